This design comes from an exercise in tuning for small area, a short achievable clock period and few clock cycles per item on the open sky130 flow, not from production work. RTL that was checked went through simulation tests only; none was proved equivalent to the original. Runs are listed by start time; runs that overlapped did not see each other's results, and the first one shown may already differ from the original design. The series may have gaps, and a smaller design here may also do less where the tests do not look. For runs 3 to 10, 13 and 18 to 22, only the layout was checked, not whether the RTL still works. Power and IR drop assume default switching activity.

**flow/constraint.sdc**
```tcl
create_clock -name core_clock -period 13.0 [get_ports {clk}]
set_input_delay 2.6000 -clock core_clock [delete_from_list [all_inputs] [get_ports {clk}]]
set_output_delay 2.6000 -clock core_clock [all_outputs]
set_load 0.01 [all_outputs]
```
**flow/design.v**
```verilog
module si7021_unit (
    input  wire        clk,
    input  wire        rst,           
    input  wire        in_valid,
    output wire        in_ready,
    input  wire [7:0]  in_op,
    input  wire [63:0] in_a,
    input  wire [47:0] in_b,
    input  wire [7:0]  in_c,
    input  wire [23:0] in_n,
    output reg         out_valid,
    output reg  [1:0]  out_fault,
    output reg  [63:0] out_r0,
    output reg  [31:0] out_r1
);
    localparam OP_CRC_UPD  = 8'h10;
    localparam OP_CRC_STR  = 8'h11;
    localparam OP_CRC_STEP = 8'h12;
    localparam OP_DEC_ID   = 8'h20;
    localparam OP_DEC_LEN  = 8'h21;
    localparam OP_DEC_ID1  = 8'h22;
    localparam OP_DEC_ID2  = 8'h23;
    localparam OP_DEC_SN   = 8'h24;
    localparam OP_DEC_MOD  = 8'h25;
    localparam OP_DEC_FW   = 8'h26;
    localparam OP_DEC_USER = 8'h28;
    localparam OP_DEC_HTR  = 8'h29;
    localparam OP_HTR_CUR  = 8'h2A;
    localparam OP_ENC_USER = 8'h2B;
    localparam OP_ENC_HTR  = 8'h2C;
    localparam OP_DEC_CFG  = 8'h2D;
    localparam OP_CODE16   = 8'h30;
    localparam OP_CNV_RH   = 8'h31;
    localparam OP_CNV_T    = 8'h32;
    localparam [7:0] VDDS_MASK = 8'h40;
    function [15:0] crc_step;            
        input [7:0] b;
        input [7:0] c;
        reg t;
        reg [7:0] cn;
        begin
            t  = b[7] ^ c[7];
            cn = {c[6:0], 1'b0};
            if (t) cn = cn ^ 8'h31;
            crc_step = {b[6:0], 1'b0, cn};
        end
    endfunction
    function [7:0] crc_update;
        input [7:0] byte_in;
        input [7:0] seed;
        reg [15:0] bc;
        integer i;
        begin
            bc = {byte_in, seed};
            for (i = 0; i < 8; i = i + 1)
                bc = crc_step(bc[15:8], bc[7:0]);
            crc_update = bc[7:0];
        end
    endfunction
    function [7:0] crc_stream;
        input [7:0]  seed;
        input [63:0] list;
        input [3:0]  len;
        reg [7:0] c;
        integer i;
        begin
            c = seed;
            for (i = 0; i < 8; i = i + 1)
                if (i < len)
                    c = crc_update(list[8*i +: 8], c);
            crc_stream = c;
        end
    endfunction
    wire [7:0] n1 = in_n[7:0];
    wire [7:0] n2 = in_n[15:8];
    wire [7:0] n3 = in_n[23:16];
    wire lengths_good = (n1 == 8'd8) && (n2 == 8'd6) && (n3 == 8'd1);
    wire [7:0] g1_acc0 = crc_update(in_a[7:0],   8'h00);
    wire [7:0] g1_acc1 = crc_update(in_a[23:16], g1_acc0);
    wire [7:0] g1_acc2 = crc_update(in_a[39:32], g1_acc1);
    wire [7:0] g1_acc3 = crc_update(in_a[55:48], g1_acc2);
    wire g1bad = (g1_acc0 != in_a[15:8])  || (g1_acc1 != in_a[31:24]) ||
                 (g1_acc2 != in_a[47:40]) || (g1_acc3 != in_a[63:56]);
    wire [7:0] g2_acc0 = crc_update(in_b[15:8],
                                    crc_update(in_b[7:0], 8'h00));
    wire [7:0] g2_acc1 = crc_update(in_b[39:32],
                                    crc_update(in_b[31:24], 8'h00));
    wire g2bad = (g2_acc0 != in_b[23:16]) || (g2_acc1 != in_b[47:40]);
    wire [63:0] serial = {in_b[39:32], in_b[31:24], in_b[15:8], in_b[7:0],
                          in_a[55:48], in_a[39:32], in_a[23:16], in_a[7:0]};
    function [2:0] dev_label;
        input [7:0] m;
        begin
            if (m == 8'h00 || m == 8'hFF) dev_label = 3'd0;
            else if (m == 8'h0D)          dev_label = 3'd1;
            else if (m == 8'h14)          dev_label = 3'd2;
            else if (m == 8'h15)          dev_label = 3'd3;
            else                          dev_label = 3'd4;
        end
    endfunction
    function [1:0] fw_label;
        input [7:0] f;
        begin
            if (f == 8'hFF)      fw_label = 2'd0;
            else if (f == 8'h20) fw_label = 2'd1;
            else                 fw_label = 2'd2;
        end
    endfunction
    wire [63:0] sentinel_sn = {40'hFF_FFFF_FFFF, n3, n2, n1};
    wire [31:0] sentinel_r1 = {5'd0, 3'b100, 2'd0, 2'd2, 1'b0, 3'd5, 8'h00, 8'hFF};
    wire [7:0] u = in_a[7:0];
    wire [1:0] sel = {u[7], u[0]};
    reg  [3:0] hres, tres;
    always @(*) begin
        case (sel)
            2'd0: begin hres = 4'd12; tres = 4'd14; end
            2'd1: begin hres = 4'd8;  tres = 4'd12; end
            2'd2: begin hres = 4'd10; tres = 4'd13; end
            default: begin hres = 4'd11; tres = 4'd11; end
        endcase
    end
    wire htre = u[2];
    wire vdds = (u & VDDS_MASK) != 8'h00;
    function [15:0] heater_current;
        input [3:0] level;
        begin
            heater_current = ({12'd0, level} + 16'd1) * 16'd608 - 16'd299;
        end
    endfunction
    wire [7:0] cfg_h   = in_b[7:0];
    wire [3:0] cfg_lvl = cfg_h[3:0];
    function [15:0] round_q16;
        input signed [31:0] n;
        reg signed [31:0] f;
        reg [15:0] r;
        begin
            f = n >>> 16;
            r = n[15:0];
            if (r < 16'h8000)
                round_q16 = f[15:0];
            else if (r > 16'h8000)
                round_q16 = f[15:0] + 16'd1;
            else if (f[0] == 1'b0)
                round_q16 = f[15:0];
            else
                round_q16 = f[15:0] + 16'd1;
        end
    endfunction
    wire [15:0] raw = in_a[15:0];
    wire signed [31:0] rh_n = $signed({16'd0, raw}) * 32'sd12500 - 32'sd39321600;
    wire signed [31:0] t_n  = $signed({16'd0, raw}) * 32'sd17572 - 32'sd307036160;
    wire [15:0] rh = round_q16(rh_n);
    wire [15:0] t  = round_q16(t_n);
    reg [1:0]  fault;
    reg [63:0] r0;
    reg [31:0] r1;
    always @(*) begin
        fault = 2'd0;
        r0    = 64'd0;
        r1    = 32'd0;
        case (in_op)
            OP_CRC_UPD:  r0[7:0]  = crc_update(in_a[7:0], in_c);
            OP_CRC_STR:  r0[7:0]  = crc_stream(in_c, in_a,
                                               (n1 > 8'd8) ? 4'd8 : n1[3:0]);
            OP_CRC_STEP: r0[15:0] = crc_step(in_a[7:0], in_c);
            OP_DEC_ID: begin
                if (lengths_good) begin
                    r0          = serial;
                    r1[7:0]     = in_b[7:0];
                    r1[15:8]    = in_c;
                    r1[18:16]   = dev_label(in_b[7:0]);
                    r1[21:20]   = fw_label(in_c);
                    r1[26:24]   = {1'b0, g2bad, g1bad};
                    r1[28]      = 1'b1;
                end else begin
                    r0 = sentinel_sn;
                    r1 = sentinel_r1;
                end
            end
            OP_DEC_LEN: begin
                if (lengths_good) begin
                    r1[28] = 1'b1;
                end else begin
                    r0 = sentinel_sn;
                    r1 = sentinel_r1;
                end
            end
            OP_DEC_ID1:  r1[24] = g1bad;
            OP_DEC_ID2:  r1[25] = g2bad;
            OP_DEC_SN:   r0 = serial;
            OP_DEC_MOD: begin
                r1[7:0]   = in_a[7:0];
                r1[18:16] = dev_label(in_a[7:0]);
            end
            OP_DEC_FW: begin
                r1[15:8]  = in_a[7:0];
                r1[21:20] = fw_label(in_a[7:0]);
            end
            OP_DEC_USER: begin
                r0[1:0]   = sel;
                r0[11:8]  = hres;
                r0[19:16] = tres;
                r0[24]    = htre;
                r0[32]    = vdds;
            end
            OP_DEC_HTR:  r0[3:0]  = in_a[3:0];
            OP_HTR_CUR:  r0[15:0] = heater_current(in_a[3:0]);
            OP_ENC_USER: r0[7:0]  = (u & 8'h7E) | {in_c[1], 6'd0, in_c[0]};
            OP_ENC_HTR:  r0[7:0]  = {4'd0, in_a[3:0]};
            OP_DEC_CFG: begin
                r0[3:0]   = hres;
                r0[7:4]   = tres;
                r0[8]     = htre;
                r0[15:12] = cfg_lvl;
                r0[23:16] = u;
                r0[31:24] = cfg_h;
                r0[47:32] = heater_current(cfg_lvl);
                r0[48]    = vdds;
            end
            OP_CODE16:   r0[15:0] = {in_a[7:0], in_a[15:8]};
            OP_CNV_RH:   r0[15:0] = rh;
            OP_CNV_T:    r0[15:0] = t;
            default: begin
                fault   = 2'd3;           
                r0[7:0] = in_op;
            end
        endcase
    end
    assign in_ready = 1'b1;
    always @(posedge clk) begin
        if (rst) begin
            out_valid <= 1'b0;
        end else begin
            out_valid <= in_valid;
        end
        if (in_valid) begin
            out_fault <= fault;
            out_r0    <= r0;
            out_r1    <= r1;
        end
    end
endmodule
```
**flow/run.sh**
```bash
#!/bin/bash
# synth_recipe.tcl (not shown) runs the flow's synth.tcl, then flattens the netlist and writes it again
# the make line also repeats each setting of config.mk as NAME=value (left out here)
make -C /OpenROAD-flow-scripts/flow DESIGN_CONFIG=/design/flow/config.mk WORK_HOME=/design/flow/orfs CLKGATE_MAP_FILE= SYNTH_SCRIPT=/design/flow/synth_recipe.tcl finish
```
**flow/config.mk**
```make
export PLATFORM = sky130hd
export DESIGN_NAME = si7021_unit
export DESIGN_NICKNAME = si7021_unit
export VERILOG_FILES = /design/flow/design.v
export SDC_FILE = /design/flow/constraint.sdc
export NUM_CORES = 4
export LEC_CHECK = 0
export CAP_MARGIN = 20
export CORE_MARGIN = 2
export CORE_UTILIZATION = 40
export SLEW_MARGIN = 20
```
==> results of run 1 <==
[synth_stat cells, types with 7 or more instances]
library cell and instances:
sky130_fd_sc_hd__xor2_1 126, sky130_fd_sc_hd__mux2i_1 16, sky130_fd_sc_hd__and3_1 10, sky130_fd_sc_hd__a221o_1 15
sky130_fd_sc_hd__a222oi_1 10, sky130_fd_sc_hd__ha_1 238, sky130_fd_sc_hd__a22oi_1 12, sky130_fd_sc_hd__or2_2 11
sky130_fd_sc_hd__nor2b_1 22, sky130_fd_sc_hd__a211oi_1 17, sky130_fd_sc_hd__nand4_1 24, sky130_fd_sc_hd__buf_4 12
sky130_fd_sc_hd__a31oi_1 11, sky130_fd_sc_hd__clkbuf_1 52, sky130_fd_sc_hd__nand2_1 166, sky130_fd_sc_hd__xnor2_2 16
sky130_fd_sc_hd__xnor3_2 7, sky130_fd_sc_hd__nor4_1 18, sky130_fd_sc_hd__nand2b_1 18, sky130_fd_sc_hd__nand3_1 37
sky130_fd_sc_hd__a211o_1 9, sky130_fd_sc_hd__inv_1 220, sky130_fd_sc_hd__o21bai_1 21, sky130_fd_sc_hd__edfxtp_1 90
sky130_fd_sc_hd__nor3b_1 9, sky130_fd_sc_hd__o211ai_1 16, sky130_fd_sc_hd__or3_1 12, sky130_fd_sc_hd__xnor2_1 258
sky130_fd_sc_hd__a221oi_1 16, sky130_fd_sc_hd__o221ai_1 8, sky130_fd_sc_hd__a22o_1 10, sky130_fd_sc_hd__nor2_1 142
sky130_fd_sc_hd__a21o_1 26, sky130_fd_sc_hd__nor3_1 39, sky130_fd_sc_hd__a21oi_1 82, sky130_fd_sc_hd__buf_2 9
sky130_fd_sc_hd__o22ai_1 13, sky130_fd_sc_hd__fa_1 77, sky130_fd_sc_hd__o21a_1 10, sky130_fd_sc_hd__o21ai_0 85
sky130_fd_sc_hd__and2_1 13, sky130_fd_sc_hd__xnor3_1 31
[registers in the layout (all words and copies together), names as in the netlist]
name and cells:
out_fault 1, out_r0 64, out_r1 25, out_valid 1
[routing by layer]
layer	share of wire	vias up	track usage
met5	0.00031	-	0
met4	0.041	4	0.1174
met3	0.069	131	0.05024
met2	0.47	626	0.4708
met1	0.42	8279	0.3586
li1	-	8020	-
[per-stage QoR]
| step | instance area, um^2 | worst slack [ns] | util | std cells |
|---|---|---|---|---|
| 2_1_floorplan | 19390 | 2.258 | - | 2176 |
| 3_3_place_gp | 22530 | 0.8722 | 0.4719 | 2993 |
| 3_5_place_dp | 22530 | 0.7144 | 0.4719 | 2993 |
| 4_1_cts | 22830 | 1.093 | 0.4781 | 3009 |
| 5_1_grt | 22830 | 0.4906 | 0.4782 | 3011 |
| 6_report | 22840 | 1.015 | 0.4783 | 3012 |
[worst paths after layout]
check,startpoint,cells past startpoint,to
worst max-delay path,in_n[0],29,out_r0[5]$_DFFE_PP_
worst min-delay path,in_valid,1,out_r1[17]$_DFFE_PP_
[critical path, delay by kind of cell]
family                 cells  cell delay [ns]
AND/OR/NAND/NOR            7             2.16
AO/OA/AOI/OAI              7             2.02
multiplexers               2             0.92
buffers and inverters      1             0.65
XOR/XNOR                  12             3.74
[cell type report]
class,count,share of cell area
Inverter,220,0.03616
Clock inverter,7,0.003123
Multi-Input combinational cell,1784,0.6777
Antenna cell,3,0.0003287
Timing Repair Buffer,283,0.1199
Sequential cell,91,0.1192
Clock buffer,9,0.009862
Tap cell,615,0.03369
[logic make-up after synthesis]
| group | count (synthesis) | synth area share |
|---|---|---|
| adder cells (fa/ha/maj) | 315 | 0.2333 |
| XOR/XNOR | 452 | 0.2481 |
| AO/OA/AOI/OAI | 423 | 0.1542 |
| other | 2 | 0.0003877 |
| multiplexers | 25 | 0.01557 |
| flip-flops | 91 | 0.1406 |
| buffers and inverters | 301 | 0.06214 |
| AND/OR/NAND/NOR | 561 | 0.1457 |
==> Implementation_results.wiki, run 1 <==
{| class="wikitable"
! Metric !! Value
|-
| Outcome || finished clean
|-
| Worst-Margin Slew || between 1 and 1.5 ns
|-
| Filler Cells Inserted || approximately 4600
|-
| Top cell type by total area after synthesis || sky130_fd_sc_hd__ha_1
|-
| Area of the mapped netlist || around 19000 um^2
|-
| Synth Area per Inst || roughly 8.9 um^2
|-
| Number of clock sinks || between 90 and 100
|-
| Area used by sequential logic in the layout || between 2000 and 3000 um^2
|-
| Final GP Congestion || slightly below 1
|-
| Largest net degree at the start of global routing || 68
|-
| Detail-routed via count per cell || approximately 5.7
|-
| Final-layout setup total negative slack || 0 ns
|-
| Layout cell share with drive strength beyond 1 || 0.06140
|-
| Worst slew margin relative to its limit || 0.1853
|-
| Global Route Usage Sum || 0.2820
|-
| First-pass GRT wire length || 105600 um
|-
| Area Growth Syn to Fin || 17.89%
|-
| Clock edge transition at the registers on the reported setup and hold paths || 0.10 ns
|-
| Number of warnings printed during yosys synthesis || 1
|-
| Netlist cell types || 102
|-
| Starting Density || 0.4057
|-
| Core region area || roughly 48000 um^2
|-
| Final Hold Viols || 0
|-
| Pre-antenna DRT Iters || 8
|-
| Startpoint-to-endpoint class of the critical path || input pin to register
|-
| RSZ-0062 raised after global routing || false
|-
| Final setup violation count || 0
|-
| Overflow left after global routing || 0
|-
| Die width || approximately 220 um
|-
| CTS tree || built
|-
| # Max-Cap Violations || 0
|-
| Worst slack on hold paths || roughly 2.6 ns
|-
| Area of the die || between 50000 and 60000 um^2
|-
| Highest-delay cell along the critical path || sky130_fd_sc_hd__clkdlybuf4s50_1
|-
| Prevailing post-synth register cell || sky130_fd_sc_hd__edfxtp_1
|-
| Fraction of post-synthesis cell area in the top cell type by area || 0.1537
|-
| Number of enable-type register cells in the synthesized netlist || 90
|-
| Worst Path Arrival || around 12 ns
|-
| Crit path time final || roughly 12 ns
|-
| Drt drc || 0
|-
| Sequential element share of the synthesized area || 0.1406
|-
| Cts-stage hold buffer count || 0
|-
| Die Span Y || roughly 220 um
|-
| Sort of element at the end of the critical path || register
|-
| Number of buffers created by CTS || 9
|-
| Mapped Cells || roughly 2200
|-
| Footprint of the multi-input gates || around 15000 um^2
|-
| Crit-path max cell delay || around 0.65 ns
|-
| Via total after detailed routing || around 17000
|-
| Sort of element at the start of the critical path || input pin
|-
| Most used cells in the layout excluding fill and tap cells || 258 x sky130_fd_sc_hd__xnor2_1, 245 x sky130_fd_sc_hd__clkdlybuf4s50_1, 238 x sky130_fd_sc_hd__ha_1
|-
| Resized cells post-CTS || 0
|-
| DRT Wirelength || between 70000 and 80000 um
|-
| Largest cells by area after synthesis || sky130_fd_sc_hd__ha_1 15%, sky130_fd_sc_hd__edfxtp_1 14%, sky130_fd_sc_hd__xnor2_1 12%
|-
| Most common cell after layout, fill and taps aside || sky130_fd_sc_hd__xnor2_1
|-
| Cell at the root of the clock tree || sky130_fd_sc_hd__clkbuf_16
|-
| Asr flop ratio synth || 0
|-
| Port Buffers || between 200 and 250
|-
| Initial antenna violation count || 6
|-
| Num ports || between 200 and 300
|-
| # rows || 80
|-
| Clk buf depth || 2
|-
| Violation count after the first detailed-routing iteration || about 1300
|-
| CP required || ~13 ns
|-
| Number of nets in the layout || between 2000 and 3000
|-
| Flops & latches, synth || slightly above 90
|-
| Achievable clock frequency || ~83 MHz
|-
| Hold crit path type || input pin to register
|-
| Antenna viol nets, final || 0
|-
| Largest driver fanout on the critical path || 11
|-
| Number of pins exceeding their max-slew limit in the final report || 0
|-
| Routed length per instance || 23.66 um
|-
| Share of the cycle needed by the critical path after routing || 0.9219
|-
| Critical Path Most Common Cell || sky130_fd_sc_hd__xnor3_1
|-
| Vias in the first global route || 17160
|-
| DPL Wire Length || around 60000 um
|-
| Post-CTS Setup Repair Bufs || 0
|-
| Max H-tree Level || 3
|}
Testbench counts, summed over its fixed seeds: cycles 4,808, ops 4,800.
Power of run 1 is not shown: default switching activity piles up to over one toggle a cycle in this logic, so the estimate is an artifact.
==> inputs of run 2 (changes only) <==
==> flow/design.v (replaced) <==
module si7021_unit (
    input  wire        clk,
    input  wire        rst,           
    input  wire        in_valid,
    output wire        in_ready,
    input  wire [7:0]  in_op,
    input  wire [63:0] in_a,
    input  wire [47:0] in_b,
    input  wire [7:0]  in_c,
    input  wire [23:0] in_n,
    output reg         out_valid,
    output wire [1:0]  out_fault,
    output reg  [63:0] out_r0,
    output reg  [31:0] out_r1
);
    wire [7:0] op = in_op;
    wire op_10 = (op == 8'h10);
    wire op_11 = (op == 8'h11);
    wire op_12 = (op == 8'h12);
    wire op_20 = (op == 8'h20);
    wire op_21 = (op == 8'h21);
    wire op_22 = (op == 8'h22);
    wire op_23 = (op == 8'h23);
    wire op_24 = (op == 8'h24);
    wire op_25 = (op == 8'h25);
    wire op_26 = (op == 8'h26);
    wire op_28 = (op == 8'h28);
    wire op_29 = (op == 8'h29);
    wire op_2a = (op == 8'h2A);
    wire op_2b = (op == 8'h2B);
    wire op_2c = (op == 8'h2C);
    wire op_2d = (op == 8'h2D);
    wire op_30 = (op == 8'h30);
    wire op_31 = (op == 8'h31);
    wire op_32 = (op == 8'h32);
    wire legal = op_10 | op_11 | op_12 | op_20 | op_21 | op_22 | op_23 |
                 op_24 | op_25 | op_26 | op_28 | op_29 | op_2a | op_2b |
                 op_2c | op_2d | op_30 | op_31 | op_32;
    wire crc_op = op_10 | op_11;
    wire cnv_op = op_31 | op_32;
    wire [7:0] n1 = in_n[7:0];
    wire [7:0] n2 = in_n[15:8];
    wire [7:0] n3 = in_n[23:16];
    wire lengths_good = (n1 == 8'd8) && (n2 == 8'd6) && (n3 == 8'd1);
    wire sentinel = (op_20 | op_21) & ~lengths_good;
    wire id_ok    = op_20 & lengths_good;
    wire [7:0] a0 = in_a[7:0];
    wire [7:0] b0 = in_b[7:0];
    wire n1_ge8 = (n1[7:3] != 5'd0);
    wire [7:0] en;
    genvar gk;
    generate
        for (gk = 0; gk < 8; gk = gk + 1) begin : g_en
            assign en[gk] = op_10 ? (gk == 0) : (n1_ge8 | (n1[2:0] > gk));
        end
    endgenerate
    wire [7:0] c_tinv;
    assign c_tinv[0] = ^(in_c & 8'h18);
    assign c_tinv[1] = ^(in_c & 8'h30);
    assign c_tinv[2] = ^(in_c & 8'h61);
    assign c_tinv[3] = ^(in_c & 8'hC2);
    assign c_tinv[4] = ^(in_c & 8'h9D);
    assign c_tinv[5] = ^(in_c & 8'h23);
    assign c_tinv[6] = ^(in_c & 8'h46);
    assign c_tinv[7] = ^(in_c & 8'h8C);
    wire [63:0] crc_d;
    assign crc_d[7:0]   = en[0] ? (a0 ^ in_c) : 8'h00;
    generate
        for (gk = 1; gk < 7; gk = gk + 1) begin : g_crcd
            assign crc_d[8*gk +: 8] = en[gk] ? in_a[8*gk +: 8] : 8'h00;
        end
    endgenerate
    assign crc_d[63:56] = en[7] ? in_a[63:56] : (en[0] ? 8'h00 : c_tinv);
    wire [2:0] crc_back = op_10 ? 3'd7 : (n1_ge8 ? 3'd0 : 3'd0 - n1[2:0]);
    wire [7:0] g1_x0 = in_a[7:0];
    wire [7:0] g1_x1 = in_a[15:8]  ^ in_a[23:16];
    wire [7:0] g1_x2 = in_a[31:24] ^ in_a[39:32];
    wire [7:0] g1_x3 = in_a[47:40] ^ in_a[55:48];
    wire [7:0] g1_t0, g1_t1, g1_t2, g1_t3;
    assign g1_t0[0] = ^(g1_x0 & 8'h59);
    assign g1_t0[1] = ^(g1_x0 & 8'hB2);
    assign g1_t0[2] = ^(g1_x0 & 8'h64);
    assign g1_t0[3] = ^(g1_x0 & 8'hC8);
    assign g1_t0[4] = ^(g1_x0 & 8'hC9);
    assign g1_t0[5] = ^(g1_x0 & 8'hCB);
    assign g1_t0[6] = ^(g1_x0 & 8'h96);
    assign g1_t0[7] = ^(g1_x0 & 8'h2C);
    assign g1_t1[0] = ^(g1_x1 & 8'h59);
    assign g1_t1[1] = ^(g1_x1 & 8'hB2);
    assign g1_t1[2] = ^(g1_x1 & 8'h64);
    assign g1_t1[3] = ^(g1_x1 & 8'hC8);
    assign g1_t1[4] = ^(g1_x1 & 8'hC9);
    assign g1_t1[5] = ^(g1_x1 & 8'hCB);
    assign g1_t1[6] = ^(g1_x1 & 8'h96);
    assign g1_t1[7] = ^(g1_x1 & 8'h2C);
    assign g1_t2[0] = ^(g1_x2 & 8'h59);
    assign g1_t2[1] = ^(g1_x2 & 8'hB2);
    assign g1_t2[2] = ^(g1_x2 & 8'h64);
    assign g1_t2[3] = ^(g1_x2 & 8'hC8);
    assign g1_t2[4] = ^(g1_x2 & 8'hC9);
    assign g1_t2[5] = ^(g1_x2 & 8'hCB);
    assign g1_t2[6] = ^(g1_x2 & 8'h96);
    assign g1_t2[7] = ^(g1_x2 & 8'h2C);
    assign g1_t3[0] = ^(g1_x3 & 8'h59);
    assign g1_t3[1] = ^(g1_x3 & 8'hB2);
    assign g1_t3[2] = ^(g1_x3 & 8'h64);
    assign g1_t3[3] = ^(g1_x3 & 8'hC8);
    assign g1_t3[4] = ^(g1_x3 & 8'hC9);
    assign g1_t3[5] = ^(g1_x3 & 8'hCB);
    assign g1_t3[6] = ^(g1_x3 & 8'h96);
    assign g1_t3[7] = ^(g1_x3 & 8'h2C);
    wire g1bad = (g1_t0 != in_a[15:8])  | (g1_t1 != in_a[31:24]) |
                 (g1_t2 != in_a[47:40]) | (g1_t3 != in_a[63:56]);
    wire [7:0] g2_p0 = in_b[7:0],   g2_q0 = in_b[15:8];
    wire [7:0] g2_p1 = in_b[31:24], g2_q1 = in_b[39:32];
    wire [7:0] g2_u0, g2_v0, g2_u1, g2_v1;
    assign g2_u0[0] = ^(g2_p0 & 8'hCE);
    assign g2_u0[1] = ^(g2_p0 & 8'h9C);
    assign g2_u0[2] = ^(g2_p0 & 8'h39);
    assign g2_u0[3] = ^(g2_p0 & 8'h72);
    assign g2_u0[4] = ^(g2_p0 & 8'h2B);
    assign g2_u0[5] = ^(g2_p0 & 8'h99);
    assign g2_u0[6] = ^(g2_p0 & 8'h33);
    assign g2_u0[7] = ^(g2_p0 & 8'h67);
    assign g2_v0[0] = ^(g2_q0 & 8'h59);
    assign g2_v0[1] = ^(g2_q0 & 8'hB2);
    assign g2_v0[2] = ^(g2_q0 & 8'h64);
    assign g2_v0[3] = ^(g2_q0 & 8'hC8);
    assign g2_v0[4] = ^(g2_q0 & 8'hC9);
    assign g2_v0[5] = ^(g2_q0 & 8'hCB);
    assign g2_v0[6] = ^(g2_q0 & 8'h96);
    assign g2_v0[7] = ^(g2_q0 & 8'h2C);
    assign g2_u1[0] = ^(g2_p1 & 8'hCE);
    assign g2_u1[1] = ^(g2_p1 & 8'h9C);
    assign g2_u1[2] = ^(g2_p1 & 8'h39);
    assign g2_u1[3] = ^(g2_p1 & 8'h72);
    assign g2_u1[4] = ^(g2_p1 & 8'h2B);
    assign g2_u1[5] = ^(g2_p1 & 8'h99);
    assign g2_u1[6] = ^(g2_p1 & 8'h33);
    assign g2_u1[7] = ^(g2_p1 & 8'h67);
    assign g2_v1[0] = ^(g2_q1 & 8'h59);
    assign g2_v1[1] = ^(g2_q1 & 8'hB2);
    assign g2_v1[2] = ^(g2_q1 & 8'h64);
    assign g2_v1[3] = ^(g2_q1 & 8'hC8);
    assign g2_v1[4] = ^(g2_q1 & 8'hC9);
    assign g2_v1[5] = ^(g2_q1 & 8'hCB);
    assign g2_v1[6] = ^(g2_q1 & 8'h96);
    assign g2_v1[7] = ^(g2_q1 & 8'h2C);
    wire g2bad = ((g2_u0 ^ g2_v0) != in_b[23:16]) | ((g2_u1 ^ g2_v1) != in_b[47:40]);
    function [2:0] dev_label;
        input [7:0] m;
        begin
            if (m == 8'h00 || m == 8'hFF) dev_label = 3'd0;
            else if (m == 8'h0D)          dev_label = 3'd1;
            else if (m == 8'h14)          dev_label = 3'd2;
            else if (m == 8'h15)          dev_label = 3'd3;
            else                          dev_label = 3'd4;
        end
    endfunction
    function [1:0] fw_label;
        input [7:0] f;
        begin
            if (f == 8'hFF)      fw_label = 2'd0;
            else if (f == 8'h20) fw_label = 2'd1;
            else                 fw_label = 2'd2;
        end
    endfunction
    function [15:0] heater_current;
        input [3:0] l;
        begin
            heater_current = {12'd0, l} * 16'd608 + 16'd309;
        end
    endfunction
    wire [1:0] sel = {a0[7], a0[0]};
    reg  [3:0] hres, tres;
    always @(*) begin
        case (sel)
            2'd0: begin hres = 4'd12; tres = 4'd14; end
            2'd1: begin hres = 4'd8;  tres = 4'd12; end
            2'd2: begin hres = 4'd10; tres = 4'd13; end
            default: begin hres = 4'd11; tres = 4'd11; end
        endcase
    end
    wire [63:0] serial = {in_b[39:32], in_b[31:24], in_b[15:8], b0,
                          in_a[55:48], in_a[39:32], in_a[23:16], a0};
    reg [63:0] d_n;       
    reg [28:0] f_n;       
    wire [7:0] dev_in = op_25 ? a0 : b0;
    wire [7:0] fw_in  = op_26 ? a0 : in_c;
    wire [2:0] dev_l  = dev_label(dev_in);
    wire [1:0] fw_l   = fw_label(fw_in);
    always @(*) begin
        d_n = 64'd0;
        if (crc_op)         d_n = crc_d;
        if (cnv_op)         d_n[15:0] = in_a[15:0];
        if (id_ok | op_24)  d_n = serial;
        if (sentinel)       d_n = {40'hFF_FFFF_FFFF, n3, n2, n1};
        if (op_12)          d_n[15:0] = {in_a[6:0], 1'b0,
                                         {in_c[6:0], 1'b0} ^ ((a0[7] ^ in_c[7]) ? 8'h31 : 8'h00)};
        if (op_28) begin
            d_n[1:0]   = sel;
            d_n[11:8]  = hres;
            d_n[19:16] = tres;
            d_n[24]    = a0[2];
            d_n[32]    = a0[6];
        end
        if (op_29 | op_2c)  d_n[3:0] = a0[3:0];
        if (op_2a)          d_n[15:0] = heater_current(a0[3:0]);
        if (op_2b)          d_n[7:0] = {in_c[1], a0[6:1], in_c[0]};
        if (op_2d) begin
            d_n[3:0]   = hres;
            d_n[7:4]   = tres;
            d_n[8]     = a0[2];
            d_n[15:12] = b0[3:0];
            d_n[23:16] = a0;
            d_n[31:24] = b0;
            d_n[47:32] = heater_current(b0[3:0]);
            d_n[48]    = a0[6];
        end
        if (op_30)          d_n[15:0] = {a0, in_a[15:8]};
        if (!legal)         d_n[7:0] = op;
        f_n = 29'd0;
        if (id_ok) begin
            f_n[7:0]   = b0;
            f_n[15:8]  = in_c;
        end
        if (op_25)          f_n[7:0]  = a0;
        if (op_26)          f_n[15:8] = a0;
        if (id_ok | op_25)  f_n[18:16] = dev_l;
        if (id_ok | op_26)  f_n[21:20] = fw_l;
        if (sentinel)       f_n = {2'b00, 3'b100, 2'd0, 2'd2, 1'b0, 3'd5, 8'h00, 8'hFF};
        if ((op_20 | op_21) & lengths_good) f_n[28] = 1'b1;
    end
    reg        v_q;
    reg [63:0] d_q;
    reg [28:0] f_q;
    reg        crc_q, cnv_q, is_t_q, fault_q;
    reg [2:0]  back_q;
    reg        g1_q, g2_q, g1s_q, g2s_q;
    reg        out_fault_q;
    always @(posedge clk) begin
        if (rst)
            v_q <= 1'b0;
        else
            v_q <= in_valid;
        d_q     <= d_n;
        f_q     <= f_n;
        crc_q   <= crc_op;
        cnv_q   <= cnv_op;
        is_t_q  <= op[1];
        back_q  <= crc_back;
        fault_q <= ~legal;
        g1_q    <= g1bad;
        g2_q    <= g2bad;
        g1s_q   <= op_22 | id_ok;
        g2s_q   <= op_23 | id_ok;
    end
    wire [7:0] crc_c8, crc_i4, crc_i2, crc_i1;
    assign crc_c8[0] = ^(d_q & 64'h59CEA483C7353F45);
    assign crc_c8[1] = ^(d_q & 64'hB29C49078F6B7E8A);
    assign crc_c8[2] = ^(d_q & 64'h6439930E1ED7FC14);
    assign crc_c8[3] = ^(d_q & 64'hC872261D3CAEF929);
    assign crc_c8[4] = ^(d_q & 64'hC92BE8B9BF69CC16);
    assign crc_c8[5] = ^(d_q & 64'hCB9974F0B8E6A768);
    assign crc_c8[6] = ^(d_q & 64'h9633E9E071CD4FD1);
    assign crc_c8[7] = ^(d_q & 64'h2C67D2C1E39A9FA2);
    assign crc_i4[0] = ^(crc_c8 & 8'hDB);
    assign crc_i4[1] = ^(crc_c8 & 8'hB7);
    assign crc_i4[2] = ^(crc_c8 & 8'h6E);
    assign crc_i4[3] = ^(crc_c8 & 8'hDD);
    assign crc_i4[4] = ^(crc_c8 & 8'h60);
    assign crc_i4[5] = ^(crc_c8 & 8'h1B);
    assign crc_i4[6] = ^(crc_c8 & 8'h36);
    assign crc_i4[7] = ^(crc_c8 & 8'h6D);
    wire [7:0] crc_s4 = back_q[2] ? crc_i4 : crc_c8;
    assign crc_i2[0] = ^(crc_s4 & 8'h5F);
    assign crc_i2[1] = ^(crc_s4 & 8'hBE);
    assign crc_i2[2] = ^(crc_s4 & 8'h7D);
    assign crc_i2[3] = ^(crc_s4 & 8'hFA);
    assign crc_i2[4] = ^(crc_s4 & 8'hAA);
    assign crc_i2[5] = ^(crc_s4 & 8'h0B);
    assign crc_i2[6] = ^(crc_s4 & 8'h17);
    assign crc_i2[7] = ^(crc_s4 & 8'h2F);
    wire [7:0] crc_s2 = back_q[1] ? crc_i2 : crc_s4;
    assign crc_i1[0] = ^(crc_s2 & 8'h18);
    assign crc_i1[1] = ^(crc_s2 & 8'h30);
    assign crc_i1[2] = ^(crc_s2 & 8'h61);
    assign crc_i1[3] = ^(crc_s2 & 8'hC2);
    assign crc_i1[4] = ^(crc_s2 & 8'h9D);
    assign crc_i1[5] = ^(crc_s2 & 8'h23);
    assign crc_i1[6] = ^(crc_s2 & 8'h46);
    assign crc_i1[7] = ^(crc_s2 & 8'h8C);
    wire [7:0] crc_res = back_q[0] ? crc_i1 : crc_s2;
    wire [15:0] code = d_q[15:0];
    wire is_t = is_t_q;
    wire tie = (code[13:0] == 14'h2000);
    wire rnd_down = tie & (code[14] ^ ~is_t);
    wire [29:0] cz = {14'd0, code};
    wire [29:0] pp2 = is_t ? (cz << 3)  : (cz << 2);
    wire [29:0] pp3 = is_t ? (cz << 8)  : (cz << 4);
    wire [29:0] pp4 = is_t ? (cz << 12) : (cz << 10);
    wire [29:0] pp5 = is_t ? 30'd0      : (cz << 11);
    wire [29:0] kof = is_t ? (30'h1FFF - (30'd4685 << 14)) : (30'h1FFF - (30'd600 << 14));
    wire [29:0] cnv_sum = cz + (cz << 5) + pp2 + pp3 + pp4 + pp5 + kof + {29'd0, ~rnd_down};
    wire [15:0] cnv = cnv_sum[29:14];
    reg [63:0] r0;
    always @(*) begin
        r0 = d_q;
        if (crc_q) r0 = {56'd0, crc_res};
        if (cnv_q) r0[15:0] = cnv;
    end
    assign in_ready  = 1'b1;
    assign out_fault = {out_fault_q, out_fault_q};
    always @(posedge clk) begin
        if (rst)
            out_valid <= 1'b0;
        else
            out_valid <= v_q;
        out_fault_q <= fault_q;
        out_r0      <= r0;
        out_r1      <= {f_q[28:26], g2_q & g2s_q, g1_q & g1s_q, f_q[23:0]};
    end
endmodule
==> Implementation_results.wiki, run 2 <==
{| class="wikitable"
! Metric !! Value
|-
| Number of pins exceeding their max-slew limit in the final report || 0 (unchanged)
|-
| Placed Cells incl. Taps || 2437 (-19%)
|-
| Number of enable-type register cells in the synthesized netlist || 0 (-100%)
|-
| LEAKAGE || approximately 8.3 nW
|-
| Worst slew margin relative to its limit || 0.3104 (+0.1251)
|-
| Clock edge transition at the registers on the reported setup and hold paths || 0.07 ns (-0.03 ns)
|-
| Family with the most delay on the worst path || simple AND/OR/NAND/NOR gates
|-
| Max H-tree Level || 4 (+1)
|-
| Mapped Cells || 1746 (-20%)
|-
| Final-layout setup total negative slack || 0 ns (unchanged)
|-
| Fraction of post-synthesis cell area in the top cell type by area || 0.2397 (+0.08600)
|-
| Via total after detailed routing || 13650 (-20%)
|-
| First-pass GRT wire length || 84980 um (-20%)
|-
| Commonest cells in the synthesized netlist || 247 x sky130_fd_sc_hd__xnor2_1, 190 x sky130_fd_sc_hd__dfxtp_1, 134 x sky130_fd_sc_hd__nand2_1
|-
| DPL Wire Length || 45340 um (-23%)
|-
| Starting Density || 0.4077 (+0.001984)
|-
| Antenna diode instance count || 0 (-3)
|-
| Sequential element share of the synthesized area || 0.2397 (+0.09918)
|-
| Asr flop ratio synth || 0 (unchanged)
|-
| Area used by sequential logic in the layout || 3805 um^2 (+40%)
|-
| Post-place setup slack || 6.200 ns (+5.485 ns)
|-
| Largest driver fanout on the critical path || 9 (-2)
|-
| Number of buffers created by CTS || 17 (+8)
|-
| Routed length per instance || 22.90 um (-3.2%)
|-
| Final Hold Viols || 0 (unchanged)
|-
| Startpoint-to-endpoint class of the critical path || input pin to register
|-
| Cts-stage hold buffer count || 0 (unchanged)
|-
| Initial antenna violation count || 4 (-2)
|-
| Worst-Margin Slew || 1.027 ns (-0.1910 ns)
|-
| Achievable clock frequency || 154.0 MHz (+85%)
|-
| Number of nets in the layout || 2268 (-21%)
|-
| RSZ-0062 raised after global routing || false
|-
| Ordered cell list for the critical path || clkdlybuf4s50_1, nor4_1, nor2b_1, nor2b_1, nand2_1, nor3_1, nand2b_1, nor2_1, o21ai_0, o211ai_1, a221oi_1, a21oi_1, a211o_1
|-
| Area of the die || 41280 um^2 (-18%)
|-
| Max rail drop VDD || ~0.000097 V
|-
| Sort of element at the end of the critical path || register
|-
| Critical Path Most Common Cell || sky130_fd_sc_hd__nor2b_1
|-
| Critical path buffers and inverters || 1 (unchanged)
|-
| Biggest registers after layout || d_q x64, out_r0 x64, out_r1 x25
|-
| Post-CTS Setup Repair Bufs || 0 (unchanged)
|-
| Die width || 203.2 um (-9.3%)
|-
| Area of the mapped netlist || 15870 um^2 (-18%)
|-
| CTS tree || built
|-
| Resized cells post-CTS || 0 (unchanged)
|-
| Worst slack on hold paths || 0.3281 ns (-2.294 ns)
|-
| Number of clock sinks || 190 (+110%)
|-
| P per Cell Area || 128.8 nW/um^2
|-
| Largest cells by area after synthesis || sky130_fd_sc_hd__dfxtp_1 24%, sky130_fd_sc_hd__xnor2_1 14%, sky130_fd_sc_hd__ha_1 9.5%
|-
| Worst Path Arrival || 6.84 ns (-5.27 ns)
|-
| Antenna viol nets, final || 0 (unchanged)
|-
| Crit-path max cell delay || 0.80 ns (+0.15 ns)
|-
| Flops & latches, synth || 190 (+110%)
|-
| Cell with the most instances after synthesis || sky130_fd_sc_hd__xnor2_1
|-
| CP required || 13.34 ns (+0.22 ns)
|-
| Cell at the root of the clock tree || sky130_fd_sc_hd__clkbuf_16
|-
| Final GP Congestion || 0.9642 (about the same)
|-
| Cell Count, Final, Fillers Out || 2468 (-18%)
|-
| Share of the cycle needed by the critical path after routing || 0.4995 (-0.4224)
|-
| Footprint of the multi-input gates || 11180 um^2 (-28%)
|-
| Largest net degree at the start of global routing || 64 (-5.9%)
|-
| Prevailing post-synth register cell || sky130_fd_sc_hd__dfxtp_1
|-
| Vias in the first global route || 13900 (-19%)
|-
| Pre-antenna DRT Iters || 6 (-2)
|-
| Hold crit path type || register to register
|-
| Overflow left after global routing || 0 (unchanged)
|-
| Filler Cells Inserted || 3724 (-19%)
|-
| Drt drc || 0 (unchanged)
|-
| Die Span Y || 203.2 um (-9.3%)
|-
| Final design area excluding fillers || 19280 um^2 (-16%)
|-
| # rows || 72 (-10%)
|-
| Synth Area per Inst || 9.087 um^2 (+1.8%)
|-
| Num ports || 255 (unchanged)
|-
| Clk buf depth || 2 (unchanged)
|-
| Clk_skew || about 0.011 ns
|-
| Clock insertion delay at the later pin of the skew report || around 0.46 ns
|-
| Setup slack after layout || 6.506 ns (+5.491 ns)
|-
| Highest-delay cell along the critical path || sky130_fd_sc_hd__nor3_1
|-
| DRT Wirelength || 56520 um (-21%)
|-
| Area Growth Syn to Fin || 21.52%
|-
| Most common cell after layout, fill and taps aside || sky130_fd_sc_hd__xnor2_1
|-
| Number of warnings printed during yosys synthesis || 1 (unchanged)
|-
| Area after detailed placement || 18710 um^2 (-17%)
|-
| Detail-routed via count per cell || 5.531 (-2.4%)
|-
| Post-route total power || around 2.5 mW
|-
| Violation count after the first detailed-routing iteration || 1385 (+10%)
|-
| Outcome || finished clean
|-
| Sort of element at the start of the critical path || input pin
|-
| Top cell type by total area after synthesis || sky130_fd_sc_hd__dfxtp_1
|-
| Port Buffers || 246 (unchanged)
|-
| # Max-Cap Violations || 0 (unchanged)
|-
| Crit path time final || 6.494 ns (-5.491 ns)
|-
| Netlist cell types || 77 (-25%)
|-
| Final setup violation count || 0 (unchanged)
|-
| Core region area || 38920 um^2 (-18%)
|-
| Final core utilization || 0.4954 (+0.01713)
|-
| Layout cell share with drive strength beyond 1 || 0.03846 (-0.02294)
|-
| Most used cells in the layout excluding fill and tap cells || 247 x sky130_fd_sc_hd__xnor2_1, 246 x sky130_fd_sc_hd__clkdlybuf4s50_1, 189 x sky130_fd_sc_hd__dfxtp_1
|-
| Global Route Usage Sum || 0.2753 (-0.006648)
|}
==> run 2: cell types whose count changed in the layout (fill, tap and decap cells not counted), sizes merged, moves of 16 or more <==
| cell | change |
|---|---|
| xnor2 | -22 |
| nor2b | +37 |
| nand2 | -32 |
| o21ai | -33 |
| ha | -117 |
| o21bai | -18 |
| nand4 | -16 |
| buf | -22 |
| dfxtp | +189 |
| fa | -23 |
| xor2 | -53 |
| edfxtp | -90 |
| inv | -84 |
| nor2 | -53 |
==> run 2: where the power goes <==
| part | leakage (nW) | internal (mW) | switching (mW) |
|---|---|---|---|
| combinational | 6.48 | 0.670 | 0.674 |
| clock | 0.271 | 0.271 | 0.259 |
| sequential | 1.54 | 0.593 | 0.0161 |
| total | 8.29 | 1.53 | 0.949 |
==> run 2: area by class of cell <==
cell class,instances,area share
Tap cell,518,0.03361
Clock inverter,11,0.006619
Inverter,133,0.02589
Sequential cell,190,0.1973
Multi-Input combinational cell,1334,0.5799
Timing Repair Buffer,262,0.1339
Clock buffer,20,0.02265
==> run 2: kinds of logic (layout without fill, tap and decap cells) <==
group	Yosys count	count (layout)	synth area share
simple gates	420	420	0.1280
compound gates	345	345	0.1491
xor+xnor	379	379	0.2571
flops	190	190	0.2397
mux	7	7	0.004416
fa+ha+maj	175	175	0.1636
other cells	2	8	0.0004733
buf+inv	228	426	0.05764
==> run 2: worst register-to-register path, cell delays in order (launching register included) <==
cell and delay (ns):
sky130_fd_sc_hd__dfxtp_1 0.31, sky130_fd_sc_hd__buf_4 0.39, sky130_fd_sc_hd__inv_1 0.36, sky130_fd_sc_hd__nand2_1 0.22
sky130_fd_sc_hd__inv_1 0.12, sky130_fd_sc_hd__ha_1 0.29, sky130_fd_sc_hd__inv_1 0.05, sky130_fd_sc_hd__fa_1 0.53
sky130_fd_sc_hd__inv_1 0.04, sky130_fd_sc_hd__ha_1 0.27, sky130_fd_sc_hd__ha_1 0.28, sky130_fd_sc_hd__ha_1 0.26
sky130_fd_sc_hd__and3_1 0.16, sky130_fd_sc_hd__a41o_1 0.23, sky130_fd_sc_hd__a21o_1 0.18, sky130_fd_sc_hd__a21o_1 0.18
sky130_fd_sc_hd__a21o_1 0.18, sky130_fd_sc_hd__a21o_1 0.18, sky130_fd_sc_hd__a21o_1 0.17, sky130_fd_sc_hd__a21oi_1 0.14
sky130_fd_sc_hd__o21ai_0 0.17, sky130_fd_sc_hd__a21oi_1 0.30, sky130_fd_sc_hd__o21bai_1 0.18, sky130_fd_sc_hd__a21o_1 0.26
sky130_fd_sc_hd__a211oi_1 0.40, sky130_fd_sc_hd__xnor2_1 0.11, sky130_fd_sc_hd__a21o_1 0.18
==> run 2: path summary, 6_finish.rpt <==
path                 startpoint                  to  slack, ns  cells past startpoint
max reg2reg      is_t_q$_DFF_P_  out_r0[13]$_DFF_P_       6.78                     26
min reg2reg  f_q[10]$_SDFF_PP0_  out_r1[10]$_DFF_P_       0.33                      0
max                     in_n[6]      d_q[6]$_DFF_P_       6.51                     13
min          f_q[10]$_SDFF_PP0_  out_r1[10]$_DFF_P_       0.33                      0
==> run 2: metal layers <==
metal	wire length, um	up-vias	GRT usage
li1	-	6347	-
met4	1733	6	0.09228
met1	25040	6551	0.3813
met3	3973	100	0.04203
met5	37	-	0
met2	25730	646	0.4386
Testbench counts for the RTL of run 2, summed over its fixed seeds: cycles 4,816, ops 4,800.
==> inputs of run 3 (changes only) <==
==> flow/design.v (replaced) <==
module si7021_unit (
    input  wire        clk,
    input  wire        rst,           
    input  wire        in_valid,
    output wire        in_ready,
    input  wire [7:0]  in_op,
    input  wire [63:0] in_a,
    input  wire [47:0] in_b,
    input  wire [7:0]  in_c,
    input  wire [23:0] in_n,
    output reg         out_valid,
    output wire [1:0]  out_fault,
    output reg  [63:0] out_r0,
    output reg  [31:0] out_r1
);
    wire [7:0] n1 = in_n[7:0];
    wire [7:0] n2 = in_n[15:8];
    wire [7:0] n3 = in_n[23:16];
    wire lengths_good = (n1 == 8'd8) && (n2 == 8'd6) && (n3 == 8'd1);
    wire i_20 = (in_op == 8'h20);
    wire i_21 = (in_op == 8'h21);
    wire i_24 = (in_op == 8'h24);
    wire i_2d = (in_op == 8'h2D);
    wire i_10 = (in_op == 8'h10);
    wire i_32 = (in_op == 8'h32);
    wire sel_sn = i_20 | i_24;                        
    wire sel_n  = (i_20 & ~lengths_good) | i_21;      
    wire [7:0] a0 = in_a[7:0],   a1 = in_a[15:8],  a2 = in_a[23:16], a3 = in_a[31:24];
    wire [7:0] a4 = in_a[39:32], a5 = in_a[47:40], a6 = in_a[55:48], a7 = in_a[63:56];
    wire [7:0] b0 = in_b[7:0],   b1 = in_b[15:8],  b3 = in_b[31:24], b4 = in_b[39:32];
    wire [63:0] pack;
    assign pack[7:0]   = sel_n ? n1 : a0;
    assign pack[15:8]  = sel_n ? n2 : sel_sn ? a2 : i_2d ? b0 : a1;
    assign pack[23:16] = sel_n ? n3 : sel_sn ? a4 : a2;
    assign pack[31:24] = sel_sn ? a6 : a3;
    assign pack[39:32] = sel_sn ? b0 : a4;
    assign pack[47:40] = sel_sn ? b1 : a5;
    assign pack[55:48] = sel_sn ? b3 : a6;
    assign pack[63:56] = sel_sn ? b4 : a7;
    wire [3:0] len = i_10 ? 4'd1 : ((n1[7:3] != 5'd0) ? 4'd8 : {1'b0, n1[2:0]});
    wire [7:0] g1_x0 = a0;
    wire [7:0] g1_x1 = a1 ^ a2;
    wire [7:0] g1_x2 = a3 ^ a4;
    wire [7:0] g1_x3 = a5 ^ a6;
    wire [7:0] g1_t0, g1_t1, g1_t2, g1_t3;
    assign g1_t0[0] = ^(g1_x0 & 8'h59);
    assign g1_t0[1] = ^(g1_x0 & 8'hB2);
    assign g1_t0[2] = ^(g1_x0 & 8'h64);
    assign g1_t0[3] = ^(g1_x0 & 8'hC8);
    assign g1_t0[4] = ^(g1_x0 & 8'hC9);
    assign g1_t0[5] = ^(g1_x0 & 8'hCB);
    assign g1_t0[6] = ^(g1_x0 & 8'h96);
    assign g1_t0[7] = ^(g1_x0 & 8'h2C);
    assign g1_t1[0] = ^(g1_x1 & 8'h59);
    assign g1_t1[1] = ^(g1_x1 & 8'hB2);
    assign g1_t1[2] = ^(g1_x1 & 8'h64);
    assign g1_t1[3] = ^(g1_x1 & 8'hC8);
    assign g1_t1[4] = ^(g1_x1 & 8'hC9);
    assign g1_t1[5] = ^(g1_x1 & 8'hCB);
    assign g1_t1[6] = ^(g1_x1 & 8'h96);
    assign g1_t1[7] = ^(g1_x1 & 8'h2C);
    assign g1_t2[0] = ^(g1_x2 & 8'h59);
    assign g1_t2[1] = ^(g1_x2 & 8'hB2);
    assign g1_t2[2] = ^(g1_x2 & 8'h64);
    assign g1_t2[3] = ^(g1_x2 & 8'hC8);
    assign g1_t2[4] = ^(g1_x2 & 8'hC9);
    assign g1_t2[5] = ^(g1_x2 & 8'hCB);
    assign g1_t2[6] = ^(g1_x2 & 8'h96);
    assign g1_t2[7] = ^(g1_x2 & 8'h2C);
    assign g1_t3[0] = ^(g1_x3 & 8'h59);
    assign g1_t3[1] = ^(g1_x3 & 8'hB2);
    assign g1_t3[2] = ^(g1_x3 & 8'h64);
    assign g1_t3[3] = ^(g1_x3 & 8'hC8);
    assign g1_t3[4] = ^(g1_x3 & 8'hC9);
    assign g1_t3[5] = ^(g1_x3 & 8'hCB);
    assign g1_t3[6] = ^(g1_x3 & 8'h96);
    assign g1_t3[7] = ^(g1_x3 & 8'h2C);
    wire g1bad = (g1_t0 != a1) | (g1_t1 != a3) | (g1_t2 != a5) | (g1_t3 != a7);
    wire [7:0] g2_p0 = b0, g2_q0 = b1;
    wire [7:0] g2_p1 = b3, g2_q1 = b4;
    wire [7:0] g2_u0, g2_v0, g2_u1, g2_v1;
    assign g2_u0[0] = ^(g2_p0 & 8'hCE);
    assign g2_u0[1] = ^(g2_p0 & 8'h9C);
    assign g2_u0[2] = ^(g2_p0 & 8'h39);
    assign g2_u0[3] = ^(g2_p0 & 8'h72);
    assign g2_u0[4] = ^(g2_p0 & 8'h2B);
    assign g2_u0[5] = ^(g2_p0 & 8'h99);
    assign g2_u0[6] = ^(g2_p0 & 8'h33);
    assign g2_u0[7] = ^(g2_p0 & 8'h67);
    assign g2_v0[0] = ^(g2_q0 & 8'h59);
    assign g2_v0[1] = ^(g2_q0 & 8'hB2);
    assign g2_v0[2] = ^(g2_q0 & 8'h64);
    assign g2_v0[3] = ^(g2_q0 & 8'hC8);
    assign g2_v0[4] = ^(g2_q0 & 8'hC9);
    assign g2_v0[5] = ^(g2_q0 & 8'hCB);
    assign g2_v0[6] = ^(g2_q0 & 8'h96);
    assign g2_v0[7] = ^(g2_q0 & 8'h2C);
    assign g2_u1[0] = ^(g2_p1 & 8'hCE);
    assign g2_u1[1] = ^(g2_p1 & 8'h9C);
    assign g2_u1[2] = ^(g2_p1 & 8'h39);
    assign g2_u1[3] = ^(g2_p1 & 8'h72);
    assign g2_u1[4] = ^(g2_p1 & 8'h2B);
    assign g2_u1[5] = ^(g2_p1 & 8'h99);
    assign g2_u1[6] = ^(g2_p1 & 8'h33);
    assign g2_u1[7] = ^(g2_p1 & 8'h67);
    assign g2_v1[0] = ^(g2_q1 & 8'h59);
    assign g2_v1[1] = ^(g2_q1 & 8'hB2);
    assign g2_v1[2] = ^(g2_q1 & 8'h64);
    assign g2_v1[3] = ^(g2_q1 & 8'hC8);
    assign g2_v1[4] = ^(g2_q1 & 8'hC9);
    assign g2_v1[5] = ^(g2_q1 & 8'hCB);
    assign g2_v1[6] = ^(g2_q1 & 8'h96);
    assign g2_v1[7] = ^(g2_q1 & 8'h2C);
    wire g2bad = ((g2_u0 ^ g2_v0) != in_b[23:16]) | ((g2_u1 ^ g2_v1) != in_b[47:40]);
    reg        v_q;
    reg [63:0] d_q;
    reg [7:0]  c_q;
    reg [7:0]  op_q;
    reg [3:0]  len_q;
    reg        good_q, g1_q, g2_q;
    reg [15:0] t_q;                  
    always @(posedge clk) begin
        if (rst)
            v_q <= 1'b0;
        else
            v_q <= in_valid;
        d_q    <= pack;
        c_q    <= in_c;
        op_q   <= in_op;
        len_q  <= len;
        good_q <= lengths_good;
        g1_q   <= g1bad;
        g2_q   <= g2bad;
        t_q    <= in_a[15:0] & {16{i_32}};
    end
    wire [7:0] op = op_q;
    wire op_10 = (op == 8'h10);
    wire op_11 = (op == 8'h11);
    wire op_12 = (op == 8'h12);
    wire op_20 = (op == 8'h20);
    wire op_21 = (op == 8'h21);
    wire op_22 = (op == 8'h22);
    wire op_23 = (op == 8'h23);
    wire op_24 = (op == 8'h24);
    wire op_25 = (op == 8'h25);
    wire op_26 = (op == 8'h26);
    wire op_28 = (op == 8'h28);
    wire op_29 = (op == 8'h29);
    wire op_2a = (op == 8'h2A);
    wire op_2b = (op == 8'h2B);
    wire op_2c = (op == 8'h2C);
    wire op_2d = (op == 8'h2D);
    wire op_30 = (op == 8'h30);
    wire op_31 = (op == 8'h31);
    wire op_32 = (op == 8'h32);
    wire legal = op_10 | op_11 | op_12 | op_20 | op_21 | op_22 | op_23 |
                 op_24 | op_25 | op_26 | op_28 | op_29 | op_2a | op_2b |
                 op_2c | op_2d | op_30 | op_31 | op_32;
    wire sentinel = (op_20 | op_21) & ~good_q;
    wire id_ok    = op_20 & good_q;
    wire [7:0] en;
    genvar gk;
    generate
        for (gk = 0; gk < 8; gk = gk + 1) begin : g_en
            assign en[gk] = (len_q > gk);
        end
    endgenerate
    wire [7:0] c_tinv;
    assign c_tinv[0] = ^(c_q & 8'h18);
    assign c_tinv[1] = ^(c_q & 8'h30);
    assign c_tinv[2] = ^(c_q & 8'h61);
    assign c_tinv[3] = ^(c_q & 8'hC2);
    assign c_tinv[4] = ^(c_q & 8'h9D);
    assign c_tinv[5] = ^(c_q & 8'h23);
    assign c_tinv[6] = ^(c_q & 8'h46);
    assign c_tinv[7] = ^(c_q & 8'h8C);
    wire [63:0] crc_x;
    assign crc_x[7:0] = en[0] ? (d_q[7:0] ^ c_q) : 8'h00;
    generate
        for (gk = 1; gk < 7; gk = gk + 1) begin : g_crcx
            assign crc_x[8*gk +: 8] = en[gk] ? d_q[8*gk +: 8] : 8'h00;
        end
    endgenerate
    assign crc_x[63:56] = en[7] ? d_q[63:56] : (en[0] ? 8'h00 : c_tinv);
    wire [2:0] back = 3'd0 - len_q[2:0];
    wire [7:0] crc_c8;
    assign crc_c8[0] = ^(crc_x & 64'h59CEA483C7353F45);
    assign crc_c8[1] = ^(crc_x & 64'hB29C49078F6B7E8A);
    assign crc_c8[2] = ^(crc_x & 64'h6439930E1ED7FC14);
    assign crc_c8[3] = ^(crc_x & 64'hC872261D3CAEF929);
    assign crc_c8[4] = ^(crc_x & 64'hC92BE8B9BF69CC16);
    assign crc_c8[5] = ^(crc_x & 64'hCB9974F0B8E6A768);
    assign crc_c8[6] = ^(crc_x & 64'h9633E9E071CD4FD1);
    assign crc_c8[7] = ^(crc_x & 64'h2C67D2C1E39A9FA2);
    reg [63:0] inv_rows;
    always @(*) begin
        case (back)
            3'd0: inv_rows = 64'h8040201008040201;
            3'd1: inv_rows = 64'h8C46239DC2613018;
            3'd2: inv_rows = 64'h2F170BAAFA7DBE5F;
            3'd3: inv_rows = 64'hA8D4EA5D8643A150;
            3'd4: inv_rows = 64'h6D361B60DD6EB7DB;
            3'd5: inv_rows = 64'hDEEF7765ECF67BBD;
            3'd6: inv_rows = 64'hC462B11C4A251289;
            3'd7: inv_rows = 64'hAB552A3EB45AAD56;
        endcase
    end
    wire [7:0] crc_res;
    generate
        for (gk = 0; gk < 8; gk = gk + 1) begin : g_inv
            assign crc_res[gk] = ^(crc_c8 & inv_rows[8*gk +: 8]);
        end
    endgenerate
    wire [15:0] code = d_q[15:0];
    wire is_t = op_q[1];
    wire tie = (code[13:0] == 14'h2000);
    wire rnd_down = tie & (code[14] ^ ~is_t);
    wire [29:0] cz = {14'd0, code};
    wire [29:0] ct = {14'd0, t_q};                  
    wire [29:0] ch = {14'd0, code & ~t_q};          
    wire [29:0] pp0 = cz;
    wire [29:0] pp1 = cz << 5;
    wire [29:0] pp2 = (ch << 2)  | (ct << 3);
    wire [29:0] pp3 = (ch << 4)  | (ct << 8);
    wire [29:0] pp4 = (ch << 10) | (ct << 12);
    wire [29:0] pp5 = (ch << 11);
    wire [29:0] kof = is_t ? (30'h1FFF - (30'd4685 << 14)) : (30'h1FFF - (30'd600 << 14));
    wire cin = ~rnd_down;
    function [59:0] csa;             
        input [29:0] x, y, z;
        begin
            csa[29:0]  = x ^ y ^ z;
            csa[59:30] = {((x & y) | (x & z) | (y & z)), 1'b0};
        end
    endfunction
    wire [59:0] l1a = csa(pp0, pp1, pp2);
    wire [59:0] l1b = csa(pp3, pp4, pp5);
    wire [59:0] l2a = csa(l1a[29:0], l1a[59:30], l1b[29:0]);
    wire [59:0] l3a = csa(l2a[29:0], l2a[59:30], l1b[59:30]);
    wire [59:0] l4a = csa(l3a[29:0], l3a[59:30], kof);
    wire [29:0] sx = l4a[29:0];
    wire [29:0] sy = l4a[59:30];
    wire [30:0] ax = {sx, cin}, ay = {sy, cin};
    wire [30:0] kg0 = ax & ay, kp0 = ax ^ ay;
    wire [30:0] kg1 = kg0 | (kp0 & {kg0[29:0], 1'b0});
    wire [30:0] kp1 = kp0 & {kp0[29:0], 1'b0};
    wire [30:0] kg2 = kg1 | (kp1 & {kg1[28:0], 2'b0});
    wire [30:0] kp2 = kp1 & {kp1[28:0], 2'b0};
    wire [30:0] kg3 = kg2 | (kp2 & {kg2[26:0], 4'b0});
    wire [30:0] kp3 = kp2 & {kp2[26:0], 4'b0};
    wire [30:0] kg4 = kg3 | (kp3 & {kg3[22:0], 8'b0});
    wire [30:0] kp4 = kp3 & {kp3[22:0], 8'b0};
    wire [30:0] kg5 = kg4 | (kp4 & {kg4[14:0], 16'b0});
    wire [30:0] sum31 = kp0 ^ {kg5[29:0], 1'b0};
    wire [29:0] cnv_sum = sum31[30:1];
    wire [15:0] cnv = cnv_sum[29:14];
    function [2:0] dev_label;
        input [7:0] m;
        begin
            if (m == 8'h00 || m == 8'hFF) dev_label = 3'd0;
            else if (m == 8'h0D)          dev_label = 3'd1;
            else if (m == 8'h14)          dev_label = 3'd2;
            else if (m == 8'h15)          dev_label = 3'd3;
            else                          dev_label = 3'd4;
        end
    endfunction
    function [1:0] fw_label;
        input [7:0] f;
        begin
            if (f == 8'hFF)      fw_label = 2'd0;
            else if (f == 8'h20) fw_label = 2'd1;
            else                 fw_label = 2'd2;
        end
    endfunction
    function [15:0] heater_current;
        input [3:0] l;
        begin
            heater_current = {12'd0, l} * 16'd608 + 16'd309;
        end
    endfunction
    wire [7:0] u = d_q[7:0];
    wire [7:0] h = d_q[15:8];
    wire [1:0] sel = {u[7], u[0]};
    reg  [3:0] hres, tres;
    always @(*) begin
        case (sel)
            2'd0: begin hres = 4'd12; tres = 4'd14; end
            2'd1: begin hres = 4'd8;  tres = 4'd12; end
            2'd2: begin hres = 4'd10; tres = 4'd13; end
            default: begin hres = 4'd11; tres = 4'd11; end
        endcase
    end
    wire [7:0] dev_in = op_25 ? u : d_q[39:32];
    wire [7:0] fw_in  = op_26 ? u : c_q;
    wire [2:0] dev_l  = dev_label(dev_in);
    wire [1:0] fw_l   = fw_label(fw_in);
    reg [63:0] r0;
    reg [31:0] r1;
    always @(*) begin
        r0 = 64'd0;
        if (id_ok | op_24)  r0 = d_q;
        if (sentinel)       r0 = {40'hFF_FFFF_FFFF, d_q[23:0]};
        if (op_10 | op_11)  r0[7:0] = crc_res;
        if (op_12)          r0[15:0] = {u[6:0], 1'b0,
                                        {c_q[6:0], 1'b0} ^ ((u[7] ^ c_q[7]) ? 8'h31 : 8'h00)};
        if (op_28) begin
            r0[1:0]   = sel;
            r0[11:8]  = hres;
            r0[19:16] = tres;
            r0[24]    = u[2];
            r0[32]    = u[6];
        end
        if (op_29 | op_2c)  r0[3:0] = u[3:0];
        if (op_2a)          r0[15:0] = heater_current(u[3:0]);
        if (op_2b)          r0[7:0] = {c_q[1], u[6:1], c_q[0]};
        if (op_2d) begin
            r0[3:0]   = hres;
            r0[7:4]   = tres;
            r0[8]     = u[2];
            r0[15:12] = h[3:0];
            r0[23:16] = u;
            r0[31:24] = h;
            r0[47:32] = heater_current(h[3:0]);
            r0[48]    = u[6];
        end
        if (op_30)          r0[15:0] = {u, h};
        if (!legal)         r0[7:0] = op;
        if (op_31 | op_32)  r0[15:0] = cnv;
        r1 = 32'd0;
        if (id_ok) begin
            r1[7:0]   = d_q[39:32];
            r1[15:8]  = c_q;
        end
        if (op_25)          r1[7:0]  = u;
        if (op_26)          r1[15:8] = u;
        if (id_ok | op_25)  r1[18:16] = dev_l;
        if (id_ok | op_26)  r1[21:20] = fw_l;
        if (id_ok | op_22)  r1[24] = g1_q;
        if (id_ok | op_23)  r1[25] = g2_q;
        if (sentinel)       r1 = {5'd0, 3'b100, 2'd0, 2'd2, 1'b0, 3'd5, 8'h00, 8'hFF};
        if ((op_20 | op_21) & good_q) r1[28] = 1'b1;
    end
    reg fault_q;
    assign in_ready  = 1'b1;
    assign out_fault = {fault_q, fault_q};
    always @(posedge clk) begin
        if (rst)
            out_valid <= 1'b0;
        else
            out_valid <= v_q;
        fault_q <= ~legal;
        out_r0  <= r0;
        out_r1  <= r1;
    end
endmodule
==> flow/flow/run.sh (new file) <==
#!/bin/bash
set -euo pipefail
bash standard.sh SETUP_SLACK_MARGIN=7 finish > standard_flow.log 2>&1
==> flow/standard.sh (new file) <==
#!/bin/bash
# synth_recipe.tcl (not shown) runs the flow's synth.tcl, then flattens the netlist and writes it again
# the make line also repeats each setting of config.mk as NAME=value (left out here)
make -C /OpenROAD-flow-scripts/flow DESIGN_CONFIG=/design/flow/config.mk WORK_HOME=/design/flow/orfs CLKGATE_MAP_FILE= SYNTH_SCRIPT=/design/flow/synth_recipe.tcl "${@:-finish}"
removed: flow/run.sh
==> Implementation_results.wiki, run 3 <==
{| class="wikitable"
! Metric !! Value
|-
| Number of warnings printed during yosys synthesis || 1 (unchanged)
|-
| Combinational family with the most area after synthesis || XOR/XNOR gates
|-
| Top cell type by total area after synthesis || sky130_fd_sc_hd__dfxtp_1
|-
| Prevailing post-synth register cell || sky130_fd_sc_hd__dfxtp_1
|-
| Detail-routed via count per cell || 5.444 (-1.6%)
|-
| Largest driver fanout on the critical path || 12 (+3)
|-
| LEAKAGE || 9.028 nW (+8.9%)
|-
| Final design area excluding fillers || 21070 um^2 (+9.3%)
|-
| Net Switching || 1.463 mW (+54%)
|-
| Mapped Cells || 2010 (+15%)
|-
| Crit path time final || 5.640 ns (-0.8538 ns)
|-
| Biggest registers after layout || d_q x64, out_r0 x64, out_r1 x25
|-
| Most common cell after layout, fill and taps aside || sky130_fd_sc_hd__xnor2_1
|-
| Startpoint-to-endpoint class of the critical path || register to register
|-
| Placed Cells incl. Taps || 2770 (+14%)
|-
| Combinational share of power || 0.631 (+0.090)
|-
| Commonest cells in the synthesized netlist || 248 x sky130_fd_sc_hd__xnor2_1, 195 x sky130_fd_sc_hd__dfxtp_1, 181 x sky130_fd_sc_hd__nor2_1
|-
| Flops & latches, synth || 195 (+2.6%)
|-
| Sort of element at the start of the critical path || register
|-
| Pre-antenna DRT Iters || 8 (+2)
|-
| Clock insertion delay at the later pin of the skew report || 0.48 ns (+0.02 ns)
|-
| P per Cell Area || 152.7 nW/um^2 (+19%)
|-
| Max H-tree Level || 4 (unchanged)
|-
| Reg power frac || 0.203 (-0.042)
|-
| Beginning of the worst register-to-register path || d_q[5]$_DFF_P_
|-
| CTS tree || built
|-
| Min-Delay Startpoint || v_q$_SDFF_PP0_
|-
| Number of enable-type register cells in the synthesized netlist || 0 (unchanged)
|-
| Antenna viol nets, final || 0 (unchanged)
|-
| Initial antenna violation count || 2 (-2)
|-
| Core region area || 43080 um^2 (+11%)
|-
| CP required || 13.32 ns (-0.02 ns)
|-
| Area Growth Syn to Fin || 20.60%
|-
| Post-place setup slack || 7.211 ns (+1.011 ns)
|-
| Final setup violation count || 0 (unchanged)
|-
| Worst slack on hold paths || 0.4510 ns (+0.1228 ns)
|-
| Vias in the first global route || 14980 (+7.8%)
|-
| Outcome || finished clean
|-
| Num ports || 255 (unchanged)
|-
| GR Util met1 || 0.3979 (+0.01667)
|-
| Path depth of the worst reg2reg path || 20 (-23%)
|-
| Layout cell share with drive strength beyond 1 || 0.06856 (+0.03010)
|-
| Die Span Y || 213.0 um (+4.8%)
|-
| DRT Wirelength || 66490 um (+18%)
|-
| Clk buf depth || 2 (unchanged)
|-
| Fraction of post-synthesis cell area in the top cell type by area || 0.2235 (-0.01623)
|-
| Synth Area per Inst || 8.690 um^2 (-4.4%)
|-
| Basic-gate share of the synthesized area counting and, or, nand and nor cells || 0.1382 (+0.01019)
|-
| Starting Density || 0.4055 (-0.002213)
|-
| Share of the synthesized netlist area taken by xor and xnor gates || 0.2388 (-0.01832)
|-
| Achievable clock frequency || 177.3 MHz (+15%)
|-
| Most used cells in the layout excluding fill and tap cells || 248 x sky130_fd_sc_hd__xnor2_1, 246 x sky130_fd_sc_hd__clkdlybuf4s50_1, 191 x sky130_fd_sc_hd__dfxtp_1
|-
| Number of clock sinks || 195 (+2.6%)
|-
| Number of buffers created by CTS || 17 (unchanged)
|-
| Port Buffers || 246 (unchanged)
|-
| Largest net degree at the start of global routing || 65 (+1.6%)
|-
| Met3 track demand over resource || 0.05148 (+0.009452)
|-
| Area of the die || 45350 um^2 (+9.9%)
|-
| Global Route Usage Sum || 0.2938 (+0.01848)
|-
| Grt peak-use layer || met2
|-
| # rows || 76 (+5.6%)
|-
| Drt drc || 0 (unchanged)
|-
| Fraction of the mapped netlist area in compound gates || 0.1395 (-0.009651)
|-
| Clock edge transition at the registers on the reported setup and hold paths || 0.08 ns (about the same)
|-
| Met2 track demand over resource in global routing || 0.4623 (+0.02375)
|-
| Area after detailed placement || 20450 um^2 (+9.3%)
|-
| Cell Count, Final, Fillers Out || 2802 (+14%)
|-
| Number of nets in the layout || 2523 (+11%)
|-
| First-pass GRT wire length || 96370 um (+13%)
|-
| Final core utilization || 0.4890 (-0.006414)
|-
| Antenna diode instance count || 0 (unchanged)
|-
| RSZ-0062 raised after global routing || false
|-
| Final Hold Viols || 0 (unchanged)
|-
| Depth of the worst hold-timing path || 1 (+1)
|-
| Area of the mapped netlist || 17470 um^2 (+10%)
|-
| Final-layout setup total negative slack || 0 ns (unchanged)
|-
| Terminating pin of the worst hold path || out_valid$_SDFF_PP0_
|-
| Worst-Margin Slew || 1.079 ns (+0.05233 ns)
|-
| Setup slack after layout || 7.360 ns (+0.8538 ns)
|-
| FF-to-FF setup slack || 7.36 ns (+0.58 ns)
|-
| Switch share || 0.4549 (+0.07276)
|-
| Violation count after the first detailed-routing iteration || 1390 (+0.36%)
|-
| Worst Path Arrival || 5.96 ns (-0.88 ns)
|-
| Share of the cycle needed by the critical path after routing || 0.4338 (-0.06567)
|-
| Cell at the root of the clock tree || sky130_fd_sc_hd__clkbuf_16
|-
| Netlist cell types || 81 (+5.2%)
|-
| Final GP Congestion || 1.004 (+4.1%)
|-
| Int Pwr || 1.753 mW (+14%)
|-
| Via total after detailed routing || 15250 (+12%)
|-
| DPL Wire Length || 54140 um (+19%)
|-
| Die width || 213.0 um (+4.8%)
|-
| Multiplexer area fraction after synthesis || 0.05458 (+0.05017)
|-
| Clk_skew || 0.01729 ns (+0.006472 ns)
|-
| Post-route total power || 3.217 mW (+29%)
|-
| Hold crit path type || register to register
|-
| Max rail drop VDD || 0.00009954 V (+2.6%)
|-
| Endpoint of the worst-slack reg-to-reg timing path || out_r0[15]$_DFF_P_
|-
| Largest cells by area after synthesis || sky130_fd_sc_hd__dfxtp_1 22%, sky130_fd_sc_hd__xnor2_1 12%, sky130_fd_sc_hd__ha_1 7.7%
|-
| Number of pins exceeding their max-slew limit in the final report || 0 (unchanged)
|-
| Routed length per instance || 23.73 um (+3.6%)
|-
| Cell with the most instances after synthesis || sky130_fd_sc_hd__xnor2_1
|-
| Sort of element at the end of the critical path || register
|-
| Sequential element share of the synthesized area || 0.2235 (-0.01623)
|-
| Adder-cell share of the synthesized area || 0.1415 (-0.02200)
|-
| Post-CTS Setup Repair Bufs || 0 (unchanged)
|-
| Part of the power in the clock network || 0.166 (-0.048)
|-
| Overflow left after global routing || 0 (unchanged)
|-
| Asr flop ratio synth || 0 (unchanged)
|-
| # Max-Cap Violations || 0 (unchanged)
|-
| Worst slew margin relative to its limit || 0.2756 (-0.03479)
|}
==> run 3: cell types whose count changed in the layout (fill, tap and decap cells not counted), sizes merged, moves of 16 or more <==
cell,delta
nor2,+92
mux2,+58
o21ai,+50
nor2b,-43
inv,+33
xor2,+33
a21o,+23
mux2i,+23
nand2,-22
nand2b,+17
a21oi,-16
a221oi,-16
==> run 3: final cells by class <==
type / count / area (um^2)
fill: 4140 / 22010
multi-input combinational: 1548 / 12530
sequential: 195 / 3909
timing repair buffer: 273 / 2665
tap: 585 / 732.0
inverter: 169 / 634.4
clock buffer: 18 / 439.2
clock inverter: 14 / 160.2
==> run 3: worst max path at each step <==
stage                    from                  to  depth (start not counted)
2_1_floorplan  d_q[2]$_DFF_P_  out_r0[15]$_DFF_P_                         22
3_3_place_gp   d_q[3]$_DFF_P_  out_r0[15]$_DFF_P_                         19
5_1_grt        d_q[5]$_DFF_P_  out_r0[15]$_DFF_P_                         20
3_5_place_dp   d_q[3]$_DFF_P_  out_r0[15]$_DFF_P_                         19
6_report       d_q[5]$_DFF_P_  out_r0[15]$_DFF_P_                         20
4_1_cts        d_q[3]$_DFF_P_  out_r0[15]$_DFF_P_                         19
==> run 3: layer usage <==
layer | share of wire | up-vias
li1 | - | 7146
met1 | 0.44 | 7258
met2 | 0.45 | 733
met3 | 0.078 | 114
met4 | 0.038 | 2
met5 | 0.00020 | -
==> run 3: cell families (layout without fill, tap and decap cells) <==
group,Yosys count,count (layout)
buffers and inverters,273,474
flip-flops,195,195
AND/OR/NAND/NOR,504,504
other,2,8
AO/OA/AOI/OAI,378,378
adder cells (fa/ha/maj),164,164
multiplexers,88,88
XOR/XNOR,406,406
==> run 3: power by group through the flow <==
stage / Clock (mW) / Sequential, mW / Combinational, mW
finish: 0.534 / 0.654 / 2.03
global route: 0.568 / 0.656 / 2.19
CTS: 0.544 / 0.653 / 2.01
detailed placement: 0 / 0.667 / 1.99
global placement: 0 / 0.666 / 1.99
floorplan: 0 / 0.646 / 1.45
==> run 3: worst max-delay path, stage by stage (launching register included) <==
cell	delay [ns]
sky130_fd_sc_hd__dfxtp_1	0.32
sky130_fd_sc_hd__buf_4	0.24
sky130_fd_sc_hd__inv_1	0.26
sky130_fd_sc_hd__nor2_1	0.32
sky130_fd_sc_hd__nor2_1	0.10
sky130_fd_sc_hd__fa_1	0.51
sky130_fd_sc_hd__inv_1	0.05
sky130_fd_sc_hd__fa_1	0.54
sky130_fd_sc_hd__inv_1	0.05
sky130_fd_sc_hd__fa_1	0.52
sky130_fd_sc_hd__inv_1	0.06
sky130_fd_sc_hd__fa_1	0.37
sky130_fd_sc_hd__ha_1	0.37
sky130_fd_sc_hd__a21o_1	0.19
sky130_fd_sc_hd__a21oi_1	0.23
sky130_fd_sc_hd__o21ai_0	0.20
sky130_fd_sc_hd__nor3b_2	0.34
sky130_fd_sc_hd__o41ai_2	0.16
sky130_fd_sc_hd__o41ai_1	0.33
sky130_fd_sc_hd__mux2i_1	0.24
sky130_fd_sc_hd__nand3_1	0.10
==> run 3: timing repair <==
action | in CTS | in global routing
hold buffers | 0 | 0
endpoints found under the setup margin | 0 | 3
resized for setup | 0 | 6
==> inputs of run 4 (changes only) <==
==> flow/flow/run.sh (replaced) <==
#!/bin/bash
set -euo pipefail
bash standard.sh SETUP_SLACK_MARGIN=9 finish > standard_flow.log 2>&1
==> Implementation_results.wiki, run 4 <==
{| class="wikitable"
! Metric !! Value
|-
| Cts-stage hold buffer count || 0 (unchanged)
|-
| Most used cells in the layout excluding fill and tap cells || 205 x sky130_fd_sc_hd__xnor2_1, 176 x sky130_fd_sc_hd__dfxtp_1, 163 x sky130_fd_sc_hd__nor2_1
|-
| Starting Density || 0.4055 (unchanged)
|-
| Most common cell after layout, fill and taps aside || sky130_fd_sc_hd__xnor2_1
|-
| DRT Wirelength || 69710 um (+4.8%)
|-
| Synth Area per Inst || 8.690 um^2 (unchanged)
|-
| # rows || 76 (unchanged)
|-
| Routed length per instance || 24.20 um (+2.0%)
|-
| Clk_skew || 0.01601 ns (-0.001280 ns)
|-
| Violation count after the first detailed-routing iteration || 1456 (+4.7%)
|-
| Outcome || finished clean
|-
| Clock insertion delay at the later pin of the skew report || 0.50 ns (+0.02 ns)
|-
| Clk buf depth || 2 (unchanged)
|-
| Initial antenna violation count || 0 (-2)
|-
| Layout cell share with drive strength beyond 1 || 0.2049 (+0.1363)
|-
| Area of the mapped netlist || 17470 um^2 (unchanged)
|-
| Worst setup path startpoint || d_q[3]$_DFF_P_
|-
| Global Route Usage Sum || 0.3077 (+0.01391)
|-
| Cell at the root of the clock tree || sky130_fd_sc_hd__clkbuf_16
|-
| FF-to-FF setup slack || 8.24 ns (+0.88 ns)
|-
| Biggest registers after layout || d_q x64, out_r0 x64, out_r1 x25
|-
| Hold crit path type || register to register
|-
| First-pass GRT wire length || 101200 um (+5.0%)
|-
| Area of the die || 45350 um^2 (unchanged)
|-
| Worst slew margin relative to its limit || 0.2852 (+0.009652)
|-
| Startpoint-to-endpoint class of the critical path || register to register
|-
| Final Hold Viols || 0 (unchanged)
|-
| Footprint of the multi-input gates || 13870 um^2 (+11%)
|-
| Final GP Congestion || 0.9695 (-3.4%)
|-
| Crit path to || out_r0[12]$_DFF_P_
|-
| Flops & latches, synth || 195 (unchanged)
|-
| Number of nets in the layout || 2600 (+3.1%)
|-
| Detail-routed via count per cell || 5.595 (+2.8%)
|-
| Cell Count, Final, Fillers Out || 2880 (+2.8%)
|-
| CTS tree || built
|-
| Placed Cells incl. Taps || 2759 (-0.40%)
|-
| Antenna viol nets, final || 0 (unchanged)
|-
| Final-layout setup total negative slack || 0 ns (unchanged)
|-
| Number of pins exceeding their max-slew limit in the final report || 0 (unchanged)
|-
| Die width || 213.0 um (unchanged)
|-
| Largest net degree at the start of global routing || 65 (unchanged)
|-
| Depth of the worst hold-timing path || 1 (unchanged)
|-
| Asr flop ratio synth || 0 (unchanged)
|-
| LEAKAGE || 10.42 nW (+15%)
|-
| # Max-Cap Violations || 0 (unchanged)
|-
| Number of enable-type register cells in the synthesized netlist || 0 (unchanged)
|-
| Final setup violation count || 0 (unchanged)
|-
| Vias in the first global route || 15920 (+6.3%)
|-
| Path depth of the worst reg2reg path || 22 (+10%)
|-
| Setup slack after layout || 8.238 ns (+0.8784 ns)
|-
| Via total after detailed routing || 16110 (+5.6%)
|-
| Prevailing post-synth register cell || sky130_fd_sc_hd__dfxtp_1
|-
| Number of buffers created by CTS || 17 (unchanged)
|-
| Fraction of post-synthesis cell area in the top cell type by area || 0.2235 (unchanged)
|-
| Core region area || 43080 um^2 (unchanged)
|-
| Largest driver fanout on the critical path || 3 (-9)
|-
| Share of the cycle needed by the critical path after routing || 0.3663 (-0.06757)
|-
| Max H-tree Level || 4 (unchanged)
|-
| Area used by sequential logic in the layout || 3965 um^2 (+1.4%)
|-
| CP required || 13.39 ns (+0.07 ns)
|-
| Commonest cells in the synthesized netlist || 248 x sky130_fd_sc_hd__xnor2_1, 195 x sky130_fd_sc_hd__dfxtp_1, 181 x sky130_fd_sc_hd__nor2_1
|-
| Number of warnings printed during yosys synthesis || 1 (unchanged)
|-
| Num ports || 255 (unchanged)
|-
| Overflow left after global routing || 0 (unchanged)
|-
| Mapped Cells || 2010 (unchanged)
|-
| Top cell type by total area after synthesis || sky130_fd_sc_hd__dfxtp_1
|-
| Sort of element at the start of the critical path || register
|-
| Area after detailed placement || 20700 um^2 (+1.3%)
|-
| Number of clock sinks || 195 (unchanged)
|-
| Sequential element share of the synthesized area || 0.2235 (unchanged)
|-
| P per Cell Area || 170.9 nW/um^2 (+12%)
|-
| Port Buffers || 246 (unchanged)
|-
| Achievable clock frequency || 210.0 MHz (+18%)
|-
| Endpoint of the worst-slack reg-to-reg timing path || out_r0[12]$_DFF_P_
|-
| DPL Wire Length || 53440 um (-1.3%)
|-
| RSZ-0062 raised after global routing || true
|-
| Die Span Y || 213.0 um (unchanged)
|-
| Area Growth Syn to Fin || 32.32%
|-
| Clock edge transition at the registers on the reported setup and hold paths || 0.08 ns (about the same)
|-
| Filler Cells Inserted || 3996 (-3.5%)
|-
| Pre-antenna DRT Iters || 7 (-1)
|-
| Netlist cell types || 81 (unchanged)
|-
| Largest cells by area after synthesis || sky130_fd_sc_hd__dfxtp_1 22%, sky130_fd_sc_hd__xnor2_1 12%, sky130_fd_sc_hd__ha_1 7.7%
|-
| Post-place setup slack || 7.529 ns (+0.3183 ns)
|-
| Final design area excluding fillers || 23110 um^2 (+9.7%)
|-
| Crit path time final || 4.762 ns (-0.8784 ns)
|-
| Worst Path Arrival || 5.15 ns (-0.81 ns)
|-
| Beginning of the worst register-to-register path || d_q[3]$_DFF_P_
|-
| Sort of element at the end of the critical path || register
|-
| Max rail drop VDD || 0.0001293 V (+30%)
|-
| Drt drc || 0 (unchanged)
|-
| Cell with the most instances after synthesis || sky130_fd_sc_hd__xnor2_1
|-
| Worst-Margin Slew || 1.062 ns (-0.01652 ns)
|}
## run 4: worst max-delay path, cell delays in order (launching register included)
cell,delay (ns)
sky130_fd_sc_hd__dfxtp_4,0.40
sky130_fd_sc_hd__clkinvlp_4,0.18
sky130_fd_sc_hd__nor2_4,0.19
sky130_fd_sc_hd__inv_2,0.06
sky130_fd_sc_hd__fa_1,0.49
sky130_fd_sc_hd__inv_2,0.04
sky130_fd_sc_hd__fa_1,0.48
sky130_fd_sc_hd__inv_1,0.05
sky130_fd_sc_hd__fa_1,0.46
sky130_fd_sc_hd__fa_1,0.51
sky130_fd_sc_hd__inv_2,0.06
sky130_fd_sc_hd__ha_4,0.21
sky130_fd_sc_hd__nand4_1,0.10
sky130_fd_sc_hd__buf_4,0.14
sky130_fd_sc_hd__nor2_4,0.03
sky130_fd_sc_hd__a21oi_2,0.15
sky130_fd_sc_hd__nand2_2,0.09
sky130_fd_sc_hd__a31oi_4,0.19
sky130_fd_sc_hd__o21ai_2,0.11
sky130_fd_sc_hd__a31oi_4,0.22
sky130_fd_sc_hd__a211oi_2,0.11
sky130_fd_sc_hd__o21a_1,0.18
sky130_fd_sc_hd__o31ai_2,0.20
## run 4: repair_timing
action / in CTS / in global routing
pin swaps: 88 / 56
gates resized for setup: 332 / 133
gates cloned: 2 / 0
endpoints found under the setup margin: 118 / 49
setup buffers: 68 / 18
## run 4: final cells by class
class | count | share of cell area
tap | 585 | 0.03167
antenna | 1 | 0.0001083
sequential | 195 | 0.1716
clock buffer | 19 | 0.01960
clock inverter | 13 | 0.007850
multi-input combinational | 1548 | 0.6001
inverter | 169 | 0.02880
timing repair buffer | 350 | 0.1403
## run 4: through the flow
step	utilization	power, mW	hold slack, ns
after floorplan	-	2.205	0.4138
after global placement	0.4807	2.727	0.4196
after detailed placement	0.4807	2.744	0.4484
after CTS	0.5234	3.653	0.4625
after global routing	0.5365	4.152	0.4656
final	0.5365	3.951	0.4614
## run 4: kinds of logic (layout without fill, tap and decap cells)
| logic type | after synthesis | count (layout) | synth area share |
|---|---|---|---|
| compound gates | 378 | 378 | 0.1395 |
| xor+xnor | 406 | 406 | 0.2388 |
| fa+ha+maj | 164 | 164 | 0.1415 |
| buf+inv | 273 | 551 | 0.06354 |
| flops | 195 | 195 | 0.2235 |
| mux | 88 | 88 | 0.05458 |
| other cells | 2 | 9 | 0.0004300 |
| simple gates | 504 | 504 | 0.1382 |
## run 4: how the worst min path moves through the flow
stage                   startpoint              endpoint  slack, ns
floorplan           v_q$_SDFF_PP0_  out_valid$_SDFF_PP0_       0.41
global placement    v_q$_SDFF_PP0_  out_valid$_SDFF_PP0_       0.42
detailed placement  v_q$_SDFF_PP0_  out_valid$_SDFF_PP0_       0.45
CTS                 v_q$_SDFF_PP0_  out_valid$_SDFF_PP0_       0.46
global route        v_q$_SDFF_PP0_  out_valid$_SDFF_PP0_       0.47
finish              v_q$_SDFF_PP0_  out_valid$_SDFF_PP0_       0.46
## run 4: layer usage
layer	track usage	wire length, um	up-vias
met2	0.4817	30870	911
met3	0.06119	6077	164
met1	0.4104	29620	7731
met4	0.1372	3139	0
met5	0	0	-
li1	-	-	7307
## run 4: where the power goes
| group | internal, mW | total [mW] | switching [mW] |
|---|---|---|---|
| logic | 1.27 | 2.72 | 1.45 |
| registers | 0.615 | 0.653 | 0.0374 |
| clock network | 0.304 | 0.578 | 0.274 |
| total | 2.19 | 3.95 | 1.76 |
==> inputs of run 5 (changes only) <==
--- a/flow/design.v
+++ b/flow/design.v
@@ -15,2 +15,3 @@
 );
+    genvar gk;
     wire [7:0] n1 = in_n[7:0];
@@ -24,3 +25,2 @@
     wire i_10 = (in_op == 8'h10);
-    wire i_32 = (in_op == 8'h32);
     wire sel_sn = i_20 | i_24;                        
@@ -77,3 +77,3 @@
     assign g1_t3[7] = ^(g1_x3 & 8'h2C);
-    wire g1bad = (g1_t0 != a1) | (g1_t1 != a3) | (g1_t2 != a5) | (g1_t3 != a7);
+    wire [3:0] g1bad = {g1_t3 != a7, g1_t2 != a5, g1_t1 != a3, g1_t0 != a1};
     wire [7:0] g2_p0 = b0, g2_q0 = b1;
@@ -113,3 +113,3 @@
     assign g2_v1[7] = ^(g2_q1 & 8'h2C);
-    wire g2bad = ((g2_u0 ^ g2_v0) != in_b[23:16]) | ((g2_u1 ^ g2_v1) != in_b[47:40]);
+    wire [1:0] g2bad = {(g2_u1 ^ g2_v1) != in_b[47:40], (g2_u0 ^ g2_v0) != in_b[23:16]};
     reg        v_q;
@@ -119,4 +119,5 @@
     reg [3:0]  len_q;
-    reg        good_q, g1_q, g2_q;
-    reg [15:0] t_q;                  
+    reg        good_q;
+    reg [3:0]  g1_q;
+    reg [1:0]  g2_q;
     always @(posedge clk) begin
@@ -133,3 +134,2 @@
         g2_q   <= g2bad;
-        t_q    <= in_a[15:0] & {16{i_32}};
     end
@@ -158,2 +158,4 @@
                  op_2c | op_2d | op_30 | op_31 | op_32;
+    wire crc_op   = op_10 | op_11;
+    wire cnv_op   = op_31 | op_32;
     wire sentinel = (op_20 | op_21) & ~good_q;
@@ -161,3 +163,2 @@
     wire [7:0] en;
-    genvar gk;
     generate
@@ -194,21 +195,2 @@
     assign crc_c8[7] = ^(crc_x & 64'h2C67D2C1E39A9FA2);
-    reg [63:0] inv_rows;
-    always @(*) begin
-        case (back)
-            3'd0: inv_rows = 64'h8040201008040201;
-            3'd1: inv_rows = 64'h8C46239DC2613018;
-            3'd2: inv_rows = 64'h2F170BAAFA7DBE5F;
-            3'd3: inv_rows = 64'hA8D4EA5D8643A150;
-            3'd4: inv_rows = 64'h6D361B60DD6EB7DB;
-            3'd5: inv_rows = 64'hDEEF7765ECF67BBD;
-            3'd6: inv_rows = 64'hC462B11C4A251289;
-            3'd7: inv_rows = 64'hAB552A3EB45AAD56;
-        endcase
-    end
-    wire [7:0] crc_res;
-    generate
-        for (gk = 0; gk < 8; gk = gk + 1) begin : g_inv
-            assign crc_res[gk] = ^(crc_c8 & inv_rows[8*gk +: 8]);
-        end
-    endgenerate
     wire [15:0] code = d_q[15:0];
@@ -218,12 +200,9 @@
     wire [29:0] cz = {14'd0, code};
-    wire [29:0] ct = {14'd0, t_q};                  
-    wire [29:0] ch = {14'd0, code & ~t_q};          
     wire [29:0] pp0 = cz;
     wire [29:0] pp1 = cz << 5;
-    wire [29:0] pp2 = (ch << 2)  | (ct << 3);
-    wire [29:0] pp3 = (ch << 4)  | (ct << 8);
-    wire [29:0] pp4 = (ch << 10) | (ct << 12);
-    wire [29:0] pp5 = (ch << 11);
+    wire [29:0] pp2 = is_t ? (cz << 3)  : (cz << 2);
+    wire [29:0] pp3 = is_t ? (cz << 8)  : (cz << 4);
+    wire [29:0] pp4 = is_t ? (cz << 12) : (cz << 10);
+    wire [29:0] pp5 = is_t ? 30'd0      : (cz << 11);
     wire [29:0] kof = is_t ? (30'h1FFF - (30'd4685 << 14)) : (30'h1FFF - (30'd600 << 14));
-    wire cin = ~rnd_down;
     function [59:0] csa;             
@@ -241,17 +220,3 @@
     wire [29:0] sx = l4a[29:0];
-    wire [29:0] sy = l4a[59:30];
-    wire [30:0] ax = {sx, cin}, ay = {sy, cin};
-    wire [30:0] kg0 = ax & ay, kp0 = ax ^ ay;
-    wire [30:0] kg1 = kg0 | (kp0 & {kg0[29:0], 1'b0});
-    wire [30:0] kp1 = kp0 & {kp0[29:0], 1'b0};
-    wire [30:0] kg2 = kg1 | (kp1 & {kg1[28:0], 2'b0});
-    wire [30:0] kp2 = kp1 & {kp1[28:0], 2'b0};
-    wire [30:0] kg3 = kg2 | (kp2 & {kg2[26:0], 4'b0});
-    wire [30:0] kp3 = kp2 & {kp2[26:0], 4'b0};
-    wire [30:0] kg4 = kg3 | (kp3 & {kg3[22:0], 8'b0});
-    wire [30:0] kp4 = kp3 & {kp3[22:0], 8'b0};
-    wire [30:0] kg5 = kg4 | (kp4 & {kg4[14:0], 16'b0});
-    wire [30:0] sum31 = kp0 ^ {kg5[29:0], 1'b0};
-    wire [29:0] cnv_sum = sum31[30:1];
-    wire [15:0] cnv = cnv_sum[29:14];
+    wire [29:0] sy = l4a[59:30];      
     function [2:0] dev_label;
@@ -297,3 +262,3 @@
     reg [63:0] r0;
-    reg [31:0] r1;
+    reg [28:0] r1;
     always @(*) begin
@@ -302,3 +267,3 @@
         if (sentinel)       r0 = {40'hFF_FFFF_FFFF, d_q[23:0]};
-        if (op_10 | op_11)  r0[7:0] = crc_res;
+        if (crc_op)         r0[10:0] = {back, crc_c8};
         if (op_12)          r0[15:0] = {u[6:0], 1'b0,
@@ -327,4 +292,4 @@
         if (!legal)         r0[7:0] = op;
-        if (op_31 | op_32)  r0[15:0] = cnv;
-        r1 = 32'd0;
+        if (cnv_op)         r0[30:0] = {~rnd_down, sx};
+        r1 = 29'd0;
         if (id_ok) begin
@@ -337,10 +302,66 @@
         if (id_ok | op_26)  r1[21:20] = fw_l;
-        if (id_ok | op_22)  r1[24] = g1_q;
-        if (id_ok | op_23)  r1[25] = g2_q;
-        if (sentinel)       r1 = {5'd0, 3'b100, 2'd0, 2'd2, 1'b0, 3'd5, 8'h00, 8'hFF};
+        if (id_ok | op_22)  r1[24] = |g1_q;
+        if (id_ok | op_23)  r1[25] = |g2_q;
+        if (sentinel)       r1 = {2'b00, 3'b100, 2'd0, 2'd2, 1'b0, 3'd5, 8'h00, 8'hFF};
         if ((op_20 | op_21) & good_q) r1[28] = 1'b1;
+        if (cnv_op)         r1 = sy[29:1];
+    end
+    reg        v2_q;
+    reg [63:0] r0_q;
+    reg [28:0] r1_q;
+    reg        crc_q, cnv_q, fault_q;
+    always @(posedge clk) begin
+        if (rst)
+            v2_q <= 1'b0;
+        else
+            v2_q <= v_q;
+        r0_q    <= r0;
+        r1_q    <= r1;
+        crc_q   <= crc_op;
+        cnv_q   <= cnv_op;
+        fault_q <= ~legal;
     end
-    reg fault_q;
+    wire [7:0] crc_c8q = r0_q[7:0];
+    reg [63:0] inv_rows;
+    always @(*) begin
+        case (r0_q[10:8])
+            3'd0: inv_rows = 64'h8040201008040201;
+            3'd1: inv_rows = 64'h8C46239DC2613018;
+            3'd2: inv_rows = 64'h2F170BAAFA7DBE5F;
+            3'd3: inv_rows = 64'hA8D4EA5D8643A150;
+            3'd4: inv_rows = 64'h6D361B60DD6EB7DB;
+            3'd5: inv_rows = 64'hDEEF7765ECF67BBD;
+            3'd6: inv_rows = 64'hC462B11C4A251289;
+            3'd7: inv_rows = 64'hAB552A3EB45AAD56;
+        endcase
+    end
+    wire [7:0] crc_res;
+    generate
+        for (gk = 0; gk < 8; gk = gk + 1) begin : g_inv
+            assign crc_res[gk] = ^(crc_c8q & inv_rows[8*gk +: 8]);
+        end
+    endgenerate
+    wire [30:0] ax = {r0_q[29:0], r0_q[30]};
+    wire [30:0] ay = {r1_q[28:0], 1'b0, r0_q[30]};
+    wire [30:0] kg0 = ax & ay, kp0 = ax ^ ay;
+    wire [30:0] kg1 = kg0 | (kp0 & {kg0[29:0], 1'b0});
+    wire [30:0] kp1 = kp0 & {kp0[29:0], 1'b0};
+    wire [30:0] kg2 = kg1 | (kp1 & {kg1[28:0], 2'b0});
+    wire [30:0] kp2 = kp1 & {kp1[28:0], 2'b0};
+    wire [30:0] kg3 = kg2 | (kp2 & {kg2[26:0], 4'b0});
+    wire [30:0] kp3 = kp2 & {kp2[26:0], 4'b0};
+    wire [30:0] kg4 = kg3 | (kp3 & {kg3[22:0], 8'b0});
+    wire [30:0] kp4 = kp3 & {kp3[22:0], 8'b0};
+    wire [30:0] kg5 = kg4 | (kp4 & {kg4[14:0], 16'b0});
+    wire [30:0] sum31 = kp0 ^ {kg5[29:0], 1'b0};
+    wire [15:0] cnv = sum31[30:15];
+    reg [63:0] r0f;
+    always @(*) begin
+        r0f = r0_q;
+        if (crc_q) r0f = {56'd0, crc_res};
+        if (cnv_q) r0f = {48'd0, cnv};
+    end
+    reg fault3_q;
     assign in_ready  = 1'b1;
-    assign out_fault = {fault_q, fault_q};
+    assign out_fault = {fault3_q, fault3_q};
     always @(posedge clk) begin
@@ -349,6 +370,6 @@
         else
-            out_valid <= v_q;
-        fault_q <= ~legal;
-        out_r0  <= r0;
-        out_r1  <= r1;
+            out_valid <= v2_q;
+        fault3_q <= fault_q;
+        out_r0   <= r0f;
+        out_r1   <= cnv_q ? 32'd0 : {3'd0, r1_q};
     end
==> Implementation_results.wiki, run 5 <==
{| class="wikitable"
! Metric !! Value
|-
| Number of clock sinks || 306 (+57%)
|-
| Mapped Cells || 2265 (+13%)
|-
| Routed length per instance || 22.63 um (-6.5%)
|-
| CTS tree || built
|-
| Via total after detailed routing || 17160 (+6.5%)
|-
| Startpoint-to-endpoint class of the critical path || input pin to register
|-
| Prevailing post-synth register cell || sky130_fd_sc_hd__dfxtp_1
|-
| Min-Delay Startpoint || fault_q$_DFF_P_
|-
| Final core utilization || 0.5052 (-0.03136)
|-
| Sequential element share of the synthesized area || 0.3080 (+0.08449)
|-
| Asr flop ratio synth || 0 (unchanged)
|-
| Metal-1 WL || 29330 um (-0.98%)
|-
| Synth Area per Inst || 8.782 um^2 (+1.1%)
|-
| Highest-delay cell along the critical path || sky130_fd_sc_hd__clkdlybuf4s50_1
|-
| FF-to-FF setup slack || 9.05 ns (+0.81 ns)
|-
| Beginning of the worst register-to-register path || op_q[1]$_DFF_P_
|-
| Initial antenna violation count || 0 (unchanged)
|-
| Clk_skew || 0.03278 ns (+0.01677 ns)
|-
| LEAKAGE || 11.31 nW (+8.5%)
|-
| Ordered cell list for the critical path || clkdlybuf4s50_1, nor4b_4, nand4_1, nor3_2, or3b_4, clkbuf_16, mux2_2
|-
| Layout cell share with drive strength beyond 1 || 0.09351 (-0.1114)
|-
| Cell with the most instances after synthesis || sky130_fd_sc_hd__dfxtp_1
|-
| # rows || 81 (+6.6%)
|-
| Terminating pin of the worst hold path || fault3_q$_DFF_P_
|-
| Final Hold Viols || 0 (unchanged)
|-
| Wire length on met3 || 5414 um (-11%)
|-
| Netlist cell types || 83 (+2.5%)
|-
| Number of buffers created by CTS || 35 (+18)
|-
| Cell at the root of the clock tree || sky130_fd_sc_hd__clkbuf_16
|-
| Most common cell after layout, fill and taps aside || sky130_fd_sc_hd__dfxtp_1
|-
| First-pass GRT wire length || 104300 um (+3.1%)
|-
| Area of the die || 51520 um^2 (+14%)
|-
| Largest cells by area after synthesis || sky130_fd_sc_hd__dfxtp_1 31%, sky130_fd_sc_hd__xnor2_1 13%, sky130_fd_sc_hd__ha_1 7.0%
|-
| Flops & latches, synth || 306 (+57%)
|-
| P per Cell Area || 117.9 nW/um^2 (-31%)
|-
| Top cell type by total area after synthesis || sky130_fd_sc_hd__dfxtp_1
|-
| Final setup violation count || 0 (unchanged)
|-
| Highest metal layer with signal wires || met4
|-
| Commonest cells in the synthesized netlist || 306 x sky130_fd_sc_hd__dfxtp_1, 287 x sky130_fd_sc_hd__nand2_1, 287 x sky130_fd_sc_hd__xnor2_1
|-
| # Max-Cap Violations || 0 (unchanged)
|-
| Area Growth Syn to Fin || 24.58%
|-
| Antenna viol nets, final || 0 (unchanged)
|-
| Global Route Usage Sum || 0.2725 (-0.03522)
|-
| Pre-antenna DRT Iters || 9 (+2)
|-
| Hold crit path type || register to register
|-
| Crit-path max cell delay || 0.51 ns (about the same)
|-
| Setup slack after layout || 8.983 ns (+0.7447 ns)
|-
| Detail-routed via count per cell || 5.401 (-3.5%)
|-
| Depth of the worst hold-timing path || 0 (-1)
|-
| Die Span Y || 227.0 um (+6.6%)
|-
| Cts-stage hold buffer count || 0 (unchanged)
|-
| Max H-tree Level || 2 (-2)
|-
| Final GP Congestion || 0.9629 (-0.68%)
|-
| Number of pins exceeding their max-slew limit in the final report || 0 (unchanged)
|-
| Violation count after the first detailed-routing iteration || 1442 (-0.96%)
|-
| DPL Wire Length || 55060 um (+3.0%)
|-
| Drt drc || 0 (unchanged)
|-
| Num ports || 255 (unchanged)
|-
| Max rail drop VDD || 0.00008057 V (-38%)
|-
| Port Buffers || 250 (+1.6%)
|-
| Worst Path Arrival || 4.48 ns (-0.67 ns)
|-
| Final-layout setup total negative slack || 0 ns (unchanged)
|-
| Number of enable-type register cells in the synthesized netlist || 0 (unchanged)
|-
| Post-place setup slack || 7.741 ns (+0.2117 ns)
|-
| Biggest registers after layout || d_q x64, out_r0 x64, r0_q x64
|-
| Largest driver fanout on the critical path || 8 (+5)
|-
| Largest net degree at the start of global routing || 43 (-34%)
|-
| Die width || 227.0 um (+6.6%)
|-
| Outcome || finished clean
|-
| Total length of routed met2 wires || 33190 um (+7.5%)
|-
| Area after detailed placement || 23000 um^2 (+11%)
|-
| Number of nets in the layout || 2812 (+8.2%)
|-
| Achievable clock frequency || 248.9 MHz (+19%)
|-
| DRT Wirelength || 71920 um (+3.2%)
|-
| Vias in the first global route || 17260 (+8.4%)
|-
| Sort of element at the start of the critical path || input pin
|-
| Number of warnings printed during yosys synthesis || 1 (unchanged)
|-
| Endpoint of the worst-slack reg-to-reg timing path || r0_q[18]$_DFF_P_
|-
| Area of the mapped netlist || 19890 um^2 (+14%)
|-
| Sort of element at the end of the critical path || register
|-
| Clock edge transition at the registers on the reported setup and hold paths || 0.06 ns (-0.02 ns)
|-
| Share of the cycle needed by the critical path after routing || 0.3090 (-0.05728)
|-
| Post-route total power || 2.921 mW (-26%)
|-
| Crit path time final || 4.017 ns (-0.7447 ns)
|-
| Clk buf depth || 3 (+1)
|-
| Core region area || 49050 um^2 (+14%)
|-
| RSZ-0062 raised after global routing || false
|-
| Overflow left after global routing || 0 (unchanged)
|-
| Final design area excluding fillers || 24780 um^2 (+7.2%)
|-
| Worst-Margin Slew || 1.143 ns (+0.08095 ns)
|-
| Clock insertion delay at the later pin of the skew report || 0.58 ns (+0.08 ns)
|-
| Path depth of the worst reg2reg path || 12 (-45%)
|-
| Fraction of post-synthesis cell area in the top cell type by area || 0.3080 (+0.08449)
|-
| Most used cells in the layout excluding fill and tap cells || 302 x sky130_fd_sc_hd__dfxtp_1, 286 x sky130_fd_sc_hd__nand2_1, 279 x sky130_fd_sc_hd__xnor2_1
|-
| Starting Density || 0.4055 (about the same)
|-
| Worst slew margin relative to its limit || 0.2350 (-0.05025)
|-
| CP required || 13.46 ns (+0.07 ns)
|}
[run 5: final cells by class]
type	count	area, um^2
fill	4674	24270
multi-input combinational	1693	13000
sequential	306	6131
timing repair buffer	303	3077
clock buffer	41	949.7
tap	664	830.8
inverter	150	568.0
clock inverter	20	220.2
antenna	1	2.502
[run 5: layer usage]
metal	track usage	vias up
met3	0.04556	213
met5	0	-
met2	0.4555	833
li1	-	7985
met4	0.1307	0
met1	0.3423	8132
[run 5: metrics by stage]
step | instances | hold WS, ns
final | 3178 | 0.3343
after global routing | 3177 | 0.3566
after CTS | 3170 | 0.3406
after detailed placement | 3091 | 0.3269
after global placement | 3090 | 0.3149
after floorplan | 2267 | 0.3096
[run 5: what timing repair did]
item                                   4_1_cts  5_1_grt
gates cloned                                 6        3
endpoints found under the hold margin        0        0
setup buffers                               12        4
resized for setup                          152       48
pin swaps                                    6       18
setup endpoints to repair                  186       60
[run 5: how the worst max path moves through the flow]
stage                          startpoint               to
global route                      in_n[5]   d_q[0]$_DFF_P_
detailed placement               in_op[4]  d_q[10]$_DFF_P_
floorplan                        in_op[4]  d_q[13]$_DFF_P_
global placement                 in_op[4]  d_q[13]$_DFF_P_
finish                           in_n[16]   d_q[6]$_DFF_P_
CTS                 out_r1[17]$_SDFF_PP0_       out_r1[17]
[run 5: logic make-up after synthesis]
family          share of synthesized area
buf+inv                           0.05347
flops                              0.3080
mux                               0.04642
simple gates                       0.1520
xor+xnor                           0.2004
other cells                     0.0003776
fa+ha+maj                          0.1268
compound gates                     0.1126
[run 5: worst max-delay path: cells and delay by family]
kind	cells	cell delay (ns)
simple gates	4	0.86
mux	1	0.33
buf+inv	2	0.69
[run 5: report_power, final]
part           leakage [nW]  switching, mW  internal (mW)
Clock                 0.558          0.407          0.587
Combinational          8.24          0.481          0.427
Sequential             2.51         0.0514          0.968
==> inputs of run 6 (changes only) <==
==> flow/flow/run.sh (replaced) <==
#!/bin/bash
set -euo pipefail
bash standard.sh SETUP_SLACK_MARGIN=10 finish > standard_flow.log 2>&1
==> Implementation_results.wiki, run 6 <==
{| class="wikitable"
! Metric !! Value
|-
| Footprint of the multi-input gates || 15260 um^2 (+17%)
|-
| Net Switching || 1.031 mW (+9.8%)
|-
| Min-Delay Startpoint || fault_q$_DFF_P_
|-
| Prevailing post-synth register cell || sky130_fd_sc_hd__dfxtp_1
|-
| Most used cells in the layout excluding fill and tap cells || 248 x sky130_fd_sc_hd__dfxtp_1, 234 x sky130_fd_sc_hd__nand2_1, 229 x sky130_fd_sc_hd__xnor2_1
|-
| Via total after detailed routing || 17900 (+4.3%)
|-
| Hold crit path type || register to register
|-
| Reg power frac || 0.327 (-0.022)
|-
| Drt drc || 0 (unchanged)
|-
| Flops & latches, synth || 306 (unchanged)
|-
| Synth Area per Inst || 8.782 um^2 (unchanged)
|-
| Terminating pin of the worst hold path || fault3_q$_DFF_P_
|-
| Core region area || 49050 um^2 (unchanged)
|-
| Largest cells by area after synthesis || sky130_fd_sc_hd__dfxtp_1 31%, sky130_fd_sc_hd__xnor2_1 13%, sky130_fd_sc_hd__ha_1 7.0%
|-
| Vias in the first global route || 18370 (+6.5%)
|-
| Final setup violation count || 0 (unchanged)
|-
| Achievable clock frequency || 252.6 MHz (+1.5%)
|-
| First-pass GRT wire length || 110900 um (+6.3%)
|-
| Biggest registers after layout || d_q x64, out_r0 x64, r0_q x64
|-
| Max rail drop VDD || 0.00006661 V (-17%)
|-
| Overflow left after global routing || 0 (unchanged)
|-
| Initial antenna violation count || 2 (+2)
|-
| Area Growth Syn to Fin || 41.54%
|-
| Combinational share of power || 0.369 (+0.058)
|-
| Fraction of post-synthesis cell area in the top cell type by area || 0.3080 (unchanged)
|-
| Cell at the root of the clock tree || sky130_fd_sc_hd__clkbuf_16
|-
| Clk buf depth || 3 (unchanged)
|-
| Worst Path Arrival || 4.40 ns (-0.08 ns)
|-
| Endpoint of the worst-slack reg-to-reg timing path || r0_q[14]$_DFF_P_
|-
| Area of the mapped netlist || 19890 um^2 (unchanged)
|-
| Path depth of the worst reg2reg path || 14 (+2)
|-
| FF-to-FF setup slack || 9.57 ns (+0.52 ns)
|-
| Int Pwr || 2.092 mW (+5.6%)
|-
| Worst-Margin Slew || 1.119 ns (-0.02383 ns)
|-
| Worst setup path startpoint || in_op[6]
|-
| Starting Density || 0.4055 (unchanged)
|-
| Layout cell share with drive strength beyond 1 || 0.3466 (+0.2531)
|-
| LEAKAGE || 12.26 nW (+8.4%)
|-
| Detail-routed via count per cell || 5.418 (+0.32%)
|-
| CTS tree || built
|-
| Number of nets in the layout || 2942 (+4.6%)
|-
| Depth of the worst hold-timing path || 0 (unchanged)
|-
| RSZ-0062 raised after global routing || true
|-
| Top cell type by total area after synthesis || sky130_fd_sc_hd__dfxtp_1
|-
| Asr flop ratio synth || 0 (unchanged)
|-
| Largest driver fanout on the critical path || 8 (unchanged)
|-
| DPL Wire Length || 54830 um (-0.42%)
|-
| Post-route total power || 3.124 mW (+6.9%)
|-
| Beginning of the worst register-to-register path || op_q[1]$_DFF_P_
|-
| Filler Cells Inserted || 4346 (-7.0%)
|-
| Routed length per instance || 22.99 um (+1.6%)
|-
| Violation count after the first detailed-routing iteration || 1461 (+1.3%)
|-
| Die width || 227.0 um (unchanged)
|-
| Sort of element at the start of the critical path || input pin
|-
| P per Cell Area || 111.0 nW/um^2 (-5.9%)
|-
| Number of pins exceeding their max-slew limit in the final report || 0 (unchanged)
|-
| Final core utilization || 0.5739 (+0.06874)
|-
| Sort of element at the end of the critical path || register
|-
| Port Buffers || 250 (unchanged)
|-
| Largest net degree at the start of global routing || 41 (-4.7%)
|-
| Worst slew margin relative to its limit || 0.2519 (+0.01690)
|-
| Area used by sequential logic in the layout || 6226 um^2 (+1.6%)
|-
| Area of the die || 51520 um^2 (unchanged)
|-
| Number of buffers created by CTS || 35 (unchanged)
|-
| Final GP Congestion || 0.9249 (-3.9%)
|-
| Commonest cells in the synthesized netlist || 306 x sky130_fd_sc_hd__dfxtp_1, 287 x sky130_fd_sc_hd__nand2_1, 287 x sky130_fd_sc_hd__xnor2_1
|-
| Clock insertion delay at the later pin of the skew report || 0.57 ns (about the same)
|-
| Die Span Y || 227.0 um (unchanged)
|-
| Antenna diode instance count || 0 (-1)
|-
| Cell with the most instances after synthesis || sky130_fd_sc_hd__dfxtp_1
|-
| Num ports || 255 (unchanged)
|-
| Number of clock sinks || 306 (unchanged)
|-
| Global Route Usage Sum || 0.2886 (+0.01606)
|-
| Crit path time final || 3.959 ns (-0.05807 ns)
|-
| Netlist cell types || 83 (unchanged)
|-
| Antenna viol nets, final || 0 (unchanged)
|-
| Outcome || finished clean
|-
| Part of the power in the clock network || 0.304 (-0.036)
|-
| Sequential element share of the synthesized area || 0.3080 (unchanged)
|-
| Pre-antenna DRT Iters || 6 (-3)
|-
| Clock edge transition at the registers on the reported setup and hold paths || 0.06 ns (about the same)
|-
| Final-layout setup total negative slack || 0 ns (unchanged)
|-
| Most common cell after layout, fill and taps aside || sky130_fd_sc_hd__dfxtp_1
|-
| Startpoint-to-endpoint class of the critical path || input pin to register
|-
| Clk_skew || 0.03949 ns (+0.006712 ns)
|-
| Mapped Cells || 2265 (unchanged)
|-
| # rows || 81 (unchanged)
|-
| Switch share || 0.3302 (+0.008688)
|-
| # Max-Cap Violations || 0 (unchanged)
|-
| DRT Wirelength || 75970 um (+5.6%)
|-
| Number of warnings printed during yosys synthesis || 1 (unchanged)
|-
| Max H-tree Level || 2 (unchanged)
|-
| CP required || 13.44 ns (-0.02 ns)
|-
| Share of the cycle needed by the critical path after routing || 0.3045 (-0.004467)
|-
| Final Hold Viols || 0 (unchanged)
|-
| Number of enable-type register cells in the synthesized netlist || 0 (unchanged)
|}
-- run 6: metrics by stage --
step	std cells	setup WS [ns]	hold WS (ns)	cell area, um^2
after global routing	3304	9.034	0.3363	28150
after detailed placement	3087	7.727	0.3190	23610
after CTS	3269	9.003	0.3308	26970
after floorplan	2267	8.660	0.3095	20730
final	3304	9.041	0.3280	28150
after global placement	3086	7.603	0.3169	23590
-- run 6: repair_timing --
action	4_1_cts	5_1_grt
hold endpoints to repair	0	0
gates cloned	12	2
pin swaps	175	131
endpoints found under the setup margin	255	231
gates resized for setup	1250	238
setup buffers	112	33
hold buffers	0	0
-- run 6: power groups by stage --
stage          clock (mW)  sequential [mW]  combinational [mW]
2_1_floorplan           0             1.01               0.655
3_3_place_gp            0             1.04               0.918
3_5_place_dp            0             1.04               0.928
4_1_cts             0.963             1.02                1.07
5_1_grt             0.998             1.02                1.24
6_report            0.949             1.02                1.15
-- run 6: layer usage --
metal | share of wire | vias up | track usage | wire length, um
li1 | - | 8232 | - | -
met1 | 0.40 | 8549 | 0.3582 | 30480
met2 | 0.47 | 894 | 0.4807 | 35630
met3 | 0.074 | 226 | 0.04879 | 5624
met4 | 0.056 | 0 | 0.1524 | 4229
met5 | 0 | - | 0 | 0
-- run 6: critical path, stage by stage --
cell and delay [ns]:
sky130_fd_sc_hd__buf_8 0.09, sky130_fd_sc_hd__or4b_4 0.55, sky130_fd_sc_hd__or4_4 0.52, sky130_fd_sc_hd__buf_12 0.19
sky130_fd_sc_hd__clkbuf_16 0.17, sky130_fd_sc_hd__mux2_2 0.27
-- run 6: worst max-delay path by stage --
stage                                 end  slack (ns)  depth (start not counted)
after global placement     d_q[5]$_DFF_P_        7.60                          6
after detailed placement  d_q[10]$_DFF_P_        7.73                          7
after global routing      d_q[36]$_DFF_P_        9.03                          6
after CTS                 d_q[33]$_DFF_P_        9.00                          6
after floorplan           d_q[13]$_DFF_P_        8.66                          7
final                     d_q[52]$_DFF_P_        9.04                          6
-- run 6: area by class of cell --
| type | instances | share of cell area |
|---|---|---|
| multi-input cells | 1697 | 0.5420 |
| flip-flops and latches | 306 | 0.2212 |
| repair buffers | 428 | 0.1450 |
| clock buffers | 47 | 0.03524 |
| well taps | 664 | 0.02951 |
| inverters | 150 | 0.02293 |
| clock inverters | 11 | 0.003733 |
| repair inverters | 1 | 0.0004000 |
-- run 6: logic make-up after synthesis --
family,count (synthesis),share of synthesized area
muxes,85,0.04642
buffers and inverters,269,0.05347
AOI/OAI and AO/OA,345,0.1126
DFF,306,0.3080
and+or+nand+nor,656,0.1520
xor gates and xnor gates,434,0.2004
other,2,0.0003776
adders and majority gates,168,0.1268
==> inputs of run 7 (changes only) <==
--- a/flow/design.v
+++ b/flow/design.v
@@ -20,9 +20,5 @@
     wire lengths_good = (n1 == 8'd8) && (n2 == 8'd6) && (n3 == 8'd1);
-    wire i_20 = (in_op == 8'h20);
-    wire i_21 = (in_op == 8'h21);
-    wire i_24 = (in_op == 8'h24);
-    wire i_2d = (in_op == 8'h2D);
     wire i_10 = (in_op == 8'h10);
-    wire sel_sn = i_20 | i_24;                        
-    wire sel_n  = (i_20 & ~lengths_good) | i_21;      
+    wire raw_a = in_op[4];
+    wire sel_n = ~in_op[4] & ~in_op[3] & ~in_op[2] & ~in_op[1] & (in_op[0] | ~lengths_good);
     wire [7:0] a0 = in_a[7:0],   a1 = in_a[15:8],  a2 = in_a[23:16], a3 = in_a[31:24];
@@ -32,9 +28,9 @@
     assign pack[7:0]   = sel_n ? n1 : a0;
-    assign pack[15:8]  = sel_n ? n2 : sel_sn ? a2 : i_2d ? b0 : a1;
-    assign pack[23:16] = sel_n ? n3 : sel_sn ? a4 : a2;
-    assign pack[31:24] = sel_sn ? a6 : a3;
-    assign pack[39:32] = sel_sn ? b0 : a4;
-    assign pack[47:40] = sel_sn ? b1 : a5;
-    assign pack[55:48] = sel_sn ? b3 : a6;
-    assign pack[63:56] = sel_sn ? b4 : a7;
+    assign pack[15:8]  = raw_a ? a1 : sel_n ? n2 : in_op[3] ? b0 : a2;
+    assign pack[23:16] = raw_a ? a2 : sel_n ? n3 : a4;
+    assign pack[31:24] = raw_a ? a3 : a6;
+    assign pack[39:32] = raw_a ? a4 : b0;
+    assign pack[47:40] = raw_a ? a5 : b1;
+    assign pack[55:48] = raw_a ? a6 : b3;
+    assign pack[63:56] = raw_a ? a7 : b4;
     wire [3:0] len = i_10 ? 4'd1 : ((n1[7:3] != 5'd0) ? 4'd8 : {1'b0, n1[2:0]});
==> flow/flow/run.sh (replaced) <==
#!/bin/bash
set -euo pipefail
bash standard.sh SETUP_SLACK_MARGIN=9.2 finish > standard_flow.log 2>&1
==> Implementation_results.wiki, run 7 <==
{| class="wikitable"
! Metric !! Value
|-
| Outcome || finished clean
|-
| Drt drc || 0 (unchanged)
|-
| Starting Density || 0.4023 (-0.003181)
|-
| Detail-routed via count per cell || 5.316 (-1.9%)
|-
| Largest cells by area after synthesis || sky130_fd_sc_hd__dfxtp_1 31%, sky130_fd_sc_hd__xnor2_1 13%, sky130_fd_sc_hd__ha_1 6.9%
|-
| CP required || 13.41 ns (-0.03 ns)
|-
| First-pass GRT wire length || 109000 um (-1.7%)
|-
| DRT Wirelength || 73250 um (-3.6%)
|-
| Vias in the first global route || 17590 (-4.3%)
|-
| DPL Wire Length || 56760 um (+3.5%)
|-
| Final-layout setup total negative slack || 0 ns (unchanged)
|-
| # Max-Cap Violations || 0 (unchanged)
|-
| Final GP Congestion || 0.9538 (+3.1%)
|-
| Clk_skew || 0.01999 ns (-0.01950 ns)
|-
| Hold crit path type || register to register
|-
| P per Cell Area || 127.5 nW/um^2 (+15%)
|-
| Final core utilization || 0.5030 (-0.07093)
|-
| Cell at the root of the clock tree || sky130_fd_sc_hd__clkbuf_16
|-
| Cell Count, Final, Fillers Out || 3203 (-3.1%)
|-
| Via total after detailed routing || 17030 (-4.9%)
|-
| Terminating pin of the worst hold path || fault3_q$_DFF_P_
|-
| Clk buf depth || 3 (unchanged)
|-
| Clock insertion delay at the later pin of the skew report || 0.56 ns (about the same)
|-
| Number of enable-type register cells in the synthesized netlist || 0 (unchanged)
|-
| Biggest registers after layout || d_q x64, out_r0 x64, r0_q x64
|-
| Area of the mapped netlist || 20060 um^2 (+0.86%)
|-
| Commonest cells in the synthesized netlist || 306 x sky130_fd_sc_hd__dfxtp_1, 297 x sky130_fd_sc_hd__nand2_1, 292 x sky130_fd_sc_hd__xnor2_1
|-
| Filler Cells Inserted || 4832 (+11%)
|-
| Core region area || 49860 um^2 (+1.7%)
|-
| Pre-antenna DRT Iters || 5 (-1)
|-
| Num ports || 255 (unchanged)
|-
| Achievable clock frequency || 263.9 MHz (+4.5%)
|-
| Synth Area per Inst || 8.791 um^2 (+0.10%)
|-
| Area of the die || 51960 um^2 (+0.84%)
|-
| Overflow left after global routing || 0 (unchanged)
|-
| Flops & latches, synth || 306 (unchanged)
|-
| Clock edge transition at the registers on the reported setup and hold paths || 0.06 ns (about the same)
|-
| Worst slew margin relative to its limit || 0.2844 (+0.03251)
|-
| Fraction of post-synthesis cell area in the top cell type by area || 0.3054 (-0.002612)
|-
| Worst Path Arrival || 4.20 ns (-0.20 ns)
|-
| Die width || 227.9 um (+0.42%)
|-
| Violation count after the first detailed-routing iteration || 1350 (-7.6%)
|-
| Beginning of the worst register-to-register path || op_q[1]$_DFF_P_
|-
| Depth of the worst hold-timing path || 0 (unchanged)
|-
| Endpoint of the worst-slack reg-to-reg timing path || r0_q[20]$_DFF_P_
|-
| Min-Delay Startpoint || fault_q$_DFF_P_
|-
| RSZ-0062 raised after global routing || true
|-
| Most common cell after layout, fill and taps aside || sky130_fd_sc_hd__dfxtp_1
|-
| Post-route total power || 3.198 mW (+2.4%)
|-
| Share of the cycle needed by the critical path after routing || 0.2915 (-0.01305)
|-
| Number of nets in the layout || 2827 (-3.9%)
|-
| Crit path time final || 3.789 ns (-0.1697 ns)
|-
| Max H-tree Level || 2 (unchanged)
|-
| Cts-stage hold buffer count || 0 (unchanged)
|-
| Number of buffers created by CTS || 35 (unchanged)
|-
| Port Buffers || 250 (unchanged)
|-
| Initial antenna violation count || 4 (+2)
|-
| Sort of element at the end of the critical path || register
|-
| FF-to-FF setup slack || 9.32 ns (-0.25 ns)
|-
| # rows || 82 (+1.2%)
|-
| Placed Cells incl. Taps || 3108 (+0.68%)
|-
| Routed length per instance || 22.87 um (-0.54%)
|-
| Die Span Y || 227.9 um (+0.42%)
|-
| Netlist cell types || 90 (+8.4%)
|-
| Largest driver fanout on the critical path || 8 (unchanged)
|-
| Number of pins exceeding their max-slew limit in the final report || 0 (unchanged)
|-
| Area Growth Syn to Fin || 25.02%
|-
| Number of warnings printed during yosys synthesis || 1 (unchanged)
|-
| Prevailing post-synth register cell || sky130_fd_sc_hd__dfxtp_1
|-
| Asr flop ratio synth || 0 (unchanged)
|-
| Path depth of the worst reg2reg path || 12 (-2)
|-
| Mapped Cells || 2282 (+0.75%)
|-
| Number of clock sinks || 306 (unchanged)
|-
| Sequential element share of the synthesized area || 0.3054 (-0.002612)
|-
| Layout cell share with drive strength beyond 1 || 0.1162 (-0.2304)
|-
| Largest net degree at the start of global routing || 76 (+85%)
|-
| Final setup violation count || 0 (unchanged)
|-
| Final Hold Viols || 0 (unchanged)
|-
| Antenna viol nets, final || 0 (unchanged)
|-
| Global Route Usage Sum || 0.2758 (-0.01280)
|-
| Worst-Margin Slew || 1.068 ns (-0.05187 ns)
|-
| Max rail drop VDD || 0.00008322 V (+25%)
|-
| Startpoint-to-endpoint class of the critical path || input pin to register
|-
| Sort of element at the start of the critical path || input pin
|-
| Most used cells in the layout excluding fill and tap cells || 302 x sky130_fd_sc_hd__dfxtp_1, 285 x sky130_fd_sc_hd__nand2_1, 270 x sky130_fd_sc_hd__xnor2_1
|-
| Top cell type by total area after synthesis || sky130_fd_sc_hd__dfxtp_1
|-
| CTS tree || built
|-
| LEAKAGE || 11.43 nW (-6.8%)
|-
| Antenna diode instance count || 0 (unchanged)
|-
| Cell with the most instances after synthesis || sky130_fd_sc_hd__dfxtp_1
|}
## run 7: area by class of cell
cell class              instances  area (um^2)  share of cell area
clock buffers                  48         1016             0.04051
clock inverters                15        191.4            0.007633
inverters                     149        559.3             0.02230
multi-input cells            1701        13420              0.5351
flip-flops and latches        306         6133              0.2445
well taps                     672        840.8             0.03352
repair buffers                312         2919              0.1164
## run 7: worst max-delay path, cell delays in order
cell and delay [ns]:
sky130_fd_sc_hd__buf_8 0.10, sky130_fd_sc_hd__nor4_4 0.32, sky130_fd_sc_hd__nand4_1 0.23, sky130_fd_sc_hd__o311ai_4 0.35, sky130_fd_sc_hd__buf_4 0.16, sky130_fd_sc_hd__buf_6 0.12, sky130_fd_sc_hd__buf_16 0.13, sky130_fd_sc_hd__nand2_4 0.04
sky130_fd_sc_hd__o21ai_2 0.05, sky130_fd_sc_hd__o21ai_1 0.08
## run 7: routing by layer
| metal | wire length, um | vias to the layer above | GRT usage |
|---|---|---|---|
| li1 | - | 8010 | - |
| met1 | 31550 | 8096 | 0.3607 |
| met2 | 32690 | 719 | 0.4372 |
| met3 | 5155 | 199 | 0.05313 |
| met4 | 3816 | 4 | 0.1334 |
| met5 | 28 | - | 0 |
## run 7: worst max path at each step
stage	slack [ns]	start	cells past startpoint	end
final	9.21	in_n[6]	10	d_q[8]$_DFF_P_
after global routing	9.09	in_n[3]	10	d_q[9]$_DFF_P_
after global placement	8.13	in_n[18]	6	d_q[7]$_DFF_P_
after detailed placement	8.11	in_n[4]	6	d_q[0]$_DFF_P_
after floorplan	8.91	in_n[4]	5	d_q[1]$_DFF_P_
after CTS	9.20	in_b[5]	6	g2_q[0]$_DFF_P_
## run 7: kinds of logic (layout without fill, tap and decap cells)
logic type / after synthesis / in the layout / share of synthesized area
AOI/OAI and AO/OA: 378 / 379 / 0.1234
xor gates and xnor gates: 439 / 439 / 0.1994
adders and majority gates: 167 / 167 / 0.1251
buffers and inverters: 278 / 524 / 0.05563
DFF: 306 / 306 / 0.3054
muxes: 73 / 73 / 0.03942
other: 2 / 4 / 0.0003744
and+or+nand+nor: 639 / 639 / 0.1513
## run 7: what timing repair did
action                                  in CTS  in global routing
cloned                                       4                  0
setup buffers                               21                  7
endpoints found under the setup margin     165                 45
resized for setup                          193                106
pin swaps                                   22                 23
hold endpoints to repair                     0                  0
## run 7: report_power, final
part	internal [mW]	switching, mW	leakage, nW
clock	0.615	0.409	0.590
sequential	0.971	0.0545	2.51
combinational	0.527	0.620	8.33
total	2.11	1.08	11.4
## run 7: stage by stage
step	worst slack [ns]	hold slack, ns	area (um^2)
5_1_grt	9.091	0.3523	25080
2_1_floorplan	8.911	0.3096	20210
6_report	9.211	0.3379	25080
4_1_cts	9.201	0.3453	24780
3_5_place_dp	8.105	0.3320	23230
3_3_place_gp	8.133	0.3163	23230
==> inputs of run 8 (changes only) <==
==> flow/flow/run.sh (replaced) <==
#!/bin/bash
set -euo pipefail
bash standard.sh SETUP_SLACK_MARGIN=9.5 finish > standard_flow.log 2>&1
==> Implementation_results.wiki, run 8 <==
{| class="wikitable"
! Metric !! Value
|-
| Outcome || finished clean
|-
| Combinational share of power || 0.393 (+0.034)
|-
| Post-route total power || 3.188 mW (-0.31%)
|-
| Overflow left after global routing || 0 (unchanged)
|-
| Post-place setup slack || 7.690 ns (-0.4152 ns)
|-
| Most common cell after layout, fill and taps aside || sky130_fd_sc_hd__nand2_1
|-
| Most used cells in the layout excluding fill and tap cells || 264 x sky130_fd_sc_hd__nand2_1, 258 x sky130_fd_sc_hd__dfxtp_1, 244 x sky130_fd_sc_hd__xnor2_1
|-
| Clock edge transition at the registers on the reported setup and hold paths || 0.06 ns (about the same)
|-
| Largest cells by area after synthesis || sky130_fd_sc_hd__dfxtp_1 31%, sky130_fd_sc_hd__xnor2_1 13%, sky130_fd_sc_hd__ha_1 6.9%
|-
| Violation count after the first detailed-routing iteration || 1426 (+5.6%)
|-
| Cell at the root of the clock tree || sky130_fd_sc_hd__clkbuf_16
|-
| Global Route Usage Sum || 0.2740 (-0.001742)
|-
| Top cell type by total area after synthesis || sky130_fd_sc_hd__dfxtp_1
|-
| Largest net degree at the start of global routing || 76 (unchanged)
|-
| Area of the die || 51960 um^2 (unchanged)
|-
| Share of the cycle needed by the critical path after routing || 0.2879 (-0.003579)
|-
| Port Buffers || 250 (unchanged)
|-
| Cell with the most instances after synthesis || sky130_fd_sc_hd__dfxtp_1
|-
| Sequential element share of the synthesized area || 0.3054 (unchanged)
|-
| Routed length per instance || 22.63 um (-1.0%)
|-
| Final-layout setup total negative slack || 0 ns (unchanged)
|-
| Max H-tree Level || 1 (-1)
|-
| Clk buf depth || 3 (unchanged)
|-
| Final design area excluding fillers || 25880 um^2 (+3.2%)
|-
| P per Cell Area || 123.2 nW/um^2 (-3.4%)
|-
| Mapped Cells || 2282 (unchanged)
|-
| Clock insertion delay at the later pin of the skew report || 0.58 ns (+0.02 ns)
|-
| Sort of element at the start of the critical path || input pin
|-
| Fraction of post-synthesis cell area in the top cell type by area || 0.3054 (unchanged)
|-
| DPL Wire Length || 56530 um (-0.41%)
|-
| Net Switching || 1.093 mW (+0.81%)
|-
| Startpoint-to-endpoint class of the critical path || input pin to register
|-
| Die width || 227.9 um (unchanged)
|-
| Cell Count, Final, Fillers Out || 3236 (+1.0%)
|-
| Int Pwr || 2.095 mW (-0.88%)
|-
| Initial antenna violation count || 0 (-4)
|-
| Hold crit path type || register to register
|-
| Area of the mapped netlist || 20060 um^2 (unchanged)
|-
| Vias in the first global route || 17640 (+0.28%)
|-
| Commonest cells in the synthesized netlist || 306 x sky130_fd_sc_hd__dfxtp_1, 297 x sky130_fd_sc_hd__nand2_1, 292 x sky130_fd_sc_hd__xnor2_1
|-
| Number of clock sinks || 306 (unchanged)
|-
| Largest driver fanout on the critical path || 6 (-2)
|-
| Biggest registers after layout || d_q x64, out_r0 x64, r0_q x64
|-
| Beginning of the worst register-to-register path || op_q[1]$_DFF_P_
|-
| Crit path time final || 3.743 ns (-0.04653 ns)
|-
| Worst slew margin relative to its limit || 0.3424 (+0.05799)
|-
| Placed Cells incl. Taps || 3110 (+0.064%)
|-
| Setup slack after layout || 9.257 ns (+0.04653 ns)
|-
| Achievable clock frequency || 267.2 MHz (+1.2%)
|-
| Detail-routed via count per cell || 5.290 (-0.50%)
|-
| Number of warnings printed during yosys synthesis || 1 (unchanged)
|-
| Core region area || 49860 um^2 (unchanged)
|-
| Endpoint of the worst-slack reg-to-reg timing path || r0_q[18]$_DFF_P_
|-
| Filler Cells Inserted || 4647 (-3.8%)
|-
| # Max-Cap Violations || 0 (unchanged)
|-
| Number of enable-type register cells in the synthesized netlist || 0 (unchanged)
|-
| Reg power frac || 0.321 (about the same)
|-
| Drt drc || 0 (unchanged)
|-
| Number of pins exceeding their max-slew limit in the final report || 0 (unchanged)
|-
| CTS tree || built
|-
| Worst Path Arrival || 4.18 ns (-0.02 ns)
|-
| Worst slack on hold paths || 0.3277 ns (-0.01020 ns)
|-
| Max rail drop VDD || 0.0001112 V (+34%)
|-
| Part of the power in the clock network || 0.286 (-0.034)
|-
| Sort of element at the end of the critical path || register
|-
| Antenna viol nets, final || 0 (unchanged)
|-
| Layout cell share with drive strength beyond 1 || 0.2391 (+0.1229)
|-
| Netlist cell types || 90 (unchanged)
|-
| Via total after detailed routing || 17120 (+0.52%)
|-
| First-pass GRT wire length || 109000 um (about the same)
|-
| Prevailing post-synth register cell || sky130_fd_sc_hd__dfxtp_1
|-
| Depth of the worst hold-timing path || 0 (unchanged)
|-
| Asr flop ratio synth || 0 (unchanged)
|-
| Starting Density || 0.4023 (unchanged)
|-
| Final setup violation count || 0 (unchanged)
|-
| LEAKAGE || 11.57 nW (+1.3%)
|-
| Flops & latches, synth || 306 (unchanged)
|-
| Worst-Margin Slew || 0.9833 ns (-0.08436 ns)
|-
| # rows || 82 (unchanged)
|-
| Die Span Y || 227.9 um (unchanged)
|-
| Area after detailed placement || 23580 um^2 (+1.5%)
|-
| Number of nets in the layout || 2862 (+1.2%)
|-
| Final core utilization || 0.5190 (+0.01598)
|-
| Pre-antenna DRT Iters || 6 (+1)
|-
| CP required || 13.44 ns (+0.03 ns)
|-
| RSZ-0062 raised after global routing || true
|-
| Terminating pin of the worst hold path || fault3_q$_DFF_P_
|-
| Switch share || 0.3428 (+0.003799)
|-
| Final Hold Viols || 0 (unchanged)
|-
| DRT Wirelength || 73250 um (about the same)
|-
| Clk_skew || 0.01246 ns (-0.007530 ns)
|-
| Num ports || 255 (unchanged)
|-
| Area Growth Syn to Fin || 29.00%
|-
| Final GP Congestion || 0.9890 (+3.7%)
|-
| Synth Area per Inst || 8.791 um^2 (unchanged)
|-
| FF-to-FF setup slack || 9.36 ns (+0.04 ns)
|-
| Antenna diode instance count || 0 (unchanged)
|-
| Number of buffers created by CTS || 31 (-11%)
|-
| Path depth of the worst reg2reg path || 12 (unchanged)
|-
| Min-Delay Startpoint || fault_q$_DFF_P_
|}
[run 8: power groups by stage]
stage / Sequential (mW) / Clock, mW / Combinational (mW)
2_1_floorplan: 1.02 / 0 / 0.795
3_3_place_gp: 1.04 / 0 / 1.14
3_5_place_dp: 1.04 / 0 / 1.14
4_1_cts: 1.02 / 0.932 / 1.18
5_1_grt: 1.03 / 0.969 / 1.35
6_report: 1.02 / 0.912 / 1.25
[run 8: worst max path at each step]
| stage | endpoint | cells after the start | from |
|---|---|---|---|
| 2_1_floorplan | d_q[1]$_DFF_P_ | 5 | in_n[4] |
| 3_3_place_gp | d_q[7]$_DFF_P_ | 6 | in_n[4] |
| 3_5_place_dp | d_q[0]$_DFF_P_ | 6 | in_n[4] |
| 4_1_cts | d_q[20]$_DFF_P_ | 7 | in_n[7] |
| 5_1_grt | d_q[20]$_DFF_P_ | 7 | in_n[20] |
| 6_report | d_q[20]$_DFF_P_ | 7 | in_n[23] |
[run 8: repair_timing]
action                                  CTS  global route
hold buffers                              0             0
setup buffers                            36            28
gates resized for setup                 734           243
pin swaps                                62            79
gates cloned                              4             0
endpoints found under the setup margin  183           168
[run 8: worst max-delay path: stages]
cell and delay [ns]:
sky130_fd_sc_hd__clkdlybuf4s15_2 0.20, sky130_fd_sc_hd__nor4_2 0.21, sky130_fd_sc_hd__nand4_1 0.20, sky130_fd_sc_hd__o311ai_4 0.44, sky130_fd_sc_hd__buf_6 0.21, sky130_fd_sc_hd__mux2i_2 0.24, sky130_fd_sc_hd__o21ai_1 0.08
[run 8: kinds of logic after synthesis]
| family | count (synthesis) | synth area share |
|---|---|---|
| AOI/OAI and AO/OA | 378 | 0.1234 |
| xor gates and xnor gates | 439 | 0.1994 |
| adders and majority gates | 167 | 0.1251 |
| buffers and inverters | 278 | 0.05563 |
| DFF | 306 | 0.3054 |
| muxes | 73 | 0.03942 |
| other | 2 | 0.0003744 |
| and+or+nand+nor | 639 | 0.1513 |
[run 8: layout make-up]
cell class / instances / area (um^2) / share of cell area
flip-flops and latches: 306 / 6188 / 0.2391
multi-input cells: 1701 / 14110 / 0.5453
repair buffers: 350 / 3064 / 0.1184
clock buffers: 43 / 900.9 / 0.03481
repair inverters: 1 / 16.27 / 0.0006286
well taps: 672 / 840.8 / 0.03249
inverters: 149 / 595.6 / 0.02302
clock inverters: 14 / 161.4 / 0.006237
[run 8: layer usage]
layer | GRT usage | vias to the layer above | share of wire
li1 | - | 8078 | -
met1 | 0.3594 | 8150 | 0.43
met2 | 0.4455 | 731 | 0.46
met3 | 0.04788 | 158 | 0.072
met4 | 0.1146 | 0 | 0.044
met5 | 0 | - | 0
==> inputs of run 9 (changes only) <==
--- a/flow/design.v
+++ b/flow/design.v
@@ -183,10 +183,63 @@
     wire [7:0] crc_c8;
-    assign crc_c8[0] = ^(crc_x & 64'h59CEA483C7353F45);
-    assign crc_c8[1] = ^(crc_x & 64'hB29C49078F6B7E8A);
-    assign crc_c8[2] = ^(crc_x & 64'h6439930E1ED7FC14);
-    assign crc_c8[3] = ^(crc_x & 64'hC872261D3CAEF929);
-    assign crc_c8[4] = ^(crc_x & 64'hC92BE8B9BF69CC16);
-    assign crc_c8[5] = ^(crc_x & 64'hCB9974F0B8E6A768);
-    assign crc_c8[6] = ^(crc_x & 64'h9633E9E071CD4FD1);
-    assign crc_c8[7] = ^(crc_x & 64'h2C67D2C1E39A9FA2);
+    wire cx_0 = crc_x[10] ^ crc_x[11];
+    wire cx_1 = crc_x[16] ^ cx_0;
+    wire cx_2 = crc_x[8] ^ crc_x[9];
+    wire cx_3 = crc_x[12] ^ crc_x[13];
+    wire cx_4 = crc_x[14] ^ crc_x[19];
+    wire cx_5 = crc_x[15] ^ crc_x[17];
+    wire cx_6 = crc_x[18] ^ crc_x[23];
+    wire cx_7 = crc_x[21] ^ crc_x[26];
+    wire cx_8 = crc_x[22] ^ crc_x[27];
+    wire cx_9 = crc_x[24] ^ crc_x[25];
+    wire cx_10 = crc_x[28] ^ crc_x[29];
+    wire cx_11 = crc_x[31] ^ crc_x[32];
+    wire cx_12 = crc_x[39] ^ crc_x[45];
+    wire cx_13 = crc_x[46] ^ crc_x[48];
+    wire cx_14 = crc_x[47] ^ crc_x[49];
+    wire cx_15 = crc_x[51] ^ crc_x[62];
+    wire cx_16 = crc_x[52] ^ crc_x[63];
+    wire cx_17 = cx_9 ^ cx_11;
+    wire cx_18 = crc_x[1] ^ cx_17;
+    wire cx_19 = crc_x[2] ^ cx_1;
+    wire cx_20 = crc_x[3] ^ cx_16;
+    wire cx_21 = crc_x[4] ^ crc_x[53];
+    wire cx_22 = crc_x[5] ^ crc_x[59];
+    wire cx_23 = crc_x[6] ^ cx_2;
+    wire cx_24 = crc_x[30] ^ cx_14;
+    wire cx_25 = crc_x[33] ^ cx_3;
+    wire cx_26 = crc_x[36] ^ cx_10;
+    wire cx_27 = crc_x[37] ^ cx_12;
+    wire cx_28 = crc_x[38] ^ cx_13;
+    wire cx_29 = crc_x[41] ^ cx_5;
+    wire cx_30 = crc_x[43] ^ cx_4;
+    wire cx_31 = crc_x[56] ^ cx_15;
+    wire cx_32 = crc_x[0] ^ crc_x[42];
+    wire cx_33 = crc_x[7] ^ crc_x[40];
+    wire cx_34 = crc_x[20] ^ crc_x[44];
+    wire cx_35 = crc_x[34] ^ crc_x[35];
+    wire cx_36 = crc_x[50] ^ crc_x[54];
+    wire cx_37 = crc_x[53] ^ cx_22;
+    wire cx_38 = crc_x[55] ^ crc_x[57];
+    wire cx_39 = crc_x[58] ^ crc_x[61];
+    wire cx_40 = crc_x[59] ^ cx_7;
+    wire cx_41 = crc_x[60] ^ cx_1;
+    wire cx_42 = cx_6 ^ cx_8;
+    wire cx_43 = cx_7 ^ cx_20;
+    wire cx_44 = cx_8 ^ cx_18;
+    wire cx_45 = cx_19 ^ cx_21;
+    wire cx_46 = cx_23 ^ cx_24;
+    wire cx_47 = cx_26 ^ cx_27;
+    wire cx_48 = cx_29 ^ cx_34;
+    wire cx_49 = cx_30 ^ cx_33;
+    wire cx_50 = cx_31 ^ cx_40;
+    wire cx_51 = cx_39 ^ cx_48;
+    wire cx_52 = cx_41 ^ cx_49;
+    assign crc_c8[0] = ^{crc_x[18], crc_x[20], crc_x[55], crc_x[60], cx_12, cx_17, cx_19, cx_25, cx_32, cx_36, cx_46, cx_50};
+    assign crc_c8[1] = ^{crc_x[9], crc_x[17], crc_x[34], crc_x[46], crc_x[50], crc_x[51], crc_x[61], cx_25, cx_38, cx_43, cx_44, cx_52};
+    assign crc_c8[2] = ^{crc_x[14], crc_x[25], crc_x[26], crc_x[28], crc_x[40], crc_x[47], crc_x[48], crc_x[52], cx_15, cx_25, cx_35, cx_42, cx_45, cx_51};
+    assign crc_c8[3] = ^{crc_x[8], crc_x[11], crc_x[27], crc_x[32], crc_x[45], crc_x[49], crc_x[54], crc_x[62], cx_3, cx_4, cx_6, cx_26, cx_29, cx_32, cx_35, cx_37, cx_43};
+    assign crc_c8[4] = ^{crc_x[15], crc_x[35], crc_x[63], cx_13, cx_14, cx_30, cx_44, cx_45, cx_47, cx_50};
+    assign crc_c8[5] = ^{crc_x[10], crc_x[13], crc_x[21], crc_x[31], crc_x[42], crc_x[44], cx_5, cx_20, cx_22, cx_23, cx_28, cx_31, cx_38, cx_42, cx_47};
+    assign crc_c8[6] = ^{crc_x[0], crc_x[22], crc_x[24], crc_x[57], crc_x[58], cx_6, cx_10, cx_16, cx_21, cx_27, cx_28, cx_46, cx_52};
+    assign crc_c8[7] = ^{crc_x[7], crc_x[12], crc_x[19], crc_x[23], crc_x[29], crc_x[39], cx_0, cx_2, cx_18, cx_24, cx_28, cx_36, cx_37, cx_51};
     wire [15:0] code = d_q[15:0];
==> flow/flow/run.sh (replaced) <==
#!/bin/bash
set -euo pipefail
bash standard.sh SETUP_SLACK_MARGIN=9.0 finish > standard_flow.log 2>&1
==> Implementation_results.wiki, run 9 <==
{| class="wikitable"
! Metric !! Value
|-
| Top cell type by total area after synthesis || sky130_fd_sc_hd__dfxtp_1
|-
| Routed length per instance || 23.04 um (+1.8%)
|-
| Post-place setup slack || 7.722 ns (+0.03166 ns)
|-
| Area of the mapped netlist || 19620 um^2 (-2.2%)
|-
| Multiplexer area fraction after synthesis || 0.04291 (+0.003491)
|-
| Commonest cells in the synthesized netlist || 306 x sky130_fd_sc_hd__dfxtp_1, 283 x sky130_fd_sc_hd__nand2_1, 255 x sky130_fd_sc_hd__xnor2_1
|-
| Clk_skew || 0.02866 ns (+0.01620 ns)
|-
| Cell at the root of the clock tree || sky130_fd_sc_hd__clkbuf_16
|-
| Number of buffers created by CTS || 34 (+9.7%)
|-
| CP required || 13.43 ns (about the same)
|-
| Final Hold Viols || 0 (unchanged)
|-
| # rows || 81 (-1.2%)
|-
| Synth Area per Inst || 8.888 um^2 (+1.1%)
|-
| Ordered cell list for the critical path || clkdlybuf4s15_1, nor4_4, nand4_1, o311ai_4, buf_4, mux2_2
|-
| Via total after detailed routing || 16820 (-1.7%)
|-
| Netlist cell types || 76 (-16%)
|-
| Setup slack after layout || 9.028 ns (-0.2297 ns)
|-
| Sort of element at the start of the critical path || input pin
|-
| Biggest registers after layout || d_q x64, out_r0 x64, r0_q x64
|-
| Number of pins exceeding their max-slew limit in the final report || 0 (unchanged)
|-
| Clock edge transition at the registers on the reported setup and hold paths || 0.05 ns (about the same)
|-
| Die Span Y || 225.5 um (-1.1%)
|-
| Flops & latches, synth || 306 (unchanged)
|-
| Worst-Margin Slew || 1.095 ns (+0.1117 ns)
|-
| First-pass GRT wire length || 104400 um (-4.2%)
|-
| CTS tree || built
|-
| DPL Wire Length || 55200 um (-2.4%)
|-
| Num ports || 255 (unchanged)
|-
| Worst Path Arrival || 4.40 ns (+0.22 ns)
|-
| Area of the die || 50850 um^2 (-2.1%)
|-
| Number of clock sinks || 306 (unchanged)
|-
| LEAKAGE || 11.41 nW (-1.4%)
|-
| Largest net degree at the start of global routing || 77 (+1.3%)
|-
| Sort of element at the end of the critical path || register
|-
| FF-to-FF setup slack || 9.08 ns (-0.28 ns)
|-
| Final core utilization || 0.5021 (-0.01684)
|-
| Prevailing post-synth register cell || sky130_fd_sc_hd__dfxtp_1
|-
| # Max-Cap Violations || 0 (unchanged)
|-
| Max rail drop VDD || 0.00006804 V (-39%)
|-
| Share of the synthesized netlist area taken by xor and xnor gates || 0.1897 (-0.009654)
|-
| Basic-gate share of the synthesized area counting and, or, nand and nor cells || 0.1490 (-0.002245)
|-
| Final GP Congestion || 0.9775 (-1.2%)
|-
| Startpoint-to-endpoint class of the critical path || input pin to register
|-
| Starting Density || 0.4034 (+0.001081)
|-
| Area after detailed placement || 22760 um^2 (-3.4%)
|-
| Final design area excluding fillers || 24430 um^2 (-5.6%)
|-
| Worst slew margin relative to its limit || 0.2677 (-0.07471)
|-
| Number of nets in the layout || 2748 (-4.0%)
|-
| Highest-delay cell along the critical path || sky130_fd_sc_hd__o311ai_4
|-
| Initial antenna violation count || 2 (+2)
|-
| Drt drc || 0 (unchanged)
|-
| Combinational family with the most area after synthesis || XOR/XNOR gates
|-
| Max H-tree Level || 2 (+1)
|-
| Layout cell share with drive strength beyond 1 || 0.09710 (-0.1420)
|-
| Fraction of post-synthesis cell area in the top cell type by area || 0.3122 (+0.006795)
|-
| P per Cell Area || 127.7 nW/um^2 (+3.6%)
|-
| Vias in the first global route || 16910 (-4.2%)
|-
| Violation count after the first detailed-routing iteration || 1520 (+6.6%)
|-
| Clock insertion delay at the later pin of the skew report || 0.55 ns (-0.03 ns)
|-
| Number of warnings printed during yosys synthesis || 1 (unchanged)
|-
| Crit path time final || 3.972 ns (+0.2297 ns)
|-
| Adder-cell share of the synthesized area || 0.1273 (+0.002147)
|-
| Overflow left after global routing || 0 (unchanged)
|-
| Clk buf depth || 3 (unchanged)
|-
| Final-layout setup total negative slack || 0 ns (unchanged)
|-
| Detail-routed via count per cell || 5.472 (+3.4%)
|-
| Crit-path max cell delay || 0.41 ns (-0.03 ns)
|-
| Cts-stage hold buffer count || 0 (unchanged)
|-
| Sequential element share of the synthesized area || 0.3122 (+0.006795)
|-
| Area Growth Syn to Fin || 24.48%
|-
| Global Route Usage Sum || 0.2756 (+0.001575)
|-
| Core region area || 48650 um^2 (-2.4%)
|-
| Pre-antenna DRT Iters || 6 (unchanged)
|-
| Outcome || finished clean
|-
| Number of enable-type register cells in the synthesized netlist || 0 (unchanged)
|-
| Achievable clock frequency || 251.7 MHz (-5.8%)
|-
| RSZ-0062 raised after global routing || true
|-
| Antenna viol nets, final || 0 (unchanged)
|-
| Largest driver fanout on the critical path || 9 (+3)
|-
| Die width || 225.5 um (-1.1%)
|-
| Mapped Cells || 2208 (-3.2%)
|-
| Cell with the most instances after synthesis || sky130_fd_sc_hd__dfxtp_1
|-
| Port Buffers || 250 (unchanged)
|-
| Fraction of the mapped netlist area in compound gates || 0.1252 (+0.001726)
|-
| Asr flop ratio synth || 0 (unchanged)
|-
| Most common cell after layout, fill and taps aside || sky130_fd_sc_hd__dfxtp_1
|-
| Most used cells in the layout excluding fill and tap cells || 300 x sky130_fd_sc_hd__dfxtp_1, 279 x sky130_fd_sc_hd__nand2_1, 243 x sky130_fd_sc_hd__xnor2_1
|-
| Hold crit path type || register to register
|-
| Final setup violation count || 0 (unchanged)
|-
| Largest cells by area after synthesis || sky130_fd_sc_hd__dfxtp_1 31%, sky130_fd_sc_hd__xnor2_1 11%, sky130_fd_sc_hd__ha_1 7.0%
|-
| Share of the cycle needed by the critical path after routing || 0.3056 (+0.01767)
|-
| DRT Wirelength || 70810 um (-3.3%)
|}
[run 9: cell count changes after synthesis, sizes merged, moves of 11 or more]
cell,previous run,this run
xnor2,296,256
xor2,134,106
a21oi,88,70
buf,38,23
nand2,298,283
nor2,100,88
xnor3,8,20
clkbuf,91,102
[run 9: metal layers]
layer / vias to the layer above / track usage / wire length (um)
li1: 7838 / - / -
met1: 8019 / 0.3714 / 30470
met2: 795 / 0.4433 / 32000
met3: 166 / 0.05319 / 5855
met4: 2 / 0.08951 / 2477
met5: - / 0 / 11
[run 9: area by class of cell]
class	count	area [um^2]
Antenna cell	1	2.502
Fill cell	4590	24220
Multi-Input combinational cell	1637	12820
Sequential cell	306	6138
Tap cell	622	778.2
Clock buffer	49	1041
Clock inverter	11	91.34
Inverter	142	539.3
Timing Repair Buffer	306	3017
[run 9: final timing paths]
| kind | start | endpoint | depth (start not counted) |
|---|---|---|---|
| worst max-delay path | in_n[21] | d_q[0]$_DFF_P_ | 6 |
| worst min-delay path | fault_q$_DFF_P_ | fault3_q$_DFF_P_ | 0 |
| worst max register to register | op_q[1]$_DFF_P_ | r0_q[18]$_DFF_P_ | 13 |
| worst min register to register | fault_q$_DFF_P_ | fault3_q$_DFF_P_ | 0 |
[run 9: report_power, final]
group	internal [mW]	switching [mW]	total [mW]	leakage (nW)
clock	0.578	0.392	0.970	0.555
combinational	0.521	0.597	1.12	8.35
sequential	0.972	0.0593	1.03	2.51
total	2.07	1.05	3.12	11.4
[run 9: what timing repair did]
action,4_1_cts,5_1_grt
hold endpoints to repair,0,0
cloned,2,1
setup endpoints to repair,125,80
pin swaps,8,10
setup buffers,8,13
gates resized for setup,101,80
[run 9: worst max-delay path: cells and delay by family]
| family | cells | cell delay, ns |
|---|---|---|
| AOI/OAI and AO/OA | 1 | 0.41 |
| buffers and inverters | 2 | 0.47 |
| muxes | 1 | 0.35 |
| and+or+nand+nor | 2 | 0.57 |
[run 9: kinds of logic (layout without fill, tap and decap cells)]
| kind of cell | Yosys count | after routing |
|---|---|---|
| AO/OA/AOI/OAI | 381 | 381 |
| XOR/XNOR | 386 | 386 |
| adder cells (fa/ha/maj) | 166 | 166 |
| buffers and inverters | 267 | 508 |
| flip-flops | 306 | 306 |
| multiplexers | 78 | 78 |
| other | 2 | 5 |
| AND/OR/NAND/NOR | 622 | 622 |
[run 9: stage by stage]
step,total power [mW],cells,hold slack (ns)
floorplan,1.761,2210,0.3096
global placement,2.120,2989,0.3118
detailed placement,2.134,2989,0.3146
CTS,3.119,3059,0.3282
global route,3.268,3073,0.3569
finish,3.119,3074,0.3248
==> inputs of run 10 (changes only) <==
==> flow/flow/run.sh (replaced) <==
#!/bin/bash
set -euo pipefail
bash standard.sh SETUP_SLACK_MARGIN=9.2 finish > standard_flow.log 2>&1
==> Implementation_results.wiki, run 10 <==
{| class="wikitable"
! Metric !! Value
|-
| Sort of element at the end of the critical path || register
|-
| Metal-1 WL || 31140 um (+2.2%)
|-
| Number of pins exceeding their max-slew limit in the final report || 0 (unchanged)
|-
| DPL Wire Length || 55930 um (+1.3%)
|-
| Most used cells in the layout excluding fill and tap cells || 299 x sky130_fd_sc_hd__dfxtp_1, 271 x sky130_fd_sc_hd__nand2_1, 230 x sky130_fd_sc_hd__xnor2_1
|-
| Final Hold Viols || 0 (unchanged)
|-
| Number of warnings printed during yosys synthesis || 1 (unchanged)
|-
| Via total after detailed routing || 16940 (+0.73%)
|-
| Final-layout setup total negative slack || 0 ns (unchanged)
|-
| Port Buffers || 250 (unchanged)
|-
| Cell with the most instances after synthesis || sky130_fd_sc_hd__dfxtp_1
|-
| Biggest registers after layout || d_q x64, out_r0 x64, r0_q x64
|-
| Area used by sequential logic in the layout || 6145 um^2 (+0.10%)
|-
| Total length of routed met2 wires || 32570 um (+1.8%)
|-
| Max rail drop VDD || 0.00006952 V (+2.2%)
|-
| Pre-antenna DRT Iters || 9 (+3)
|-
| Worst Path Arrival || 4.22 ns (-0.18 ns)
|-
| Die Span Y || 225.5 um (unchanged)
|-
| Top cell type by total area after synthesis || sky130_fd_sc_hd__dfxtp_1
|-
| Asr flop ratio synth || 0 (unchanged)
|-
| Prevailing post-synth register cell || sky130_fd_sc_hd__dfxtp_1
|-
| Highest metal layer with signal wires || met5
|-
| DRT Wirelength || 71570 um (+1.1%)
|-
| # Max-Cap Violations || 0 (unchanged)
|-
| Beginning of the worst register-to-register path || op_q[1]$_DFF_P_
|-
| Wire length on met3 || 5384 um (-8.0%)
|-
| # rows || 81 (unchanged)
|-
| Number of buffers created by CTS || 35 (+2.9%)
|-
| Crit path time final || 3.801 ns (-0.1710 ns)
|-
| Most common cell after layout, fill and taps aside || sky130_fd_sc_hd__dfxtp_1
|-
| Cts-stage hold buffer count || 0 (unchanged)
|-
| Achievable clock frequency || 263.1 MHz (+4.5%)
|-
| Footprint of the multi-input gates || 13080 um^2 (+2.0%)
|-
| Outcome || finished clean
|-
| CTS tree || built
|-
| Detail-routed via count per cell || 5.455 (-0.31%)
|-
| Flops & latches, synth || 306 (unchanged)
|-
| Filler Cells Inserted || 4608 (+0.39%)
|-
| Largest cells by area after synthesis || sky130_fd_sc_hd__dfxtp_1 31%, sky130_fd_sc_hd__xnor2_1 11%, sky130_fd_sc_hd__ha_1 7.0%
|-
| Clk_skew || 0.01245 ns (-0.01621 ns)
|-
| RSZ-0062 raised after global routing || true
|-
| Drt drc || 0 (unchanged)
|-
| Worst-Margin Slew || 1.192 ns (+0.09666 ns)
|-
| Netlist cell types || 76 (unchanged)
|-
| Number of enable-type register cells in the synthesized netlist || 0 (unchanged)
|-
| Min-Delay Startpoint || fault_q$_DFF_P_
|-
| Clock insertion delay at the later pin of the skew report || 0.54 ns (about the same)
|-
| Number of clock sinks || 306 (unchanged)
|-
| Area of the die || 50850 um^2 (unchanged)
|-
| Largest driver fanout on the critical path || 5 (-4)
|-
| LEAKAGE || 11.47 nW (+0.50%)
|-
| Share of the cycle needed by the critical path after routing || 0.2924 (-0.01316)
|-
| Worst slew margin relative to its limit || 0.2030 (-0.06465)
|-
| Final setup violation count || 0 (unchanged)
|-
| Violation count after the first detailed-routing iteration || 1663 (+9.4%)
|-
| Global Route Usage Sum || 0.2767 (+0.001092)
|-
| Max H-tree Level || 2 (unchanged)
|-
| Number of nets in the layout || 2779 (+1.1%)
|-
| Starting Density || 0.4034 (unchanged)
|-
| Core region area || 48650 um^2 (unchanged)
|-
| Antenna viol nets, final || 0 (unchanged)
|-
| Hold crit path type || register to register
|-
| CP required || 13.42 ns (about the same)
|-
| Num ports || 255 (unchanged)
|-
| Initial antenna violation count || 2 (unchanged)
|-
| Post-route total power || 3.155 mW (+1.2%)
|-
| Routed length per instance || 23.04 um (about the same)
|-
| Mapped Cells || 2208 (unchanged)
|-
| Sort of element at the start of the critical path || input pin
|-
| Cell at the root of the clock tree || sky130_fd_sc_hd__clkbuf_16
|-
| Area of the mapped netlist || 19620 um^2 (unchanged)
|-
| Clk buf depth || 3 (unchanged)
|-
| Area Growth Syn to Fin || 26.64%
|-
| Final GP Congestion || 0.9694 (-0.83%)
|-
| Clock edge transition at the registers on the reported setup and hold paths || 0.06 ns (about the same)
|-
| Sequential element share of the synthesized area || 0.3122 (unchanged)
|-
| Overflow left after global routing || 0 (unchanged)
|-
| Fraction of post-synthesis cell area in the top cell type by area || 0.3122 (unchanged)
|-
| Startpoint-to-endpoint class of the critical path || input pin to register
|-
| P per Cell Area || 127.0 nW/um^2 (-0.57%)
|-
| Synth Area per Inst || 8.888 um^2 (unchanged)
|-
| Commonest cells in the synthesized netlist || 306 x sky130_fd_sc_hd__dfxtp_1, 283 x sky130_fd_sc_hd__nand2_1, 255 x sky130_fd_sc_hd__xnor2_1
|-
| Worst setup path startpoint || in_n[6]
|-
| Largest net degree at the start of global routing || 77 (unchanged)
|-
| First-pass GRT wire length || 104900 um (+0.46%)
|-
| Vias in the first global route || 16920 (+0.077%)
|-
| Die width || 225.5 um (unchanged)
|-
| Layout cell share with drive strength beyond 1 || 0.1317 (+0.03459)
|}
## run 10: worst paths after layout
check / endpoint / slack, ns / cells after the start
worst max-delay path: d_q[6]$_DFF_P_ / 9.20 / 7
worst min-delay path: fault3_q$_DFF_P_ / 0.33 / 0
worst max register to register: inv_rows[58]$_DFF_P_ / 9.22 / 16
worst min register to register: fault3_q$_DFF_P_ / 0.33 / 0
## run 10: logic make-up after synthesis
group | after synthesis | share of synthesized area
adders and majority gates | 166 | 0.1273
buffers and inverters | 267 | 0.05337
other | 2 | 0.0003827
muxes | 78 | 0.04291
xor gates and xnor gates | 386 | 0.1897
AOI/OAI and AO/OA | 381 | 0.1252
DFF | 306 | 0.3122
and+or+nand+nor | 622 | 0.1490
## run 10: report_power, final
group	leakage (nW)	internal, mW	switching, mW	total (mW)
sequential	2.51	0.972	0.0561	1.03
clock	0.576	0.598	0.387	0.985
combinational	8.38	0.538	0.604	1.14
total	11.5	2.11	1.05	3.16
## run 10: layout make-up
class,count,area share
antenna,1,0.0001007
multi-input combinational,1638,0.5264
clock buffer,54,0.04385
timing repair inverter,2,0.0007049
clock inverter,8,0.003122
sequential,306,0.2473
tap,622,0.03132
inverter,142,0.02220
timing repair buffer,333,0.1251
## run 10: worst max-delay path, stage by stage
cell	delay (ns)
sky130_fd_sc_hd__buf_2	0.12
sky130_fd_sc_hd__nor4_4	0.28
sky130_fd_sc_hd__nand4_1	0.21
sky130_fd_sc_hd__o311ai_4	0.41
sky130_fd_sc_hd__buf_6	0.17
sky130_fd_sc_hd__buf_6	0.13
sky130_fd_sc_hd__mux2_4	0.30
## run 10: stage by stage
step	setup slack [ns]	utilization	hold WS (ns)	cell area [um^2]	cells
2_1_floorplan	8.911	-	0.3096	19790	2210
3_3_place_gp	7.738	0.4683	0.3180	22780	2988
3_5_place_dp	7.737	0.4683	0.3179	22780	2988
4_1_cts	9.201	0.4998	0.3310	24310	3075
5_1_grt	9.119	0.5108	0.3443	24850	3105
6_report	9.199	0.5109	0.3338	24850	3106
## run 10: metal layers
metal | vias to the layer above | global-route usage
met1 | 8181 | 0.3710
met5 | - | 0
met4 | 4 | 0.09806
met2 | 719 | 0.4439
met3 | 144 | 0.05306
li1 | 7894 | -
## run 10: repair_timing
item	CTS	global route
cloned	4	2
setup buffers	21	28
resized for setup	219	111
setup endpoints to repair	167	56
pin swaps	18	28
==> inputs of run 11 (changes only) <==
--- a/flow/design.v
+++ b/flow/design.v
@@ -373,21 +373,31 @@
     wire [7:0] crc_c8q = r0_q[7:0];
-    reg [63:0] inv_rows;
-    always @(*) begin
-        case (r0_q[10:8])
-            3'd0: inv_rows = 64'h8040201008040201;
-            3'd1: inv_rows = 64'h8C46239DC2613018;
-            3'd2: inv_rows = 64'h2F170BAAFA7DBE5F;
-            3'd3: inv_rows = 64'hA8D4EA5D8643A150;
-            3'd4: inv_rows = 64'h6D361B60DD6EB7DB;
-            3'd5: inv_rows = 64'hDEEF7765ECF67BBD;
-            3'd6: inv_rows = 64'hC462B11C4A251289;
-            3'd7: inv_rows = 64'hAB552A3EB45AAD56;
-        endcase
-    end
-    wire [7:0] crc_res;
-    generate
-        for (gk = 0; gk < 8; gk = gk + 1) begin : g_inv
-            assign crc_res[gk] = ^(crc_c8q & inv_rows[8*gk +: 8]);
-        end
-    endgenerate
+    wire [2:0] back_q = r0_q[10:8];
+    wire [7:0] crc_i4, crc_i2, crc_i1;
+    assign crc_i4[0] = ^(crc_c8q & 8'hDB);
+    assign crc_i4[1] = ^(crc_c8q & 8'hB7);
+    assign crc_i4[2] = ^(crc_c8q & 8'h6E);
+    assign crc_i4[3] = ^(crc_c8q & 8'hDD);
+    assign crc_i4[4] = ^(crc_c8q & 8'h60);
+    assign crc_i4[5] = ^(crc_c8q & 8'h1B);
+    assign crc_i4[6] = ^(crc_c8q & 8'h36);
+    assign crc_i4[7] = ^(crc_c8q & 8'h6D);
+    wire [7:0] crc_s4 = back_q[2] ? crc_i4 : crc_c8q;
+    assign crc_i2[0] = ^(crc_s4 & 8'h5F);
+    assign crc_i2[1] = ^(crc_s4 & 8'hBE);
+    assign crc_i2[2] = ^(crc_s4 & 8'h7D);
+    assign crc_i2[3] = ^(crc_s4 & 8'hFA);
+    assign crc_i2[4] = ^(crc_s4 & 8'hAA);
+    assign crc_i2[5] = ^(crc_s4 & 8'h0B);
+    assign crc_i2[6] = ^(crc_s4 & 8'h17);
+    assign crc_i2[7] = ^(crc_s4 & 8'h2F);
+    wire [7:0] crc_s2 = back_q[1] ? crc_i2 : crc_s4;
+    assign crc_i1[0] = ^(crc_s2 & 8'h18);
+    assign crc_i1[1] = ^(crc_s2 & 8'h30);
+    assign crc_i1[2] = ^(crc_s2 & 8'h61);
+    assign crc_i1[3] = ^(crc_s2 & 8'hC2);
+    assign crc_i1[4] = ^(crc_s2 & 8'h9D);
+    assign crc_i1[5] = ^(crc_s2 & 8'h23);
+    assign crc_i1[6] = ^(crc_s2 & 8'h46);
+    assign crc_i1[7] = ^(crc_s2 & 8'h8C);
+    wire [7:0] crc_res = back_q[0] ? crc_i1 : crc_s2;
     wire [30:0] ax = {r0_q[29:0], r0_q[30]};
==> flow/flow/run.sh (replaced) <==
#!/bin/bash
set -euo pipefail
bash standard.sh SETUP_SLACK_MARGIN=9.2 "BUFFER_PORTS_ARGS=-buffer_cell sky130_fd_sc_hd__buf_2" finish > standard_flow.log 2>&1
==> Implementation_results.wiki, run 11 <==
{| class="wikitable"
! Metric !! Value
|-
| Die Span Y || 221.3 um (-1.8%)
|-
| Prevailing post-synth register cell || sky130_fd_sc_hd__dfxtp_1
|-
| Largest cells by area after synthesis || sky130_fd_sc_hd__dfxtp_1 30%, sky130_fd_sc_hd__xnor2_1 13%, sky130_fd_sc_hd__ha_1 7.0%
|-
| Path depth of the worst reg2reg path || 10 (-6)
|-
| Worst Path Arrival || 4.19 ns (-0.03 ns)
|-
| Number of pins exceeding their max-slew limit in the final report || 0 (unchanged)
|-
| Reg power frac || 0.315 (-0.011)
|-
| Ordered cell list for the critical path || nand2_1, nand2_1, fa_1, fa_1, inv_1, fa_1, fa_1, o22ai_1, a21oi_1, o21ai_0
|-
| Setup slack after layout || 9.173 ns (-0.02525 ns)
|-
| Final design area excluding fillers || 22170 um^2 (-11%)
|-
| Endpoint of the worst-slack reg-to-reg timing path || r0_q[17]$_DFF_P_
|-
| DPL Wire Length || 52590 um (-6.0%)
|-
| Flops & latches, synth || 284 (-7.2%)
|-
| Worst slack on hold paths || 0.3250 ns (-0.008789 ns)
|-
| Beginning of the worst register-to-register path || d_q[6]$_DFF_P_
|-
| Clock edge transition at the registers on the reported setup and hold paths || 0.06 ns (about the same)
|-
| Initial antenna violation count || 2 (unchanged)
|-
| Switch share || 0.3646 (+0.03273)
|-
| Final Hold Viols || 0 (unchanged)
|-
| P per Cell Area || 137.3 nW/um^2 (+8.1%)
|-
| Net Switching || 1.110 mW (+6.0%)
|-
| Pre-antenna DRT Iters || 6 (-3)
|-
| Int Pwr || 1.934 mW (-8.2%)
|-
| # Max-Cap Violations || 0 (unchanged)
|-
| Most common cell after layout, fill and taps aside || sky130_fd_sc_hd__dfxtp_1
|-
| Number of nets in the layout || 2643 (-4.9%)
|-
| Placed Cells incl. Taps || 2892 (-3.2%)
|-
| Clk buf depth || 3 (unchanged)
|-
| Area of the die || 48990 um^2 (-3.6%)
|-
| FF-to-FF setup slack || 9.17 ns (-0.05 ns)
|-
| Crit-path max cell delay || 0.66 ns (+0.25 ns)
|-
| Terminating pin of the worst hold path || fault3_q$_DFF_P_
|-
| Number of enable-type register cells in the synthesized netlist || 0 (unchanged)
|-
| Num ports || 255 (unchanged)
|-
| Outcome || finished clean
|-
| Drt drc || 0 (unchanged)
|-
| Cell with the most instances after synthesis || sky130_fd_sc_hd__dfxtp_1
|-
| Post-place setup slack || 8.083 ns (+0.3461 ns)
|-
| Asr flop ratio synth || 0 (unchanged)
|-
| Detail-routed via count per cell || 5.502 (+0.86%)
|-
| Core region area || 46560 um^2 (-4.3%)
|-
| Number of warnings printed during yosys synthesis || 1 (unchanged)
|-
| Final setup violation count || 0 (unchanged)
|-
| Netlist cell types || 74 (-2.6%)
|-
| Final core utilization || 0.4762 (-0.03463)
|-
| Biggest registers after layout || d_q x64, out_r0 x64, r0_q x64
|-
| CTS tree || built
|-
| Highest-delay cell along the critical path || sky130_fd_sc_hd__dfxtp_2
|-
| Max rail drop VDD || 0.0001299 V (+87%)
|-
| Worst-Margin Slew || 1.040 ns (-0.1521 ns)
|-
| Critical Path Most Common Cell || sky130_fd_sc_hd__fa_1
|-
| Sort of element at the end of the critical path || register
|-
| Synth Area per Inst || 8.917 um^2 (+0.33%)
|-
| Crit path time final || 3.827 ns (+0.02525 ns)
|-
| LEAKAGE || 10.21 nW (-11%)
|-
| Startpoint-to-endpoint class of the critical path || register to register
|-
| Share of the cycle needed by the critical path after routing || 0.2944 (+0.001942)
|-
| Starting Density || 0.4059 (+0.002474)
|-
| Layout cell share with drive strength beyond 1 || 0.1889 (+0.05724)
|-
| Vias in the first global route || 16080 (-5.0%)
|-
| # rows || 79 (-2.5%)
|-
| Hold crit path type || register to register
|-
| Overflow left after global routing || 0 (unchanged)
|-
| Fraction of post-synthesis cell area in the top cell type by area || 0.3009 (-0.01128)
|-
| Max H-tree Level || 2 (unchanged)
|-
| Number of buffers created by CTS || 34 (-2.9%)
|-
| Largest driver fanout on the critical path || 13 (+8)
|-
| Global Route Usage Sum || 0.2651 (-0.01161)
|-
| Sequential element share of the synthesized area || 0.3009 (-0.01128)
|-
| Cell at the root of the clock tree || sky130_fd_sc_hd__clkbuf_16
|-
| Post-route total power || 3.044 mW (-3.5%)
|-
| Top cell type by total area after synthesis || sky130_fd_sc_hd__dfxtp_1
|-
| Cell Count, Final, Fillers Out || 2958 (-4.8%)
|-
| Final-layout setup total negative slack || 0 ns (unchanged)
|-
| First-pass GRT wire length || 99540 um (-5.1%)
|-
| Part of the power in the clock network || 0.305 (-0.007)
|-
| Die width || 221.3 um (-1.8%)
|-
| Most used cells in the layout excluding fill and tap cells || 277 x sky130_fd_sc_hd__dfxtp_1, 269 x sky130_fd_sc_hd__xnor2_1, 250 x sky130_fd_sc_hd__buf_2
|-
| DRT Wirelength || 66750 um (-6.7%)
|-
| Violation count after the first detailed-routing iteration || 1559 (-6.3%)
|-
| Number of clock sinks || 284 (-7.2%)
|-
| Via total after detailed routing || 16270 (-3.9%)
|-
| Clk_skew || 0.02447 ns (+0.01202 ns)
|-
| Routed length per instance || 22.57 um (-2.1%)
|-
| Filler Cells Inserted || 4486 (-2.6%)
|-
| Clock insertion delay at the later pin of the skew report || 0.56 ns (+0.02 ns)
|-
| Worst slew margin relative to its limit || 0.3017 (+0.09865)
|-
| Achievable clock frequency || 261.3 MHz (-0.66%)
|-
| Area of the mapped netlist || 18900 um^2 (-3.7%)
|-
| Depth of the worst hold-timing path || 0 (unchanged)
|-
| Largest net degree at the start of global routing || 76 (-1.3%)
|-
| Port Buffers || 250 (unchanged)
|-
| Min-Delay Startpoint || fault_q$_DFF_P_
|-
| Commonest cells in the synthesized netlist || 284 x sky130_fd_sc_hd__dfxtp_1, 281 x sky130_fd_sc_hd__xnor2_1, 199 x sky130_fd_sc_hd__nand2_1
|-
| Combinational share of power || 0.379 (+0.017)
|-
| Sort of element at the start of the critical path || register
|-
| Mapped Cells || 2119 (-4.0%)
|-
| Final GP Congestion || 0.9791 (+1.0%)
|-
| Antenna viol nets, final || 0 (unchanged)
|-
| CP required || 13.36 ns (-0.06 ns)
|-
| Area after detailed placement || 20920 um^2 (-8.2%)
|-
| Area Growth Syn to Fin || 17.34%
|-
| RSZ-0062 raised after global routing || true
|}
-- run 11: cell types whose count changed after synthesis, moves of 11 or more --
cell	previous run	this run
sky130_fd_sc_hd__nand2_1	283	199
sky130_fd_sc_hd__dfxtp_1	306	284
sky130_fd_sc_hd__xnor3_1	20	9
sky130_fd_sc_hd__xnor2_1	255	281
sky130_fd_sc_hd__a21oi_1	70	81
sky130_fd_sc_hd__a21o_1	17	29
sky130_fd_sc_hd__clkbuf_1	102	84
-- run 11: metal layers --
| metal | share of wire | up-vias | track usage |
|---|---|---|---|
| met5 | 0.00019 | - | 0 |
| met2 | 0.45 | 783 | 0.4173 |
| met3 | 0.074 | 164 | 0.04568 |
| met1 | 0.43 | 7755 | 0.3556 |
| met4 | 0.046 | 2 | 0.1189 |
| li1 | - | 7570 | - |
-- run 11: kinds of logic (layout without fill, tap and decap cells) --
logic type,after synthesis,after routing,share of synthesized area
adder cells (fa/ha/maj),162,162,0.1295
flip-flops,284,284,0.3009
AND/OR/NAND/NOR,530,530,0.1343
AO/OA/AOI/OAI,407,408,0.1394
other,2,5,0.0003974
buffers and inverters,255,483,0.05271
multiplexers,75,75,0.04364
XOR/XNOR,404,404,0.1992
-- run 11: area by class of cell --
| class | count | area (um^2) | area share |
|---|---|---|---|
| inverters | 140 | 534.3 | 0.02410 |
| multi-input cells | 1583 | 12520 | 0.5645 |
| well taps | 607 | 759.5 | 0.03426 |
| repair buffers | 283 | 1569 | 0.07077 |
| diodes | 1 | 2.502 | 0.0001129 |
| flip-flops and latches | 284 | 5697 | 0.2569 |
| clock inverters | 20 | 180.2 | 0.008126 |
| clock buffers | 40 | 913.4 | 0.04120 |
-- run 11: how the worst max path moves through the flow --
stage	endpoint	slack (ns)	start	cells past startpoint
after floorplan	d_q[1]$_DFF_P_	8.91	in_n[4]	5
after global placement	d_q[7]$_DFF_P_	8.11	in_n[20]	6
after detailed placement	d_q[7]$_DFF_P_	8.08	in_n[20]	6
after CTS	d_q[7]$_DFF_P_	9.21	in_op[4]	6
after global routing	r0_q[13]$_DFF_P_	9.14	op_q[1]$_DFF_P_	16
final	r0_q[17]$_DFF_P_	9.17	d_q[6]$_DFF_P_	10
-- run 11: worst max-delay path, delay by kind of cell (launching register included) --
family | cells | cell delay [ns]
compound gates | 3 | 0.52
fa+ha+maj | 4 | 2.02
buf+inv | 1 | 0.05
flops | 1 | 0.66
simple gates | 2 | 0.38
-- run 11: power by group through the flow --
| stage | sequential, mW | combinational, mW | clock, mW |
|---|---|---|---|
| after floorplan | 0.945 | 0.803 | 0 |
| after global placement | 0.975 | 1.12 | 0 |
| after detailed placement | 0.975 | 1.13 | 0 |
| after CTS | 0.956 | 1.14 | 0.950 |
| after global routing | 0.960 | 1.25 | 0.984 |
| final | 0.959 | 1.16 | 0.930 |
-- run 11: timing repair --
| item | in CTS | in global routing |
|---|---|---|
| endpoints found under the setup margin | 37 | 35 |
| setup buffers | 1 | 1 |
| pin swaps | 2 | 1 |
| gates cloned | 1 | 1 |
| hold buffers | 0 | 0 |
| gates resized for setup | 13 | 15 |
Testbench counts for the RTL of run 11, summed over its fixed seeds: cycles 4,824, ops 4,800.
==> inputs of run 12 (changes only) <==
==> flow/flow/run.sh (replaced) <==
#!/bin/bash
set -euo pipefail
bash standard.sh SETUP_SLACK_MARGIN=9.4 "BUFFER_PORTS_ARGS=-buffer_cell sky130_fd_sc_hd__buf_2" finish > standard_flow.log 2>&1
==> Implementation_results.wiki, run 12 <==
{| class="wikitable"
! Metric !! Value
|-
| # rows || 79 (unchanged)
|-
| Sequential element share of the synthesized area || 0.3009 (unchanged)
|-
| CTS tree || built
|-
| Starting Density || 0.4059 (unchanged)
|-
| Sort of element at the end of the critical path || register
|-
| Die width || 221.3 um (unchanged)
|-
| Worst slew margin relative to its limit || 0.2919 (-0.009790)
|-
| Final GP Congestion || 0.9855 (+0.65%)
|-
| Number of nets in the layout || 2675 (+1.2%)
|-
| DPL Wire Length || 52610 um (about the same)
|-
| Clk buf depth || 3 (unchanged)
|-
| Port Buffers || 250 (unchanged)
|-
| Share of the cycle needed by the critical path after routing || 0.2819 (-0.01242)
|-
| Layout cell share with drive strength beyond 1 || 0.2296 (+0.04067)
|-
| Asr flop ratio synth || 0 (unchanged)
|-
| Max rail drop VDD || 0.0001093 V (-16%)
|-
| Outcome || finished clean
|-
| DRT Wirelength || 67340 um (+0.88%)
|-
| Synth Area per Inst || 8.917 um^2 (unchanged)
|-
| Cell with the most instances after synthesis || sky130_fd_sc_hd__dfxtp_1
|-
| Clock edge transition at the registers on the reported setup and hold paths || 0.06 ns (about the same)
|-
| Clock insertion delay at the later pin of the skew report || 0.58 ns (+0.02 ns)
|-
| Most used cells in the layout excluding fill and tap cells || 262 x sky130_fd_sc_hd__xnor2_1, 236 x sky130_fd_sc_hd__dfxtp_1, 208 x sky130_fd_sc_hd__buf_2
|-
| First-pass GRT wire length || 99570 um (about the same)
|-
| # Max-Cap Violations || 0 (unchanged)
|-
| Number of enable-type register cells in the synthesized netlist || 0 (unchanged)
|-
| CP required || 13.47 ns (+0.11 ns)
|-
| Antenna viol nets, final || 0 (unchanged)
|-
| Largest cells by area after synthesis || sky130_fd_sc_hd__dfxtp_1 30%, sky130_fd_sc_hd__xnor2_1 13%, sky130_fd_sc_hd__ha_1 7.0%
|-
| Largest driver fanout on the critical path || 3 (-10)
|-
| Vias in the first global route || 16340 (+1.6%)
|-
| Commonest cells in the synthesized netlist || 284 x sky130_fd_sc_hd__dfxtp_1, 281 x sky130_fd_sc_hd__xnor2_1, 199 x sky130_fd_sc_hd__nand2_1
|-
| P per Cell Area || 133.1 nW/um^2 (-3.1%)
|-
| Core region area || 46560 um^2 (unchanged)
|-
| Largest net degree at the start of global routing || 76 (unchanged)
|-
| Top cell type by total area after synthesis || sky130_fd_sc_hd__dfxtp_1
|-
| Initial antenna violation count || 4 (+2)
|-
| Number of pins exceeding their max-slew limit in the final report || 0 (unchanged)
|-
| Final setup violation count || 0 (unchanged)
|-
| Num ports || 255 (unchanged)
|-
| Area Growth Syn to Fin || 22.43%
|-
| Violation count after the first detailed-routing iteration || 1361 (-13%)
|-
| Pre-antenna DRT Iters || 5 (-1)
|-
| Ordered cell list for the critical path || clkbuf_4, xor2_4, xor2_2, nor3_2, a21oi_2, nor3_2, o21ai_1, a2111o_1
|-
| Routed length per instance || 22.55 um (about the same)
|-
| RSZ-0062 raised after global routing || true
|-
| Startpoint-to-endpoint class of the critical path || input pin to register
|-
| Area of the die || 48990 um^2 (unchanged)
|-
| Number of clock sinks || 284 (unchanged)
|-
| Mapped Cells || 2119 (unchanged)
|-
| Final Hold Viols || 0 (unchanged)
|-
| Global Route Usage Sum || 0.2644 (-0.0006415)
|-
| Setup slack after layout || 9.335 ns (+0.1614 ns)
|-
| Crit path time final || 3.665 ns (-0.1614 ns)
|-
| Final-layout setup total negative slack || 0 ns (unchanged)
|-
| Fraction of post-synthesis cell area in the top cell type by area || 0.3009 (unchanged)
|-
| Max H-tree Level || 1 (-1)
|-
| Worst-Margin Slew || 1.058 ns (+0.01877 ns)
|-
| Hold crit path type || register to register
|-
| Detail-routed via count per cell || 5.487 (-0.26%)
|-
| Area of the mapped netlist || 18900 um^2 (unchanged)
|-
| LEAKAGE || 10.54 nW (+3.2%)
|-
| Drt drc || 0 (unchanged)
|-
| Sort of element at the start of the critical path || input pin
|-
| Via total after detailed routing || 16390 (+0.68%)
|-
| Prevailing post-synth register cell || sky130_fd_sc_hd__dfxtp_1
|-
| Number of buffers created by CTS || 31 (-8.8%)
|-
| Number of warnings printed during yosys synthesis || 1 (unchanged)
|-
| Netlist cell types || 74 (unchanged)
|-
| Die Span Y || 221.3 um (unchanged)
|-
| Cell at the root of the clock tree || sky130_fd_sc_hd__clkbuf_16
|-
| Clk_skew || 0.009808 ns (-0.01466 ns)
|-
| Post-place setup slack || 8.001 ns (-0.08170 ns)
|-
| Achievable clock frequency || 272.8 MHz (+4.4%)
|-
| Overflow left after global routing || 0 (unchanged)
|-
| Biggest registers after layout || d_q x64, out_r0 x64, r0_q x64
|-
| Crit-path max cell delay || 0.41 ns (-0.25 ns)
|-
| Highest-delay cell along the critical path || sky130_fd_sc_hd__a2111o_1
|-
| Final core utilization || 0.4969 (+0.02069)
|-
| Flops & latches, synth || 284 (unchanged)
|-
| Filler Cells Inserted || 4373 (-2.5%)
|-
| Critical Path Most Common Cell || sky130_fd_sc_hd__nor3_2
|-
| Most common cell after layout, fill and taps aside || sky130_fd_sc_hd__xnor2_1
|-
| Worst Path Arrival || 4.13 ns (-0.06 ns)
|}
==> run 12: changes by cell type in the layout (fill, tap and decap cells not counted), moves of 6 or more <==
cell                      delta
sky130_fd_sc_hd__inv_1       -6
sky130_fd_sc_hd__dfxtp_2    +39
sky130_fd_sc_hd__dfxtp_1    -41
sky130_fd_sc_hd__buf_6      +39
sky130_fd_sc_hd__buf_4      +25
sky130_fd_sc_hd__xor2_1      -6
sky130_fd_sc_hd__buf_2      -42
sky130_fd_sc_hd__o21ai_0     -6
sky130_fd_sc_hd__xnor2_1     -7
==> run 12: logic make-up after synthesis <==
family	Yosys count	share of synthesized area
AND/OR/NAND/NOR	530	0.1343
XOR/XNOR	404	0.1992
AO/OA/AOI/OAI	407	0.1394
adder cells (fa/ha/maj)	162	0.1295
buffers and inverters	255	0.05271
other	2	0.0003974
flip-flops	284	0.3009
multiplexers	75	0.04364
==> run 12: final cells by class <==
class,instances,area [um^2],share of cell area
Timing Repair Buffer,318,2166,0.09362
Sequential cell,284,5753,0.2487
Timing Repair inverter,1,8.758,0.0003786
Clock inverter,13,230.2,0.009951
Antenna cell,1,2.502,0.0001082
Inverter,140,549.3,0.02374
Multi-Input combinational cell,1582,12810,0.5535
Clock buffer,40,859.6,0.03716
Tap cell,607,759.5,0.03283
==> run 12: layer usage <==
metal,global-route usage,vias to the layer above,share of wire
met4,0.1115,4,0.045
met2,0.4208,765,0.45
met1,0.3553,7811,0.43
met5,0,-,0.00045
met3,0.04315,177,0.077
li1,-,7628,-
==> run 12: worst max-delay path, delay by kind of cell <==
kind / cells / cell delay (ns)
AOI/OAI and AO/OA: 3 / 0.56
and+or+nand+nor: 2 / 0.43
xor gates and xnor gates: 2 / 0.39
buffers and inverters: 1 / 0.16
==> run 12: power breakdown <==
group	internal, mW	switching (mW)
Combinational	0.526	0.661
Clock	0.581	0.351
Sequential	0.904	0.0552
Total	2.01	1.07
==> run 12: stage by stage <==
stage	total power [mW]	area (um^2)	hold WS [ns]	instances
floorplan	1.753	19320	0.3096	2121
global placement	2.094	21050	0.3119	2891
detailed placement	2.100	21060	0.3121	2891
CTS	3.063	22570	0.3251	2958
global route	3.230	23130	0.3506	2985
finish	3.079	23130	0.3249	2986
==> run 12: final timing paths <==
| path | start | end | slack, ns | depth (start not counted) |
|---|---|---|---|---|
| min | fault_q$_DFF_P_ | fault3_q$_DFF_P_ | 0.32 | 0 |
| max | in_a[26] | g1_q[2]$_DFF_P_ | 9.33 | 8 |
| max reg2reg | c_q[2]$_DFF_P_ | r0_q[4]$_DFF_P_ | 9.43 | 10 |
| min reg2reg | fault_q$_DFF_P_ | fault3_q$_DFF_P_ | 0.32 | 0 |
==> run 12: repair_timing <==
action,in CTS,in global routing
endpoints found under the setup margin,155,137
setup buffers,12,25
gates resized for setup,82,95
endpoints found under the hold margin,0,0
pin swaps,3,19
hold buffers,0,0
cloned,2,1
==> inputs of run 13 (changes only) <==
--- a/flow/design.v
+++ b/flow/design.v
@@ -341,3 +341,3 @@
         if (!legal)         r0[7:0] = op;
-        if (cnv_op)         r0[30:0] = {~rnd_down, sx};
+        if (cnv_op)         r0 = {4'd0, sy[29:1], ~rnd_down, sx};
         r1 = 29'd0;
@@ -355,3 +355,2 @@
         if ((op_20 | op_21) & good_q) r1[28] = 1'b1;
-        if (cnv_op)         r1 = sy[29:1];
     end
@@ -403,3 +402,3 @@
     wire [30:0] ax = {r0_q[29:0], r0_q[30]};
-    wire [30:0] ay = {r1_q[28:0], 1'b0, r0_q[30]};
+    wire [30:0] ay = {r0_q[59:31], 1'b0, r0_q[30]};
     wire [30:0] kg0 = ax & ay, kp0 = ax ^ ay;
@@ -419,4 +418,4 @@
         r0f = r0_q;
-        if (crc_q) r0f = {56'd0, crc_res};
-        if (cnv_q) r0f = {48'd0, cnv};
+        if (crc_q) r0f[10:0] = {3'd0, crc_res};
+        if (cnv_q) r0f[59:0] = {44'd0, cnv};
     end
@@ -432,3 +431,3 @@
         out_r0   <= r0f;
-        out_r1   <= cnv_q ? 32'd0 : {3'd0, r1_q};
+        out_r1   <= {3'd0, r1_q};
     end
==> flow/flow/run.sh (replaced) <==
#!/bin/bash
set -euo pipefail
bash standard.sh SETUP_SLACK_MARGIN=9.3 "BUFFER_PORTS_ARGS=-buffer_cell sky130_fd_sc_hd__buf_2" finish > standard_flow.log 2>&1
--- a/flow/config.mk
+++ b/flow/config.mk
@@ -9,3 +9,3 @@
 export CORE_MARGIN = 2
-export CORE_UTILIZATION = 40
+export CORE_UTILIZATION = 60
 export SLEW_MARGIN = 20
==> Implementation_results.wiki, run 13 <==
{| class="wikitable"
! Metric !! Value
|-
| Hold crit path type || register to register
|-
| Antenna viol nets, final || 0 (unchanged)
|-
| Drt drc || 0 (unchanged)
|-
| P per Cell Area || 131.9 nW/um^2 (-0.87%)
|-
| LEAKAGE || 10.15 nW (-3.7%)
|-
| Num ports || 255 (unchanged)
|-
| Most used cells in the layout excluding fill and tap cells || 267 x sky130_fd_sc_hd__dfxtp_1, 246 x sky130_fd_sc_hd__buf_2, 219 x sky130_fd_sc_hd__xnor2_1
|-
| Wire length on met3 || 6559 um (+27%)
|-
| Global Route Usage Sum || 0.3813 (+0.1169)
|-
| # Max-Cap Violations || 0 (unchanged)
|-
| Die width || 181.1 um (-18%)
|-
| CTS tree || built
|-
| Clock insertion delay at the later pin of the skew report || 0.58 ns (about the same)
|-
| Clk buf depth || 3 (unchanged)
|-
| Area of the die || 32790 um^2 (-33%)
|-
| DPL Wire Length || 50060 um (-4.8%)
|-
| Number of pins exceeding their max-slew limit in the final report || 0 (unchanged)
|-
| Area Growth Syn to Fin || 15.02%
|-
| Most common cell after layout, fill and taps aside || sky130_fd_sc_hd__dfxtp_1
|-
| Ordered cell list for the critical path || buf_2, nor4_2, nand4_1, o311ai_4, buf_6, mux2_2
|-
| Cell at the root of the clock tree || sky130_fd_sc_hd__clkbuf_16
|-
| Area after detailed placement || 20500 um^2 (-2.6%)
|-
| Detail-routed via count per cell || 6.087 (+11%)
|-
| Cell with the most instances after synthesis || sky130_fd_sc_hd__dfxtp_1
|-
| Initial antenna violation count || 1 (-3)
|-
| Violation count after the first detailed-routing iteration || 1921 (+41%)
|-
| Outcome || finished clean
|-
| Layout cell share with drive strength beyond 1 || 0.2012 (-0.02838)
|-
| Worst slew margin relative to its limit || 0.3787 (+0.08681)
|-
| Placed Cells incl. Taps || 2621 (-9.3%)
|-
| Asr flop ratio synth || 0 (unchanged)
|-
| Crit-path max cell delay || 0.34 ns (-0.07 ns)
|-
| Final setup violation count || 0 (unchanged)
|-
| Commonest cells in the synthesized netlist || 276 x sky130_fd_sc_hd__dfxtp_1, 237 x sky130_fd_sc_hd__xnor2_1, 213 x sky130_fd_sc_hd__nand2_1
|-
| Vias in the first global route || 15980 (-2.2%)
|-
| Family with the most delay on the worst path || simple AND/OR/NAND/NOR gates
|-
| Overflow left after global routing || 0 (unchanged)
|-
| Via total after detailed routing || 16310 (-0.48%)
|-
| Clk_skew || 0.03699 ns (+0.02718 ns)
|-
| Mapped Cells || 2069 (-2.4%)
|-
| Core region area || 30750 um^2 (-34%)
|-
| Clock edge transition at the registers on the reported setup and hold paths || 0.06 ns (about the same)
|-
| DRT Wirelength || 64420 um (-4.3%)
|-
| Critical path buffers and inverters || 2 (+1)
|-
| Sort of element at the end of the critical path || register
|-
| Metal-1 WL || 24130 um (-16%)
|-
| Number of warnings printed during yosys synthesis || 1 (unchanged)
|-
| Number of nets in the layout || 2579 (-3.6%)
|-
| Netlist cell types || 85 (+15%)
|-
| Port Buffers || 246 (-1.6%)
|-
| Sort of element at the start of the critical path || input pin
|-
| Worst-Margin Slew || 0.9249 ns (-0.1334 ns)
|-
| Cts-stage hold buffer count || 0 (unchanged)
|-
| Starting Density || 0.6119 (+0.2060)
|-
| Biggest registers after layout || d_q x64, out_r0 x64, r0_q x64
|-
| Largest cells by area after synthesis || sky130_fd_sc_hd__dfxtp_1 29%, sky130_fd_sc_hd__xnor2_1 11%, sky130_fd_sc_hd__ha_1 7.0%
|-
| CP required || 13.46 ns (about the same)
|-
| Routed length per instance || 24.04 um (+6.6%)
|-
| Highest metal layer with signal wires || met4
|-
| Sequential element share of the synthesized area || 0.2937 (-0.007231)
|-
| Worst Path Arrival || 4.15 ns (+0.02 ns)
|-
| Post-route total power || 2.855 mW (-7.3%)
|-
| Total length of routed met2 wires || 29110 um (-3.9%)
|-
| Final GP Congestion || 1.050 (+6.6%)
|-
| Area used by sequential logic in the layout || 5539 um^2 (-3.7%)
|-
| Number of buffers created by CTS || 27 (-13%)
|-
| Flops & latches, synth || 276 (-2.8%)
|-
| Pre-antenna DRT Iters || 9 (+4)
|-
| Largest net degree at the start of global routing || 76 (unchanged)
|-
| Largest driver fanout on the critical path || 8 (+5)
|-
| Crit path time final || 3.685 ns (+0.01943 ns)
|-
| Area of the mapped netlist || 18820 um^2 (-0.42%)
|-
| Footprint of the multi-input gates || 12670 um^2 (-1.1%)
|-
| Cell Count, Final, Fillers Out || 2679 (-10%)
|-
| # rows || 64 (-19%)
|-
| Startpoint-to-endpoint class of the critical path || input pin to register
|-
| Synth Area per Inst || 9.094 um^2 (+2.0%)
|-
| Max rail drop VDD || 0.0001511 V (+38%)
|-
| First-pass GRT wire length || 95070 um (-4.5%)
|-
| Final design area excluding fillers || 21640 um^2 (-6.5%)
|-
| Final-layout setup total negative slack || 0 ns (unchanged)
|-
| Share of the cycle needed by the critical path after routing || 0.2834 (+0.001495)
|-
| Number of clock sinks || 276 (-2.8%)
|-
| Top cell type by total area after synthesis || sky130_fd_sc_hd__dfxtp_1
|-
| Die Span Y || 181.1 um (-18%)
|-
| Max H-tree Level || 1 (unchanged)
|-
| Fraction of post-synthesis cell area in the top cell type by area || 0.2937 (-0.007231)
|-
| Prevailing post-synth register cell || sky130_fd_sc_hd__dfxtp_1
|-
| Number of enable-type register cells in the synthesized netlist || 0 (unchanged)
|-
| Filler Cells Inserted || 2486 (-43%)
|-
| Achievable clock frequency || 271.4 MHz (-0.53%)
|-
| Final Hold Viols || 0 (unchanged)
|-
| RSZ-0062 raised after global routing || true
|-
| Highest-delay cell along the critical path || sky130_fd_sc_hd__nor4_2
|}
[run 13: cell count changes in the layout (fill, tap and decap cells not counted), moves of 11 or more]
cell                       before  now
sky130_fd_sc_hd__buf_4         50   22
sky130_fd_sc_hd__xnor2_1      262  219
sky130_fd_sc_hd__dfxtp_2       45    8
sky130_fd_sc_hd__buf_2        208  246
sky130_fd_sc_hd__o211ai_1       9   20
sky130_fd_sc_hd__nand2_1      194  213
sky130_fd_sc_hd__dfxtp_1      236  267
sky130_fd_sc_hd__xor2_1        97  137
sky130_fd_sc_hd__nor2_1        85   61
sky130_fd_sc_hd__buf_6         43    2
sky130_fd_sc_hd__nor2b_1       43   62
sky130_fd_sc_hd__and2_1        58    8
[run 13: final timing paths]
kind / cells after the start / startpoint / end / slack (ns)
hold reg to reg: 0 / r1_q[21]$_SDFF_PP1_ / out_r1[21]$_DFF_P_ / 0.32
hold / removal: 0 / r1_q[21]$_SDFF_PP1_ / out_r1[21]$_DFF_P_ / 0.32
setup reg to reg: 11 / len_q[1]$_SDFF_PP0_ / r0_q[1]$_DFF_P_ / 9.36
setup / recovery: 6 / in_n[20] / d_q[7]$_DFF_P_ / 9.32
[run 13: final cells by class]
class,instances,share of cell area
repair buffers,276,0.07135
flip-flops and latches,276,0.2560
diodes,2,0.0002313
clock inverters,11,0.005030
clock buffers,37,0.03527
well taps,396,0.02290
multi-input cells,1548,0.5855
inverters,133,0.02382
[run 13: where the power goes]
| group | internal (mW) | leakage, nW | total, mW | switching, mW |
|---|---|---|---|---|
| clock network | 0.434 | 0.431 | 0.772 | 0.338 |
| registers | 0.878 | 2.27 | 0.939 | 0.0607 |
| logic | 0.515 | 7.45 | 1.14 | 0.630 |
[run 13: cell families (layout without fill, tap and decap cells)]
| logic type | Yosys count | in the layout | synth area share |
|---|---|---|---|
| AOI/OAI and AO/OA | 396 | 396 | 0.1378 |
| xor gates and xnor gates | 407 | 407 | 0.2065 |
| adders and majority gates | 164 | 164 | 0.1311 |
| buffers and inverters | 252 | 457 | 0.05453 |
| DFF | 276 | 276 | 0.2937 |
| muxes | 89 | 89 | 0.05253 |
| other | 2 | 10 | 0.0003991 |
| and+or+nand+nor | 483 | 484 | 0.1234 |
[run 13: routing by layer]
| metal | global-route usage | vias up |
|---|---|---|
| met5 | 0 | - |
| met4 | 0.2315 | 0 |
| met3 | 0.06934 | 263 |
| met2 | 0.6238 | 1010 |
| met1 | 0.4691 | 7656 |
| li1 | - | 7378 |
[run 13: metrics by stage]
step | hold slack [ns] | utilization | worst slack [ns]
floorplan | 0.3096 | - | 8.911
detailed placement | 0.3121 | 0.6668 | 8.131
CTS | 0.3242 | 0.6971 | 9.303
global route | 0.3277 | 0.7036 | 9.265
finish | 0.3200 | 0.7038 | 9.315
global placement | 0.3106 | 0.6666 | 8.172
[run 13: repair_timing]
action                                  CTS  global route
cloned                                    0             3
setup buffers                             1             4
resized for setup                        15            27
pin swaps                                 1             1
endpoints found under the setup margin   67            41
[run 13: worst register-to-register path: cells and delay by family (launching register included)]
family / cells / cell delay (ns)
fa+ha+maj: 1 / 0.29
compound gates: 4 / 0.85
flops: 1 / 0.43
xor+xnor: 4 / 1.42
buf+inv: 1 / 0.11
simple gates: 1 / 0.39
==> inputs of run 14 (changes only) <==
--- a/flow/design.v
+++ b/flow/design.v
@@ -249,9 +249,11 @@
     wire [29:0] cz = {14'd0, code};
+    wire [29:0] cn = {14'd0, ~code};
     wire [29:0] pp0 = cz;
     wire [29:0] pp1 = cz << 5;
-    wire [29:0] pp2 = is_t ? (cz << 3)  : (cz << 2);
-    wire [29:0] pp3 = is_t ? (cz << 8)  : (cz << 4);
-    wire [29:0] pp4 = is_t ? (cz << 12) : (cz << 10);
-    wire [29:0] pp5 = is_t ? 30'd0      : (cz << 11);
-    wire [29:0] kof = is_t ? (30'h1FFF - (30'd4685 << 14)) : (30'h1FFF - (30'd600 << 14));
+    wire [29:0] pp2 = cz << 12;
+    wire [29:0] pp3 = is_t ? (cz << 8) : (cn << 10);
+    wire [29:0] pp4 = is_t ? (cz << 3) : (cz << 4);
+    wire [29:0] pp5 = is_t ? 30'd0     : (cz << 2);
+    wire [29:0] kof = is_t ? (30'h1FFF - (30'd4685 << 14))
+                           : (30'h1FFF - (30'd600 << 14) + 30'h3C000400);
     function [59:0] csa;             
@@ -291,3 +293,20 @@
         begin
-            heater_current = {12'd0, l} * 16'd608 + 16'd309;
+            case (l)
+                4'd0: heater_current = 16'd309;
+                4'd1: heater_current = 16'd917;
+                4'd2: heater_current = 16'd1525;
+                4'd3: heater_current = 16'd2133;
+                4'd4: heater_current = 16'd2741;
+                4'd5: heater_current = 16'd3349;
+                4'd6: heater_current = 16'd3957;
+                4'd7: heater_current = 16'd4565;
+                4'd8: heater_current = 16'd5173;
+                4'd9: heater_current = 16'd5781;
+                4'd10: heater_current = 16'd6389;
+                4'd11: heater_current = 16'd6997;
+                4'd12: heater_current = 16'd7605;
+                4'd13: heater_current = 16'd8213;
+                4'd14: heater_current = 16'd8821;
+                4'd15: heater_current = 16'd9429;
+            endcase
         end
@@ -306,2 +325,3 @@
     end
+    wire [15:0] hcur  = heater_current(op_q[0] ? h[3:0] : u[3:0]);
     wire [7:0] dev_in = op_25 ? u : d_q[39:32];
@@ -327,3 +347,3 @@
         if (op_29 | op_2c)  r0[3:0] = u[3:0];
-        if (op_2a)          r0[15:0] = heater_current(u[3:0]);
+        if (op_2a)          r0[15:0] = hcur;
         if (op_2b)          r0[7:0] = {c_q[1], u[6:1], c_q[0]};
@@ -336,3 +356,3 @@
             r0[31:24] = h;
-            r0[47:32] = heater_current(h[3:0]);
+            r0[47:32] = hcur;
             r0[48]    = u[6];
--- a/flow/config.mk
+++ b/flow/config.mk
@@ -9,3 +9,4 @@
 export CORE_MARGIN = 2
-export CORE_UTILIZATION = 60
+export CORE_UTILIZATION = 40
 export SLEW_MARGIN = 20
+export TNS_END_PERCENT = 0
==> Implementation_results.wiki, run 14 <==
{| class="wikitable"
! Metric !! Value
|-
| Cell with the most instances after synthesis || sky130_fd_sc_hd__dfxtp_1
|-
| # Max-Cap Violations || 0 (unchanged)
|-
| Max rail drop VDD || 0.00009156 V (-39%)
|-
| Top cell type by total area after synthesis || sky130_fd_sc_hd__dfxtp_1
|-
| Sort of element at the start of the critical path || input pin
|-
| Asr flop ratio synth || 0 (unchanged)
|-
| Crit-path max cell delay || 0.33 ns (about the same)
|-
| Reg power frac || 0.340 (+0.011)
|-
| Cts-stage hold buffer count || 0 (unchanged)
|-
| First-pass GRT wire length || 91510 um (-3.7%)
|-
| Switch share || 0.3491 (-0.01111)
|-
| Num ports || 255 (unchanged)
|-
| Startpoint-to-endpoint class of the critical path || input pin to register
|-
| Grt peak-use layer || met2
|-
| Overflow left after global routing || 0 (unchanged)
|-
| Outcome || finished clean
|-
| Net Switching || 0.9610 mW (-6.6%)
|-
| Worst-Margin Slew || 1.094 ns (+0.1696 ns)
|-
| Worst Path Arrival || 4.24 ns (+0.09 ns)
|-
| Placed Cells incl. Taps || 2759 (+5.3%)
|-
| Hold crit path type || register to register
|-
| Clock edge transition at the registers on the reported setup and hold paths || 0.07 ns (about the same)
|-
| Final GP Congestion || 0.9663 (-8.0%)
|-
| Number of buffers created by CTS || 29 (+7.4%)
|-
| Commonest cells in the synthesized netlist || 276 x sky130_fd_sc_hd__dfxtp_1, 254 x sky130_fd_sc_hd__xnor2_1, 166 x sky130_fd_sc_hd__nand2_1
|-
| RSZ-0062 raised after global routing || true
|-
| CTS tree || built
|-
| Int Pwr || 1.791 mW (-1.9%)
|-
| Mapped Cells || 2006 (-3.0%)
|-
| Family with the most delay on the worst path || simple AND/OR/NAND/NOR gates
|-
| Starting Density || 0.4053 (-0.2066)
|-
| Number of nets in the layout || 2504 (-2.9%)
|-
| Critical path buffers and inverters || 4 (+2)
|-
| Port Buffers || 246 (unchanged)
|-
| Min-Delay Startpoint || r1_q[13]$_SDFF_PP0_
|-
| Core region area || 44320 um^2 (+44%)
|-
| Number of enable-type register cells in the synthesized netlist || 0 (unchanged)
|-
| Number of clock sinks || 276 (unchanged)
|-
| Die Span Y || 215.9 um (+19%)
|-
| Ordered cell list for the critical path || buf_2, nor4b_4, nand4_1, o311ai_4, buf_6, buf_4, clkbuf_16, nand2_1, o21ai_0, o21ai_0
|-
| Number of warnings printed during yosys synthesis || 1 (unchanged)
|-
| P per Cell Area || 131.9 nW/um^2 (about the same)
|-
| Most used cells in the layout excluding fill and tap cells || 269 x sky130_fd_sc_hd__dfxtp_1, 253 x sky130_fd_sc_hd__xnor2_1, 246 x sky130_fd_sc_hd__buf_2
|-
| Layout cell share with drive strength beyond 1 || 0.1932 (-0.008056)
|-
| Part of the power in the clock network || 0.301 (+0.031)
|-
| Share of the cycle needed by the critical path after routing || 0.2924 (+0.008928)
|-
| Sort of element at the end of the critical path || register
|-
| Biggest registers after layout || d_q x64, out_r0 x64, r0_q x64
|-
| Most common cell after layout, fill and taps aside || sky130_fd_sc_hd__dfxtp_1
|-
| Prevailing post-synth register cell || sky130_fd_sc_hd__dfxtp_1
|-
| Vias in the first global route || 15310 (-4.2%)
|-
| GR Util met1 || 0.3268 (-0.1423)
|-
| Sequential element share of the synthesized area || 0.3076 (+0.01395)
|-
| Worst slew margin relative to its limit || 0.2704 (-0.1083)
|-
| Cell Count, Final, Fillers Out || 2819 (+5.2%)
|-
| Global Route Usage Sum || 0.2571 (-0.1243)
|-
| Flops & latches, synth || 276 (unchanged)
|-
| Initial antenna violation count || 1 (unchanged)
|-
| Post-route total power || 2.752 mW (-3.6%)
|-
| Beginning of the worst register-to-register path || d_q[15]$_DFF_P_
|-
| LEAKAGE || 9.380 nW (-7.6%)
|-
| Via total after detailed routing || 15110 (-7.4%)
|-
| Critical Path Most Common Cell || sky130_fd_sc_hd__o21ai_0
|-
| CP required || 13.43 ns (-0.03 ns)
|-
| Antenna viol nets, final || 0 (unchanged)
|-
| Highest-delay cell along the critical path || sky130_fd_sc_hd__o311ai_4
|-
| Clk buf depth || 3 (unchanged)
|-
| Area of the die || 46620 um^2 (+42%)
|-
| Largest driver fanout on the critical path || 12 (+4)
|-
| Fraction of post-synthesis cell area in the top cell type by area || 0.3076 (+0.01395)
|-
| Met2 track demand over resource in global routing || 0.4368 (-0.1870)
|-
| Number of pins exceeding their max-slew limit in the final report || 0 (unchanged)
|-
| Synth Area per Inst || 8.954 um^2 (-1.5%)
|-
| Pre-antenna DRT Iters || 7 (-2)
|-
| Netlist cell types || 74 (-13%)
|-
| Crit path time final || 3.801 ns (+0.1161 ns)
|-
| Depth of the critical timing path with buffers and inverters included || 10 (+4)
|-
| Depth of the worst hold-timing path || 0 (unchanged)
|-
| FF-to-FF setup slack || 9.26 ns (-0.10 ns)
|-
| Endpoint of the worst-slack reg-to-reg timing path || r0_q[18]$_DFF_P_
|-
| Final Hold Viols || 0 (unchanged)
|-
| Final setup violation count || 0 (unchanged)
|-
| Cell at the root of the clock tree || sky130_fd_sc_hd__clkbuf_16
|-
| Clock insertion delay at the later pin of the skew report || 0.58 ns (about the same)
|-
| # rows || 77 (+20%)
|-
| Routed length per instance || 21.75 um (-9.5%)
|-
| Drt drc || 0 (unchanged)
|-
| Combinational share of power || 0.360 (-0.041)
|-
| Area Growth Syn to Fin || 16.20%
|-
| Terminating pin of the worst hold path || out_r1[13]$_DFF_P_
|-
| Largest cells by area after synthesis || sky130_fd_sc_hd__dfxtp_1 31%, sky130_fd_sc_hd__xnor2_1 12%, sky130_fd_sc_hd__xor2_1 6.3%
|-
| Largest net degree at the start of global routing || 76 (unchanged)
|-
| Violation count after the first detailed-routing iteration || 1084 (-44%)
|-
| Met3 track demand over resource || 0.03580 (-0.03354)
|-
| Achievable clock frequency || 263.1 MHz (-3.1%)
|-
| DRT Wirelength || 61310 um (-4.8%)
|-
| Max H-tree Level || 1 (unchanged)
|-
| Die width || 215.9 um (+19%)
|-
| Clk_skew || 0.02900 ns (-0.007985 ns)
|-
| Area of the mapped netlist || 17960 um^2 (-4.5%)
|-
| Final-layout setup total negative slack || 0 ns (unchanged)
|-
| Detail-routed via count per cell || 5.358 (-12%)
|-
| DPL Wire Length || 48940 um (-2.2%)
|-
| Path depth of the worst reg2reg path || 10 (-1)
|}
-- run 14: changes by cell type after synthesis, moves of 12 or more --
cell	before	now
sky130_fd_sc_hd__buf_2	19	4
sky130_fd_sc_hd__ha_1	106	90
sky130_fd_sc_hd__nand2_1	213	166
sky130_fd_sc_hd__nor2_1	61	113
sky130_fd_sc_hd__xnor2_1	237	254
sky130_fd_sc_hd__xnor3_1	16	4
sky130_fd_sc_hd__xor2_1	145	130
-- run 14: metrics by stage --
step                        util  area (um^2)  worst slack (ns)  hold slack [ns]
after global placement    0.4452        19730             8.233           0.3121
after floorplan                -        18070             8.910           0.3096
after CTS                 0.4678        20730             9.216           0.3246
final                     0.4709        20870             9.199           0.3254
after global routing      0.4709        20870             9.151           0.3332
after detailed placement  0.4452        19730             8.107           0.3121
-- run 14: cell families (layout without fill, tap and decap cells) --
family,Yosys count,after routing,share of synthesized area
xor gates and xnor gates,391,391,0.1956
buffers and inverters,243,456,0.05524
adders and majority gates,145,145,0.1240
other,2,10,0.0004181
and+or+nand+nor,475,475,0.1245
muxes,93,93,0.05566
AOI/OAI and AO/OA,381,381,0.1370
DFF,276,276,0.3076
-- run 14: layout make-up --
cell class,count,area (um^2)
antenna,1,2.502
fill,4417,23450
multi-input combinational,1494,11610
timing repair buffer,277,1539
clock buffer,35,788.3
tap,592,740.7
clock inverter,18,180.2
inverter,126,476.7
sequential,276,5534
-- run 14: routing by layer --
metal | up-vias | wire length (um)
met5 | - | 0
met4 | 0 | 2663
met3 | 135 | 4299
met2 | 642 | 28930
met1 | 7184 | 25430
li1 | 7144 | -
-- run 14: worst register-to-register path, stage by stage (launching register included) --
cell	delay, ns
sky130_fd_sc_hd__dfxtp_1	0.73
sky130_fd_sc_hd__inv_1	0.26
sky130_fd_sc_hd__nor2_1	0.24
sky130_fd_sc_hd__fa_1	0.47
sky130_fd_sc_hd__fa_1	0.54
sky130_fd_sc_hd__inv_1	0.05
sky130_fd_sc_hd__fa_1	0.35
sky130_fd_sc_hd__inv_1	0.08
sky130_fd_sc_hd__fa_1	0.47
sky130_fd_sc_hd__a22oi_1	0.20
sky130_fd_sc_hd__o211ai_1	0.19
-- run 14: timing repair --
action / 4_1_cts / 5_1_grt
pin swaps: 2 / 2
resized for setup: 10 / 19
cloned: 0 / 2
endpoints found under the setup margin: 43 / 49
setup buffers: 1 / 3
-- run 14: worst max-delay path by stage --
stage                     startpoint               to  slack (ns)
after global placement      in_n[20]  d_q[18]$_DFF_P_        8.23
after global routing        in_n[17]  d_q[10]$_DFF_P_        9.15
after floorplan              in_n[4]   d_q[1]$_DFF_P_        8.91
after detailed placement    in_n[20]  d_q[23]$_DFF_P_        8.11
after CTS                   in_n[17]  d_q[17]$_DFF_P_        9.22
final                       in_n[17]  d_q[10]$_DFF_P_        9.20
-- run 14: power groups by stage --
| stage | logic (mW) | clock network [mW] | registers (mW) |
|---|---|---|---|
| final | 0.991 | 0.827 | 0.934 |
| after global routing | 1.09 | 0.883 | 0.936 |
| after CTS | 0.984 | 0.848 | 0.932 |
| after detailed placement | 0.979 | 0 | 0.951 |
| after global placement | 0.970 | 0 | 0.951 |
| after floorplan | 0.732 | 0 | 0.917 |
Testbench counts for the RTL of run 14, summed over its fixed seeds: cycles 4,824, ops 4,800.
==> inputs of run 15 (changes only) <==
--- a/flow/config.mk
+++ b/flow/config.mk
@@ -11,2 +11 @@
 export SLEW_MARGIN = 20
-export TNS_END_PERCENT = 0
==> Implementation_results.wiki, run 15 <==
{| class="wikitable"
! Metric !! Value
|-
| Outcome || finished clean
|-
| Pre-antenna DRT Iters || 6 (-1)
|-
| Ordered cell list for the critical path || buf_6, nor4_4, nand4_1, o311ai_4, buf_6, buf_12, mux2_2
|-
| Number of warnings printed during yosys synthesis || 1 (unchanged)
|-
| Area of the mapped netlist || 17960 um^2 (unchanged)
|-
| Via total after detailed routing || 15260 (+1.0%)
|-
| Routed length per instance || 22.33 um (+2.6%)
|-
| First-pass GRT wire length || 92910 um (+1.5%)
|-
| Final-layout setup total negative slack || 0 ns (unchanged)
|-
| Most used cells in the layout excluding fill and tap cells || 264 x sky130_fd_sc_hd__dfxtp_1, 245 x sky130_fd_sc_hd__xnor2_1, 242 x sky130_fd_sc_hd__buf_2
|-
| Switch share || 0.3594 (+0.01024)
|-
| Worst-Margin Slew || 1.105 ns (+0.01102 ns)
|-
| Final GP Congestion || 1.007 (+4.2%)
|-
| Clock insertion delay at the later pin of the skew report || 0.58 ns (about the same)
|-
| Beginning of the worst register-to-register path || d_q[2]$_DFF_P_
|-
| Sort of element at the start of the critical path || input pin
|-
| Antenna diode instance count || 0 (-1)
|-
| Largest cells by area after synthesis || sky130_fd_sc_hd__dfxtp_1 31%, sky130_fd_sc_hd__xnor2_1 12%, sky130_fd_sc_hd__xor2_1 6.3%
|-
| Critical Path Most Common Cell || sky130_fd_sc_hd__buf_6
|-
| Int Pwr || 1.808 mW (+0.91%)
|-
| Part of the power in the clock network || 0.300 (about the same)
|-
| Netlist cell types || 74 (unchanged)
|-
| Crit path time final || 3.684 ns (-0.1166 ns)
|-
| Depth of the worst hold-timing path || 0 (unchanged)
|-
| Final core utilization || 0.4774 (+0.006465)
|-
| Achievable clock frequency || 271.4 MHz (+3.2%)
|-
| Net Switching || 1.014 mW (+5.5%)
|-
| Clock edge transition at the registers on the reported setup and hold paths || 0.07 ns (about the same)
|-
| Filler Cells Inserted || 4336 (-1.8%)
|-
| Startpoint-to-endpoint class of the critical path || input pin to register
|-
| Number of nets in the layout || 2508 (+0.16%)
|-
| Clk buf depth || 3 (unchanged)
|-
| Num ports || 255 (unchanged)
|-
| Synth Area per Inst || 8.954 um^2 (unchanged)
|-
| Path depth of the worst reg2reg path || 11 (+1)
|-
| Die Span Y || 215.9 um (unchanged)
|-
| Global Route Usage Sum || 0.2627 (+0.005608)
|-
| Worst slew margin relative to its limit || 0.2590 (-0.01136)
|-
| Family with the most delay on the worst path || simple AND/OR/NAND/NOR gates
|-
| P per Cell Area || 133.4 nW/um^2 (+1.1%)
|-
| Min-Delay Startpoint || r0_q[62]$_SDFF_PN0_
|-
| Area Growth Syn to Fin || 17.79%
|-
| Number of buffers created by CTS || 29 (unchanged)
|-
| Port Buffers || 246 (unchanged)
|-
| Area of the die || 46620 um^2 (unchanged)
|-
| Commonest cells in the synthesized netlist || 276 x sky130_fd_sc_hd__dfxtp_1, 254 x sky130_fd_sc_hd__xnor2_1, 166 x sky130_fd_sc_hd__nand2_1
|-
| Final Hold Viols || 0 (unchanged)
|-
| Endpoint of the worst-slack reg-to-reg timing path || r0_q[10]$_DFF_P_
|-
| DRT Wirelength || 63030 um (+2.8%)
|-
| Largest driver fanout on the critical path || 6 (-6)
|-
| Antenna viol nets, final || 0 (unchanged)
|-
| Number of clock sinks || 276 (unchanged)
|-
| CTS tree || built
|-
| Violation count after the first detailed-routing iteration || 1260 (+16%)
|-
| Mapped Cells || 2006 (unchanged)
|-
| # Max-Cap Violations || 0 (unchanged)
|-
| Number of enable-type register cells in the synthesized netlist || 0 (unchanged)
|-
| DPL Wire Length || 50060 um (+2.3%)
|-
| Vias in the first global route || 15100 (-1.3%)
|-
| Sequential element share of the synthesized area || 0.3076 (unchanged)
|-
| Largest net degree at the start of global routing || 76 (unchanged)
|-
| RSZ-0062 raised after global routing || true
|-
| Cell Count, Final, Fillers Out || 2823 (+0.14%)
|-
| Clk_skew || 0.01786 ns (-0.01115 ns)
|-
| Starting Density || 0.4053 (unchanged)
|-
| CP required || 13.46 ns (+0.03 ns)
|-
| # rows || 77 (unchanged)
|-
| Core region area || 44320 um^2 (unchanged)
|-
| Detail-routed via count per cell || 5.404 (+0.86%)
|-
| Cell at the root of the clock tree || sky130_fd_sc_hd__clkbuf_16
|-
| Most common cell after layout, fill and taps aside || sky130_fd_sc_hd__dfxtp_1
|-
| Flops & latches, synth || 276 (unchanged)
|-
| Overflow left after global routing || 0 (unchanged)
|-
| Asr flop ratio synth || 0 (unchanged)
|-
| Die width || 215.9 um (unchanged)
|-
| Drt drc || 0 (unchanged)
|-
| Terminating pin of the worst hold path || out_r0[62]$_DFF_P_
|-
| Number of pins exceeding their max-slew limit in the final report || 0 (unchanged)
|-
| Placed Cells incl. Taps || 2762 (+0.11%)
|-
| FF-to-FF setup slack || 9.34 ns (+0.08 ns)
|-
| Reg power frac || 0.331 (-0.009)
|-
| Critical path buffers and inverters || 3 (-1)
|-
| Max rail drop VDD || 0.0001036 V (+13%)
|-
| Initial antenna violation count || 1 (unchanged)
|-
| Top cell type by total area after synthesis || sky130_fd_sc_hd__dfxtp_1
|-
| Hold crit path type || register to register
|-
| Final setup violation count || 0 (unchanged)
|-
| LEAKAGE || 9.510 nW (+1.4%)
|-
| Layout cell share with drive strength beyond 1 || 0.2053 (+0.01212)
|-
| Cell with the most instances after synthesis || sky130_fd_sc_hd__dfxtp_1
|-
| Share of the cycle needed by the critical path after routing || 0.2834 (-0.008972)
|-
| Prevailing post-synth register cell || sky130_fd_sc_hd__dfxtp_1
|-
| Combinational share of power || 0.369 (+0.009)
|-
| Cts-stage hold buffer count || 0 (unchanged)
|-
| Fraction of post-synthesis cell area in the top cell type by area || 0.3076 (unchanged)
|-
| Max H-tree Level || 1 (unchanged)
|-
| Worst Path Arrival || 4.14 ns (-0.10 ns)
|-
| Crit-path max cell delay || 0.34 ns (about the same)
|-
| Sort of element at the end of the critical path || register
|-
| Highest-delay cell along the critical path || sky130_fd_sc_hd__mux2_2
|-
| Biggest registers after layout || d_q x64, out_r0 x64, r0_q x64
|}
-- run 15: worst max-delay path by stage --
stage	start	end	slack [ns]	depth (start not counted)
floorplan	in_n[4]	d_q[1]$_DFF_P_	8.91	5
detailed placement	in_n[20]	d_q[22]$_DFF_P_	8.09	7
global placement	in_n[20]	d_q[7]$_DFF_P_	8.11	6
global route	in_n[20]	d_q[19]$_DFF_P_	9.28	8
CTS	d_q[2]$_DFF_P_	r0_q[12]$_DFF_P_	9.26	12
finish	in_n[4]	d_q[7]$_DFF_P_	9.32	7
-- run 15: layout make-up --
cell class	count	area [um^2]	share of cell area
Clock buffer	33	750.7	0.03548
Clock inverter	21	229.0	0.01082
Inverter	126	484.2	0.02289
Multi-Input combinational cell	1494	11760	0.5559
Sequential cell	276	5545	0.2621
Tap cell	592	740.7	0.03501
Timing Repair Buffer	281	1647	0.07782
-- run 15: logic make-up (layout without fill, tap and decap cells) --
family | count (synthesis) | after routing | synth area share
AO/OA/AOI/OAI | 381 | 381 | 0.1370
XOR/XNOR | 391 | 391 | 0.1956
adder cells (fa/ha/maj) | 145 | 145 | 0.1240
buffers and inverters | 243 | 461 | 0.05524
flip-flops | 276 | 276 | 0.3076
multiplexers | 93 | 93 | 0.05566
other | 2 | 9 | 0.0004181
AND/OR/NAND/NOR | 475 | 475 | 0.1245
-- run 15: repair_timing --
item / CTS / global route
pin swaps: 1 / 1
resized for setup: 19 / 48
endpoints found under the hold margin: 0 / 0
setup buffers: 1 / 3
endpoints found under the setup margin: 43 / 23
gates cloned: 0 / 3
-- run 15: power by group through the flow --
stage | registers [mW] | logic (mW) | clock network (mW)
final | 0.934 | 1.04 | 0.847
after global routing | 0.935 | 1.13 | 0.903
after CTS | 0.931 | 1.02 | 0.868
after detailed placement | 0.950 | 1.02 | 0
after global placement | 0.949 | 1.01 | 0
after floorplan | 0.917 | 0.735 | 0
-- run 15: per-layer routing --
| metal | wire length (um) | vias up | track usage | share of wire |
|---|---|---|---|---|
| li1 | - | 7164 | - | - |
| met1 | 26930 | 7260 | 0.3461 | 0.43 |
| met2 | 28330 | 674 | 0.4235 | 0.45 |
| met3 | 4513 | 158 | 0.03665 | 0.072 |
| met4 | 3249 | 0 | 0.1274 | 0.052 |
| met5 | 0 | - | 0 | 0 |
-- run 15: through the flow --
step	power (mW)	worst slack (ns)	hold WS (ns)	instance area [um^2]
floorplan	1.652	8.911	0.3096	18170
global placement	1.956	8.112	0.3120	19840
detailed placement	1.965	8.085	0.3121	19850
CTS	2.823	9.257	0.3263	20890
global route	2.967	9.277	0.3317	21160
finish	2.822	9.316	0.3235	21160
==> inputs of run 16 (changes only) <==
==> flow/flow/run.sh (replaced) <==
#!/bin/bash
set -euo pipefail
bash standard.sh SETUP_SLACK_MARGIN=9.45 "BUFFER_PORTS_ARGS=-buffer_cell sky130_fd_sc_hd__buf_2" finish > standard_flow.log 2>&1
==> Implementation_results.wiki, run 16 <==
{| class="wikitable"
! Metric !! Value
|-
| Number of clock sinks || 276 (unchanged)
|-
| Number of nets in the layout || 2528 (+0.80%)
|-
| Routed length per instance || 22.08 um (-1.1%)
|-
| Mapped Cells || 2006 (unchanged)
|-
| P per Cell Area || 131.2 nW/um^2 (-1.6%)
|-
| Final-layout setup total negative slack || 0 ns (unchanged)
|-
| Commonest cells in the synthesized netlist || 276 x sky130_fd_sc_hd__dfxtp_1, 254 x sky130_fd_sc_hd__xnor2_1, 166 x sky130_fd_sc_hd__nand2_1
|-
| Top cell type by total area after synthesis || sky130_fd_sc_hd__dfxtp_1
|-
| Most common cell after layout, fill and taps aside || sky130_fd_sc_hd__xnor2_1
|-
| Switch share || 0.3492 (-0.01017)
|-
| Critical path buffers and inverters || 3 (unchanged)
|-
| Final core utilization || 0.4938 (+0.01643)
|-
| Net Switching || 1.003 mW (-1.1%)
|-
| Worst Path Arrival || 4.24 ns (+0.10 ns)
|-
| Number of pins exceeding their max-slew limit in the final report || 0 (unchanged)
|-
| Global Route Usage Sum || 0.2617 (-0.001010)
|-
| Filler Cells Inserted || 4252 (-1.9%)
|-
| Clock insertion delay at the later pin of the skew report || 0.56 ns (-0.02 ns)
|-
| Family with the most delay on the worst path || compound AO/OA/AOI/OAI gates
|-
| Int Pwr || 1.868 mW (+3.4%)
|-
| Min-Delay Startpoint || r1_q[26]$_DFF_P_
|-
| DRT Wirelength || 62800 um (-0.35%)
|-
| Final GP Congestion || 0.9856 (-2.1%)
|-
| Clk_skew || 0.009966 ns (-0.007892 ns)
|-
| Overflow left after global routing || 0 (unchanged)
|-
| Starting Density || 0.4053 (unchanged)
|-
| Die Span Y || 215.9 um (unchanged)
|-
| Post-route total power || 2.871 mW (+1.7%)
|-
| Pre-antenna DRT Iters || 8 (+2)
|-
| Area used by sequential logic in the layout || 5617 um^2 (+1.3%)
|-
| # Max-Cap Violations || 0 (unchanged)
|-
| Clock edge transition at the registers on the reported setup and hold paths || 0.06 ns (about the same)
|-
| Flops & latches, synth || 276 (unchanged)
|-
| Cell with the most instances after synthesis || sky130_fd_sc_hd__dfxtp_1
|-
| Beginning of the worst register-to-register path || d_q[4]$_DFF_P_
|-
| Largest driver fanout on the critical path || 6 (unchanged)
|-
| Highest-delay cell along the critical path || sky130_fd_sc_hd__o311ai_4
|-
| FF-to-FF setup slack || 9.28 ns (-0.06 ns)
|-
| Number of enable-type register cells in the synthesized netlist || 0 (unchanged)
|-
| # rows || 77 (unchanged)
|-
| Part of the power in the clock network || 0.312 (+0.012)
|-
| Cell at the root of the clock tree || sky130_fd_sc_hd__clkbuf_16
|-
| Most used cells in the layout excluding fill and tap cells || 240 x sky130_fd_sc_hd__xnor2_1, 213 x sky130_fd_sc_hd__dfxtp_1, 195 x sky130_fd_sc_hd__buf_2
|-
| Asr flop ratio synth || 0 (unchanged)
|-
| Critical Path Most Common Cell || sky130_fd_sc_hd__buf_4
|-
| Path depth of the worst reg2reg path || 11 (unchanged)
|-
| LEAKAGE || 9.724 nW (+2.3%)
|-
| CTS tree || built
|-
| RSZ-0062 raised after global routing || true
|-
| Crit-path max cell delay || 0.42 ns (+0.08 ns)
|-
| Netlist cell types || 74 (unchanged)
|-
| Crit path time final || 3.818 ns (+0.1340 ns)
|-
| Drt drc || 0 (unchanged)
|-
| First-pass GRT wire length || 93160 um (+0.27%)
|-
| Worst slew margin relative to its limit || 0.2831 (+0.02406)
|-
| Prevailing post-synth register cell || sky130_fd_sc_hd__dfxtp_1
|-
| Depth of the worst hold-timing path || 0 (unchanged)
|-
| Worst-Margin Slew || 1.066 ns (-0.03989 ns)
|-
| Footprint of the multi-input gates || 11890 um^2 (+1.1%)
|-
| Port Buffers || 246 (unchanged)
|-
| Startpoint-to-endpoint class of the critical path || input pin to register
|-
| DPL Wire Length || 49170 um (-1.8%)
|-
| Sequential element share of the synthesized area || 0.3076 (unchanged)
|-
| Fraction of post-synthesis cell area in the top cell type by area || 0.3076 (unchanged)
|-
| Violation count after the first detailed-routing iteration || 1162 (-7.8%)
|-
| Num ports || 255 (unchanged)
|-
| Die width || 215.9 um (unchanged)
|-
| Hold crit path type || register to register
|-
| Combinational share of power || 0.362 (-0.007)
|-
| Synth Area per Inst || 8.954 um^2 (unchanged)
|-
| Achievable clock frequency || 261.9 MHz (-3.5%)
|-
| Initial antenna violation count || 0 (-1)
|-
| Vias in the first global route || 15310 (+1.4%)
|-
| Sort of element at the end of the critical path || register
|-
| Max H-tree Level || 1 (unchanged)
|-
| Ordered cell list for the critical path || buf_4, nor4_4, nand4_1, o311ai_4, buf_4, buf_12, mux2i_1, o21ai_0
|-
| Reg power frac || 0.326 (-0.005)
|-
| Via total after detailed routing || 15280 (+0.18%)
|-
| Core region area || 44320 um^2 (unchanged)
|-
| Detail-routed via count per cell || 5.374 (-0.56%)
|-
| Number of warnings printed during yosys synthesis || 1 (unchanged)
|-
| Endpoint of the worst-slack reg-to-reg timing path || r0_q[12]$_DFF_P_
|-
| Cell Count, Final, Fillers Out || 2844 (+0.74%)
|-
| Number of buffers created by CTS || 30 (+3.4%)
|-
| Final setup violation count || 0 (unchanged)
|-
| Biggest registers after layout || d_q x64, out_r0 x64, r0_q x64
|-
| Max rail drop VDD || 0.00009462 V (-8.7%)
|-
| Placed Cells incl. Taps || 2763 (+0.036%)
|-
| CP required || 13.42 ns (-0.04 ns)
|-
| Terminating pin of the worst hold path || out_r1[26]$_DFF_P_
|-
| Layout cell share with drive strength beyond 1 || 0.2433 (+0.03805)
|-
| Area of the die || 46620 um^2 (unchanged)
|-
| Sort of element at the start of the critical path || input pin
|-
| Area of the mapped netlist || 17960 um^2 (unchanged)
|-
| Final Hold Viols || 0 (unchanged)
|-
| Largest net degree at the start of global routing || 76 (unchanged)
|-
| Area Growth Syn to Fin || 21.84%
|-
| Clk buf depth || 3 (unchanged)
|-
| Outcome || finished clean
|-
| Largest cells by area after synthesis || sky130_fd_sc_hd__dfxtp_1 31%, sky130_fd_sc_hd__xnor2_1 12%, sky130_fd_sc_hd__xor2_1 6.3%
|-
| Worst slack on hold paths || 0.3261 ns (+0.002632 ns)
|-
| Antenna diode instance count || 0 (unchanged)
|-
| Cts-stage hold buffer count || 0 (unchanged)
|-
| Share of the cycle needed by the critical path after routing || 0.2937 (+0.01030)
|-
| Antenna viol nets, final || 0 (unchanged)
|}
==> run 16: cell types whose count changed in the layout (fill, tap and decap cells not counted), moves of 3 or more <==
cell / before / now
sky130_fd_sc_hd__buf_6: 10 / 60
sky130_fd_sc_hd__buf_2: 242 / 195
sky130_fd_sc_hd__nor2_1: 109 / 106
sky130_fd_sc_hd__xnor2_1: 245 / 240
sky130_fd_sc_hd__dfxtp_1: 264 / 213
sky130_fd_sc_hd__clkbuf_8: 1 / 4
sky130_fd_sc_hd__clkinvlp_4: 2 / 6
sky130_fd_sc_hd__xnor2_4: 1 / 4
sky130_fd_sc_hd__xor2_1: 129 / 123
sky130_fd_sc_hd__buf_4: 22 / 39
sky130_fd_sc_hd__xor2_2: 3 / 7
sky130_fd_sc_hd__dfxtp_2: 10 / 58
sky130_fd_sc_hd__dfxtp_4: 2 / 5
==> run 16: logic make-up after synthesis <==
family                     Yosys count  synth area share
xor gates and xnor gates           391            0.1956
and+or+nand+nor                    475            0.1245
adders and majority gates          145            0.1240
AOI/OAI and AO/OA                  381            0.1370
muxes                               93           0.05566
other                                2         0.0004181
buffers and inverters              243           0.05524
DFF                                276            0.3076
==> run 16: power groups by stage <==
stage	Clock (mW)	Combinational, mW	Sequential (mW)
after floorplan	0	0.741	0.917
after global placement	0	0.999	0.954
after detailed placement	0	1.01	0.954
after CTS	0.917	1.03	0.932
after global routing	0.956	1.14	0.936
final	0.896	1.04	0.935
==> run 16: repair_timing <==
action,CTS,global route
endpoints found under the hold margin,0,0
pin swaps,2,7
cloned,1,2
endpoints found under the setup margin,158,142
resized for setup,88,89
setup buffers,8,14
==> run 16: final cells by class <==
type | count | area share
clock buffers | 37 | 0.03928
clock inverters | 19 | 0.009662
inverters | 126 | 0.02258
multi-input cells | 1494 | 0.5434
flip-flops and latches | 276 | 0.2566
well taps | 592 | 0.03384
repair buffers | 300 | 0.09456
==> run 16: how the worst max path moves through the flow <==
stage / startpoint / to / slack, ns / cells after the start
after floorplan: in_n[4] / d_q[1]$_DFF_P_ / 8.91 / 5
after global placement: in_n[20] / d_q[22]$_DFF_P_ / 8.20 / 7
after detailed placement: in_n[20] / d_q[21]$_DFF_P_ / 8.17 / 7
after CTS: d_q[2]$_DFF_P_ / r0_q[12]$_DFF_P_ / 9.27 / 12
after global routing: in_n[4] / d_q[17]$_DFF_P_ / 9.13 / 8
final: in_n[22] / d_q[22]$_DFF_P_ / 9.18 / 8
==> run 16: worst reg2reg max path: stages, from the launching register on <==
cell	delay [ns]
sky130_fd_sc_hd__dfxtp_1	0.32
sky130_fd_sc_hd__buf_6	0.24
sky130_fd_sc_hd__clkinvlp_4	0.22
sky130_fd_sc_hd__a21oi_1	0.36
sky130_fd_sc_hd__fa_1	0.50
sky130_fd_sc_hd__fa_1	0.54
sky130_fd_sc_hd__inv_1	0.05
sky130_fd_sc_hd__fa_1	0.47
sky130_fd_sc_hd__inv_1	0.06
sky130_fd_sc_hd__fa_1	0.43
sky130_fd_sc_hd__a222oi_1	0.32
sky130_fd_sc_hd__nand2_1	0.08
==> run 16: per-layer routing <==
metal | global-route usage | share of wire | vias to the layer above
met3 | 0.03580 | 0.073 | 161
met4 | 0.1112 | 0.046 | 0
li1 | - | - | 7200
met1 | 0.3449 | 0.42 | 7213
met2 | 0.4296 | 0.46 | 710
met5 | 0 | 0 | -
==> run 16: through the flow <==
step / worst slack, ns / cell area (um^2)
global route: 9.127 / 21890
finish: 9.182 / 21890
detailed placement: 8.174 / 19970
CTS: 9.269 / 21420
floorplan: 8.911 / 18330
global placement: 8.204 / 19970
==> inputs of run 17 (changes only) <==
==> flow/flow/run.sh (replaced) <==
#!/bin/bash
set -euo pipefail
bash standard.sh SETUP_SLACK_MARGIN=9.3 "BUFFER_PORTS_ARGS=-buffer_cell sky130_fd_sc_hd__buf_1" finish > standard_flow.log 2>&1
==> Implementation_results.wiki, run 17 <==
{| class="wikitable"
! Metric !! Value
|-
| Cts-stage hold buffer count || 0 (unchanged)
|-
| CTS tree || built
|-
| Worst setup path startpoint || in_n[18]
|-
| Switch share || 0.3496 (+0.0003952)
|-
| Number of nets in the layout || 2512 (-0.63%)
|-
| Cell at the root of the clock tree || sky130_fd_sc_hd__clkbuf_16
|-
| Endpoint of the worst-slack reg-to-reg timing path || r0_q[12]$_DFF_P_
|-
| Clk_skew || 0.03387 ns (+0.02391 ns)
|-
| Critical path buffers and inverters || 3 (unchanged)
|-
| Mapped Cells || 2006 (unchanged)
|-
| Post-place setup slack || 8.033 ns (-0.1414 ns)
|-
| Share of the cycle needed by the critical path after routing || 0.2923 (-0.001358)
|-
| Die Span Y || 215.9 um (unchanged)
|-
| Core region area || 44320 um^2 (unchanged)
|-
| Vias in the first global route || 15210 (-0.65%)
|-
| Crit path time final || 3.800 ns (-0.01765 ns)
|-
| Layout cell share with drive strength beyond 1 || 0.1082 (-0.1351)
|-
| Final GP Congestion || 0.9845 (-0.11%)
|-
| Path depth of the worst reg2reg path || 11 (unchanged)
|-
| Cell with the most instances after synthesis || sky130_fd_sc_hd__dfxtp_1
|-
| P per Cell Area || 137.2 nW/um^2 (+4.6%)
|-
| Ordered cell list for the critical path || clkbuf_2, nor4b_2, nand4_1, o311ai_4, buf_6, buf_8, mux2i_1, o21ai_1
|-
| Die width || 215.9 um (unchanged)
|-
| Pre-antenna DRT Iters || 6 (-2)
|-
| Violation count after the first detailed-routing iteration || 1266 (+9.0%)
|-
| Final setup violation count || 0 (unchanged)
|-
| Worst-Margin Slew || 1.103 ns (+0.03696 ns)
|-
| Max rail drop VDD || 0.00009370 V (-0.96%)
|-
| Number of enable-type register cells in the synthesized netlist || 0 (unchanged)
|-
| Clk buf depth || 3 (unchanged)
|-
| Net Switching || 1.007 mW (+0.40%)
|-
| Drt drc || 0 (unchanged)
|-
| Area Growth Syn to Fin || 16.88%
|-
| Biggest registers after layout || d_q x64, out_r0 x64, r0_q x64
|-
| Port Buffers || 246 (unchanged)
|-
| Worst Path Arrival || 4.22 ns (-0.02 ns)
|-
| Setup slack after layout || 9.200 ns (+0.01765 ns)
|-
| Fraction of post-synthesis cell area in the top cell type by area || 0.3076 (unchanged)
|-
| Clock edge transition at the registers on the reported setup and hold paths || 0.06 ns (about the same)
|-
| Beginning of the worst register-to-register path || d_q[4]$_DFF_P_
|-
| Max H-tree Level || 1 (unchanged)
|-
| Number of warnings printed during yosys synthesis || 1 (unchanged)
|-
| Overflow left after global routing || 0 (unchanged)
|-
| Sort of element at the end of the critical path || register
|-
| Sequential element share of the synthesized area || 0.3076 (unchanged)
|-
| FF-to-FF setup slack || 9.39 ns (+0.11 ns)
|-
| Achievable clock frequency || 263.1 MHz (+0.46%)
|-
| Worst slew margin relative to its limit || 0.2582 (-0.02487)
|-
| Global Route Usage Sum || 0.2591 (-0.002593)
|-
| Number of clock sinks || 276 (unchanged)
|-
| Via total after detailed routing || 15300 (+0.085%)
|-
| Largest net degree at the start of global routing || 76 (unchanged)
|-
| Family with the most delay on the worst path || simple AND/OR/NAND/NOR gates
|-
| Crit-path max cell delay || 0.39 ns (-0.03 ns)
|-
| Most common cell after layout, fill and taps aside || sky130_fd_sc_hd__dfxtp_1
|-
| Final-layout setup total negative slack || 0 ns (unchanged)
|-
| Top cell type by total area after synthesis || sky130_fd_sc_hd__dfxtp_1
|-
| Highest-delay cell along the critical path || sky130_fd_sc_hd__o311ai_4
|-
| Starting Density || 0.4053 (unchanged)
|-
| Netlist cell types || 74 (unchanged)
|-
| Number of pins exceeding their max-slew limit in the final report || 0 (unchanged)
|-
| Outcome || finished clean
|-
| CP required || 13.42 ns (about the same)
|-
| Depth of the worst hold-timing path || 0 (unchanged)
|-
| Asr flop ratio synth || 0 (unchanged)
|-
| Antenna viol nets, final || 0 (unchanged)
|-
| Most used cells in the layout excluding fill and tap cells || 265 x sky130_fd_sc_hd__dfxtp_1, 244 x sky130_fd_sc_hd__xnor2_1, 226 x sky130_fd_sc_hd__buf_1
|-
| # Max-Cap Violations || 0 (unchanged)
|-
| DRT Wirelength || 62020 um (-1.2%)
|-
| RSZ-0062 raised after global routing || true
|-
| Part of the power in the clock network || 0.321 (+0.009)
|-
| Number of buffers created by CTS || 30 (unchanged)
|-
| Terminating pin of the worst hold path || out_r0[62]$_DFF_P_
|-
| Num ports || 255 (unchanged)
|-
| Prevailing post-synth register cell || sky130_fd_sc_hd__dfxtp_1
|-
| Min-Delay Startpoint || r0_q[62]$_SDFF_PN0_
|-
| Area of the mapped netlist || 17960 um^2 (unchanged)
|-
| DPL Wire Length || 48720 um (-0.91%)
|-
| Startpoint-to-endpoint class of the critical path || input pin to register
|-
| Clock insertion delay at the later pin of the skew report || 0.58 ns (+0.02 ns)
|-
| Routed length per instance || 21.92 um (-0.72%)
|-
| Hold crit path type || register to register
|-
| First-pass GRT wire length || 92580 um (-0.62%)
|-
| Area of the die || 46620 um^2 (unchanged)
|-
| Final core utilization || 0.4737 (-0.02013)
|-
| Initial antenna violation count || 1 (+1)
|-
| LEAKAGE || 8.810 nW (-9.4%)
|-
| Detail-routed via count per cell || 5.407 (+0.62%)
|-
| Combinational share of power || 0.354 (-0.008)
|-
| Sort of element at the start of the critical path || input pin
|-
| Commonest cells in the synthesized netlist || 276 x sky130_fd_sc_hd__dfxtp_1, 254 x sky130_fd_sc_hd__xnor2_1, 166 x sky130_fd_sc_hd__nand2_1
|-
| Largest driver fanout on the critical path || 5 (-1)
|-
| Flops & latches, synth || 276 (unchanged)
|-
| Largest cells by area after synthesis || sky130_fd_sc_hd__dfxtp_1 31%, sky130_fd_sc_hd__xnor2_1 12%, sky130_fd_sc_hd__xor2_1 6.3%
|-
| # rows || 77 (unchanged)
|-
| Int Pwr || 1.873 mW (+0.23%)
|-
| Synth Area per Inst || 8.954 um^2 (unchanged)
|-
| Reg power frac || 0.325 (about the same)
|-
| Final Hold Viols || 0 (unchanged)
|}
## run 17: cell counts after synthesis
Identical to the previous run, type by type.
## run 17: through the flow
stage / cells / cell area (um^2) / hold WS, ns / power [mW]
global placement: 2757 / 19500 / 0.3144 / 1.935
CTS: 2819 / 20700 / 0.3233 / 2.882
global route: 2828 / 20990 / 0.3359 / 3.023
finish: 2829 / 20990 / 0.3227 / 2.879
detailed placement: 2757 / 19510 / 0.3135 / 1.946
floorplan: 2013 / 18170 / 0.3096 / 1.652
## run 17: cell type report
class	count	area (um^2)
sequential	276	5544
tap	592	740.7
antenna	1	2.502
timing repair buffer	284	1354
inverter	126	483.0
clock buffer	36	824.5
fill	4357	23320
clock inverter	20	269.0
multi-input combinational	1494	11780
## run 17: per-layer routing
metal  up-vias  global-route usage  wire length, um
li1       7178                   -                -
met1      7265              0.3468            26340
met2       717              0.4220            28240
met3       137             0.03214             4624
met4         0              0.1087             2815
met5         -                   0                0
## run 17: cells by family (layout without fill, tap and decap cells)
kind of cell,count (synthesis),after routing,synth area share
compound gates,381,381,0.1370
xor+xnor,391,391,0.1956
fa+ha+maj,145,145,0.1240
buf+inv,243,466,0.05524
flops,276,276,0.3076
mux,93,93,0.05566
other cells,2,10,0.0004181
simple gates,475,475,0.1245
## run 17: power groups by stage
| stage | sequential (mW) | clock [mW] | combinational, mW |
|---|---|---|---|
| global placement | 0.954 | 0 | 0.981 |
| CTS | 0.933 | 0.942 | 1.01 |
| detailed placement | 0.954 | 0 | 0.992 |
| floorplan | 0.917 | 0 | 0.735 |
| finish | 0.935 | 0.925 | 1.02 |
| global route | 0.936 | 0.977 | 1.11 |
## run 17: how the worst max path moves through the flow
stage                       to  slack (ns)  cells past startpoint
2_1_floorplan   d_q[1]$_DFF_P_        8.91                      5
3_3_place_gp    d_q[7]$_DFF_P_        8.07                      6
3_5_place_dp    d_q[7]$_DFF_P_        8.03                      6
4_1_cts         d_q[7]$_DFF_P_        9.25                      6
5_1_grt        d_q[22]$_DFF_P_        9.15                      8
6_report       d_q[17]$_DFF_P_        9.20                      8
## run 17: timing repair
item                                    in CTS  in global routing
resized for setup                           18                 63
gates cloned                                 1                  2
pin swaps                                    3                  5
endpoints found under the setup margin      63                 44
setup buffers                                5                  7
==> inputs of run 18 (changes only) <==
--- a/flow/design.v
+++ b/flow/design.v
@@ -330,48 +330,26 @@
     wire [1:0] fw_l   = fw_label(fw_in);
-    reg [63:0] r0;
-    reg [28:0] r1;
-    always @(*) begin
-        r0 = 64'd0;
-        if (id_ok | op_24)  r0 = d_q;
-        if (sentinel)       r0 = {40'hFF_FFFF_FFFF, d_q[23:0]};
-        if (crc_op)         r0[10:0] = {back, crc_c8};
-        if (op_12)          r0[15:0] = {u[6:0], 1'b0,
-                                        {c_q[6:0], 1'b0} ^ ((u[7] ^ c_q[7]) ? 8'h31 : 8'h00)};
-        if (op_28) begin
-            r0[1:0]   = sel;
-            r0[11:8]  = hres;
-            r0[19:16] = tres;
-            r0[24]    = u[2];
-            r0[32]    = u[6];
-        end
-        if (op_29 | op_2c)  r0[3:0] = u[3:0];
-        if (op_2a)          r0[15:0] = hcur;
-        if (op_2b)          r0[7:0] = {c_q[1], u[6:1], c_q[0]};
-        if (op_2d) begin
-            r0[3:0]   = hres;
-            r0[7:4]   = tres;
-            r0[8]     = u[2];
-            r0[15:12] = h[3:0];
-            r0[23:16] = u;
-            r0[31:24] = h;
-            r0[47:32] = hcur;
-            r0[48]    = u[6];
-        end
-        if (op_30)          r0[15:0] = {u, h};
-        if (!legal)         r0[7:0] = op;
-        if (cnv_op)         r0 = {4'd0, sy[29:1], ~rnd_down, sx};
-        r1 = 29'd0;
-        if (id_ok) begin
-            r1[7:0]   = d_q[39:32];
-            r1[15:8]  = c_q;
-        end
-        if (op_25)          r1[7:0]  = u;
-        if (op_26)          r1[15:8] = u;
-        if (id_ok | op_25)  r1[18:16] = dev_l;
-        if (id_ok | op_26)  r1[21:20] = fw_l;
-        if (id_ok | op_22)  r1[24] = |g1_q;
-        if (id_ok | op_23)  r1[25] = |g2_q;
-        if (sentinel)       r1 = {2'b00, 3'b100, 2'd0, 2'd2, 1'b0, 3'd5, 8'h00, 8'hFF};
-        if ((op_20 | op_21) & good_q) r1[28] = 1'b1;
-    end
+    wire [7:0] step = {c_q[6:0], 1'b0} ^ ((u[7] ^ c_q[7]) ? 8'h31 : 8'h00);
+    wire g1_any = |g1_q;
+    wire g2_any = |g2_q;
+    wire [63:0] r0 =
+          ({64{id_ok | op_24}}   & d_q)
+        | ({64{sentinel}}        & {40'hFF_FFFF_FFFF, d_q[23:0]})
+        | ({64{crc_op}}          & {53'd0, back, crc_c8})
+        | ({64{op_12}}           & {48'd0, u[6:0], 1'b0, step})
+        | ({64{op_28}}           & {31'd0, u[6], 7'd0, u[2], 4'd0, tres, 4'd0, hres, 6'd0, sel})
+        | ({64{op_29 | op_2c}}   & {60'd0, u[3:0]})
+        | ({64{op_2a}}           & {48'd0, hcur})
+        | ({64{op_2b}}           & {56'd0, c_q[1], u[6:1], c_q[0]})
+        | ({64{op_2d}}           & {15'd0, u[6], hcur, h, u, h[3:0], 3'd0, u[2], tres, hres})
+        | ({64{op_30}}           & {48'd0, u, h})
+        | ({64{~legal}}          & {56'd0, op})
+        | ({64{cnv_op}}          & {4'd0, sy[29:1], ~rnd_down, sx});
+    wire [28:0] r1 =
+          ({29{id_ok}}           & {3'b100, g2_any, g1_any, 2'd0, fw_l, 1'b0, dev_l, c_q, d_q[39:32]})
+        | ({29{op_21 & good_q}}  & {1'b1, 28'd0})
+        | ({29{op_22}}           & {4'd0, g1_any, 24'd0})
+        | ({29{op_23}}           & {3'd0, g2_any, 25'd0})
+        | ({29{op_25}}           & {10'd0, dev_l, 8'd0, u})
+        | ({29{op_26}}           & {7'd0, fw_l, 4'd0, u, 8'd0})
+        | ({29{sentinel}}        & {2'b00, 3'b100, 2'd0, 2'd2, 1'b0, 3'd5, 8'h00, 8'hFF});
     reg        v2_q;
==> flow/flow/run.sh (replaced) <==
#!/bin/bash
set -euo pipefail
bash standard.sh SETUP_SLACK_MARGIN=9.3 "BUFFER_PORTS_ARGS=-buffer_cell sky130_fd_sc_hd__buf_2" finish > standard_flow.log 2>&1
==> Implementation_results.wiki, run 18 <==
{| class="wikitable"
! Metric !! Value
|-
| Number of pins exceeding their max-slew limit in the final report || 0 (unchanged)
|-
| Placed Cells incl. Taps || 2689 (-2.5%)
|-
| Netlist cell types || 80 (+8.1%)
|-
| Core region area || 44120 um^2 (-0.43%)
|-
| Routed length per instance || 22.76 um (+3.8%)
|-
| Cell Count, Final, Fillers Out || 2775 (-1.9%)
|-
| Synth Area per Inst || 9.208 um^2 (+2.8%)
|-
| Area Growth Syn to Fin || 18.53%
|-
| Biggest registers after layout || d_q x64, out_r0 x64, r0_q x64
|-
| Cts-stage hold buffer count || 0 (unchanged)
|-
| Clock insertion delay at the later pin of the skew report || 0.58 ns (about the same)
|-
| Commonest cells in the synthesized netlist || 276 x sky130_fd_sc_hd__dfxtp_1, 269 x sky130_fd_sc_hd__xnor2_1, 178 x sky130_fd_sc_hd__nand2_1
|-
| Drt drc || 0 (unchanged)
|-
| Flops & latches, synth || 276 (unchanged)
|-
| Mapped Cells || 1935 (-3.5%)
|-
| CP required || 13.46 ns (+0.04 ns)
|-
| Global Route Usage Sum || 0.2678 (+0.008747)
|-
| Outcome || finished clean
|-
| Post-place setup slack || 7.913 ns (-0.1197 ns)
|-
| Antenna viol nets, final || 0 (unchanged)
|-
| Top cell type by total area after synthesis || sky130_fd_sc_hd__dfxtp_1
|-
| Num ports || 255 (unchanged)
|-
| Prevailing post-synth register cell || sky130_fd_sc_hd__dfxtp_1
|-
| Achievable clock frequency || 267.6 MHz (+1.7%)
|-
| # rows || 77 (unchanged)
|-
| Pre-antenna DRT Iters || 6 (unchanged)
|-
| DRT Wirelength || 63160 um (+1.8%)
|-
| Area of the die || 46250 um^2 (-0.79%)
|-
| Final Hold Viols || 0 (unchanged)
|-
| Final-layout setup total negative slack || 0 ns (unchanged)
|-
| Crit path time final || 3.737 ns (-0.06353 ns)
|-
| Detail-routed via count per cell || 5.403 (about the same)
|-
| Initial antenna violation count || 5 (+4)
|-
| Vias in the first global route || 15320 (+0.71%)
|-
| FF-to-FF setup slack || 9.42 ns (+0.03 ns)
|-
| Largest net degree at the start of global routing || 76 (unchanged)
|-
| Most common cell after layout, fill and taps aside || sky130_fd_sc_hd__dfxtp_1
|-
| # Max-Cap Violations || 0 (unchanged)
|-
| Number of clock sinks || 276 (unchanged)
|-
| Sort of element at the start of the critical path || input pin
|-
| First-pass GRT wire length || 94120 um (+1.7%)
|-
| Max rail drop VDD || 0.0001298 V (+39%)
|-
| Worst Path Arrival || 4.20 ns (-0.02 ns)
|-
| Number of buffers created by CTS || 29 (-3.3%)
|-
| Fraction of post-synthesis cell area in the top cell type by area || 0.3101 (+0.002484)
|-
| Clk buf depth || 3 (unchanged)
|-
| Clk_skew || 0.01254 ns (-0.02134 ns)
|-
| Hold crit path type || register to register
|-
| Most used cells in the layout excluding fill and tap cells || 267 x sky130_fd_sc_hd__dfxtp_1, 257 x sky130_fd_sc_hd__xnor2_1, 242 x sky130_fd_sc_hd__buf_2
|-
| Sequential element share of the synthesized area || 0.3101 (+0.002484)
|-
| Final core utilization || 0.4786 (+0.004933)
|-
| P per Cell Area || 132.5 nW/um^2 (-3.4%)
|-
| Largest cells by area after synthesis || sky130_fd_sc_hd__dfxtp_1 31%, sky130_fd_sc_hd__xnor2_1 13%, sky130_fd_sc_hd__ha_1 6.3%
|-
| Layout cell share with drive strength beyond 1 || 0.2229 (+0.1147)
|-
| Port Buffers || 246 (unchanged)
|-
| Final setup violation count || 0 (unchanged)
|-
| Worst setup path startpoint || in_n[18]
|-
| Beginning of the worst register-to-register path || op_q[1]$_DFF_P_
|-
| Die Span Y || 215.1 um (-0.39%)
|-
| Via total after detailed routing || 14990 (-2.0%)
|-
| Cell at the root of the clock tree || sky130_fd_sc_hd__clkbuf_16
|-
| Asr flop ratio synth || 0 (unchanged)
|-
| Violation count after the first detailed-routing iteration || 1322 (+4.4%)
|-
| Crit path to || d_q[5]$_DFF_P_
|-
| Clock edge transition at the registers on the reported setup and hold paths || 0.06 ns (about the same)
|-
| Worst slew margin relative to its limit || 0.2864 (+0.02814)
|-
| Cell with the most instances after synthesis || sky130_fd_sc_hd__dfxtp_1
|-
| Number of enable-type register cells in the synthesized netlist || 0 (unchanged)
|-
| DPL Wire Length || 49370 um (+1.3%)
|-
| Setup slack after layout || 9.263 ns (+0.06353 ns)
|-
| Path depth of the worst reg2reg path || 10 (-1)
|-
| Share of the cycle needed by the critical path after routing || 0.2874 (-0.004887)
|-
| Min-Delay Startpoint || r1_q[4]$_DFF_P_
|-
| Worst slack on hold paths || 0.3244 ns (+0.001601 ns)
|-
| Sort of element at the end of the critical path || register
|-
| CTS tree || built
|-
| Worst-Margin Slew || 1.062 ns (-0.04022 ns)
|-
| RSZ-0062 raised after global routing || true
|-
| Overflow left after global routing || 0 (unchanged)
|-
| Largest driver fanout on the critical path || 7 (+2)
|-
| Endpoint of the worst-slack reg-to-reg timing path || r0_q[17]$_DFF_P_
|-
| Final GP Congestion || 0.9673 (-1.7%)
|-
| Max H-tree Level || 1 (unchanged)
|-
| Number of warnings printed during yosys synthesis || 1 (unchanged)
|-
| Filler Cells Inserted || 4399 (+0.96%)
|-
| Number of nets in the layout || 2458 (-2.1%)
|-
| Area of the mapped netlist || 17820 um^2 (-0.80%)
|-
| Starting Density || 0.4038 (-0.001491)
|-
| LEAKAGE || 9.393 nW (+6.6%)
|-
| Die width || 215.1 um (-0.39%)
|-
| Startpoint-to-endpoint class of the critical path || input pin to register
|}
-- run 18: routing by layer --
metal / GRT usage / vias up / wire, um
li1: - / 7017 / -
met1: 0.3386 / 7143 / 25670
met2: 0.4428 / 679 / 29350
met3: 0.04940 / 150 / 5133
met4: 0.1248 / 4 / 2989
met5: 0 / - / 27
-- run 18: how the worst min path moves through the flow --
stage / end / slack [ns] / depth (start not counted)
floorplan: fault3_q$_DFF_P_ / 0.31 / 0
global placement: out_r1[7]$_DFF_P_ / 0.31 / 0
detailed placement: out_r1[3]$_DFF_P_ / 0.31 / 0
CTS: out_r1[4]$_DFF_P_ / 0.33 / 0
global route: out_r1[4]$_DFF_P_ / 0.33 / 0
finish: out_r1[4]$_DFF_P_ / 0.32 / 0
-- run 18: metrics by stage --
stage / power (mW) / instance area (um^2)
detailed placement: 1.965 / 19640
finish: 2.798 / 21120
floorplan: 1.665 / 18070
global route: 2.948 / 21120
CTS: 2.792 / 20760
global placement: 1.954 / 19640
-- run 18: power by group --
part | total, mW | leakage [nW] | internal [mW] | switching [mW]
Combinational | 1.04 | 6.66 | 0.474 | 0.568
Sequential | 0.940 | 2.27 | 0.877 | 0.0629
Clock | 0.816 | 0.465 | 0.464 | 0.353
Total | 2.80 | 9.39 | 1.81 | 0.983
-- run 18: kinds of logic (layout without fill, tap and decap cells) --
family,after synthesis,count (layout),share of synthesized area
buffers and inverters,215,453,0.05281
XOR/XNOR,397,397,0.2025
AND/OR/NAND/NOR,471,471,0.1273
multiplexers,81,81,0.04943
other,2,12,0.0004215
adder cells (fa/ha/maj),145,145,0.1250
AO/OA/AOI/OAI,348,348,0.1324
flip-flops,276,276,0.3101
-- run 18: area by class of cell --
type | instances | area [um^2] | share of cell area
antenna | 3 | 7.507 | 0.0003554
multi-input combinational | 1451 | 11680 | 0.5529
sequential | 276 | 5544 | 0.2625
tap | 592 | 740.7 | 0.03507
clock buffer | 39 | 813.3 | 0.03851
clock inverter | 14 | 133.9 | 0.006339
inverter | 101 | 397.9 | 0.01884
timing repair buffer | 299 | 1805 | 0.08549
-- run 18: critical path: stages --
cell and delay, ns:
sky130_fd_sc_hd__buf_2 0.12, sky130_fd_sc_hd__nor4b_4 0.31, sky130_fd_sc_hd__nand4_1 0.22, sky130_fd_sc_hd__o311ai_4 0.34, sky130_fd_sc_hd__buf_6 0.17, sky130_fd_sc_hd__buf_8 0.14, sky130_fd_sc_hd__mux2_4 0.30
-- run 18: repair_timing --
| item | 4_1_cts | 5_1_grt |
|---|---|---|
| setup buffers | 10 | 17 |
| endpoints found under the setup margin | 50 | 38 |
| gates resized for setup | 21 | 63 |
| pin swaps | 2 | 7 |
| cloned | 0 | 3 |
==> inputs of run 19 (changes only) <==
--- a/flow/config.mk
+++ b/flow/config.mk
@@ -10,2 +10,4 @@
 export CORE_UTILIZATION = 40
+export CTS_CLUSTER_DIAMETER = 100
+export CTS_CLUSTER_SIZE = 30
 export SLEW_MARGIN = 20
==> Implementation_results.wiki, run 19 <==
{| class="wikitable"
! Metric !! Value
|-
| Num ports || 255 (unchanged)
|-
| Final setup violation count || 0 (unchanged)
|-
| Fraction of post-synthesis cell area in the top cell type by area || 0.3101 (unchanged)
|-
| Clock insertion delay at the later pin of the skew report || 0.53 ns (-0.05 ns)
|-
| Crit path time final || 3.807 ns (+0.07051 ns)
|-
| Sort of element at the end of the critical path || register
|-
| Via total after detailed routing || 14910 (-0.55%)
|-
| Area of the mapped netlist || 17820 um^2 (unchanged)
|-
| Final GP Congestion || 0.9673 (unchanged)
|-
| CTS tree || built
|-
| Number of buffers created by CTS || 14 (-52%)
|-
| CP required || 13.43 ns (-0.03 ns)
|-
| Pre-antenna DRT Iters || 7 (+1)
|-
| Share of the cycle needed by the critical path after routing || 0.2929 (+0.005424)
|-
| Crit-path max cell delay || 0.34 ns (about the same)
|-
| Number of pins exceeding their max-slew limit in the final report || 0 (unchanged)
|-
| Worst Path Arrival || 4.24 ns (+0.04 ns)
|-
| Largest driver fanout on the critical path || 6 (-1)
|-
| Startpoint-to-endpoint class of the critical path || input pin to register
|-
| Number of enable-type register cells in the synthesized netlist || 0 (unchanged)
|-
| Ordered cell list for the critical path || buf_8, nor4b_4, nand4_1, o311ai_4, buf_12, clkbuf_16, mux2_4
|-
| Worst slew margin relative to its limit || 0.2823 (-0.004034)
|-
| Most used cells in the layout excluding fill and tap cells || 265 x sky130_fd_sc_hd__dfxtp_1, 256 x sky130_fd_sc_hd__xnor2_1, 240 x sky130_fd_sc_hd__buf_2
|-
| Clock edge transition at the registers on the reported setup and hold paths || 0.11 ns (+0.05 ns)
|-
| LEAKAGE || 9.165 nW (-2.4%)
|-
| Die width || 215.1 um (unchanged)
|-
| Worst-Margin Slew || 1.068 ns (+0.006005 ns)
|-
| Largest net degree at the start of global routing || 76 (unchanged)
|-
| Largest cells by area after synthesis || sky130_fd_sc_hd__dfxtp_1 31%, sky130_fd_sc_hd__xnor2_1 13%, sky130_fd_sc_hd__ha_1 6.3%
|-
| Final-layout setup total negative slack || 0 ns (unchanged)
|-
| Area Growth Syn to Fin || 16.05%
|-
| Flops & latches, synth || 276 (unchanged)
|-
| Core region area || 44120 um^2 (unchanged)
|-
| Commonest cells in the synthesized netlist || 276 x sky130_fd_sc_hd__dfxtp_1, 269 x sky130_fd_sc_hd__xnor2_1, 178 x sky130_fd_sc_hd__nand2_1
|-
| Most common cell after layout, fill and taps aside || sky130_fd_sc_hd__dfxtp_1
|-
| Final Hold Viols || 0 (unchanged)
|-
| Detail-routed via count per cell || 5.444 (+0.75%)
|-
| Initial antenna violation count || 3 (-2)
|-
| Overflow left after global routing || 0 (unchanged)
|-
| P per Cell Area || 120.6 nW/um^2 (-8.9%)
|-
| Biggest registers after layout || d_q x64, out_r0 x64, r0_q x64
|-
| Cell at the root of the clock tree || sky130_fd_sc_hd__clkbuf_16
|-
| Netlist cell types || 80 (unchanged)
|-
| Global Route Usage Sum || 0.2655 (-0.002352)
|-
| Area of the die || 46250 um^2 (unchanged)
|-
| Antenna viol nets, final || 0 (unchanged)
|-
| Vias in the first global route || 15130 (-1.2%)
|-
| Routed length per instance || 22.97 um (+0.92%)
|-
| Layout cell share with drive strength beyond 1 || 0.2181 (-0.004856)
|-
| # rows || 77 (unchanged)
|-
| Final design area excluding fillers || 20680 um^2 (-2.1%)
|-
| Clk_skew || 0.02266 ns (+0.01012 ns)
|-
| Clk buf depth || 3 (unchanged)
|-
| Sort of element at the start of the critical path || input pin
|-
| Prevailing post-synth register cell || sky130_fd_sc_hd__dfxtp_1
|-
| Cell with the most instances after synthesis || sky130_fd_sc_hd__dfxtp_1
|-
| Die Span Y || 215.1 um (unchanged)
|-
| Outcome || finished clean
|-
| Achievable clock frequency || 262.7 MHz (-1.9%)
|-
| Number of nets in the layout || 2440 (-0.73%)
|-
| Starting Density || 0.4038 (unchanged)
|-
| Drt drc || 0 (unchanged)
|-
| # Max-Cap Violations || 0 (unchanged)
|-
| Max H-tree Level || 1 (unchanged)
|-
| Number of clock sinks || 276 (unchanged)
|-
| Max rail drop VDD || 0.00007832 V (-40%)
|-
| Port Buffers || 246 (unchanged)
|-
| DRT Wirelength || 62920 um (-0.38%)
|-
| DPL Wire Length || 49370 um (unchanged)
|-
| Number of warnings printed during yosys synthesis || 1 (unchanged)
|-
| Asr flop ratio synth || 0 (unchanged)
|-
| Top cell type by total area after synthesis || sky130_fd_sc_hd__dfxtp_1
|-
| RSZ-0062 raised after global routing || true
|-
| Area after detailed placement || 19640 um^2 (unchanged)
|-
| Violation count after the first detailed-routing iteration || 1326 (+0.30%)
|-
| Hold crit path type || register to register
|-
| Highest-delay cell along the critical path || sky130_fd_sc_hd__o311ai_4
|-
| First-pass GRT wire length || 93270 um (-0.90%)
|-
| Mapped Cells || 1935 (unchanged)
|-
| Sequential element share of the synthesized area || 0.3101 (unchanged)
|-
| Synth Area per Inst || 9.208 um^2 (unchanged)
|}
## run 19: cell counts after synthesis
Identical to the previous run, type by type.
## run 19: cells by family after synthesis
family	count (synthesis)	share of synthesized area
compound gates	348	0.1324
xor+xnor	397	0.2025
fa+ha+maj	145	0.1250
buf+inv	215	0.05281
flops	276	0.3101
mux	81	0.04943
other cells	2	0.0004215
simple gates	471	0.1273
## run 19: worst max-delay path: cells and delay by family
kind / cells / cell delay [ns]
AO/OA/AOI/OAI: 1 / 0.34
buffers and inverters: 3 / 0.44
multiplexers: 1 / 0.29
AND/OR/NAND/NOR: 2 / 0.56
## run 19: worst paths after layout
kind / start / endpoint / slack [ns] / cells past startpoint
worst max-delay path: in_n[19] / d_q[3]$_DFF_P_ / 9.19 / 7
worst min-delay path: r1_q[4]$_DFF_P_ / out_r1[4]$_DFF_P_ / 0.33 / 0
worst max register to register: d_q[2]$_DFF_P_ / r0_q[10]$_DFF_P_ / 9.43 / 11
worst min register to register: r1_q[4]$_DFF_P_ / out_r1[4]$_DFF_P_ / 0.33 / 0
## run 19: layout make-up
| cell class | instances | area, um^2 |
|---|---|---|
| diodes | 1 | 2.502 |
| clock buffers | 16 | 379.1 |
| clock inverters | 6 | 65.06 |
| fillers | 4424 | 23450 |
| inverters | 101 | 397.9 |
| multi-input cells | 1451 | 11760 |
| flip-flops and latches | 276 | 5547 |
| well taps | 592 | 740.7 |
| repair buffers | 296 | 1792 |
## run 19: per-layer routing
layer,track usage,wire (um)
met1,0.3397,25530
met2,0.4436,29500
met5,0,21
met4,0.1140,2848
met3,0.04246,5025
## run 19: report_power, final
group          switching, mW  internal (mW)
clock network          0.290          0.222
logic                  0.569          0.475
registers             0.0628          0.876
total                  0.922           1.57
## run 19: stage by stage
| step | worst slack (ns) | hold slack (ns) | utilization | instances | power (mW) |
|---|---|---|---|---|---|
| global placement | 7.994 | 0.3127 | 0.4451 | 2689 | 1.954 |
| floorplan | 8.911 | 0.3096 | - | 1942 | 1.665 |
| CTS | 9.263 | 0.3324 | 0.4595 | 2721 | 2.488 |
| detailed placement | 7.913 | 0.3136 | 0.4451 | 2689 | 1.965 |
| global route | 9.154 | 0.3360 | 0.4686 | 2739 | 2.636 |
| finish | 9.193 | 0.3328 | 0.4686 | 2739 | 2.495 |
## run 19: repair_timing
item | 4_1_cts | 5_1_grt
gates cloned | 0 | 3
setup buffers | 10 | 14
pin swaps | 2 | 9
endpoints found under the setup margin | 50 | 39
hold buffers | 0 | 0
gates resized for setup | 25 | 82
==> inputs of run 20 (changes only) <==
--- a/flow/design.v
+++ b/flow/design.v
@@ -256,4 +256,2 @@
     wire [29:0] pp5 = is_t ? 30'd0     : (cz << 2);
-    wire [29:0] kof = is_t ? (30'h1FFF - (30'd4685 << 14))
-                           : (30'h1FFF - (30'd600 << 14) + 30'h3C000400);
     function [59:0] csa;             
@@ -269,5 +267,4 @@
     wire [59:0] l3a = csa(l2a[29:0], l2a[59:30], l1b[59:30]);
-    wire [59:0] l4a = csa(l3a[29:0], l3a[59:30], kof);
-    wire [29:0] sx = l4a[29:0];
-    wire [29:0] sy = l4a[59:30];      
+    wire [29:0] sx = l3a[29:0];
+    wire [29:0] sy = l3a[59:30];      
     function [2:0] dev_label;
@@ -345,3 +342,3 @@
         | ({64{~legal}}          & {56'd0, op})
-        | ({64{cnv_op}}          & {4'd0, sy[29:1], ~rnd_down, sx});
+        | ({64{cnv_op}}          & {3'd0, is_t, sy[29:1], ~rnd_down, sx});
     wire [28:0] r1 =
@@ -399,4 +396,7 @@
     wire [7:0] crc_res = back_q[0] ? crc_i1 : crc_s2;
-    wire [30:0] ax = {r0_q[29:0], r0_q[30]};
-    wire [30:0] ay = {r0_q[59:31], 1'b0, r0_q[30]};
+    wire [29:0] kof = r0_q[60] ? (30'h1FFF - (30'd4685 << 14))
+                               : (30'h1FFF - (30'd600 << 14) + 30'h3C000400);
+    wire [59:0] l4a = csa(r0_q[29:0], {r0_q[59:31], 1'b0}, kof);
+    wire [30:0] ax = {l4a[29:0], r0_q[30]};
+    wire [30:0] ay = {l4a[59:30], r0_q[30]};
     wire [30:0] kg0 = ax & ay, kp0 = ax ^ ay;
@@ -417,3 +417,3 @@
         if (crc_q) r0f[10:0] = {3'd0, crc_res};
-        if (cnv_q) r0f[59:0] = {44'd0, cnv};
+        if (cnv_q) r0f[60:0] = {45'd0, cnv};
     end
--- a/flow/config.mk
+++ b/flow/config.mk
@@ -10,4 +10,2 @@
 export CORE_UTILIZATION = 40
-export CTS_CLUSTER_DIAMETER = 100
-export CTS_CLUSTER_SIZE = 30
 export SLEW_MARGIN = 20
==> Implementation_results.wiki, run 20 <==
{| class="wikitable"
! Metric !! Value
|-
| Outcome || finished clean
|-
| Vias in the first global route || 15430 (+2.0%)
|-
| # rows || 77 (unchanged)
|-
| Detail-routed via count per cell || 5.344 (-1.8%)
|-
| Final setup violation count || 0 (unchanged)
|-
| Combinational family with the most area after synthesis || XOR/XNOR gates
|-
| Max H-tree Level || 1 (unchanged)
|-
| Most used cells in the layout excluding fill and tap cells || 269 x sky130_fd_sc_hd__dfxtp_1, 252 x sky130_fd_sc_hd__xnor2_1, 244 x sky130_fd_sc_hd__buf_2
|-
| DPL Wire Length || 48950 um (-0.84%)
|-
| Antenna viol nets, final || 0 (unchanged)
|-
| Sort of element at the end of the critical path || register
|-
| Clk buf depth || 3 (unchanged)
|-
| Worst-Margin Slew || 0.9642 ns (-0.1041 ns)
|-
| LEAKAGE || 9.612 nW (+4.9%)
|-
| Setup slack after layout || 9.247 ns (+0.05418 ns)
|-
| Ordered cell list for the critical path || buf_6, nor4_4, nand4_1, o311ai_4, buf_6, buf_8, mux2_2
|-
| Synth Area per Inst || 8.922 um^2 (-3.1%)
|-
| Global Route Usage Sum || 0.2588 (-0.006676)
|-
| Crit path time final || 3.753 ns (-0.05418 ns)
|-
| Clk_skew || 0.02815 ns (+0.005490 ns)
|-
| Largest net degree at the start of global routing || 77 (+1.3%)
|-
| Final Hold Viols || 0 (unchanged)
|-
| Number of warnings printed during yosys synthesis || 1 (unchanged)
|-
| Fraction of post-synthesis cell area in the top cell type by area || 0.3064 (-0.003658)
|-
| Netlist cell types || 82 (+2.5%)
|-
| Clock insertion delay at the later pin of the skew report || 0.59 ns (+0.06 ns)
|-
| Largest cells by area after synthesis || sky130_fd_sc_hd__dfxtp_1 31%, sky130_fd_sc_hd__xnor2_1 13%, sky130_fd_sc_hd__ha_1 6.6%
|-
| Post-route total power || 2.773 mW (+11%)
|-
| Share of the synthesized netlist area taken by xor and xnor gates || 0.1945 (-0.008010)
|-
| Number of enable-type register cells in the synthesized netlist || 0 (unchanged)
|-
| Critical Path Most Common Cell || sky130_fd_sc_hd__buf_6
|-
| Crit-path max cell delay || 0.33 ns (about the same)
|-
| Adder-cell share of the synthesized area || 0.1270 (+0.001995)
|-
| Basic-gate share of the synthesized area counting and, or, nand and nor cells || 0.1279 (+0.0005799)
|-
| Violation count after the first detailed-routing iteration || 1013 (-24%)
|-
| Footprint of the multi-input gates || 11730 um^2 (-0.18%)
|-
| Sequential element share of the synthesized area || 0.3064 (-0.003658)
|-
| Area Growth Syn to Fin || 17.83%
|-
| Num ports || 255 (unchanged)
|-
| Number of nets in the layout || 2545 (+4.3%)
|-
| Worst slew margin relative to its limit || 0.3524 (+0.07008)
|-
| Area used by sequential logic in the layout || 5537 um^2 (-0.18%)
|-
| Clock edge transition at the registers on the reported setup and hold paths || 0.08 ns (-0.03 ns)
|-
| Number of clock sinks || 276 (unchanged)
|-
| Pre-antenna DRT Iters || 5 (-2)
|-
| Worst Path Arrival || 4.22 ns (-0.02 ns)
|-
| Area of the die || 46790 um^2 (+1.2%)
|-
| Worst slack on hold paths || 0.3031 ns (-0.02967 ns)
|-
| # Max-Cap Violations || 0 (unchanged)
|-
| Asr flop ratio synth || 0 (unchanged)
|-
| Flops & latches, synth || 276 (unchanged)
|-
| Prevailing post-synth register cell || sky130_fd_sc_hd__dfxtp_1
|-
| Post-place setup slack || 8.124 ns (+0.2103 ns)
|-
| Top cell type by total area after synthesis || sky130_fd_sc_hd__dfxtp_1
|-
| Biggest registers after layout || d_q x64, out_r0 x64, r0_q x64
|-
| Initial antenna violation count || 3 (unchanged)
|-
| Multiplexer area fraction after synthesis || 0.05329 (+0.003858)
|-
| Cell Count, Final, Fillers Out || 2857 (+4.3%)
|-
| Achievable clock frequency || 266.4 MHz (+1.4%)
|-
| CP required || 13.46 ns (+0.03 ns)
|-
| Final core utilization || 0.4794 (+0.01075)
|-
| Final-layout setup total negative slack || 0 ns (unchanged)
|-
| Most common cell after layout, fill and taps aside || sky130_fd_sc_hd__dfxtp_1
|-
| Area after detailed placement || 19990 um^2 (+1.8%)
|-
| Share of the cycle needed by the critical path after routing || 0.2887 (-0.004168)
|-
| Filler Cells Inserted || 4346 (-1.8%)
|-
| Via total after detailed routing || 15270 (+2.4%)
|-
| Commonest cells in the synthesized netlist || 276 x sky130_fd_sc_hd__dfxtp_1, 261 x sky130_fd_sc_hd__xnor2_1, 210 x sky130_fd_sc_hd__nand2_1
|-
| P per Cell Area || 130.5 nW/um^2 (+8.2%)
|-
| Cell with the most instances after synthesis || sky130_fd_sc_hd__dfxtp_1
|-
| Sort of element at the start of the critical path || input pin
|-
| Final GP Congestion || 0.9825 (+1.6%)
|-
| Die width || 216.3 um (+0.58%)
|-
| Mapped Cells || 2021 (+4.4%)
|-
| Startpoint-to-endpoint class of the critical path || input pin to register
|-
| Hold crit path type || register to register
|-
| Number of buffers created by CTS || 30 (+16)
|-
| Cell at the root of the clock tree || sky130_fd_sc_hd__clkbuf_16
|-
| Number of pins exceeding their max-slew limit in the final report || 0 (unchanged)
|-
| Highest-delay cell along the critical path || sky130_fd_sc_hd__nor4_4
|-
| Drt drc || 0 (unchanged)
|-
| Core region area || 44320 um^2 (+0.44%)
|-
| CTS tree || built
|-
| Layout cell share with drive strength beyond 1 || 0.1970 (-0.02108)
|-
| RSZ-0062 raised after global routing || true
|-
| Starting Density || 0.4069 (+0.003044)
|-
| Overflow left after global routing || 0 (unchanged)
|-
| Area of the mapped netlist || 18030 um^2 (+1.2%)
|-
| Max rail drop VDD || 0.00007983 V (+1.9%)
|-
| DRT Wirelength || 61990 um (-1.5%)
|-
| Routed length per instance || 21.70 um (-5.5%)
|-
| First-pass GRT wire length || 92330 um (-1.0%)
|-
| Port Buffers || 246 (unchanged)
|-
| Placed Cells incl. Taps || 2794 (+3.9%)
|-
| Fraction of the mapped netlist area in compound gates || 0.1325 (about the same)
|-
| Final design area excluding fillers || 21250 um^2 (+2.7%)
|-
| Largest driver fanout on the critical path || 10 (+4)
|-
| Die Span Y || 216.3 um (+0.58%)
|}
[run 20: cell types whose count changed after synthesis, moves of 8 or more]
cell                      change
sky130_fd_sc_hd__nor2_1      +27
sky130_fd_sc_hd__nor2b_1     -27
sky130_fd_sc_hd__inv_1       +52
sky130_fd_sc_hd__xnor2_1      -8
sky130_fd_sc_hd__a31oi_1      +9
sky130_fd_sc_hd__nand2_1     +32
sky130_fd_sc_hd__mux2i_1     +10
[run 20: repair_timing]
item	in CTS	in global routing
resized for setup	11	32
setup buffers	2	2
gates cloned	0	2
endpoints found under the setup margin	50	42
hold buffers	0	0
pin swaps	2	0
[run 20: area by class of cell]
| class | count | share of cell area |
|---|---|---|
| inverter | 156 | 0.02780 |
| timing repair buffer | 282 | 0.07438 |
| tap | 592 | 0.03486 |
| sequential | 276 | 0.2606 |
| clock inverter | 17 | 0.01107 |
| clock buffer | 39 | 0.03887 |
| antenna | 1 | 0.0001178 |
| multi-input combinational | 1494 | 0.5523 |
[run 20: final timing paths]
check | cells past startpoint | slack, ns | startpoint | endpoint
min reg2reg | 0 | 0.30 | r1_q[12]$_DFF_P_ | out_r1[12]$_DFF_P_
max | 7 | 9.25 | in_n[4] | d_q[0]$_DFF_P_
min | 0 | 0.30 | r1_q[12]$_DFF_P_ | out_r1[12]$_DFF_P_
max reg2reg | 9 | 9.41 | op_q[2]$_DFF_P_ | r0_q[4]$_DFF_P_
[run 20: per-layer routing]
metal,up-vias,global-route usage,wire length (um)
met2,673,0.4431,29250
met3,149,0.03635,4199
met4,0,0.1116,2826
met1,7198,0.3250,25710
met5,-,0,0
li1,7248,-,-
[run 20: kinds of logic after synthesis]
kind of cell / after synthesis
flip-flops: 276
other: 2
AO/OA/AOI/OAI: 360
multiplexers: 88
AND/OR/NAND/NOR: 501
XOR/XNOR: 386
buffers and inverters: 258
adder cells (fa/ha/maj): 150
[run 20: where the power goes]
part	total, mW	internal [mW]	switching, mW
sequential	0.926	0.877	0.0487
combinational	0.937	0.429	0.508
clock	0.911	0.549	0.361
[run 20: critical path: cells and delay by family]
kind                   cells  cell delay, ns
buffers and inverters      3            0.42
AOI/OAI and AO/OA          1            0.30
muxes                      1            0.33
and+or+nand+nor            2            0.57
==> inputs of run 21 (changes only) <==
--- a/flow/design.v
+++ b/flow/design.v
@@ -73,3 +73,3 @@
     assign g1_t3[7] = ^(g1_x3 & 8'h2C);
-    wire [3:0] g1bad = {g1_t3 != a7, g1_t2 != a5, g1_t1 != a3, g1_t0 != a1};
+    wire g1bad = (g1_t3 != a7) | (g1_t2 != a5) | (g1_t1 != a3) | (g1_t0 != a1);
     wire [7:0] g2_p0 = b0, g2_q0 = b1;
@@ -109,3 +109,3 @@
     assign g2_v1[7] = ^(g2_q1 & 8'h2C);
-    wire [1:0] g2bad = {(g2_u1 ^ g2_v1) != in_b[47:40], (g2_u0 ^ g2_v0) != in_b[23:16]};
+    wire g2bad = ((g2_u1 ^ g2_v1) != in_b[47:40]) | ((g2_u0 ^ g2_v0) != in_b[23:16]);
     reg        v_q;
@@ -116,4 +116,3 @@
     reg        good_q;
-    reg [3:0]  g1_q;
-    reg [1:0]  g2_q;
+    reg        g1_q, g2_q;
     always @(posedge clk) begin
@@ -328,4 +327,4 @@
     wire [7:0] step = {c_q[6:0], 1'b0} ^ ((u[7] ^ c_q[7]) ? 8'h31 : 8'h00);
-    wire g1_any = |g1_q;
-    wire g2_any = |g2_q;
+    wire g1_any = g1_q;
+    wire g2_any = g2_q;
     wire [63:0] r0 =
--- a/flow/config.mk
+++ b/flow/config.mk
@@ -10,2 +10,4 @@
 export CORE_UTILIZATION = 40
+export CTS_CLUSTER_DIAMETER = 100
+export CTS_CLUSTER_SIZE = 30
 export SLEW_MARGIN = 20
==> Implementation_results.wiki, run 21 <==
{| class="wikitable"
! Metric !! Value
|-
| Depth of the worst hold-timing path || 0 (unchanged)
|-
| Final-layout setup total negative slack || 0 ns (unchanged)
|-
| CP required || 13.45 ns (about the same)
|-
| Port Buffers || 246 (unchanged)
|-
| Number of nets in the layout || 2561 (+0.63%)
|-
| Vias in the first global route || 15610 (+1.1%)
|-
| Flops & latches, synth || 272 (-1.4%)
|-
| Endpoint of the worst-slack reg-to-reg timing path || r0_q[0]$_DFF_P_
|-
| Worst-Margin Slew || 1.036 ns (+0.07210 ns)
|-
| Core region area || 45090 um^2 (+1.7%)
|-
| Achievable clock frequency || 259.2 MHz (-2.7%)
|-
| Starting Density || 0.4027 (-0.004180)
|-
| Final core utilization || 0.4692 (-0.01022)
|-
| Drt drc || 0 (unchanged)
|-
| RSZ-0062 raised after global routing || true
|-
| Antenna viol nets, final || 0 (unchanged)
|-
| Largest net degree at the start of global routing || 76 (-1.3%)
|-
| Most common cell after layout, fill and taps aside || sky130_fd_sc_hd__dfxtp_1
|-
| Commonest cells in the synthesized netlist || 272 x sky130_fd_sc_hd__dfxtp_1, 247 x sky130_fd_sc_hd__xnor2_1, 200 x sky130_fd_sc_hd__nand2_1
|-
| CTS tree || built
|-
| Clk_skew || 0.05260 ns (+0.02445 ns)
|-
| Most used cells in the layout excluding fill and tap cells || 262 x sky130_fd_sc_hd__dfxtp_1, 243 x sky130_fd_sc_hd__buf_2, 230 x sky130_fd_sc_hd__xnor2_1
|-
| Asr flop ratio synth || 0 (unchanged)
|-
| First-pass GRT wire length || 93130 um (+0.87%)
|-
| Startpoint-to-endpoint class of the critical path || input pin to register
|-
| Area of the die || 47110 um^2 (+0.68%)
|-
| P per Cell Area || 118.6 nW/um^2 (-9.1%)
|-
| LEAKAGE || 9.472 nW (-1.4%)
|-
| Die Span Y || 217.1 um (+0.34%)
|-
| Prevailing post-synth register cell || sky130_fd_sc_hd__dfxtp_1
|-
| Netlist cell types || 79 (-3.7%)
|-
| Placed Cells incl. Taps || 2814 (+0.72%)
|-
| Violation count after the first detailed-routing iteration || 1165 (+15%)
|-
| Beginning of the worst register-to-register path || op_q[5]$_DFF_P_
|-
| Area of the mapped netlist || 18160 um^2 (+0.69%)
|-
| Hold crit path type || register to register
|-
| Post-route total power || 2.509 mW (-9.5%)
|-
| Max rail drop VDD || 0.00008583 V (+7.5%)
|-
| Global Route Usage Sum || 0.2606 (+0.001779)
|-
| Initial antenna violation count || 2 (-1)
|-
| Mapped Cells || 2051 (+1.5%)
|-
| Area Growth Syn to Fin || 16.51%
|-
| Sequential element share of the synthesized area || 0.2999 (-0.006522)
|-
| Final GP Congestion || 1.001 (+1.9%)
|-
| Worst Path Arrival || 4.30 ns (+0.08 ns)
|-
| Min-Delay Startpoint || r1_q[21]$_DFF_P_
|-
| Clock insertion delay at the later pin of the skew report || 0.55 ns (-0.04 ns)
|-
| Detail-routed via count per cell || 5.455 (+2.1%)
|-
| FF-to-FF setup slack || 9.36 ns (-0.05 ns)
|-
| Via total after detailed routing || 15620 (+2.3%)
|-
| Terminating pin of the worst hold path || out_r1[21]$_DFF_P_
|-
| Number of warnings printed during yosys synthesis || 1 (unchanged)
|-
| Worst slew margin relative to its limit || 0.3038 (-0.04856)
|-
| Cts-stage hold buffer count || 0 (unchanged)
|-
| # Max-Cap Violations || 0 (unchanged)
|-
| Layout cell share with drive strength beyond 1 || 0.1949 (-0.002122)
|-
| Clock edge transition at the registers on the reported setup and hold paths || 0.10 ns (+0.02 ns)
|-
| Final setup violation count || 0 (unchanged)
|-
| Cell at the root of the clock tree || sky130_fd_sc_hd__clkbuf_16
|-
| Num ports || 255 (unchanged)
|-
| Worst slack on hold paths || 0.3350 ns (+0.03183 ns)
|-
| # rows || 78 (+1.3%)
|-
| Routed length per instance || 22.07 um (+1.7%)
|-
| Number of clock sinks || 272 (-1.4%)
|-
| Clk buf depth || 3 (unchanged)
|-
| Sort of element at the start of the critical path || input pin
|-
| Fraction of post-synthesis cell area in the top cell type by area || 0.2999 (-0.006522)
|-
| Number of enable-type register cells in the synthesized netlist || 0 (unchanged)
|-
| Number of buffers created by CTS || 15 (-50%)
|-
| Number of pins exceeding their max-slew limit in the final report || 0 (unchanged)
|-
| Biggest registers after layout || d_q x64, out_r0 x64, r0_q x64
|-
| Top cell type by total area after synthesis || sky130_fd_sc_hd__dfxtp_1
|-
| Sort of element at the end of the critical path || register
|-
| Crit path time final || 3.858 ns (+0.1044 ns)
|-
| Cell Count, Final, Fillers Out || 2864 (+0.25%)
|-
| Outcome || finished clean
|-
| Path depth of the worst reg2reg path || 8 (-1)
|-
| Largest driver fanout on the critical path || 5 (-5)
|-
| DPL Wire Length || 50410 um (+3.0%)
|-
| Final Hold Viols || 0 (unchanged)
|-
| DRT Wirelength || 63210 um (+2.0%)
|-
| Cell with the most instances after synthesis || sky130_fd_sc_hd__dfxtp_1
|-
| Synth Area per Inst || 8.852 um^2 (-0.78%)
|-
| Overflow left after global routing || 0 (unchanged)
|-
| Largest cells by area after synthesis || sky130_fd_sc_hd__dfxtp_1 30%, sky130_fd_sc_hd__xnor2_1 12%, sky130_fd_sc_hd__ha_1 6.5%
|-
| Max H-tree Level || 1 (unchanged)
|-
| Share of the cycle needed by the critical path after routing || 0.2967 (+0.008032)
|-
| Pre-antenna DRT Iters || 7 (+2)
|-
| Die width || 217.1 um (+0.34%)
|}
==> run 21: cell count changes in the layout (fill, tap and decap cells not counted), sizes merged, moves of 8 or more <==
cell    previous run  this run
xnor2            262       251
mux2i             37        27
nor3              26        34
a221oi            19        10
clkbuf            41        16
buf              280       292
nand3             32        40
nand4              9        17
nand2            210       200
==> run 21: power by group <==
group | switching [mW] | internal, mW
Combinational | 0.547 | 0.456
Sequential | 0.0584 | 0.864
Clock | 0.314 | 0.270
Total | 0.920 | 1.59
==> run 21: metal layers <==
metal / part of all wire / track usage / vias to the layer above / wire length, um
met1: 0.41 / 0.3275 / 7367 / 25640
met3: 0.075 / 0.03550 / 164 / 4723
li1: - / - / 7327 / -
met4: 0.052 / 0.1244 / 0 / 3256
met5: 0 / 0 / - / 0
met2: 0.47 / 0.4409 / 764 / 29590
==> run 21: worst max-delay path, stage by stage <==
cell and delay (ns):
sky130_fd_sc_hd__buf_8 0.10, sky130_fd_sc_hd__nor4_4 0.32, sky130_fd_sc_hd__nand4_1 0.23, sky130_fd_sc_hd__o311ai_4 0.44, sky130_fd_sc_hd__buf_6 0.18, sky130_fd_sc_hd__buf_16 0.13
sky130_fd_sc_hd__mux2_4 0.30
==> run 21: final cells by class <==
| cell class | count | area, um^2 |
|---|---|---|
| diodes | 1 | 2.502 |
| clock buffers | 15 | 375.4 |
| clock inverters | 9 | 157.7 |
| fillers | 4419 | 23930 |
| inverters | 152 | 583.1 |
| multi-input cells | 1522 | 12120 |
| flip-flops and latches | 272 | 5465 |
| well taps | 600 | 750.7 |
| repair buffers | 293 | 1695 |
==> run 21: how the worst max path moves through the flow <==
stage,slack (ns),to,cells past startpoint,start
floorplan,8.89,g1_q$_DFF_P_,7,in_a[22]
global placement,8.13,d_q[6]$_DFF_P_,6,in_n[21]
detailed placement,8.15,d_q[5]$_DFF_P_,6,in_n[20]
CTS,9.14,r0_q[2]$_DFF_P_,8,op_q[2]$_DFF_P_
global route,9.10,d_q[9]$_DFF_P_,9,in_n[6]
finish,9.14,d_q[4]$_DFF_P_,7,in_n[6]
==> run 21: cells by family after synthesis <==
family          count (synthesis)  synth area share
compound gates                381            0.1388
xor+xnor                      382            0.1959
simple gates                  524            0.1349
mux                            76           0.04610
buf+inv                       264           0.05789
flops                         272            0.2999
other cells                     2         0.0004136
fa+ha+maj                     150            0.1261
==> run 21: repair_timing <==
item	in CTS	in global routing
setup buffers	10	12
pin swaps	8	13
cloned	3	0
resized for setup	33	48
setup endpoints to repair	54	46
==> run 21: stage by stage <==
stage / instance area, um^2 / setup WS (ns)
2_1_floorplan: 18380 / 8.889
3_3_place_gp: 20050 / 8.132
3_5_place_dp: 20060 / 8.149
4_1_cts: 20870 / 9.140
5_1_grt: 21150 / 9.096
6_report: 21150 / 9.142
==> inputs of run 22 (changes only) <==
--- a/flow/design.v
+++ b/flow/design.v
@@ -21,4 +21,7 @@
     wire i_10 = (in_op == 8'h10);
-    wire raw_a = in_op[4];
-    wire sel_n = ~in_op[4] & ~in_op[3] & ~in_op[2] & ~in_op[1] & (in_op[0] | ~lengths_good);
+    wire raw_a  = in_op[4];
+    wire n_pick = in_op[0] | ~lengths_good;
+    wire sel_n0 = ~in_op[4] & ~in_op[3] & ~in_op[2] & ~in_op[1] & n_pick;
+    wire sel_n1 = ~in_op[3] & ~in_op[2] & ~in_op[1] & n_pick;
+    wire sel_n2 = ~in_op[2] & ~in_op[1] & n_pick;
     wire [7:0] a0 = in_a[7:0],   a1 = in_a[15:8],  a2 = in_a[23:16], a3 = in_a[31:24];
@@ -27,5 +30,5 @@
     wire [63:0] pack;
-    assign pack[7:0]   = sel_n ? n1 : a0;
-    assign pack[15:8]  = raw_a ? a1 : sel_n ? n2 : in_op[3] ? b0 : a2;
-    assign pack[23:16] = raw_a ? a2 : sel_n ? n3 : a4;
+    assign pack[7:0]   = sel_n0 ? n1 : a0;
+    assign pack[15:8]  = raw_a ? a1 : sel_n1 ? n2 : in_op[3] ? b0 : a2;
+    assign pack[23:16] = raw_a ? a2 : sel_n2 ? n3 : a4;
     assign pack[31:24] = raw_a ? a3 : a6;
==> Implementation_results.wiki, run 22 <==
{| class="wikitable"
! Metric !! Value
|-
| Top cell type by total area after synthesis || sky130_fd_sc_hd__dfxtp_1
|-
| Final GP Congestion || 0.9797 (-2.2%)
|-
| Startpoint-to-endpoint class of the critical path || input pin to register
|-
| Global Route Usage Sum || 0.2586 (-0.001926)
|-
| Area after detailed placement || 20130 um^2 (+0.35%)
|-
| Beginning of the worst register-to-register path || len_q[3]$_SDFF_PP0_
|-
| P per Cell Area || 115.6 nW/um^2 (-2.6%)
|-
| RSZ-0062 raised after global routing || true
|-
| Min-Delay Startpoint || r1_q[18]$_DFF_P_
|-
| Asr flop ratio synth || 0 (unchanged)
|-
| Area used by sequential logic in the layout || 5464 um^2 (about the same)
|-
| # rows || 78 (unchanged)
|-
| Vias in the first global route || 15490 (-0.75%)
|-
| Max rail drop VDD || 0.00007167 V (-16%)
|-
| Crit path time final || 3.871 ns (+0.01378 ns)
|-
| Sort of element at the start of the critical path || input pin
|-
| Largest cells by area after synthesis || sky130_fd_sc_hd__dfxtp_1 30%, sky130_fd_sc_hd__xnor2_1 14%, sky130_fd_sc_hd__ha_1 6.5%
|-
| Hold crit path type || register to register
|-
| Largest driver fanout on the critical path || 6 (+1)
|-
| Die width || 217.3 um (+0.10%)
|-
| Layout cell share with drive strength beyond 1 || 0.1985 (+0.003616)
|-
| Drt drc || 0 (unchanged)
|-
| Biggest registers after layout || d_q x64, out_r0 x64, r0_q x64
|-
| Max H-tree Level || 1 (unchanged)
|-
| Area of the die || 47210 um^2 (+0.21%)
|-
| Routed length per instance || 21.85 um (-0.98%)
|-
| Post-route total power || 2.446 mW (-2.5%)
|-
| Footprint of the multi-input gates || 12190 um^2 (+0.57%)
|-
| Port Buffers || 246 (unchanged)
|-
| Number of nets in the layout || 2552 (-0.35%)
|-
| CP required || 13.38 ns (-0.07 ns)
|-
| Initial antenna violation count || 0 (-2)
|-
| Placed Cells incl. Taps || 2807 (-0.25%)
|-
| Post-place setup slack || 7.801 ns (-0.3477 ns)
|-
| Commonest cells in the synthesized netlist || 281 x sky130_fd_sc_hd__xnor2_1, 272 x sky130_fd_sc_hd__dfxtp_1, 184 x sky130_fd_sc_hd__nand2_1
|-
| Achievable clock frequency || 258.3 MHz (-0.36%)
|-
| DPL Wire Length || 49540 um (-1.7%)
|-
| Clock edge transition at the registers on the reported setup and hold paths || 0.11 ns (about the same)
|-
| Flops & latches, synth || 272 (unchanged)
|-
| Worst Path Arrival || 4.26 ns (-0.04 ns)
|-
| Most used cells in the layout excluding fill and tap cells || 265 x sky130_fd_sc_hd__xnor2_1, 263 x sky130_fd_sc_hd__dfxtp_1, 237 x sky130_fd_sc_hd__buf_2
|-
| Cell at the root of the clock tree || sky130_fd_sc_hd__clkbuf_16
|-
| Number of buffers created by CTS || 14 (-1)
|-
| Final Hold Viols || 0 (unchanged)
|-
| Num ports || 255 (unchanged)
|-
| FF-to-FF setup slack || 9.41 ns (+0.05 ns)
|-
| Path depth of the worst reg2reg path || 10 (+2)
|-
| Mapped Cells || 2033 (-0.88%)
|-
| Cell Count, Final, Fillers Out || 2853 (-0.38%)
|-
| Number of clock sinks || 272 (unchanged)
|-
| Fraction of post-synthesis cell area in the top cell type by area || 0.2993 (-0.0006393)
|-
| Largest net degree at the start of global routing || 76 (unchanged)
|-
| Violation count after the first detailed-routing iteration || 1147 (-1.5%)
|-
| Core region area || 45090 um^2 (unchanged)
|-
| Worst slew margin relative to its limit || 0.3739 (+0.07006)
|-
| Overflow left after global routing || 0 (unchanged)
|-
| Setup slack after layout || 9.129 ns (-0.01378 ns)
|-
| Pre-antenna DRT Iters || 6 (-1)
|-
| CTS tree || built
|-
| Worst-Margin Slew || 0.9314 ns (-0.1049 ns)
|-
| Filler Cells Inserted || 4474 (+1.2%)
|-
| Clk_skew || 0.01831 ns (-0.03429 ns)
|-
| Clk buf depth || 3 (unchanged)
|-
| Share of the cycle needed by the critical path after routing || 0.2978 (+0.001060)
|-
| Final-layout setup total negative slack || 0 ns (unchanged)
|-
| First-pass GRT wire length || 92780 um (-0.37%)
|-
| Netlist cell types || 76 (-3.8%)
|-
| Depth of the worst hold-timing path || 0 (unchanged)
|-
| # Max-Cap Violations || 0 (unchanged)
|-
| Synth Area per Inst || 8.950 um^2 (+1.1%)
|-
| Starting Density || 0.4035 (+0.0008602)
|-
| Number of enable-type register cells in the synthesized netlist || 0 (unchanged)
|-
| Final core utilization || 0.4694 (about the same)
|-
| LEAKAGE || 9.431 nW (-0.44%)
|-
| Detail-routed via count per cell || 5.405 (-0.91%)
|-
| Number of pins exceeding their max-slew limit in the final report || 0 (unchanged)
|-
| Sort of element at the end of the critical path || register
|-
| Number of warnings printed during yosys synthesis || 1 (unchanged)
|-
| Outcome || finished clean
|-
| Prevailing post-synth register cell || sky130_fd_sc_hd__dfxtp_1
|-
| Sequential element share of the synthesized area || 0.2993 (-0.0006393)
|-
| Area Growth Syn to Fin || 16.31%
|-
| Final setup violation count || 0 (unchanged)
|-
| Area of the mapped netlist || 18190 um^2 (+0.21%)
|-
| Via total after detailed routing || 15420 (-1.3%)
|-
| Endpoint of the worst-slack reg-to-reg timing path || r0_q[1]$_DFF_P_
|-
| Cell with the most instances after synthesis || sky130_fd_sc_hd__xnor2_1
|-
| Die Span Y || 217.3 um (+0.10%)
|-
| Final design area excluding fillers || 21160 um^2 (about the same)
|-
| Terminating pin of the worst hold path || out_r1[18]$_DFF_P_
|-
| Most common cell after layout, fill and taps aside || sky130_fd_sc_hd__xnor2_1
|-
| Antenna viol nets, final || 0 (unchanged)
|-
| Clock insertion delay at the later pin of the skew report || 0.53 ns (-0.02 ns)
|-
| Worst slack on hold paths || 0.3338 ns (-0.001175 ns)
|-
| DRT Wirelength || 62350 um (-1.4%)
|}
[run 22: cell type report]
type	instances	area share
Antenna cell	1	0.0001182
Clock inverter	5	0.003311
Timing Repair Buffer	298	0.08183
Sequential cell	272	0.2582
Multi-Input combinational cell	1510	0.5761
Tap cell	600	0.03547
Inverter	151	0.02702
Clock buffer	16	0.01791
[run 22: critical path, cell delays in order]
cell                      delay [ns]
sky130_fd_sc_hd__buf_8          0.10
sky130_fd_sc_hd__nor4_4         0.32
sky130_fd_sc_hd__nand4_1        0.22
sky130_fd_sc_hd__o31ai_4        0.27
sky130_fd_sc_hd__buf_4          0.17
sky130_fd_sc_hd__buf_6          0.12
sky130_fd_sc_hd__mux2i_1        0.19
sky130_fd_sc_hd__nor2_1         0.06
sky130_fd_sc_hd__a21oi_1        0.13
sky130_fd_sc_hd__o21ai_1        0.08
[run 22: repair_timing]
action,4_1_cts,5_1_grt
hold buffers,0,0
endpoints found under the setup margin,41,42
setup buffers,19,3
gates cloned,1,0
resized for setup,55,36
pin swaps,18,10
[run 22: how the worst max path moves through the flow]
stage,depth (start not counted),slack [ns],startpoint,endpoint
2_1_floorplan,6,8.70,in_n[4],d_q[0]$_DFF_P_
3_3_place_gp,6,7.84,in_n[20],d_q[5]$_DFF_P_
3_5_place_dp,6,7.80,in_n[4],d_q[6]$_DFF_P_
4_1_cts,10,9.15,in_n[7],d_q[12]$_DFF_P_
5_1_grt,10,9.03,in_n[7],d_q[14]$_DFF_P_
6_report,10,9.13,in_n[7],d_q[14]$_DFF_P_
[run 22: logic make-up after synthesis]
logic type | synth area share
DFF | 0.2993
other | 0.0004128
and+or+nand+nor | 0.1268
adders and majority gates | 0.1258
xor gates and xnor gates | 0.2072
buffers and inverters | 0.05811
muxes | 0.04759
AOI/OAI and AO/OA | 0.1348
[run 22: metal layers]
layer  wire length (um)  vias to the layer above  global-route usage
met1              25910                     7223              0.3355
met2              28430                      751              0.4246
met4               3336                        0              0.1256
met3               4667                      174             0.03298
li1                   -                     7272                   -
met5                  0                        -            0.007292
[run 22: where the power goes]
part,switching [mW],internal [mW]
registers,0.0521,0.864
clock network,0.291,0.222
logic,0.555,0.461
total,0.899,1.55
==> inputs of run 23 (changes only) <==
--- a/flow/design.v
+++ b/flow/design.v
@@ -17,11 +17,4 @@
     wire [7:0] n1 = in_n[7:0];
-    wire [7:0] n2 = in_n[15:8];
-    wire [7:0] n3 = in_n[23:16];
-    wire lengths_good = (n1 == 8'd8) && (n2 == 8'd6) && (n3 == 8'd1);
     wire i_10 = (in_op == 8'h10);
-    wire raw_a  = in_op[4];
-    wire n_pick = in_op[0] | ~lengths_good;
-    wire sel_n0 = ~in_op[4] & ~in_op[3] & ~in_op[2] & ~in_op[1] & n_pick;
-    wire sel_n1 = ~in_op[3] & ~in_op[2] & ~in_op[1] & n_pick;
-    wire sel_n2 = ~in_op[2] & ~in_op[1] & n_pick;
+    wire raw_a = in_op[4];
     wire [7:0] a0 = in_a[7:0],   a1 = in_a[15:8],  a2 = in_a[23:16], a3 = in_a[31:24];
@@ -30,5 +23,5 @@
     wire [63:0] pack;
-    assign pack[7:0]   = sel_n0 ? n1 : a0;
-    assign pack[15:8]  = raw_a ? a1 : sel_n1 ? n2 : in_op[3] ? b0 : a2;
-    assign pack[23:16] = raw_a ? a2 : sel_n2 ? n3 : a4;
+    assign pack[7:0]   = a0;
+    assign pack[15:8]  = raw_a ? a1 : in_op[3] ? b0 : a2;
+    assign pack[23:16] = raw_a ? a2 : a4;
     assign pack[31:24] = raw_a ? a3 : a6;
@@ -76,3 +69,3 @@
     assign g1_t3[7] = ^(g1_x3 & 8'h2C);
-    wire g1bad = (g1_t3 != a7) | (g1_t2 != a5) | (g1_t1 != a3) | (g1_t0 != a1);
+    wire [3:0] g1bad = {g1_t3 != a7, g1_t2 != a5, g1_t1 != a3, g1_t0 != a1};
     wire [7:0] g2_p0 = b0, g2_q0 = b1;
@@ -112,3 +105,3 @@
     assign g2_v1[7] = ^(g2_q1 & 8'h2C);
-    wire g2bad = ((g2_u1 ^ g2_v1) != in_b[47:40]) | ((g2_u0 ^ g2_v0) != in_b[23:16]);
+    wire [1:0] g2bad = {(g2_u1 ^ g2_v1) != in_b[47:40], (g2_u0 ^ g2_v0) != in_b[23:16]};
     reg        v_q;
@@ -118,4 +111,5 @@
     reg [3:0]  len_q;
-    reg        good_q;
-    reg        g1_q, g2_q;
+    reg [23:0] n_q;
+    reg [3:0]  g1_q;
+    reg [1:0]  g2_q;
     always @(posedge clk) begin
@@ -129,3 +123,3 @@
         len_q  <= len;
-        good_q <= lengths_good;
+        n_q    <= in_n;
         g1_q   <= g1bad;
@@ -158,4 +152,5 @@
     wire cnv_op   = op_31 | op_32;
-    wire sentinel = (op_20 | op_21) & ~good_q;
-    wire id_ok    = op_20 & good_q;
+    wire lengths_ok   = (n_q == 24'h010608);     
+    wire sentinel = (op_20 | op_21) & ~lengths_ok;
+    wire id_ok    = op_20 & lengths_ok;
     wire [7:0] en;
@@ -258,2 +253,4 @@
     wire [29:0] pp5 = is_t ? 30'd0     : (cz << 2);
+    wire [29:0] kof = is_t ? (30'h1FFF - (30'd4685 << 14))
+                           : (30'h1FFF - (30'd600 << 14) + 30'h3C000400);
     function [59:0] csa;             
@@ -269,4 +266,5 @@
     wire [59:0] l3a = csa(l2a[29:0], l2a[59:30], l1b[59:30]);
-    wire [29:0] sx = l3a[29:0];
-    wire [29:0] sy = l3a[59:30];      
+    wire [59:0] l4a = csa(l3a[29:0], l3a[59:30], kof);
+    wire [29:0] sx = l4a[29:0];
+    wire [29:0] sy = l4a[59:30];      
     function [2:0] dev_label;
@@ -330,7 +328,7 @@
     wire [7:0] step = {c_q[6:0], 1'b0} ^ ((u[7] ^ c_q[7]) ? 8'h31 : 8'h00);
-    wire g1_any = g1_q;
-    wire g2_any = g2_q;
+    wire g1_any = |g1_q;
+    wire g2_any = |g2_q;
     wire [63:0] r0 =
           ({64{id_ok | op_24}}   & d_q)
-        | ({64{sentinel}}        & {40'hFF_FFFF_FFFF, d_q[23:0]})
+        | ({64{sentinel}}        & {40'hFF_FFFF_FFFF, n_q})
         | ({64{crc_op}}          & {53'd0, back, crc_c8})
@@ -344,6 +342,6 @@
         | ({64{~legal}}          & {56'd0, op})
-        | ({64{cnv_op}}          & {3'd0, is_t, sy[29:1], ~rnd_down, sx});
+        | ({64{cnv_op}}          & {4'd0, sy[29:1], ~rnd_down, sx});
     wire [28:0] r1 =
           ({29{id_ok}}           & {3'b100, g2_any, g1_any, 2'd0, fw_l, 1'b0, dev_l, c_q, d_q[39:32]})
-        | ({29{op_21 & good_q}}  & {1'b1, 28'd0})
+        | ({29{op_21 & lengths_ok}}  & {1'b1, 28'd0})
         | ({29{op_22}}           & {4'd0, g1_any, 24'd0})
@@ -398,7 +396,4 @@
     wire [7:0] crc_res = back_q[0] ? crc_i1 : crc_s2;
-    wire [29:0] kof = r0_q[60] ? (30'h1FFF - (30'd4685 << 14))
-                               : (30'h1FFF - (30'd600 << 14) + 30'h3C000400);
-    wire [59:0] l4a = csa(r0_q[29:0], {r0_q[59:31], 1'b0}, kof);
-    wire [30:0] ax = {l4a[29:0], r0_q[30]};
-    wire [30:0] ay = {l4a[59:30], r0_q[30]};
+    wire [30:0] ax = {r0_q[29:0], r0_q[30]};
+    wire [30:0] ay = {r0_q[59:31], 1'b0, r0_q[30]};
     wire [30:0] kg0 = ax & ay, kp0 = ax ^ ay;
@@ -419,3 +414,3 @@
         if (crc_q) r0f[10:0] = {3'd0, crc_res};
-        if (cnv_q) r0f[60:0] = {45'd0, cnv};
+        if (cnv_q) r0f[59:0] = {44'd0, cnv};
     end
==> flow/flow/run.sh (replaced) <==
#!/bin/bash
set -euo pipefail
bash standard.sh SETUP_SLACK_MARGIN=9.45 "BUFFER_PORTS_ARGS=-buffer_cell sky130_fd_sc_hd__buf_2" finish > standard_flow.log 2>&1
==> Implementation_results.wiki, run 23 <==
{| class="wikitable"
! Metric !! Value
|-
| Share of the cycle needed by the critical path after routing || 0.2765 (-0.02134)
|-
| Highest metal layer with signal wires || met4
|-
| Critical path buffers and inverters || 1 (-2)
|-
| Pre-antenna DRT Iters || 5 (-1)
|-
| Antenna viol nets, final || 0 (unchanged)
|-
| Final design area excluding fillers || 21400 um^2 (+1.1%)
|-
| Crit path time final || 3.594 ns (-0.2774 ns)
|-
| Max rail drop VDD || 0.00008174 V (+14%)
|-
| Ordered cell list for the critical path || buf_6
|-
| Final Hold Viols || 0 (unchanged)
|-
| Basic-gate share of the synthesized area counting and, or, nand and nor cells || 0.1285 (+0.001649)
|-
| # Max-Cap Violations || 0 (unchanged)
|-
| Num ports || 255 (unchanged)
|-
| Commonest cells in the synthesized netlist || 299 x sky130_fd_sc_hd__dfxtp_1, 252 x sky130_fd_sc_hd__xnor2_1, 167 x sky130_fd_sc_hd__nand2_1
|-
| Clk_skew || 0.03979 ns (+0.02149 ns)
|-
| Number of nets in the layout || 2434 (-4.6%)
|-
| Final-layout setup total negative slack || 0 ns (unchanged)
|-
| # rows || 78 (unchanged)
|-
| Detail-routed via count per cell || 5.461 (+1.0%)
|-
| Mapped Cells || 1937 (-4.7%)
|-
| Filler Cells Inserted || 4345 (-2.9%)
|-
| Most used cells in the layout excluding fill and tap cells || 241 x sky130_fd_sc_hd__xnor2_1, 238 x sky130_fd_sc_hd__dfxtp_1, 199 x sky130_fd_sc_hd__buf_2
|-
| Max H-tree Level || 1 (unchanged)
|-
| Clock insertion delay at the later pin of the skew report || 0.54 ns (about the same)
|-
| Overflow left after global routing || 0 (unchanged)
|-
| Prevailing post-synth register cell || sky130_fd_sc_hd__dfxtp_1
|-
| Worst slew margin relative to its limit || 0.2420 (-0.1319)
|-
| Fraction of the mapped netlist area in compound gates || 0.1284 (-0.006396)
|-
| Most common cell after layout, fill and taps aside || sky130_fd_sc_hd__xnor2_1
|-
| Net Switching || 1.018 mW (+13%)
|-
| Largest cells by area after synthesis || sky130_fd_sc_hd__dfxtp_1 33%, sky130_fd_sc_hd__xnor2_1 12%, sky130_fd_sc_hd__ha_1 6.2%
|-
| CP required || 10.40 ns (-2.98 ns)
|-
| First-pass GRT wire length || 95120 um (+2.5%)
|-
| Via total after detailed routing || 14970 (-2.9%)
|-
| Adder-cell share of the synthesized area || 0.1218 (-0.004091)
|-
| Fraction of post-synthesis cell area in the top cell type by area || 0.3272 (+0.02795)
|-
| Number of clock sinks || 299 (+9.9%)
|-
| Final setup violation count || 0 (unchanged)
|-
| Total length of routed met2 wires || 28500 um (+0.21%)
|-
| Number of pins exceeding their max-slew limit in the final report || 0 (unchanged)
|-
| Netlist cell types || 84 (+11%)
|-
| Switch share || 0.3777 (+0.01019)
|-
| Int Pwr || 1.677 mW (+8.4%)
|-
| DPL Wire Length || 52280 um (+5.5%)
|-
| Clk buf depth || 3 (unchanged)
|-
| Top cell type by total area after synthesis || sky130_fd_sc_hd__dfxtp_1
|-
| Asr flop ratio synth || 0 (unchanged)
|-
| Family with the most delay on the worst path || flip-flops
|-
| Cts-stage hold buffer count || 0 (unchanged)
|-
| Share of the synthesized netlist area taken by xor and xnor gates || 0.1936 (-0.01355)
|-
| Port Buffers || 246 (unchanged)
|-
| Number of warnings printed during yosys synthesis || 1 (unchanged)
|-
| Sort of element at the start of the critical path || register
|-
| Die width || 217.9 um (+0.26%)
|-
| CTS tree || built
|-
| Drt drc || 0 (unchanged)
|-
| DRT Wirelength || 65560 um (+5.1%)
|-
| Part of the power in the clock network || 0.211 (about the same)
|-
| Highest-delay cell along the critical path || sky130_fd_sc_hd__dfxtp_2
|-
| Area of the mapped netlist || 18290 um^2 (+0.54%)
|-
| Multiplexer area fraction after synthesis || 0.04569 (-0.001895)
|-
| Global Route Usage Sum || 0.2690 (+0.01039)
|-
| Area Growth Syn to Fin || 16.97%
|-
| Core region area || 45280 um^2 (+0.43%)
|-
| Sort of element at the end of the critical path || output pin
|-
| Sequential element share of the synthesized area || 0.3272 (+0.02795)
|-
| Layout cell share with drive strength beyond 1 || 0.2350 (+0.03656)
|-
| Metal-1 WL || 29460 um (+14%)
|-
| Wire length on met3 || 4606 um (-1.3%)
|-
| Number of buffers created by CTS || 15 (+1)
|-
| Combinational share of power || 0.412 (-0.004)
|-
| LEAKAGE || 9.181 nW (-2.7%)
|-
| Worst Path Arrival || 0.99 ns (-3.27 ns)
|-
| Cell at the root of the clock tree || sky130_fd_sc_hd__clkbuf_16
|-
| Hold crit path type || register to register
|-
| Violation count after the first detailed-routing iteration || 1497 (+31%)
|-
| Startpoint-to-endpoint class of the critical path || register to output pin
|-
| Routed length per instance || 23.91 um (+9.4%)
|-
| Area of the die || 47460 um^2 (+0.53%)
|-
| Number of enable-type register cells in the synthesized netlist || 0 (unchanged)
|-
| Cell with the most instances after synthesis || sky130_fd_sc_hd__dfxtp_1
|-
| Initial antenna violation count || 0 (unchanged)
|-
| Die Span Y || 217.9 um (+0.26%)
|-
| P per Cell Area || 125.9 nW/um^2 (+9.0%)
|-
| Area after detailed placement || 20180 um^2 (+0.26%)
|-
| Biggest registers after layout || d_q x64, out_r0 x64, r0_q x64
|-
| Worst-Margin Slew || 1.127 ns (+0.1952 ns)
|-
| Crit-path max cell delay || 0.34 ns (+0.02 ns)
|-
| Achievable clock frequency || 278.2 MHz (+7.7%)
|-
| Synth Area per Inst || 9.444 um^2 (+5.5%)
|-
| RSZ-0062 raised after global routing || true
|-
| Largest driver fanout on the critical path || 1 (-5)
|-
| Flops & latches, synth || 299 (+9.9%)
|-
| Final GP Congestion || 1.000 (+2.1%)
|-
| Clock edge transition at the registers on the reported setup and hold paths || 0.11 ns (about the same)
|-
| Combinational family with the most area after synthesis || XOR/XNOR gates
|-
| Starting Density || 0.4040 (+0.0004158)
|-
| Largest net degree at the start of global routing || 67 (-12%)
|-
| Vias in the first global route || 14660 (-5.4%)
|-
| Reg power frac || 0.377 (+0.002)
|-
| Outcome || finished clean
|}
run 23: cell count changes after synthesis, sizes merged, moves of 22 or more:
cell   change
nor2      -53
nor2b     +22
o21ai     -25
dfxtp     +27
xnor2     -33
inv       -41
run 23: power groups by stage:
stage,combinational (mW),clock (mW),sequential [mW]
after floorplan,0.729,0,0.995
after global placement,1.05,0,1.03
after detailed placement,1.06,0,1.04
after CTS,1.08,0.584,1.01
after global routing,1.18,0.614,1.02
final,1.11,0.570,1.02
run 23: metrics by stage:
step	util	setup WS [ns]	std cells	hold WS, ns	total power [mW]
after floorplan	-	9.267	1944	0.3096	1.724
after global placement	0.4455	8.955	2699	0.3107	2.090
after detailed placement	0.4456	8.918	2699	0.3121	2.095
after CTS	0.4636	9.372	2729	0.3322	2.673
after global routing	0.4724	9.354	2740	0.3385	2.812
final	0.4725	9.406	2742	0.3302	2.695
run 23: metal layers:
| metal | track usage | up-vias |
|---|---|---|
| li1 | - | 6976 |
| met1 | 0.3785 | 7203 |
| met2 | 0.4132 | 673 |
| met3 | 0.03682 | 121 |
| met4 | 0.1120 | 0 |
| met5 | 0 | - |
run 23: layout make-up:
| type | count | area [um^2] | area share |
|---|---|---|---|
| antenna | 2 | 5.005 | 0.0002339 |
| clock buffer | 16 | 389.1 | 0.01819 |
| clock inverter | 7 | 107.6 | 0.005029 |
| inverter | 108 | 416.7 | 0.01947 |
| multi-input combinational | 1420 | 11720 | 0.5475 |
| sequential | 299 | 6075 | 0.2839 |
| tap | 600 | 750.7 | 0.03509 |
| timing repair buffer | 290 | 1938 | 0.09058 |
run 23: final timing paths:
path	startpoint	endpoint	slack, ns	cells past startpoint
min reg2reg	r1_q[1]$_DFF_P_	out_r1[1]$_DFF_P_	0.33	0
max reg2reg	op_q[1]$_DFF_P_	r0_q[15]$_DFF_P_	9.42	11
min	r1_q[1]$_DFF_P_	out_r1[1]$_DFF_P_	0.33	0
max	out_r0[25]$_SDFF_PP0_	out_r0[25]	9.41	1
run 23: repair_timing:
item,in CTS,in global routing
pin swaps,0,6
resized for setup,74,90
setup buffers,7,11
setup endpoints to repair,117,113
run 23: kinds of logic (layout without fill, tap and decap cells):
family,after synthesis,after routing
simple gates,469,469
buf+inv,225,421
other cells,2,11
compound gates,337,337
flops,299,299
mux,77,77
xor+xnor,383,383
fa+ha+maj,145,145
Testbench counts for the RTL of run 23, summed over its fixed seeds: cycles 4,824, ops 4,800.
==> inputs of run 24 (changes only) <==
==> flow/flow/run.sh (replaced) <==
#!/bin/bash
set -euo pipefail
bash standard.sh SETUP_SLACK_MARGIN=9.3 "BUFFER_PORTS_ARGS=-buffer_cell sky130_fd_sc_hd__buf_2" finish > standard_flow.log 2>&1
==> Implementation_results.wiki, run 24 <==
{| class="wikitable"
! Metric !! Value
|-
| Area of the mapped netlist || 18290 um^2 (unchanged)
|-
| Overflow left after global routing || 0 (unchanged)
|-
| Cts-stage hold buffer count || 0 (unchanged)
|-
| Footprint of the multi-input gates || 11520 um^2 (-1.7%)
|-
| Clock edge transition at the registers on the reported setup and hold paths || 0.11 ns (about the same)
|-
| Max H-tree Level || 1 (unchanged)
|-
| Fraction of post-synthesis cell area in the top cell type by area || 0.3272 (unchanged)
|-
| Port Buffers || 246 (unchanged)
|-
| Filler Cells Inserted || 4347 (+0.046%)
|-
| Area used by sequential logic in the layout || 6006 um^2 (-1.1%)
|-
| Sort of element at the end of the critical path || register
|-
| Number of clock sinks || 299 (unchanged)
|-
| Min-Delay Startpoint || r1_q[25]$_DFF_P_
|-
| Core region area || 45280 um^2 (unchanged)
|-
| Achievable clock frequency || 273.6 MHz (-1.7%)
|-
| Share of the cycle needed by the critical path after routing || 0.2811 (+0.004668)
|-
| Number of enable-type register cells in the synthesized netlist || 0 (unchanged)
|-
| Synth Area per Inst || 9.444 um^2 (unchanged)
|-
| Terminating pin of the worst hold path || out_r1[25]$_DFF_P_
|-
| Final Hold Viols || 0 (unchanged)
|-
| Clk buf depth || 3 (unchanged)
|-
| Crit path time final || 3.655 ns (+0.06069 ns)
|-
| Pre-antenna DRT Iters || 5 (unchanged)
|-
| Clock insertion delay at the later pin of the skew report || 0.55 ns (about the same)
|-
| Beginning of the worst register-to-register path || op_q[5]$_DFF_P_
|-
| Worst slew margin relative to its limit || 0.3265 (+0.08450)
|-
| P per Cell Area || 128.3 nW/um^2 (+1.9%)
|-
| Detail-routed via count per cell || 5.503 (+0.77%)
|-
| GR Util met1 || 0.3978 (+0.01927)
|-
| # Max-Cap Violations || 0 (unchanged)
|-
| Most common cell after layout, fill and taps aside || sky130_fd_sc_hd__dfxtp_1
|-
| CP required || 13.46 ns (+3.06 ns)
|-
| Max rail drop VDD || 0.0001072 V (+31%)
|-
| Final GP Congestion || 0.9627 (-3.7%)
|-
| DRT Wirelength || 67030 um (+2.2%)
|-
| LEAKAGE || 9.021 nW (-1.7%)
|-
| Area of the die || 47460 um^2 (unchanged)
|-
| Biggest registers after layout || d_q x64, out_r0 x64, r0_q x64
|-
| Netlist cell types || 84 (unchanged)
|-
| Starting Density || 0.4040 (unchanged)
|-
| FF-to-FF setup slack || 9.35 ns (-0.07 ns)
|-
| Depth of the worst hold-timing path || 0 (unchanged)
|-
| Top cell type by total area after synthesis || sky130_fd_sc_hd__dfxtp_1
|-
| Most used cells in the layout excluding fill and tap cells || 287 x sky130_fd_sc_hd__dfxtp_1, 246 x sky130_fd_sc_hd__buf_2, 245 x sky130_fd_sc_hd__xnor2_1
|-
| Cell with the most instances after synthesis || sky130_fd_sc_hd__dfxtp_1
|-
| Worst Path Arrival || 4.11 ns (+3.12 ns)
|-
| Grt peak-use layer || met2
|-
| Final setup violation count || 0 (unchanged)
|-
| Die width || 217.9 um (unchanged)
|-
| Prevailing post-synth register cell || sky130_fd_sc_hd__dfxtp_1
|-
| Via total after detailed routing || 15040 (+0.44%)
|-
| Global Route Usage Sum || 0.2768 (+0.007805)
|-
| Cell at the root of the clock tree || sky130_fd_sc_hd__clkbuf_16
|-
| Path depth of the worst reg2reg path || 11 (unchanged)
|-
| Commonest cells in the synthesized netlist || 299 x sky130_fd_sc_hd__dfxtp_1, 252 x sky130_fd_sc_hd__xnor2_1, 167 x sky130_fd_sc_hd__nand2_1
|-
| Number of pins exceeding their max-slew limit in the final report || 0 (unchanged)
|-
| CTS tree || built
|-
| Routed length per instance || 24.53 um (+2.6%)
|-
| Antenna diode instance count || 0 (-2)
|-
| Met3 track demand over resource || 0.03794 (+0.001116)
|-
| Number of warnings printed during yosys synthesis || 1 (unchanged)
|-
| Number of nets in the layout || 2429 (-0.21%)
|-
| Largest driver fanout on the critical path || 47 (+46)
|-
| Violation count after the first detailed-routing iteration || 1463 (-2.3%)
|-
| Layout cell share with drive strength beyond 1 || 0.1955 (-0.03955)
|-
| Final-layout setup total negative slack || 0 ns (unchanged)
|-
| Die Span Y || 217.9 um (unchanged)
|-
| DPL Wire Length || 53140 um (+1.6%)
|-
| Number of buffers created by CTS || 15 (unchanged)
|-
| Outcome || finished clean
|-
| Mapped Cells || 1937 (unchanged)
|-
| Largest net degree at the start of global routing || 67 (unchanged)
|-
| Post-route total power || 2.660 mW (-1.3%)
|-
| # rows || 78 (unchanged)
|-
| Area Growth Syn to Fin || 13.32%
|-
| Initial antenna violation count || 0 (unchanged)
|-
| Antenna viol nets, final || 0 (unchanged)
|-
| Vias in the first global route || 14670 (+0.055%)
|-
| Num ports || 255 (unchanged)
|-
| Drt drc || 0 (unchanged)
|-
| Largest cells by area after synthesis || sky130_fd_sc_hd__dfxtp_1 33%, sky130_fd_sc_hd__xnor2_1 12%, sky130_fd_sc_hd__ha_1 6.2%
|-
| Worst-Margin Slew || 1.003 ns (-0.1239 ns)
|-
| Sort of element at the start of the critical path || register
|-
| Sequential element share of the synthesized area || 0.3272 (unchanged)
|-
| Endpoint of the worst-slack reg-to-reg timing path || r0_q[3]$_DFF_P_
|-
| RSZ-0062 raised after global routing || true
|-
| Startpoint-to-endpoint class of the critical path || register to register
|-
| Flops & latches, synth || 299 (unchanged)
|-
| First-pass GRT wire length || 97520 um (+2.5%)
|-
| Clk_skew || 0.05670 ns (+0.01691 ns)
|-
| Hold crit path type || register to register
|-
| Worst slack on hold paths || 0.3360 ns (+0.005790 ns)
|-
| Met2 track demand over resource in global routing || 0.4227 (+0.009554)
|-
| Asr flop ratio synth || 0 (unchanged)
|}
run 24: layout make-up:
| type | instances | share of cell area |
|---|---|---|
| multi-input cells | 1420 | 0.5556 |
| flip-flops and latches | 299 | 0.2897 |
| repair buffers | 285 | 0.07539 |
| well taps | 600 | 0.03622 |
| inverters | 108 | 0.02010 |
| clock buffers | 16 | 0.01829 |
| clock inverters | 5 | 0.004648 |
run 24: cells by family after synthesis:
family,after synthesis,share of synthesized area
AO/OA/AOI/OAI,337,0.1284
adder cells (fa/ha/maj),145,0.1218
XOR/XNOR,383,0.1936
multiplexers,77,0.04569
other,2,0.0004105
buffers and inverters,225,0.05445
AND/OR/NAND/NOR,469,0.1285
flip-flops,299,0.3272
run 24: worst max-delay path by stage:
stage / startpoint / to / slack (ns)
after floorplan: in_a[51] / g1_q[3]$_DFF_P_ / 9.27
after global placement: op_q[1]$_DFF_P_ / r0_q[15]$_DFF_P_ / 8.73
after detailed placement: op_q[1]$_DFF_P_ / r0_q[15]$_DFF_P_ / 8.65
after CTS: d_q[15]$_DFF_P_ / r0_q[17]$_DFF_P_ / 9.31
after global routing: op_q[5]$_DFF_P_ / r0_q[3]$_DFF_P_ / 9.22
final: op_q[5]$_DFF_P_ / r0_q[3]$_DFF_P_ / 9.35
run 24: layer usage:
metal	share of wire	vias up
li1	-	6955
met1	0.45	7306
met2	0.43	676
met3	0.076	102
met4	0.036	0
met5	0	-
run 24: repair_timing:
item | CTS | global route
setup buffers | 5 | 4
resized for setup | 9 | 26
setup endpoints to repair | 28 | 20
run 24: critical path, cell delays in order, from the launching register on:
cell,delay (ns)
sky130_fd_sc_hd__dfxtp_1,0.54
sky130_fd_sc_hd__or4b_1,0.61
sky130_fd_sc_hd__nor2_1,0.27
sky130_fd_sc_hd__nand2_1,0.23
sky130_fd_sc_hd__or3_1,0.36
sky130_fd_sc_hd__buf_4,0.25
sky130_fd_sc_hd__inv_1,0.18
sky130_fd_sc_hd__buf_4,0.53
sky130_fd_sc_hd__a222oi_1,0.23
sky130_fd_sc_hd__o211ai_1,0.13
sky130_fd_sc_hd__a221oi_1,0.08
sky130_fd_sc_hd__o21ai_0,0.11
run 24: through the flow:
stage               instances    util  setup WS [ns]  area, um^2
floorplan                1944       -          9.267       18470
global placement         2703  0.4431          8.725       20060
detailed placement       2703  0.4431          8.655       20060
CTS                      2729  0.4555          9.308       20630
global route             2733  0.4578          9.225       20730
finish                   2733  0.4578          9.345       20730
run 24: power by group:
group	internal (mW)	switching (mW)	leakage, nW
Sequential	0.951	0.0624	2.46
Clock	0.243	0.318	0.229
Combinational	0.458	0.628	6.33
==> inputs of run 25 (changes only) <==
--- a/flow/config.mk
+++ b/flow/config.mk
@@ -10,3 +10,3 @@
 export CORE_UTILIZATION = 40
-export CTS_CLUSTER_DIAMETER = 100
+export CTS_CLUSTER_DIAMETER = 60
 export CTS_CLUSTER_SIZE = 30
==> Implementation_results.wiki, run 25 <==
{| class="wikitable"
! Metric !! Value
|-
| Core region area || 45280 um^2 (unchanged)
|-
| Cell Count, Final, Fillers Out || 2758 (+0.91%)
|-
| Overflow left after global routing || 0 (unchanged)
|-
| Vias in the first global route || 14780 (+0.74%)
|-
| Biggest registers after layout || d_q x64, out_r0 x64, r0_q x64
|-
| Port Buffers || 246 (unchanged)
|-
| Starting Density || 0.4040 (unchanged)
|-
| # Max-Cap Violations || 0 (unchanged)
|-
| Final core utilization || 0.4692 (+0.01147)
|-
| Cts-stage hold buffer count || 0 (unchanged)
|-
| Clock edge transition at the registers on the reported setup and hold paths || 0.09 ns (-0.02 ns)
|-
| Number of buffers created by CTS || 26 (+11)
|-
| RSZ-0062 raised after global routing || true
|-
| Path depth of the worst reg2reg path || 11 (unchanged)
|-
| Drt drc || 0 (unchanged)
|-
| Area Growth Syn to Fin || 16.16%
|-
| Die Span Y || 217.9 um (unchanged)
|-
| Number of enable-type register cells in the synthesized netlist || 0 (unchanged)
|-
| P per Cell Area || 139.9 nW/um^2 (+9.0%)
|-
| Antenna diode instance count || 0 (unchanged)
|-
| Clock insertion delay at the later pin of the skew report || 0.59 ns (+0.04 ns)
|-
| Cell at the root of the clock tree || sky130_fd_sc_hd__clkbuf_16
|-
| Top cell type by total area after synthesis || sky130_fd_sc_hd__dfxtp_1
|-
| Area of the mapped netlist || 18290 um^2 (unchanged)
|-
| Worst Path Arrival || 4.21 ns (+0.10 ns)
|-
| Cell with the most instances after synthesis || sky130_fd_sc_hd__dfxtp_1
|-
| Most common cell after layout, fill and taps aside || sky130_fd_sc_hd__dfxtp_1
|-
| Prevailing post-synth register cell || sky130_fd_sc_hd__dfxtp_1
|-
| Worst slew margin relative to its limit || 0.3335 (+0.006954)
|-
| Clk buf depth || 3 (unchanged)
|-
| Num ports || 255 (unchanged)
|-
| Clk_skew || 0.02440 ns (-0.03230 ns)
|-
| Detail-routed via count per cell || 5.494 (-0.16%)
|-
| Share of the cycle needed by the critical path after routing || 0.2838 (+0.002675)
|-
| Layout cell share with drive strength beyond 1 || 0.2039 (+0.008393)
|-
| Final GP Congestion || 0.9627 (unchanged)
|-
| Mapped Cells || 1937 (unchanged)
|-
| Sort of element at the end of the critical path || register
|-
| Area of the die || 47460 um^2 (unchanged)
|-
| CP required || 13.52 ns (+0.06 ns)
|-
| Commonest cells in the synthesized netlist || 299 x sky130_fd_sc_hd__dfxtp_1, 252 x sky130_fd_sc_hd__xnor2_1, 167 x sky130_fd_sc_hd__nand2_1
|-
| Antenna viol nets, final || 0 (unchanged)
|-
| Number of warnings printed during yosys synthesis || 1 (unchanged)
|-
| Largest cells by area after synthesis || sky130_fd_sc_hd__dfxtp_1 33%, sky130_fd_sc_hd__xnor2_1 12%, sky130_fd_sc_hd__ha_1 6.2%
|-
| Max H-tree Level || 1 (unchanged)
|-
| Startpoint-to-endpoint class of the critical path || register to register
|-
| Pre-antenna DRT Iters || 6 (+1)
|-
| Final-layout setup total negative slack || 0 ns (unchanged)
|-
| DRT Wirelength || 67100 um (+0.10%)
|-
| Fraction of post-synthesis cell area in the top cell type by area || 0.3272 (unchanged)
|-
| CTS tree || built
|-
| Post-route total power || 2.972 mW (+12%)
|-
| Max rail drop VDD || 0.00009230 V (-14%)
|-
| First-pass GRT wire length || 97630 um (+0.11%)
|-
| Number of nets in the layout || 2438 (+0.37%)
|-
| Number of pins exceeding their max-slew limit in the final report || 0 (unchanged)
|-
| Final Hold Viols || 0 (unchanged)
|-
| Final setup violation count || 0 (unchanged)
|-
| Synth Area per Inst || 9.444 um^2 (unchanged)
|-
| Routed length per instance || 24.33 um (-0.81%)
|-
| Violation count after the first detailed-routing iteration || 1434 (-2.0%)
|-
| DPL Wire Length || 53140 um (unchanged)
|-
| Largest driver fanout on the critical path || 47 (unchanged)
|-
| Via total after detailed routing || 15150 (+0.76%)
|-
| Hold crit path type || register to register
|-
| Sequential element share of the synthesized area || 0.3272 (unchanged)
|-
| Worst-Margin Slew || 0.9924 ns (-0.01035 ns)
|-
| Die width || 217.9 um (unchanged)
|-
| Crit path time final || 3.689 ns (+0.03477 ns)
|-
| Placed Cells incl. Taps || 2703 (unchanged)
|-
| Flops & latches, synth || 299 (unchanged)
|-
| Global Route Usage Sum || 0.2765 (-0.0003621)
|-
| Number of clock sinks || 299 (unchanged)
|-
| Most used cells in the layout excluding fill and tap cells || 289 x sky130_fd_sc_hd__dfxtp_1, 246 x sky130_fd_sc_hd__buf_2, 244 x sky130_fd_sc_hd__xnor2_1
|-
| Largest net degree at the start of global routing || 67 (unchanged)
|-
| FF-to-FF setup slack || 9.31 ns (-0.03 ns)
|-
| LEAKAGE || 9.272 nW (+2.8%)
|-
| # rows || 78 (unchanged)
|-
| Initial antenna violation count || 0 (unchanged)
|-
| Asr flop ratio synth || 0 (unchanged)
|-
| Outcome || finished clean
|-
| Depth of the worst hold-timing path || 0 (unchanged)
|-
| Sort of element at the start of the critical path || register
|-
| Netlist cell types || 84 (unchanged)
|-
| Achievable clock frequency || 271.0 MHz (-0.94%)
|}
-- run 25: changes by cell type in the layout (fill, tap and decap cells not counted), sizes merged --
cell,before,now
clkbuf,16,26
inv,107,117
clkinv,2,10
buf,285,283
bufinv,1,0
-- run 25: logic make-up (layout without fill, tap and decap cells) --
family | Yosys count | count (layout) | share of synthesized area
fa+ha+maj | 145 | 145 | 0.1218
other cells | 2 | 9 | 0.0004105
mux | 77 | 77 | 0.04569
compound gates | 337 | 337 | 0.1284
buf+inv | 225 | 439 | 0.05445
simple gates | 469 | 469 | 0.1285
xor+xnor | 383 | 383 | 0.1936
flops | 299 | 299 | 0.3272
-- run 25: timing repair --
item,4_1_cts,5_1_grt
setup buffers,5,2
resized for setup,8,23
endpoints found under the setup margin,26,21
pin swaps,0,1
gates cloned,0,0
-- run 25: metal layers --
layer / global-route usage / part of all wire
met1: 0.3972 / 0.45
met5: 0 / 0
met4: 0.1066 / 0.041
met2: 0.4192 / 0.43
met3: 0.03724 / 0.080
-- run 25: worst max-delay path, stage by stage, from the launching register on --
cell and delay, ns:
sky130_fd_sc_hd__dfxtp_1 0.54, sky130_fd_sc_hd__or4b_1 0.61, sky130_fd_sc_hd__nor2_1 0.27, sky130_fd_sc_hd__nand2_1 0.23, sky130_fd_sc_hd__or3_1 0.36, sky130_fd_sc_hd__buf_4 0.25
sky130_fd_sc_hd__inv_1 0.19, sky130_fd_sc_hd__buf_4 0.55, sky130_fd_sc_hd__a222oi_1 0.23, sky130_fd_sc_hd__o211ai_1 0.13, sky130_fd_sc_hd__a221oi_1 0.08, sky130_fd_sc_hd__o21ai_0 0.11
-- run 25: layout make-up --
type                            instances  area (um^2)
Clock buffer                           26        650.6
Inverter                              108        412.9
Sequential cell                       299         6003
Fill cell                            4310        24040
Multi-Input combinational cell       1420        11520
Timing Repair Buffer                  283         1544
Tap cell                              600        750.7
Clock inverter                         22        366.6
-- run 25: final timing paths --
path,start,endpoint
worst max-delay path,op_q[5]$_DFF_P_,r0_q[3]$_DFF_P_
worst min-delay path,fault_q$_DFF_P_,fault3_q$_DFF_P_
worst max register to register,op_q[5]$_DFF_P_,r0_q[3]$_DFF_P_
worst min register to register,fault_q$_DFF_P_,fault3_q$_DFF_P_
-- run 25: through the flow --
stage | setup slack [ns] | cell area, um^2 | hold WS [ns]
2_1_floorplan | 9.267 | 18470 | 0.3096
6_report | 9.311 | 21250 | 0.3258
3_5_place_dp | 8.655 | 20060 | 0.3121
3_3_place_gp | 8.725 | 20060 | 0.3096
5_1_grt | 9.221 | 21250 | 0.3293
4_1_cts | 9.310 | 21170 | 0.3240
-- run 25: report_power, final --
| part | switching [mW] | internal, mW | leakage, nW |
|---|---|---|---|
| Combinational | 0.626 | 0.459 | 6.33 |
| Sequential | 0.0622 | 0.950 | 2.46 |
| Clock | 0.454 | 0.421 | 0.483 |
| Total | 1.14 | 1.83 | 9.27 |
==> inputs of run 26 (changes only) <==
==> flow/flow/run.sh (replaced) <==
#!/bin/bash
set -euo pipefail
bash standard.sh SETUP_SLACK_MARGIN=9.15 "BUFFER_PORTS_ARGS=-buffer_cell sky130_fd_sc_hd__buf_2" finish > standard_flow.log 2>&1
--- a/flow/config.mk
+++ b/flow/config.mk
@@ -10,3 +10,3 @@
 export CORE_UTILIZATION = 40
-export CTS_CLUSTER_DIAMETER = 60
+export CTS_CLUSTER_DIAMETER = 100
 export CTS_CLUSTER_SIZE = 30
==> Implementation_results.wiki, run 26 <==
{| class="wikitable"
! Metric !! Value
|-
| FF-to-FF setup slack || 9.26 ns (-0.05 ns)
|-
| Grt peak-use layer || met2
|-
| Part of the power in the clock network || 0.221 (-0.073)
|-
| Hold crit path type || register to register
|-
| Achievable clock frequency || 267.4 MHz (-1.3%)
|-
| Routed length per instance || 24.12 um (-0.87%)
|-
| Max rail drop VDD || 0.00008591 V (-6.9%)
|-
| Core region area || 45280 um^2 (unchanged)
|-
| Final-layout setup total negative slack || 0 ns (unchanged)
|-
| LEAKAGE || 9.013 nW (-2.8%)
|-
| Biggest registers after layout || d_q x64, out_r0 x64, r0_q x64
|-
| Number of enable-type register cells in the synthesized netlist || 0 (unchanged)
|-
| DRT Wirelength || 66010 um (-1.6%)
|-
| Port Buffers || 246 (unchanged)
|-
| Endpoint of the worst-slack reg-to-reg timing path || r0_q[5]$_DFF_P_
|-
| Post-route total power || 2.681 mW (-9.8%)
|-
| Die width || 217.9 um (unchanged)
|-
| Flops & latches, synth || 299 (unchanged)
|-
| Top cell type by total area after synthesis || sky130_fd_sc_hd__dfxtp_1
|-
| Share of the cycle needed by the critical path after routing || 0.2876 (+0.003838)
|-
| # rows || 78 (unchanged)
|-
| Vias in the first global route || 14800 (+0.18%)
|-
| Met3 track demand over resource || 0.03417 (-0.003068)
|-
| Worst slew margin relative to its limit || 0.3077 (-0.02577)
|-
| CP required || 13.49 ns (-0.03 ns)
|-
| DPL Wire Length || 52910 um (-0.43%)
|-
| # Max-Cap Violations || 0 (unchanged)
|-
| Sort of element at the start of the critical path || register
|-
| Adder-cell share of the synthesized area || 0.1218 (unchanged)
|-
| Switch share || 0.3822 (-0.001992)
|-
| Mapped Cells || 1937 (unchanged)
|-
| Fraction of the mapped netlist area in compound gates || 0.1284 (unchanged)
|-
| Final Hold Viols || 0 (unchanged)
|-
| Int Pwr || 1.656 mW (-9.5%)
|-
| Number of buffers created by CTS || 16 (-38%)
|-
| Netlist cell types || 84 (unchanged)
|-
| Sort of element at the end of the critical path || register
|-
| Number of pins exceeding their max-slew limit in the final report || 0 (unchanged)
|-
| Multiplexer area fraction after synthesis || 0.04569 (unchanged)
|-
| Outcome || finished clean
|-
| Layout cell share with drive strength beyond 1 || 0.1869 (-0.01701)
|-
| Final setup violation count || 0 (unchanged)
|-
| Worst Path Arrival || 4.23 ns (+0.02 ns)
|-
| Final GP Congestion || 0.9761 (+1.4%)
|-
| Commonest cells in the synthesized netlist || 299 x sky130_fd_sc_hd__dfxtp_1, 252 x sky130_fd_sc_hd__xnor2_1, 167 x sky130_fd_sc_hd__nand2_1
|-
| Startpoint-to-endpoint class of the critical path || register to register
|-
| Reg power frac || 0.377 (+0.036)
|-
| Pre-antenna DRT Iters || 6 (unchanged)
|-
| RSZ-0062 raised after global routing || true
|-
| Net Switching || 1.025 mW (-10%)
|-
| Via total after detailed routing || 14980 (-1.1%)
|-
| Path depth of the worst reg2reg path || 11 (unchanged)
|-
| Met2 track demand over resource in global routing || 0.4115 (-0.007749)
|-
| Number of nets in the layout || 2430 (-0.33%)
|-
| Terminating pin of the worst hold path || out_r1[25]$_DFF_P_
|-
| Area of the die || 47460 um^2 (unchanged)
|-
| Largest net degree at the start of global routing || 67 (unchanged)
|-
| Violation count after the first detailed-routing iteration || 1310 (-8.6%)
|-
| Most common cell after layout, fill and taps aside || sky130_fd_sc_hd__dfxtp_1
|-
| First-pass GRT wire length || 95720 um (-2.0%)
|-
| GR Util met1 || 0.3809 (-0.01627)
|-
| Starting Density || 0.4040 (unchanged)
|-
| Num ports || 255 (unchanged)
|-
| Largest driver fanout on the critical path || 8 (-83%)
|-
| Clock insertion delay at the later pin of the skew report || 0.55 ns (-0.04 ns)
|-
| Clk buf depth || 3 (unchanged)
|-
| Clock edge transition at the registers on the reported setup and hold paths || 0.10 ns (about the same)
|-
| Most used cells in the layout excluding fill and tap cells || 293 x sky130_fd_sc_hd__dfxtp_1, 250 x sky130_fd_sc_hd__xnor2_1, 246 x sky130_fd_sc_hd__buf_2
|-
| Antenna viol nets, final || 0 (unchanged)
|-
| Synth Area per Inst || 9.444 um^2 (unchanged)
|-
| Area Growth Syn to Fin || 12.95%
|-
| Die Span Y || 217.9 um (unchanged)
|-
| Combinational family with the most area after synthesis || XOR/XNOR gates
|-
| Worst-Margin Slew || 1.037 ns (+0.04496 ns)
|-
| Fraction of post-synthesis cell area in the top cell type by area || 0.3272 (unchanged)
|-
| P per Cell Area || 129.7 nW/um^2 (-7.3%)
|-
| Detail-routed via count per cell || 5.473 (-0.38%)
|-
| Max H-tree Level || 1 (unchanged)
|-
| Cell with the most instances after synthesis || sky130_fd_sc_hd__dfxtp_1
|-
| CTS tree || built
|-
| Combinational share of power || 0.402 (+0.037)
|-
| Drt drc || 0 (unchanged)
|-
| Prevailing post-synth register cell || sky130_fd_sc_hd__dfxtp_1
|-
| Global Route Usage Sum || 0.2715 (-0.004981)
|-
| Basic-gate share of the synthesized area counting and, or, nand and nor cells || 0.1285 (unchanged)
|-
| Cell at the root of the clock tree || sky130_fd_sc_hd__clkbuf_16
|-
| Asr flop ratio synth || 0 (unchanged)
|-
| Overflow left after global routing || 0 (unchanged)
|-
| Final core utilization || 0.4563 (-0.01293)
|-
| Depth of the worst hold-timing path || 0 (unchanged)
|-
| Share of the synthesized netlist area taken by xor and xnor gates || 0.1936 (unchanged)
|-
| Clk_skew || 0.03189 ns (+0.007482 ns)
|-
| Min-Delay Startpoint || r1_q[25]$_DFF_P_
|-
| Sequential element share of the synthesized area || 0.3272 (unchanged)
|-
| Crit path time final || 3.739 ns (+0.04989 ns)
|-
| Beginning of the worst register-to-register path || len_q[0]$_SDFF_PP1_
|-
| Number of warnings printed during yosys synthesis || 1 (unchanged)
|-
| Largest cells by area after synthesis || sky130_fd_sc_hd__dfxtp_1 33%, sky130_fd_sc_hd__xnor2_1 12%, sky130_fd_sc_hd__ha_1 6.2%
|-
| Number of clock sinks || 299 (unchanged)
|-
| Area of the mapped netlist || 18290 um^2 (unchanged)
|-
| Initial antenna violation count || 2 (+2)
|}
[run 26: cell families after synthesis]
kind of cell	after synthesis
AO/OA/AOI/OAI	337
buffers and inverters	225
flip-flops	299
multiplexers	77
XOR/XNOR	383
adder cells (fa/ha/maj)	145
other	2
AND/OR/NAND/NOR	469
[run 26: how the worst max path moves through the flow]
stage	startpoint	end	slack, ns	depth (start not counted)
after detailed placement	in_op[4]	len_q[2]$_SDFF_PP0_	8.81	5
after CTS	op_q[1]$_DFF_P_	r0_q[15]$_DFF_P_	9.15	11
after global placement	in_op[4]	len_q[2]$_SDFF_PP0_	8.89	5
after global routing	d_q[10]$_DFF_P_	r0_q[14]$_DFF_P_	9.14	11
after floorplan	op_q[1]$_DFF_P_	r0_q[16]$_DFF_P_	9.13	14
final	len_q[0]$_SDFF_PP1_	r0_q[5]$_DFF_P_	9.26	11
[run 26: timing repair]
action,CTS,global route
setup buffers,0,10
cloned,0,1
resized for setup,5,9
endpoints found under the setup margin,12,12
hold buffers,0,0
[run 26: metrics by stage]
stage	hold slack, ns	setup slack [ns]	instances	area [um^2]
floorplan	0.3096	9.133	1944	18350
global placement	0.3116	8.890	2701	19970
detailed placement	0.3121	8.814	2701	19980
CTS	0.3370	9.148	2724	20520
global route	0.3396	9.139	2735	20660
finish	0.3343	9.261	2737	20660
[run 26: power by group through the flow]
| stage | logic (mW) | registers (mW) | clock network (mW) |
|---|---|---|---|
| finish | 1.08 | 1.01 | 0.592 |
| CTS | 1.06 | 1.01 | 0.607 |
| floorplan | 0.716 | 0.995 | 0 |
| global placement | 1.05 | 1.03 | 0 |
| detailed placement | 1.06 | 1.03 | 0 |
| global route | 1.14 | 1.01 | 0.638 |
[run 26: area by class of cell]
class / count / area (um^2)
fillers: 4414 / 24620
multi-input cells: 1420 / 11410
flip-flops and latches: 299 / 5996
repair buffers: 285 / 1565
well taps: 600 / 750.7
clock buffers: 18 / 439.2
inverters: 108 / 412.9
clock inverters: 5 / 83.83
diodes: 2 / 5.005
[run 26: layer usage]
metal	routed length (um)	up-vias	share of wire
li1	-	6979	-
met1	29270	7099	0.44
met2	28170	773	0.43
met3	5003	129	0.076
met4	3559	0	0.054
met5	0	-	0
[run 26: worst max-delay path: stages (launching register included)]
cell and delay, ns:
sky130_fd_sc_hd__dfxtp_1 0.56, sky130_fd_sc_hd__inv_1 0.13, sky130_fd_sc_hd__ha_1 0.31, sky130_fd_sc_hd__nor3b_2 0.36
sky130_fd_sc_hd__or2_1 0.34, sky130_fd_sc_hd__nand2_1 0.18, sky130_fd_sc_hd__xnor2_1 0.17, sky130_fd_sc_hd__xnor2_1 0.25
sky130_fd_sc_hd__xnor3_1 0.42, sky130_fd_sc_hd__xnor2_1 0.17, sky130_fd_sc_hd__xnor2_1 0.53, sky130_fd_sc_hd__a221o_1 0.26

## separate check: timing with driven ports
No port has a modelled driver above. Below, the same layouts with a new extraction and two added sets of constraints. Step 1, drivers: a clkbuf_16 drives clk and a buf_2 each remaining input, both assumed. Step 2, shift: input delay + t, output delay - t, t = (earliest + latest rising clock arrival at the registers) / 2. This alone moves slack from input paths to output paths. Three values: no drivers, after step 1, after step 2; two values: the first two.
run | t, ns | slack for setup (ns) | clock arrival spread, ns | worst data-port slew with drivers (ns) | cell pins on the clock port's net
run 1 | 0.462 | 1.015 / 1.052 / 0.591 | 0.033 / 0.033 | 0.13 | 1
run 2 | 0.508 | 6.506 / 6.537 / 6.029 | 0.016 / 0.016 | 0.08 | 1
run 3 | 0.526 | 7.360 / 7.360 / 7.360 | 0.017 / 0.017 | 0.05 | 1
run 4 | 0.545 | 8.238 / 8.238 / 8.189 | 0.016 / 0.016 | 0.06 | 1
run 5 | 0.615 | 8.983 / 9.010 / 8.395 | 0.033 / 0.033 | 0.07 | 1
run 6 | 0.611 | 9.041 / 9.066 / 8.456 | 0.039 / 0.039 | 0.07 | 1
run 7 | 0.612 | 9.211 / 9.177 / 8.618 | 0.023 / 0.022 | 0.07 | 1
run 8 | 0.633 | 9.257 / 9.269 / 8.637 | 0.013 / 0.013 | 0.07 | 1
run 9 | 0.595 | 9.028 / 8.980 / 8.464 | 0.029 / 0.029 | 0.07 | 1
run 10 | 0.591 | 9.199 / 9.205 / 8.631 | 0.015 / 0.015 | 0.07 | 1
run 11 | 0.598 | 9.173 / 9.173 / 8.669 | 0.030 / 0.030 | 0.06 | 1
run 12 | 0.631 | 9.335 / 9.328 / 8.726 | 0.010 / 0.010 | 0.07 | 1
run 13 | 0.614 | 9.315 / 9.321 / 8.738 | 0.041 / 0.040 | 0.04 | 1
run 14 | 0.623 | 9.199 / 9.237 / 8.613 | 0.030 / 0.031 | 0.06 | 1
run 15 | 0.628 | 9.316 / 9.293 / 8.714 | 0.018 / 0.018 | 0.04 | 1
run 16 | 0.609 | 9.182 / 9.205 / 8.596 | 0.011 / 0.011 | 0.04 | 1
run 17 | 0.622 | 9.200 / 9.223 / 8.601 | 0.035 / 0.034 | 0.04 | 1
run 18 | 0.635 | 9.263 / 9.279 / 8.657 | 0.015 / 0.015 | 0.06 | 1
run 19 | 0.573 | 9.193 / 9.207 / 8.635 | 0.024 / 0.023 | 0.07 | 1
run 20 | 0.629 | 9.247 / 9.272 / 8.643 | 0.029 / 0.028 | 0.06 | 1
run 21 | 0.576 | 9.142 / 9.155 / 8.579 | 0.057 / 0.058 | 0.05 | 1
run 22 | 0.576 | 9.129 / 9.145 / 8.569 | 0.020 / 0.020 | 0.07 | 1
run 23 | 0.580 | 9.406 / 9.351 / 8.998 | 0.041 / 0.041 | 0.05 | 1
run 24 | 0.584 | 9.345 / 9.328 / 8.896 | 0.056 / 0.057 | 0.04 | 1
run 25 | 0.638 | 9.311 / 9.283 / 8.926 | 0.024 / 0.024 | 0.04 | 1
run 26 | 0.595 | 9.261 / 9.261 / 8.842 | 0.032 / 0.032 | 0.04 | 1
After both steps every run listed still meets setup and hold. For run 8, which loses most, drivers alone change the setup slack by +0.012 ns; drivers and shift together by -0.620 ns.
